Source: an optimization exercise on an open RTL-to-GDS flow (aim: small area, a short achievable clock period and few clock cycles per item). Production flows keep margins and buffers that such runs may drop. Function was checked by simulation only, so behaviour that the tests miss may differ from the original. Order is by start time. A run may have started before the one above it ended, and the first run may already hold edits. Not every run is shown, and edits may drop behaviour that the tests do not exercise. The clock port is modelled as an ideal driver; clocking choices that lean on that would not hold on a real chip. Power and IR drop assume default switching activity.

--- flow/run.sh ---
#!/bin/bash
# synth_recipe.tcl (not shown) runs the flow's synth.tcl, then flattens the netlist and writes it again
# the make line also repeats each setting of config.mk as NAME=value (left out here)
make -C /OpenROAD-flow-scripts/flow DESIGN_CONFIG=/design/flow/config.mk WORK_HOME=/design/flow/orfs CLKGATE_MAP_FILE= SYNTH_SCRIPT=/design/flow/synth_recipe.tcl finish
--- flow/config.mk ---
export PLATFORM = sky130hd
export DESIGN_NAME = line_codec
export DESIGN_NICKNAME = line_codec
export VERILOG_FILES = /design/flow/design.v
export SDC_FILE = /design/flow/constraint.sdc
export NUM_CORES = 4
export LEC_CHECK = 0
export CAP_MARGIN = 20
export CORE_MARGIN = 2
export CORE_UTILIZATION = 40
export SLEW_MARGIN = 20
--- flow/constraint.sdc ---
create_clock -name core_clock -period 9.0 [get_ports {clk}]
set_input_delay 1.8000 -clock core_clock [delete_from_list [all_inputs] [get_ports {clk}]]
set_output_delay 1.8000 -clock core_clock [all_outputs]
set_load 0.01 [all_outputs]
--- flow/design.v ---
module line_codec (
    input  wire        clk,
    input  wire        rst,           
    input  wire        cmd_valid,
    output wire        cmd_ready,
    input  wire [15:0] cmd,
    input  wire [7:0]  len,
    input  wire [63:0] line_in,
    input  wire [63:0] data_in,       
    output reg         done,
    output reg  [15:0] rsp,
    output reg  [63:0] line_q,
    output reg  [63:0] data_q,
    output reg  [14:0] crc_q,
    output reg  [7:0]  enstat_q
);
    localparam [14:0] CRC_POLY = 15'h4599;
    function [14:0] crc15m;
        input [48:0] msg;
        reg   [14:0] c;
        reg          fb;
        integer      i;
        begin
            c = 15'd0;
            for (i = 48; i >= 0; i = i - 1) begin
                fb = msg[i] ^ c[14];
                c  = {c[13:0], 1'b0};
                if (fb)
                    c = c ^ CRC_POLY;
            end
            crc15m = c;
        end
    endfunction
    wire [3:0] op  = cmd[3:0];
    wire [1:0] fmt = cmd[5:4];
    wire       lb  = cmd[6];
    wire       rsv_ok = (cmd[15:7] == 9'd0);
    wire is_crc  = rsv_ok && (op == 4'h1);
    wire is_dec  = rsv_ok && (op == 4'h2);
    wire is_enc  = rsv_ok && (op == 4'h3);
    wire is_chk  = rsv_ok && (op == 4'h4);
    wire bad_format = (is_dec && (fmt == 2'd3)) ||
                      (is_enc && ((fmt == 2'd3) || (fmt == 2'd0)));
    wire len_gt8 = (len[7:4] != 4'd0) || (len[3] && (len[2:0] != 3'd0));
    wire len_gt6 = (len[7:3] != 5'd0) || (len[2:0] == 3'd7);
    wire bad_length = is_enc && ((fmt == 2'd1) ? (!lb && len_gt8)
                                               : ((fmt == 2'd2) && len_gt6));
    wire ok_crc  = is_crc && (fmt == 2'd0) && !lb;
    wire ok_dec  = is_dec && (fmt != 2'd3) && !lb;
    wire ok_enc  = is_enc && (fmt[1] ^ fmt[0]) && !(fmt[0] && lb) && !bad_length;
    wire ok_chk  = is_chk && (fmt == 2'd0) && !lb;
    wire ok_any  = ok_crc || ok_dec || ok_enc || ok_chk;
    wire [7:0] keep;
    genvar k;
    generate
        for (k = 0; k < 8; k = k + 1) begin : g_keep
            assign keep[k] = len[3] || (len[2:0] > k);
        end
    endgenerate
    wire [63:0] data_m;
    generate
        for (k = 0; k < 8; k = k + 1) begin : g_mask
            assign data_m[8*k +: 8] = data_in[8*k +: 8] & {8{keep[k]}};
        end
    endgenerate
    wire        crc_sel_enc = cmd[1] && cmd[0];
    wire [48:0] crc_msg = crc_sel_enc ? {lb, data_m[47:0]}
                                      : {line_in[63], line_in[47:0]};
    wire [14:0] crc_v = crc15m(crc_msg);
    wire line_ones = &line_in;
    wire crc_ok    = (line_in[62:48] == crc_v);
    wire mismatch  = ok_dec && fmt[1] && !line_ones && !crc_ok;
    wire [2:0] en_count = (data_in[15:0]  == 16'hA5A5) +
                          (data_in[31:16] == 16'h5A5A) +
                          (data_in[47:32] == 16'hA5A5) +
                          (data_in[63:48] == 16'h5A5A);
    wire bad_param = !ok_any;
    wire bad_opc   = bad_param && !bad_format && !bad_length;
    assign cmd_ready = 1'b1;
    wire accept = cmd_valid;
    always @(posedge clk) begin
        if (rst) begin
            done     <= 1'b0;
            rsp      <= 16'd0;
            line_q   <= 64'd0;
            data_q   <= 64'd0;
            crc_q    <= 15'd0;
            enstat_q <= 8'd0;
        end else begin
            done <= accept;
            if (accept) begin
                rsp <= {8'd0,
                        ok_dec && !mismatch && line_in[63],        
                        ok_dec && fmt[1] && line_ones,             
                        mismatch, 1'b0,                            
                        bad_format || bad_length,                  
                        bad_opc || bad_length,                     
                        mismatch,                                  
                        bad_param};                                
                if (ok_crc)
                    crc_q <= crc_v;
                if (ok_dec && !mismatch)
                    data_q[47:0] <= (fmt == 2'd0) ? line_in[62:15] : line_in[47:0];
                if (ok_dec && fmt[0])
                    data_q[63:48] <= line_in[63:48];
                if (ok_enc) begin
                    line_q[47:0]  <= data_m[47:0];
                    line_q[63:48] <= fmt[0] ? data_m[63:48] : {lb, crc_v};
                end
                if (ok_chk)
                    enstat_q <= {4'd0, (en_count != 3'd0), en_count};
            end
        end
    end
endmodule
==> results of run 1 <==
layout by cell type, fill, tap and decap left out, types with 4 or more instances in the layout:
cell type,netlist,layout
xnor2_4,4,4
nor4_1,8,7
and3_1,23,23
a41oi_1,48,48
xnor3_2,6,6
ha_1,6,5
conb_1,2,14
clkinv_8,0,6
xnor3_1,59,59
xnor2_2,11,11
nand2_1,148,147
buf_4,18,124
xnor2_1,157,157
and4_1,4,4
nor4bb_1,9,9
o21a_1,51,51
and2_1,4,4
mux2i_1,61,61
a21oi_2,5,5
a21o_1,4,4
o21ai_0,21,21
nor3_1,8,7
xor2_2,5,5
a21oi_1,127,127
clkdlybuf4s50_1,0,307
inv_1,5,5
clkbuf_16,0,17
nand3_1,50,50
dfxtp_1,154,154
buf_12,0,5
nand4_1,22,22
a22oi_1,7,7
inv_8,0,4
nor2_1,69,69
xor2_1,84,84
xor3_1,12,12
sequential cells by signal, summed over array words and instances (netlist names):
| signal | count |
|---|---|
| data_q | 64 |
| done | 1 |
| enstat_q | 4 |
| line_q | 64 |
| crc_q | 15 |
| rsp | 6 |
synth_stat cells (all sizes together) (3+ instances only):
library cell  count  area share, %
a211oi            3           0.18
a21o              4           0.24
a21oi           132            5.5
a22oi            10           0.80
a41oi            48            3.4
and2              4           0.20
and3             23            1.2
and4              4           0.28
buf              50            2.4
clkbuf           64            1.9
dfxtp           154             25
ha                6           0.61
inv               5           0.15
mux2i            63            5.3
nand2           148            4.5
nand3            50            2.0
nand4            22            1.1
nor2             71            2.2
nor3              8           0.32
nor3b             3           0.18
nor4              8           0.41
nor4bb            9           0.73
o21a             51            3.1
o21ai            24            1.0
o221ai            3           0.26
or2               3           0.15
or4b              3           0.24
xnor2           172             13
xnor3            65             12
xor2             90            6.8
xor3             14            2.7
routing by layer:
layer | up-vias | routed length (um)
met3 | 64 | 3720
met1 | 5538 | 19900
met5 | - | 12
met2 | 507 | 22100
li1 | 5382 | -
met4 | 2 | 1370
cells by family after synthesis:
family	Yosys count	share of synthesized area, %
adders and majority gates	7	0.770
DFF	154	25.0
AOI/OAI and AO/OA	286	15.3
muxes	63	5.31
buffers and inverters	119	4.54
and+or+nand+nor	365	14.2
other	2	0.0608
xor gates and xnor gates	341	34.9
stage by stage:
step	std cells	setup WS, ns	instance area [sq um]	util [%]	hold WS [ns]
detailed placement	2068	-0.0130	16500	54.0	0.444
finish	2100	0.372	17100	56.1	0.451
CTS	2100	0.380	17100	56.0	0.454
floorplan	1349	0.753	12400	-	0.476
global placement	2068	0.00714	16500	54.0	0.437
global route	2100	0.0451	17100	56.1	0.473
final cells by class:
class	count	area (sq um)
tap	396	495
multi-input combinational	1076	8780
timing repair buffer	437	4110
inverter	5	18.8
clock inverter	15	193
fill	2786	13400
clock buffer	17	425
sequential	154	3080
how the worst min path moves through the flow:
stage                                   end  slack (ns)  cells after the start
CTS                 line_q[35]$_SDFFE_PP0P_        0.45                      2
detailed placement  line_q[35]$_SDFFE_PP0P_        0.44                      2
finish              line_q[35]$_SDFFE_PP0P_        0.45                      2
floorplan           data_q[48]$_SDFFE_PP0P_        0.48                      2
global route        data_q[60]$_SDFFE_PP0P_        0.47                      2
global placement    data_q[53]$_SDFFE_PP0P_        0.44                      2
worst register-to-register path: stages (launching register included):
cell     delay [ns]
dfxtp_1        0.32
nand2_1        0.05
o21ai_0        0.10
nor2b_1        0.17
==> out/metrics.csv, run 1 <==
metric,value,unit
startpoint,len[1],
drt_iter0_drc,856,
grt_util_met3,6.62,%
root_buffer,clkbuf_16,
hold_viol,0,
syn_to_final_growth,38.5,%
placementRows,64,
rrSetupSlack,8.23,ns
drt_first_pass_iters,5,
die-area,32300,sq um
grt_busiest_layer,met2,
cts_tree,built,
grt.overflow.total,0,
timing.rr.start,crc_q[14]$_SDFFE_PP0P_,
worst_ep_arrival_time,8.97,ns
clock_path_buffers,2,
cp_max_fo,49,
grt_use_total,28.4,%
ctsHoldBuffers,0,
routed_wl,47100,um
num_vias,11500,
timing.rr.end,crc_q[14]$_SDFFE_PP0P_,
worst-path-stages,24,
ys_types,69,
crit_top_cell,xnor3_1,
top_level_ports,324,
finClkSkew,0,ns
worstSetupPathType,primary input to register,
synth-edff-count,0,
synth_warnings,1,
synthCells,1337,
max_freq,116,MHz
worst_slew_pin_slew,1.06,ns
fp.dieW,180,um
cp_slowest_cell,xnor3_2,
antenna_cells,0,
cts_buffers,17,
async_flop_share,0,%
max-cap-violations,0,
fin_crit_sh,95.9,%
setup_viol,0,
path_clk_slew,0.07,ns
report.final.slew_viol_count,0,
grt_util_met2,45.9,%
ant_nets,0,
nets,1853,
die_h,180,um
port_buffers,309,
path_cells,clkdlybuf4s50_1 -> o21a_1 -> o21ai_1 -> xor3_1 -> mux2i_1 -> xor2_2 -> xnor3_2 -> xnor2_2 -> buf_4 -> xnor3_1 -> xnor2_1 -> xnor3_1 -> xnor3_1 -> xor2_1 -> xnor2_2 -> xor3_1 -> xnor2_1 -> a2111oi_1 -> o311ai_1 -> buf_4 -> o211ai_4 -> buf_12 -> a41oi_1 -> o21a_1,
start_kind,primary input,
clock_latency,0.44,ns
grt_pass1_wl,70500,um
cts_setup_buffers,0,
synth_ff_type,dfxtp_1,
synth.avg_cell_area,9.24,sq um
outcome,timing/DRC/antenna clean,
synth_area,12400,sq um
critPathBufInv,4,
endpoint,data_q[3]$_SDFFE_PP0P_,
core_area,30500,sq um
final.setup.tns,0,ns
fin_crit,8.63,ns
crit_path_max_incr_delay,0.55,ns
required,9.34,ns
max_slew_margin,29.3,%
grt_pass1_vias,11400,
via_per_inst,5.47,
min_path_type,register to register,
place.gp.congestion,0.971,
start_util,40.5,%
drc,0,
ys_seq_elements,154,
use_met1,37.2,%
cts_sinks,154,
hpwl,36300,um
worstSetupEndpointType,register,
grt_antenna_before_repair,1,
wl_per_cell,22.4,um
cts.repair.resized,0,
crit_family,XOR/XNOR gates,
rr_worst_depth,3,
drive_gt1_share,12.6,%
cts-htree-levels,4,
grt_max_degree,94,
holdCritStartpoint,line_q[35]$_SDFFE_PP0P_,
rsz0062_at_grt,no,
yosysSeqAreaShare,25.0,%
Testbench counts, summed over its fixed seeds: cycles 4,800, items 4,800.
Power of run 1 is not shown: default switching activity piles up to over one toggle a cycle in this logic, so the estimate is an artifact.
==> run 2, diff against run 1 <==
--- a/flow/design.v
+++ b/flow/design.v
@@ -14,21 +14,24 @@
     output reg  [14:0] crc_q,
     output reg  [7:0]  enstat_q
 );
-    localparam [14:0] CRC_POLY = 15'h4599;
     function [14:0] crc15m;
         input [48:0] msg;
-        reg   [14:0] c;
-        reg          fb;
-        integer      i;
         begin
-            c = 15'd0;
-            for (i = 48; i >= 0; i = i - 1) begin
-                fb = msg[i] ^ c[14];
-                c  = {c[13:0], 1'b0};
-                if (fb)
-                    c = c ^ CRC_POLY;
-            end
-            crc15m = c;
+            crc15m[0] = ^(msg & 49'h12862283a5edf);
+            crc15m[1] = ^(msg & 49'h050c45074bdbe);
+            crc15m[2] = ^(msg & 49'h0a188a0e97b7c);
+            crc15m[3] = ^(msg & 49'h06b7369e8a827);
+            crc15m[4] = ^(msg & 49'h1fe84fbeb0e91);
+            crc15m[5] = ^(msg & 49'h1fd09f7d61d22);
+            crc15m[6] = ^(msg & 49'h1fa13efac3a44);
+            crc15m[7] = ^(msg & 49'h0dc45f7622a57);
+            crc15m[8] = ^(msg & 49'h090e9c6fe0a71);
+            crc15m[9] = ^(msg & 49'h121d38dfc14e2);
+            crc15m[10] = ^(msg & 49'h16bc533c2771b);
+            crc15m[11] = ^(msg & 49'h0d78a6784ee36);
+            crc15m[12] = ^(msg & 49'h1af14cf09dc6c);
+            crc15m[13] = ^(msg & 49'h15e299e13b8d8);
+            crc15m[14] = ^(msg & 49'h19431141d2f6f);
         end
     endfunction
     wire [3:0] op  = cmd[3:0];
--- a/flow/config.mk
+++ b/flow/config.mk
@@ -5,7 +5,9 @@
 export SDC_FILE = /design/flow/constraint.sdc
 export NUM_CORES = 4
 export LEC_CHECK = 0
+export ABC_CLOCK_PERIOD_IN_PS = 4000
 export CAP_MARGIN = 20
 export CORE_MARGIN = 2
 export CORE_UTILIZATION = 40
+export SETUP_SLACK_MARGIN = 4.5
 export SLEW_MARGIN = 20
==> run 2 against run 1 <==
Effect of this change:
- register-to-register slack got worse by 0.10 ns
- sequential share of layout area decreased by 1.2 points
- setup slack better by 3.6 ns
- critical path depth fell by 10
- non-clock buffer count fell by 15
- core utilization rose by 2.1 points
- count of clock-buffer cells in the layout is 4 higher
- die area rose by 3.1%
- sequential cell count stayed put
- routed wire length increased by 14%
- highest routed layer is now met4
- fmax rose by 72%
==> out/metrics.csv, run 2 <==
metric,value,unit,change
p_seq_share,24.0,%,
fp.dieW,182,um,+1.5%
start_util,40.5,%,about the same
crit_path_max_incr_delay,0.70,ns,+0.15 ns
fin_area,18300,sq um,+7.1%
synth_top_area_share,24.2,%,-0.76 points
wl_per_cell,23.9,um,+6.8%
switching_share,37.2,%,
yosysSeqAreaShare,24.2,%,-0.76 points
die-area,33300,sq um,+3.1%
place.gp.congestion,0.957,,-1.4%
top_regs,"data_q (64), line_q (64), crc_q (15)",,
ys_top_cells_by_count,"xnor2_1, nor2_1, dfxtp_1",,
drt_iter0_drc,1155,,+35%
combPwrFrac,49.6,%,
cp_max_fo,7,,-86%
outcome,timing/DRC/antenna clean,,
fin_crit,5.01,ns,-3.62 ns
ys_types,84,,+22%
min_path_type,register to register,,
worst_ep_arrival_time,5.34,ns,-3.63 ns
die_h,182,um,+1.5%
final.setup.tns,0,ns,unchanged
required,9.33,ns,about the same
synthCells,1546,,+16%
clock_latency,0.44,ns,about the same
setup_slack,3.99,ns,+3.62 ns
area.sequential,3080,sq um,unchanged
hold_viol,0,,unchanged
synth_warnings,1,,unchanged
cts_tree,built,,
fin_hold_ws,0.453,ns,+0.00278 ns
drt_first_pass_iters,5,,unchanged
synth.avg_cell_area,8.24,sq um,-11%
crit_top_cell,nor3_2,,
ys_top_cells_by_area,"dfxtp_1, xnor2_1, xnor3_1, mux2i_1, nor2_1",,
powerDensity,155,nW/um^2,
fin_crit_sh,55.6,%,-40 points
clkPwrFrac,26.4,%,
worstSetupEndpointType,register,,
grt_pass1_vias,12400,,+8.3%
nFillCells,2877,,+3.3%
peakVddDrop,0.000162,V,
most-common-layout-cells,"clkdlybuf4s50_1, dfxtp_1, nor2_1",,
synth_ff_type,dfxtp_1,,
grt_use_total,31.3,%,+2.9 points
root_buffer,clkbuf_16,,
syn_to_final_growth,43.7,%,
max_freq,200,MHz,+72%
async_flop_share,0,%,unchanged
dp_slack,1.80,ns,+1.82 ns
synth-edff-count,0,,unchanged
port_buffers,309,,unchanged
ys_seq_elements,154,,unchanged
core_area,31500,sq um,+3.2%
drive_gt1_share,21.5,%,+8.8 points
num_vias,12800,,+11%
ctsHoldBuffers,0,,unchanged
antenna_cells,0,,unchanged
start_kind,primary input,,
placementRows,65,,+1.6%
p_int,1.78,mW,
rsz0062_at_grt,yes,,
max_slew_margin,40.6,%,+11 points
top_level_ports,324,,unchanged
power,2.84,mW,
p_sw,1.06,mW,
cp_slowest_cell,clkdlybuf4s50_1,,
yosys.area.top_type,dfxtp_1,,
grt_antenna_before_repair,0,,-1
ant_nets,0,,unchanged
layout_commonest_cell,clkdlybuf4s50_1,,
grt_pass1_wl,78500,um,+11%
path_clk_slew,0.06,ns,about the same
finClkSkew,0,ns,unchanged
synth.most_common_cell,xnor2_1,,
multiInputGateArea,9860,sq um,+12%
nets,1995,,+7.7%
synth_area,12700,sq um,+3.1%
worst_slew_pin_slew,0.890,ns,-0.170 ns
routed_wl,53800,um,+14%
clock_path_buffers,2,,unchanged
p_leak,7.25,nW,
setup_viol,0,,unchanged
post_dp_cell_area,15900,sq um,-3.8%
report.final.slew_viol_count,0,,unchanged
via_per_inst,5.69,,+3.9%
max-cap-violations,0,,unchanged
worstSetupPathType,primary input to register,,
cts-htree-levels,4,,unchanged
path_cells,clkdlybuf4s50_1 -> nor2_1 -> nor3_2 -> nand2_1 -> xor2_1 -> a21oi_1 -> xnor3_2 -> xnor2_2 -> nor3_2 -> and4_4 -> a31oi_4 -> buf_12 -> clkbuf_16 -> mux2_4,,
cts_sinks,154,,unchanged
grt.overflow.total,0,,unchanged
grt_max_degree,112,,+19%
cts_buffers,17,,unchanged
drc,0,,unchanged
hpwl,38200,um,+5.3%
## run 2: cell count changes after synthesis, moves of 24 or more
cell,delta
a41oi_1,-48
o21a_1,-45
clkbuf_1,+43
xor2_1,-24
a21oi_1,-24
mux2_2,+28
nor2_1,+92
o211ai_1,+24
nor2b_1,+52
## run 2: logic make-up (layout without fill, tap and decap cells)
logic type | after synthesis | after routing | share of synthesized area (%)
AO/OA/AOI/OAI | 268 | 269 | 13.6
XOR/XNOR | 279 | 279 | 24.1
adder cells (fa/ha/maj) | 11 | 11 | 1.06
buffers and inverters | 183 | 466 | 6.47
flip-flops | 154 | 154 | 24.2
multiplexers | 113 | 113 | 9.97
other | 2 | 14 | 0.0589
AND/OR/NAND/NOR | 536 | 540 | 20.6
## run 2: per-stage QoR
step | utilization [%] | std cells
after CTS | 56.8 | 2225
after detailed placement | 50.4 | 2112
after floorplan | - | 1558
after global routing | 58.2 | 2248
after global placement | 50.4 | 2112
final | 58.2 | 2248
## run 2: power groups by stage
stage / logic [mW] / clock network, mW / registers (mW)
2_1_floorplan: 0.799 / 0 / 0.699
3_3_place_gp: 1.12 / 0 / 0.698
3_5_place_dp: 1.13 / 0 / 0.698
4_1_cts: 1.34 / 0.761 / 0.683
5_1_grt: 1.47 / 0.782 / 0.682
6_report: 1.41 / 0.749 / 0.683
## run 2: final timing paths
path	cells after the start	slack, ns	to	startpoint
worst max-delay path	14	3.99	data_q[41]$_SDFFE_PP0P_	data_in[35]
worst min-delay path	2	0.45	line_q[46]$_SDFFE_PP0P_	line_q[46]$_SDFFE_PP0P_
worst max register to register	2	8.13	data_q[10]$_SDFFE_PP0P_	data_q[10]$_SDFFE_PP0P_
worst min register to register	2	0.45	line_q[46]$_SDFFE_PP0P_	line_q[46]$_SDFFE_PP0P_
## run 2: final cells by class
class	count	area share, %
clock buffers	21	2.51
clock inverters	11	0.738
inverters	12	0.246
multi-input cells	1226	53.8
flip-flops and latches	154	16.8
well taps	402	2.75
repair buffers	422	23.1
## run 2: repair_timing
action                     4_1_cts  5_1_grt
setup buffers                   72       19
cloned                           9        4
pin swaps                       52       34
resized for setup              345      104
setup endpoints to repair      146      131
## run 2: critical path: cells and delay by family
| kind | cells | cell delay (ns) |
|---|---|---|
| simple gates | 5 | 0.98 |
| compound gates | 2 | 0.33 |
| mux | 1 | 0.29 |
| buf+inv | 3 | 1.05 |
| xor+xnor | 3 | 0.88 |
## run 2: metal layers
metal | GRT usage (%) | routed length [um]
met4 | 12.0 | 2180
met2 | 50.3 | 24300
met1 | 41.3 | 23000
met5 | 0 | 0
met3 | 6.59 | 4340
Testbench counts for the RTL of run 2, summed over its fixed seeds: cycles 4,800, items 4,800.
==> run 3, diff against run 2 <==
--- a/flow/config.mk
+++ b/flow/config.mk
@@ -5,9 +5,7 @@
 export SDC_FILE = /design/flow/constraint.sdc
 export NUM_CORES = 4
 export LEC_CHECK = 0
-export ABC_CLOCK_PERIOD_IN_PS = 4000
 export CAP_MARGIN = 20
 export CORE_MARGIN = 2
 export CORE_UTILIZATION = 40
-export SETUP_SLACK_MARGIN = 4.5
 export SLEW_MARGIN = 20
==> run 3 against run 2 <==
Effect of this change:
- still clean
- clock power grew 6.4%
- count of clock-buffer cells in the layout shrank 4
- critical path depth shrank 1
- die area is the same
- core utilization shrank 6.3 points
- sequential power is essentially flat
- cell area shrank 11%
- highest routed layer unchanged
==> out/metrics.csv, run 3 <==
metric,value,unit,change
outcome,timing/DRC/antenna clean,,
drc,0,,unchanged
yosys.area.top_type,dfxtp_1,,
core_area,31500,sq um,unchanged
crit_path_max_incr_delay,1.11,ns,+0.41 ns
routed_wl,49700,um,-7.7%
drt_first_pass_iters,5,,unchanged
fin_crit_sh,77.8,%,+22 points
max_freq,143,MHz,-28%
cts_sinks,154,,unchanged
synthCells,1546,,unchanged
grt_pass1_vias,11500,,-7.0%
drt_iter0_drc,1109,,-4.0%
most-common-layout-cells,"clkdlybuf4s50_1, xnor2_1, nor2_1",,
ys_top_cells_by_count,"xnor2_1, nor2_1, dfxtp_1",,
die-area,33300,sq um,unchanged
crit_top_cell,xnor2_1,,
grt_use_total,29.3,%,-2.0 points
finClkSkew,0,ns,unchanged
ys_top_cells_by_area,"dfxtp_1, xnor2_1, xnor3_1, mux2i_1, nor2_1",,
path_cells,clkdlybuf4s50_1 -> or2_1 -> a211oi_1 -> or3_1 -> a31oi_1 -> xnor3_1 -> xnor2_1 -> xnor2_1 -> nor2_1 -> and4_4 -> a31oi_4 -> buf_4 -> mux2_2,,
crit_family,simple AND/OR/NAND/NOR gates,,
wl_per_cell,23.2,um,-3.1%
clock_path_buffers,2,,unchanged
grt_antenna_before_repair,0,,unchanged
place.gp.congestion,0.941,,-1.6%
powerDensity,160,nW/um^2,+3.2%
worstSetupPathType,primary input to register,,
syn_to_final_growth,28.2,%,
nets,1890,,-5.3%
setup_viol,0,,unchanged
ys_seq_elements,154,,unchanged
worst_slew_pin_slew,1.02,ns,+0.132 ns
peakVddDrop,0.000161,V,-0.23%
fp.dieW,182,um,unchanged
cp_max_fo,28,,+21
synth.most_common_cell,xnor2_1,,
required,9.34,ns,about the same
cts_tree,built,,
synth_ff_type,dfxtp_1,,
antenna_cells,0,,unchanged
async_flop_share,0,%,unchanged
rrSetupSlack,8.14,ns,about the same
post_dp_cell_area,15700,sq um,-0.94%
wl_met2,22400,um,-7.7%
layout_commonest_cell,clkdlybuf4s50_1,,
critPathBufInv,2,,-1
synth.avg_cell_area,8.24,sq um,unchanged
cp_slowest_cell,clkdlybuf4s50_1,,
grt_max_degree,108,,-3.6%
grt.overflow.total,0,,unchanged
power,2.61,mW,-8.0%
yosysSeqAreaShare,24.2,%,unchanged
drive_gt1_share,7.06,%,-14 points
max_slew_margin,31.9,%,-8.8 points
clock_latency,0.45,ns,about the same
cts-htree-levels,4,,unchanged
path_clk_slew,0.07,ns,about the same
dp_slack,1.59,ns,-0.209 ns
top_level_ports,324,,unchanged
ys_types,84,,unchanged
root_buffer,clkbuf_16,,
worstSetupEndpointType,register,,
port_buffers,309,,unchanged
hold_viol,0,,unchanged
final.setup.tns,0,ns,unchanged
cts_setup_buffers,0,,-100%
grt_pass1_wl,73500,um,-6.4%
num_vias,12000,,-5.8%
ant_nets,0,,unchanged
cts.repair.resized,0,,-100%
fin_area,16300,sq um,-11%
nFillCells,3072,,+6.8%
synth_warnings,1,,unchanged
multiInputGateArea,8890,sq um,-9.8%
wl_met1,21900,um,-4.5%
report.final.slew_viol_count,0,,unchanged
synth_area,12700,sq um,unchanged
start_util,40.5,%,unchanged
top_regs,"data_q (64), line_q (64), crc_q (15)",,
synth_top_area_share,24.2,%,unchanged
top_layer,met4,,
fin_crit,7.00,ns,+1.99 ns
min_path_type,register to register,,
hpwl,37700,um,-1.4%
layout.cells.non_filler,2143,,-4.7%
area.sequential,3080,sq um,unchanged
place_inst,2111,,-0.047%
wl_met3,3740,um,-14%
cts_buffers,17,,unchanged
start_kind,primary input,,
p_leak,6.15,nW,-15%
die_h,182,um,unchanged
via_per_inst,5.62,,-1.2%
rsz0062_at_grt,no,,
ctsHoldBuffers,0,,unchanged
synth-edff-count,0,,unchanged
worst_ep_arrival_time,7.34,ns,+2.00 ns
max-cap-violations,0,,unchanged
placementRows,65,,unchanged
setup_slack,2.00,ns,-1.99 ns
## run 3: changes by cell type in the layout (fill, tap and decap cells not counted), sizes merged
cell,change
clkdlybuf4s15,-23
or2,-1
a21o,-1
buf,-113
clkdlybuf4s50,+93
bufinv,+1
dlymetal6s2s,-8
clkbuf,-24
dlygate4sd2,-27
clkinvlp,-2
bufbuf,-2
clkinv,+5
and2,-2
nand2,-1
## run 3: power breakdown
| group | switching [mW] | leakage (nW) | internal [mW] | total (mW) |
|---|---|---|---|---|
| registers | 0.000441 | 1.24 | 0.682 | 0.682 |
| clock network | 0.349 | 0.310 | 0.448 | 0.797 |
| logic | 0.644 | 4.60 | 0.491 | 1.13 |
## run 3: logic make-up (layout without fill, tap and decap cells)
kind of cell	after synthesis	count (layout)	share of synthesized area, %
xor+xnor	279	279	24.1
compound gates	268	268	13.6
buf+inv	183	366	6.47
flops	154	154	24.2
fa+ha+maj	11	11	1.06
simple gates	536	536	20.6
mux	113	113	9.97
other cells	2	14	0.0589
## run 3: worst paths after layout
| check | endpoint | cells past startpoint | startpoint |
|---|---|---|---|
| worst min-delay path | line_q[41]$_SDFFE_PP0P_ | 2 | line_q[41]$_SDFFE_PP0P_ |
| worst max-delay path | data_q[14]$_SDFFE_PP0P_ | 13 | len[2] |
| worst max register to register | data_q[47]$_SDFFE_PP0P_ | 2 | data_q[47]$_SDFFE_PP0P_ |
| worst min register to register | line_q[41]$_SDFFE_PP0P_ | 2 | line_q[41]$_SDFFE_PP0P_ |
## run 3: final cells by class
type                       instances  share of cell area [%]
timing repair buffer             322                    19.5
tap                              402                    3.08
clock buffer                      17                    2.60
inverter                          12                   0.276
clock inverter                    15                    1.28
sequential                       154                    18.9
multi-input combinational       1221                    54.4
## run 3: layer usage
layer  up-vias  global-route usage [%]
li1       5648                       -
met1      5748                    39.4
met2       572                    46.3
met3        77                    5.77
met4         0                    11.4
met5         -                       0
## run 3: metrics by stage
step / utilization [%] / hold WS [ns]
final: 51.9 / 0.456
after global routing: 51.9 / 0.471
after CTS: 51.9 / 0.458
after detailed placement: 49.9 / 0.444
after global placement: 49.9 / 0.441
after floorplan: - / 0.476
## run 3: tightest hold or removal path, cell delays in order (launching register included)
cell,delay (ns)
dfxtp_1,0.31
nand2_1,0.05
a21oi_1,0.05
==> run 4, diff against run 3 <==
--- a/flow/design.v
+++ b/flow/design.v
@@ -52,35 +52,59 @@
     wire ok_dec  = is_dec && (fmt != 2'd3) && !lb;
     wire ok_enc  = is_enc && (fmt[1] ^ fmt[0]) && !(fmt[0] && lb) && !bad_length;
     wire ok_chk  = is_chk && (fmt == 2'd0) && !lb;
-    wire ok_any  = ok_crc || ok_dec || ok_enc || ok_chk;
-    wire [7:0] keep;
+    wire bad_param = !(ok_crc || ok_dec || ok_enc || ok_chk);
+    wire bad_opc   = bad_param && !bad_format && !bad_length;
+    wire sel_d  = cmd[2] || (cmd[1] && cmd[0]);             
+    wire sel_u  = !cmd[0] && !cmd[2] && (fmt == 2'd0);      
+    wire sel_lh = !sel_d;                                   
+    wire sel_ll = !sel_d && !sel_u;                         
+    wire sel_lb = sel_d && fmt[1];                          
+    wire [7:0] sel_dk;
     genvar k;
     generate
         for (k = 0; k < 8; k = k + 1) begin : g_keep
-            assign keep[k] = len[3] || (len[2:0] > k);
+            assign sel_dk[k] = sel_d && (cmd[2] || len[3] || (len[2:0] > k));
         end
     endgenerate
-    wire [63:0] data_m;
+    wire [63:0] opnd_d;
     generate
-        for (k = 0; k < 8; k = k + 1) begin : g_mask
-            assign data_m[8*k +: 8] = data_in[8*k +: 8] & {8{keep[k]}};
+        for (k = 0; k < 6; k = k + 1) begin : g_lo
+            assign opnd_d[8*k +: 8] = (line_in[8*k +: 8]      & {8{sel_ll}})
+                                    | (line_in[8*k + 15 +: 8] & {8{sel_u}})
+                                    | (data_in[8*k +: 8]      & {8{sel_dk[k]}});
         end
     endgenerate
-    wire        crc_sel_enc = cmd[1] && cmd[0];
-    wire [48:0] crc_msg = crc_sel_enc ? {lb, data_m[47:0]}
-                                      : {line_in[63], line_in[47:0]};
-    wire [14:0] crc_v = crc15m(crc_msg);
-    wire line_ones = &line_in;
-    wire crc_ok    = (line_in[62:48] == crc_v);
-    wire mismatch  = ok_dec && fmt[1] && !line_ones && !crc_ok;
-    wire [2:0] en_count = (data_in[15:0]  == 16'hA5A5) +
-                          (data_in[31:16] == 16'h5A5A) +
-                          (data_in[47:32] == 16'hA5A5) +
-                          (data_in[63:48] == 16'h5A5A);
-    wire bad_param = !ok_any;
-    wire bad_opc   = bad_param && !bad_format && !bad_length;
+    assign opnd_d[62:48] = (line_in[62:48] & {15{sel_lh}})
+                         | (data_in[62:48] & {{7{sel_dk[7]}}, {8{sel_dk[6]}}});
+    assign opnd_d[63]    = (line_in[63] & sel_lh) | (data_in[63] & sel_dk[7])
+                         | (lb & sel_lb);
+    reg  [63:0] opnd;
+    reg         a_v;                        
+    reg         a_crc, a_dec, a_ddes, a_draw, a_enc, a_edes, a_chk;
+    reg         a_bp, a_c1, a_c0;           
+    always @(posedge clk) begin
+        a_v    <= cmd_valid && !rst;
+        opnd   <= opnd_d;
+        a_crc  <= ok_crc;
+        a_dec  <= ok_dec;
+        a_ddes <= ok_dec && (fmt == 2'd2);
+        a_draw <= ok_dec && (fmt == 2'd1);
+        a_enc  <= ok_enc;
+        a_edes <= ok_enc && fmt[1];
+        a_chk  <= ok_chk;
+        a_bp   <= bad_param;
+        a_c1   <= bad_format || bad_length;
+        a_c0   <= bad_opc || bad_length;
+    end
+    wire [14:0] crc_v = crc15m({opnd[63], opnd[47:0]});
+    wire        ones  = &opnd;
+    wire        crc_ok = (opnd[62:48] == crc_v);
+    wire        mm    = a_ddes && !ones && !crc_ok;
+    wire [2:0] en_count = (opnd[15:0]  == 16'hA5A5) +
+                          (opnd[31:16] == 16'h5A5A) +
+                          (opnd[47:32] == 16'hA5A5) +
+                          (opnd[63:48] == 16'h5A5A);
     assign cmd_ready = 1'b1;
-    wire accept = cmd_valid;
     always @(posedge clk) begin
         if (rst) begin
             done     <= 1'b0;
@@ -90,27 +114,24 @@
             crc_q    <= 15'd0;
             enstat_q <= 8'd0;
         end else begin
-            done <= accept;
-            if (accept) begin
+            done <= a_v;
+            if (a_v) begin
                 rsp <= {8'd0,
-                        ok_dec && !mismatch && line_in[63],        
-                        ok_dec && fmt[1] && line_ones,             
-                        mismatch, 1'b0,                            
-                        bad_format || bad_length,                  
-                        bad_opc || bad_length,                     
-                        mismatch,                                  
-                        bad_param};                                
-                if (ok_crc)
+                        a_dec && !mm && opnd[63],                  
+                        a_ddes && ones,                            
+                        mm, 1'b0,                                  
+                        a_c1, a_c0,                                
+                        mm,                                        
+                        a_bp};                                     
+                if (a_crc)
                     crc_q <= crc_v;
-                if (ok_dec && !mismatch)
-                    data_q[47:0] <= (fmt == 2'd0) ? line_in[62:15] : line_in[47:0];
-                if (ok_dec && fmt[0])
-                    data_q[63:48] <= line_in[63:48];
-                if (ok_enc) begin
-                    line_q[47:0]  <= data_m[47:0];
-                    line_q[63:48] <= fmt[0] ? data_m[63:48] : {lb, crc_v};
-                end
-                if (ok_chk)
+                if (a_dec && !mm)
+                    data_q[47:0] <= opnd[47:0];
+                if (a_draw)
+                    data_q[63:48] <= opnd[63:48];
+                if (a_enc)
+                    line_q <= {opnd[63], a_edes ? crc_v : opnd[62:48], opnd[47:0]};
+                if (a_chk)
                     enstat_q <= {4'd0, (en_count != 3'd0), en_count};
             end
         end
--- a/flow/config.mk
+++ b/flow/config.mk
@@ -5,7 +5,9 @@
 export SDC_FILE = /design/flow/constraint.sdc
 export NUM_CORES = 4
 export LEC_CHECK = 0
+export ABC_AREA = 1
 export CAP_MARGIN = 20
 export CORE_MARGIN = 2
 export CORE_UTILIZATION = 40
+export SETUP_SLACK_MARGIN = 5
 export SLEW_MARGIN = 20
==> run 4 against run 3 <==
Effect of this change:
- combinational power grew 12%
- count of clock-buffer cells in the layout grew 14
- register-to-register slack lost 2.8 ns
- worst hold slack gained 0.0029 ns
- setup slack gained 3.3 ns
- via count grew 31%
- power grew 33%
- sequential power grew 67%
- first-iteration DRC count shrank 1.9%
- core utilization grew 1.2 points
- critical endpoint is now data_q[46]$_SDFFE_PP0P_
- largest cell class unchanged
- largest power group unchanged
- highest routed layer unchanged
==> out/metrics.csv, run 4 <==
metric,value,unit,change
path_clk_slew,0.06,ns,about the same
clkPwrFrac,30.9,%,+0.4 points
most-common-layout-cells,"nand2_1, clkdlybuf4s50_1, dfxtp_1",,
max-cap-violations,0,,unchanged
rrSetupSlack,5.32,ns,-2.82 ns
final.setup.tns,0,ns,unchanged
synth_ff_type,dfxtp_1,,
async_flop_share,0,%,unchanged
grt_pass1_wl,82500,um,+12%
grt_use_total,29.2,%,-0.090 points
drt_iter0_drc,1088,,-1.9%
die_h,192,um,+5.3%
layout_commonest_cell,nand2_1,,
via_per_inst,5.21,,-7.3%
p_leak,9.03,nW,+47%
min_path_type,register to register,,
die-area,36900,sq um,+11%
cp_max_fo,44,,+57%
timing.rr.start,opnd[11]$_DFF_P_,,
placementRows,68,,+4.6%
syn_to_final_growth,30.2,%,
synth_top_area_share,32.4,%,+8.2 points
rsz0062_at_grt,no,,
synth_area,14200,sq um,+11%
switching_share,39.5,%,+1.5 points
fin_crit_sh,40.9,%,-37 points
grt_pass1_vias,14700,,+28%
synth_warnings,1,,unchanged
place.gp.congestion,0.978,,+3.9%
timing.rr.end,data_q[46]$_SDFFE_PP0P_,,
fp.dieW,192,um,+5.3%
worst_slew_pin_slew,1.03,ns,+0.0115 ns
area.sequential,4600,sq um,+49%
cts_sinks,229,,+49%
setup_viol,0,,unchanged
p_sw,1.37,mW,+38%
synth.most_common_cell,nand2_1,,
report.final.slew_viol_count,0,,unchanged
p_int,2.10,mW,+29%
ys_seq_elements,229,,+49%
yosys.area.top_type,dfxtp_1,,
p_seq_share,32.7,%,+6.6 points
grt_busiest_layer,met2,,
hold_viol,0,,unchanged
max_freq,271,MHz,+90%
hold_path_depth,2,,unchanged
grt_util_met2,47.2,%,+0.82 points
rr_worst_depth,22,,+20
grt_antenna_before_repair,0,,unchanged
antenna_cells,0,,unchanged
yosysSeqAreaShare,32.4,%,+8.2 points
synth-edff-count,0,,unchanged
ctsHoldBuffers,0,,unchanged
max_slew_margin,31.1,%,-0.77 points
worstSetupPathType,register to register,,
powerDensity,188,nW/um^2,+18%
use_met1,38.7,%,-0.65 points
nets,2772,,+47%
place_inst,2989,,+42%
outcome,timing/DRC/antenna clean,,
holdCritStartpoint,a_c1$_DFF_P_,,
cts-htree-levels,1,,-3
worst_ep_arrival_time,4.12,ns,-3.22 ns
fin_crit,3.68,ns,-3.32 ns
top_level_ports,324,,unchanged
final_util,53.1,%,+1.2 points
start_util,40.8,%,+0.32 points
cts_setup_buffers,0,,unchanged
cts_tree,built,,
min_to,rsp[3]$_SDFFE_PP0P_,,
core_area,34700,sq um,+10%
wl_per_cell,18.3,um,-21%
synth.avg_cell_area,6.14,sq um,-26%
ant_nets,0,,unchanged
num_vias,15800,,+31%
grt_util_met3,3.75,%,-2.0 points
clock_latency,0.55,ns,+0.10 ns
synthCells,2308,,+49%
ys_top_cells_by_count,"nand2_1, dfxtp_1, inv_1",,
layout.cells.non_filler,3038,,+42%
worstSetupEndpointType,register,,
ys_types,40,,-52%
root_buffer,clkbuf_16,,
multiInputGateArea,8230,sq um,-7.4%
ys_top_cells_by_area,"dfxtp_1, nand2_1, nand3_1, inv_1, a21oi_1",,
nFillCells,3545,,+15%
peakVddDrop,0.000127,V,-21%
port_buffers,309,,unchanged
drc,0,,unchanged
required,9.44,ns,+0.10 ns
start_kind,register,,
grt.overflow.total,0,,unchanged
clock_path_buffers,3,,+1
cts_buffers,25,,+8
drive_gt1_share,3.95,%,-3.1 points
top_regs,"data_q (64), line_q (64), opnd (64)",,
hpwl,44300,um,+18%
finClkSkew,0.0226,ns,+0.0226 ns
routed_wl,55600,um,+12%
grt_max_degree,120,,+11%
drt_first_pass_iters,7,,+2
combPwrFrac,36.4,%,-7.0 points
-- run 4: changes by cell type in the layout (fill, tap and decap cells not counted), sizes merged, moves of 65 or more --
cell   before  now
inv        17  232
mux2i      65    0
nand3      66  217
nand2     136  946
o21ai      45  115
dfxtp     154  229
xnor2     174   17
-- run 4: repair_timing --
action / 4_1_cts / 5_1_grt
gates cloned: 0 / 2
gates resized for setup: 6 / 15
setup endpoints to repair: 69 / 53
-- run 4: final cells by class --
type / count / area share, %
Tap cell: 455 / 3.09
Sequential cell: 229 / 24.9
Timing Repair Buffer: 322 / 17.7
Inverter: 237 / 4.87
Timing Repair inverter: 1 / 0.0407
Multi-Input combinational cell: 1748 / 44.6
Clock buffer: 31 / 3.79
Clock inverter: 15 / 0.923
-- run 4: per-layer routing --
metal  share of wire (%)  up-vias
met5                   0        -
met1                  44     7156
met4                 4.8        0
met3                 7.1      130
li1                    -     7879
met2                  44      665
-- run 4: power groups by stage --
stage	combinational (mW)	sequential (mW)	clock, mW
floorplan	0.870	1.10	0
global placement	1.21	1.15	0
detailed placement	1.23	1.15	0
CTS	1.24	1.13	1.09
global route	1.42	1.14	1.12
finish	1.26	1.14	1.07
-- run 4: kinds of logic after synthesis --
family | count (synthesis) | share of synthesized area [%]
AOI/OAI and AO/OA | 334 | 13.1
xor gates and xnor gates | 34 | 2.16
adders and majority gates | 53 | 4.73
buffers and inverters | 343 | 9.96
DFF | 229 | 32.4
other | 2 | 0.0530
and+or+nand+nor | 1313 | 37.7
-- run 4: how the worst max path moves through the flow --
stage	startpoint	end	slack [ns]	depth (start not counted)
floorplan	cmd[5]	opnd[15]$_DFF_P_	5.56	9
global placement	cmd[5]	opnd[31]$_DFF_P_	4.08	7
detailed placement	cmd[5]	opnd[17]$_DFF_P_	4.36	9
CTS	opnd[11]$_DFF_P_	data_q[15]$_SDFFE_PP0P_	5.09	22
global route	opnd[12]$_DFF_P_	data_q[21]$_SDFFE_PP0P_	5.07	25
finish	opnd[11]$_DFF_P_	data_q[46]$_SDFFE_PP0P_	5.32	22
-- run 4: metrics by stage --
stage | setup slack, ns | total power, mW | instance area, sq um | hold WS, ns
final | 5.32 | 3.47 | 18400 | 0.458
after global routing | 5.07 | 3.68 | 18400 | 0.481
after CTS | 5.09 | 3.46 | 18300 | 0.459
after detailed placement | 4.36 | 2.39 | 17500 | 0.442
after global placement | 4.08 | 2.36 | 17400 | 0.443
after floorplan | 5.56 | 1.97 | 14200 | 0.431
-- run 4: worst max-delay path: stages, from the launching register on --
cell	delay (ns)
dfxtp_2	0.47
inv_2	0.18
ha_1	0.44
inv_2	0.09
nand2_1	0.09
nand2_2	0.13
inv_2	0.14
nand3_1	0.08
nand2_1	0.21
nand3_1	0.17
nand3_1	0.14
nand2_1	0.10
nand2_1	0.06
nand2_1	0.08
nor2_1	0.12
nand2_1	0.06
nor2_1	0.08
nand2_1	0.09
nand2_4	0.25
clkbuf_16	0.32
nand3_1	0.10
nand2_1	0.09
nor2_1	0.04
Testbench counts for the RTL of run 4, summed over its fixed seeds: cycles 4,808, items 4,800.
==> run 5, diff against run 4 <==
--- a/flow/config.mk
+++ b/flow/config.mk
@@ -5,7 +5,7 @@
 export SDC_FILE = /design/flow/constraint.sdc
 export NUM_CORES = 4
 export LEC_CHECK = 0
-export ABC_AREA = 1
+export ABC_CLOCK_PERIOD_IN_PS = 3000
 export CAP_MARGIN = 20
 export CORE_MARGIN = 2
 export CORE_UTILIZATION = 40
==> run 5 against run 4 <==
Effect of this change:
- power is 8.0% higher
- critical path type unchanged
- still clean
- synthesized cell count is 45% lower
- global-route usage is 0.93 points lower
- via count is 34% lower
- combinational power is 25% higher
- clock skew is 0.0020 ns lower
- sequential cell count stayed put
- setup slack worse by 0.18 ns
- first-iteration DRC count is 2.0% higher
- critical endpoint is now data_q[24]$_SDFFE_PP0P_
- core utilization is 2.1 points higher
==> out/metrics.csv, run 5 <==
metric,value,unit,change
outcome,timing/DRC/antenna clean,,
antenna_cells,0,,unchanged
wl_per_cell,23.3,um,+27%
worst_slew_pin_slew,0.962,ns,-0.0719 ns
powerDensity,238,nW/um^2,+27%
grt_pass1_vias,10300,,-30%
timing.rr.start,opnd[10]$_DFF_P_,,
ys_seq_elements,229,,unchanged
report.final.slew_viol_count,0,,unchanged
synth-simple-area-share,12.6,%,-25 points
layout_commonest_cell,clkdlybuf4s50_1,,
min_path_type,register to register,,
final_util,55.3,%,+2.1 points
max_freq,259,MHz,-4.8%
yosysSeqAreaShare,39.9,%,+7.5 points
synth_area,11500,sq um,-19%
synth_compound_area_share,16.7,%,+3.6 points
placementRows,62,,-8.8%
synthAdderAreaFrac,5.84,%,+1.1 points
routed_wl,44800,um,-19%
nets,1732,,-38%
worst-path-stages,12,,-45%
num_vias,10400,,-34%
synth_mux_area_share,0.784,%,+0.78 points
endpoint,data_q[24]$_SDFFE_PP0P_,,
peakVddDrop,0.000173,V,+36%
synth_xor_xnor_area_share,17.5,%,+15 points
grt_antenna_before_repair,1,,+1
finClkSkew,0.0206,ns,-0.00195 ns
hold_viol,0,,unchanged
rrSetupSlack,5.13,ns,-0.18 ns
synth_comb_area_leader,XOR/XNOR gates,,
async_flop_share,0,%,unchanged
root_buffer,clkbuf_16,,
fp.dieW,173,um,-9.7%
post_dp_cell_area,14700,sq um,-16%
clock_latency,0.54,ns,about the same
cts_tree,built,,
synth_ff_type,dfxtp_1,,
synth-edff-count,0,,unchanged
crit_path_max_incr_delay,0.57,ns,+0.10 ns
synth_warnings,1,,unchanged
final.setup.tns,0,ns,unchanged
clock_path_buffers,3,,unchanged
ys_top_cells_by_count,"dfxtp_1, nand2_1, a21oi_1",,
grt.overflow.total,0,,unchanged
hpwl,32900,um,-26%
drt_iter0_drc,1110,,+2.0%
path_clk_slew,0.06,ns,about the same
power,3.75,mW,+8.0%
grt_use_total,28.3,%,-0.93 points
rsz0062_at_grt,no,,
layout.cells.non_filler,1925,,-37%
fin_crit_sh,43.0,%,+2.0 points
startpoint,opnd[10]$_DFF_P_,,
timing.rr.end,data_q[24]$_SDFFE_PP0P_,,
fin_area,15700,sq um,-15%
dp_slack,4.64,ns,+0.276 ns
top_regs,"data_q (64), line_q (64), opnd (64)",,
cp_slowest_cell,dfxtp_1,,
worstSetupPathType,register to register,,
fin_hold_ws,0.450,ns,-0.00800 ns
die_h,173,um,-9.7%
start_kind,register,,
required,9.45,ns,about the same
grt_pass1_wl,64200,um,-22%
synth.most_common_cell,dfxtp_1,,
port_buffers,309,,unchanged
ant_nets,0,,unchanged
core_area,28500,sq um,-18%
drt_first_pass_iters,9,,+2
most-common-layout-cells,"clkdlybuf4s50_1, dfxtp_1, nand2_1",,
syn_to_final_growth,36.9,%,
setup_slack,5.13,ns,-0.184 ns
top_level_ports,324,,unchanged
fin_crit,3.87,ns,+0.184 ns
setup_viol,0,,unchanged
ys_top_cells_by_area,"dfxtp_1, xnor3_1, xnor2_1, a21oi_1, ha_1",,
drive_gt1_share,6.29,%,+2.3 points
grt_max_degree,91,,-24%
max-cap-violations,0,,unchanged
synth_top_area_share,39.9,%,+7.5 points
place_inst,1873,,-37%
worstSetupEndpointType,register,,
via_per_inst,5.40,,+3.7%
max_slew_margin,35.9,%,+4.8 points
crit_family,XOR/XNOR gates,,
rr_worst_depth,12,,-45%
start_util,40.4,%,-0.44 points
crit_top_cell,xnor3_1,,
synth.avg_cell_area,9.12,sq um,+49%
ys_types,53,,+33%
synthCells,1260,,-45%
place.gp.congestion,0.987,,+0.90%
yosys.area.top_type,dfxtp_1,,
critPathBufInv,2,,-2
cp_max_fo,25,,-43%
nFillCells,2650,,-25%
path_cells,ha_1 -> xnor3_1 -> xnor3_1 -> xnor3_1 -> xnor2_2 -> o2111ai_1 -> a2111o_1 -> o31ai_4 -> buf_4 -> buf_12 -> nand3_1 -> a21oi_1,,
drc,0,,unchanged
cts_sinks,229,,unchanged
cts-htree-levels,1,,unchanged
p_leak,6.08,nW,-33%
die-area,30100,sq um,-19%
cts_buffers,25,,unchanged
worst_ep_arrival_time,4.32,ns,+0.20 ns
==> run 5: worst reg2reg max path, cell delays in order (launching register included) <==
cell	delay, ns
dfxtp_1	0.57
ha_1	0.38
xnor3_1	0.41
xnor3_1	0.27
xnor3_1	0.45
xnor2_2	0.24
o2111ai_1	0.13
a2111o_1	0.44
o31ai_4	0.27
buf_4	0.16
buf_12	0.17
nand3_1	0.16
a21oi_1	0.15
==> run 5: final cells by class <==
| cell class | instances | area, sq um | share of cell area (%) |
|---|---|---|---|
| clock buffer | 35 | 743 | 4.72 |
| inverter | 79 | 297 | 1.88 |
| multi-input combinational | 864 | 6270 | 39.9 |
| tap | 384 | 480 | 3.05 |
| sequential | 229 | 4610 | 29.3 |
| timing repair buffer | 325 | 3260 | 20.7 |
| clock inverter | 9 | 70.1 | 0.445 |
==> run 5: repair_timing <==
action,CTS,global route
hold buffers,0,0
gates resized for setup,6,24
setup buffers,0,5
pin swaps,0,6
cloned,0,2
endpoints found under the setup margin,50,50
==> run 5: logic make-up (layout without fill, tap and decap cells) <==
kind of cell,Yosys count,count (layout)
mux,9,9
fa+ha+maj,53,53
compound gates,297,298
xor+xnor,161,161
flops,229,229
buf+inv,180,448
other cells,2,14
simple gates,329,329
==> run 5: metal layers <==
metal / part of all wire, % / vias to the layer above / track usage, %
li1: - / 4879 / -
met3: 8.2 / 94 / 6.10
met1: 41 / 4925 / 36.1
met2: 47 / 504 / 46.8
met4: 3.7 / 0 / 11.3
met5: 0 / - / 0
==> run 5: how the worst min path moves through the flow <==
stage / start / to / slack, ns / cells past startpoint
after floorplan: a_bp$_DFF_P_ / rsp[0]$_SDFFE_PP0P_ / 0.44 / 2
after CTS: line_q[0]$_SDFFE_PP0P_ / line_q[0]$_SDFFE_PP0P_ / 0.45 / 2
after global placement: line_q[14]$_SDFFE_PP0P_ / line_q[14]$_SDFFE_PP0P_ / 0.44 / 2
final: line_q[30]$_SDFFE_PP0P_ / line_q[30]$_SDFFE_PP0P_ / 0.45 / 2
after global routing: data_q[60]$_SDFFE_PP0P_ / data_q[60]$_SDFFE_PP0P_ / 0.48 / 2
after detailed placement: line_q[0]$_SDFFE_PP0P_ / line_q[0]$_SDFFE_PP0P_ / 0.45 / 2
==> run 5: where the power goes <==
group          internal (mW)  switching (mW)  leakage [nW]
logic                  0.805           0.772          3.80
registers               1.05           0.107          1.87
clock network          0.599           0.416         0.413
total                   2.45            1.29          6.08
==> run 6, diff against run 5 <==
--- a/flow/design.v
+++ b/flow/design.v
@@ -8,11 +8,11 @@
     input  wire [63:0] line_in,
     input  wire [63:0] data_in,       
     output reg         done,
-    output reg  [15:0] rsp,
+    output wire [15:0] rsp,
     output reg  [63:0] line_q,
     output reg  [63:0] data_q,
     output reg  [14:0] crc_q,
-    output reg  [7:0]  enstat_q
+    output wire [7:0]  enstat_q
 );
     function [14:0] crc15m;
         input [48:0] msg;
@@ -105,24 +105,26 @@
                           (opnd[47:32] == 16'hA5A5) +
                           (opnd[63:48] == 16'h5A5A);
     assign cmd_ready = 1'b1;
+    reg [5:0] rsp_r;                        
+    reg [3:0] enstat_r;
+    assign rsp      = {8'd0, rsp_r[5:4], rsp_r[3], 1'b0, rsp_r[2:1], rsp_r[3], rsp_r[0]};
+    assign enstat_q = {4'd0, enstat_r};
     always @(posedge clk) begin
         if (rst) begin
             done     <= 1'b0;
-            rsp      <= 16'd0;
+            rsp_r    <= 6'd0;
             line_q   <= 64'd0;
             data_q   <= 64'd0;
             crc_q    <= 15'd0;
-            enstat_q <= 8'd0;
+            enstat_r <= 4'd0;
         end else begin
             done <= a_v;
             if (a_v) begin
-                rsp <= {8'd0,
-                        a_dec && !mm && opnd[63],                  
-                        a_ddes && ones,                            
-                        mm, 1'b0,                                  
-                        a_c1, a_c0,                                
-                        mm,                                        
-                        a_bp};                                     
+                rsp_r <= {a_dec && !mm && opnd[63],               
+                          a_ddes && ones,                           
+                          mm,                                       
+                          a_c1, a_c0,                               
+                          a_bp};                                    
                 if (a_crc)
                     crc_q <= crc_v;
                 if (a_dec && !mm)
@@ -132,7 +134,7 @@
                 if (a_enc)
                     line_q <= {opnd[63], a_edes ? crc_v : opnd[62:48], opnd[47:0]};
                 if (a_chk)
-                    enstat_q <= {4'd0, (en_count != 3'd0), en_count};
+                    enstat_r <= {(en_count != 3'd0), en_count};
             end
         end
     end
--- a/flow/config.mk
+++ b/flow/config.mk
@@ -8,6 +8,6 @@
 export ABC_CLOCK_PERIOD_IN_PS = 3000
 export CAP_MARGIN = 20
 export CORE_MARGIN = 2
-export CORE_UTILIZATION = 40
+export CORE_UTILIZATION = 55
 export SETUP_SLACK_MARGIN = 5
 export SLEW_MARGIN = 20
==> run 6 against run 5 <==
Effect of this change:
- worst hold slack gained 0.0018 ns
- largest power group unchanged
- cell area fell by 2.0%
- highest routed layer unchanged
- synthesized cell count unchanged
- via count up 1.8%
- sequential power hardly changed
- sequential cell count unchanged
==> out/metrics.csv, run 6 <==
metric,value,unit,change
outcome,timing/DRC/antenna clean,,
max_freq,259,MHz,+0.29%
wl_per_cell,22.5,um,-3.1%
worst_slew_pin_slew,1.01,ns,+0.0498 ns
worstSetupPathType,register to register,,
cp_slowest_cell,dfxtp_2,,
cts-htree-levels,1,,unchanged
ys_seq_elements,229,,unchanged
via_per_inst,5.88,,+8.8%
fp.dieW,148,um,-15%
wl_met3,3740,um,+1.8%
worst_ep_arrival_time,4.28,ns,-0.04 ns
port_buffers,309,,unchanged
synth.most_common_cell,dfxtp_1,,
start_kind,register,,
drt_iter0_drc,1302,,+17%
syn_to_final_growth,35.1,%,
crit_family,XOR/XNOR gates,,
wl_met2,19600,um,-6.4%
ys_top_cells_by_count,"dfxtp_1, nand2_1, a21oi_1",,
final.setup.tns,0,ns,unchanged
cts_buffers,22,,-12%
num_vias,10600,,+1.8%
worst-path-stages,12,,unchanged
setup_viol,0,,unchanged
synth_top_area_share,40.2,%,+0.29 points
cts_sinks,229,,unchanged
yosys.area.top_type,dfxtp_1,,
top_regs,"data_q (64), line_q (64), opnd (64)",,
timing.rr.end,data_q[10]$_SDFFE_PP0P_,,
grt_max_degree,97,,+6.6%
worstSetupEndpointType,register,,
nets,1722,,-0.58%
start_util,56.2,%,+16 points
critPathBufInv,2,,unchanged
fin_crit,3.86,ns,-0.0111 ns
power,3.61,mW,-3.7%
rrSetupSlack,5.14,ns,about the same
antenna_cells,0,,unchanged
most-common-layout-cells,"clkdlybuf4s50_1, dfxtp_1, nand2_1",,
timing.rr.start,opnd[12]$_DFF_P_,,
cts_tree,built,,
grt_pass1_vias,10200,,-0.68%
synth_area,11400,sq um,-0.73%
fin_area,15400,sq um,-2.0%
startpoint,opnd[12]$_DFF_P_,,
grt_antenna_before_repair,0,,-1
post_dp_cell_area,14500,sq um,-1.5%
drive_gt1_share,6.14,%,-0.15 points
synthCells,1260,,unchanged
top_level_ports,324,,unchanged
finClkSkew,0.00984,ns,-0.0108 ns
wl_met1,15400,um,-17%
layout_commonest_cell,clkdlybuf4s50_1,,
yosysSeqAreaShare,40.2,%,+0.29 points
die-area,21900,sq um,-27%
hpwl,30100,um,-8.5%
drc,0,,unchanged
p_leak,5.92,nW,-2.6%
required,9.43,ns,-0.02 ns
final_util,75.9,%,+21 points
grt_pass1_wl,59300,um,-7.7%
synth_warnings,1,,unchanged
top_layer,met4,,
synth_ff_type,dfxtp_1,,
report.final.slew_viol_count,0,,unchanged
clock_latency,0.52,ns,-0.02 ns
rsz0062_at_grt,no,,
crit_top_cell,xnor3_1,,
rr_worst_depth,12,,unchanged
max_slew_margin,32.6,%,-3.3 points
path_clk_slew,0.06,ns,about the same
crit_path_max_incr_delay,0.47,ns,-0.10 ns
min_path_type,register to register,,
synth.avg_cell_area,9.05,sq um,-0.73%
drt_first_pass_iters,14,,+5
synth-edff-count,0,,unchanged
max-cap-violations,0,,unchanged
ant_nets,0,,unchanged
root_buffer,clkbuf_16,,
fin_crit_sh,42.9,%,-0.12 points
die_h,148,um,-15%
powerDensity,234,nW/um^2,-1.7%
routed_wl,40600,um,-9.4%
placementRows,52,,-16%
clock_path_buffers,3,,unchanged
endpoint,data_q[10]$_SDFFE_PP0P_,,
grt.overflow.total,0,,unchanged
path_cells,inv_1 -> ha_1 -> xor2_1 -> xnor3_1 -> xnor2_2 -> xnor3_1 -> nor4_1 -> nand4_1 -> o311ai_4 -> buf_6 -> nand3_1 -> a21oi_1,,
async_flop_share,0,%,unchanged
hold_viol,0,,unchanged
cp_max_fo,49,,+96%
grt_use_total,35.7,%,+7.4 points
place.gp.congestion,1.02,,+3.6%
ys_top_cells_by_area,"dfxtp_1, xnor2_1, a21oi_1, ha_1, xnor3_1",,
peakVddDrop,0.000153,V,-12%
ys_types,51,,-3.8%
core_area,20300,sq um,-29%
[run 6: changes by cell type in the layout (fill, tap and decap cells not counted), moves of 3 or more]
cell | previous run | this run
xnor3_1 | 38 | 26
xor2_2 | 0 | 6
clkinv_2 | 8 | 5
o21ai_1 | 48 | 3
o21ai_0 | 3 | 48
nor2_1 | 60 | 56
clkbuf_16 | 26 | 23
buf_4 | 14 | 8
nand2_1 | 157 | 153
dfxtp_2 | 21 | 18
xor2_1 | 21 | 29
xnor2_1 | 92 | 103
[run 6: timing repair]
action | in CTS | in global routing
hold buffers | 0 | 0
setup buffers | 0 | 1
pin swaps | 0 | 2
resized for setup | 4 | 31
endpoints found under the setup margin | 49 | 50
[run 6: power breakdown]
| group | internal [mW] | switching, mW | total (mW) |
|---|---|---|---|
| clock network | 0.553 | 0.397 | 0.950 |
| logic | 0.781 | 0.728 | 1.51 |
| registers | 1.05 | 0.103 | 1.15 |
[run 6: how the worst min path moves through the flow]
stage                                 start                 endpoint  slack [ns]  cells after the start
global route        line_q[25]$_SDFFE_PP0P_  line_q[25]$_SDFFE_PP0P_        0.47                      2
finish               line_q[3]$_SDFFE_PP0P_   line_q[3]$_SDFFE_PP0P_        0.45                      2
floorplan                      a_bp$_DFF_P_    rsp_r[0]$_SDFFE_PP0P_        0.44                      2
CTS                 line_q[30]$_SDFFE_PP0P_  line_q[30]$_SDFFE_PP0P_        0.45                      2
global placement     line_q[6]$_SDFFE_PP0P_   line_q[6]$_SDFFE_PP0P_        0.44                      2
detailed placement  line_q[30]$_SDFFE_PP0P_  line_q[30]$_SDFFE_PP0P_        0.45                      2
[run 6: layer usage]
| metal | GRT usage (%) | vias up |
|---|---|---|
| li1 | - | 4810 |
| met1 | 46.4 | 4983 |
| met2 | 59.0 | 673 |
| met3 | 5.34 | 121 |
| met4 | 16.5 | 0 |
| met5 | 0 | - |
[run 6: cell type report]
type / count / area, sq um
Clock buffer: 32 / 679
Clock inverter: 8 / 71.3
Fill cell: 1504 / 4880
Inverter: 77 / 289
Multi-Input combinational cell: 865 / 6230
Sequential cell: 229 / 4610
Tap cell: 270 / 338
Timing Repair Buffer: 319 / 3190
[run 6: cells by family (layout without fill, tap and decap cells)]
family	Yosys count	count (layout)	share of synthesized area, %
adder cells (fa/ha/maj)	53	53	5.88
multiplexers	9	9	0.790
AND/OR/NAND/NOR	321	321	12.4
AO/OA/AOI/OAI	291	291	16.3
XOR/XNOR	177	177	17.8
flip-flops	229	229	40.2
buffers and inverters	178	436	6.57
other	2	14	0.0658
[run 6: worst min-delay path, cell delays in order (launching register included)]
cell	delay [ns]
dfxtp_1	0.31
nand2_1	0.05
a21oi_1	0.05
[run 6: through the flow]
stage,hold WS [ns],std cells,setup slack (ns)
after global routing,0.475,1800,5.03
after detailed placement,0.445,1758,4.91
after floorplan,0.441,1272,5.49
after global placement,0.441,1758,4.88
final,0.452,1800,5.14
after CTS,0.454,1798,5.00
Testbench counts for the RTL of run 6, summed over its fixed seeds: cycles 4,808, items 4,800.
==> run 7, diff against run 6 <==
==> flow/flow/run.sh (new file) <==
#!/bin/bash
# Standard ORFS layout, with the port buffers made from the smallest buffer
# cell instead of the flow's default pick (repair may still upsize them).
set -euo pipefail
bash standard.sh BUFFER_PORTS_ARGS="-buffer_cell sky130_fd_sc_hd__buf_1" finish > standard.log 2>&1
==> flow/standard.sh (new file) <==
#!/bin/bash
# synth_recipe.tcl (not shown) runs the flow's synth.tcl, then flattens the netlist and writes it again
# the make line also repeats each setting of config.mk as NAME=value (left out here)
make -C /OpenROAD-flow-scripts/flow DESIGN_CONFIG=/design/flow/config.mk WORK_HOME=/design/flow/orfs CLKGATE_MAP_FILE= SYNTH_SCRIPT=/design/flow/synth_recipe.tcl "${@:-finish}"
removed: flow/run.sh
==> run 7 against run 6 <==
Effect of this change:
- still clean on timing, DRC and antenna
- final cell count up 0.28%
- via count decreased by 1.8%
- clock power up 8%
- area after synthesis unchanged
- first-iteration DRC count down 14%
- global-route usage is 1.2 points lower
- setup slack worse by 0.071 ns
- fmax down 1.8%
- worst hold slack improved by 0.0018 ns
- sequential cell count did not move
- core utilization decreased by 9.4 points
- highest routed layer unchanged
==> out/metrics.csv, run 7 <==
metric,value,unit,change
outcome,timing/DRC/antenna clean,,
async_flop_share,0,%,unchanged
post_dp_cell_area,12600,sq um,-13%
nFillCells,1733,,+15%
clock_latency,0.52,ns,about the same
holdCritStartpoint,line_q[8]$_SDFFE_PP0P_,,
grt_pass1_vias,9700,,-5.1%
clock_path_buffers,3,,unchanged
placementRows,52,,unchanged
p_int,2.37,mW,-0.29%
drt_iter0_drc,1118,,-14%
ys_seq_elements,229,,unchanged
max_freq,255,MHz,-1.8%
yosys.area.top_type,dfxtp_1,,
fin_crit_sh,43.6,%,+0.79 points
port_buffers,309,,unchanged
worst_ep_arrival_time,4.28,ns,about the same
p_seq_share,31.9,%,about the same
die-area,21900,sq um,unchanged
grt_antenna_before_repair,2,,+2
place_inst,1759,,+0.057%
p_sw,1.23,mW,-0.22%
report.final.slew_viol_count,0,,unchanged
top_level_ports,324,,unchanged
top_regs,"data_q (64), line_q (64), opnd (64)",,
place.gp.congestion,1.00,,-1.8%
combPwrFrac,39.6,%,-2.2 points
max-cap-violations,0,,unchanged
drc,0,,unchanged
core_area,20300,sq um,unchanged
layout.cells.non_filler,1805,,+0.28%
syn_to_final_growth,18.4,%,
area.sequential,4600,sq um,-0.27%
peakVddDrop,0.000239,V,+56%
ant_nets,0,,unchanged
die_h,148,um,unchanged
wl_per_cell,21.9,um,-2.8%
grt.overflow.total,0,,unchanged
ys_top_cells_by_area,"dfxtp_1, xnor2_1, a21oi_1, ha_1, xnor3_1",,
startpoint,opnd[42]$_DFF_P_,,
num_vias,10400,,-1.8%
start_util,56.2,%,unchanged
grt_use_total,34.5,%,-1.2 points
grt_max_degree,98,,+1.0%
synth_area,11400,sq um,unchanged
setup_viol,0,,unchanged
path_clk_slew,0.07,ns,about the same
ys_top_cells_by_count,"dfxtp_1, nand2_1, a21oi_1",,
fin_crit,3.93,ns,+0.0715 ns
multiInputGateArea,6190,sq um,-0.66%
timing.rr.start,opnd[42]$_DFF_P_,,
cts_tree,built,,
rsz0062_at_grt,no,,
worstSetupPathType,register to register,,
synth.avg_cell_area,9.05,sq um,unchanged
synth-edff-count,0,,unchanged
cts-htree-levels,1,,unchanged
rrSetupSlack,5.07,ns,-0.07 ns
synth_ff_type,dfxtp_1,,
clkPwrFrac,28.5,%,+2.2 points
worstSetupEndpointType,register,,
routed_wl,39600,um,-2.5%
endpoint,data_q[26]$_SDFFE_PP0P_,,
layout_commonest_cell,buf_1,,
drive_gt1_share,5.48,%,-0.67 points
ys_types,51,,unchanged
hold_viol,0,,unchanged
ctsHoldBuffers,0,,unchanged
synth_top_area_share,40.2,%,unchanged
p_leak,5.18,nW,-13%
start_kind,register,,
nets,1724,,+0.12%
synth.most_common_cell,dfxtp_1,,
cp_max_fo,49,,unchanged
switching_share,34.0,%,about the same
final_util,66.6,%,-9.4 points
fp.dieW,148,um,unchanged
fin_area,13500,sq um,-12%
hpwl,29600,um,-1.6%
min_path_type,register to register,,
timing.rr.end,data_q[26]$_SDFFE_PP0P_,,
synth_warnings,1,,unchanged
synthCells,1260,,unchanged
drt_first_pass_iters,9,,-5
most-common-layout-cells,"buf_1, dfxtp_1, nand2_1",,
power,3.60,mW,-0.27%
cts_sinks,229,,unchanged
via_per_inst,5.76,,-2.1%
root_buffer,clkbuf_16,,
cts_buffers,24,,+9.1%
rr_worst_depth,11,,-1
final.setup.tns,0,ns,unchanged
cts_setup_buffers,0,,unchanged
max_slew_margin,31.8,%,-0.80 points
worst_slew_pin_slew,1.02,ns,+0.0121 ns
yosysSeqAreaShare,40.2,%,unchanged
powerDensity,266,nW/um^2,+14%
finClkSkew,0.0153,ns,+0.00545 ns
required,9.35,ns,-0.08 ns
grt_pass1_wl,57500,um,-3.0%
run 7: cell count changes in the layout (fill, tap and decap cells not counted), moves of 3 or more:
cell,previous run,this run
dfxtp_1,209,215
inv_6,0,3
buf_1,0,308
xor2_1,29,32
dfxtp_2,18,14
clkdlybuf4s50_1,308,0
xor2_2,6,3
run 7: final cells by class:
| class | instances | share of cell area (%) |
|---|---|---|
| clock buffer | 33 | 5.22 |
| timing repair buffer | 319 | 9.34 |
| antenna | 1 | 0.0185 |
| multi-input combinational | 865 | 45.8 |
| clock inverter | 11 | 0.908 |
| tap | 270 | 2.50 |
| sequential | 229 | 34.1 |
| inverter | 77 | 2.14 |
run 7: worst min-delay path by stage:
stage | end | slack [ns] | cells after the start
floorplan | rsp_r[0]$_SDFFE_PP0P_ | 0.44 | 2
global placement | line_q[6]$_SDFFE_PP0P_ | 0.44 | 2
detailed placement | line_q[8]$_SDFFE_PP0P_ | 0.45 | 2
CTS | line_q[8]$_SDFFE_PP0P_ | 0.46 | 2
global route | line_q[19]$_SDFFE_PP0P_ | 0.47 | 2
finish | line_q[8]$_SDFFE_PP0P_ | 0.45 | 2
run 7: per-stage QoR:
stage	hold WS (ns)	setup slack, ns
floorplan	0.441	5.49
global placement	0.442	4.94
detailed placement	0.448	4.91
CTS	0.457	5.03
global route	0.472	4.96
finish	0.454	5.07
run 7: repair_timing:
item,4_1_cts,5_1_grt
pin swaps,0,0
setup endpoints to repair,49,50
gates resized for setup,5,16
run 7: kinds of logic after synthesis:
group	after synthesis	share of synthesized area, %
AND/OR/NAND/NOR	321	12.4
AO/OA/AOI/OAI	291	16.3
flip-flops	229	40.2
buffers and inverters	178	6.57
XOR/XNOR	177	17.8
adder cells (fa/ha/maj)	53	5.88
multiplexers	9	0.790
other	2	0.0658
run 7: critical path, stage by stage, from the launching register on:
cell and delay [ns]:
dfxtp_1 0.56, ha_1 0.33, xnor3_1 0.47, xor2_2 0.28, xnor2_2 0.20, xnor3_1 0.51
xor2_1 0.16, nand4_1 0.22, o311a_1 0.38, buf_4 0.27, o21ai_0 0.25, a21oi_1 0.10
run 7: per-layer routing:
| layer | GRT usage, % | up-vias | part of all wire, % |
|---|---|---|---|
| met4 | 11.6 | 0 | 3.3 |
| met1 | 46.1 | 4943 | 40 |
| met3 | 6.60 | 74 | 9.2 |
| met2 | 56.5 | 554 | 48 |
| met5 | 0 | - | 0 |
| li1 | - | 4827 | - |
run 7: power groups by stage:
stage	registers, mW	clock network, mW	logic, mW
2_1_floorplan	1.10	0	1.10
4_1_cts	1.14	1.03	1.39
6_report	1.15	1.03	1.43
5_1_grt	1.15	1.07	1.50
3_3_place_gp	1.16	0	1.38
3_5_place_dp	1.16	0	1.38
==> run 8, diff against run 7 <==
--- a/flow/design.v
+++ b/flow/design.v
@@ -82,6 +82,12 @@
     reg         a_v;                        
     reg         a_crc, a_dec, a_ddes, a_draw, a_enc, a_edes, a_chk;
     reg         a_bp, a_c1, a_c0;           
+    reg         a_ones;                     
+    reg  [2:0]  a_cnt;                      
+    wire [2:0] en_count = (data_in[15:0]  == 16'hA5A5) +
+                          (data_in[31:16] == 16'h5A5A) +
+                          (data_in[47:32] == 16'hA5A5) +
+                          (data_in[63:48] == 16'h5A5A);
     always @(posedge clk) begin
         a_v    <= cmd_valid && !rst;
         opnd   <= opnd_d;
@@ -95,15 +101,13 @@
         a_bp   <= bad_param;
         a_c1   <= bad_format || bad_length;
         a_c0   <= bad_opc || bad_length;
+        a_ones <= &line_in;
+        a_cnt  <= en_count;
     end
     wire [14:0] crc_v = crc15m({opnd[63], opnd[47:0]});
-    wire        ones  = &opnd;
+    wire        ones  = a_ones;
     wire        crc_ok = (opnd[62:48] == crc_v);
     wire        mm    = a_ddes && !ones && !crc_ok;
-    wire [2:0] en_count = (opnd[15:0]  == 16'hA5A5) +
-                          (opnd[31:16] == 16'h5A5A) +
-                          (opnd[47:32] == 16'hA5A5) +
-                          (opnd[63:48] == 16'h5A5A);
     assign cmd_ready = 1'b1;
     reg [5:0] rsp_r;                        
     reg [3:0] enstat_r;
@@ -134,7 +138,7 @@
                 if (a_enc)
                     line_q <= {opnd[63], a_edes ? crc_v : opnd[62:48], opnd[47:0]};
                 if (a_chk)
-                    enstat_r <= {(en_count != 3'd0), en_count};
+                    enstat_r <= {(a_cnt != 3'd0), a_cnt};
             end
         end
     end
==> run 8 against run 7 <==
Effect of this change:
- still clean on timing, DRC and antenna
- core utilization increased by 0.13 points
- critical path depth decreased by 1
- fmax increased by 1.1%
- die area increased by 0.13%
- count of clock-buffer cells in the layout increased by 3
- register-to-register slack improved by 0.04 ns
- global-route usage decreased by 0.83 points
- sequential cell count increased by 4
- worst hold slack got worse by 0.0045 ns
- setup slack improved by 0.044 ns
==> out/metrics.csv, run 8 <==
metric,value,unit,change
outcome,timing/DRC/antenna clean,,
synth_warnings,1,,unchanged
synthCells,1240,,-1.6%
core_area,20300,sq um,unchanged
nets,1642,,-4.8%
grt.overflow.total,0,,unchanged
worst-path-stages,10,,-1
timing.rr.start,opnd[29]$_DFF_P_,,
worstSetupPathType,register to register,,
most-common-layout-cells,"buf_1, dfxtp_1, nand2_1",,
power,3.68,mW,+2.2%
path_clk_slew,0.06,ns,about the same
drive_gt1_share,5.34,%,-0.13 points
peakVddDrop,0.000169,V,-29%
port_buffers,309,,unchanged
ys_top_cells_by_area,"dfxtp_1, xnor3_1, xnor2_1, a21oi_1, nand2_1",,
place_inst,1724,,-2.0%
rsz0062_at_grt,no,,
placementRows,52,,unchanged
async_flop_share,0,%,unchanged
place.gp.congestion,0.980,,-2.4%
synth_ff_type,dfxtp_1,,
grt_pass1_vias,9488,,-2.2%
rrSetupSlack,5.12,ns,+0.04 ns
max-cap-violations,0,,unchanged
timing.rr.end,data_q[12]$_SDFFE_PP0P_,,
grt_antenna_before_repair,0,,-2
drt_iter0_drc,1155,,+3.3%
area.sequential,4670,sq um,+1.6%
setup_viol,0,,unchanged
rr_worst_depth,10,,-1
grt_max_degree,97,,-1.0%
required,9.35,ns,about the same
clock_latency,0.51,ns,about the same
nFillCells,1752,,+1.1%
start_kind,register,,
critPathBufInv,1,,unchanged
layout.cells.non_filler,1768,,-2.0%
top_level_ports,324,,unchanged
synth.avg_cell_area,9.21,sq um,+1.7%
cp_slowest_cell,dfxtp_1,,
finClkSkew,0.0145,ns,-0.000822 ns
cts_sinks,233,,+1.7%
report.final.slew_viol_count,0,,unchanged
yosysSeqAreaShare,40.8,%,+0.65 points
crit_family,XOR/XNOR gates,,
top_regs,"data_q (64), line_q (64), opnd (64)",,
crit_path_max_incr_delay,0.60,ns,+0.04 ns
cts_buffers,24,,unchanged
drc,0,,unchanged
synth-edff-count,0,,unchanged
hpwl,29100,um,-1.8%
drt_first_pass_iters,13,,+4
routed_wl,38800,um,-2.0%
final.setup.tns,0,ns,unchanged
fin_crit,3.88,ns,-0.0443 ns
startpoint,opnd[29]$_DFF_P_,,
powerDensity,272,nW/um^2,+2.0%
fp.dieW,148,um,about the same
synth.most_common_cell,dfxtp_1,,
root_buffer,clkbuf_16,,
fin_crit_sh,43.2,%,-0.49 points
min_path_type,register to register,,
via_per_inst,5.88,,+2.1%
fin_area,13500,sq um,+0.19%
clock_path_buffers,3,,unchanged
yosys.area.top_type,dfxtp_1,,
num_vias,10400,,+0.0096%
dp_slack,4.86,ns,-0.0523 ns
ys_types,54,,+5.9%
max_freq,257,MHz,+1.1%
cts-htree-levels,1,,unchanged
cts_tree,built,,
worst_slew_pin_slew,1.03,ns,+0.00726 ns
ctsHoldBuffers,0,,unchanged
cts_setup_buffers,0,,unchanged
worstSetupEndpointType,register,,
setup_slack,5.12,ns,+0.0443 ns
start_util,56.3,%,+0.074 points
hold_viol,0,,unchanged
layout_commonest_cell,buf_1,,
wl_per_cell,21.9,um,about the same
synth_area,11400,sq um,+0.13%
cp_max_fo,49,,unchanged
die_h,148,um,about the same
ant_nets,0,,unchanged
die-area,21900,sq um,+0.13%
path_cells,xnor2_1 -> xnor3_1 -> xnor3_1 -> xor2_1 -> xnor2_1 -> or4_1 -> o41a_1 -> buf_4 -> o21ai_1 -> a21oi_1,,
synth_top_area_share,40.8,%,+0.65 points
syn_to_final_growth,18.5,%,about the same
grt_use_total,33.7,%,-0.83 points
post_dp_cell_area,12500,sq um,-0.38%
ys_seq_elements,233,,+1.7%
ys_top_cells_by_count,"dfxtp_1, nand2_1, a21oi_1",,
max_slew_margin,31.3,%,-0.48 points
multiInputGateArea,6200,sq um,+0.14%
endpoint,data_q[12]$_SDFFE_PP0P_,,
grt_pass1_wl,56500,um,-1.8%
p_leak,5.15,nW,-0.60%
worst_ep_arrival_time,4.23,ns,-0.05 ns
[run 8: worst register-to-register path, cell delays in order, from the launching register on]
cell,delay [ns]
dfxtp_1,0.60
xnor2_1,0.21
xnor3_1,0.39
xnor3_1,0.44
xor2_1,0.32
xnor2_1,0.10
or4_1,0.60
o41a_1,0.44
buf_4,0.28
o21ai_1,0.26
a21oi_1,0.08
[run 8: worst min-delay path by stage]
stage,end,slack (ns),cells past startpoint,start
2_1_floorplan,rsp_r[0]$_SDFFE_PP0P_,0.44,2,a_bp$_DFF_P_
3_3_place_gp,line_q[32]$_SDFFE_PP0P_,0.44,2,line_q[32]$_SDFFE_PP0P_
3_5_place_dp,data_q[57]$_SDFFE_PP0P_,0.45,2,data_q[57]$_SDFFE_PP0P_
4_1_cts,line_q[47]$_SDFFE_PP0P_,0.45,2,line_q[47]$_SDFFE_PP0P_
5_1_grt,crc_q[2]$_SDFFE_PP0P_,0.47,2,crc_q[2]$_SDFFE_PP0P_
6_report,line_q[40]$_SDFFE_PP0P_,0.45,2,line_q[40]$_SDFFE_PP0P_
[run 8: repair_timing]
| action | 4_1_cts | 5_1_grt |
|---|---|---|
| resized for setup | 2 | 21 |
| endpoints found under the setup margin | 48 | 49 |
| hold endpoints to repair | 0 | 0 |
[run 8: layer usage]
| layer | track usage [%] | share of wire [%] | vias up |
|---|---|---|---|
| met2 | 55.5 | 48 | 608 |
| li1 | - | - | 4783 |
| met1 | 46.7 | 41 | 4927 |
| met5 | 0 | 0 | - |
| met3 | 4.02 | 8.8 | 81 |
| met4 | 10.8 | 2.8 | 0 |
[run 8: area by class of cell]
cell class,count,area share [%]
multi-input combinational,849,45.8
sequential,233,34.5
clock inverter,7,1.05
clock buffer,36,5.44
timing repair buffer,319,9.21
inverter,53,1.47
tap,270,2.50
antenna,1,0.0185
[run 8: cells by family (layout without fill, tap and decap cells)]
kind of cell | Yosys count | in the layout | synth area share (%)
simple gates | 348 | 348 | 14.1
compound gates | 293 | 293 | 16.6
flops | 233 | 233 | 40.8
xor+xnor | 177 | 177 | 20.4
buf+inv | 170 | 415 | 6.30
mux | 10 | 10 | 0.887
fa+ha+maj | 7 | 7 | 0.833
other cells | 2 | 15 | 0.0657
[run 8: stage by stage]
stage,hold slack (ns),utilization (%)
after detailed placement,0.445,61.8
after CTS,0.454,66.2
after floorplan,0.440,-
after global routing,0.474,66.7
after global placement,0.441,61.8
final,0.450,66.7
[run 8: power breakdown]
part | internal (mW) | total [mW] | switching, mW
clock network | 0.680 | 1.08 | 0.403
logic | 0.717 | 1.44 | 0.727
registers | 1.06 | 1.15 | 0.0869
Testbench counts for the RTL of run 8, summed over its fixed seeds: cycles 4,808, items 4,800.
==> run 9, diff against run 8 <==
==> flow/design.v (replaced) <==
module line_codec (
    input  wire        clk,
    input  wire        rst,           
    input  wire        cmd_valid,
    output wire        cmd_ready,
    input  wire [15:0] cmd,
    input  wire [7:0]  len,
    input  wire [63:0] line_in,
    input  wire [63:0] data_in,       
    output reg         done,
    output wire [15:0] rsp,
    output reg  [63:0] line_q,
    output reg  [63:0] data_q,
    output reg  [14:0] crc_q,
    output wire [7:0]  enstat_q
);
    genvar i;
    wire [3:0] op  = cmd[3:0];
    wire [1:0] fmt = cmd[5:4];
    wire       lb  = cmd[6];
    wire       rsv_ok = (cmd[15:7] == 9'd0);
    wire is_crc  = rsv_ok && (op == 4'h1);
    wire is_dec  = rsv_ok && (op == 4'h2);
    wire is_enc  = rsv_ok && (op == 4'h3);
    wire is_chk  = rsv_ok && (op == 4'h4);
    wire bad_format = (is_dec && (fmt == 2'd3)) ||
                      (is_enc && ((fmt == 2'd3) || (fmt == 2'd0)));
    wire len_gt8 = (len[7:4] != 4'd0) || (len[3] && (len[2:0] != 3'd0));
    wire len_gt6 = (len[7:3] != 5'd0) || (len[2:0] == 3'd7);
    wire bad_length = is_enc && ((fmt == 2'd1) ? (!lb && len_gt8)
                                               : ((fmt == 2'd2) && len_gt6));
    wire ok_crc  = is_crc && (fmt == 2'd0) && !lb;
    wire ok_dec  = is_dec && (fmt != 2'd3) && !lb;
    wire ok_enc  = is_enc && (fmt[1] ^ fmt[0]) && !(fmt[0] && lb) && !bad_length;
    wire ok_chk  = is_chk && (fmt == 2'd0) && !lb;
    wire bad_param = !(ok_crc || ok_dec || ok_enc || ok_chk);
    wire bad_opc   = bad_param && !bad_format && !bad_length;
    wire sel_d  = cmd[2] || (cmd[1] && cmd[0]);             
    wire sel_u  = !cmd[0] && !cmd[2] && (fmt == 2'd0);      
    wire sel_lh = !sel_d;                                   
    wire sel_ll = !sel_d && !sel_u;                         
    wire sel_lb = sel_d && fmt[1];                          
    wire [7:0] sel_dk;
    generate
        for (i = 0; i < 8; i = i + 1) begin : g_keep
            assign sel_dk[i] = sel_d && (cmd[2] || len[3] || (len[2:0] > i));
        end
    endgenerate
    wire [63:0] opnd_d;
    generate
        for (i = 0; i < 48; i = i + 1) begin : g_opl
            lc_ao222 u_op (.a(line_in[i]), .sa(sel_ll),
                           .b(line_in[i + 15]), .sb(sel_u),
                           .c(data_in[i]), .sc(sel_dk[i / 8]),
                           .y(opnd_d[i]));
        end
        for (i = 48; i < 63; i = i + 1) begin : g_oph
            lc_ao22 u_op (.a(line_in[i]), .sa(sel_lh),
                          .b(data_in[i]), .sb(sel_dk[i / 8]),
                          .y(opnd_d[i]));
        end
    endgenerate
    lc_ao222 u_op63 (.a(line_in[63]), .sa(sel_lh),
                     .b(lb), .sb(sel_lb),
                     .c(data_in[63]), .sc(sel_dk[7]),
                     .y(opnd_d[63]));
    wire [2:0] en_count = (data_in[15:0]  == 16'hA5A5) +
                          (data_in[31:16] == 16'h5A5A) +
                          (data_in[47:32] == 16'hA5A5) +
                          (data_in[63:48] == 16'h5A5A);
    reg  [63:0] opnd;
    reg         a_v;                        
    reg         a_crc, a_dec, a_ddes, a_draw, a_enc, a_edes, a_chk;
    reg         a_bp, a_c1, a_c0;           
    reg         a_ones;                     
    reg  [2:0]  a_cnt;                      
    always @(posedge clk) begin
        a_v    <= cmd_valid && !rst;
        opnd   <= opnd_d;
        a_crc  <= ok_crc;
        a_dec  <= ok_dec;
        a_ddes <= ok_dec && (fmt == 2'd2);
        a_draw <= ok_dec && (fmt == 2'd1);
        a_enc  <= ok_enc;
        a_edes <= ok_enc && fmt[1];
        a_chk  <= ok_chk;
        a_bp   <= bad_param;
        a_c1   <= bad_format || bad_length;
        a_c0   <= bad_opc || bad_length;
        a_ones <= &line_in;
        a_cnt  <= en_count;
    end
    wire [48:0] m = {opnd[63], opnd[47:0]};
    wire [14:0] crc_v;
    wire t49;
    wire t50;
    wire t51;
    wire t52;
    wire t53;
    wire t54;
    wire t55;
    wire t56;
    wire t57;
    wire t58;
    wire t59;
    wire t60;
    wire t61;
    wire t62;
    wire t63;
    wire t64;
    wire t65;
    wire t66;
    wire t67;
    wire t68;
    wire t69;
    wire t70;
    wire t71;
    wire t72;
    wire t73;
    wire t74;
    wire t75;
    wire t76;
    wire t77;
    wire t78;
    wire t79;
    wire t80;
    wire t81;
    wire t82;
    wire t83;
    wire t84;
    wire t85;
    wire t86;
    wire t87;
    wire t88;
    wire t89;
    wire t90;
    wire t91;
    wire t92;
    wire t93;
    wire t94;
    wire t95;
    wire t96;
    wire t97;
    wire t98;
    wire t99;
    wire t100;
    wire t101;
    wire t102;
    wire t103;
    wire t104;
    wire t105;
    wire t106;
    wire t107;
    wire t108;
    wire t109;
    wire t110;
    wire t111;
    wire t112;
    wire t113;
    wire t114;
    wire t115;
    wire t116;
    wire u0;
    wire u1;
    wire u2;
    wire u3;
    wire u4;
    wire u5;
    wire u6;
    wire u7;
    wire u8;
    wire u9;
    wire u10;
    wire u11;
    wire u12;
    wire u13;
    wire u14;
    wire u15;
    wire u16;
    wire u17;
    wire u18;
    wire u19;
    wire u20;
    wire u21;
    wire u22;
    wire u23;
    wire u24;
    wire u25;
    wire u26;
    wire u27;
    wire u28;
    wire u29;
    wire u30;
    wire u31;
    wire u32;
    wire u33;
    wire u34;
    wire u35;
    wire u36;
    wire u37;
    wire u38;
    wire u39;
    wire u40;
    wire u41;
    wire u42;
    wire u43;
    wire u44;
    wire u45;
    wire u46;
    wire u47;
    wire u48;
    wire u49;
    wire u50;
    wire u51;
    wire u52;
    wire u53;
    wire u54;
    wire u55;
    wire u56;
    wire u57;
    wire u58;
    wire u59;
    wire u60;
    wire u61;
    wire u62;
    wire u63;
    wire u64;
    wire u65;
    wire u66;
    wire u67;
    wire u68;
    wire u69;
    wire u70;
    wire u71;
    wire u72;
    wire u73;
    wire u74;
    wire u75;
    wire u76;
    wire u77;
    wire u78;
    wire u79;
    wire u80;
    wire u81;
    wire u82;
    wire u83;
    wire u84;
    wire u85;
    wire u86;
    wire u87;
    wire u88;
    wire u89;
    wire u90;
    wire u91;
    wire u92;
    lc_xor2 x0 (.a(m[11]), .b(m[47]), .y(t49));
    lc_xor2 x1 (.a(m[25]), .b(m[30]), .y(t50));
    lc_xor2 x2 (.a(m[44]), .b(m[46]), .y(t51));
    lc_xor2 x3 (.a(m[26]), .b(m[32]), .y(t52));
    lc_xor2 x4 (.a(m[24]), .b(m[29]), .y(t53));
    lc_xor2 x5 (.a(m[10]), .b(m[48]), .y(t54));
    lc_xor2 x6 (.a(m[22]), .b(m[23]), .y(t55));
    lc_xor2 x7 (.a(m[6]), .b(m[31]), .y(t56));
    lc_xor2 x8 (.a(m[12]), .b(m[45]), .y(t57));
    lc_xor2 x9 (.a(m[4]), .b(m[9]), .y(t58));
    lc_xor2 x10 (.a(m[2]), .b(m[13]), .y(t59));
    lc_xor2 x11 (.a(m[19]), .b(m[21]), .y(t60));
    lc_xor2 x12 (.a(t49), .b(t50), .y(t61));
    lc_xor2 x13 (.a(m[41]), .b(m[43]), .y(t62));
    lc_xor2 x14 (.a(m[1]), .b(m[38]), .y(t63));
    lc_xor2 x15 (.a(m[5]), .b(m[18]), .y(t64));
    lc_xor2 x16 (.a(m[28]), .b(m[42]), .y(t65));
    lc_xor2 x17 (.a(m[0]), .b(m[17]), .y(t66));
    lc_xor2 x18 (.a(m[27]), .b(t62), .y(t67));
    lc_xor2 x19 (.a(m[20]), .b(t52), .y(t68));
    lc_xor2 x20 (.a(m[39]), .b(t55), .y(t69));
    lc_xor2 x21 (.a(t51), .b(t53), .y(t70));
    lc_xor2 x22 (.a(t58), .b(t66), .y(t71));
    lc_xor2 x23 (.a(t54), .b(t57), .y(t72));
    lc_xor2 x24 (.a(t61), .b(t70), .y(t73));
    lc_xor2 x25 (.a(m[3]), .b(m[8]), .y(t74));
    lc_xor2 x26 (.a(m[14]), .b(m[40]), .y(t75));
    lc_xor2 x27 (.a(m[33]), .b(t60), .y(t76));
    lc_xor2 x28 (.a(t64), .b(t68), .y(t77));
    lc_xor2 x29 (.a(m[11]), .b(m[37]), .y(t78));
    lc_xor2 x30 (.a(m[35]), .b(t56), .y(t79));
    lc_xor2 x31 (.a(m[7]), .b(t63), .y(t80));
    lc_xor2 x32 (.a(m[36]), .b(t59), .y(t81));
    lc_xor2 x33 (.a(m[16]), .b(t65), .y(t82));
    lc_xor2 x34 (.a(m[15]), .b(t67), .y(t83));
    lc_xor2 x35 (.a(t60), .b(t69), .y(t84));
    lc_xor2 x36 (.a(m[34]), .b(t71), .y(t85));
    lc_xor2 x37 (.a(m[10]), .b(m[39]), .y(t86));
    lc_xor2 x38 (.a(m[26]), .b(m[42]), .y(t87));
    lc_xor2 x39 (.a(m[21]), .b(m[22]), .y(t88));
    lc_xor2 x40 (.a(m[13]), .b(m[25]), .y(t89));
    lc_xor2 x41 (.a(m[24]), .b(m[36]), .y(t90));
    lc_xor2 x42 (.a(m[2]), .b(m[3]), .y(t91));
    lc_xor2 x43 (.a(m[1]), .b(m[35]), .y(t92));
    lc_xor2 x44 (.a(m[32]), .b(m[46]), .y(t93));
    lc_xor2 x45 (.a(m[5]), .b(m[16]), .y(t94));
    lc_xor2 x46 (.a(m[37]), .b(m[44]), .y(t95));
    lc_xor2 x47 (.a(m[4]), .b(m[12]), .y(t96));
    lc_xor2 x48 (.a(m[43]), .b(t65), .y(t97));
    lc_xor2 x49 (.a(t53), .b(t93), .y(t98));
    lc_xor2 x50 (.a(m[40]), .b(t55), .y(t99));
    lc_xor2 x51 (.a(m[15]), .b(t64), .y(t100));
    lc_xor2 x52 (.a(t49), .b(t74), .y(t101));
    lc_xor2 x53 (.a(t59), .b(t75), .y(t102));
    lc_xor2 x54 (.a(t51), .b(t96), .y(t103));
    lc_xor2 x55 (.a(t52), .b(t56), .y(t104));
    lc_xor2 x56 (.a(t59), .b(t88), .y(t105));
    lc_xor2 x57 (.a(m[28]), .b(t74), .y(t106));
    lc_xor2 x58 (.a(t56), .b(t90), .y(t107));
    lc_xor2 x59 (.a(t54), .b(t82), .y(t108));
    lc_xor2 x60 (.a(t69), .b(t72), .y(t109));
    lc_xor2 x61 (.a(m[27]), .b(t80), .y(t110));
    lc_xor2 x62 (.a(m[0]), .b(t81), .y(t111));
    lc_xor2 x63 (.a(t86), .b(t100), .y(t112));
    lc_xor2 x64 (.a(t76), .b(t78), .y(t113));
    lc_xor2 x65 (.a(t58), .b(t102), .y(t114));
    lc_xor2 x66 (.a(t72), .b(t91), .y(t115));
    lc_xor2 x67 (.a(t63), .b(t98), .y(t116));
    lc_xor2 x68 (.a(m[14]), .b(m[20]), .y(u0));
    lc_xor2 x69 (.a(m[29]), .b(m[43]), .y(u1));
    lc_xor2 x70 (.a(m[6]), .b(u0), .y(u2));
    lc_xor2 x71 (.a(u1), .b(t71), .y(u3));
    lc_xor2 x72 (.a(u2), .b(t110), .y(u4));
    lc_xor2 x73 (.a(t113), .b(t115), .y(u5));
    lc_xor2 x74 (.a(u3), .b(u4), .y(u6));
    lc_xor2 x75 (.a(u5), .b(u6), .y(crc_v[0]));
    lc_xor2 x76 (.a(m[11]), .b(m[20]), .y(u7));
    lc_xor2 x77 (.a(m[30]), .b(m[34]), .y(u8));
    lc_xor2 x78 (.a(u7), .b(u8), .y(u9));
    lc_xor2 x79 (.a(t103), .b(t105), .y(u10));
    lc_xor2 x80 (.a(t106), .b(t80), .y(u11));
    lc_xor2 x81 (.a(u9), .b(t112), .y(u12));
    lc_xor2 x82 (.a(u10), .b(u11), .y(u13));
    lc_xor2 x83 (.a(u12), .b(u13), .y(crc_v[1]));
    lc_xor2 x84 (.a(m[29]), .b(t57), .y(u14));
    lc_xor2 x85 (.a(t94), .b(t101), .y(u15));
    lc_xor2 x86 (.a(t79), .b(u14), .y(u16));
    lc_xor2 x87 (.a(t114), .b(t84), .y(u17));
    lc_xor2 x88 (.a(u15), .b(u16), .y(u18));
    lc_xor2 x89 (.a(u17), .b(u18), .y(crc_v[2]));
    lc_xor2 x90 (.a(m[30]), .b(m[45]), .y(u19));
    lc_xor2 x91 (.a(m[5]), .b(u19), .y(u20));
    lc_xor2 x92 (.a(t99), .b(u20), .y(u21));
    lc_xor2 x93 (.a(t111), .b(t113), .y(u22));
    lc_xor2 x94 (.a(t116), .b(t83), .y(u23));
    lc_xor2 x95 (.a(u21), .b(u22), .y(u24));
    lc_xor2 x96 (.a(u23), .b(u24), .y(crc_v[3]));
    lc_xor2 x97 (.a(m[31]), .b(m[45]), .y(u25));
    lc_xor2 x98 (.a(m[7]), .b(u25), .y(u26));
    lc_xor2 x99 (.a(t67), .b(u26), .y(u27));
    lc_xor2 x100 (.a(t108), .b(t73), .y(u28));
    lc_xor2 x101 (.a(t84), .b(t85), .y(u29));
    lc_xor2 x102 (.a(u27), .b(u28), .y(u30));
    lc_xor2 x103 (.a(u29), .b(u30), .y(crc_v[4]));
    lc_xor2 x104 (.a(m[17]), .b(m[31]), .y(u31));
    lc_xor2 x105 (.a(m[8]), .b(t92), .y(u32));
    lc_xor2 x106 (.a(u31), .b(t72), .y(u33));
    lc_xor2 x107 (.a(t97), .b(t99), .y(u34));
    lc_xor2 x108 (.a(u32), .b(t73), .y(u35));
    lc_xor2 x109 (.a(t77), .b(u33), .y(u36));
    lc_xor2 x110 (.a(u34), .b(u35), .y(u37));
    lc_xor2 x111 (.a(u36), .b(u37), .y(crc_v[5]));
    lc_xor2 x112 (.a(m[18]), .b(m[23]), .y(u38));
    lc_xor2 x113 (.a(m[48]), .b(m[9]), .y(u39));
    lc_xor2 x114 (.a(t57), .b(u38), .y(u40));
    lc_xor2 x115 (.a(u39), .b(t104), .y(u41));
    lc_xor2 x116 (.a(t67), .b(t76), .y(u42));
    lc_xor2 x117 (.a(t81), .b(u40), .y(u43));
    lc_xor2 x118 (.a(t73), .b(u41), .y(u44));
    lc_xor2 x119 (.a(u42), .b(u43), .y(u45));
    lc_xor2 x120 (.a(u44), .b(u45), .y(crc_v[6]));
    lc_xor2 x121 (.a(t63), .b(t104), .y(u46));
    lc_xor2 x122 (.a(t105), .b(t97), .y(u47));
    lc_xor2 x123 (.a(t73), .b(t85), .y(u48));
    lc_xor2 x124 (.a(u46), .b(u47), .y(u49));
    lc_xor2 x125 (.a(u48), .b(u49), .y(crc_v[7]));
    lc_xor2 x126 (.a(m[38]), .b(t95), .y(u50));
    lc_xor2 x127 (.a(t61), .b(t71), .y(u51));
    lc_xor2 x128 (.a(t79), .b(u50), .y(u52));
    lc_xor2 x129 (.a(t77), .b(t84), .y(u53));
    lc_xor2 x130 (.a(u51), .b(u52), .y(u54));
    lc_xor2 x131 (.a(u53), .b(u54), .y(crc_v[8]));
    lc_xor2 x132 (.a(m[40]), .b(t107), .y(u55));
    lc_xor2 x133 (.a(t76), .b(t109), .y(u56));
    lc_xor2 x134 (.a(t110), .b(t77), .y(u57));
    lc_xor2 x135 (.a(u55), .b(u56), .y(u58));
    lc_xor2 x136 (.a(u57), .b(u58), .y(crc_v[9]));
    lc_xor2 x137 (.a(t62), .b(t75), .y(u59));
    lc_xor2 x138 (.a(t89), .b(t106), .y(u60));
    lc_xor2 x139 (.a(u59), .b(t109), .y(u61));
    lc_xor2 x140 (.a(t116), .b(t85), .y(u62));
    lc_xor2 x141 (.a(u60), .b(u61), .y(u63));
    lc_xor2 x142 (.a(u62), .b(u63), .y(crc_v[10]));
    lc_xor2 x143 (.a(m[23]), .b(m[33]), .y(u64));
    lc_xor2 x144 (.a(m[41]), .b(t87), .y(u65));
    lc_xor2 x145 (.a(t92), .b(u64), .y(u66));
    lc_xor2 x146 (.a(u65), .b(u66), .y(u67));
    lc_xor2 x147 (.a(t112), .b(t114), .y(u68));
    lc_xor2 x148 (.a(t73), .b(u67), .y(u69));
    lc_xor2 x149 (.a(u68), .b(u69), .y(crc_v[11]));
    lc_xor2 x150 (.a(m[19]), .b(m[34]), .y(u70));
    lc_xor2 x151 (.a(t75), .b(t87), .y(u71));
    lc_xor2 x152 (.a(t94), .b(u70), .y(u72));
    lc_xor2 x153 (.a(t107), .b(t61), .y(u73));
    lc_xor2 x154 (.a(u71), .b(u72), .y(u74));
    lc_xor2 x155 (.a(t115), .b(t83), .y(u75));
    lc_xor2 x156 (.a(u73), .b(u74), .y(u76));
    lc_xor2 x157 (.a(u75), .b(u76), .y(crc_v[12]));
    lc_xor2 x158 (.a(m[17]), .b(m[3]), .y(u77));
    lc_xor2 x159 (.a(m[48]), .b(m[7]), .y(u78));
    lc_xor2 x160 (.a(t78), .b(t89), .y(u79));
    lc_xor2 x161 (.a(u77), .b(u78), .y(u80));
    lc_xor2 x162 (.a(t103), .b(t68), .y(u81));
    lc_xor2 x163 (.a(t79), .b(t82), .y(u82));
    lc_xor2 x164 (.a(u79), .b(u80), .y(u83));
    lc_xor2 x165 (.a(t83), .b(u81), .y(u84));
    lc_xor2 x166 (.a(u82), .b(u83), .y(u85));
    lc_xor2 x167 (.a(u84), .b(u85), .y(crc_v[13]));
    lc_xor2 x168 (.a(m[19]), .b(m[1]), .y(u86));
    lc_xor2 x169 (.a(m[6]), .b(m[9]), .y(u87));
    lc_xor2 x170 (.a(t95), .b(u86), .y(u88));
    lc_xor2 x171 (.a(u87), .b(t101), .y(u89));
    lc_xor2 x172 (.a(u88), .b(t108), .y(u90));
    lc_xor2 x173 (.a(t111), .b(t77), .y(u91));
    lc_xor2 x174 (.a(u89), .b(u90), .y(u92));
    lc_xor2 x175 (.a(u91), .b(u92), .y(crc_v[14]));
    wire [14:0] syn;                        
    generate
        for (i = 0; i < 15; i = i + 1) begin : g_syn
            lc_xor2 u_syn (.a(crc_v[i]), .b(opnd[48 + i]), .y(syn[i]));
        end
    endgenerate
    wire        crc_ok = (syn == 15'd0);
    wire        ones   = a_ones;
    wire        mm     = a_ddes && !ones && !crc_ok;
    assign cmd_ready = 1'b1;
    reg [5:0] rsp_r;                        
    reg [3:0] enstat_r;
    assign rsp      = {8'd0, rsp_r[5:4], rsp_r[3], 1'b0, rsp_r[2:1], rsp_r[3], rsp_r[0]};
    assign enstat_q = {4'd0, enstat_r};
    wire go      = a_v && !rst;
    wire wr_crc  = go && a_crc;
    wire wr_dlo  = go && a_dec && !mm;
    wire wr_dhi  = go && a_draw;
    wire wr_line = go && a_enc;
    wire wr_lraw = go && a_enc && !a_edes;
    wire wr_ldes = go && a_edes;
    wire wr_chk  = go && a_chk;
    wire ho_crc  = !rst && !wr_crc;
    wire ho_dlo  = !rst && !wr_dlo;
    wire ho_dhi  = !rst && !wr_dhi;
    wire ho_line = !rst && !wr_line;
    wire [14:0] crc_d;
    wire [63:0] data_d, line_d;
    generate
        for (i = 0; i < 15; i = i + 1) begin : g_crc
            lc_ao22 u_c (.a(crc_v[i]), .sa(wr_crc), .b(crc_q[i]), .sb(ho_crc),
                         .y(crc_d[i]));
            lc_ao222 u_lc (.a(opnd[48 + i]), .sa(wr_lraw), .b(crc_v[i]), .sb(wr_ldes),
                           .c(line_q[48 + i]), .sc(ho_line), .y(line_d[48 + i]));
        end
        for (i = 0; i < 48; i = i + 1) begin : g_lo
            lc_ao22 u_d (.a(opnd[i]), .sa(wr_dlo), .b(data_q[i]), .sb(ho_dlo),
                         .y(data_d[i]));
            lc_ao22 u_l (.a(opnd[i]), .sa(wr_line), .b(line_q[i]), .sb(ho_line),
                         .y(line_d[i]));
        end
        for (i = 48; i < 64; i = i + 1) begin : g_dh
            lc_ao22 u_d (.a(opnd[i]), .sa(wr_dhi), .b(data_q[i]), .sb(ho_dhi),
                         .y(data_d[i]));
        end
    endgenerate
    lc_ao22 u_l63 (.a(opnd[63]), .sa(wr_line), .b(line_q[63]), .sb(ho_line),
                   .y(line_d[63]));
    wire [5:0] rsp_n = {a_dec && !mm && opnd[63],               
                        a_ddes && ones,                         
                        mm,                                     
                        a_c1, a_c0,                             
                        a_bp};                                  
    always @(posedge clk) begin
        done     <= go;
        rsp_r    <= rst ? 6'd0 : (a_v ? rsp_n : rsp_r);
        enstat_r <= rst ? 4'd0 : (a_v && a_chk ? {(a_cnt != 3'd0), a_cnt} : enstat_r);
        crc_q    <= crc_d;
        data_q   <= data_d;
        line_q   <= line_d;
    end
endmodule
module lc_xor2 (
    input  wire a,
    input  wire b,
    output wire y
);
    assign y = a ^ b;
endmodule
module lc_ao22 (
    input  wire a,
    input  wire sa,
    input  wire b,
    input  wire sb,
    output wire y
);
    assign y = (a & sa) | (b & sb);
endmodule
module lc_ao222 (
    input  wire a,
    input  wire sa,
    input  wire b,
    input  wire sb,
    input  wire c,
    input  wire sc,
    output wire y
);
    assign y = (a & sa) | (b & sb) | (c & sc);
endmodule
--- a/flow/config.mk
+++ b/flow/config.mk
@@ -11,3 +11,5 @@
 export CORE_UTILIZATION = 55
 export SETUP_SLACK_MARGIN = 5
 export SLEW_MARGIN = 20
+export SYNTH_HIERARCHICAL = 1
+export SYNTH_MINIMUM_KEEP_SIZE = 0
==> run 9 against run 8 <==
Effect of this change:
- sequential power about the same
- critical path depth is 3 higher
- largest power group is now sequential cells
- cell area fell by 11%
- still clean on timing, DRC and antenna
- final cell count shrank 18%
- clock skew increased by 0.0014 ns
==> out/metrics.csv, run 9 <==
metric,value,unit,change
outcome,timing/DRC/antenna clean,,
ys_types,44,,-19%
max_freq,260,MHz,+1.1%
cts_tree,built,,
crit_family,XOR/XNOR gates,,
worstSetupEndpointType,register,,
ys_top_cells_by_area,"dfxtp_1, xor2_1, a22o_1, a222oi_1, inv_1",,
async_flop_share,0,%,unchanged
grt.overflow.total,0,,unchanged
start_util,56.2,%,-0.084 points
routed_wl,33500,um,-14%
dp_slack,4.44,ns,-0.417 ns
port_buffers,309,,unchanged
layout_commonest_cell,buf_1,,
nets,1377,,-16%
worst_ep_arrival_time,4.31,ns,+0.08 ns
max-cap-violations,0,,unchanged
via_per_inst,5.98,,+1.7%
p_seq_share,35.5,%,+4.2 points
ys_seq_elements,233,,unchanged
grt_use_total,34.2,%,+0.54 points
clkPwrFrac,31.0,%,+1.6 points
holdCritStartpoint,enstat_r[1]$_SDFFE_PP0P_,,
syn_to_final_growth,25.0,%,
peakVddDrop,0.000187,V,+11%
synth.most_common_cell,dfxtp_1,,
fin_crit,3.84,ns,-0.0417 ns
hold_viol,0,,unchanged
setup_viol,0,,unchanged
ant_nets,0,,unchanged
worstSetupPathType,register to register,,
grt_pass1_wl,48200,um,-15%
fp.dieW,137,um,-7.7%
cts_buffers,24,,unchanged
worst_slew_pin_slew,1.10,ns,+0.0676 ns
path_clk_slew,0.07,ns,about the same
wl_per_cell,23.0,um,+4.8%
cp_slowest_cell,dfxtp_1,,
min_path_type,register to register,,
timing.rr.start,opnd[13]$_DFF_P_,,
area.sequential,4670,sq um,-0.13%
crit_path_max_incr_delay,0.49,ns,-0.11 ns
hold_path_depth,2,,unchanged
nFillCells,1385,,-21%
root_buffer,clkbuf_16,,
hpwl,25700,um,-12%
ys_top_cells_by_count,"dfxtp_1, xor2_1, a22o_1",,
cp_max_fo,48,,-2.0%
rrSetupSlack,5.16,ns,+0.04 ns
report.final.slew_viol_count,0,,unchanged
max_slew_margin,26.5,%,-4.8 points
rsz0062_at_grt,no,,
multiInputGateArea,4870,sq um,-21%
path_cells,xor2_2 -> xor2_1 -> xor2_2 -> xor2_1 -> xor2_1 -> xor2_1 -> xor2_1 -> nor4_1 -> and4_1 -> o21ai_1 -> nor3b_4 -> buf_12 -> a22o_1,,
critPathBufInv,1,,unchanged
p_leak,4.93,nW,-4.2%
drc,0,,unchanged
num_vias,8714,,-16%
final.setup.tns,0,ns,unchanged
clock_path_buffers,3,,unchanged
drt_first_pass_iters,12,,-1
synth_area,9680,sq um,-15%
crit_top_cell,xor2_1,,
yosys.area.top_type,dfxtp_1,,
min_to,enstat_r[1]$_SDFFE_PP0P_,,
clock_latency,0.53,ns,+0.02 ns
synth-edff-count,0,,unchanged
drive_gt1_share,6.82,%,+1.5 points
post_dp_cell_area,11100,sq um,-11%
antenna_cells,0,,-1
core_area,17200,sq um,-15%
powerDensity,262,nW/um^2,-3.7%
yosysSeqAreaShare,48.2,%,+7.3 points
combPwrFrac,33.5,%,-5.8 points
synth_top_area_share,48.2,%,+7.3 points
most-common-layout-cells,"buf_1, dfxtp_1, xor2_1",,
cts_sinks,233,,unchanged
placementRows,48,,-7.7%
drt_iter0_drc,1359,,+18%
p_int,2.00,mW,-19%
fin_area,12100,sq um,-11%
required,9.47,ns,+0.12 ns
die-area,18700,sq um,-15%
fin_crit_sh,42.7,%,-0.46 points
top_regs,"data_q (64), line_q (64), opnd (64)",,
setup_slack,5.16,ns,+0.0417 ns
die_h,137,um,-7.7%
grt_max_degree,52,,-46%
synth_warnings,7,,+6
place.gp.congestion,0.958,,-2.3%
finClkSkew,0.0158,ns,+0.00135 ns
timing.rr.end,data_q[42]$_DFF_P_,,
switching_share,36.8,%,+3.7 points
start_kind,register,,
grt_antenna_before_repair,0,,unchanged
synth.avg_cell_area,11.0,sq um,+19%
synthCells,880,,-29%
cts-htree-levels,1,,unchanged
top_level_ports,324,,unchanged
synth_ff_type,dfxtp_1,,
p_sw,1.17,mW,-4.3%
grt_pass1_vias,8048,,-15%
rr_worst_depth,13,,+3
==> run 9: changes by cell type after synthesis, moves of 51 or more <==
cell,change
clkbuf_1,-80
nand3_1,-51
nand2_1,-142
a21oi_1,-129
a22o_1,+128
xnor2_1,-86
xor2_1,+157
==> run 9: area by class of cell <==
cell class                      count  area share [%]
Clock buffer                       34            5.78
Multi-Input combinational cell    567            40.2
Timing Repair Buffer              317            10.2
Sequential cell                   233            38.6
Inverter                           72            2.23
Tap cell                          225            2.33
Clock inverter                      9           0.682
==> run 9: timing repair <==
action / in CTS / in global routing
setup buffers: 0 / 2
pin swaps: 0 / 6
hold buffers: 0 / 0
setup endpoints to repair: 63 / 48
gates resized for setup: 5 / 25
==> run 9: worst reg2reg max path, delay by kind of cell (launching register included) <==
family                 cells  cell delay (ns)
AND/OR/NAND/NOR            3             0.82
AO/OA/AOI/OAI              2             0.36
flip-flops                 1             0.49
buffers and inverters      1             0.28
XOR/XNOR                   7             1.85
==> run 9: worst max-delay path by stage <==
stage	cells after the start	startpoint	slack [ns]	end
after floorplan	12	opnd[11]$_DFF_P_	5.00	data_q[0]$_DFF_P_
after global placement	7	rst	4.54	line_q[62]$_DFF_P_
after detailed placement	7	rst	4.44	line_q[59]$_DFF_P_
after CTS	13	opnd[11]$_DFF_P_	5.02	data_q[34]$_DFF_P_
after global routing	13	opnd[28]$_DFF_P_	5.00	data_q[12]$_DFF_P_
final	13	opnd[13]$_DFF_P_	5.16	data_q[42]$_DFF_P_
==> run 9: stage by stage <==
step / std cells / hold slack [ns] / utilization, % / total power [mW]
6_report: 1457 / 0.469 / 70.2 / 3.17
5_1_grt: 1457 / 0.490 / 70.2 / 3.28
4_1_cts: 1455 / 0.467 / 69.2 / 3.11
3_5_place_dp: 1412 / 0.456 / 64.5 / 2.13
3_3_place_gp: 1412 / 0.451 / 64.5 / 2.13
2_1_floorplan: 892 / 0.441 / - / 1.84
==> run 9: layer usage <==
| metal | vias to the layer above | wire length [um] | GRT usage (%) |
|---|---|---|---|
| li1 | 3930 | - | - |
| met1 | 4113 | 13500 | 46.9 |
| met2 | 584 | 15300 | 54.2 |
| met3 | 87 | 3310 | 5.96 |
| met4 | 0 | 1370 | 12.8 |
| met5 | - | 0 | 0 |
==> run 9: per-module statistics from Yosys, one instance, submodules excluded <==
module | times used | area, sq um | cells inside
lc_ao222 | 64 | 13.8 | 2
line_codec | 1 | 5880 | 418
lc_ao22 | 143 | 8.76 | 1
lc_xor2 | 191 | 8.76 | 1
==> run 9: logic make-up (layout without fill, tap and decap cells) <==
| logic type | Yosys count | after routing | share of synthesized area, % |
|---|---|---|---|
| adders and majority gates | 7 | 7 | 0.982 |
| DFF | 233 | 233 | 48.2 |
| and+or+nand+nor | 116 | 116 | 7.69 |
| xor gates and xnor gates | 192 | 192 | 17.4 |
| other | 2 | 14 | 0.0775 |
| buffers and inverters | 92 | 432 | 4.17 |
| AOI/OAI and AO/OA | 235 | 235 | 21.2 |
| muxes | 3 | 3 | 0.310 |
==> run 9: power by group through the flow <==
stage,combinational (mW),clock [mW],sequential (mW)
after floorplan,0.717,0,1.12
after CTS,1.01,0.989,1.12
after global routing,1.12,1.03,1.13
after global placement,0.984,0,1.14
after detailed placement,0.989,0,1.14
final,1.06,0.982,1.12
Testbench counts for the RTL of run 9, summed over its fixed seeds: cycles 4,808, items 4,800.
==> run 10, diff against run 9 <==
==> flow/design.v (replaced) <==
module line_codec (
    input  wire        clk,
    input  wire        rst,           
    input  wire        cmd_valid,
    output wire        cmd_ready,
    input  wire [15:0] cmd,
    input  wire [7:0]  len,
    input  wire [63:0] line_in,
    input  wire [63:0] data_in,       
    output reg         done,
    output wire [15:0] rsp,
    output reg  [63:0] line_q,
    output reg  [63:0] data_q,
    output reg  [14:0] crc_q,
    output wire [7:0]  enstat_q
);
    genvar i;
    wire [3:0] op  = cmd[3:0];
    wire [1:0] fmt = cmd[5:4];
    wire       lb  = cmd[6];
    wire       rsv_ok = (cmd[15:7] == 9'd0);
    wire is_crc  = rsv_ok && (op == 4'h1);
    wire is_dec  = rsv_ok && (op == 4'h2);
    wire is_enc  = rsv_ok && (op == 4'h3);
    wire is_chk  = rsv_ok && (op == 4'h4);
    wire bad_format = (is_dec && (fmt == 2'd3)) ||
                      (is_enc && ((fmt == 2'd3) || (fmt == 2'd0)));
    wire len_gt8 = (len[7:4] != 4'd0) || (len[3] && (len[2:0] != 3'd0));
    wire len_gt6 = (len[7:3] != 5'd0) || (len[2:0] == 3'd7);
    wire bad_length = is_enc && ((fmt == 2'd1) ? (!lb && len_gt8)
                                               : ((fmt == 2'd2) && len_gt6));
    wire ok_crc  = is_crc && (fmt == 2'd0) && !lb;
    wire ok_dec  = is_dec && (fmt != 2'd3) && !lb;
    wire ok_enc  = is_enc && (fmt[1] ^ fmt[0]) && !(fmt[0] && lb) && !bad_length;
    wire ok_chk  = is_chk && (fmt == 2'd0) && !lb;
    wire bad_param = !(ok_crc || ok_dec || ok_enc || ok_chk);
    wire bad_opc   = bad_param && !bad_format && !bad_length;
    wire sel_d  = cmd[2] || (cmd[1] && cmd[0]);             
    wire sel_u  = !cmd[0] && !cmd[2] && (fmt == 2'd0);      
    wire sel_lh = !sel_d;                                   
    wire sel_ll = !sel_d && !sel_u;                         
    wire sel_lb = sel_d && fmt[1];                          
    wire [7:0] sel_dk;
    generate
        for (i = 0; i < 8; i = i + 1) begin : g_keep
            assign sel_dk[i] = sel_d && (cmd[2] || len[3] || (len[2:0] > i));
        end
    endgenerate
    wire [63:0] opnd_d;
    generate
        for (i = 0; i < 48; i = i + 1) begin : g_opl
            lc_ao222 u_op (.a(line_in[i]), .sa(sel_ll),
                           .b(line_in[i + 15]), .sb(sel_u),
                           .c(data_in[i]), .sc(sel_dk[i / 8]),
                           .y(opnd_d[i]));
        end
        for (i = 48; i < 63; i = i + 1) begin : g_oph
            lc_ao22 u_op (.a(line_in[i]), .sa(sel_lh),
                          .b(data_in[i]), .sb(sel_dk[i / 8]),
                          .y(opnd_d[i]));
        end
    endgenerate
    lc_ao222 u_op63 (.a(line_in[63]), .sa(sel_lh),
                     .b(lb), .sb(sel_lb),
                     .c(data_in[63]), .sc(sel_dk[7]),
                     .y(opnd_d[63]));
    wire [2:0] cls_d = ok_crc ? 3'd1 :
                       ok_dec ? {1'b0, 2'd2} + {1'b0, fmt} :
                       ok_enc ? (fmt[1] ? 3'd6 : 3'd5) :
                       ok_chk ? 3'd7 : 3'd0;
    wire [1:0] cause_d = bad_length ? 2'd3 :
                         bad_format ? 2'd2 :
                         bad_opc    ? 2'd1 : 2'd0;
    reg  [63:0] opnd;
    reg         a_v;                        
    reg  [2:0]  a_cls;
    reg  [1:0]  a_cause;
    always @(posedge clk) begin
        a_v     <= cmd_valid && !rst;
        opnd    <= opnd_d;
        a_cls   <= cls_d;
        a_cause <= cause_d;
    end
    wire a_crc  = (a_cls == 3'd1);
    wire a_dec  = (a_cls == 3'd2) || (a_cls == 3'd3) || (a_cls == 3'd4);
    wire a_draw = (a_cls == 3'd3);
    wire a_ddes = (a_cls == 3'd4);
    wire a_enc  = (a_cls == 3'd5) || (a_cls == 3'd6);
    wire a_edes = (a_cls == 3'd6);
    wire a_chk  = (a_cls == 3'd7);
    wire a_bp   = (a_cause != 2'd0);
    wire a_c1   = a_cause[1];
    wire a_c0   = a_cause[0];
    wire [63:0] m = {opnd[62:48], opnd[63], opnd[47:0]};
    wire [14:0] syn;
    wire [14:0] crc_v;
    wire t64;
    wire t65;
    wire t66;
    wire t67;
    wire t68;
    wire t69;
    wire t70;
    wire t71;
    wire t72;
    wire t73;
    wire t74;
    wire t75;
    wire t76;
    wire t77;
    wire t78;
    wire t79;
    wire t80;
    wire t81;
    wire t82;
    wire t83;
    wire t84;
    wire t85;
    wire t86;
    wire t87;
    wire t88;
    wire t89;
    wire t90;
    wire t91;
    wire t92;
    wire t93;
    wire t94;
    wire t95;
    wire t96;
    wire t97;
    wire t98;
    wire t99;
    wire t100;
    wire t101;
    wire t102;
    wire t103;
    wire t104;
    wire t105;
    wire t106;
    wire t107;
    wire t108;
    wire t109;
    wire t110;
    wire t111;
    wire t112;
    wire t113;
    wire t114;
    wire t115;
    wire t116;
    wire t117;
    wire t118;
    wire t119;
    wire t120;
    wire t121;
    wire t122;
    wire t123;
    wire t124;
    wire t125;
    wire u0;
    wire u1;
    wire u2;
    wire u3;
    wire u4;
    wire u5;
    wire u6;
    wire u7;
    wire u8;
    wire u9;
    wire u10;
    wire u11;
    wire u12;
    wire u13;
    wire u14;
    wire u15;
    wire u16;
    wire u17;
    wire u18;
    wire u19;
    wire u20;
    wire u21;
    wire u22;
    wire u23;
    wire u24;
    wire u25;
    wire u26;
    wire u27;
    wire u28;
    wire u29;
    wire u30;
    wire u31;
    wire u32;
    wire u33;
    wire u34;
    wire u35;
    wire u36;
    wire u37;
    wire u38;
    wire u39;
    wire u40;
    wire u41;
    wire u42;
    wire u43;
    wire u44;
    wire u45;
    wire u46;
    wire u47;
    wire u48;
    wire u49;
    wire u50;
    wire u51;
    wire u52;
    wire u53;
    wire u54;
    wire u55;
    wire u56;
    wire u57;
    wire u58;
    wire u59;
    wire u60;
    wire u61;
    wire u62;
    wire u63;
    wire u64;
    wire u65;
    wire u66;
    wire u67;
    wire u68;
    wire u69;
    wire u70;
    wire u71;
    wire u72;
    wire u73;
    wire u74;
    wire u75;
    wire u76;
    wire u77;
    wire u78;
    wire u79;
    wire u80;
    wire u81;
    wire u82;
    wire u83;
    wire u84;
    wire u85;
    wire u86;
    wire u87;
    wire u88;
    wire u89;
    wire u90;
    wire u91;
    wire u92;
    wire u93;
    wire u94;
    wire u95;
    wire u96;
    wire u97;
    wire u98;
    wire u99;
    wire u100;
    wire u101;
    wire u102;
    wire u103;
    wire u104;
    wire u105;
    wire u106;
    wire u107;
    wire u108;
    wire u109;
    wire u110;
    wire u111;
    wire u112;
    wire u113;
    wire u114;
    wire u115;
    wire u116;
    wire u117;
    wire u118;
    wire u119;
    wire u120;
    lc_xor2 x0 (.a(m[2]), .b(m[11]), .y(t64));
    lc_xor2 x1 (.a(m[12]), .b(m[45]), .y(t65));
    lc_xor2 x2 (.a(m[19]), .b(m[21]), .y(t66));
    lc_xor2 x3 (.a(m[25]), .b(m[30]), .y(t67));
    lc_xor2 x4 (.a(m[43]), .b(m[48]), .y(t68));
    lc_xor2 x5 (.a(m[31]), .b(m[47]), .y(t69));
    lc_xor2 x6 (.a(m[44]), .b(m[46]), .y(t70));
    lc_xor2 x7 (.a(m[22]), .b(m[23]), .y(t71));
    lc_xor2 x8 (.a(m[26]), .b(m[32]), .y(t72));
    lc_xor2 x9 (.a(m[1]), .b(m[10]), .y(t73));
    lc_xor2 x10 (.a(m[24]), .b(m[29]), .y(t74));
    lc_xor2 x11 (.a(m[4]), .b(m[9]), .y(t75));
    lc_xor2 x12 (.a(m[13]), .b(t64), .y(t76));
    lc_xor2 x13 (.a(m[5]), .b(m[40]), .y(t77));
    lc_xor2 x14 (.a(m[6]), .b(t72), .y(t78));
    lc_xor2 x15 (.a(t67), .b(t69), .y(t79));
    lc_xor2 x16 (.a(m[17]), .b(m[28]), .y(t80));
    lc_xor2 x17 (.a(m[18]), .b(m[20]), .y(t81));
    lc_xor2 x18 (.a(m[0]), .b(m[38]), .y(t82));
    lc_xor2 x19 (.a(m[27]), .b(m[41]), .y(t83));
    lc_xor2 x20 (.a(m[39]), .b(t75), .y(t84));
    lc_xor2 x21 (.a(t70), .b(t74), .y(t85));
    lc_xor2 x22 (.a(t66), .b(t71), .y(t86));
    lc_xor2 x23 (.a(t65), .b(t68), .y(t87));
    lc_xor2 x24 (.a(m[16]), .b(m[42]), .y(t88));
    lc_xor2 x25 (.a(m[3]), .b(m[14]), .y(t89));
    lc_xor2 x26 (.a(m[8]), .b(t73), .y(t90));
    lc_xor2 x27 (.a(t79), .b(t85), .y(t91));
    lc_xor2 x28 (.a(m[33]), .b(m[36]), .y(t92));
    lc_xor2 x29 (.a(m[11]), .b(m[35]), .y(t93));
    lc_xor2 x30 (.a(m[37]), .b(t82), .y(t94));
    lc_xor2 x31 (.a(m[15]), .b(t77), .y(t95));
    lc_xor2 x32 (.a(m[5]), .b(t81), .y(t96));
    lc_xor2 x33 (.a(m[6]), .b(t89), .y(t97));
    lc_xor2 x34 (.a(t83), .b(t88), .y(t98));
    lc_xor2 x35 (.a(m[34]), .b(t80), .y(t99));
    lc_xor2 x36 (.a(t76), .b(t78), .y(t100));
    lc_xor2 x37 (.a(t84), .b(t86), .y(t101));
    lc_xor2 x38 (.a(m[3]), .b(m[37]), .y(t102));
    lc_xor2 x39 (.a(m[13]), .b(m[25]), .y(t103));
    lc_xor2 x40 (.a(m[38]), .b(m[39]), .y(t104));
    lc_xor2 x41 (.a(m[7]), .b(m[31]), .y(t105));
    lc_xor2 x42 (.a(m[32]), .b(m[46]), .y(t106));
    lc_xor2 x43 (.a(m[12]), .b(m[15]), .y(t107));
    lc_xor2 x44 (.a(m[19]), .b(m[36]), .y(t108));
    lc_xor2 x45 (.a(m[21]), .b(m[22]), .y(t109));
    lc_xor2 x46 (.a(m[18]), .b(m[23]), .y(t110));
    lc_xor2 x47 (.a(m[1]), .b(m[43]), .y(t111));
    lc_xor2 x48 (.a(t77), .b(t81), .y(t112));
    lc_xor2 x49 (.a(m[4]), .b(t107), .y(t113));
    lc_xor2 x50 (.a(t83), .b(t92), .y(t114));
    lc_xor2 x51 (.a(t74), .b(t106), .y(t115));
    lc_xor2 x52 (.a(m[33]), .b(t73), .y(t116));
    lc_xor2 x53 (.a(t80), .b(t93), .y(t117));
    lc_xor2 x54 (.a(t90), .b(t96), .y(t118));
    lc_xor2 x55 (.a(t70), .b(t113), .y(t119));
    lc_xor2 x56 (.a(t87), .b(t90), .y(t120));
    lc_xor2 x57 (.a(t87), .b(t97), .y(t121));
    lc_xor2 x58 (.a(t78), .b(t105), .y(t122));
    lc_xor2 x59 (.a(t76), .b(t95), .y(t123));
    lc_xor2 x60 (.a(m[17]), .b(t94), .y(t124));
    lc_xor2 x61 (.a(t91), .b(t100), .y(t125));
    lc_xor2 x62 (.a(m[20]), .b(m[27]), .y(u0));
    lc_xor2 x63 (.a(m[29]), .b(m[49]), .y(u1));
    lc_xor2 x64 (.a(m[7]), .b(t64), .y(u2));
    lc_xor2 x65 (.a(t66), .b(t75), .y(u3));
    lc_xor2 x66 (.a(u0), .b(u1), .y(u4));
    lc_xor2 x67 (.a(t116), .b(u2), .y(u5));
    lc_xor2 x68 (.a(u3), .b(u4), .y(u6));
    lc_xor2 x69 (.a(t121), .b(t124), .y(u7));
    lc_xor2 x70 (.a(u5), .b(u6), .y(u8));
    lc_xor2 x71 (.a(u7), .b(u8), .y(syn[0]));
    lc_xor2 x72 (.a(m[28]), .b(m[30]), .y(u9));
    lc_xor2 x73 (.a(m[34]), .b(m[3]), .y(u10));
    lc_xor2 x74 (.a(m[50]), .b(m[7]), .y(u11));
    lc_xor2 x75 (.a(t104), .b(t109), .y(u12));
    lc_xor2 x76 (.a(u10), .b(u11), .y(u13));
    lc_xor2 x77 (.a(u9), .b(t76), .y(u14));
    lc_xor2 x78 (.a(u12), .b(u13), .y(u15));
    lc_xor2 x79 (.a(t118), .b(t119), .y(u16));
    lc_xor2 x80 (.a(u14), .b(u15), .y(u17));
    lc_xor2 x81 (.a(u16), .b(u17), .y(syn[1]));
    lc_xor2 x82 (.a(m[16]), .b(m[29]), .y(u18));
    lc_xor2 x83 (.a(m[35]), .b(m[51]), .y(u19));
    lc_xor2 x84 (.a(m[8]), .b(t65), .y(u20));
    lc_xor2 x85 (.a(t69), .b(t77), .y(u21));
    lc_xor2 x86 (.a(u18), .b(u19), .y(u22));
    lc_xor2 x87 (.a(t76), .b(t97), .y(u23));
    lc_xor2 x88 (.a(u20), .b(u21), .y(u24));
    lc_xor2 x89 (.a(u22), .b(t101), .y(u25));
    lc_xor2 x90 (.a(u23), .b(u24), .y(u26));
    lc_xor2 x91 (.a(u25), .b(u26), .y(syn[2]));
    lc_xor2 x92 (.a(m[30]), .b(m[45]), .y(u27));
    lc_xor2 x93 (.a(m[52]), .b(t111), .y(u28));
    lc_xor2 x94 (.a(u27), .b(t114), .y(u29));
    lc_xor2 x95 (.a(t115), .b(t86), .y(u30));
    lc_xor2 x96 (.a(t94), .b(u28), .y(u31));
    lc_xor2 x97 (.a(t123), .b(u29), .y(u32));
    lc_xor2 x98 (.a(u30), .b(u31), .y(u33));
    lc_xor2 x99 (.a(u32), .b(u33), .y(syn[3]));
    lc_xor2 x100 (.a(m[0]), .b(m[10]), .y(u34));
    lc_xor2 x101 (.a(m[11]), .b(m[45]), .y(u35));
    lc_xor2 x102 (.a(m[53]), .b(m[7]), .y(u36));
    lc_xor2 x103 (.a(t68), .b(u34), .y(u37));
    lc_xor2 x104 (.a(u35), .b(u36), .y(u38));
    lc_xor2 x105 (.a(t98), .b(t99), .y(u39));
    lc_xor2 x106 (.a(u37), .b(u38), .y(u40));
    lc_xor2 x107 (.a(t101), .b(t91), .y(u41));
    lc_xor2 x108 (.a(u39), .b(u40), .y(u42));
    lc_xor2 x109 (.a(u41), .b(u42), .y(syn[4]));
    lc_xor2 x110 (.a(m[42]), .b(m[54]), .y(u43));
    lc_xor2 x111 (.a(t71), .b(t72), .y(u44));
    lc_xor2 x112 (.a(u43), .b(t112), .y(u45));
    lc_xor2 x113 (.a(t117), .b(u44), .y(u46));
    lc_xor2 x114 (.a(t120), .b(t91), .y(u47));
    lc_xor2 x115 (.a(u45), .b(u46), .y(u48));
    lc_xor2 x116 (.a(u47), .b(u48), .y(syn[5]));
    lc_xor2 x117 (.a(m[55]), .b(m[9]), .y(u49));
    lc_xor2 x118 (.a(t110), .b(t66), .y(u50));
    lc_xor2 x119 (.a(u49), .b(t114), .y(u51));
    lc_xor2 x120 (.a(t87), .b(u50), .y(u52));
    lc_xor2 x121 (.a(u51), .b(u52), .y(u53));
    lc_xor2 x122 (.a(t125), .b(u53), .y(syn[6]));
    lc_xor2 x123 (.a(m[42]), .b(m[56]), .y(u54));
    lc_xor2 x124 (.a(t109), .b(t111), .y(u55));
    lc_xor2 x125 (.a(t75), .b(t82), .y(u56));
    lc_xor2 x126 (.a(u54), .b(t99), .y(u57));
    lc_xor2 x127 (.a(u55), .b(u56), .y(u58));
    lc_xor2 x128 (.a(u57), .b(u58), .y(u59));
    lc_xor2 x129 (.a(t125), .b(u59), .y(syn[7]));
    lc_xor2 x130 (.a(m[44]), .b(m[57]), .y(u60));
    lc_xor2 x131 (.a(t93), .b(u60), .y(u61));
    lc_xor2 x132 (.a(t78), .b(t79), .y(u62));
    lc_xor2 x133 (.a(t96), .b(u61), .y(u63));
    lc_xor2 x134 (.a(t101), .b(t124), .y(u64));
    lc_xor2 x135 (.a(u62), .b(u63), .y(u65));
    lc_xor2 x136 (.a(u64), .b(u65), .y(syn[8]));
    lc_xor2 x137 (.a(m[24]), .b(m[27]), .y(u66));
    lc_xor2 x138 (.a(m[48]), .b(m[58]), .y(u67));
    lc_xor2 x139 (.a(t104), .b(t65), .y(u68));
    lc_xor2 x140 (.a(t73), .b(t92), .y(u69));
    lc_xor2 x141 (.a(u66), .b(u67), .y(u70));
    lc_xor2 x142 (.a(t112), .b(t86), .y(u71));
    lc_xor2 x143 (.a(u68), .b(u69), .y(u72));
    lc_xor2 x144 (.a(u70), .b(t122), .y(u73));
    lc_xor2 x145 (.a(u71), .b(u72), .y(u74));
    lc_xor2 x146 (.a(u73), .b(u74), .y(syn[9]));
    lc_xor2 x147 (.a(m[40]), .b(m[41]), .y(u75));
    lc_xor2 x148 (.a(m[59]), .b(t103), .y(u76));
    lc_xor2 x149 (.a(t71), .b(t82), .y(u77));
    lc_xor2 x150 (.a(t89), .b(u75), .y(u78));
    lc_xor2 x151 (.a(t115), .b(t84), .y(u79));
    lc_xor2 x152 (.a(t99), .b(u76), .y(u80));
    lc_xor2 x153 (.a(u77), .b(u78), .y(u81));
    lc_xor2 x154 (.a(t120), .b(u79), .y(u82));
    lc_xor2 x155 (.a(u80), .b(u81), .y(u83));
    lc_xor2 x156 (.a(u82), .b(u83), .y(syn[10]));
    lc_xor2 x157 (.a(m[14]), .b(m[26]), .y(u84));
    lc_xor2 x158 (.a(m[35]), .b(m[41]), .y(u85));
    lc_xor2 x159 (.a(m[42]), .b(m[47]), .y(u86));
    lc_xor2 x160 (.a(m[60]), .b(t110), .y(u87));
    lc_xor2 x161 (.a(t67), .b(u84), .y(u88));
    lc_xor2 x162 (.a(u85), .b(u86), .y(u89));
    lc_xor2 x163 (.a(t116), .b(t84), .y(u90));
    lc_xor2 x164 (.a(t85), .b(u87), .y(u91));
    lc_xor2 x165 (.a(u88), .b(u89), .y(u92));
    lc_xor2 x166 (.a(t123), .b(u90), .y(u93));
    lc_xor2 x167 (.a(u91), .b(u92), .y(u94));
    lc_xor2 x168 (.a(u93), .b(u94), .y(syn[11]));
    lc_xor2 x169 (.a(m[10]), .b(m[24]), .y(u95));
    lc_xor2 x170 (.a(m[26]), .b(m[34]), .y(u96));
    lc_xor2 x171 (.a(m[61]), .b(t108), .y(u97));
    lc_xor2 x172 (.a(t64), .b(u95), .y(u98));
    lc_xor2 x173 (.a(u96), .b(t79), .y(u99));
    lc_xor2 x174 (.a(t95), .b(t98), .y(u100));
    lc_xor2 x175 (.a(u97), .b(u98), .y(u101));
    lc_xor2 x176 (.a(t121), .b(u100), .y(u102));
    lc_xor2 x177 (.a(u101), .b(u99), .y(u103));
    lc_xor2 x178 (.a(u102), .b(u103), .y(syn[12]));
    lc_xor2 x179 (.a(m[20]), .b(m[62]), .y(u104));
    lc_xor2 x180 (.a(t102), .b(t103), .y(u105));
    lc_xor2 x181 (.a(t68), .b(u104), .y(u106));
    lc_xor2 x182 (.a(t117), .b(t98), .y(u107));
    lc_xor2 x183 (.a(u105), .b(u106), .y(u108));
    lc_xor2 x184 (.a(t119), .b(t122), .y(u109));
    lc_xor2 x185 (.a(u107), .b(u108), .y(u110));
    lc_xor2 x186 (.a(u109), .b(u110), .y(syn[13]));
    lc_xor2 x187 (.a(m[0]), .b(m[28]), .y(u111));
    lc_xor2 x188 (.a(m[44]), .b(m[47]), .y(u112));
    lc_xor2 x189 (.a(m[48]), .b(m[63]), .y(u113));
    lc_xor2 x190 (.a(m[9]), .b(t102), .y(u114));
    lc_xor2 x191 (.a(t108), .b(t88), .y(u115));
    lc_xor2 x192 (.a(u111), .b(u112), .y(u116));
    lc_xor2 x193 (.a(u113), .b(u114), .y(u117));
    lc_xor2 x194 (.a(u115), .b(u116), .y(u118));
    lc_xor2 x195 (.a(t100), .b(t118), .y(u119));
    lc_xor2 x196 (.a(u117), .b(u118), .y(u120));
    lc_xor2 x197 (.a(u119), .b(u120), .y(syn[14]));
    lc_xor2 x198 (.a(syn[0]), .b(m[49]), .y(crc_v[0]));
    lc_xor2 x199 (.a(syn[1]), .b(m[50]), .y(crc_v[1]));
    lc_xor2 x200 (.a(syn[2]), .b(m[51]), .y(crc_v[2]));
    lc_xor2 x201 (.a(syn[3]), .b(m[52]), .y(crc_v[3]));
    lc_xor2 x202 (.a(syn[4]), .b(m[53]), .y(crc_v[4]));
    lc_xor2 x203 (.a(syn[5]), .b(m[54]), .y(crc_v[5]));
    lc_xor2 x204 (.a(syn[6]), .b(m[55]), .y(crc_v[6]));
    lc_xor2 x205 (.a(syn[7]), .b(m[56]), .y(crc_v[7]));
    lc_xor2 x206 (.a(syn[8]), .b(m[57]), .y(crc_v[8]));
    lc_xor2 x207 (.a(syn[9]), .b(m[58]), .y(crc_v[9]));
    lc_xor2 x208 (.a(syn[10]), .b(m[59]), .y(crc_v[10]));
    lc_xor2 x209 (.a(syn[11]), .b(m[60]), .y(crc_v[11]));
    lc_xor2 x210 (.a(syn[12]), .b(m[61]), .y(crc_v[12]));
    lc_xor2 x211 (.a(syn[13]), .b(m[62]), .y(crc_v[13]));
    lc_xor2 x212 (.a(syn[14]), .b(m[63]), .y(crc_v[14]));
    wire        crc_ok = (syn == 15'd0);
    wire        ones   = &opnd;
    wire [2:0]  a_cnt  = (opnd[15:0]  == 16'hA5A5) +
                         (opnd[31:16] == 16'h5A5A) +
                         (opnd[47:32] == 16'hA5A5) +
                         (opnd[63:48] == 16'h5A5A);
    wire        mm     = a_ddes && !ones && !crc_ok;
    assign cmd_ready = 1'b1;
    reg [5:0] rsp_r;                        
    reg [3:0] enstat_r;
    assign rsp      = {8'd0, rsp_r[5:4], rsp_r[3], 1'b0, rsp_r[2:1], rsp_r[3], rsp_r[0]};
    assign enstat_q = {4'd0, enstat_r};
    wire go      = a_v && !rst;
    wire wr_crc  = go && a_crc;
    wire wr_dlo  = go && a_dec && !mm;
    wire wr_dhi  = go && a_draw;
    wire wr_line = go && a_enc;
    wire wr_lraw = go && a_enc && !a_edes;
    wire wr_ldes = go && a_edes;
    wire wr_chk  = go && a_chk;
    wire ho_crc  = !rst && !wr_crc;
    wire ho_dlo  = !rst && !wr_dlo;
    wire ho_dhi  = !rst && !wr_dhi;
    wire ho_line = !rst && !wr_line;
    wire [14:0] crc_d;
    wire [63:0] data_d, line_d;
    generate
        for (i = 0; i < 15; i = i + 1) begin : g_crc
            lc_ao22 u_c (.a(crc_v[i]), .sa(wr_crc), .b(crc_q[i]), .sb(ho_crc),
                         .y(crc_d[i]));
            lc_ao222 u_lc (.a(opnd[48 + i]), .sa(wr_lraw), .b(crc_v[i]), .sb(wr_ldes),
                           .c(line_q[48 + i]), .sc(ho_line), .y(line_d[48 + i]));
        end
        for (i = 0; i < 48; i = i + 1) begin : g_lo
            lc_ao22 u_d (.a(opnd[i]), .sa(wr_dlo), .b(data_q[i]), .sb(ho_dlo),
                         .y(data_d[i]));
            lc_ao22 u_l (.a(opnd[i]), .sa(wr_line), .b(line_q[i]), .sb(ho_line),
                         .y(line_d[i]));
        end
        for (i = 48; i < 64; i = i + 1) begin : g_dh
            lc_ao22 u_d (.a(opnd[i]), .sa(wr_dhi), .b(data_q[i]), .sb(ho_dhi),
                         .y(data_d[i]));
        end
    endgenerate
    lc_ao22 u_l63 (.a(opnd[63]), .sa(wr_line), .b(line_q[63]), .sb(ho_line),
                   .y(line_d[63]));
    wire [5:0] rsp_n = {a_dec && !mm && opnd[63],               
                        a_ddes && ones,                         
                        mm,                                     
                        a_c1, a_c0,                             
                        a_bp};                                  
    always @(posedge clk) begin
        done     <= go;
        rsp_r    <= rst ? 6'd0 : (a_v ? rsp_n : rsp_r);
        enstat_r <= rst ? 4'd0 : (a_v && a_chk ? {(a_cnt != 3'd0), a_cnt} : enstat_r);
        crc_q    <= crc_d;
        data_q   <= data_d;
        line_q   <= line_d;
    end
endmodule
module lc_xor2 (
    input  wire a,
    input  wire b,
    output wire y
);
    assign y = a ^ b;
endmodule
module lc_ao22 (
    input  wire a,
    input  wire sa,
    input  wire b,
    input  wire sb,
    output wire y
);
    assign y = (a & sa) | (b & sb);
endmodule
module lc_ao222 (
    input  wire a,
    input  wire sa,
    input  wire b,
    input  wire sb,
    input  wire c,
    input  wire sc,
    output wire y
);
    assign y = (a & sa) | (b & sb) | (c & sc);
endmodule
==> flow/flow/run.sh (replaced) <==
#!/bin/bash
# Standard ORFS layout, with the port buffers made from the smallest buffer
# cell and a clock tree of clkbuf_4/clkbuf_8 without dummy loads.
set -euo pipefail
bash standard.sh \
  BUFFER_PORTS_ARGS="-buffer_cell sky130_fd_sc_hd__buf_1" \
  CTS_ARGS="-sink_clustering_enable -repair_clock_nets -dont_use_dummy_load -buf_list {sky130_fd_sc_hd__clkbuf_4 sky130_fd_sc_hd__clkbuf_8}" \
  finish > standard.log 2>&1
--- a/flow/config.mk
+++ b/flow/config.mk
@@ -8,7 +8,7 @@
 export ABC_CLOCK_PERIOD_IN_PS = 3000
 export CAP_MARGIN = 20
 export CORE_MARGIN = 2
-export CORE_UTILIZATION = 55
+export CORE_UTILIZATION = 45
 export SETUP_SLACK_MARGIN = 5
 export SLEW_MARGIN = 20
 export SYNTH_HIERARCHICAL = 1
==> run 10 against run 9 <==
Effect of this change:
- sequential share of layout area fell by 0.35 points
- synthesized cell count increased by 0.34%
- worst hold slack better by 0.0034 ns
- via count up 0.92%
- die area up 20%
- non-clock buffer count up 7
- core utilization is 14 points lower
- cell area down 3.1%
- count of clock-buffer cells in the layout increased by 3
- final cell count up 4.1%
- clock skew grew 0.036 ns
- register-to-register slack about the same
- critical path type unchanged
- critical endpoint is now data_q[14]$_DFF_P_
==> out/metrics.csv, run 10 <==
metric,value,unit,change
grt_use_total,30.8,%,-3.4 points
cts-htree-levels,2,,+1
synthCells,883,,+0.34%
fin_hold_ws,0.472,ns,+0.00342 ns
ys_top_cells_by_count,"dfxtp_1, xor2_1, a22o_1",,
cp_slowest_cell,dfxtp_1,,
crit_path_max_incr_delay,0.63,ns,+0.14 ns
via_per_inst,5.80,,-3.1%
power,2.84,mW,-10%
grt_pass1_vias,8631,,+7.2%
top_level_ports,324,,unchanged
use_met1,39.6,%,-7.3 points
grt_pass1_wl,51800,um,+7.4%
grt_max_degree,50,,-3.8%
layout.cells.non_filler,1517,,+4.1%
port_buffers,309,,unchanged
outcome,timing/DRC/antenna clean,,
ys_seq_elements,224,,-3.9%
setup_slack,5.17,ns,+0.0135 ns
fp.dieW,150,um,+9.7%
cts_tree,built,,
dp_slack,4.22,ns,-0.224 ns
timing.rr.end,data_q[14]$_DFF_P_,,
ys_top_cells_by_area,"dfxtp_1, xor2_1, a22o_1, a222oi_1, inv_1",,
rr_worst_depth,11,,-2
crit_top_cell,xor2_1,,
fin_crit,3.83,ns,-0.0135 ns
clock_latency,0.53,ns,about the same
min_path_type,register to register,,
final_util,56.0,%,-14 points
final.setup.tns,0,ns,unchanged
timing.rr.start,opnd[9]$_DFF_P_,,
yosys.area.top_type,dfxtp_1,,
worstSetupEndpointType,register,,
clkPwrFrac,24.8,%,-6.2 points
synth-edff-count,0,,unchanged
hpwl,26100,um,+1.5%
cts_sinks,224,,-3.9%
path_clk_slew,0.06,ns,about the same
syn_to_final_growth,22.5,%,
p_sw,1.10,mW,-5.4%
synth.avg_cell_area,10.9,sq um,-1.4%
synth_area,9580,sq um,-1.1%
max_slew_margin,28.3,%,+1.8 points
drive_gt1_share,6.04,%,-0.78 points
ctsHoldBuffers,0,,unchanged
combPwrFrac,35.9,%,+2.4 points
fin_crit_sh,42.5,%,-0.15 points
async_flop_share,0,%,unchanged
ys_types,46,,+4.5%
ant_nets,0,,unchanged
layout_commonest_cell,buf_1,,
p_int,1.74,mW,-13%
grt.overflow.total,0,,unchanged
hold_path_depth,1,,-1
required,9.44,ns,-0.03 ns
synth_warnings,7,,unchanged
antenna_cells,0,,unchanged
grt_util_met3,6.01,%,+0.043 points
wl_per_cell,23.8,um,+3.5%
rsz0062_at_grt,no,,
yosysSeqAreaShare,46.8,%,-1.4 points
p_seq_share,39.3,%,+3.8 points
setup_viol,0,,unchanged
hold_viol,0,,unchanged
top_regs,"data_q (64), line_q (64), opnd (64)",,
worst_slew_pin_slew,1.07,ns,-0.0259 ns
routed_wl,36100,um,+7.7%
drt_iter0_drc,1079,,-21%
placementRows,53,,+10%
min_to,line_q[20]$_DFF_P_,,
path_cells,xor2_1 -> xor2_1 -> xor2_1 -> xor2_1 -> xor2_1 -> nor4_1 -> nand4_1 -> nand3_1 -> a31oi_4 -> buf_6 -> a22o_1,,
synth_top_area_share,46.8,%,-1.4 points
switching_share,38.8,%,+2.0 points
die-area,22500,sq um,+20%
core_area,21000,sq um,+22%
peakVddDrop,0.000129,V,-31%
powerDensity,242,nW/um^2,-7.3%
worstSetupPathType,register to register,,
max_freq,261,MHz,+0.35%
report.final.slew_viol_count,0,,unchanged
clock_path_buffers,3,,unchanged
post_dp_cell_area,11100,sq um,-0.12%
place.gp.congestion,0.914,,-4.6%
nets,1406,,+2.1%
drt_first_pass_iters,10,,-2
p_leak,4.89,nW,-0.82%
start_kind,register,,
synth.most_common_cell,dfxtp_1,,
holdCritStartpoint,line_q[20]$_DFF_P_,,
max-cap-violations,0,,unchanged
num_vias,8794,,+0.92%
place_inst,1469,,+4.0%
die_h,150,um,+9.7%
grt_util_met2,51.9,%,-2.2 points
cp_max_fo,48,,unchanged
rrSetupSlack,5.17,ns,about the same
grt_busiest_layer,met2,,
grt_antenna_before_repair,0,,unchanged
root_buffer,clkbuf_8,,
most-common-layout-cells,"buf_1, dfxtp_1, xor2_1",,
drc,0,,unchanged
start_util,45.7,%,-10 points
worst_ep_arrival_time,4.27,ns,-0.04 ns
synth_ff_type,dfxtp_1,,
finClkSkew,0.0521,ns,+0.0362 ns
fin_area,11700,sq um,-3.1%
cts_buffers,37,,+54%
-- run 10: repair_timing --
action / 4_1_cts / 5_1_grt
pin swaps: 2 / 3
resized for setup: 2 / 5
endpoints found under the hold margin: 0 / 0
setup buffers: 0 / 7
setup endpoints to repair: 83 / 83
cloned: 2 / 2
-- run 10: how the worst max path moves through the flow --
stage                              end  depth (start not counted)  slack [ns]             start
floorplan           data_q[48]$_DFF_P_                          5        5.06               rst
global placement    line_q[48]$_DFF_P_                          9        4.28               rst
detailed placement  line_q[56]$_DFF_P_                          9        4.22               rst
CTS                  data_q[7]$_DFF_P_                         10        5.05  opnd[30]$_DFF_P_
global route         data_q[7]$_DFF_P_                         11        5.02   opnd[9]$_DFF_P_
finish              data_q[14]$_DFF_P_                         11        5.17   opnd[9]$_DFF_P_
-- run 10: power by group through the flow --
stage | registers (mW) | logic [mW] | clock network, mW
6_report | 1.12 | 1.02 | 0.706
5_1_grt | 1.12 | 1.10 | 0.762
4_1_cts | 1.11 | 1.01 | 0.721
3_5_place_dp | 1.13 | 1.00 | 0
3_3_place_gp | 1.13 | 1.01 | 0
2_1_floorplan | 1.09 | 0.742 | 0
-- run 10: worst max-delay path, delay by kind of cell (launching register included) --
kind | cells | cell delay (ns)
DFF | 1 | 0.63
buffers and inverters | 1 | 0.39
xor gates and xnor gates | 5 | 1.67
AOI/OAI and AO/OA | 2 | 0.46
and+or+nand+nor | 3 | 0.54
-- run 10: Yosys stat by module, one instance, submodules excluded --
module / cell area [sq um] / copies in the design / flops+latches
line_codec: 5580 / 1 / 224
lc_xor2: 8.76 / 213 / 0
lc_ao22: 8.76 / 143 / 0
lc_ao222: 13.8 / 64 / 0
-- run 10: area by class of cell --
class                   count  area (sq um)
fillers                  2000          9220
multi-input cells         582          4830
flip-flops and latches    224          4480
repair buffers            324          1290
clock buffers              37           509
well taps                 275           344
inverters                  75           282
-- run 10: cells by family (layout without fill, tap and decap cells) --
group | after synthesis | after routing | share of synthesized area, %
simple gates | 105 | 109 | 6.18
other cells | 2 | 14 | 0.0784
mux | 5 | 5 | 0.522
compound gates | 234 | 234 | 21.7
fa+ha+maj | 7 | 7 | 0.992
flops | 224 | 224 | 46.8
buf+inv | 93 | 436 | 4.26
xor+xnor | 213 | 213 | 19.5
-- run 10: metal layers --
metal / up-vias / wire, um
met1: 4191 / 14700
met5: - / 0
met2: 543 / 17300
li1: 3995 / -
met3: 65 / 3020
met4: 0 / 1070
Testbench counts for the RTL of run 10, summed over its fixed seeds: cycles 4,808, items 4,800.
==> run 11, diff against run 10 <==
--- a/flow/design.v
+++ b/flow/design.v
@@ -502,7 +502,9 @@
     reg [3:0] enstat_r;
     assign rsp      = {8'd0, rsp_r[5:4], rsp_r[3], 1'b0, rsp_r[2:1], rsp_r[3], rsp_r[0]};
     assign enstat_q = {4'd0, enstat_r};
-    wire go      = a_v && !rst;
+    reg rst_q;
+    always @(posedge clk) rst_q <= rst;
+    wire go      = a_v && !rst_q;
     wire wr_crc  = go && a_crc;
     wire wr_dlo  = go && a_dec && !mm;
     wire wr_dhi  = go && a_draw;
@@ -510,10 +512,10 @@
     wire wr_lraw = go && a_enc && !a_edes;
     wire wr_ldes = go && a_edes;
     wire wr_chk  = go && a_chk;
-    wire ho_crc  = !rst && !wr_crc;
-    wire ho_dlo  = !rst && !wr_dlo;
-    wire ho_dhi  = !rst && !wr_dhi;
-    wire ho_line = !rst && !wr_line;
+    wire ho_crc  = !rst_q && !wr_crc;
+    wire ho_dlo  = !rst_q && !wr_dlo;
+    wire ho_dhi  = !rst_q && !wr_dhi;
+    wire ho_line = !rst_q && !wr_line;
     wire [14:0] crc_d;
     wire [63:0] data_d, line_d;
     generate
@@ -542,9 +544,9 @@
                         a_c1, a_c0,                             
                         a_bp};                                  
     always @(posedge clk) begin
-        done     <= go;
-        rsp_r    <= rst ? 6'd0 : (a_v ? rsp_n : rsp_r);
-        enstat_r <= rst ? 4'd0 : (a_v && a_chk ? {(a_cnt != 3'd0), a_cnt} : enstat_r);
+        done     <= a_v && !rst;
+        rsp_r    <= rst_q ? 6'd0 : (a_v ? rsp_n : rsp_r);
+        enstat_r <= rst_q ? 4'd0 : (a_v && a_chk ? {(a_cnt != 3'd0), a_cnt} : enstat_r);
         crc_q    <= crc_d;
         data_q   <= data_d;
         line_q   <= line_d;
==> flow/flow/run.sh (replaced) <==
#!/bin/bash
# Standard ORFS layout, with the port buffers made from the smallest buffer
# cell, a clock tree of clkbuf_4/clkbuf_8 without dummy loads, and the
# timing repair aimed at a setup slack of MARGIN ns at the 9 ns clock.
set -euo pipefail
MARGIN=$(cat flow/margin.txt)
bash standard.sh \
  BUFFER_PORTS_ARGS="-buffer_cell sky130_fd_sc_hd__buf_1" \
  CTS_ARGS="-sink_clustering_enable -repair_clock_nets -dont_use_dummy_load -buf_list {sky130_fd_sc_hd__clkbuf_4 sky130_fd_sc_hd__clkbuf_8}" \
  SETUP_SLACK_MARGIN=$MARGIN \
  finish > standard.log 2>&1
==> flow/flow/margin.txt (new file) <==
5.5
--- a/flow/config.mk
+++ b/flow/config.mk
@@ -9,7 +9,6 @@
 export CAP_MARGIN = 20
 export CORE_MARGIN = 2
 export CORE_UTILIZATION = 45
-export SETUP_SLACK_MARGIN = 5
 export SLEW_MARGIN = 20
 export SYNTH_HIERARCHICAL = 1
 export SYNTH_MINIMUM_KEEP_SIZE = 0
==> run 11 against run 10 <==
Effect of this change:
- via count up 0.49%
- first-iteration DRC count up 1.2%
- routed wire length rose by 2.9%
- sequential cell count is 1 higher
- synthesized cell count up 0.23%
- critical path type is now primary input to register
- highest routed layer unchanged
==> out/metrics.csv, run 11 <==
metric,value,unit,change
synthCells,885,,+0.23%
cts_buffers,37,,unchanged
report.final.slew_viol_count,0,,unchanged
final.setup.tns,0,ns,unchanged
grt_use_total,32.3,%,+1.5 points
yosys.area.top_type,dfxtp_1,,
wl_per_cell,24.5,um,+3.0%
synth_area,9610,sq um,+0.34%
drt_first_pass_iters,12,,+2
hold_viol,0,,unchanged
worst_ep_arrival_time,3.82,ns,-0.45 ns
finClkSkew,0.0295,ns,-0.0226 ns
crit_top_cell,nand2_1,,
drc,0,,unchanged
powerDensity,239,nW/um^2,-1.4%
layout_commonest_cell,buf_1,,
required,9.44,ns,about the same
ant_nets,0,,unchanged
placementRows,53,,unchanged
clock_path_buffers,3,,unchanged
routed_wl,37100,um,+2.9%
cts_sinks,225,,+0.45%
drt_iter0_drc,1092,,+1.2%
via_per_inst,5.83,,+0.62%
cts_tree,built,,
grt_max_degree,52,,+4.0%
cp_max_fo,10,,-79%
grt.overflow.total,0,,unchanged
crit_path_max_incr_delay,0.61,ns,-0.02 ns
worstSetupPathType,primary input to register,,
hpwl,26600,um,+2.0%
cts-htree-levels,2,,unchanged
fp.dieW,150,um,+0.16%
nets,1403,,-0.21%
grt_pass1_vias,8647,,+0.19%
fin_crit_sh,37.6,%,-5.0 points
path_clk_slew,0.06,ns,about the same
ys_seq_elements,225,,+0.45%
ys_top_cells_by_area,"dfxtp_1, xor2_1, a22o_1, a222oi_1, inv_1",,
num_vias,8837,,+0.49%
critPathBufInv,2,,+1
syn_to_final_growth,24.5,%,
grt_pass1_wl,53600,um,+3.5%
ys_top_cells_by_count,"dfxtp_1, xor2_1, a22o_1",,
min_path_type,register to register,,
outcome,timing/DRC/antenna clean,,
drive_gt1_share,9.28,%,+3.2 points
max-cap-violations,0,,unchanged
ctsHoldBuffers,0,,unchanged
synth-edff-count,0,,unchanged
start_kind,primary input,,
async_flop_share,0,%,unchanged
place.gp.congestion,0.989,,+8.2%
max_freq,296,MHz,+13%
worst_slew_pin_slew,1.03,ns,-0.0404 ns
top_level_ports,324,,unchanged
port_buffers,309,,unchanged
root_buffer,clkbuf_8,,
core_area,21000,sq um,+0.32%
synth_ff_type,dfxtp_1,,
crit_family,compound AO/OA/AOI/OAI gates,,
worstSetupEndpointType,register,,
clock_latency,0.51,ns,-0.02 ns
grt_antenna_before_repair,1,,+1
synth.avg_cell_area,10.9,sq um,+0.11%
die-area,22500,sq um,+0.33%
p_leak,4.92,nW,+0.60%
setup_viol,0,,unchanged
path_cells,buf_1 -> nand2_1 -> nand2b_1 -> nand2_1 -> o21ai_1 -> a222oi_1 -> inv_1,,
rsz0062_at_grt,no,,
max_slew_margin,30.9,%,+2.6 points
most-common-layout-cells,"buf_1, dfxtp_1, xor2_1",,
top_regs,"data_q (64), line_q (64), opnd (64)",,
start_util,45.7,%,about the same
layout.cells.non_filler,1515,,-0.13%
cp_slowest_cell,o21ai_1,,
synth.most_common_cell,dfxtp_1,,
peakVddDrop,0.000130,V,+0.71%
fin_crit,3.38,ns,-0.448 ns
synth_top_area_share,46.9,%,+0.050 points
place_inst,1469,,unchanged
ys_types,47,,+2.2%
synth_warnings,7,,unchanged
yosysSeqAreaShare,46.9,%,+0.050 points
die_h,150,um,+0.16%
run 11: changes by cell type after synthesis, moves of 2 or more:
cell / delta
nor3_1: -2
nor2_1: +2
o21ai_0: -3
nand2b_1: +2
o21ai_1: +3
run 11: cell families after synthesis:
family | Yosys count | synth area share (%)
fa+ha+maj | 7 | 0.989
other cells | 2 | 0.0781
flops | 225 | 46.9
simple gates | 108 | 6.40
buf+inv | 92 | 4.20
compound gates | 233 | 21.6
xor+xnor | 213 | 19.4
mux | 5 | 0.521
run 11: final cells by class:
class                           count  area (sq um)
Sequential cell                   225          4530
Fill cell                        1923          9050
Timing Repair Buffer              318          1260
Multi-Input combinational cell    585          5050
Clock buffer                       37           509
Tap cell                          275           344
Antenna cell                        1          2.50
Inverter                           74           278
run 11: final timing paths:
path,start,to,slack [ns],cells after the start
worst max register to register,opnd[28]$_DFF_P_,data_q[34]$_DFF_P_,5.63,11
worst min register to register,line_q[39]$_DFF_P_,line_q[39]$_DFF_P_,0.47,1
worst min-delay path,line_q[39]$_DFF_P_,line_q[39]$_DFF_P_,0.47,1
worst max-delay path,cmd[0],opnd[45]$_DFF_P_,5.62,7
run 11: power breakdown:
group	total, mW	internal [mW]	switching, mW
sequential	1.13	1.03	0.0982
combinational	1.02	0.365	0.654
clock	0.714	0.363	0.350
run 11: per-module statistics from Yosys, one instance, submodules excluded:
module      flip-flops and latches  area (sq um)  times used  cells
line_codec                     225          5620           1    401
lc_xor2                          0          8.76         213      1
lc_ao22                          0          8.76         143      1
lc_ao222                         0          13.8          64      2
run 11: layer usage:
layer | vias up | part of all wire, % | global-route usage [%] | routed length, um
met2 | 530 | 48 | 52.4 | 17700
li1 | 3967 | - | - | -
met3 | 92 | 9.4 | 7.94 | 3500
met5 | - | 0 | 0 | 0
met1 | 4248 | 39 | 40.9 | 14600
met4 | 0 | 3.7 | 13.9 | 1380
run 11: per-stage QoR:
step / setup slack, ns / total power [mW] / area, sq um / util, % / hold slack (ns)
6_report: 5.62 / 2.86 / 12000 / 56.9 / 0.469
5_1_grt: 5.52 / 3.00 / 12000 / 56.9 / 0.479
4_1_cts: 5.49 / 2.84 / 11700 / 55.8 / 0.472
3_5_place_dp: 4.68 / 2.12 / 11100 / 52.9 / 0.455
3_3_place_gp: 4.67 / 2.13 / 11100 / 52.9 / 0.455
2_1_floorplan: 5.55 / 1.83 / 9690 / - / 0.464
run 11: timing repair:
item                       4_1_cts  5_1_grt
hold endpoints to repair         0        0
setup endpoints to repair      130       90
resized for setup               16       42
setup buffers                    0        3
pin swaps                        3        4
gates cloned                     5        0
Testbench counts for the RTL of run 11, summed over its fixed seeds: cycles 4,808, items 4,800.
==> run 12, diff against run 11 <==
==> flow/flow/margin.txt (replaced) <==
6.0
==> run 12 against run 11 <==
Effect of this change:
- still clean on timing, DRC and antenna
- combinational power up 42%
- sequential cell count is the same
- setup slack about the same
- critical path depth increased by 6
- final cell count is 4.6% higher
- global-route usage grew 1.1 points
- die area unchanged
- critical endpoint is now data_q[42]$_DFF_P_
==> out/metrics.csv, run 12 <==
metric,value,unit,change
cts_sinks,225,,unchanged
grt_max_degree,52,,unchanged
cts_tree,built,,
grt.overflow.total,0,,unchanged
report.final.slew_viol_count,0,,unchanged
cts_buffers,36,,-2.7%
fp.dieW,150,um,unchanged
routed_wl,40600,um,+9.4%
layout_commonest_cell,buf_1,,
max-cap-violations,0,,unchanged
grt_use_total,33.4,%,+1.1 points
start_kind,register,,
port_buffers,309,,unchanged
worst-path-stages,13,,+6
grt_pass1_vias,8880,,+2.7%
fin_crit_sh,37.6,%,about the same
die_h,150,um,unchanged
top_level_ports,324,,unchanged
max_freq,296,MHz,about the same
timing.rr.start,opnd[43]$_DFF_P_,,
root_buffer,clkbuf_8,,
worst_slew_pin_slew,1.06,ns,+0.0302 ns
finClkSkew,0.0456,ns,+0.0161 ns
final.setup.tns,0,ns,unchanged
synth_warnings,7,,unchanged
cts-htree-levels,2,,unchanged
hold_viol,0,,unchanged
fin_crit,3.38,ns,-0.000420 ns
synthCells,885,,unchanged
outcome,timing/DRC/antenna clean,,
via_per_inst,5.97,,+2.4%
yosys.area.top_type,dfxtp_1,,
wl_per_cell,25.6,um,+4.5%
startpoint,opnd[43]$_DFF_P_,,
synth-edff-count,0,,unchanged
grt_pass1_wl,55500,um,+3.6%
worstSetupEndpointType,register,,
synth_ff_type,dfxtp_1,,
holdCritStartpoint,line_q[4]$_DFF_P_,,
min_path_type,register to register,,
ctsHoldBuffers,0,,unchanged
num_vias,9468,,+7.1%
hold_path_depth,1,,unchanged
rr_worst_depth,13,,+2
drt_first_pass_iters,10,,-2
p_leak,5.43,nW,+10%
drc,0,,unchanged
critPathBufInv,3,,+1
synth.avg_cell_area,10.9,sq um,unchanged
peakVddDrop,0.000171,V,+31%
drive_gt1_share,21.5,%,+12 points
nets,1473,,+5.0%
cp_slowest_cell,dfxtp_4,,
max_slew_margin,28.9,%,-2.0 points
synth.most_common_cell,dfxtp_1,,
crit_path_max_incr_delay,0.45,ns,-0.16 ns
place.gp.congestion,0.967,,-2.2%
synth_area,9610,sq um,unchanged
worstSetupPathType,register to register,,
grt_antenna_before_repair,0,,-1
die-area,22500,sq um,unchanged
cp_max_fo,6,,-4
clock_latency,0.52,ns,about the same
ant_nets,0,,unchanged
most-common-layout-cells,"buf_1, dfxtp_1, xor2_1",,
clock_path_buffers,3,,unchanged
top_regs,"data_q (64), line_q (64), opnd (64)",,
power,3.30,mW,+15%
yosysSeqAreaShare,46.9,%,unchanged
ys_top_cells_by_count,"dfxtp_1, xor2_1, a22o_1",,
synth_top_area_share,46.9,%,unchanged
placementRows,53,,unchanged
path_cells,xor2_4 -> buf_4 -> xor2_1 -> xor2_1 -> xor2_1 -> xor2_1 -> nor4_1 -> nand4_1 -> nand3_4 -> a31oi_4 -> buf_12 -> clkbuf_16 -> a22o_1,,
hpwl,26500,um,-0.35%
core_area,21000,sq um,unchanged
start_util,45.7,%,unchanged
powerDensity,245,nW/um^2,+2.6%
required,9.39,ns,-0.05 ns
rsz0062_at_grt,yes,,
syn_to_final_growth,39.9,%,
ys_seq_elements,225,,unchanged
crit_top_cell,xor2_1,,
async_flop_share,0,%,unchanged
path_clk_slew,0.06,ns,about the same
setup_viol,0,,unchanged
ys_top_cells_by_area,"dfxtp_1, xor2_1, a22o_1, a222oi_1, inv_1",,
crit_family,XOR/XNOR gates,,
worst_ep_arrival_time,3.77,ns,-0.05 ns
drt_iter0_drc,1127,,+3.2%
ys_types,47,,unchanged
[run 12: path summary, 6_finish.rpt]
path / to / slack (ns)
hold reg to reg: line_q[4]$_DFF_P_ / 0.47
setup reg to reg: data_q[42]$_DFF_P_ / 5.62
hold / removal: line_q[4]$_DFF_P_ / 0.47
setup / recovery: data_q[42]$_DFF_P_ / 5.62
[run 12: modules after synthesis, one instance, submodules excluded]
module,cells,flops+latches
line_codec,401,225
lc_ao222,2,0
lc_ao22,1,0
lc_xor2,1,0
[run 12: repair_timing]
item                       4_1_cts  5_1_grt
cloned                           9        3
pin swaps                       13       51
setup buffers                   21       45
resized for setup               96      119
setup endpoints to repair      168      113
[run 12: kinds of logic after synthesis]
logic type	Yosys count	synth area share (%)
other	2	0.0781
adder cells (fa/ha/maj)	7	0.989
multiplexers	5	0.521
XOR/XNOR	213	19.4
AND/OR/NAND/NOR	108	6.40
AO/OA/AOI/OAI	233	21.6
buffers and inverters	92	4.20
flip-flops	225	46.9
[run 12: power breakdown]
part / switching (mW) / internal [mW]
registers: 0.111 / 1.03
logic: 0.859 / 0.590
clock network: 0.352 / 0.354
total: 1.32 / 1.98
[run 12: worst register-to-register path: cells and delay by family (launching register included)]
| kind | cells | cell delay, ns |
|---|---|---|
| buffers and inverters | 3 | 0.51 |
| DFF | 1 | 0.45 |
| and+or+nand+nor | 3 | 0.82 |
| AOI/OAI and AO/OA | 2 | 0.29 |
| xor gates and xnor gates | 5 | 1.17 |
[run 12: routing by layer]
layer / GRT usage [%] / vias up / part of all wire, %
met4: 13.1 / 0 / 4.9
met2: 55.7 / 689 / 48
met3: 6.61 / 151 / 9.6
li1: - / 4091 / -
met1: 42.8 / 4537 / 38
met5: 0 / - / 0
[run 12: cell type report]
| class | instances | area [sq um] |
|---|---|---|
| diodes | 1 | 2.50 |
| clock buffers | 36 | 495 |
| fillers | 1733 | 7570 |
| inverters | 74 | 295 |
| multi-input cells | 589 | 5790 |
| flip-flops and latches | 225 | 4670 |
| well taps | 275 | 344 |
| repair buffers | 385 | 1850 |
[run 12: metrics by stage]
stage          instances  util (%)  hold WS (ns)  worst slack (ns)  cell area [sq um]
3_3_place_gp        1470      53.5         0.455              4.80              11200
3_5_place_dp        1470      53.5         0.455              4.83              11200
5_1_grt             1584      64.0         0.484              5.65              13400
4_1_cts             1536      58.9         0.469              5.87              12400
2_1_floorplan        897         -         0.464              5.89               9830
6_report            1585      64.0         0.468              5.62              13400
==> run 13, diff against run 12 <==
==> flow/flow/margin.txt (replaced) <==
5.7
==> run 13 against run 12 <==
Effect of this change:
- sequential cell count unchanged
- final cell count decreased by 3.5%
- still clean
- global-route usage decreased by 1.3 points
- clock power increased by 1%
- synthesized cell count unchanged
- critical path type is now primary input to register
- via count decreased by 4.2%
- non-clock buffer count decreased by 52
- largest power group is now sequential cells
- routed wire length decreased by 5.8%
==> out/metrics.csv, run 13 <==
metric,value,unit,change
routed_wl,38300,um,-5.8%
num_vias,9067,,-4.2%
rsz0062_at_grt,yes,,
grt_busiest_layer,met2,,
top_level_ports,324,,unchanged
rr_worst_depth,11,,-2
nFillCells,1846,,+6.5%
grt.overflow.total,0,,unchanged
peakVddDrop,0.000123,V,-28%
drt_iter0_drc,1253,,+11%
placementRows,53,,unchanged
drive_gt1_share,14.7,%,-6.8 points
syn_to_final_growth,30.3,%,
required,9.39,ns,about the same
critPathBufInv,2,,-1
worst_ep_arrival_time,3.67,ns,-0.10 ns
cts_sinks,225,,unchanged
synth-edff-count,0,,unchanged
powerDensity,237,nW/um^2,-3.3%
crit_path_max_incr_delay,0.57,ns,+0.12 ns
grt_pass1_vias,8770,,-1.2%
port_buffers,309,,unchanged
grt_use_total,32.2,%,-1.3 points
report.final.slew_viol_count,0,,unchanged
ys_seq_elements,225,,unchanged
cp_max_fo,10,,+4
drc,0,,unchanged
layout_commonest_cell,buf_1,,
fp.dieW,150,um,unchanged
final_util,59.6,%,-4.4 points
via_per_inst,5.93,,-0.79%
cp_slowest_cell,a222oi_1,,
yosys.area.top_type,dfxtp_1,,
synth.avg_cell_area,10.9,sq um,unchanged
worst_slew_pin_slew,1.00,ns,-0.0587 ns
hold_viol,0,,unchanged
drt_first_pass_iters,9,,-1
ant_nets,0,,unchanged
max-cap-violations,0,,unchanged
place.gp.congestion,0.971,,+0.41%
fin_crit_sh,36.4,%,-1.1 points
cts-htree-levels,2,,unchanged
hold_path_depth,1,,unchanged
fin_crit,3.28,ns,-0.102 ns
path_clk_slew,0.05,ns,about the same
synth_warnings,7,,unchanged
die_h,150,um,unchanged
grt_pass1_wl,53700,um,-3.2%
min_path_type,register to register,,
final.setup.tns,0,ns,unchanged
grt_antenna_before_repair,1,,+1
path_cells,buf_1 -> nand2_1 -> nand2b_1 -> nand3_1 -> nand2_1 -> a222oi_1 -> inv_1,,
synth.most_common_cell,dfxtp_1,,
p_leak,5.05,nW,-7.1%
worst-path-stages,7,,-6
max_freq,305,MHz,+3.1%
die-area,22500,sq um,unchanged
grt_max_degree,61,,+17%
wl_per_cell,25.0,um,-2.4%
synth_ff_type,dfxtp_1,,
clock_latency,0.53,ns,about the same
crit_family,simple AND/OR/NAND/NOR gates,,
start_util,45.7,%,unchanged
clock_path_buffers,3,,unchanged
nets,1418,,-3.7%
finClkSkew,0.0467,ns,+0.00115 ns
root_buffer,clkbuf_8,,
cts_buffers,37,,+2.8%
outcome,timing/DRC/antenna clean,,
ys_types,47,,unchanged
cts_tree,built,,
async_flop_share,0,%,unchanged
ctsHoldBuffers,0,,unchanged
core_area,21000,sq um,unchanged
worstSetupPathType,primary input to register,,
synth_top_area_share,46.9,%,unchanged
yosysSeqAreaShare,46.9,%,unchanged
ys_top_cells_by_area,"dfxtp_1, xor2_1, a22o_1, a222oi_1, inv_1",,
start_kind,primary input,,
hpwl,26600,um,+0.46%
grt_util_met3,7.85,%,+1.2 points
crit_top_cell,nand2_1,,
ys_top_cells_by_count,"dfxtp_1, xor2_1, a22o_1",,
setup_viol,0,,unchanged
max_slew_margin,32.8,%,+3.9 points
grt_util_met2,53.4,%,-2.3 points
top_regs,"data_q (64), line_q (64), opnd (64)",,
use_met1,40.4,%,-2.4 points
worstSetupEndpointType,register,,
synthCells,885,,unchanged
most-common-layout-cells,"buf_1, dfxtp_1, xor2_1",,
synth_area,9610,sq um,unchanged
run 13: changes by cell type in the layout (fill, tap and decap cells not counted), moves of 3 or more:
cell	delta
buf_1	+4
buf_12	-4
buf_4	-45
dfxtp_1	+4
dfxtp_2	+20
dfxtp_4	-24
nand2_1	+3
nand2_2	-3
nor2_4	-3
xor2_1	+25
xor2_2	-18
xor2_4	-7
run 13: layout make-up:
cell class / instances / area [sq um] / area share [%]
Multi-Input combinational cell: 585 / 5430 / 43.3
Sequential cell: 225 / 4600 / 36.7
Timing Repair Buffer: 333 / 1360 / 10.9
Clock buffer: 37 / 509 / 4.06
Tap cell: 275 / 344 / 2.75
Inverter: 74 / 282 / 2.25
Antenna cell: 1 / 2.50 / 0.0200
run 13: Yosys stat by module (local to each module, per instance):
module	cell area, sq um	flip-flops and latches	cells inside
lc_ao222	13.8	0	2
lc_xor2	8.76	0	1
line_codec	5620	225	401
lc_ao22	8.76	0	1
run 13: layer usage:
layer | vias up | wire length (um)
met5 | - | 0
met4 | 0 | 1370
met3 | 94 | 3530
met2 | 611 | 18400
met1 | 4370 | 15000
li1 | 3992 | -
run 13: what timing repair did:
item / CTS / global route
gates cloned: 4 / 1
setup buffers: 1 / 17
resized for setup: 56 / 91
pin swaps: 4 / 18
setup endpoints to repair: 127 / 134
run 13: logic make-up after synthesis:
family / after synthesis / synth area share (%)
AO/OA/AOI/OAI: 233 / 21.6
XOR/XNOR: 213 / 19.4
adder cells (fa/ha/maj): 7 / 0.989
buffers and inverters: 92 / 4.20
flip-flops: 225 / 46.9
multiplexers: 5 / 0.521
other: 2 / 0.0781
AND/OR/NAND/NOR: 108 / 6.40
run 13: final timing paths:
kind,startpoint,to,slack (ns)
worst max-delay path,cmd[0],opnd[22]$_DFF_P_,5.72
worst max register to register,opnd[0]$_DFF_P_,data_q[11]$_DFF_P_,5.72
worst min-delay path,crc_q[0]$_DFF_P_,crc_q[0]$_DFF_P_,0.47
worst min register to register,crc_q[0]$_DFF_P_,crc_q[0]$_DFF_P_,0.47
run 13: power by group:
group / internal [mW] / total (mW) / switching, mW
Combinational: 0.411 / 1.11 / 0.704
Sequential: 1.03 / 1.14 / 0.110
Clock: 0.363 / 0.716 / 0.352
run 13: through the flow:
step           setup WS, ns  power (mW)  area, sq um  hold slack, ns  instances
6_report               5.72        2.97        12500           0.470       1530
5_1_grt                5.61        3.11        12500           0.478       1530
4_1_cts                5.65        2.87        11900           0.473       1511
3_5_place_dp           4.84        2.12        11100           0.456       1469
3_3_place_gp           4.74        2.13        11100           0.456       1469
2_1_floorplan          5.77        1.83         9690           0.464        897
==> run 14, diff against run 13 <==
==> flow/flow/margin.txt (replaced) <==
5.8
==> run 14 against run 13 <==
Effect of this change:
- clock power decreased by 1%
- fmax down 0.72%
- worst hold slack got worse by 0.0025 ns
- critical path depth up 4
==> out/metrics.csv, run 14 <==
metric,value,unit,change
max_slew_margin,31.1,%,-1.8 points
hpwl,26700,um,+0.42%
drt_iter0_drc,1224,,-2.3%
ys_seq_elements,225,,unchanged
wl_per_cell,25.5,um,+2.2%
cp_max_fo,24,,+14
cts_buffers,36,,-2.7%
via_per_inst,5.90,,-0.37%
cts_tree,built,,
nets,1431,,+0.92%
use_met1,41.9,%,+1.6 points
max-cap-violations,0,,unchanged
antenna_cells,0,,-1
max_freq,303,MHz,-0.72%
grt_pass1_vias,8767,,-0.034%
hold_viol,0,,unchanged
post_dp_cell_area,11100,sq um,about the same
yosysSeqAreaShare,46.9,%,unchanged
grt_pass1_wl,54100,um,+0.77%
cts_sinks,225,,unchanged
start_util,45.7,%,unchanged
synth.most_common_cell,dfxtp_1,,
top_level_ports,324,,unchanged
core_area,21000,sq um,unchanged
synth_comb_area_leader,compound AO/OA/AOI/OAI gates,,
grt_antenna_before_repair,0,,-1
synth-simple-area-share,6.40,%,unchanged
drt_first_pass_iters,12,,+3
synth-edff-count,0,,unchanged
synth_mux_area_share,0.521,%,unchanged
powerDensity,237,nW/um^2,-0.19%
fin_crit_sh,36.7,%,+0.26 points
most-common-layout-cells,"buf_1, dfxtp_1, xor2_1",,
setup_viol,0,,unchanged
peakVddDrop,0.000135,V,+10%
crit_path_max_incr_delay,0.46,ns,-0.11 ns
ant_nets,0,,unchanged
worst_ep_arrival_time,3.68,ns,about the same
min_to,line_q[39]$_DFF_P_,,
synth_warnings,7,,unchanged
synthCells,885,,unchanged
rsz0062_at_grt,yes,,
syn_to_final_growth,33.9,%,
worstSetupEndpointType,register,,
grt_busiest_layer,met2,,
hold_path_depth,1,,unchanged
place_inst,1469,,unchanged
holdCritStartpoint,line_q[39]$_DFF_P_,,
ys_top_cells_by_area,"dfxtp_1, xor2_1, a22o_1, a222oi_1, inv_1",,
synth_area,9610,sq um,unchanged
required,9.38,ns,about the same
synth_xor_xnor_area_share,19.4,%,unchanged
fin_area,12900,sq um,+2.8%
rr_worst_depth,11,,unchanged
outcome,timing/DRC/antenna clean,,
ys_top_cells_by_count,"dfxtp_1, xor2_1, a22o_1",,
port_buffers,309,,unchanged
routed_wl,39400,um,+3.0%
p_leak,5.17,nW,+2.4%
grt.overflow.total,0,,unchanged
report.final.slew_viol_count,0,,unchanged
clock_path_buffers,3,,unchanged
min_path_type,register to register,,
start_kind,register,,
die-area,22500,sq um,unchanged
cp_slowest_cell,dfxtp_2,,
fp.dieW,150,um,unchanged
layout.cells.non_filler,1542,,+0.78%
path_clk_slew,0.05,ns,about the same
timing.rr.end,data_q[25]$_DFF_P_,,
rrSetupSlack,5.70,ns,-0.02 ns
cts-htree-levels,2,,unchanged
path_cells,xor2_1 -> xor2_1 -> xor2_1 -> xor2_1 -> xor2_1 -> nor4_1 -> nand4_1 -> nand3_4 -> a31oi_4 -> buf_12 -> a22o_1,,
grt_use_total,32.7,%,+0.52 points
async_flop_share,0,%,unchanged
final.setup.tns,0,ns,unchanged
worst_slew_pin_slew,1.03,ns,+0.0263 ns
finClkSkew,0.0464,ns,-0.000343 ns
synthAdderAreaFrac,0.989,%,unchanged
grt_max_degree,52,,-15%
grt_util_met2,53.7,%,+0.30 points
yosys.area.top_type,dfxtp_1,,
worstSetupPathType,register to register,,
die_h,150,um,unchanged
top_regs,"data_q (64), line_q (64), opnd (64)",,
placementRows,53,,unchanged
num_vias,9104,,+0.41%
dp_slack,4.84,ns,+0.00678 ns
ys_types,47,,unchanged
synth_compound_area_share,21.6,%,unchanged
crit_top_cell,xor2_1,,
synth.avg_cell_area,10.9,sq um,unchanged
drc,0,,unchanged
grt_util_met3,7.79,%,-0.061 points
clock_latency,0.53,ns,about the same
synth_top_area_share,46.9,%,unchanged
ctsHoldBuffers,0,,unchanged
fin_crit,3.30,ns,+0.0237 ns
timing.rr.start,opnd[36]$_DFF_P_,,
place.gp.congestion,0.946,,-2.6%
drive_gt1_share,17.2,%,+2.5 points
power,3.05,mW,+2.6%
root_buffer,clkbuf_8,,
setup_slack,5.70,ns,-0.0237 ns
layout_commonest_cell,buf_1,,
synth_ff_type,dfxtp_1,,
[run 14: cell count changes in the layout (fill, tap and decap cells not counted), sizes merged]
cell      change
diode         -1
and2          +1
and3          +2
buf          +10
inv           +1
clkinvlp      -1
[run 14: worst max-delay path by stage]
| stage | from | endpoint | slack, ns | cells after the start |
|---|---|---|---|---|
| 6_report | opnd[36]$_DFF_P_ | data_q[25]$_DFF_P_ | 5.70 | 11 |
| 3_3_place_gp | cmd[0] | opnd[37]$_DFF_P_ | 4.82 | 7 |
| 4_1_cts | opnd[31]$_DFF_P_ | data_q[39]$_DFF_P_ | 5.74 | 11 |
| 5_1_grt | opnd[36]$_DFF_P_ | data_q[8]$_DFF_P_ | 5.63 | 11 |
| 2_1_floorplan | cmd[0] | opnd[0]$_DFF_P_ | 5.81 | 6 |
| 3_5_place_dp | cmd[5] | opnd[31]$_DFF_P_ | 4.84 | 7 |
[run 14: timing repair]
| item | 4_1_cts | 5_1_grt |
|---|---|---|
| setup endpoints to repair | 147 | 113 |
| gates cloned | 6 | 4 |
| hold endpoints to repair | 0 | 0 |
| pin swaps | 12 | 35 |
| setup buffers | 5 | 22 |
| gates resized for setup | 68 | 124 |
[run 14: where the power goes]
part	total [mW]	leakage [nW]	switching (mW)	internal, mW
Sequential	1.15	1.85	0.113	1.03
Clock	0.706	0.259	0.352	0.354
Combinational	1.20	3.06	0.740	0.459
[run 14: worst max-delay path: cells and delay by family (launching register included)]
family | cells | cell delay, ns
buf+inv | 1 | 0.23
compound gates | 2 | 0.35
flops | 1 | 0.46
simple gates | 3 | 0.70
xor+xnor | 5 | 1.38
[run 14: cell families after synthesis]
| group | count (synthesis) |
|---|---|
| multiplexers | 5 |
| flip-flops | 225 |
| XOR/XNOR | 213 |
| adder cells (fa/ha/maj) | 7 |
| AND/OR/NAND/NOR | 108 |
| buffers and inverters | 92 |
| AO/OA/AOI/OAI | 233 |
| other | 2 |
[run 14: area by class of cell]
cell class                      instances  area [sq um]
Clock buffer                           36           495
Fill cell                            1772          8150
Inverter                               74           278
Multi-Input combinational cell        588          5610
Sequential cell                       225          4650
Tap cell                              275           344
Timing Repair Buffer                  344          1490
[run 14: through the flow]
stage	utilization, %	hold WS, ns
final	61.2	0.467
after global routing	61.2	0.481
after CTS	57.1	0.468
after detailed placement	52.9	0.454
after global placement	52.9	0.456
after floorplan	-	0.464
[run 14: modules after synthesis (local to each module, per instance)]
| module | area [sq um] | cells inside | flip-flops and latches |
|---|---|---|---|
| line_codec | 5620 | 401 | 225 |
| lc_ao222 | 13.8 | 2 | 0 |
| lc_ao22 | 8.76 | 1 | 0 |
| lc_xor2 | 8.76 | 1 | 0 |
[run 14: layer usage]
| layer | wire length [um] | part of all wire, % |
|---|---|---|
| met4 | 1860 | 4.7 |
| met1 | 15200 | 39 |
| met5 | 0 | 0 |
| met3 | 3930 | 10 |
| met2 | 18400 | 47 |
==> run 15, diff against run 14 <==
==> flow/flow/run.sh (replaced) <==
#!/bin/bash
# Standard ORFS layout, with the port buffers made from the smallest buffer
# cell, a clock tree of clkbuf_8 (clusters of up to 16 sinks) without dummy loads, and the
# timing repair aimed at a setup slack of MARGIN ns at the 9 ns clock.
set -euo pipefail
MARGIN=$(cat flow/margin.txt)
bash standard.sh \
  BUFFER_PORTS_ARGS="-buffer_cell sky130_fd_sc_hd__buf_1" \
  CTS_ARGS="-sink_clustering_enable -repair_clock_nets -dont_use_dummy_load -buf_list {sky130_fd_sc_hd__clkbuf_8} -sink_clustering_size 16 -sink_clustering_max_diameter 50" \
  SETUP_SLACK_MARGIN=$MARGIN \
  finish > standard.log 2>&1
==> flow/flow/margin.txt (replaced) <==
5.5
==> run 15 against run 14 <==
Effect of this change:
- still clean on timing, DRC and antenna
- critical path depth fell by 4
- combinational power fell by 15%
- via count fell by 4.2%
- global-route usage fell by 0.92 points
- synthesized cell count did not move
- critical path type is now primary input to register
- largest power group is now sequential cells
- highest routed layer unchanged
==> out/metrics.csv, run 15 <==
metric,value,unit,change
drt_iter0_drc,1025,,-16%
hold_viol,0,,unchanged
wl_per_cell,24.6,um,-3.6%
synth.avg_cell_area,10.9,sq um,unchanged
die-area,22500,sq um,unchanged
yosys.area.top_type,dfxtp_1,,
core_area,21000,sq um,unchanged
final.setup.tns,0,ns,unchanged
synthCells,885,,unchanged
top_regs,"data_q (64), line_q (64), opnd (64)",,
worstSetupEndpointType,register,,
start_util,45.7,%,unchanged
synth-edff-count,0,,unchanged
num_vias,8721,,-4.2%
grt_pass1_wl,53100,um,-2.0%
port_buffers,309,,unchanged
outcome,timing/DRC/antenna clean,,
grt.overflow.total,0,,unchanged
ys_top_cells_by_area,"dfxtp_1, xor2_1, a22o_1, a222oi_1, inv_1",,
worst_ep_arrival_time,3.89,ns,+0.21 ns
min_path_type,register to register,,
cts_buffers,21,,-42%
drive_gt1_share,7.86,%,-9.3 points
routed_wl,36800,um,-6.5%
cts-htree-levels,1,,-1
fin_crit,3.45,ns,+0.153 ns
worst_slew_pin_slew,0.997,ns,-0.0328 ns
p_leak,4.79,nW,-7.4%
nets,1385,,-3.2%
nFillCells,1970,,+11%
max-cap-violations,0,,unchanged
grt_use_total,31.8,%,-0.92 points
ys_top_cells_by_count,"dfxtp_1, xor2_1, a22o_1",,
powerDensity,228,nW/um^2,-3.8%
async_flop_share,0,%,unchanged
path_clk_slew,0.09,ns,+0.04 ns
cts_sinks,225,,unchanged
yosysSeqAreaShare,46.9,%,unchanged
rsz0062_at_grt,no,,
grt_pass1_vias,8409,,-4.1%
fin_hold_ws,0.467,ns,-0.000882 ns
ctsHoldBuffers,0,,unchanged
setup_viol,0,,unchanged
layout_commonest_cell,buf_1,,
required,9.44,ns,+0.06 ns
ant_nets,0,,unchanged
start_kind,primary input,,
grt_max_degree,52,,unchanged
max_slew_margin,33.3,%,+2.2 points
syn_to_final_growth,21.7,%,
placementRows,53,,unchanged
grt_antenna_before_repair,0,,unchanged
place.gp.congestion,0.989,,+4.5%
synth_warnings,7,,unchanged
report.final.slew_viol_count,0,,unchanged
antenna_cells,0,,unchanged
fp.dieW,150,um,unchanged
die_h,150,um,unchanged
synth.most_common_cell,dfxtp_1,,
synth_ff_type,dfxtp_1,,
max_freq,289,MHz,-4.4%
synth_area,9610,sq um,unchanged
peakVddDrop,0.000130,V,-3.6%
most-common-layout-cells,"buf_1, dfxtp_1, xor2_1",,
finClkSkew,0.0385,ns,-0.00784 ns
rrSetupSlack,5.60,ns,-0.10 ns
ys_types,47,,unchanged
cts_tree,built,,
drc,0,,unchanged
drt_first_pass_iters,10,,-2
ys_seq_elements,225,,unchanged
top_level_ports,324,,unchanged
clock_latency,0.53,ns,about the same
via_per_inst,5.83,,-1.3%
root_buffer,clkbuf_8,,
clock_path_buffers,3,,unchanged
synth_top_area_share,46.9,%,unchanged
worstSetupPathType,primary input to register,,
fin_crit_sh,38.4,%,+1.7 points
cp_max_fo,10,,-58%
hpwl,26600,um,-0.53%
==> run 15: path summary, 6_finish.rpt <==
| kind | from | to | cells past startpoint |
|---|---|---|---|
| worst min-delay path | a_cause[1]$_SDFF_PP1_ | rsp_r[0]$_SDFFE_PP0P_ | 2 |
| worst min register to register | a_cause[1]$_SDFF_PP1_ | rsp_r[0]$_SDFFE_PP0P_ | 2 |
| worst max register to register | opnd[20]$_DFF_P_ | data_q[27]$_DFF_P_ | 11 |
| worst max-delay path | cmd[0] | opnd[45]$_DFF_P_ | 7 |
==> run 15: cells by family after synthesis <==
| kind of cell | Yosys count | share of synthesized area (%) |
|---|---|---|
| compound gates | 233 | 21.6 |
| xor+xnor | 213 | 19.4 |
| fa+ha+maj | 7 | 0.989 |
| buf+inv | 92 | 4.20 |
| flops | 225 | 46.9 |
| mux | 5 | 0.521 |
| other cells | 2 | 0.0781 |
| simple gates | 108 | 6.40 |
==> run 15: area by class of cell <==
class | instances | area, sq um | share of cell area (%)
Tap cell | 275 | 344 | 2.94
Inverter | 74 | 278 | 2.37
Multi-Input combinational cell | 585 | 5040 | 43.1
Clock buffer | 21 | 289 | 2.47
Timing Repair Buffer | 316 | 1220 | 10.5
Sequential cell | 225 | 4530 | 38.7
==> run 15: stage by stage <==
stage | total power, mW | cells | utilization [%] | cell area, sq um | worst slack (ns)
finish | 2.67 | 1496 | 55.7 | 11700 | 5.55
global route | 2.80 | 1496 | 55.7 | 11700 | 5.49
CTS | 2.65 | 1496 | 54.8 | 11500 | 5.50
detailed placement | 2.12 | 1469 | 52.9 | 11100 | 4.68
global placement | 2.13 | 1469 | 52.9 | 11100 | 4.67
floorplan | 1.83 | 897 | - | 9690 | 5.55
==> run 15: power by group <==
group | internal, mW | switching, mW | leakage, nW
clock | 0.209 | 0.314 | 0.151
combinational | 0.362 | 0.657 | 2.80
sequential | 1.03 | 0.0973 | 1.84
==> run 15: repair_timing <==
| item | in CTS | in global routing |
|---|---|---|
| setup buffers | 1 | 0 |
| gates resized for setup | 15 | 42 |
| gates cloned | 5 | 0 |
| pin swaps | 3 | 3 |
| endpoints found under the setup margin | 130 | 70 |
==> run 15: routing by layer <==
metal  wire length, um  global-route usage (%)  part of all wire (%)
met5                 0                       0                     0
met3              3130                    6.58                   8.5
met2             17500                    52.1                    47
met1             15100                    41.8                    41
met4              1130                    10.8                   3.1
==> run 15: Yosys stat by module, one instance, submodules excluded <==
| module | times used | area (sq um) |
|---|---|---|
| lc_ao22 | 143 | 8.76 |
| lc_ao222 | 64 | 13.8 |
| line_codec | 1 | 5620 |
| lc_xor2 | 213 | 8.76 |
==> run 15: worst max-delay path, cell delays in order <==
cell and delay, ns:
buf_1 0.40, nand2_1 0.20, nand2b_1 0.34, nand2_1 0.14
o21ai_1 0.65, a222oi_1 0.23, inv_1 0.12
==> run 16, diff against run 15 <==
==> flow/flow/margin.txt (replaced) <==
5.3
==> run 16 against run 15 <==
Effect of this change:
- global-route usage shrank 0.49 points
- die area is the same
- fmax down 2.6%
- largest cell class unchanged
- register-to-register slack got worse by 0.15 ns
- routed wire length decreased by 1.3%
- critical path type is now register to register
==> out/metrics.csv, run 16 <==
metric,value,unit,change
fin_crit_sh,39.4,%,+1.0 points
required,9.37,ns,-0.07 ns
grt_use_total,31.3,%,-0.49 points
fin_crit,3.55,ns,+0.0931 ns
grt_pass1_vias,8623,,+2.5%
num_vias,8792,,+0.81%
cts_buffers,21,,unchanged
start_kind,register,,
synth_area,9610,sq um,unchanged
yosysSeqAreaShare,46.9,%,unchanged
post_dp_cell_area,11100,sq um,unchanged
async_flop_share,0,%,unchanged
grt.overflow.total,0,,unchanged
path_clk_slew,0.09,ns,about the same
start_util,45.7,%,unchanged
ctsHoldBuffers,0,,unchanged
syn_to_final_growth,21.1,%,
synth.avg_cell_area,10.9,sq um,unchanged
synth_top_area_share,46.9,%,unchanged
clock_latency,0.55,ns,+0.02 ns
rr_worst_depth,11,,unchanged
antenna_cells,0,,unchanged
drc,0,,unchanged
synth-edff-count,0,,unchanged
synth_ff_type,dfxtp_1,,
powerDensity,229,nW/um^2,+0.62%
placementRows,53,,unchanged
core_area,21000,sq um,unchanged
ys_top_cells_by_area,"dfxtp_1, xor2_1, a22o_1, a222oi_1, inv_1",,
rrSetupSlack,5.45,ns,-0.15 ns
cts-htree-levels,1,,unchanged
rsz0062_at_grt,no,,
grt_pass1_wl,52600,um,-0.91%
cts_sinks,225,,unchanged
p_leak,4.77,nW,-0.29%
hold_viol,0,,unchanged
ys_seq_elements,225,,unchanged
synth_warnings,7,,unchanged
clock_path_buffers,3,,unchanged
worst_slew_pin_slew,1.03,ns,+0.0344 ns
most-common-layout-cells,"buf_1, dfxtp_1, xor2_1",,
top_regs,"data_q (64), line_q (64), opnd (64)",,
startpoint,opnd[27]$_DFF_P_,,
die-area,22500,sq um,unchanged
min_path_type,register to register,,
wl_per_cell,24.3,um,-1.1%
yosys.area.top_type,dfxtp_1,,
root_buffer,clkbuf_8,,
peakVddDrop,0.000115,V,-12%
synth.most_common_cell,dfxtp_1,,
synthCells,885,,unchanged
ys_top_cells_by_count,"dfxtp_1, xor2_1, a22o_1",,
endpoint,data_q[34]$_DFF_P_,,
power,2.67,mW,about the same
cp_max_fo,48,,+38
worstSetupPathType,register to register,,
port_buffers,309,,unchanged
die_h,150,um,unchanged
cts_tree,built,,
ys_types,47,,unchanged
outcome,timing/DRC/antenna clean,,
timing.rr.start,opnd[27]$_DFF_P_,,
ant_nets,0,,unchanged
max-cap-violations,0,,unchanged
finClkSkew,0.0733,ns,+0.0348 ns
hpwl,26600,um,about the same
setup_viol,0,,unchanged
drt_first_pass_iters,10,,unchanged
report.final.slew_viol_count,0,,unchanged
place.gp.congestion,1.01,,+2.2%
via_per_inst,5.89,,+1.0%
routed_wl,36300,um,-1.3%
cts_setup_buffers,0,,-1
max_freq,282,MHz,-2.6%
worstSetupEndpointType,register,,
drt_iter0_drc,1058,,+3.2%
max_slew_margin,31.0,%,-2.3 points
fp.dieW,150,um,unchanged
worst_ep_arrival_time,3.92,ns,+0.03 ns
fin_area,11600,sq um,-0.55%
grt_antenna_before_repair,0,,unchanged
layout_commonest_cell,buf_1,,
top_level_ports,324,,unchanged
nets,1382,,-0.22%
timing.rr.end,data_q[34]$_DFF_P_,,
drive_gt1_share,6.90,%,-0.97 points
final.setup.tns,0,ns,unchanged
grt_max_degree,61,,+17%
[run 16: final cells by class]
type                            instances  area, sq um
Tap cell                              275          344
Inverter                               74          278
Multi-Input combinational cell        583         4990
Fill cell                            1972         9380
Clock buffer                           21          289
Sequential cell                       225         4520
Timing Repair Buffer                  315         1210
[run 16: modules after synthesis, one instance, submodules excluded]
module	cells	times used	flops+latches	area, sq um
lc_ao222	2	64	0	13.8
lc_ao22	1	143	0	8.76
line_codec	401	1	225	5620
lc_xor2	1	213	0	8.76
[run 16: worst min-delay path by stage]
stage / startpoint / end / slack [ns] / cells after the start
global route: data_q[3]$_DFF_P_ / data_q[3]$_DFF_P_ / 0.48 / 1
floorplan: rst_q$_DFF_P_ / rsp_r[3]$_SDFFE_PP0P_ / 0.46 / 1
CTS: data_q[42]$_DFF_P_ / data_q[42]$_DFF_P_ / 0.48 / 1
global placement: line_q[8]$_DFF_P_ / line_q[8]$_DFF_P_ / 0.46 / 1
detailed placement: data_q[8]$_DFF_P_ / data_q[8]$_DFF_P_ / 0.46 / 1
finish: line_q[3]$_DFF_P_ / line_q[3]$_DFF_P_ / 0.47 / 1
[run 16: metal layers]
| layer | track usage, % | part of all wire (%) |
|---|---|---|
| met5 | 0 | 0 |
| met4 | 11.2 | 4.1 |
| met3 | 6.88 | 9.4 |
| met2 | 51.6 | 47 |
| met1 | 40.4 | 40 |
[run 16: critical path, cell delays in order (launching register included)]
cell and delay [ns]:
dfxtp_1 0.57, xor2_1 0.35, xor2_1 0.34, xor2_1 0.30, xor2_1 0.21, xor2_1 0.12
nor4_1 0.27, nand4_1 0.24, nand3_2 0.29, a31oi_4 0.11, clkbuf_8 0.31, a22o_1 0.24
[run 16: through the flow]
stage | hold WS (ns) | setup WS (ns) | instances | utilization [%]
2_1_floorplan | 0.463 | 5.33 | 897 | -
3_3_place_gp | 0.456 | 4.65 | 1469 | 52.9
3_5_place_dp | 0.455 | 4.66 | 1469 | 52.9
4_1_cts | 0.476 | 5.31 | 1493 | 54.6
5_1_grt | 0.485 | 5.30 | 1493 | 55.4
6_report | 0.475 | 5.45 | 1493 | 55.4
[run 16: cells by family after synthesis]
group	after synthesis	synth area share, %
compound gates	233	21.6
simple gates	108	6.40
mux	5	0.521
other cells	2	0.0781
flops	225	46.9
xor+xnor	213	19.4
fa+ha+maj	7	0.989
buf+inv	92	4.20
[run 16: power by group]
part	total, mW	leakage [nW]	internal (mW)	switching [mW]
sequential	1.12	1.84	1.03	0.0954
clock	0.523	0.151	0.208	0.314
combinational	1.02	2.79	0.361	0.662
total	2.67	4.77	1.60	1.07
[run 16: repair_timing]
action	in CTS	in global routing
pin swaps	2	1
setup endpoints to repair	56	97
gates resized for setup	9	34
cloned	3	0
==> run 17, diff against run 16 <==
==> flow/flow/run.sh (replaced) <==
#!/bin/bash
# Standard ORFS layout, with the port buffers made from the smallest buffer
# cell, a clock tree of clkbuf_4/clkbuf_8 without dummy loads, and the
# timing repair aimed at a setup slack of MARGIN ns at the 9 ns clock,
# then downsizing of gates off the critical paths (RECOVER_POWER).
set -euo pipefail
MARGIN=$(cat flow/margin.txt)
bash standard.sh \
  BUFFER_PORTS_ARGS="-buffer_cell sky130_fd_sc_hd__buf_1" \
  CTS_ARGS="-sink_clustering_enable -repair_clock_nets -dont_use_dummy_load -buf_list {sky130_fd_sc_hd__clkbuf_4 sky130_fd_sc_hd__clkbuf_8}" \
  SETUP_SLACK_MARGIN=$MARGIN \
  RECOVER_POWER=100 \
  finish > standard.log 2>&1
==> flow/flow/margin.txt (replaced) <==
5.5
==> run 17 against run 16 <==
Effect of this change:
- the layout now fails its checks (max-capacitance violations, max-slew violations)
- power increased by 6.8%
- worst hold slack got worse by 0.0055 ns
- register-to-register slack got worse by 2.1 ns
- combinational power hardly changed
- sequential share of layout area down 0.64 points
- first-iteration DRC count down 2.4%
- highest routed layer unchanged
==> out/metrics.csv, run 17 <==
metric,value,unit,change
synth_area,9610,sq um,unchanged
start_util,45.7,%,unchanged
ys_seq_elements,225,,unchanged
worstSetupPathType,register to register,,
grt_pass1_vias,8647,,+0.28%
p_leak,4.86,nW,+1.7%
area.sequential,4520,sq um,about the same
yosysSeqAreaShare,46.9,%,unchanged
cts-htree-levels,2,,+1
placementRows,53,,unchanged
drt_iter0_drc,1033,,-2.4%
ys_top_cells_by_area,"dfxtp_1, xor2_1, a22o_1, a222oi_1, inv_1",,
max_freq,176,MHz,-37%
async_flop_share,0,%,unchanged
fp.dieW,150,um,unchanged
top_level_ports,324,,unchanged
grt.overflow.total,0,,unchanged
worstSetupEndpointType,register,,
violations,"max-capacitance violations, max-slew violations",,
multiInputGateArea,4980,sq um,-0.25%
port_buffers,309,,unchanged
required,9.39,ns,+0.02 ns
wl_per_cell,24.5,um,+0.83%
max_slew_margin,-89.9,%,-120 points
post_dp_cell_area,11100,sq um,unchanged
outcome,"complete, but fails checks",,
powerDensity,241,nW/um^2,+5.0%
synth.most_common_cell,dfxtp_1,,
most-common-layout-cells,"buf_1, dfxtp_1, xor2_1",,
worst_ep_arrival_time,6.06,ns,+2.14 ns
path_cells,and2b_1 -> nand2_1 -> nor3b_1 -> clkbuf_1 -> or2_2 -> clkbuf_1 -> nor2_4 -> clkbuf_1 -> buf_4 -> a222oi_1 -> inv_1,,
synth-edff-count,0,,unchanged
clock_path_buffers,3,,unchanged
start_kind,register,,
drt_first_pass_iters,7,,-3
place.gp.congestion,0.989,,-2.1%
critPathBufInv,5,,+4
yosys.area.top_type,dfxtp_1,,
max-cap-violations,3,,+3
fin_crit_sh,63.0,%,+24 points
synthCells,885,,unchanged
peakVddDrop,0.000130,V,+13%
fin_area,11800,sq um,+1.7%
grt_max_degree,52,,-15%
path_clk_slew,0.06,ns,-0.03 ns
synth.avg_cell_area,10.9,sq um,unchanged
synth_warnings,7,,unchanged
cts_buffers,37,,+76%
die-area,22500,sq um,unchanged
rsz0062_at_grt,no,,
finClkSkew,0.0287,ns,-0.0446 ns
drive_gt1_share,7.59,%,+0.69 points
synth_ff_type,dfxtp_1,,
hold_viol,0,,unchanged
cts_tree,built,,
ant_nets,0,,unchanged
cp_max_fo,51,,+6.3%
drc,0,,unchanged
final.setup.tns,0,ns,unchanged
cp_slowest_cell,clkbuf_1,,
ys_top_cells_by_count,"dfxtp_1, xor2_1, a22o_1",,
core_area,21000,sq um,unchanged
num_vias,8835,,+0.49%
grt_antenna_before_repair,1,,+1
routed_wl,37200,um,+2.3%
ys_types,47,,unchanged
final_util,56.3,%,+0.94 points
cts_sinks,225,,unchanged
grt_pass1_wl,53600,um,+1.9%
top_regs,"data_q (64), line_q (64), opnd (64)",,
setup_viol,0,,unchanged
min_path_type,register to register,,
crit_top_cell,clkbuf_1,,
report.final.slew_viol_count,152,,+152
grt_use_total,32.3,%,+1.0 points
nets,1403,,+1.5%
die_h,150,um,unchanged
hpwl,26600,um,about the same
syn_to_final_growth,23.1,%,
crit_family,buffers and inverters,,
nFillCells,1949,,-1.2%
worst_slew_pin_slew,2.85,ns,+1.82 ns
synth_top_area_share,46.9,%,unchanged
layout_commonest_cell,buf_1,,
root_buffer,clkbuf_8,,
fin_crit,5.67,ns,+2.12 ns
crit_path_max_incr_delay,1.99,ns,+1.42 ns
clock_latency,0.52,ns,-0.03 ns
via_per_inst,5.83,,-0.97%
power,2.85,mW,+6.8%
run 17: cell counts after synthesis:
No cell type changed its count.
run 17: kinds of logic after synthesis:
group,after synthesis,synth area share [%]
AOI/OAI and AO/OA,233,21.6
DFF,225,46.9
xor gates and xnor gates,213,19.4
and+or+nand+nor,108,6.40
buffers and inverters,92,4.20
adders and majority gates,7,0.989
muxes,5,0.521
other,2,0.0781
run 17: repair_timing:
item | 4_1_cts | 5_1_grt
setup buffers | 0 | 3
hold buffers | 0 | 0
gates cloned | 5 | 0
pin swaps | 3 | 4
endpoints found under the setup margin | 130 | 90
resized for setup | 16 | 42
run 17: layout make-up:
type | count | share of cell area [%]
multi-input cells | 585 | 42.1
flip-flops and latches | 225 | 38.2
repair buffers | 318 | 10.1
clock buffers | 37 | 4.30
well taps | 275 | 2.91
inverters | 74 | 2.35
diodes | 1 | 0.0211
run 17: routing by layer:
layer / global-route usage (%) / routed length [um] / up-vias
met3: 7.94 / 3300 / 99
li1: - / - / 3968
met5: 0 / 0 / -
met1: 40.9 / 14900 / 4239
met4: 13.9 / 1380 / 0
met2: 52.4 / 17600 / 529
run 17: modules after synthesis (local to each module, per instance):
module / times used / cells
lc_ao22: 143 / 1
lc_ao222: 64 / 2
lc_xor2: 213 / 1
line_codec: 1 / 401
run 17: path summary, 6_finish.rpt:
kind	slack, ns	endpoint	cells past startpoint	start
setup reg to reg	3.33	line_q[56]$_DFF_P_	11	rst_q$_DFF_P_
setup / recovery	3.33	line_q[56]$_DFF_P_	11	rst_q$_DFF_P_
hold reg to reg	0.47	line_q[39]$_DFF_P_	1	line_q[39]$_DFF_P_
hold / removal	0.47	line_q[39]$_DFF_P_	1	line_q[39]$_DFF_P_
run 17: through the flow:
stage	hold slack [ns]	cells	setup WS, ns
after floorplan	0.464	897	5.55
after global placement	0.455	1469	4.67
after detailed placement	0.455	1469	4.68
after CTS	0.472	1511	5.49
after global routing	0.479	1515	3.00
final	0.469	1515	3.33
run 17: power by group:
part / total [mW] / switching (mW) / internal [mW] / leakage, nW
logic: 1.01 / 0.649 / 0.360 / 2.75
clock network: 0.715 / 0.351 / 0.363 / 0.266
registers: 1.13 / 0.0975 / 1.03 / 1.84
==> run 18, diff against run 17 <==
==> flow/flow/run.sh (replaced) <==
#!/bin/bash
# Standard ORFS layout, with the port buffers made from the smallest buffer
# cell, a clock tree of clkbuf_8 (clusters of up to 12 sinks) without dummy loads, and the
# timing repair aimed at a setup slack of MARGIN ns at the 9 ns clock.
set -euo pipefail
MARGIN=$(cat flow/margin.txt)
bash standard.sh \
  BUFFER_PORTS_ARGS="-buffer_cell sky130_fd_sc_hd__buf_1" \
  CTS_ARGS="-sink_clustering_enable -repair_clock_nets -dont_use_dummy_load -buf_list {sky130_fd_sc_hd__clkbuf_8} -sink_clustering_size 12 -sink_clustering_max_diameter 40" \
  SETUP_SLACK_MARGIN=$MARGIN \
  finish > standard.log 2>&1
==> run 18 against run 17 <==
Effect of this change:
- the run now finishes clean
- die area is the same
- sequential share of layout area is 0.16 points higher
- register-to-register slack better by 2.3 ns
- core utilization is 0.11 points lower
- clock skew rose by 0.025 ns
- final cell count is 0.79% lower
- via count shrank 0.78%
- worst hold slack better by 0.0022 ns
- clock power fell by 14%
- largest power group unchanged
==> out/metrics.csv, run 18 <==
metric,value,unit,change
outcome,timing/DRC/antenna clean,,
ys_types,47,,unchanged
multiInputGateArea,5040,sq um,+1.2%
powerDensity,234,nW/um^2,-3.0%
rsz0062_at_grt,yes,,
top_regs,"data_q (64), line_q (64), opnd (64)",,
place.gp.congestion,0.989,,unchanged
die-area,22500,sq um,unchanged
drt_first_pass_iters,9,,+2
path_cells,xor2_1 -> xor2_1 -> xor2_1 -> xor2_1 -> xor2_1 -> nor4_1 -> nand4_1 -> nand3_2 -> a31oi_4 -> buf_12 -> a22o_1,,
die_h,150,um,unchanged
fin_crit,3.40,ns,-2.27 ns
min_path_type,register to register,,
ys_seq_elements,225,,unchanged
cts_setup_buffers,0,,unchanged
worst_ep_arrival_time,3.82,ns,-2.24 ns
startpoint,opnd[28]$_DFF_P_,,
syn_to_final_growth,22.9,%,
synth_ff_type,dfxtp_1,,
cp_max_fo,48,,-5.9%
synth.avg_cell_area,10.9,sq um,unchanged
grt_antenna_before_repair,1,,unchanged
report.final.slew_viol_count,0,,-100%
hpwl,26600,um,unchanged
drive_gt1_share,8.80,%,+1.2 points
rrSetupSlack,5.60,ns,+2.27 ns
nets,1391,,-0.86%
start_util,45.7,%,unchanged
ys_top_cells_by_count,"dfxtp_1, xor2_1, a22o_1",,
yosysSeqAreaShare,46.9,%,unchanged
port_buffers,309,,unchanged
grt_pass1_vias,8542,,-1.2%
synth_area,9610,sq um,unchanged
fin_crit_sh,37.8,%,-25 points
top_level_ports,324,,unchanged
critPathBufInv,1,,-4
routed_wl,36700,um,-1.3%
synth-edff-count,0,,unchanged
endpoint,data_q[34]$_DFF_P_,,
cts_tree,built,,
max-cap-violations,0,,-3
async_flop_share,0,%,unchanged
layout.cells.non_filler,1503,,-0.79%
most-common-layout-cells,"buf_1, dfxtp_1, xor2_1",,
area.sequential,4530,sq um,+0.22%
worst-path-stages,11,,unchanged
crit_top_cell,xor2_1,,
synthCells,885,,unchanged
setup_viol,0,,unchanged
rr_worst_depth,11,,unchanged
final_util,56.2,%,-0.11 points
wl_per_cell,24.4,um,-0.54%
via_per_inst,5.83,,about the same
core_area,21000,sq um,unchanged
cp_slowest_cell,dfxtp_1,,
yosys.area.top_type,dfxtp_1,,
path_clk_slew,0.06,ns,about the same
finClkSkew,0.0540,ns,+0.0253 ns
placementRows,53,,unchanged
final.setup.tns,0,ns,unchanged
max_freq,294,MHz,+67%
worstSetupEndpointType,register,,
clock_latency,0.58,ns,+0.06 ns
clock_path_buffers,3,,unchanged
nFillCells,1961,,+0.62%
crit_path_max_incr_delay,0.58,ns,-1.41 ns
ant_nets,0,,unchanged
num_vias,8766,,-0.78%
drt_iter0_drc,1074,,+4.0%
grt.overflow.total,0,,unchanged
crit_family,XOR/XNOR gates,,
fp.dieW,150,um,unchanged
cts-htree-levels,1,,-1
cts_sinks,225,,unchanged
drc,0,,unchanged
hold_viol,0,,unchanged
timing.rr.start,opnd[28]$_DFF_P_,,
grt_use_total,31.6,%,-0.67 points
ys_top_cells_by_area,"dfxtp_1, xor2_1, a22o_1, a222oi_1, inv_1",,
root_buffer,clkbuf_8,,
required,9.42,ns,+0.03 ns
max_slew_margin,30.7,%,+120 points
power,2.76,mW,-3.2%
peakVddDrop,0.000132,V,+1.2%
p_leak,4.84,nW,-0.33%
synth_top_area_share,46.9,%,unchanged
layout_commonest_cell,buf_1,,
grt_max_degree,52,,unchanged
synth_warnings,7,,unchanged
cts_buffers,29,,-22%
place_inst,1469,,unchanged
synth.most_common_cell,dfxtp_1,,
start_kind,register,,
worst_slew_pin_slew,1.04,ns,-1.81 ns
worstSetupPathType,register to register,,
timing.rr.end,data_q[34]$_DFF_P_,,
grt_pass1_wl,52900,um,-1.4%
ctsHoldBuffers,0,,unchanged
==> run 18: cell type report <==
type | instances | area share [%]
multi-input combinational | 584 | 42.6
timing repair buffer | 315 | 10.3
sequential | 225 | 38.4
clock buffer | 29 | 3.38
inverter | 74 | 2.35
tap | 275 | 2.91
antenna | 1 | 0.0212
==> run 18: modules after synthesis (local to each module, per instance) <==
module	area [sq um]	flip-flops and latches	times used	cells inside
lc_ao222	13.8	0	64	2
lc_ao22	8.76	0	143	1
lc_xor2	8.76	0	213	1
line_codec	5620	225	1	401
==> run 18: worst min path at each step <==
| stage | slack [ns] | cells after the start | to | from |
|---|---|---|---|---|
| CTS | 0.47 | 1 | crc_q[3]$_DFF_P_ | crc_q[3]$_DFF_P_ |
| global route | 0.48 | 1 | crc_q[3]$_DFF_P_ | crc_q[3]$_DFF_P_ |
| global placement | 0.45 | 1 | line_q[34]$_DFF_P_ | line_q[34]$_DFF_P_ |
| floorplan | 0.46 | 2 | rsp_r[1]$_SDFFE_PP0P_ | a_cause[0]$_SDFF_PP1_ |
| detailed placement | 0.46 | 1 | data_q[46]$_DFF_P_ | data_q[46]$_DFF_P_ |
| finish | 0.47 | 1 | crc_q[3]$_DFF_P_ | crc_q[3]$_DFF_P_ |
==> run 18: routing by layer <==
layer  wire (um)  share of wire (%)  up-vias  track usage (%)
met1       14600                 40     4202             40.8
met5           0                  0        -                0
met2       17400                 47      520             51.8
li1            -                  -     3945                -
met4        1400                3.8        0             12.1
met3        3300                9.0       99             6.82
==> run 18: worst register-to-register path, cell delays in order (launching register included) <==
cell	delay (ns)
dfxtp_1	0.58
xor2_1	0.29
xor2_1	0.46
xor2_1	0.23
xor2_1	0.20
xor2_1	0.12
nor4_1	0.29
nand4_1	0.23
nand3_2	0.29
a31oi_4	0.13
buf_12	0.19
a22o_1	0.27
==> run 18: repair_timing <==
| action | 4_1_cts | 5_1_grt |
|---|---|---|
| endpoints found under the setup margin | 130 | 76 |
| cloned | 4 | 0 |
| gates resized for setup | 19 | 43 |
| pin swaps | 3 | 4 |
==> run 18: logic make-up after synthesis <==
family                     after synthesis  share of synthesized area, %
buffers and inverters                   92                          4.20
DFF                                    225                          46.9
adders and majority gates                7                         0.989
other                                    2                        0.0781
muxes                                    5                         0.521
AOI/OAI and AO/OA                      233                          21.6
and+or+nand+nor                        108                          6.40
xor gates and xnor gates               213                          19.4
==> run 18: per-stage QoR <==
step                      hold WS (ns)  area (sq um)  worst slack, ns
after floorplan                  0.464          9690             5.55
after global placement           0.455         11100             4.67
after detailed placement         0.455         11100             4.68
after CTS                        0.473         11600             5.51
after global routing             0.479         11800             5.51
final                            0.472         11800             5.60
==> run 18: power breakdown <==
part	internal, mW	switching [mW]
sequential	1.03	0.0980
combinational	0.363	0.655
clock	0.283	0.332
==> run 19, diff against run 18 <==
--- a/flow/config.mk
+++ b/flow/config.mk
@@ -8,7 +8,7 @@
 export ABC_CLOCK_PERIOD_IN_PS = 3000
 export CAP_MARGIN = 20
 export CORE_MARGIN = 2
-export CORE_UTILIZATION = 45
+export CORE_UTILIZATION = 35
 export SLEW_MARGIN = 20
 export SYNTH_HIERARCHICAL = 1
 export SYNTH_MINIMUM_KEEP_SIZE = 0
==> run 19 against run 18 <==
Effect of this change:
- area after synthesis unchanged
- clock power increased by 3.9%
- count of clock-buffer cells in the layout increased by 1
- critical path type unchanged
==> out/metrics.csv, run 19 <==
metric,value,unit,change
via_per_inst,5.60,,-4.0%
max_freq,295,MHz,+0.38%
grt.overflow.total,0,,unchanged
max_slew_margin,31.4,%,+0.67 points
final.setup.tns,0,ns,unchanged
post_dp_cell_area,11200,sq um,+0.81%
place.gp.congestion,0.934,,-5.6%
cp_max_fo,48,,unchanged
crit_top_cell,xor2_1,,
synthCells,885,,unchanged
timing.rr.end,data_q[39]$_DFF_P_,,
outcome,timing/DRC/antenna clean,,
yosysSeqAreaShare,46.9,%,unchanged
synth.avg_cell_area,10.9,sq um,unchanged
multiInputGateArea,5120,sq um,+1.8%
peakVddDrop,0.000131,V,-0.49%
worst_ep_arrival_time,3.86,ns,+0.04 ns
cts-htree-levels,1,,unchanged
grt_use_total,25.6,%,-6.0 points
synth_top_area_share,46.9,%,unchanged
required,9.48,ns,+0.06 ns
top_regs,"data_q (64), line_q (64), opnd (64)",,
worst_slew_pin_slew,1.03,ns,-0.00995 ns
synth-simple-area-share,6.40,%,unchanged
crit_path_max_incr_delay,0.47,ns,-0.11 ns
worstSetupEndpointType,register,,
synth_area,9610,sq um,unchanged
core_area,27000,sq um,+28%
ys_types,47,,unchanged
path_clk_slew,0.07,ns,about the same
grt_pass1_vias,8642,,+1.2%
layout.cells.non_filler,1572,,+4.6%
wl_per_cell,24.6,um,+0.83%
min_path_type,register to register,,
critPathBufInv,1,,unchanged
hold_viol,0,,unchanged
path_cells,xor2_1 -> xor2_1 -> xor2_1 -> xor2_1 -> xor2_1 -> nor4_1 -> nand4_1 -> nand3_2 -> and3_2 -> buf_12 -> a22o_1,,
ys_top_cells_by_area,"dfxtp_1, xor2_1, a22o_1, a222oi_1, inv_1",,
synth_comb_area_leader,compound AO/OA/AOI/OAI gates,,
worstSetupPathType,register to register,,
synth_ff_type,dfxtp_1,,
nFillCells,2625,,+34%
synth.most_common_cell,dfxtp_1,,
placementRows,60,,+13%
port_buffers,309,,unchanged
start_util,35.7,%,-10 points
cts_sinks,225,,unchanged
area.sequential,4560,sq um,+0.61%
fin_crit_sh,37.6,%,-0.14 points
rr_worst_depth,11,,unchanged
startpoint,opnd[33]$_DFF_P_,,
synth_warnings,7,,unchanged
clock_path_buffers,3,,unchanged
setup_viol,0,,unchanged
cp_slowest_cell,dfxtp_2,,
top_level_ports,324,,unchanged
ys_top_cells_by_count,"dfxtp_1, xor2_1, a22o_1",,
ys_seq_elements,225,,unchanged
root_buffer,clkbuf_8,,
worst-path-stages,11,,unchanged
drt_first_pass_iters,10,,+1
fin_hold_ws,0.471,ns,-0.000171 ns
synth-edff-count,0,,unchanged
synthAdderAreaFrac,0.989,%,unchanged
cts_buffers,30,,+3.4%
report.final.slew_viol_count,0,,unchanged
routed_wl,38700,um,+5.5%
fin_area,12100,sq um,+2.1%
fin_crit,3.39,ns,-0.0127 ns
grt_max_degree,51,,-1.9%
synth_compound_area_share,21.6,%,unchanged
fp.dieW,170,um,+13%
synth_xor_xnor_area_share,19.4,%,unchanged
grt_pass1_wl,55000,um,+4.0%
drive_gt1_share,10.7,%,+1.9 points
synth_mux_area_share,0.521,%,unchanged
powerDensity,235,nW/um^2,+0.39%
place_inst,1536,,+4.6%
nets,1395,,+0.29%
yosys.area.top_type,dfxtp_1,,
max-cap-violations,0,,unchanged
num_vias,8801,,+0.40%
antenna_cells,0,,-1
grt_antenna_before_repair,0,,-1
finClkSkew,0.0837,ns,+0.0297 ns
clock_latency,0.60,ns,+0.02 ns
most-common-layout-cells,"buf_1, dfxtp_1, xor2_1",,
hpwl,28500,um,+7.3%
cts_tree,built,,
p_leak,4.89,nW,+0.94%
rsz0062_at_grt,no,,
async_flop_share,0,%,unchanged
crit_family,XOR/XNOR gates,,
timing.rr.start,opnd[33]$_DFF_P_,,
start_kind,register,,
drt_iter0_drc,1014,,-5.6%
final_util,44.8,%,-11 points
drc,0,,unchanged
ctsHoldBuffers,0,,unchanged
rrSetupSlack,5.61,ns,about the same
layout_commonest_cell,buf_1,,
endpoint,data_q[39]$_DFF_P_,,
syn_to_final_growth,25.5,%,
die_h,170,um,+13%
ant_nets,0,,unchanged
die-area,28800,sq um,+28%
## run 19: cell counts after synthesis
No cell type changed its count.
## run 19: metrics by stage
stage	power (mW)	setup slack [ns]
floorplan	1.83	5.55
global placement	2.15	4.86
detailed placement	2.15	4.81
CTS	2.80	5.51
global route	2.97	5.49
finish	2.83	5.61
## run 19: cells by family after synthesis
logic type               after synthesis
other                                  2
adder cells (fa/ha/maj)                7
flip-flops                           225
multiplexers                           5
AND/OR/NAND/NOR                      108
XOR/XNOR                             213
buffers and inverters                 92
AO/OA/AOI/OAI                        233
## run 19: final cells by class
type	instances	area share (%)
clock buffers	30	3.42
inverters	74	2.30
multi-input cells	582	42.5
well taps	341	3.54
flip-flops and latches	225	37.8
repair buffers	320	10.5
## run 19: metal layers
metal  up-vias  track usage [%]  share of wire, %
met5         -                0                 0
met4         0             8.10               3.2
met3        78             4.57               8.1
met2       534             43.6                48
met1      4237             33.0                41
li1       3952                -                 -
## run 19: worst reg2reg max path, delay by kind of cell, from the launching register on
family                 cells  cell delay (ns)
AO/OA/AOI/OAI              1             0.24
AND/OR/NAND/NOR            4             0.95
flip-flops                 1             0.47
buffers and inverters      1             0.26
XOR/XNOR                   5             1.34
## run 19: repair_timing
action	4_1_cts	5_1_grt
resized for setup	42	49
setup buffers	0	4
pin swaps	2	4
gates cloned	1	1
endpoints found under the setup margin	96	96
## run 19: worst min-delay path by stage
stage / from / end / slack [ns] / cells after the start
final: data_q[38]$_DFF_P_ / data_q[38]$_DFF_P_ / 0.47 / 1
after global routing: line_q[38]$_DFF_P_ / line_q[38]$_DFF_P_ / 0.49 / 1
after CTS: data_q[40]$_DFF_P_ / data_q[40]$_DFF_P_ / 0.47 / 1
after detailed placement: data_q[40]$_DFF_P_ / data_q[40]$_DFF_P_ / 0.45 / 1
after global placement: line_q[33]$_DFF_P_ / line_q[33]$_DFF_P_ / 0.45 / 1
after floorplan: a_cause[0]$_SDFF_PP1_ / rsp_r[1]$_SDFFE_PP0P_ / 0.46 / 2
## run 19: modules after synthesis, one instance, submodules excluded
module,flops+latches,area [sq um]
lc_ao22,0,8.76
lc_ao222,0,13.8
lc_xor2,0,8.76
line_codec,225,5620
## run 19: report_power, final
| group | switching [mW] | leakage, nW | internal [mW] |
|---|---|---|---|
| logic | 0.673 | 2.83 | 0.375 |
| registers | 0.111 | 1.84 | 1.03 |
| clock network | 0.347 | 0.216 | 0.292 |
==> run 20, diff against run 19 <==
==> flow/flow/run.sh (replaced) <==
#!/bin/bash
# Standard ORFS layout, with the port buffers made from the smallest buffer
# cell, a clock tree of clkbuf_8 (clusters of up to 12 sinks) without dummy
# loads, the timing repair aimed at a setup slack of MARGIN ns at the 9 ns
# clock, and a later clock for the stage-B result registers (flow/skew.tcl,
# applied to the CTS result before routing).
set -euo pipefail
MARGIN=$(cat flow/margin.txt)
ARGS=(BUFFER_PORTS_ARGS="-buffer_cell sky130_fd_sc_hd__buf_1"
      CTS_ARGS="-sink_clustering_enable -repair_clock_nets -dont_use_dummy_load -buf_list {sky130_fd_sc_hd__clkbuf_8} -sink_clustering_size 12 -sink_clustering_max_diameter 40"
      SETUP_SLACK_MARGIN=$MARGIN)
bash standard.sh "${ARGS[@]}" cts > standard_cts.log 2>&1
RES=$PWD/orfs/results/sky130hd/line_codec/base openroad -no_init -exit flow/skew.tcl > skew.log 2>&1
bash standard.sh "${ARGS[@]}" finish > standard.log 2>&1
==> flow/flow/margin.txt (replaced) <==
5.6
==> flow/flow/skew.tcl (new file) <==
# Delay the clock of the stage-B result registers (data_q, line_q, crc_q):
# their data inputs come only from other registers (the stage-A operand and
# flags), so a later capture clock gives the register-to-register CRC path
# more time; their paths to the outputs lose the same time. One clock
# buffer is inserted per leaf clock net, driving that net's result
# registers. Runs on the CTS result, before global routing.
set res $::env(RES)
set plat $::env(FLOW_HOME)/platforms/sky130hd
read_lef $plat/lef/sky130_fd_sc_hd.tlef
read_lef $plat/lef/sky130_fd_sc_hd_merged.lef
read_liberty $plat/lib/sky130_fd_sc_hd__tt_025C_1v80.lib
read_db $res/4_cts.odb
read_sdc $res/4_cts.sdc
source $plat/setRC.tcl
set_propagated_clock [all_clocks]
estimate_parasitics -placement
report_worst_slack
set groups [dict create]
foreach inst [get_cells -filter "ref_name=~*dfxtp*"] {
  if {![regexp {^(data_q|line_q|crc_q)\[} [get_full_name $inst]]} continue
  set pin [get_pins -of_objects $inst -filter "name==CLK"]
  dict lappend groups [get_full_name [get_nets -of_objects $pin]] [get_full_name $pin]
}
set k 0
dict for {net pins} $groups {
  insert_buffer -buffer_cell sky130_fd_sc_hd__clkbuf_4 -net $net -load_pins $pins \
    -buffer_name skewbuf_$k -net_name skewnet_$k
  incr k
}
puts "inserted $k skew buffers"
detailed_placement
check_placement
estimate_parasitics -placement
report_worst_slack
write_db $res/4_cts.odb
--- a/flow/config.mk
+++ b/flow/config.mk
@@ -8,7 +8,7 @@
 export ABC_CLOCK_PERIOD_IN_PS = 3000
 export CAP_MARGIN = 20
 export CORE_MARGIN = 2
-export CORE_UTILIZATION = 35
+export CORE_UTILIZATION = 45
 export SLEW_MARGIN = 20
 export SYNTH_HIERARCHICAL = 1
 export SYNTH_MINIMUM_KEEP_SIZE = 0
==> run 20 against run 19 <==
Effect of this change:
- count of clock-buffer cells in the layout increased by 21
- critical endpoint is now opnd[52]$_DFF_P_
- still clean
- critical path type is now primary input to register
- non-clock buffer count decreased by 4
- cell area decreased by 0.68%
- largest power group unchanged
==> out/metrics.csv, run 20 <==
metric,value,unit,change
wl_per_cell,24.4,um,-0.79%
ant_nets,0,,unchanged
async_flop_share,0,%,unchanged
top_level_ports,324,,unchanged
via_per_inst,5.88,,+5.0%
start_kind,primary input,,
powerDensity,244,nW/um^2,+3.9%
worst_slew_pin_slew,0.944,ns,-0.0815 ns
hold_viol,0,,unchanged
port_buffers,309,,unchanged
final.setup.tns,0,ns,unchanged
drc,0,,unchanged
fin_crit_sh,37.4,%,-0.25 points
layout_commonest_cell,buf_1,,
start_util,45.7,%,+10 points
routed_wl,37300,um,-3.7%
dp_slack,4.92,ns,+0.105 ns
synth_top_area_share,46.9,%,unchanged
power,2.92,mW,+3.2%
die-area,22500,sq um,-22%
outcome,timing/DRC/antenna clean,,
synth_warnings,7,,unchanged
clkPwrFrac,25.5,%,+2.9 points
fin_area,12000,sq um,-0.68%
drt_first_pass_iters,9,,-1
layout.cells.non_filler,1526,,-2.9%
rsz0062_at_grt,yes,,
most-common-layout-cells,"buf_1, dfxtp_1, xor2_1",,
ys_top_cells_by_count,"dfxtp_1, xor2_1, a22o_1",,
synth_area,9610,sq um,unchanged
cts_tree,built,,
finClkSkew,0.181,ns,+0.0977 ns
fp.dieW,150,um,-12%
worstSetupPathType,primary input to register,,
die_h,150,um,-12%
synth_compound_area_share,21.6,%,unchanged
num_vias,8972,,+1.9%
p_seq_share,38.6,%,-1.8 points
synth_ff_type,dfxtp_1,,
setup_slack,5.64,ns,+0.0229 ns
min_path_type,register to register,,
root_buffer,clkbuf_8,,
p_sw,1.14,mW,+1.1%
p_int,1.78,mW,+4.6%
ys_types,47,,unchanged
worst_ep_arrival_time,3.80,ns,-0.06 ns
combPwrFrac,35.9,%,-1.1 points
ys_seq_elements,225,,unchanged
post_dp_cell_area,11100,sq um,-0.79%
p_leak,4.95,nW,+1.3%
nFillCells,2007,,-24%
synthAdderAreaFrac,0.989,%,unchanged
yosysSeqAreaShare,46.9,%,unchanged
syn_to_final_growth,24.6,%,
fin_hold_ws,0.451,ns,-0.0205 ns
ctsHoldBuffers,0,,unchanged
max-cap-violations,0,,unchanged
antenna_cells,0,,unchanged
grt_max_degree,52,,+2.0%
grt.overflow.total,0,,unchanged
cts-htree-levels,1,,unchanged
yosys.area.top_type,dfxtp_1,,
grt_use_total,31.8,%,+6.2 points
final_util,57.0,%,+12 points
grt_antenna_before_repair,0,,unchanged
synthCells,885,,unchanged
report.final.slew_viol_count,0,,unchanged
top_regs,"data_q (64), line_q (64), opnd (64)",,
cts_buffers,27,,-10%
synth-edff-count,0,,unchanged
place.gp.congestion,1.04,,+11%
synth_comb_area_leader,compound AO/OA/AOI/OAI gates,,
max_slew_margin,36.8,%,+5.5 points
grt_pass1_wl,53300,um,-3.0%
max_freq,297,MHz,+0.68%
synth.most_common_cell,dfxtp_1,,
fin_crit,3.36,ns,-0.0229 ns
switching_share,39.2,%,-0.82 points
cts_sinks,225,,unchanged
grt_pass1_vias,8837,,+2.3%
placementRows,53,,-12%
worstSetupEndpointType,register,,
synth-simple-area-share,6.40,%,unchanged
drive_gt1_share,10.6,%,-0.17 points
peakVddDrop,0.000155,V,+19%
synth_xor_xnor_area_share,19.4,%,unchanged
clock_latency,0.68,ns,+0.08 ns
clock_path_buffers,3,,unchanged
cp_max_fo,10,,-79%
ys_top_cells_by_area,"dfxtp_1, xor2_1, a22o_1, a222oi_1, inv_1",,
setup_viol,0,,unchanged
drt_iter0_drc,1136,,+12%
required,9.44,ns,-0.04 ns
synth.avg_cell_area,10.9,sq um,unchanged
core_area,21000,sq um,-22%
nets,1415,,+1.4%
path_clk_slew,0.12,ns,+0.05 ns
hpwl,26500,um,-7.1%
place_inst,1469,,-4.4%
synth_mux_area_share,0.521,%,unchanged
[run 20: cell counts after synthesis]
Identical to the previous run, type by type.
[run 20: area by class of cell]
| class | count | area [sq um] | area share [%] |
|---|---|---|---|
| sequential | 225 | 4540 | 37.9 |
| timing repair buffer | 316 | 1220 | 10.2 |
| tap | 275 | 344 | 2.87 |
| clock buffer | 51 | 552 | 4.60 |
| multi-input combinational | 585 | 5050 | 42.1 |
| inverter | 74 | 278 | 2.32 |
[run 20: worst paths after layout]
check | depth (start not counted) | end | slack [ns] | startpoint
setup reg to reg | 7 | line_q[19]$_DFF_P_ | 5.73 | rst_q$_DFF_P_
hold reg to reg | 1 | line_q[11]$_DFF_P_ | 0.45 | opnd[11]$_DFF_P_
hold / removal | 1 | line_q[11]$_DFF_P_ | 0.45 | opnd[11]$_DFF_P_
setup / recovery | 6 | opnd[52]$_DFF_P_ | 5.64 | cmd[0]
[run 20: kinds of logic (layout without fill, tap and decap cells)]
logic type / after synthesis / count (layout)
other: 2 / 14
adder cells (fa/ha/maj): 7 / 7
flip-flops: 225 / 225
buffers and inverters: 92 / 441
XOR/XNOR: 213 / 213
multiplexers: 5 / 5
AO/OA/AOI/OAI: 233 / 233
AND/OR/NAND/NOR: 108 / 113
[run 20: Yosys stat by module (local to each module, per instance)]
module,flip-flops and latches,copies in the design,cells inside,area [sq um]
line_codec,225,1,401,5620
lc_xor2,0,213,1,8.76
lc_ao22,0,143,1,8.76
lc_ao222,0,64,2,13.8
[run 20: metal layers]
layer | up-vias | track usage, % | part of all wire [%] | wire length [um]
met4 | 0 | 12.6 | 3.8 | 1420
li1 | 4002 | - | - | -
met2 | 580 | 52.9 | 47 | 17500
met1 | 4296 | 40.5 | 40 | 14900
met3 | 94 | 6.42 | 9.2 | 3440
met5 | - | 0 | 0 | 0
[run 20: worst max-delay path, stage by stage]
cell	delay, ns
buf_1	0.36
nand2_1	0.22
nand2b_1	0.34
nand3_1	0.15
o21ai_1	0.66
a22o_1	0.28
[run 20: power by group through the flow]
| stage | sequential, mW | combinational [mW] | clock [mW] |
|---|---|---|---|
| floorplan | 1.09 | 0.743 | 0 |
| global placement | 1.14 | 1.00 | 0 |
| detailed placement | 1.14 | 0.994 | 0 |
| CTS | 1.12 | 1.02 | 0.606 |
| global route | 1.13 | 1.11 | 0.813 |
| finish | 1.13 | 1.05 | 0.746 |
[run 20: timing repair]
action,4_1_cts,5_1_grt
setup buffers,0,1
endpoints found under the hold margin,0,0
resized for setup,36,26
endpoints found under the setup margin,87,96
cloned,4,1
pin swaps,6,4
==> run 21, diff against run 20 <==
==> flow/flow/run.sh (replaced) <==
#!/bin/bash
# Standard ORFS layout, with the port buffers made from the smallest buffer
# cell, a clock tree of clkbuf_8 (clusters of up to 12 sinks) without dummy loads, and the
# timing repair aimed at a setup slack of MARGIN ns at the 9 ns clock.
set -euo pipefail
MARGIN=$(cat flow/margin.txt)
bash standard.sh \
  BUFFER_PORTS_ARGS="-buffer_cell sky130_fd_sc_hd__buf_1" \
  CTS_ARGS="-sink_clustering_enable -repair_clock_nets -dont_use_dummy_load -buf_list {sky130_fd_sc_hd__clkbuf_8} -sink_clustering_size 12 -sink_clustering_max_diameter 40" \
  SETUP_SLACK_MARGIN=$MARGIN \
  finish > standard.log 2>&1
removed: flow/flow/skew.tcl
==> run 21 against run 20 <==
Effect of this change:
- core utilization decreased by 0.45 points
- area after synthesis did not move
- first-iteration DRC count is 8.3% lower
- count of clock-buffer cells in the layout fell by 24
- fmax decreased by 1.7%
- critical path depth up 5
- sequential share of layout area is 0.38 points higher
- still clean on timing, DRC and antenna
==> out/metrics.csv, run 21 <==
metric,value,unit,change
outcome,timing/DRC/antenna clean,,
clock_path_buffers,3,,unchanged
report.final.slew_viol_count,0,,unchanged
place.gp.congestion,1.04,,unchanged
hpwl,26500,um,unchanged
placementRows,53,,unchanged
combPwrFrac,38.1,%,+2.2 points
final_util,56.6,%,-0.45 points
p_leak,4.86,nW,-1.7%
setup_viol,0,,unchanged
path_clk_slew,0.07,ns,-0.05 ns
synth_xor_xnor_area_share,19.4,%,unchanged
fin_crit_sh,38.0,%,+0.64 points
cts_sinks,225,,unchanged
setup_slack,5.58,ns,-0.0580 ns
use_met1,40.2,%,-0.26 points
required,9.39,ns,-0.05 ns
p_sw,1.11,mW,-2.6%
drc,0,,unchanged
p_seq_share,40.5,%,+1.9 points
worstSetupEndpointType,register,,
ys_top_cells_by_count,"dfxtp_1, xor2_1, a22o_1",,
top_regs,"data_q (64), line_q (64), opnd (64)",,
start_kind,register,,
via_per_inst,5.90,,+0.42%
cp_max_fo,48,,+38
fp.dieW,150,um,unchanged
worst_ep_arrival_time,3.81,ns,about the same
cts_buffers,27,,unchanged
synthCells,885,,unchanged
ant_nets,0,,unchanged
core_area,21000,sq um,unchanged
synth.most_common_cell,dfxtp_1,,
rsz0062_at_grt,yes,,
synth-simple-area-share,6.40,%,unchanged
drt_first_pass_iters,12,,+3
ys_top_cells_by_area,"dfxtp_1, xor2_1, a22o_1, a222oi_1, inv_1",,
routed_wl,37400,um,+0.22%
synth_mux_area_share,0.521,%,unchanged
grt_busiest_layer,met2,,
finClkSkew,0.0384,ns,-0.143 ns
grt_use_total,31.5,%,-0.30 points
wl_per_cell,24.8,um,+1.5%
worstSetupPathType,register to register,,
most-common-layout-cells,"buf_1, dfxtp_1, xor2_1",,
peakVddDrop,0.000157,V,+0.94%
max_slew_margin,36.8,%,unchanged
grt_antenna_before_repair,0,,unchanged
p_int,1.67,mW,-6.0%
synth_top_area_share,46.9,%,unchanged
antenna_cells,0,,unchanged
clkPwrFrac,21.4,%,-4.1 points
synth_ff_type,dfxtp_1,,
root_buffer,clkbuf_8,,
syn_to_final_growth,23.6,%,
clock_latency,0.54,ns,-0.14 ns
synth_compound_area_share,21.6,%,unchanged
num_vias,8892,,-0.89%
async_flop_share,0,%,unchanged
cts-htree-levels,1,,unchanged
ctsHoldBuffers,0,,unchanged
powerDensity,234,nW/um^2,-3.9%
layout_commonest_cell,buf_1,,
cts_tree,built,,
synth_warnings,7,,unchanged
synth_comb_area_leader,compound AO/OA/AOI/OAI gates,,
drt_iter0_drc,1042,,-8.3%
dp_slack,4.92,ns,unchanged
max-cap-violations,0,,unchanged
synth-edff-count,0,,unchanged
top_level_ports,324,,unchanged
final.setup.tns,0,ns,unchanged
grt_pass1_wl,52700,um,-1.1%
yosys.area.top_type,dfxtp_1,,
max_freq,292,MHz,-1.7%
grt_max_degree,52,,unchanged
port_buffers,309,,unchanged
synth.avg_cell_area,10.9,sq um,unchanged
hold_viol,0,,unchanged
drive_gt1_share,10.1,%,-0.48 points
synthAdderAreaFrac,0.989,%,unchanged
grt_pass1_vias,8674,,-1.8%
ys_seq_elements,225,,unchanged
die_h,150,um,unchanged
yosysSeqAreaShare,46.9,%,unchanged
fin_crit,3.42,ns,+0.0580 ns
synth_area,9610,sq um,unchanged
ys_types,47,,unchanged
min_path_type,register to register,,
die-area,22500,sq um,unchanged
worst_slew_pin_slew,0.944,ns,-0.000000119 ns
grt_util_met3,6.15,%,-0.27 points
nets,1395,,-1.4%
start_util,45.7,%,unchanged
switching_share,40.0,%,+0.86 points
grt.overflow.total,0,,unchanged
post_dp_cell_area,11100,sq um,unchanged
fin_area,11900,sq um,-0.79%
grt_util_met2,52.8,%,-0.16 points
## run 21: final timing paths
| path | start | cells after the start | end | slack (ns) |
|---|---|---|---|---|
| max | opnd[5]$_DFF_P_ | 11 | data_q[27]$_DFF_P_ | 5.58 |
| min | line_q[39]$_DFF_P_ | 1 | line_q[39]$_DFF_P_ | 0.47 |
| max reg2reg | opnd[5]$_DFF_P_ | 11 | data_q[27]$_DFF_P_ | 5.58 |
| min reg2reg | line_q[39]$_DFF_P_ | 1 | line_q[39]$_DFF_P_ | 0.47 |
## run 21: power by group through the flow
stage	Clock, mW	Sequential (mW)	Combinational, mW
global route	0.647	1.13	1.13
finish	0.595	1.13	1.06
detailed placement	0	1.14	0.994
floorplan	0	1.09	0.743
global placement	0	1.14	1.00
CTS	0.606	1.12	1.02
## run 21: logic make-up after synthesis
| logic type | Yosys count |
|---|---|
| fa+ha+maj | 7 |
| flops | 225 |
| compound gates | 233 |
| mux | 5 |
| buf+inv | 92 |
| xor+xnor | 213 |
| other cells | 2 |
| simple gates | 108 |
## run 21: area by class of cell
| cell class | instances | area [sq um] |
|---|---|---|
| well taps | 275 | 344 |
| flip-flops and latches | 225 | 4540 |
| multi-input cells | 586 | 5100 |
| repair buffers | 319 | 1250 |
| fillers | 1997 | 9130 |
| clock buffers | 27 | 372 |
| inverters | 74 | 278 |
## run 21: metal layers
| layer | wire (um) | up-vias | share of wire [%] |
|---|---|---|---|
| met4 | 1440 | 0 | 3.9 |
| met1 | 14900 | 4259 | 40 |
| met3 | 3480 | 101 | 9.3 |
| met5 | 0 | - | 0 |
| li1 | - | 3949 | - |
| met2 | 17600 | 583 | 47 |
## run 21: what timing repair did
item                                    4_1_cts  5_1_grt
cloned                                        4        2
setup buffers                                 0        4
hold endpoints to repair                      0        0
endpoints found under the setup margin       87      142
pin swaps                                     6        5
gates resized for setup                      36       40
## run 21: per-module statistics from Yosys (local to each module, per instance)
module	cells inside	copies in the design
lc_ao222	2	64
line_codec	401	1
lc_xor2	1	213
lc_ao22	1	143
## run 21: per-stage QoR
step | hold slack, ns | std cells | total power [mW]
detailed placement | 0.458 | 1469 | 2.13
finish | 0.469 | 1506 | 2.78
CTS | 0.471 | 1500 | 2.74
global placement | 0.456 | 1469 | 2.14
global route | 0.490 | 1506 | 2.90
floorplan | 0.464 | 897 | 1.83
## run 21: critical path, stage by stage, from the launching register on
cell and delay, ns:
dfxtp_1 0.53, xor2_2 0.33, xor2_1 0.36, xor2_1 0.21, xor2_1 0.25, xor2_1 0.16
nor4_1 0.31, nand4_1 0.25, nand3_4 0.25, a31oi_4 0.11, buf_8 0.24, a22o_1 0.22
==> run 22, diff against run 21 <==
==> flow/flow/margin.txt (replaced) <==
5.5
--- a/flow/config.mk
+++ b/flow/config.mk
@@ -9,6 +9,7 @@
 export CAP_MARGIN = 20
 export CORE_MARGIN = 2
 export CORE_UTILIZATION = 45
+export PLACE_DENSITY = 0.75
 export SLEW_MARGIN = 20
 export SYNTH_HIERARCHICAL = 1
 export SYNTH_MINIMUM_KEEP_SIZE = 0
==> run 22 against run 21 <==
Effect of this change:
- via count up 3.1%
- clock power about the same
- first-iteration DRC count is 7.9% higher
- largest cell class unchanged
- area after synthesis unchanged
- core utilization is 0.14 points lower
- synthesized cell count is the same
- fmax rose by 0.38%
- sequential share of layout area rose by 0.093 points
- still clean on timing, DRC and antenna
- die area is the same
==> out/metrics.csv, run 22 <==
metric,value,unit,change
outcome,timing/DRC/antenna clean,,
cts_tree,built,,
worst_slew_pin_slew,1.07,ns,+0.128 ns
grt_pass1_wl,51500,um,-2.4%
layout_commonest_cell,buf_1,,
yosys.area.top_type,dfxtp_1,,
synthCells,885,,unchanged
cts_buffers,27,,unchanged
wl_per_cell,24.2,um,-2.4%
worst_ep_arrival_time,3.84,ns,+0.03 ns
power,2.78,mW,-0.25%
max-cap-violations,0,,unchanged
syn_to_final_growth,23.3,%,
cts-htree-levels,1,,unchanged
drc,0,,unchanged
start_kind,register,,
synth_top_area_share,46.9,%,unchanged
hold_viol,0,,unchanged
yosysSeqAreaShare,46.9,%,unchanged
via_per_inst,6.10,,+3.3%
start_util,45.7,%,unchanged
top_level_ports,324,,unchanged
clock_latency,0.56,ns,+0.02 ns
nets,1392,,-0.22%
synth-edff-count,0,,unchanged
ys_seq_elements,225,,unchanged
top_regs,"data_q (64), line_q (64), opnd (64)",,
drive_gt1_share,9.69,%,-0.38 points
synth_ff_type,dfxtp_1,,
peakVddDrop,0.000156,V,-0.72%
port_buffers,309,,unchanged
ys_top_cells_by_area,"dfxtp_1, xor2_1, a22o_1, a222oi_1, inv_1",,
synth_area,9610,sq um,unchanged
report.final.slew_viol_count,0,,unchanged
max_slew_margin,28.3,%,-8.6 points
layout.cells.non_filler,1504,,-0.13%
ys_types,47,,unchanged
grt.overflow.total,0,,unchanged
placementRows,53,,unchanged
min_path_type,register to register,,
setup_slack,5.59,ns,+0.0130 ns
hpwl,25900,um,-2.3%
num_vias,9169,,+3.1%
cp_max_fo,48,,unchanged
drt_iter0_drc,1124,,+7.9%
place_inst,1468,,-0.068%
grt_max_degree,51,,-1.9%
die-area,22500,sq um,unchanged
ys_top_cells_by_count,"dfxtp_1, xor2_1, a22o_1",,
synth.most_common_cell,dfxtp_1,,
fin_crit_sh,37.9,%,-0.14 points
powerDensity,234,nW/um^2,about the same
grt_use_total,30.4,%,-1.1 points
rsz0062_at_grt,no,,
finClkSkew,0.0425,ns,+0.00418 ns
ctsHoldBuffers,0,,unchanged
die_h,150,um,unchanged
p_leak,4.85,nW,-0.37%
most-common-layout-cells,"buf_1, dfxtp_1, xor2_1",,
root_buffer,clkbuf_8,,
synth_warnings,7,,unchanged
cts_sinks,225,,unchanged
routed_wl,36400,um,-2.6%
ant_nets,0,,unchanged
grt_antenna_before_repair,1,,+1
required,9.44,ns,+0.05 ns
max_freq,293,MHz,+0.38%
setup_viol,0,,unchanged
final.setup.tns,0,ns,unchanged
async_flop_share,0,%,unchanged
core_area,21000,sq um,unchanged
synth.avg_cell_area,10.9,sq um,unchanged
worstSetupPathType,register to register,,
path_clk_slew,0.08,ns,about the same
worstSetupEndpointType,register,,
grt_pass1_vias,8634,,-0.46%
clock_path_buffers,3,,unchanged
place.gp.congestion,1.02,,-2.2%
drt_first_pass_iters,9,,-3
fin_crit,3.41,ns,-0.0130 ns
dp_slack,4.79,ns,-0.131 ns
fp.dieW,150,um,unchanged
[run 22: cell types whose count changed in the layout (fill, tap and decap cells not counted)]
cell and delta:
diode_2 +1, o21ai_2 -2, and4b_1 +1, and2_2 -1, xor2_2 +1, o21ai_1 +2, buf_6 -2, xor2_1 -1
and4b_2 -1
[run 22: final timing paths]
path                                         start                  to  slack [ns]  cells after the start
worst max-delay path              opnd[26]$_DFF_P_  data_q[35]$_DFF_P_        5.59                     11
worst min register to register  data_q[46]$_DFF_P_  data_q[46]$_DFF_P_        0.48                      1
worst min-delay path            data_q[46]$_DFF_P_  data_q[46]$_DFF_P_        0.48                      1
worst max register to register    opnd[26]$_DFF_P_  data_q[35]$_DFF_P_        5.59                     11
[run 22: critical path, stage by stage (launching register included)]
cell and delay [ns]:
dfxtp_2 0.50, xor2_2 0.29, xor2_2 0.37, xor2_1 0.29, xor2_1 0.28, xor2_1 0.15
nor4_1 0.30, nand4_1 0.24, nand3_4 0.24, a31oi_4 0.11, buf_8 0.23, a22o_1 0.23
[run 22: per-module statistics from Yosys (local to each module, per instance)]
module	cell area (sq um)	times used	cells
line_codec	5620	1	401
lc_ao222	13.8	64	2
lc_ao22	8.76	143	1
lc_xor2	8.76	213	1
[run 22: what timing repair did]
action	CTS	global route
resized for setup	18	54
pin swaps	3	3
setup buffers	0	2
gates cloned	4	1
endpoints found under the setup margin	95	87
[run 22: metrics by stage]
step / utilization [%] / cell area (sq um) / hold WS, ns
floorplan: - / 9690 / 0.464
global placement: 52.8 / 11100 / 0.457
detailed placement: 52.8 / 11100 / 0.453
CTS: 55.2 / 11600 / 0.475
global route: 56.4 / 11900 / 0.484
finish: 56.4 / 11900 / 0.475
[run 22: logic make-up after synthesis]
family | after synthesis | share of synthesized area [%]
AOI/OAI and AO/OA | 233 | 21.6
xor gates and xnor gates | 213 | 19.4
adders and majority gates | 7 | 0.989
buffers and inverters | 92 | 4.20
DFF | 225 | 46.9
muxes | 5 | 0.521
other | 2 | 0.0781
and+or+nand+nor | 108 | 6.40
[run 22: where the power goes]
| part | leakage, nW | internal, mW | switching (mW) |
|---|---|---|---|
| clock | 0.194 | 0.264 | 0.329 |
| sequential | 1.84 | 1.03 | 0.103 |
| combinational | 2.81 | 0.369 | 0.683 |
| total | 4.85 | 1.66 | 1.11 |
[run 22: metal layers]
layer  share of wire, %  vias up  global-route usage, %
met1                 39     4407                   39.1
met2                 47      684                   50.0
met4                4.3        0                   12.5
li1                   -     3950                      -
met5                  0        -                      0
met3                 10      128                   5.91
[run 22: final cells by class]
| cell class | count | area, sq um |
|---|---|---|
| antenna | 1 | 2.50 |
| clock buffer | 27 | 372 |
| fill | 1869 | 9160 |
| inverter | 74 | 278 |
| multi-input combinational | 585 | 5090 |
| sequential | 225 | 4540 |
| tap | 275 | 344 |
| timing repair buffer | 317 | 1230 |
==> run 23, diff against run 22 <==
--- a/flow/config.mk
+++ b/flow/config.mk
@@ -8,8 +8,8 @@
 export ABC_CLOCK_PERIOD_IN_PS = 3000
 export CAP_MARGIN = 20
 export CORE_MARGIN = 2
-export CORE_UTILIZATION = 45
-export PLACE_DENSITY = 0.75
+export CORE_UTILIZATION = 50
+export PLACE_DENSITY = 0.68
 export SLEW_MARGIN = 20
 export SYNTH_HIERARCHICAL = 1
 export SYNTH_MINIMUM_KEEP_SIZE = 0
==> run 23 against run 22 <==
Effect of this change:
- still clean
- setup slack got worse by 0.048 ns
- combinational power about the same
- first-iteration DRC count decreased by 0.18%
- die area decreased by 9.7%
- via count decreased by 2.8%
- critical path depth unchanged
- non-clock buffer count decreased by 2
- critical endpoint is now data_q[11]$_DFF_P_
- highest routed layer unchanged
==> out/metrics.csv, run 23 <==
metric,value,unit,change
synth_warnings,7,,unchanged
peakVddDrop,0.000146,V,-6.5%
cp_max_fo,48,,unchanged
dp_slack,4.69,ns,-0.0958 ns
yosys.area.top_type,dfxtp_1,,
synth_top_area_share,46.9,%,unchanged
place.gp.congestion,0.993,,-2.3%
worst_ep_arrival_time,3.92,ns,+0.08 ns
ys_types,47,,unchanged
grt.overflow.total,0,,unchanged
cts_buffers,29,,+7.4%
hpwl,25000,um,-3.3%
clock_latency,0.55,ns,about the same
ys_top_cells_by_area,"dfxtp_1, xor2_1, a22o_1, a222oi_1, inv_1",,
synth.most_common_cell,dfxtp_1,,
fin_area,11800,sq um,-0.86%
root_buffer,clkbuf_8,,
worstSetupEndpointType,register,,
rsz0062_at_grt,yes,,
synth.avg_cell_area,10.9,sq um,unchanged
top_layer,met4,,
core_area,18800,sq um,-11%
power,2.77,mW,-0.33%
top_level_ports,324,,unchanged
finClkSkew,0.0444,ns,+0.00181 ns
synth_ff_type,dfxtp_1,,
drt_iter0_drc,1122,,-0.18%
wl_met2,16900,um,-1.6%
hold_viol,0,,unchanged
async_flop_share,0,%,unchanged
min_path_type,register to register,,
fin_crit,3.46,ns,+0.0480 ns
grt_antenna_before_repair,0,,-1
top_regs,"data_q (64), line_q (64), opnd (64)",,
worst_slew_pin_slew,1.03,ns,-0.0429 ns
clock_path_buffers,3,,unchanged
drive_gt1_share,8.31,%,-1.4 points
syn_to_final_growth,22.3,%,
antenna_cells,0,,-1
required,9.47,ns,+0.03 ns
post_dp_cell_area,11100,sq um,-0.46%
fin_crit_sh,38.4,%,+0.53 points
final.setup.tns,0,ns,unchanged
via_per_inst,6.10,,about the same
die-area,20400,sq um,-9.7%
drc,0,,unchanged
ys_top_cells_by_count,"dfxtp_1, xor2_1, a22o_1",,
max-cap-violations,0,,unchanged
wl_met3,3380,um,-7.7%
ys_seq_elements,225,,unchanged
synth-edff-count,0,,unchanged
num_vias,8911,,-2.8%
report.final.slew_viol_count,0,,unchanged
worstSetupPathType,register to register,,
routed_wl,35200,um,-3.3%
die_h,143,um,-5.0%
grt_use_total,33.4,%,+3.0 points
synthCells,885,,unchanged
wl_met1,13800,um,-1.8%
start_util,51.2,%,+5.5 points
setup_slack,5.54,ns,-0.0480 ns
max_slew_margin,31.1,%,+2.9 points
placementRows,50,,-5.7%
path_clk_slew,0.08,ns,about the same
powerDensity,235,nW/um^2,+0.52%
ant_nets,0,,unchanged
nets,1391,,-0.072%
setup_viol,0,,unchanged
most-common-layout-cells,"buf_1, dfxtp_1, xor2_1",,
grt_pass1_wl,51200,um,-0.52%
outcome,timing/DRC/antenna clean,,
port_buffers,309,,unchanged
grt_max_degree,65,,+27%
grt_pass1_vias,8565,,-0.80%
synth_area,9610,sq um,unchanged
cts_sinks,225,,unchanged
start_kind,register,,
max_freq,289,MHz,-1.4%
drt_first_pass_iters,9,,unchanged
cts_tree,built,,
fp.dieW,143,um,-5.0%
layout_commonest_cell,buf_1,,
wl_per_cell,24.1,um,-0.49%
p_leak,4.84,nW,-0.11%
ctsHoldBuffers,0,,unchanged
yosysSeqAreaShare,46.9,%,unchanged
cts-htree-levels,1,,unchanged
run 23: cell type report:
type	instances	area [sq um]
fill	1621	7010
multi-input combinational	584	5040
sequential	225	4530
timing repair buffer	315	1220
clock buffer	29	399
tap	234	293
inverter	74	278
run 23: logic make-up after synthesis:
logic type,Yosys count,synth area share [%]
compound gates,233,21.6
xor+xnor,213,19.4
flops,225,46.9
buf+inv,92,4.20
mux,5,0.521
fa+ha+maj,7,0.989
simple gates,108,6.40
other cells,2,0.0781
run 23: final timing paths:
kind | start | end | slack (ns) | cells after the start
max | opnd[16]$_DFF_P_ | data_q[11]$_DFF_P_ | 5.54 | 11
min | line_q[16]$_DFF_P_ | line_q[16]$_DFF_P_ | 0.47 | 1
max reg2reg | opnd[16]$_DFF_P_ | data_q[11]$_DFF_P_ | 5.54 | 11
min reg2reg | line_q[16]$_DFF_P_ | line_q[16]$_DFF_P_ | 0.47 | 1
run 23: worst max-delay path, cell delays in order, from the launching register on:
cell and delay, ns:
dfxtp_1 0.59, xor2_1 0.37, xor2_2 0.33, xor2_1 0.22, xor2_1 0.24, xor2_1 0.33
nor3_1 0.09, nand4_1 0.16, nand3_2 0.28, a31oi_4 0.29, buf_12 0.27, a22o_1 0.16
run 23: routing by layer:
layer	track usage, %	vias to the layer above
li1	-	3940
met2	55.1	620
met1	44.0	4261
met3	5.40	90
met5	0	-
met4	13.1	0
run 23: stage by stage:
step / std cells / util, % / hold slack [ns]
after floorplan: 897 / - / 0.464
after global placement: 1427 / 58.9 / 0.455
after detailed placement: 1427 / 58.9 / 0.455
after CTS: 1460 / 61.6 / 0.470
after global routing: 1461 / 62.6 / 0.477
final: 1461 / 62.6 / 0.471
run 23: repair_timing:
item                                    4_1_cts  5_1_grt
setup buffers                                 0        0
endpoints found under the setup margin       96      120
gates resized for setup                      15       41
pin swaps                                     3        1
cloned                                        4        0
run 23: Yosys stat by module, one instance, submodules excluded:
module	flip-flops and latches	cells inside
line_codec	225	401
lc_ao22	0	1
lc_ao222	0	2
lc_xor2	0	1
run 23: power breakdown:
part / switching [mW] / leakage [nW] / internal (mW)
combinational: 0.672 / 2.79 / 0.363
clock: 0.323 / 0.209 / 0.283
sequential: 0.0982 / 1.84 / 1.03
==> run 24, diff against run 23 <==
--- a/flow/design.v
+++ b/flow/design.v
@@ -36,16 +36,20 @@
     wire bad_param = !(ok_crc || ok_dec || ok_enc || ok_chk);
     wire bad_opc   = bad_param && !bad_format && !bad_length;
     wire sel_d  = cmd[2] || (cmd[1] && cmd[0]);             
-    wire sel_u  = !cmd[0] && !cmd[2] && (fmt == 2'd0);      
-    wire sel_lh = !sel_d;                                   
-    wire sel_ll = !sel_d && !sel_u;                         
+    wire sel_u  = !(cmd[0] || cmd[2] || cmd[4] || cmd[5]);  
+    wire sel_lh = !cmd[2] && !(cmd[1] && cmd[0]);           
+    wire sel_ll = !cmd[2] && (cmd[0] ? !cmd[1]              
+                                     : (cmd[4] || cmd[5]));
     wire sel_lb = sel_d && fmt[1];                          
-    wire [7:0] sel_dk;
-    generate
-        for (i = 0; i < 8; i = i + 1) begin : g_keep
-            assign sel_dk[i] = sel_d && (cmd[2] || len[3] || (len[2:0] > i));
-        end
-    endgenerate
+    wire [7:0] keep = {len[3],
+                       len[3] || (len[2] && len[1] && len[0]),
+                       len[3] || (len[2] && len[1]),
+                       len[3] || (len[2] && (len[1] || len[0])),
+                       len[3] || len[2],
+                       len[3] || len[2] || (len[1] && len[0]),
+                       len[3] || len[2] || len[1],
+                       len[3] || len[2] || len[1] || len[0]};
+    wire [7:0] sel_dk = {8{cmd[2]}} | ({8{cmd[1] && cmd[0]}} & keep);
     wire [63:0] opnd_d;
     generate
         for (i = 0; i < 48; i = i + 1) begin : g_opl
@@ -506,14 +510,16 @@
     always @(posedge clk) rst_q <= rst;
     wire go      = a_v && !rst_q;
     wire wr_crc  = go && a_crc;
-    wire wr_dlo  = go && a_dec && !mm;
+    wire dlo_early = go && a_dec && (!a_ddes || ones);
+    wire dlo_chk   = go && a_ddes && !ones;
+    wire wr_dlo  = dlo_early || (dlo_chk && crc_ok);
     wire wr_dhi  = go && a_draw;
     wire wr_line = go && a_enc;
     wire wr_lraw = go && a_enc && !a_edes;
     wire wr_ldes = go && a_edes;
     wire wr_chk  = go && a_chk;
     wire ho_crc  = !rst_q && !wr_crc;
-    wire ho_dlo  = !rst_q && !wr_dlo;
+    wire ho_dlo  = !rst_q && !dlo_early && !(dlo_chk && crc_ok);
     wire ho_dhi  = !rst_q && !wr_dhi;
     wire ho_line = !rst_q && !wr_line;
     wire [14:0] crc_d;
--- a/flow/config.mk
+++ b/flow/config.mk
@@ -8,8 +8,7 @@
 export ABC_CLOCK_PERIOD_IN_PS = 3000
 export CAP_MARGIN = 20
 export CORE_MARGIN = 2
-export CORE_UTILIZATION = 50
-export PLACE_DENSITY = 0.68
+export CORE_UTILIZATION = 45
 export SLEW_MARGIN = 20
 export SYNTH_HIERARCHICAL = 1
 export SYNTH_MINIMUM_KEEP_SIZE = 0
==> run 24 against run 23 <==
Effect of this change:
- still clean
- core utilization fell by 5.2 points
- global-route usage fell by 2.1 points
- sequential cell count did not move
- routed wire length rose by 5.5%
- via count barely moved
- register-to-register slack improved by 0.06 ns
- final cell count rose by 3.6%
- die area rose by 11%
- sequential power barely moved
- clock skew rose by 0.026 ns
- clock power fell by 0.7%
- power rose by 2.3%
- largest power group unchanged
==> out/metrics.csv, run 24 <==
metric,value,unit,change
holdCritStartpoint,line_q[45]$_DFF_P_,,
worstSetupPathType,register to register,,
yosysSeqAreaShare,46.9,%,about the same
min_to,line_q[45]$_DFF_P_,,
fin_area,12000,sq um,+2.4%
syn_to_final_growth,25.3,%,
rsz0062_at_grt,no,,
max_slew_margin,28.9,%,-2.2 points
ys_types,44,,-6.4%
p_sw,1.15,mW,+4.8%
ys_top_cells_by_count,"dfxtp_1, xor2_1, a22o_1",,
cts_tree,built,,
drt_iter0_drc,1048,,-6.6%
report.final.slew_viol_count,0,,unchanged
post_dp_cell_area,11200,sq um,+1.2%
min_path_type,register to register,,
core_area,21000,sq um,+12%
final_util,57.5,%,-5.2 points
placementRows,53,,+6.0%
synth_xor_xnor_area_share,19.5,%,+0.11 points
synth.most_common_cell,dfxtp_1,,
num_vias,8908,,-0.034%
synth_ff_type,dfxtp_1,,
fin_crit_sh,37.8,%,-0.64 points
powerDensity,235,nW/um^2,-0.10%
rrSetupSlack,5.60,ns,+0.06 ns
cts_buffers,27,,-6.9%
ant_nets,0,,unchanged
hpwl,26800,um,+7.2%
most-common-layout-cells,"buf_1, dfxtp_1, xor2_1",,
ys_seq_elements,225,,unchanged
grt_antenna_before_repair,0,,unchanged
layout_commonest_cell,buf_1,,
place_inst,1473,,+3.2%
worst_slew_pin_slew,1.06,ns,+0.0327 ns
synth_mux_area_share,0.521,%,about the same
synth-simple-area-share,6.17,%,-0.23 points
synthAdderAreaFrac,0.990,%,about the same
setup_slack,5.60,ns,+0.0575 ns
async_flop_share,0,%,unchanged
grt.overflow.total,0,,unchanged
switching_share,40.5,%,+0.95 points
synth.avg_cell_area,10.8,sq um,-0.20%
antenna_cells,0,,unchanged
worstSetupEndpointType,register,,
peakVddDrop,0.000141,V,-3.5%
rr_worst_depth,11,,unchanged
p_seq_share,40.2,%,-0.5 points
routed_wl,37100,um,+5.5%
place.gp.congestion,0.999,,+0.59%
hold_viol,0,,unchanged
multiInputGateArea,5120,sq um,+1.5%
top_regs,"data_q (64), line_q (64), opnd (64)",,
max-cap-violations,0,,unchanged
outcome,timing/DRC/antenna clean,,
die-area,22500,sq um,+11%
yosys.area.top_type,dfxtp_1,,
p_leak,4.95,nW,+2.3%
drt_first_pass_iters,10,,+1
combPwrFrac,38.5,%,+1.1 points
setup_viol,0,,unchanged
path_clk_slew,0.07,ns,about the same
grt_pass1_wl,52600,um,+2.7%
grt_pass1_vias,8669,,+1.2%
nFillCells,1920,,+18%
grt_use_total,31.3,%,-2.1 points
synth_top_area_share,46.9,%,about the same
start_kind,register,,
clock_latency,0.58,ns,+0.03 ns
ys_top_cells_by_area,"dfxtp_1, xor2_1, a22o_1, a222oi_1, inv_1",,
worst_ep_arrival_time,3.90,ns,-0.02 ns
synth-edff-count,0,,unchanged
synthCells,886,,+0.11%
synth_warnings,7,,unchanged
cp_max_fo,29,,-40%
clkPwrFrac,21.3,%,-0.6 points
top_level_ports,324,,unchanged
drive_gt1_share,11.3,%,+3.0 points
root_buffer,clkbuf_8,,
drc,0,,unchanged
fp.dieW,150,um,+5.2%
p_int,1.69,mW,+0.69%
clock_path_buffers,3,,unchanged
via_per_inst,5.89,,-3.5%
required,9.50,ns,+0.03 ns
finClkSkew,0.0706,ns,+0.0263 ns
timing.rr.start,opnd[19]$_DFF_P_,,
dp_slack,4.88,ns,+0.184 ns
fin_crit,3.40,ns,-0.0575 ns
nets,1402,,+0.79%
fin_hold_ws,0.473,ns,+0.00257 ns
max_freq,294,MHz,+1.7%
area.sequential,4550,sq um,+0.58%
final.setup.tns,0,ns,unchanged
synth_comb_area_leader,compound AO/OA/AOI/OAI gates,,
grt_max_degree,51,,-22%
synth_area,9610,sq um,about the same
cts-htree-levels,1,,unchanged
hold_path_depth,1,,unchanged
timing.rr.end,data_q[43]$_DFF_P_,,
cts_sinks,225,,unchanged
port_buffers,309,,unchanged
start_util,45.8,%,-5.4 points
wl_per_cell,24.5,um,+1.9%
layout.cells.non_filler,1513,,+3.6%
power,2.83,mW,+2.3%
die_h,150,um,+5.2%
synth_compound_area_share,21.5,%,-0.059 points
run 24: changes by cell type in the layout (fill, tap and decap cells not counted), moves of 4 or more:
cell,previous run,this run
nor4_1,15,19
nand2_1,15,10
buf_4,4,18
nor3_1,8,14
xor2_1,187,179
xor2_2,26,33
dfxtp_1,208,187
and3_4,4,0
dfxtp_2,17,38
run 24: cell type report:
| type | count | area share [%] |
|---|---|---|
| inverters | 76 | 2.37 |
| multi-input cells | 579 | 42.5 |
| repair buffers | 331 | 11.4 |
| clock buffers | 27 | 3.09 |
| flip-flops and latches | 225 | 37.8 |
| well taps | 275 | 2.86 |
run 24: logic make-up (layout without fill, tap and decap cells):
family,after synthesis,in the layout
AOI/OAI and AO/OA,230,232
DFF,225,225
xor gates and xnor gates,214,214
and+or+nand+nor,107,107
buffers and inverters,96,434
adders and majority gates,7,7
muxes,5,5
other,2,14
run 24: modules after synthesis, one instance, submodules excluded:
module,times used,flops+latches
line_codec,1,225
lc_ao222,64,0
lc_ao22,143,0
lc_xor2,213,0
run 24: repair_timing:
action	4_1_cts	5_1_grt
cloned	1	2
setup buffers	1	9
hold buffers	0	0
pin swaps	3	4
resized for setup	31	49
endpoints found under the setup margin	52	93
run 24: layer usage:
metal	part of all wire, %	up-vias	wire (um)	GRT usage, %
li1	-	3962	-	-
met1	40	4333	14900	41.4
met2	48	533	17700	51.0
met3	8.9	80	3300	6.09
met4	3.2	0	1200	11.2
met5	0	-	0	0
run 24: worst max-delay path by stage:
stage | start | to | slack [ns] | cells past startpoint
after detailed placement | cmd[2] | opnd[50]$_DFF_P_ | 4.88 | 5
after global placement | cmd[0] | opnd[48]$_DFF_P_ | 4.83 | 5
after CTS | opnd[40]$_DFF_P_ | data_q[43]$_DFF_P_ | 5.49 | 11
after floorplan | cmd[0] | opnd[0]$_DFF_P_ | 5.48 | 4
final | opnd[19]$_DFF_P_ | data_q[43]$_DFF_P_ | 5.60 | 11
after global routing | opnd[26]$_DFF_P_ | data_q[43]$_DFF_P_ | 5.51 | 11
run 24: power by group through the flow:
stage	clock network [mW]	registers [mW]	logic, mW
3_5_place_dp	0	1.14	1.04
6_report	0.602	1.14	1.09
3_3_place_gp	0	1.14	1.05
5_1_grt	0.649	1.14	1.17
2_1_floorplan	0	1.10	0.772
4_1_cts	0.609	1.13	1.06
run 24: critical path, stage by stage (launching register included):
cell and delay (ns):
dfxtp_1 0.54, xor2_2 0.32, xor2_2 0.31, xor2_2 0.28, xor2_1 0.20, xor2_1 0.29, nor4_1 0.11, nand4_1 0.14
nand3_1 0.31, a31oi_4 0.36, buf_6 0.28, a22o_1 0.18
Testbench counts for the RTL of run 24, summed over its fixed seeds: cycles 4,808, items 4,800.
==> run 25, diff against run 24 <==
==> flow/flow/margin.txt (replaced) <==
5.7
==> run 25 against run 24 <==
Effect of this change:
- fmax rose by 3.9%
- still clean
- largest power group unchanged
- area after synthesis unchanged
- routed wire length shrank 1.8%
==> out/metrics.csv, run 25 <==
metric,value,unit,change
outcome,timing/DRC/antenna clean,,
core_area,21000,sq um,unchanged
hold_viol,0,,unchanged
required,9.48,ns,-0.02 ns
drt_iter0_drc,853,,-19%
worstSetupPathType,register to register,,
start_kind,register,,
path_clk_slew,0.07,ns,about the same
worst_ep_arrival_time,3.75,ns,-0.15 ns
grt_antenna_before_repair,0,,unchanged
finClkSkew,0.0446,ns,-0.0261 ns
synth.avg_cell_area,10.8,sq um,unchanged
nets,1401,,-0.071%
synth.most_common_cell,dfxtp_1,,
worst_slew_pin_slew,1.00,ns,-0.0586 ns
ant_nets,0,,unchanged
yosysSeqAreaShare,46.9,%,unchanged
drc,0,,unchanged
synth_comb_area_leader,compound AO/OA/AOI/OAI gates,,
powerDensity,238,nW/um^2,+1.4%
start_util,45.8,%,unchanged
min_path_type,register to register,,
num_vias,8826,,-0.92%
layout.cells.non_filler,1512,,-0.066%
top_regs,"data_q (64), line_q (64), opnd (64)",,
wl_per_cell,24.1,um,-1.7%
grt_use_total,30.6,%,-0.74 points
cts_buffers,30,,+11%
layout_commonest_cell,buf_1,,
antenna_cells,0,,unchanged
grt_max_degree,51,,unchanged
synth-edff-count,0,,unchanged
clock_latency,0.57,ns,about the same
routed_wl,36500,um,-1.8%
place.gp.congestion,0.927,,-7.2%
place_inst,1473,,unchanged
cts-htree-levels,1,,unchanged
most-common-layout-cells,"buf_1, dfxtp_1, xor2_1",,
synth_xor_xnor_area_share,19.5,%,unchanged
power,2.91,mW,+2.8%
synth_mux_area_share,0.521,%,unchanged
root_buffer,clkbuf_8,,
max-cap-violations,0,,unchanged
cts_tree,built,,
die-area,22500,sq um,unchanged
max_freq,306,MHz,+3.9%
fin_crit,3.27,ns,-0.128 ns
via_per_inst,5.84,,-0.85%
synth_warnings,7,,unchanged
syn_to_final_growth,27.2,%,
grt_pass1_wl,51600,um,-2.0%
setup_viol,0,,unchanged
synth_compound_area_share,21.5,%,unchanged
async_flop_share,0,%,unchanged
grt.overflow.total,0,,unchanged
placementRows,53,,unchanged
top_level_ports,324,,unchanged
report.final.slew_viol_count,0,,unchanged
clock_path_buffers,3,,unchanged
max_slew_margin,32.9,%,+3.9 points
grt_pass1_vias,8281,,-4.5%
ys_top_cells_by_area,"dfxtp_1, xor2_1, a22o_1, a222oi_1, inv_1",,
synth-simple-area-share,6.17,%,unchanged
ys_top_cells_by_count,"dfxtp_1, xor2_1, a22o_1",,
drive_gt1_share,12.1,%,+0.82 points
cts_sinks,225,,unchanged
synth_top_area_share,46.9,%,unchanged
final.setup.tns,0,ns,unchanged
fin_crit_sh,36.3,%,-1.4 points
worstSetupEndpointType,register,,
ys_types,44,,unchanged
synth_area,9610,sq um,unchanged
hpwl,26600,um,-0.74%
port_buffers,309,,unchanged
synthAdderAreaFrac,0.990,%,unchanged
peakVddDrop,0.000127,V,-9.4%
synth_ff_type,dfxtp_1,,
fp.dieW,150,um,unchanged
ys_seq_elements,225,,unchanged
p_leak,4.99,nW,+0.74%
rsz0062_at_grt,yes,,
cp_max_fo,24,,-17%
die_h,150,um,unchanged
drt_first_pass_iters,13,,+3
synthCells,886,,unchanged
yosys.area.top_type,dfxtp_1,,
run 25: changes by cell type in the layout (fill, tap and decap cells not counted), sizes merged:
| cell | delta |
|---|---|
| a31oi | -1 |
| buf | -5 |
| clkbuf | +5 |
run 25: Yosys stat by module, one instance, submodules excluded:
module | copies in the design | cells inside | flip-flops and latches
lc_xor2 | 213 | 1 | 0
lc_ao22 | 143 | 1 | 0
lc_ao222 | 64 | 2 | 0
line_codec | 1 | 402 | 225
run 25: layer usage:
metal	wire length (um)	share of wire, %	GRT usage [%]	vias to the layer above
met3	3390	9.3	5.58	76
met1	14600	40	41.6	4234
met4	1020	2.8	9.06	0
met5	0	0	0	-
li1	-	-	-	3968
met2	17400	48	49.6	548
run 25: worst max-delay path, stage by stage, from the launching register on:
cell	delay [ns]
dfxtp_1	0.64
xor2_1	0.22
xor2_1	0.19
xor2_1	0.22
xor2_1	0.33
xor2_1	0.17
nor4_2	0.26
nand4_1	0.17
and3_1	0.25
nor3_4	0.23
buf_12	0.14
clkbuf_16	0.20
a22o_1	0.16
run 25: metrics by stage:
step	hold slack (ns)	utilization [%]	instance area, sq um	worst slack [ns]
4_1_cts	0.471	56.6	11900	5.70
3_3_place_gp	0.454	53.8	11300	5.11
5_1_grt	0.477	58.3	12200	5.62
6_report	0.470	58.3	12200	5.73
2_1_floorplan	0.465	-	9840	5.48
3_5_place_dp	0.456	53.8	11300	5.11
run 25: power by group:
group | switching, mW | internal, mW | leakage, nW
registers | 0.112 | 1.03 | 1.84
clock network | 0.338 | 0.292 | 0.216
logic | 0.731 | 0.406 | 2.93
run 25: worst paths after layout:
kind | from | endpoint | slack (ns) | depth (start not counted)
worst max-delay path | opnd[48]$_DFF_P_ | data_q[20]$_DFF_P_ | 5.73 | 12
worst max register to register | opnd[48]$_DFF_P_ | data_q[20]$_DFF_P_ | 5.73 | 12
worst min register to register | data_q[40]$_DFF_P_ | data_q[40]$_DFF_P_ | 0.47 | 1
worst min-delay path | data_q[40]$_DFF_P_ | data_q[40]$_DFF_P_ | 0.47 | 1
run 25: timing repair:
action,CTS,global route
resized for setup,35,64
setup buffers,3,3
endpoints found under the setup margin,96,127
pin swaps,1,8
hold buffers,0,0
gates cloned,0,2
run 25: layout make-up:
cell class / count / area, sq um
multi-input cells: 578 / 5230
repair buffers: 328 / 1360
well taps: 275 / 344
flip-flops and latches: 225 / 4580
fillers: 1906 / 8740
clock buffers: 30 / 413
inverters: 76 / 285
run 25: kinds of logic (layout without fill, tap and decap cells):
| group | after synthesis | count (layout) |
|---|---|---|
| simple gates | 107 | 107 |
| compound gates | 230 | 231 |
| other cells | 2 | 14 |
| fa+ha+maj | 7 | 7 |
| mux | 5 | 5 |
| buf+inv | 96 | 434 |
| xor+xnor | 214 | 214 |
| flops | 225 | 225 |
==> run 26, diff against run 25 <==
==> flow/flow/margin.txt (replaced) <==
5.9
==> run 26 against run 25 <==
Effect of this change:
- fmax rose by 0.26%
- area after synthesis did not move
- setup slack improved by 0.0084 ns
- core utilization rose by 4.2 points
- critical path depth rose by 1
- non-clock buffer count rose by 45
- count of clock-buffer cells in the layout did not move
- clock skew rose by 0.0065 ns
- final cell count rose by 3.0%
- largest power group is now combinational logic
- highest routed layer unchanged
==> out/metrics.csv, run 26 <==
metric,value,unit,change
outcome,timing/DRC/antenna clean,,
drt_iter0_drc,1229,,+44%
synth_warnings,7,,unchanged
placementRows,53,,unchanged
max_slew_margin,29.1,%,-3.8 points
grt_util_met2,51.2,%,+1.6 points
powerDensity,242,nW/um^2,+1.4%
syn_to_final_growth,36.3,%,
start_kind,register,,
grt.overflow.total,0,,unchanged
cp_slowest_cell,dfxtp_4,,
worst_ep_arrival_time,3.77,ns,+0.02 ns
nets,1446,,+3.2%
p_seq_share,36.2,%,-3.1 points
synth_top_area_share,46.9,%,unchanged
wl_per_cell,24.3,um,+0.78%
p_leak,5.31,nW,+6.4%
final.setup.tns,0,ns,unchanged
setup_viol,0,,unchanged
cp_max_fo,12,,-50%
yosys.area.top_type,dfxtp_1,,
top_level_ports,324,,unchanged
drt_first_pass_iters,12,,-1
cts_tree,built,,
min_path_type,register to register,,
grt_use_total,30.7,%,+0.14 points
hpwl,26400,um,-0.78%
layout_commonest_cell,buf_1,,
clock_path_buffers,3,,unchanged
path_clk_slew,0.08,ns,about the same
synth.avg_cell_area,10.8,sq um,unchanged
synthCells,886,,unchanged
peakVddDrop,0.000180,V,+41%
grt_util_met3,5.67,%,+0.091 points
grt_max_degree,51,,unchanged
ys_top_cells_by_area,"dfxtp_1, xor2_1, a22o_1, a222oi_1, inv_1",,
async_flop_share,0,%,unchanged
synth.most_common_cell,dfxtp_1,,
p_int,1.90,mW,+9.8%
core_area,21000,sq um,unchanged
synth-edff-count,0,,unchanged
drc,0,,unchanged
crit_path_max_incr_delay,0.37,ns,-0.27 ns
synth_ff_type,dfxtp_1,,
clock_latency,0.57,ns,about the same
max_freq,307,MHz,+0.26%
via_per_inst,5.86,,+0.45%
finClkSkew,0.0511,ns,+0.00645 ns
p_sw,1.26,mW,+7.1%
hold_viol,0,,unchanged
worst_slew_pin_slew,1.06,ns,+0.0565 ns
ys_seq_elements,225,,unchanged
num_vias,9135,,+3.5%
max-cap-violations,0,,unchanged
die_h,150,um,unchanged
area.sequential,4660,sq um,+1.7%
fin_crit_sh,36.2,%,-0.093 points
cts-htree-levels,1,,unchanged
power,3.16,mW,+8.7%
required,9.51,ns,+0.03 ns
multiInputGateArea,5620,sq um,+7.4%
worstSetupPathType,register to register,,
place.gp.congestion,0.955,,+3.0%
root_buffer,clkbuf_8,,
die-area,22500,sq um,unchanged
port_buffers,309,,unchanged
grt_pass1_wl,52000,um,+0.86%
most-common-layout-cells,"buf_1, dfxtp_1, xor2_1",,
fp.dieW,150,um,unchanged
start_util,45.8,%,unchanged
use_met1,39.9,%,-1.7 points
yosysSeqAreaShare,46.9,%,unchanged
ys_top_cells_by_count,"dfxtp_1, xor2_1, a22o_1",,
grt_busiest_layer,met2,,
grt_pass1_vias,8598,,+3.8%
crit_top_cell,xor2_1,,
fin_crit,3.26,ns,-0.00840 ns
ant_nets,0,,unchanged
rsz0062_at_grt,yes,,
top_regs,"data_q (64), line_q (64), opnd (64)",,
switching_share,39.9,%,-0.61 points
routed_wl,37900,um,+3.9%
combPwrFrac,43.8,%,+4.7 points
drive_gt1_share,18.3,%,+6.1 points
grt_antenna_before_repair,1,,+1
path_cells,buf_4 -> xor2_2 -> xor2_1 -> xor2_1 -> xor2_1 -> xor2_2 -> nor4_1 -> nand4_1 -> and3_4 -> nor3_4 -> buf_4 -> clkbuf_16 -> a22o_1,,
report.final.slew_viol_count,0,,unchanged
ys_types,44,,unchanged
cts_sinks,225,,unchanged
synth_area,9610,sq um,unchanged
clkPwrFrac,20.0,%,-1.6 points
cts_buffers,30,,unchanged
worstSetupEndpointType,register,,
nFillCells,1813,,-4.9%
-- run 26: cell counts after synthesis --
Identical to the previous run, type by type.
-- run 26: cells by family (layout without fill, tap and decap cells) --
family	Yosys count	after routing	synth area share [%]
compound gates	230	231	21.5
flops	225	225	46.9
xor+xnor	214	214	19.5
simple gates	107	107	6.17
buf+inv	96	479	4.34
fa+ha+maj	7	7	0.990
mux	5	5	0.521
other cells	2	15	0.0782
-- run 26: metrics by stage --
stage | utilization, % | worst slack [ns] | area (sq um) | hold slack, ns | cells
5_1_grt | 62.5 | 5.65 | 13100 | 0.487 | 1557
3_5_place_dp | 53.8 | 5.07 | 11300 | 0.455 | 1472
2_1_floorplan | - | 5.48 | 9840 | 0.465 | 898
4_1_cts | 58.6 | 5.86 | 12300 | 0.465 | 1514
3_3_place_gp | 53.8 | 5.12 | 11300 | 0.456 | 1472
6_report | 62.5 | 5.74 | 13100 | 0.462 | 1558
-- run 26: path summary, 6_finish.rpt --
| kind | endpoint | cells after the start | slack, ns | start |
|---|---|---|---|---|
| min | rsp_r[0]$_SDFFE_PP0P_ | 2 | 0.46 | a_cause[1]$_SDFF_PP1_ |
| max | data_q[16]$_DFF_P_ | 13 | 5.74 | opnd[23]$_DFF_P_ |
| max reg2reg | data_q[16]$_DFF_P_ | 13 | 5.74 | opnd[23]$_DFF_P_ |
| min reg2reg | rsp_r[0]$_SDFFE_PP0P_ | 2 | 0.46 | a_cause[1]$_SDFF_PP1_ |
-- run 26: power by group through the flow --
stage	Combinational, mW	Sequential, mW	Clock, mW
after floorplan	0.777	1.10	0
after CTS	1.10	1.14	0.641
after global routing	1.46	1.15	0.683
after global placement	1.04	1.15	0
after detailed placement	1.04	1.15	0
final	1.39	1.15	0.632
-- run 26: per-module statistics from Yosys, one instance, submodules excluded --
module / copies in the design / cells inside / flops+latches / area [sq um]
line_codec: 1 / 402 / 225 / 5610
lc_ao222: 64 / 2 / 0 / 13.8
lc_ao22: 143 / 1 / 0 / 8.76
lc_xor2: 213 / 1 / 0 / 8.76
-- run 26: repair_timing --
item / 4_1_cts / 5_1_grt
hold buffers: 0 / 0
setup endpoints to repair: 144 / 65
pin swaps: 6 / 47
resized for setup: 116 / 69
gates cloned: 2 / 4
setup buffers: 10 / 39
-- run 26: per-layer routing --
layer / share of wire (%) / wire, um / vias up
met3: 9.8 / 3700 / 91
met2: 48 / 18200 / 604
met1: 39 / 14700 / 4407
met5: 0 / 0 / -
li1: - / - / 4033
met4: 3.4 / 1300 / 0
-- run 26: cell type report --
| cell class | count | share of cell area [%] |
|---|---|---|
| repair buffers | 373 | 13.5 |
| inverters | 76 | 2.18 |
| clock buffers | 30 | 3.15 |
| flip-flops and latches | 225 | 35.6 |
| well taps | 275 | 2.63 |
| diodes | 1 | 0.0191 |
| multi-input cells | 578 | 42.9 |
-- run 26: critical path, delay by kind of cell, from the launching register on --
kind	cells	cell delay (ns)
buf+inv	3	0.56
simple gates	4	0.95
flops	1	0.37
compound gates	1	0.14
xor+xnor	5	1.17
==> run 27, diff against run 26 <==
==> flow/flow/margin.txt (replaced) <==
6.1
==> run 27 against run 26 <==
Effect of this change:
- non-clock buffer count shrank 7
- clock power shrank 2%
- still clean
- power shrank 4.5%
- setup slack lost 0.035 ns
- global-route usage grew 1.4 points
- sequential power is essentially flat
- largest cell class unchanged
- synthesized cell count is the same
- critical path type unchanged
- cell area grew 0.91%
- sequential cell count is the same
- combinational power shrank 9%
- via count shrank 1.1%
==> out/metrics.csv, run 27 <==
metric,value,unit,change
max-cap-violations,0,,unchanged
outcome,timing/DRC/antenna clean,,
place_inst,1472,,unchanged
synth.most_common_cell,dfxtp_1,,
clkPwrFrac,20.6,%,+0.6 points
switching_share,39.6,%,-0.35 points
grt_max_degree,65,,+27%
peakVddDrop,0.000128,V,-29%
cts-htree-levels,1,,unchanged
grt_use_total,32.1,%,+1.4 points
crit_path_max_incr_delay,0.50,ns,+0.13 ns
crit_top_cell,xor2_1,,
via_per_inst,5.82,,-0.67%
synth-edff-count,0,,unchanged
fin_crit,3.30,ns,+0.0353 ns
grt_antenna_before_repair,3,,+2
max_slew_margin,31.6,%,+2.5 points
p_leak,5.67,nW,+6.9%
clock_latency,0.58,ns,about the same
p_sw,1.20,mW,-5.4%
finClkSkew,0.0626,ns,+0.0115 ns
top_level_ports,324,,unchanged
die-area,22500,sq um,unchanged
layout_commonest_cell,buf_1,,
cts_tree,built,,
drc,0,,unchanged
syn_to_final_growth,37.6,%,
synth_top_area_share,46.9,%,unchanged
ant_nets,0,,unchanged
core_area,21000,sq um,unchanged
ys_types,44,,unchanged
drt_first_pass_iters,8,,-4
synthCells,886,,unchanged
synth_area,9610,sq um,unchanged
fin_crit_sh,36.6,%,+0.39 points
path_cells,xor2_2 -> xor2_1 -> xor2_1 -> xor2_1 -> xor2_1 -> nor4_1 -> nand4_1 -> and3_4 -> nor3_4 -> buf_4 -> clkbuf_16 -> a22o_1,,
die_h,150,um,unchanged
num_vias,9039,,-1.1%
most-common-layout-cells,"buf_1, xor2_1, dfxtp_1",,
required,9.49,ns,-0.02 ns
grt_pass1_vias,8894,,+3.4%
grt.overflow.total,0,,unchanged
power,3.02,mW,-4.5%
cp_slowest_cell,dfxtp_2,,
root_buffer,clkbuf_8,,
rrSetupSlack,5.70,ns,-0.04 ns
report.final.slew_viol_count,0,,unchanged
yosys.area.top_type,dfxtp_1,,
async_flop_share,0,%,unchanged
clock_path_buffers,3,,unchanged
fp.dieW,150,um,unchanged
worst_ep_arrival_time,3.79,ns,+0.02 ns
cts_sinks,225,,unchanged
final_util,63.1,%,+0.57 points
rsz0062_at_grt,yes,,
worst_slew_pin_slew,1.02,ns,-0.0378 ns
p_int,1.82,mW,-4.0%
hold_viol,0,,unchanged
min_path_type,register to register,,
grt_pass1_wl,54500,um,+4.7%
drive_gt1_share,27.7,%,+9.4 points
path_clk_slew,0.08,ns,about the same
start_kind,register,,
ys_top_cells_by_count,"dfxtp_1, xor2_1, a22o_1",,
yosysSeqAreaShare,46.9,%,unchanged
top_regs,"data_q (64), line_q (64), opnd (64)",,
p_seq_share,37.9,%,+1.7 points
cts_buffers,30,,unchanged
drt_iter0_drc,1104,,-10%
synth_ff_type,dfxtp_1,,
ys_top_cells_by_area,"dfxtp_1, xor2_1, a22o_1, a222oi_1, inv_1",,
ctsHoldBuffers,0,,unchanged
wl_per_cell,24.4,um,+0.38%
setup_viol,0,,unchanged
max_freq,303,MHz,-1.1%
hpwl,26600,um,+0.43%
routed_wl,37900,um,about the same
worstSetupEndpointType,register,,
start_util,45.8,%,unchanged
combPwrFrac,41.5,%,-2.3 points
final.setup.tns,0,ns,unchanged
ys_seq_elements,225,,unchanged
place.gp.congestion,0.909,,-4.9%
cp_max_fo,12,,unchanged
powerDensity,229,nW/um^2,-5.4%
layout.cells.non_filler,1552,,-0.39%
placementRows,53,,unchanged
port_buffers,309,,unchanged
synth_warnings,7,,unchanged
worstSetupPathType,register to register,,
synth.avg_cell_area,10.8,sq um,unchanged
nets,1439,,-0.48%
[run 27: cell counts after synthesis]
No cell type changed its count.
[run 27: cell families (layout without fill, tap and decap cells)]
kind of cell / count (synthesis) / after routing / synth area share (%)
and+or+nand+nor: 107 / 107 / 6.17
AOI/OAI and AO/OA: 230 / 231 / 21.5
muxes: 5 / 5 / 0.521
adders and majority gates: 7 / 7 / 0.990
DFF: 225 / 225 / 46.9
xor gates and xnor gates: 214 / 214 / 19.5
other: 2 / 16 / 0.0782
buffers and inverters: 96 / 472 / 4.34
[run 27: power by group through the flow]
| stage | combinational [mW] | sequential [mW] | clock, mW |
|---|---|---|---|
| detailed placement | 1.03 | 1.15 | 0 |
| global route | 1.33 | 1.15 | 0.682 |
| floorplan | 0.778 | 1.10 | 0 |
| global placement | 1.04 | 1.15 | 0 |
| finish | 1.26 | 1.14 | 0.622 |
| CTS | 1.17 | 1.14 | 0.640 |
[run 27: repair_timing]
item,4_1_cts,5_1_grt
setup buffers,31,11
pin swaps,28,38
gates cloned,4,2
setup endpoints to repair,216,164
resized for setup,204,121
[run 27: layout make-up]
class / instances / area [sq um]
fillers: 1765 / 7740
multi-input cells: 578 / 5560
flip-flops and latches: 225 / 4690
repair buffers: 366 / 1910
clock buffers: 30 / 413
well taps: 275 / 344
inverters: 76 / 289
diodes: 2 / 5.00
[run 27: final timing paths]
path	end	from	cells after the start
worst max-delay path	data_q[29]$_DFF_P_	opnd[33]$_DFF_P_	12
worst min-delay path	rsp_r[0]$_SDFFE_PP0P_	a_cause[1]$_SDFF_PP1_	2
worst max register to register	data_q[29]$_DFF_P_	opnd[33]$_DFF_P_	12
worst min register to register	rsp_r[0]$_SDFFE_PP0P_	a_cause[1]$_SDFF_PP1_	2
[run 27: critical path: cells and delay by family, from the launching register on]
family | cells | cell delay [ns]
and+or+nand+nor | 4 | 0.89
xor gates and xnor gates | 5 | 1.29
DFF | 1 | 0.50
AOI/OAI and AO/OA | 1 | 0.14
buffers and inverters | 2 | 0.40
[run 27: modules after synthesis (local to each module, per instance)]
module      cell area [sq um]  flops+latches  cells
lc_ao22                  8.76              0      1
lc_ao222                 13.8              0      2
line_codec               5610            225    402
lc_xor2                  8.76              0      1
[run 27: layer usage]
| metal | up-vias | wire, um | global-route usage (%) |
|---|---|---|---|
| met1 | 4348 | 15100 | 42.4 |
| li1 | 4040 | - | - |
| met4 | 2 | 1310 | 12.1 |
| met3 | 90 | 3590 | 6.82 |
| met5 | - | 13 | 0 |
| met2 | 559 | 17900 | 51.8 |
[run 27: metrics by stage]
| step | setup slack, ns | hold WS (ns) | instance area [sq um] |
|---|---|---|---|
| after floorplan | 5.48 | 0.465 | 9880 |
| after global placement | 5.04 | 0.456 | 11300 |
| after detailed placement | 5.03 | 0.458 | 11300 |
| after CTS | 5.92 | 0.467 | 12800 |
| after global routing | 5.66 | 0.484 | 13200 |
| final | 5.70 | 0.468 | 13200 |
==> run 28, diff against run 27 <==
==> flow/flow/run.sh (replaced) <==
#!/bin/bash
# Standard ORFS layout, with the port buffers made from the smallest buffer
# cell, a clock tree of clkbuf_8 (clusters of up to 12 sinks) without dummy
# loads, the timing repair aimed at a setup slack of MARGIN ns at the 9 ns
# clock, and a later clock for the result registers that wait for the CRC
# check (flow/skew.tcl, applied to the CTS result before routing).
set -euo pipefail
MARGIN=$(cat flow/margin.txt)
ARGS=(BUFFER_PORTS_ARGS="-buffer_cell sky130_fd_sc_hd__buf_1"
      CTS_ARGS="-sink_clustering_enable -repair_clock_nets -dont_use_dummy_load -buf_list {sky130_fd_sc_hd__clkbuf_8} -sink_clustering_size 12 -sink_clustering_max_diameter 40"
      SETUP_SLACK_MARGIN=$MARGIN)
bash standard.sh "${ARGS[@]}" cts > standard_cts.log 2>&1
RES=$PWD/orfs/results/sky130hd/line_codec/base openroad -no_init -exit flow/skew.tcl > skew.log 2>&1
bash standard.sh "${ARGS[@]}" finish > standard.log 2>&1
==> flow/flow/margin.txt (replaced) <==
6.0
==> flow/flow/skew.tcl (new file) <==
# Delay the clock of the result registers that wait for the CRC check
# (data_q[47:0] and rsp_r): their data inputs come only from other
# registers (the stage-A operand and flags), so a later capture clock gives
# the register-to-register CRC path more time; their paths to the outputs
# lose the same time. One clock buffer is inserted per leaf clock net,
# driving that net's registers of this set. Runs on the CTS result, before
# global routing.
set res $::env(RES)
set plat $::env(FLOW_HOME)/platforms/sky130hd
read_lef $plat/lef/sky130_fd_sc_hd.tlef
read_lef $plat/lef/sky130_fd_sc_hd_merged.lef
read_liberty $plat/lib/sky130_fd_sc_hd__tt_025C_1v80.lib
read_db $res/4_cts.odb
read_sdc $res/4_cts.sdc
source $plat/setRC.tcl
set_propagated_clock [all_clocks]
estimate_parasitics -placement
report_worst_slack
set groups [dict create]
foreach inst [get_cells -filter "ref_name=~*dfxtp*"] {
  if {![regexp {^(data_q\[([0-9]|[1-3][0-9]|4[0-7])\]|rsp_r\[)} [get_full_name $inst]]} continue
  set pin [get_pins -of_objects $inst -filter "name==CLK"]
  dict lappend groups [get_full_name [get_nets -of_objects $pin]] [get_full_name $pin]
}
set k 0
dict for {net pins} $groups {
  insert_buffer -buffer_cell sky130_fd_sc_hd__clkbuf_8 -net $net -load_pins $pins \
    -buffer_name skewbuf_$k -net_name skewnet_$k
  incr k
}
puts "inserted $k skew buffers"
detailed_placement
check_placement
estimate_parasitics -placement
report_worst_slack
write_db $res/4_cts.odb
==> run 28 against run 27 <==
Effect of this change:
- clock power is 31% higher
- power up 13%
- worst hold slack worse by 0.071 ns
- largest cell class unchanged
- combinational power up 15%
- sequential share of layout area shrank 1.2 points
- die area did not move
- highest routed layer unchanged
- setup slack improved by 0.15 ns
- still clean on timing, DRC and antenna
==> out/metrics.csv, run 28 <==
metric,value,unit,change
outcome,timing/DRC/antenna clean,,
required,9.58,ns,+0.09 ns
die-area,22500,sq um,unchanged
grt_max_degree,52,,-20%
synth.most_common_cell,dfxtp_1,,
via_per_inst,5.89,,+1.2%
cts_tree,built,,
power,3.41,mW,+13%
drt_first_pass_iters,15,,+7
use_met1,44.6,%,+2.2 points
crit_family,XOR/XNOR gates,,
max-cap-violations,0,,unchanged
ant_nets,0,,unchanged
synth_ff_type,dfxtp_1,,
drt_iter0_drc,1035,,-6.3%
drc,0,,unchanged
worstSetupPathType,register to register,,
clock_path_buffers,3,,unchanged
report.final.slew_viol_count,0,,unchanged
path_clk_slew,0.07,ns,about the same
top_regs,"data_q (64), line_q (64), opnd (64)",,
path_cells,xor2_2 -> xor2_1 -> xor2_1 -> xor2_1 -> xor2_1 -> nor4_1 -> nand4_1 -> and3_4 -> nor3_4 -> buf_6 -> buf_6 -> buf_12 -> a22o_1,,
synth_top_area_share,46.9,%,unchanged
ys_seq_elements,225,,unchanged
fin_crit,3.14,ns,-0.154 ns
synth_area,9610,sq um,unchanged
yosys.area.top_type,dfxtp_1,,
place.gp.congestion,0.955,,+5.1%
fp.dieW,150,um,unchanged
placementRows,53,,unchanged
grt.overflow.total,0,,unchanged
syn_to_final_growth,42.2,%,
most-common-layout-cells,"buf_1, dfxtp_1, xor2_1",,
grt_util_met2,54.5,%,+2.7 points
clock_latency,0.69,ns,+0.11 ns
crit_path_max_incr_delay,0.44,ns,-0.06 ns
ys_top_cells_by_count,"dfxtp_1, xor2_1, a22o_1",,
peakVddDrop,0.000156,V,+22%
synthCells,886,,unchanged
layout_commonest_cell,buf_1,,
startpoint,opnd[39]$_DFF_P_,,
crit_top_cell,xor2_1,,
cts_sinks,225,,unchanged
grt_antenna_before_repair,3,,unchanged
top_level_ports,324,,unchanged
cts_buffers,28,,-6.7%
final.setup.tns,0,ns,unchanged
grt_busiest_layer,met2,,
grt_util_met3,5.70,%,-1.1 points
synth.avg_cell_area,10.8,sq um,unchanged
setup_viol,0,,unchanged
num_vias,9410,,+4.1%
yosysSeqAreaShare,46.9,%,unchanged
holdCritStartpoint,a_cause[0]$_SDFF_PP1_,,
powerDensity,250,nW/um^2,+9.2%
drive_gt1_share,24.3,%,-3.4 points
wl_per_cell,24.8,um,+1.7%
worstSetupEndpointType,register,,
final_util,65.2,%,+2.1 points
grt_pass1_vias,9073,,+2.0%
async_flop_share,0,%,unchanged
worst_ep_arrival_time,3.72,ns,-0.07 ns
start_util,45.8,%,unchanged
critPathBufInv,3,,+1
routed_wl,39600,um,+4.6%
fin_crit_sh,34.9,%,-1.7 points
start_kind,register,,
hold_viol,0,,unchanged
ys_top_cells_by_area,"dfxtp_1, xor2_1, a22o_1, a222oi_1, inv_1",,
root_buffer,clkbuf_8,,
cp_max_fo,6,,-6
grt_use_total,33.3,%,+1.2 points
synth-edff-count,0,,unchanged
max_freq,318,MHz,+4.9%
hpwl,26800,um,+0.86%
cp_slowest_cell,dfxtp_4,,
port_buffers,309,,unchanged
timing.rr.start,opnd[39]$_DFF_P_,,
grt_pass1_wl,56000,um,+2.8%
cts-htree-levels,1,,unchanged
nets,1483,,+3.1%
worst_slew_pin_slew,1.04,ns,+0.0152 ns
ys_types,44,,unchanged
die_h,150,um,unchanged
core_area,21000,sq um,unchanged
max_slew_margin,30.6,%,-1.0 points
rsz0062_at_grt,yes,,
synth_warnings,7,,unchanged
finClkSkew,0.161,ns,+0.0983 ns
min_path_type,register to register,,
p_leak,5.71,nW,+0.60%
[run 28: area by class of cell]
type | count | area [sq um]
fillers | 1762 | 7300
multi-input cells | 579 | 5630
inverters | 76 | 285
diodes | 3 | 7.51
repair buffers | 394 | 2080
clock buffers | 45 | 619
well taps | 275 | 344
flip-flops and latches | 225 | 4680
[run 28: kinds of logic after synthesis]
group	synth area share [%]
mux	0.521
fa+ha+maj	0.990
other cells	0.0782
simple gates	6.17
xor+xnor	19.5
compound gates	21.5
buf+inv	4.34
flops	46.9
[run 28: report_power, final]
| part | leakage [nW] | switching, mW | total (mW) | internal (mW) |
|---|---|---|---|---|
| clock network | 0.324 | 0.379 | 0.815 | 0.436 |
| registers | 1.86 | 0.109 | 1.14 | 1.03 |
| logic | 3.53 | 0.826 | 1.45 | 0.626 |
[run 28: per-module statistics from Yosys, one instance, submodules excluded]
module	cells inside	flops+latches	copies in the design
line_codec	402	225	1
lc_ao22	1	0	143
lc_ao222	2	0	64
lc_xor2	1	0	213
[run 28: path summary, 6_finish.rpt]
path	endpoint	slack (ns)	cells past startpoint
max	data_q[37]$_DFF_P_	5.86	13
min	rsp_r[1]$_SDFFE_PP0P_	0.40	2
max reg2reg	data_q[37]$_DFF_P_	5.86	13
min reg2reg	rsp_r[1]$_SDFFE_PP0P_	0.40	2
[run 28: what timing repair did]
action,4_1_cts,5_1_grt
setup buffers,53,13
resized for setup,168,94
gates cloned,4,5
pin swaps,37,64
hold buffers,0,0
setup endpoints to repair,142,149
[run 28: through the flow]
step / cell area [sq um] / setup WS (ns) / hold slack [ns] / std cells
floorplan: 9860 / 5.48 / 0.465 / 898
global placement: 11300 / 4.98 / 0.455 / 1474
detailed placement: 11300 / 4.98 / 0.452 / 1474
CTS: 12900 / 5.96 / 0.474 / 1559
global route: 13700 / 5.85 / 0.458 / 1597
finish: 13700 / 5.86 / 0.396 / 1597
[run 28: layer usage]
layer	vias to the layer above	share of wire [%]
met1	4584	40
li1	4135	-
met3	91	9.2
met2	598	48
met4	2	3.1
met5	-	0.033
[run 28: worst min-delay path: stages, from the launching register on]
cell and delay (ns):
dfxtp_1 0.32, mux2i_1 0.07, nor2_1 0.08
==> run 29, diff against run 28 <==
==> flow/flow/margin.txt (replaced) <==
5.8
==> run 29 against run 28 <==
Effect of this change:
- worst hold slack got worse by 0.028 ns
- global-route usage decreased by 1.9 points
- sequential cell count unchanged
- combinational power decreased by 21%
- die area unchanged
- still clean on timing, DRC and antenna
- routed wire length decreased by 6.4%
- critical endpoint is now data_q[34]$_DFF_P_
- via count decreased by 4.8%
==> out/metrics.csv, run 29 <==
metric,value,unit,change
setup_viol,0,,unchanged
synth.avg_cell_area,10.8,sq um,unchanged
place_inst,1472,,-0.14%
layout_commonest_cell,buf_1,,
ys_seq_elements,225,,unchanged
synth_warnings,7,,unchanged
fin_hold_ws,0.369,ns,-0.0277 ns
wl_per_cell,24.1,um,-2.7%
final.setup.tns,0,ns,unchanged
drive_gt1_share,14.4,%,-9.9 points
combPwrFrac,36.6,%,-6.0 points
synth_area,9610,sq um,unchanged
synth_ff_type,dfxtp_1,,
place.gp.congestion,0.939,,-1.7%
top_level_ports,324,,unchanged
synth_top_area_share,46.9,%,unchanged
port_buffers,309,,unchanged
powerDensity,247,nW/um^2,-1.1%
core_area,21000,sq um,unchanged
top_regs,"data_q (64), line_q (64), opnd (64)",,
rsz0062_at_grt,yes,,
synth.most_common_cell,dfxtp_1,,
layout.cells.non_filler,1536,,-3.8%
area.sequential,4610,sq um,-1.5%
cts_buffers,29,,+3.6%
required,9.59,ns,about the same
drt_iter0_drc,1031,,-0.39%
fin_crit,3.22,ns,+0.0758 ns
synthCells,886,,unchanged
cp_max_fo,24,,+18
outcome,timing/DRC/antenna clean,,
ys_top_cells_by_area,"dfxtp_1, xor2_1, a22o_1, a222oi_1, inv_1",,
cts-htree-levels,1,,unchanged
p_leak,5.15,nW,-9.7%
holdCritStartpoint,a_cause[0]$_SDFF_PP1_,,
fin_crit_sh,35.8,%,+0.84 points
via_per_inst,5.83,,-0.99%
synth-edff-count,0,,unchanged
worstSetupPathType,register to register,,
clock_path_buffers,3,,unchanged
worstSetupEndpointType,register,,
hold_viol,0,,unchanged
grt_use_total,31.4,%,-1.9 points
clkPwrFrac,26.6,%,+2.7 points
most-common-layout-cells,"buf_1, dfxtp_1, xor2_1",,
power,3.11,mW,-8.8%
worst_ep_arrival_time,3.81,ns,+0.09 ns
drt_first_pass_iters,13,,-2
start_util,45.8,%,unchanged
max-cap-violations,0,,unchanged
max_slew_margin,28.9,%,-1.7 points
p_seq_share,36.9,%,+3.4 points
ys_types,44,,unchanged
multiInputGateArea,5310,sq um,-5.7%
report.final.slew_viol_count,0,,unchanged
hpwl,26700,um,-0.28%
path_clk_slew,0.07,ns,about the same
grt_pass1_vias,8682,,-4.3%
grt.overflow.total,0,,unchanged
grt_util_met3,6.48,%,+0.79 points
drc,0,,unchanged
grt_max_degree,51,,-1.9%
ant_nets,0,,unchanged
startpoint,opnd[33]$_DFF_P_,,
grt_util_met2,52.0,%,-2.5 points
max_freq,311,MHz,-2.4%
fp.dieW,150,um,unchanged
peakVddDrop,0.000122,V,-22%
root_buffer,clkbuf_8,,
nFillCells,1856,,+5.3%
yosysSeqAreaShare,46.9,%,unchanged
grt_pass1_wl,53100,um,-5.1%
min_path_type,register to register,,
yosys.area.top_type,dfxtp_1,,
grt_antenna_before_repair,2,,-1
async_flop_share,0,%,unchanged
start_kind,register,,
switching_share,38.9,%,+0.40 points
die_h,150,um,unchanged
grt_busiest_layer,met2,,
p_sw,1.21,mW,-7.8%
num_vias,8961,,-4.8%
p_int,1.90,mW,-9.3%
routed_wl,37100,um,-6.4%
placementRows,53,,unchanged
syn_to_final_growth,31.2,%,
die-area,22500,sq um,unchanged
use_met1,41.0,%,-3.5 points
clock_latency,0.72,ns,+0.03 ns
cts_sinks,225,,unchanged
cts_tree,built,,
worst_slew_pin_slew,1.06,ns,+0.0258 ns
ys_top_cells_by_count,"dfxtp_1, xor2_1, a22o_1",,
timing.rr.start,opnd[33]$_DFF_P_,,
finClkSkew,0.207,ns,+0.0464 ns
nets,1424,,-4.0%
==> run 29: worst max-delay path, stage by stage (launching register included) <==
cell	delay (ns)
dfxtp_2	0.47
xor2_1	0.38
xor2_1	0.24
xor2_1	0.20
xor2_1	0.26
xor2_1	0.16
nor4_1	0.29
nand4_1	0.25
and3_4	0.27
nor3_4	0.19
buf_4	0.17
buf_16	0.18
a22o_1	0.16
==> run 29: per-layer routing <==
| metal | wire length, um | vias to the layer above |
|---|---|---|
| met5 | 13 | - |
| met4 | 1170 | 2 |
| met3 | 3160 | 89 |
| met2 | 17900 | 514 |
| met1 | 14900 | 4345 |
| li1 | - | 4011 |
==> run 29: path summary, 6_finish.rpt <==
kind / end / slack (ns) / cells after the start
setup / recovery: data_q[34]$_DFF_P_ / 5.78 / 12
hold / removal: rsp_r[1]$_SDFFE_PP0P_ / 0.37 / 2
setup reg to reg: data_q[34]$_DFF_P_ / 5.78 / 12
hold reg to reg: rsp_r[1]$_SDFFE_PP0P_ / 0.37 / 2
==> run 29: through the flow <==
step	util, %	setup slack, ns	area (sq um)
2_1_floorplan	-	5.48	9840
3_3_place_gp	53.8	5.14	11300
3_5_place_dp	53.8	5.07	11300
4_1_cts	58.3	5.80	12200
5_1_grt	60.1	5.72	12600
6_report	60.1	5.78	12600
==> run 29: Yosys stat by module, one instance, submodules excluded <==
module | flops+latches | times used | cells inside | area [sq um]
line_codec | 225 | 1 | 402 | 5610
lc_ao22 | 0 | 143 | 1 | 8.76
lc_ao222 | 0 | 64 | 2 | 13.8
lc_xor2 | 0 | 213 | 1 | 8.76
==> run 29: power by group through the flow <==
stage               Combinational (mW)  Sequential (mW)  Clock [mW]
CTS                               1.10             1.14       0.631
detailed placement                1.03             1.15           0
global placement                  1.04             1.15           0
global route                      1.22             1.15       0.885
floorplan                        0.777             1.10           0
finish                            1.14             1.15       0.826
==> run 29: area by class of cell <==
class,count,area share (%)
repair buffers,335,11.2
multi-input cells,578,42.2
clock buffers,46,5.02
diodes,1,0.0199
inverters,76,2.26
flip-flops and latches,225,36.6
well taps,275,2.73
==> run 29: cell families after synthesis <==
| logic type | count (synthesis) | share of synthesized area, % |
|---|---|---|
| muxes | 5 | 0.521 |
| AOI/OAI and AO/OA | 230 | 21.5 |
| adders and majority gates | 7 | 0.990 |
| buffers and inverters | 96 | 4.34 |
| and+or+nand+nor | 107 | 6.17 |
| other | 2 | 0.0782 |
| DFF | 225 | 46.9 |
| xor gates and xnor gates | 214 | 19.5 |
==> run 29: timing repair <==
item	4_1_cts	5_1_grt
endpoints found under the hold margin	0	0
pin swaps	12	11
setup buffers	11	4
resized for setup	102	24
hold buffers	0	0
setup endpoints to repair	105	94
gates cloned	2	0
==> run 30, diff against run 29 <==
==> flow/flow/run.sh (replaced) <==
#!/bin/bash
# Standard ORFS layout, with the port buffers made from the smallest buffer
# cell, a clock tree of clkbuf_8 (clusters of up to 16 sinks) without dummy loads, and the
# timing repair aimed at a setup slack of MARGIN ns at the 9 ns clock.
set -euo pipefail
MARGIN=$(cat flow/margin.txt)
bash standard.sh \
  BUFFER_PORTS_ARGS="-buffer_cell sky130_fd_sc_hd__buf_1" \
  CTS_ARGS="-sink_clustering_enable -repair_clock_nets -dont_use_dummy_load -buf_list {sky130_fd_sc_hd__clkbuf_8} -sink_clustering_size 16 -sink_clustering_max_diameter 50" \
  SETUP_SLACK_MARGIN=$MARGIN \
  finish > standard.log 2>&1
==> flow/flow/margin.txt (replaced) <==
5.7
removed: flow/flow/skew.tcl
==> run 30 against run 29 <==
Effect of this change:
- final cell count shrank 2.2%
- critical path depth unchanged
- count of clock-buffer cells in the layout decreased by 26
- global-route usage shrank 0.92 points
- clock power shrank 38%
- core utilization decreased by 2.9 points
- worst hold slack improved by 0.11 ns
- sequential share of layout area is 1.6 points higher
- highest routed layer is now met4
- setup slack worse by 0.10 ns
- first-iteration DRC count is 4.5% higher
- routed wire length shrank 2.0%
==> out/metrics.csv, run 30 <==
metric,value,unit,change
grt_max_degree,51,,unchanged
cts_sinks,225,,unchanged
rrSetupSlack,5.68,ns,-0.10 ns
antenna_cells,0,,-1
peakVddDrop,0.000125,V,+3.2%
p_leak,4.90,nW,-4.9%
place.gp.congestion,0.927,,-1.3%
dp_slack,5.11,ns,+0.0371 ns
post_dp_cell_area,11300,sq um,about the same
final_util,57.3,%,-2.9 points
worst_slew_pin_slew,1.02,ns,-0.0448 ns
die-area,22500,sq um,unchanged
async_flop_share,0,%,unchanged
top_level_ports,324,,unchanged
fp.dieW,150,um,unchanged
synth_top_area_share,46.9,%,unchanged
worst_ep_arrival_time,3.77,ns,-0.04 ns
synth_area,9610,sq um,unchanged
synth_warnings,7,,unchanged
ant_nets,0,,unchanged
cp_slowest_cell,dfxtp_1,,
die_h,150,um,unchanged
multiInputGateArea,5170,sq um,-2.7%
final.setup.tns,0,ns,unchanged
required,9.45,ns,-0.14 ns
ys_seq_elements,225,,unchanged
routed_wl,36300,um,-2.0%
placementRows,53,,unchanged
drive_gt1_share,11.2,%,-3.1 points
max_freq,301,MHz,-3.0%
rsz0062_at_grt,yes,,
most-common-layout-cells,"buf_1, dfxtp_1, xor2_1",,
syn_to_final_growth,24.9,%,
nets,1391,,-2.3%
report.final.slew_viol_count,0,,unchanged
top_regs,"data_q (64), line_q (64), opnd (64)",,
worstSetupPathType,register to register,,
ctsHoldBuffers,0,,unchanged
grt_pass1_vias,8238,,-5.1%
powerDensity,230,nW/um^2,-6.8%
path_clk_slew,0.09,ns,+0.02 ns
fin_crit,3.32,ns,+0.101 ns
layout_commonest_cell,buf_1,,
max-cap-violations,0,,unchanged
cts_buffers,20,,-31%
worstSetupEndpointType,register,,
ys_top_cells_by_area,"dfxtp_1, xor2_1, a22o_1, a222oi_1, inv_1",,
max_slew_margin,31.9,%,+3.0 points
fin_hold_ws,0.478,ns,+0.109 ns
fin_crit_sh,36.9,%,+1.1 points
outcome,timing/DRC/antenna clean,,
cp_max_fo,24,,unchanged
setup_viol,0,,unchanged
synth_ff_type,dfxtp_1,,
area.sequential,4580,sq um,-0.73%
grt_antenna_before_repair,0,,-2
crit_path_max_incr_delay,0.65,ns,+0.18 ns
ys_top_cells_by_count,"dfxtp_1, xor2_1, a22o_1",,
setup_slack,5.68,ns,-0.101 ns
synthCells,886,,unchanged
ys_types,44,,unchanged
via_per_inst,5.76,,-1.3%
core_area,21000,sq um,unchanged
path_cells,xor2_1 -> xor2_1 -> xor2_1 -> xor2_1 -> xor2_1 -> nor4_1 -> nand4_1 -> and3_1 -> nor3_4 -> buf_4 -> buf_12 -> a22o_1,,
port_buffers,309,,unchanged
wl_per_cell,24.2,um,+0.18%
start_util,45.8,%,unchanged
drc,0,,unchanged
start_kind,register,,
fin_area,12000,sq um,-4.8%
crit_top_cell,xor2_1,,
synth.most_common_cell,dfxtp_1,,
clock_latency,0.56,ns,-0.16 ns
critPathBufInv,2,,unchanged
num_vias,8648,,-3.5%
grt_pass1_wl,51200,um,-3.5%
synth.avg_cell_area,10.8,sq um,unchanged
finClkSkew,0.0864,ns,-0.121 ns
hpwl,26600,um,-0.22%
min_path_type,register to register,,
nFillCells,1940,,+4.5%
root_buffer,clkbuf_8,,
crit_family,XOR/XNOR gates,,
yosysSeqAreaShare,46.9,%,unchanged
cts-htree-levels,1,,unchanged
drt_first_pass_iters,13,,unchanged
hold_viol,0,,unchanged
cts_tree,built,,
yosys.area.top_type,dfxtp_1,,
grt.overflow.total,0,,unchanged
synth-edff-count,0,,unchanged
clock_path_buffers,3,,unchanged
grt_use_total,30.5,%,-0.92 points
drt_iter0_drc,1077,,+4.5%
[run 30: cell counts after synthesis]
Identical to the previous run, type by type.
[run 30: cell families (layout without fill, tap and decap cells)]
family,count (synthesis),count (layout),share of synthesized area (%)
compound gates,230,231,21.5
xor+xnor,214,214,19.5
fa+ha+maj,7,7,0.990
buf+inv,96,424,4.34
flops,225,225,46.9
mux,5,5,0.521
other cells,2,14,0.0782
simple gates,107,107,6.17
[run 30: final cells by class]
type / instances / area share [%]
inverter: 76 / 2.38
multi-input combinational: 578 / 43.1
tap: 275 / 2.87
clock buffer: 20 / 2.29
timing repair buffer: 328 / 11.2
sequential: 225 / 38.2
[run 30: what timing repair did]
| item | 4_1_cts | 5_1_grt |
|---|---|---|
| resized for setup | 44 | 48 |
| setup endpoints to repair | 74 | 105 |
| gates cloned | 0 | 2 |
| pin swaps | 1 | 4 |
| setup buffers | 2 | 5 |
[run 30: Yosys stat by module (local to each module, per instance)]
module,cell area [sq um],flip-flops and latches,times used,cells
lc_ao22,8.76,0,143,1
lc_ao222,13.8,0,64,2
lc_xor2,8.76,0,213,1
line_codec,5610,225,1,402
[run 30: path summary, 6_finish.rpt]
| check | to | cells after the start | startpoint |
|---|---|---|---|
| min reg2reg | line_q[30]$_DFF_P_ | 1 | line_q[30]$_DFF_P_ |
| max | data_q[31]$_DFF_P_ | 12 | opnd[48]$_DFF_P_ |
| max reg2reg | data_q[31]$_DFF_P_ | 12 | opnd[48]$_DFF_P_ |
| min | line_q[30]$_DFF_P_ | 1 | line_q[30]$_DFF_P_ |
[run 30: routing by layer]
| metal | GRT usage (%) | routed length (um) | up-vias | part of all wire, % |
|---|---|---|---|---|
| met5 | 0 | 0 | - | 0 |
| met4 | 9.62 | 1130 | 0 | 3.1 |
| met3 | 5.70 | 3160 | 80 | 8.7 |
| met2 | 49.3 | 17200 | 492 | 47 |
| met1 | 41.3 | 14800 | 4125 | 41 |
| li1 | - | - | 3951 | - |
[run 30: through the flow]
step / cells / power (mW)
global placement: 1473 / 2.19
global route: 1502 / 2.88
CTS: 1495 / 2.72
floorplan: 898 / 1.88
finish: 1502 / 2.76
detailed placement: 1473 / 2.19
[run 30: where the power goes]
group	total, mW	switching (mW)	internal [mW]
clock network	0.512	0.313	0.199
logic	1.11	0.709	0.398
registers	1.14	0.109	1.03
total	2.76	1.13	1.63
[run 30: worst register-to-register path, delay by kind of cell, from the launching register on]
family          cells  cell delay, ns
simple gates        4            0.96
buf+inv             2            0.31
xor+xnor            5            1.11
flops               1            0.65
compound gates      1            0.18
==> run 31, diff against run 30 <==
==> flow/flow/run.sh (replaced) <==
#!/bin/bash
# Standard ORFS layout, with the port buffers made from the smallest buffer
# cell, a clock tree of clkbuf_8 (clusters of up to 12 sinks) without dummy loads, and the
# timing repair aimed at a setup slack of MARGIN ns at the 9 ns clock.
set -euo pipefail
MARGIN=$(cat flow/margin.txt)
bash standard.sh \
  BUFFER_PORTS_ARGS="-buffer_cell sky130_fd_sc_hd__buf_1" \
  CTS_ARGS="-sink_clustering_enable -repair_clock_nets -dont_use_dummy_load -buf_list {sky130_fd_sc_hd__clkbuf_8} -sink_clustering_size 12 -sink_clustering_max_diameter 40" \
  SETUP_SLACK_MARGIN=$MARGIN \
  finish > standard.log 2>&1
==> flow/flow/margin.txt (replaced) <==
5.8
==> run 31 against run 30 <==
Effect of this change:
- non-clock buffer count rose by 44
- area after synthesis unchanged
- critical path depth up 1
- sequential power about the same
- setup slack better by 0.0023 ns
- largest power group is now combinational logic
- worst hold slack worse by 0.0031 ns
- power up 15%
- global-route usage up 0.65 points
- critical endpoint is now data_q[6]$_DFF_P_
- combinational power rose by 25%
==> out/metrics.csv, run 31 <==
metric,value,unit,change
die_h,150,um,unchanged
max-cap-violations,0,,unchanged
ys_seq_elements,225,,unchanged
ys_top_cells_by_count,"dfxtp_1, xor2_1, a22o_1",,
grt_use_total,31.1,%,+0.65 points
grt_pass1_vias,8564,,+4.0%
fp.dieW,150,um,unchanged
synth-edff-count,0,,unchanged
clock_latency,0.60,ns,+0.04 ns
worst_ep_arrival_time,3.79,ns,+0.02 ns
synth_xor_xnor_area_share,19.5,%,unchanged
grt.overflow.total,0,,unchanged
report.final.slew_viol_count,0,,unchanged
die-area,22500,sq um,unchanged
synth_top_area_share,46.9,%,unchanged
use_met1,41.2,%,-0.042 points
fin_hold_ws,0.474,ns,-0.00313 ns
synth_warnings,7,,unchanged
synth_mux_area_share,0.521,%,unchanged
nets,1445,,+3.9%
max_slew_margin,28.3,%,-3.5 points
required,9.47,ns,+0.02 ns
synth.avg_cell_area,10.8,sq um,unchanged
powerDensity,241,nW/um^2,+4.6%
layout_commonest_cell,buf_1,,
p_leak,5.33,nW,+8.7%
cp_max_fo,6,,-75%
drt_iter0_drc,1079,,+0.19%
nFillCells,1762,,-9.2%
outcome,timing/DRC/antenna clean,,
yosys.area.top_type,dfxtp_1,,
clock_path_buffers,3,,unchanged
synth_compound_area_share,21.5,%,unchanged
port_buffers,309,,unchanged
routed_wl,38700,um,+6.4%
hold_viol,0,,unchanged
num_vias,9138,,+5.7%
drt_first_pass_iters,9,,-4
most-common-layout-cells,"buf_1, dfxtp_1, xor2_1",,
dp_slack,5.07,ns,-0.0371 ns
placementRows,53,,unchanged
start_util,45.8,%,unchanged
cts_buffers,29,,+45%
setup_slack,5.68,ns,+0.00228 ns
final.setup.tns,0,ns,unchanged
synth-simple-area-share,6.17,%,unchanged
via_per_inst,5.87,,+1.9%
setup_viol,0,,unchanged
root_buffer,clkbuf_8,,
synth_ff_type,dfxtp_1,,
core_area,21000,sq um,unchanged
worstSetupEndpointType,register,,
cts_tree,built,,
rr_worst_depth,13,,+1
grt_antenna_before_repair,2,,+2
area.sequential,4640,sq um,+1.4%
hpwl,26700,um,+0.22%
grt_util_met3,6.12,%,+0.42 points
wl_per_cell,24.8,um,+2.6%
ant_nets,0,,unchanged
multiInputGateArea,5620,sq um,+8.7%
drive_gt1_share,17.6,%,+6.3 points
fin_crit_sh,36.9,%,about the same
syn_to_final_growth,36.9,%,
layout.cells.non_filler,1557,,+3.7%
ctsHoldBuffers,0,,unchanged
fin_crit,3.32,ns,-0.00228 ns
finClkSkew,0.0727,ns,-0.0137 ns
synth_area,9610,sq um,unchanged
top_regs,"data_q (64), line_q (64), opnd (64)",,
grt_pass1_wl,52600,um,+2.6%
place.gp.congestion,0.939,,+1.3%
place_inst,1472,,-0.068%
min_path_type,register to register,,
yosysSeqAreaShare,46.9,%,unchanged
final_util,62.7,%,+5.5 points
cts_sinks,225,,unchanged
peakVddDrop,0.000180,V,+43%
grt_util_met2,51.4,%,+2.1 points
max_freq,301,MHz,about the same
grt_busiest_layer,met2,,
rsz0062_at_grt,yes,,
synth_comb_area_leader,compound AO/OA/AOI/OAI gates,,
hold_path_depth,1,,unchanged
synth.most_common_cell,dfxtp_1,,
async_flop_share,0,%,unchanged
synthAdderAreaFrac,0.990,%,unchanged
worst_slew_pin_slew,1.07,ns,+0.0529 ns
ys_top_cells_by_area,"dfxtp_1, xor2_1, a22o_1, a222oi_1, inv_1",,
drc,0,,unchanged
top_level_ports,324,,unchanged
ys_types,44,,unchanged
synthCells,886,,unchanged
start_kind,register,,
path_clk_slew,0.08,ns,about the same
cts-htree-levels,1,,unchanged
worstSetupPathType,register to register,,
grt_max_degree,51,,unchanged
run 31: cell count changes in the layout (fill, tap and decap cells not counted), moves of 8 or more:
cell / change
buf_4: +29
clkbuf_8: +8
xor2_1: -25
dfxtp_4: +23
xor2_4: +21
dfxtp_2: -18
run 31: final cells by class:
cell class / count / area share (%)
flip-flops and latches: 225 / 35.3
multi-input cells: 579 / 42.7
diodes: 1 / 0.0190
clock buffers: 29 / 3.04
well taps: 275 / 2.62
repair buffers: 372 / 14.1
inverters: 76 / 2.17
run 31: modules after synthesis (local to each module, per instance):
module      flip-flops and latches  times used  cells inside
line_codec                     225           1           402
lc_ao22                          0         143             1
lc_ao222                         0          64             2
lc_xor2                          0         213             1
run 31: timing repair:
item	4_1_cts	5_1_grt
pin swaps	12	68
setup endpoints to repair	105	92
resized for setup	102	73
cloned	2	8
setup buffers	11	34
run 31: kinds of logic (layout without fill, tap and decap cells):
| family | Yosys count | after routing |
|---|---|---|
| simple gates | 107 | 108 |
| flops | 225 | 225 |
| other cells | 2 | 15 |
| mux | 5 | 5 |
| compound gates | 230 | 231 |
| xor+xnor | 214 | 214 |
| buf+inv | 96 | 477 |
| fa+ha+maj | 7 | 7 |
run 31: report_power, final:
group	switching (mW)	internal (mW)	leakage [nW]
combinational	0.834	0.560	3.27
clock	0.340	0.283	0.209
sequential	0.114	1.03	1.85
total	1.29	1.88	5.33
run 31: path summary, 6_finish.rpt:
| kind | to | slack (ns) | startpoint |
|---|---|---|---|
| worst max-delay path | data_q[6]$_DFF_P_ | 5.68 | opnd[44]$_DFF_P_ |
| worst min-delay path | line_q[34]$_DFF_P_ | 0.47 | line_q[34]$_DFF_P_ |
| worst max register to register | data_q[6]$_DFF_P_ | 5.68 | opnd[44]$_DFF_P_ |
| worst min register to register | line_q[34]$_DFF_P_ | 0.47 | line_q[34]$_DFF_P_ |
run 31: worst max-delay path, cell delays in order, from the launching register on:
cell and delay (ns):
dfxtp_4 0.42, buf_4 0.15, xor2_1 0.18, xor2_1 0.22
xor2_1 0.36, xor2_1 0.28, xor2_2 0.12, nor4_2 0.29
nand4_1 0.25, and3_4 0.27, nor3_4 0.16, buf_6 0.19
clkbuf_16 0.17, a22o_1 0.13
run 31: metal layers:
metal / part of all wire, % / wire length (um)
met3: 9.1 / 3530
met5: 0.034 / 13
met1: 39 / 14900
met2: 48 / 18700
met4: 3.7 / 1440
run 31: per-stage QoR:
stage	instance area, sq um	total power [mW]
global placement	11300	2.19
finish	13100	3.16
detailed placement	11300	2.18
floorplan	9840	1.88
global route	13100	3.30
CTS	12200	2.87
==> run 32, diff against run 31 <==
--- a/flow/design.v
+++ b/flow/design.v
@@ -512,14 +512,20 @@
     wire wr_crc  = go && a_crc;
     wire dlo_early = go && a_dec && (!a_ddes || ones);
     wire dlo_chk   = go && a_ddes && !ones;
-    wire wr_dlo  = dlo_early || (dlo_chk && crc_ok);
+    wire [3:0] zg;                          
+    lc_nor4 u_zg0 (.a(!dlo_chk), .b(syn[0]),  .c(syn[1]),  .d(syn[2]),  .y(zg[0]));
+    lc_nor4 u_zg1 (.a(syn[3]),   .b(syn[4]),  .c(syn[5]),  .d(syn[6]),  .y(zg[1]));
+    lc_nor4 u_zg2 (.a(syn[7]),   .b(syn[8]),  .c(syn[9]),  .d(syn[10]), .y(zg[2]));
+    lc_nor4 u_zg3 (.a(syn[11]),  .b(syn[12]), .c(syn[13]), .d(syn[14]), .y(zg[3]));
+    wire wr_dlo, ho_dlo;
+    lc_a41o  u_wr (.a(zg), .b(dlo_early), .y(wr_dlo));
+    lc_a41oi u_ho (.a(zg), .b(dlo_early || rst_q), .y(ho_dlo));
     wire wr_dhi  = go && a_draw;
     wire wr_line = go && a_enc;
     wire wr_lraw = go && a_enc && !a_edes;
     wire wr_ldes = go && a_edes;
     wire wr_chk  = go && a_chk;
     wire ho_crc  = !rst_q && !wr_crc;
-    wire ho_dlo  = !rst_q && !dlo_early && !(dlo_chk && crc_ok);
     wire ho_dhi  = !rst_q && !wr_dhi;
     wire ho_line = !rst_q && !wr_line;
     wire [14:0] crc_d;
@@ -585,3 +591,26 @@
 );
     assign y = (a & sa) | (b & sb) | (c & sc);
 endmodule
+module lc_nor4 (
+    input  wire a,
+    input  wire b,
+    input  wire c,
+    input  wire d,
+    output wire y
+);
+    assign y = !(a | b | c | d);
+endmodule
+module lc_a41o (
+    input  wire [3:0] a,
+    input  wire       b,
+    output wire       y
+);
+    assign y = (&a) | b;
+endmodule
+module lc_a41oi (
+    input  wire [3:0] a,
+    input  wire       b,
+    output wire       y
+);
+    assign y = !((&a) | b);
+endmodule
==> flow/flow/margin.txt (replaced) <==
5.9
==> run 32 against run 31 <==
Effect of this change:
- area after synthesis rose by 1.7%
- critical endpoint is now data_q[46]$_DFF_P_
- clock skew fell by 0.0042 ns
- die area rose by 1.6%
- register-to-register slack improved by 0.26 ns
- sequential power barely moved
- sequential cell count did not move
- core utilization fell by 3.9 points
- routed wire length fell by 2.9%
- cell area fell by 5.3%
- final cell count fell by 2.0%
- worst hold slack got worse by 0.0040 ns
==> out/metrics.csv, run 32 <==
metric,value,unit,change
clock_latency,0.59,ns,about the same
setup_slack,5.94,ns,+0.257 ns
ys_top_cells_by_area,"dfxtp_1, xor2_1, a22o_1, a222oi_1, inv_1",,
ys_types,48,,+9.1%
drc,0,,unchanged
ctsHoldBuffers,0,,unchanged
ant_nets,0,,unchanged
switching_share,44.0,%,+3.2 points
synthCells,896,,+1.1%
top_level_ports,324,,unchanged
worstSetupPathType,register to register,,
p_seq_share,34.7,%,-1.5 points
clock_path_buffers,3,,unchanged
synth_area,9770,sq um,+1.7%
finClkSkew,0.0685,ns,-0.00422 ns
top_regs,"data_q (64), line_q (64), opnd (64)",,
fin_crit,3.06,ns,-0.257 ns
synth-edff-count,0,,unchanged
nFillCells,1910,,+8.4%
fin_crit_sh,34.0,%,-2.9 points
cts-htree-levels,1,,unchanged
hpwl,26300,um,-1.5%
layout.cells.non_filler,1526,,-2.0%
antenna_cells,0,,-1
rrSetupSlack,5.94,ns,+0.26 ns
startpoint,opnd[56]$_DFF_P_,,
timing.rr.start,opnd[56]$_DFF_P_,,
required,9.44,ns,-0.03 ns
outcome,timing/DRC/antenna clean,,
ys_top_cells_by_count,"dfxtp_1, xor2_1, a22o_1",,
cts_buffers,30,,+3.4%
grt_busiest_layer,met2,,
max-cap-violations,0,,unchanged
worst_ep_arrival_time,3.50,ns,-0.29 ns
max_freq,327,MHz,+8.4%
grt_max_degree,55,,+7.8%
drive_gt1_share,14.0,%,-3.6 points
final.setup.tns,0,ns,unchanged
die-area,22900,sq um,+1.6%
yosys.area.top_type,dfxtp_1,,
cp_max_fo,48,,+42
port_buffers,309,,unchanged
via_per_inst,5.90,,+0.50%
worst_slew_pin_slew,1.03,ns,-0.0386 ns
dp_slack,4.82,ns,-0.249 ns
grt_use_total,31.5,%,+0.42 points
async_flop_share,0,%,unchanged
setup_viol,0,,unchanged
min_to,crc_q[6]$_DFF_P_,,
wl_per_cell,24.6,um,-0.90%
hold_path_depth,1,,unchanged
drt_iter0_drc,902,,-16%
combPwrFrac,46.0,%,+1.9 points
fin_hold_ws,0.471,ns,-0.00395 ns
p_leak,5.03,nW,-5.6%
min_path_type,register to register,,
fp.dieW,151,um,+0.82%
grt.overflow.total,0,,unchanged
yosysSeqAreaShare,46.1,%,-0.78 points
hold_viol,0,,unchanged
grt_antenna_before_repair,2,,unchanged
start_kind,register,,
rsz0062_at_grt,yes,,
core_area,21200,sq um,+0.95%
num_vias,9001,,-1.5%
place.gp.congestion,0.955,,+1.8%
grt_pass1_vias,8628,,+0.75%
p_sw,1.45,mW,+12%
final_util,58.8,%,-3.9 points
place_inst,1481,,+0.61%
clkPwrFrac,19.3,%,-0.4 points
cts_sinks,225,,unchanged
max_slew_margin,30.9,%,+2.6 points
drt_first_pass_iters,9,,unchanged
synth_top_area_share,46.1,%,-0.78 points
synth.avg_cell_area,10.9,sq um,+0.56%
grt_pass1_wl,53500,um,+1.7%
cts_tree,built,,
grt_util_met2,50.6,%,-0.78 points
powerDensity,264,nW/um^2,+9.9%
layout_commonest_cell,buf_1,,
grt_util_met3,7.41,%,+1.3 points
root_buffer,clkbuf_8,,
start_util,46.2,%,+0.34 points
placementRows,53,,unchanged
p_int,1.85,mW,-1.6%
synth_ff_type,dfxtp_1,,
nets,1415,,-2.1%
die_h,151,um,+0.82%
ys_seq_elements,225,,unchanged
report.final.slew_viol_count,0,,unchanged
timing.rr.end,data_q[46]$_DFF_P_,,
most-common-layout-cells,"buf_1, dfxtp_1, xor2_1",,
peakVddDrop,0.000198,V,+10%
use_met1,41.0,%,-0.17 points
holdCritStartpoint,crc_q[6]$_DFF_P_,,
synth.most_common_cell,dfxtp_1,,
path_clk_slew,0.08,ns,about the same
synth_warnings,7,,unchanged
syn_to_final_growth,27.4,%,
worstSetupEndpointType,register,,
routed_wl,37500,um,-2.9%
rr_worst_depth,10,,-3
==> run 32: worst max path at each step <==
stage | endpoint | slack, ns | cells past startpoint
2_1_floorplan | opnd[0]$_DFF_P_ | 5.55 | 5
3_3_place_gp | opnd[55]$_DFF_P_ | 4.92 | 6
3_5_place_dp | opnd[53]$_DFF_P_ | 4.82 | 6
4_1_cts | data_q[44]$_DFF_P_ | 5.79 | 10
5_1_grt | data_q[44]$_DFF_P_ | 5.84 | 10
6_report | data_q[46]$_DFF_P_ | 5.94 | 10
==> run 32: kinds of logic after synthesis <==
group / Yosys count / synth area share [%]
buf+inv: 91 / 4.07
xor+xnor: 213 / 19.1
simple gates: 117 / 7.26
other cells: 2 / 0.0769
mux: 5 / 0.512
flops: 225 / 46.1
fa+ha+maj: 7 / 0.973
compound gates: 236 / 21.9
==> run 32: metal layers <==
layer	vias to the layer above	routed length (um)	share of wire, %
li1	4031	-	-
met1	4320	14800	40
met2	564	17600	47
met3	84	3710	9.9
met4	2	1390	3.7
met5	-	12	0.032
==> run 32: layout make-up <==
type | count | area (sq um) | area share (%)
multi-input cells | 596 | 5520 | 44.4
flip-flops and latches | 225 | 4560 | 36.6
repair buffers | 330 | 1350 | 10.8
clock buffers | 30 | 413 | 3.32
well taps | 275 | 344 | 2.76
inverters | 70 | 263 | 2.11
==> run 32: per-module statistics from Yosys (local to each module, per instance) <==
module      cell area (sq um)  times used
line_codec               5690           1
lc_a41oi                 16.3           1
lc_ao222                 13.8          64
lc_nor4                  12.5           4
lc_a41o                  10.0           1
lc_ao22                  8.76         143
lc_xor2                  8.76         213
==> run 32: timing repair <==
action | 4_1_cts | 5_1_grt
pin swaps | 5 | 7
resized for setup | 42 | 75
setup endpoints to repair | 157 | 106
gates cloned | 3 | 1
setup buffers | 10 | 0
==> run 32: power groups by stage <==
stage | logic (mW) | clock network [mW] | registers (mW)
3_3_place_gp | 1.14 | 0 | 1.15
2_1_floorplan | 0.873 | 0 | 1.10
6_report | 1.51 | 0.636 | 1.14
5_1_grt | 1.60 | 0.690 | 1.14
4_1_cts | 1.40 | 0.644 | 1.13
3_5_place_dp | 1.14 | 0 | 1.15
==> run 32: per-stage QoR <==
step | instance area (sq um) | power (mW)
4_1_cts | 12100 | 3.18
3_5_place_dp | 11300 | 2.29
6_report | 12400 | 3.29
5_1_grt | 12400 | 3.43
2_1_floorplan | 9910 | 1.97
3_3_place_gp | 11300 | 2.29
==> run 32: worst max-delay path: stages (launching register included) <==
cell	delay [ns]
dfxtp_1	0.65
xor2_1	0.23
xor2_1	0.20
xor2_1	0.23
xor2_1	0.31
xor2_2	0.18
nor4_4	0.33
buf_4	0.18
a41oi_4	0.12
buf_12	0.19
a22o_1	0.22
Testbench counts for the RTL of run 32, summed over its fixed seeds: cycles 4,808, items 4,800.
==> run 33, diff against run 32 <==
==> flow/flow/margin.txt (replaced) <==
5.7
==> run 33 against run 32 <==
Effect of this change:
- combinational power hardly changed
- highest routed layer is now met4
- power is 1.3% lower
- critical endpoint is now data_q[12]$_DFF_P_
- still clean on timing, DRC and antenna
- count of clock-buffer cells in the layout stayed put
- routed wire length is 1.4% lower
- global-route usage is 0.072 points lower
- clock skew is 0.010 ns lower
- largest power group unchanged
- sequential share of layout area is 0.57 points higher
- synthesized cell count stayed put
- register-to-register slack worse by 0.20 ns
==> out/metrics.csv, run 33 <==
metric,value,unit,change
outcome,timing/DRC/antenna clean,,
grt_use_total,31.5,%,-0.072 points
grt_busiest_layer,met2,,
use_met1,41.0,%,-0.058 points
report.final.slew_viol_count,0,,unchanged
antenna_cells,0,,unchanged
fin_crit_sh,36.2,%,+2.2 points
top_regs,"data_q (64), line_q (64), opnd (64)",,
clock_latency,0.58,ns,about the same
wl_per_cell,24.3,um,-1.2%
holdCritStartpoint,line_q[63]$_DFF_P_,,
clkPwrFrac,19.2,%,about the same
async_flop_share,0,%,unchanged
synth-edff-count,0,,unchanged
p_seq_share,35.0,%,+0.3 points
grt.overflow.total,0,,unchanged
worst_slew_pin_slew,1.07,ns,+0.0357 ns
hold_viol,0,,unchanged
place_inst,1482,,+0.068%
num_vias,8935,,-0.73%
layout_commonest_cell,buf_1,,
final_util,57.6,%,-1.3 points
cts-htree-levels,1,,unchanged
drive_gt1_share,10.2,%,-3.8 points
drt_first_pass_iters,11,,+2
via_per_inst,5.87,,-0.47%
grt_antenna_before_repair,0,,-2
synth_area,9770,sq um,unchanged
nets,1411,,-0.28%
setup_slack,5.74,ns,-0.201 ns
final.setup.tns,0,ns,unchanged
post_dp_cell_area,11300,sq um,about the same
yosysSeqAreaShare,46.1,%,unchanged
clock_path_buffers,3,,unchanged
worstSetupEndpointType,register,,
drc,0,,unchanged
port_buffers,309,,unchanged
die-area,22900,sq um,unchanged
syn_to_final_growth,24.7,%,
synth_top_area_share,46.1,%,unchanged
die_h,151,um,unchanged
cts_buffers,30,,unchanged
fin_hold_ws,0.468,ns,-0.00280 ns
top_level_ports,324,,unchanged
grt_pass1_wl,53300,um,-0.31%
powerDensity,267,nW/um^2,+0.92%
most-common-layout-cells,"buf_1, dfxtp_1, xor2_1",,
p_int,1.82,mW,-1.2%
ys_seq_elements,225,,unchanged
dp_slack,4.80,ns,-0.0188 ns
peakVddDrop,0.000164,V,-17%
ctsHoldBuffers,0,,unchanged
placementRows,53,,unchanged
power,3.25,mW,-1.3%
required,9.50,ns,+0.06 ns
place.gp.congestion,0.926,,-3.0%
ant_nets,0,,unchanged
ys_top_cells_by_area,"dfxtp_1, xor2_1, a22o_1, a222oi_1, inv_1",,
synth.most_common_cell,dfxtp_1,,
grt_max_degree,52,,-5.5%
synth.avg_cell_area,10.9,sq um,unchanged
ys_top_cells_by_count,"dfxtp_1, xor2_1, a22o_1",,
p_leak,4.97,nW,-1.1%
grt_pass1_vias,8613,,-0.17%
synth_warnings,7,,unchanged
nFillCells,1939,,+1.5%
max_freq,307,MHz,-6.2%
cts_sinks,225,,unchanged
synth_ff_type,dfxtp_1,,
worstSetupPathType,register to register,,
path_clk_slew,0.07,ns,about the same
hpwl,26500,um,+0.73%
worst_ep_arrival_time,3.76,ns,+0.26 ns
p_sw,1.43,mW,-1.3%
start_kind,register,,
routed_wl,37000,um,-1.4%
switching_share,43.9,%,about the same
finClkSkew,0.0583,ns,-0.0101 ns
combPwrFrac,45.9,%,about the same
fin_area,12200,sq um,-2.2%
rsz0062_at_grt,yes,,
start_util,46.2,%,unchanged
cp_max_fo,12,,-75%
cts_tree,built,,
min_path_type,register to register,,
drt_iter0_drc,1004,,+11%
timing.rr.start,opnd[16]$_DFF_P_,,
synthCells,896,,unchanged
grt_util_met2,51.3,%,+0.72 points
ys_types,48,,unchanged
max-cap-violations,0,,unchanged
setup_viol,0,,unchanged
fp.dieW,151,um,unchanged
core_area,21200,sq um,unchanged
yosys.area.top_type,dfxtp_1,,
fin_crit,3.26,ns,+0.201 ns
root_buffer,clkbuf_8,,
grt_util_met3,7.14,%,-0.27 points
startpoint,opnd[16]$_DFF_P_,,
layout.cells.non_filler,1522,,-0.26%
max_slew_margin,28.5,%,-2.4 points
run 33: cell counts after synthesis:
Identical to the previous run, type by type.
run 33: path summary, 6_finish.rpt:
check / end / slack (ns) / cells after the start
hold reg to reg: line_q[63]$_DFF_P_ / 0.47 / 1
setup / recovery: data_q[12]$_DFF_P_ / 5.74 / 9
setup reg to reg: data_q[12]$_DFF_P_ / 5.74 / 9
hold / removal: line_q[63]$_DFF_P_ / 0.47 / 1
run 33: power by group through the flow:
stage,registers (mW),clock network (mW),logic (mW)
after CTS,1.13,0.636,1.40
after detailed placement,1.15,0,1.16
after floorplan,1.10,0,0.872
after global routing,1.14,0.678,1.58
final,1.14,0.623,1.49
after global placement,1.15,0,1.16
run 33: cell type report:
class | instances | area, sq um | area share [%]
tap | 275 | 344 | 2.83
clock buffer | 30 | 413 | 3.39
sequential | 225 | 4530 | 37.2
timing repair buffer | 327 | 1310 | 10.7
inverter | 70 | 263 | 2.16
multi-input combinational | 595 | 5320 | 43.7
run 33: cell families after synthesis:
group	share of synthesized area, %
AO/OA/AOI/OAI	21.9
flip-flops	46.1
XOR/XNOR	19.1
AND/OR/NAND/NOR	7.26
buffers and inverters	4.07
adder cells (fa/ha/maj)	0.973
multiplexers	0.512
other	0.0769
run 33: per-module statistics from Yosys, one instance, submodules excluded:
module	cell area (sq um)	flops+latches	times used	cells
lc_ao22	8.76	0	143	1
line_codec	5690	225	1	406
lc_ao222	13.8	0	64	2
lc_a41oi	16.3	0	1	1
lc_a41o	10.0	0	1	1
lc_nor4	12.5	0	4	1
lc_xor2	8.76	0	213	1
run 33: repair_timing:
item | in CTS | in global routing
setup buffers | 7 | 0
setup endpoints to repair | 79 | 82
endpoints found under the hold margin | 0 | 0
pin swaps | 6 | 2
gates cloned | 3 | 0
gates resized for setup | 28 | 39
run 33: critical path, stage by stage (launching register included):
cell and delay, ns:
dfxtp_1 0.57, xor2_1 0.39, xor2_2 0.32, xor2_1 0.25, xor2_1 0.31, xor2_2 0.17
nor4_4 0.34, buf_4 0.22, a41o_2 0.44, a22o_1 0.20
run 33: layer usage:
metal	routed length (um)	vias up
met4	1200	0
met5	0	-
met3	3840	82
li1	-	4022
met1	14500	4268
met2	17500	563
==> run 34, diff against run 33 <==
==> flow/flow/margin.txt (replaced) <==
6.1
==> run 34 against run 33 <==
Effect of this change:
- worst hold slack worse by 0.0044 ns
- clock skew is 0.015 ns lower
- fmax is 2.7% higher
- critical path depth is 2 higher
- sequential share of layout area is 3.6 points lower
- first-iteration DRC count is 12% higher
- sequential cell count stayed put
- largest power group unchanged
- global-route usage is 0.97 points higher
- largest cell class unchanged
- via count is 7.1% higher
- register-to-register slack better by 0.08 ns
- final cell count is 4.5% higher
==> out/metrics.csv, run 34 <==
metric,value,unit,change
outcome,timing/DRC/antenna clean,,
grt_pass1_wl,54900,um,+3.1%
critPathBufInv,3,,+2
root_buffer,clkbuf_8,,
port_buffers,309,,unchanged
report.final.slew_viol_count,0,,unchanged
synth.avg_cell_area,10.9,sq um,unchanged
drt_first_pass_iters,13,,+2
top_regs,"data_q (64), line_q (64), opnd (64)",,
wl_per_cell,26.0,um,+7.0%
grt.overflow.total,0,,unchanged
finClkSkew,0.0435,ns,-0.0149 ns
synth-edff-count,0,,unchanged
grt_pass1_vias,8873,,+3.0%
ctsHoldBuffers,0,,unchanged
worst_slew_pin_slew,1.01,ns,-0.0627 ns
fp.dieW,151,um,unchanged
area.sequential,4740,sq um,+4.7%
placementRows,53,,unchanged
post_dp_cell_area,11500,sq um,+1.8%
grt_max_degree,51,,-1.9%
clock_latency,0.58,ns,about the same
cts_tree,built,,
synthCells,896,,unchanged
worst_ep_arrival_time,3.62,ns,-0.14 ns
async_flop_share,0,%,unchanged
clock_path_buffers,3,,unchanged
drt_iter0_drc,1124,,+12%
p_sw,1.68,mW,+18%
synth_ff_type,dfxtp_1,,
num_vias,9570,,+7.1%
hpwl,26400,um,-0.28%
min_path_type,register to register,,
hold_viol,0,,unchanged
synth_area,9770,sq um,unchanged
crit_family,XOR/XNOR gates,,
ys_types,48,,unchanged
path_clk_slew,0.07,ns,about the same
nets,1478,,+4.7%
max_freq,315,MHz,+2.7%
die-area,22900,sq um,unchanged
place.gp.congestion,0.930,,+0.45%
ys_top_cells_by_count,"dfxtp_1, xor2_1, a22o_1",,
top_level_ports,324,,unchanged
fin_crit,3.18,ns,-0.0844 ns
ant_nets,0,,unchanged
fin_area,14100,sq um,+16%
p_seq_share,30.0,%,-5.0 points
ys_top_cells_by_area,"dfxtp_1, xor2_1, a22o_1, a222oi_1, inv_1",,
cp_max_fo,8,,-4
die_h,151,um,unchanged
max_slew_margin,32.7,%,+4.2 points
max-cap-violations,0,,unchanged
start_kind,register,,
rsz0062_at_grt,yes,,
powerDensity,273,nW/um^2,+2.1%
clkPwrFrac,16.6,%,-2.6 points
routed_wl,41400,um,+12%
cts_sinks,225,,unchanged
grt_antenna_before_repair,3,,+3
ys_seq_elements,225,,unchanged
cts-htree-levels,1,,unchanged
yosys.area.top_type,dfxtp_1,,
start_util,46.2,%,unchanged
p_leak,5.98,nW,+20%
fin_hold_ws,0.463,ns,-0.00443 ns
place_inst,1480,,-0.13%
crit_top_cell,xor2_1,,
layout.cells.non_filler,1591,,+4.5%
nFillCells,1708,,-12%
drive_gt1_share,35.2,%,+25 points
crit_path_max_incr_delay,0.43,ns,-0.14 ns
multiInputGateArea,6170,sq um,+16%
yosysSeqAreaShare,46.1,%,unchanged
p_int,2.16,mW,+19%
peakVddDrop,0.000161,V,-1.3%
grt_use_total,32.4,%,+0.97 points
syn_to_final_growth,44.4,%,
setup_viol,0,,unchanged
required,9.44,ns,-0.06 ns
synth_warnings,7,,unchanged
cp_slowest_cell,dfxtp_4,,
worstSetupPathType,register to register,,
most-common-layout-cells,"buf_1, a22o_1, xor2_1",,
via_per_inst,6.02,,+2.5%
path_cells,xor2_4 -> xor2_1 -> xor2_1 -> xor2_1 -> xor2_2 -> nor4_4 -> buf_6 -> a41oi_4 -> buf_12 -> clkbuf_16 -> a22o_1,,
cts_buffers,30,,unchanged
synth.most_common_cell,dfxtp_1,,
layout_commonest_cell,buf_1,,
worstSetupEndpointType,register,,
synth_top_area_share,46.1,%,unchanged
drc,0,,unchanged
switching_share,43.7,%,-0.21 points
combPwrFrac,53.4,%,+7.5 points
final.setup.tns,0,ns,unchanged
core_area,21200,sq um,unchanged
fin_crit_sh,35.3,%,-0.94 points
==> run 34: cell counts after synthesis <==
Identical to the previous run, type by type.
==> run 34: final cells by class <==
cell class | instances | share of cell area (%)
Tap cell | 275 | 2.44
Clock buffer | 30 | 2.93
Inverter | 70 | 1.89
Antenna cell | 2 | 0.0355
Timing Repair Buffer | 393 | 15.4
Sequential cell | 225 | 33.6
Multi-Input combinational cell | 596 | 43.7
==> run 34: cell families after synthesis <==
group	after synthesis	synth area share [%]
and+or+nand+nor	117	7.26
AOI/OAI and AO/OA	236	21.9
muxes	5	0.512
other	2	0.0769
xor gates and xnor gates	213	19.1
adders and majority gates	7	0.973
DFF	225	46.1
buffers and inverters	91	4.07
==> run 34: Yosys stat by module (local to each module, per instance) <==
module      area, sq um  cells inside  flops+latches  copies in the design
line_codec         5690           406            225                     1
lc_a41oi           16.3             1              0                     1
lc_ao222           13.8             2              0                    64
lc_nor4            12.5             1              0                     4
lc_a41o            10.0             1              0                     1
lc_ao22            8.76             1              0                   143
lc_xor2            8.76             1              0                   213
==> run 34: worst paths after layout <==
kind                                     endpoint  slack, ns               from  depth (start not counted)
worst max-delay path            data_q[9]$_DFF_P_       5.82   opnd[10]$_DFF_P_                         11
worst min-delay path            line_q[9]$_DFF_P_       0.46  line_q[9]$_DFF_P_                          1
worst max register to register  data_q[9]$_DFF_P_       5.82   opnd[10]$_DFF_P_                         11
worst min register to register  line_q[9]$_DFF_P_       0.46  line_q[9]$_DFF_P_                          1
==> run 34: layer usage <==
layer	vias to the layer above	global-route usage, %	part of all wire, %
li1	4151	-	-
met1	4661	40.9	37
met2	637	53.9	48
met3	117	9.10	11
met4	4	10.2	3.9
met5	-	0	0.060
==> run 34: repair_timing <==
| action | 4_1_cts | 5_1_grt |
|---|---|---|
| resized for setup | 146 | 243 |
| gates cloned | 3 | 8 |
| hold endpoints to repair | 0 | 0 |
| pin swaps | 21 | 50 |
| endpoints found under the setup margin | 181 | 260 |
| setup buffers | 20 | 48 |
==> run 34: power by group through the flow <==
stage | combinational (mW) | clock [mW] | sequential, mW
floorplan | 0.889 | 0 | 1.10
global route | 2.14 | 0.689 | 1.15
finish | 2.05 | 0.639 | 1.15
CTS | 1.59 | 0.644 | 1.14
detailed placement | 1.17 | 0 | 1.15
global placement | 1.17 | 0 | 1.15
==> run 34: worst reg2reg max path, cell delays in order, from the launching register on <==
cell,delay [ns]
dfxtp_4,0.43
xor2_4,0.31
xor2_1,0.29
xor2_1,0.36
xor2_1,0.30
xor2_2,0.16
nor4_4,0.33
buf_6,0.19
a41oi_4,0.14
buf_12,0.18
clkbuf_16,0.19
a22o_1,0.18
==> run 34: through the flow <==
step                util [%]  setup slack (ns)  total power, mW
floorplan                  -              5.55             1.99
global placement        54.5              4.98             2.32
detailed placement      54.5              4.88             2.32
CTS                     60.4              5.95             3.38
global route            66.7              5.86             3.98
finish                  66.7              5.82             3.85
==> run 35, diff against run 34 <==
--- a/flow/design.v
+++ b/flow/design.v
@@ -517,9 +517,14 @@
     lc_nor4 u_zg1 (.a(syn[3]),   .b(syn[4]),  .c(syn[5]),  .d(syn[6]),  .y(zg[1]));
     lc_nor4 u_zg2 (.a(syn[7]),   .b(syn[8]),  .c(syn[9]),  .d(syn[10]), .y(zg[2]));
     lc_nor4 u_zg3 (.a(syn[11]),  .b(syn[12]), .c(syn[13]), .d(syn[14]), .y(zg[3]));
-    wire wr_dlo, ho_dlo;
-    lc_a41o  u_wr (.a(zg), .b(dlo_early), .y(wr_dlo));
-    lc_a41oi u_ho (.a(zg), .b(dlo_early || rst_q), .y(ho_dlo));
+    wire       ho_early = dlo_early || rst_q;
+    wire [3:0] wr_dlo, ho_dlo;
+    generate
+        for (i = 0; i < 4; i = i + 1) begin : g_dlo
+            lc_a41o  u_wr (.a(zg), .b(dlo_early), .y(wr_dlo[i]));
+            lc_a41oi u_ho (.a(zg), .b(ho_early),  .y(ho_dlo[i]));
+        end
+    endgenerate
     wire wr_dhi  = go && a_draw;
     wire wr_line = go && a_enc;
     wire wr_lraw = go && a_enc && !a_edes;
@@ -538,7 +543,7 @@
                            .c(line_q[48 + i]), .sc(ho_line), .y(line_d[48 + i]));
         end
         for (i = 0; i < 48; i = i + 1) begin : g_lo
-            lc_ao22 u_d (.a(opnd[i]), .sa(wr_dlo), .b(data_q[i]), .sb(ho_dlo),
+            lc_ao22 u_d (.a(opnd[i]), .sa(wr_dlo[i / 12]), .b(data_q[i]), .sb(ho_dlo[i / 12]),
                          .y(data_d[i]));
             lc_ao22 u_l (.a(opnd[i]), .sa(wr_line), .b(line_q[i]), .sb(ho_line),
                          .y(line_d[i]));
==> flow/flow/margin.txt (replaced) <==
5.9
==> run 35 against run 34 <==
Effect of this change:
- still clean on timing, DRC and antenna
- setup slack improved by 0.091 ns
- sequential cell count stayed put
- clock skew grew 0.013 ns
- global-route usage rose by 0.26 points
- die area is 0.79% higher
- non-clock buffer count shrank 49
- final cell count shrank 2.1%
- core utilization is 6.2 points lower
- area after synthesis up 0.81%
- clock power is 6.7% higher
- worst hold slack worse by 0.00077 ns
- via count decreased by 1.7%
- critical path type unchanged
- highest routed layer is now met4
==> out/metrics.csv, run 35 <==
metric,value,unit,change
ys_top_cells_by_area,"dfxtp_1, xor2_1, a22o_1, a222oi_1, inv_1",,
cp_max_fo,12,,+4
num_vias,9407,,-1.7%
max_freq,324,MHz,+2.9%
synth.avg_cell_area,10.9,sq um,+0.14%
root_buffer,clkbuf_8,,
async_flop_share,0,%,unchanged
start_util,45.5,%,-0.63 points
rsz0062_at_grt,yes,,
max-cap-violations,0,,unchanged
min_path_type,register to register,,
area.sequential,4600,sq um,-2.9%
yosys.area.top_type,dfxtp_1,,
max_slew_margin,25.3,%,-7.4 points
cts_sinks,225,,unchanged
path_clk_slew,0.06,ns,about the same
die_h,152,um,+0.39%
drt_first_pass_iters,9,,-4
powerDensity,278,nW/um^2,+2.0%
peakVddDrop,0.000213,V,+32%
synth.most_common_cell,dfxtp_1,,
fin_crit_sh,34.3,%,-1.0 points
cp_slowest_cell,dfxtp_2,,
finClkSkew,0.0563,ns,+0.0128 ns
grt_antenna_before_repair,1,,-2
drc,0,,unchanged
grt_pass1_wl,57700,um,+5.0%
core_area,21600,sq um,+2.2%
multiInputGateArea,5850,sq um,-5.1%
wl_per_cell,25.6,um,-1.8%
worst_slew_pin_slew,1.12,ns,+0.111 ns
yosysSeqAreaShare,45.7,%,-0.37 points
clock_path_buffers,3,,unchanged
fp.dieW,152,um,+0.39%
ys_seq_elements,225,,unchanged
cts_buffers,34,,+13%
synthCells,902,,+0.67%
syn_to_final_growth,32.7,%,
p_leak,5.22,nW,-13%
ys_types,48,,unchanged
top_level_ports,324,,unchanged
setup_viol,0,,unchanged
nFillCells,1919,,+12%
nets,1440,,-2.6%
grt_max_degree,50,,-2.0%
hpwl,28100,um,+6.4%
port_buffers,309,,unchanged
hold_viol,0,,unchanged
report.final.slew_viol_count,0,,unchanged
cts_tree,built,,
drive_gt1_share,16.8,%,-18 points
placementRows,54,,+1.9%
place.gp.congestion,0.956,,+2.7%
path_cells,xor2_4 -> xor2_2 -> xor2_1 -> xor2_1 -> xor2_2 -> nor4_4 -> buf_4 -> buf_4 -> a41oi_4 -> buf_12 -> a22o_1,,
layout_commonest_cell,buf_1,,
ys_top_cells_by_count,"dfxtp_1, xor2_1, a22o_1",,
power,3.63,mW,-5.5%
drt_iter0_drc,1331,,+18%
outcome,timing/DRC/antenna clean,,
start_kind,register,,
die-area,23100,sq um,+0.79%
worst_ep_arrival_time,3.47,ns,-0.15 ns
synth_top_area_share,45.7,%,-0.37 points
synth_ff_type,dfxtp_1,,
worstSetupPathType,register to register,,
routed_wl,39800,um,-3.9%
fin_crit,3.09,ns,-0.0906 ns
grt_pass1_vias,9206,,+3.8%
ant_nets,0,,unchanged
synth_area,9850,sq um,+0.81%
clock_latency,0.53,ns,-0.05 ns
crit_path_max_incr_delay,0.49,ns,+0.06 ns
worstSetupEndpointType,register,,
via_per_inst,6.04,,+0.44%
cts-htree-levels,2,,+1
required,9.39,ns,-0.05 ns
final.setup.tns,0,ns,unchanged
synth-edff-count,0,,unchanged
top_regs,"data_q (64), line_q (64), opnd (64)",,
grt.overflow.total,0,,unchanged
grt_use_total,32.7,%,+0.26 points
most-common-layout-cells,"buf_1, dfxtp_1, xor2_1",,
synth_warnings,7,,unchanged
## run 35: cells by family (layout without fill, tap and decap cells)
group / count (synthesis) / after routing / synth area share [%]
AO/OA/AOI/OAI: 242 / 246 / 22.5
XOR/XNOR: 213 / 213 / 18.9
AND/OR/NAND/NOR: 117 / 118 / 7.20
adder cells (fa/ha/maj): 7 / 7 / 0.966
other: 2 / 15 / 0.0763
flip-flops: 225 / 225 / 45.7
multiplexers: 5 / 5 / 0.508
buffers and inverters: 91 / 448 / 4.04
## run 35: what timing repair did
action                                 in CTS  in global routing
gates resized for setup                    94                 67
endpoints found under the hold margin       0                  0
hold buffers                                0                  0
setup buffers                              16                 12
pin swaps                                  16                 17
gates cloned                                5                  0
setup endpoints to repair                 114                 94
## run 35: per-layer routing
metal / vias up / track usage (%) / routed length [um]
met5: - / 0 / 0
met4: 0 / 13.2 / 1430
met3: 93 / 6.87 / 3980
met2: 683 / 52.5 / 18800
met1: 4544 / 43.1 / 15600
li1: 4087 / - / -
## run 35: final cells by class
type | count | area share, %
inverter | 70 | 2.01
tap | 280 | 2.68
antenna | 1 | 0.0191
timing repair buffer | 344 | 11.7
sequential | 225 | 35.2
clock buffer | 34 | 3.58
multi-input combinational | 603 | 44.8
## run 35: where the power goes
group / internal (mW) / total, mW / switching, mW
clock: 0.334 / 0.682 / 0.348
sequential: 1.03 / 1.16 / 0.122
combinational: 0.668 / 1.80 / 1.13
total: 2.04 / 3.63 / 1.60
## run 35: worst paths after layout
kind | slack (ns) | endpoint | start | depth (start not counted)
worst min-delay path | 0.46 | line_q[6]$_DFF_P_ | line_q[6]$_DFF_P_ | 1
worst min register to register | 0.46 | line_q[6]$_DFF_P_ | line_q[6]$_DFF_P_ | 1
worst max register to register | 5.91 | data_q[16]$_DFF_P_ | opnd[38]$_DFF_P_ | 11
worst max-delay path | 5.91 | data_q[16]$_DFF_P_ | opnd[38]$_DFF_P_ | 11
## run 35: per-module statistics from Yosys, one instance, submodules excluded
module	cells inside	cell area, sq um	times used
line_codec	406	5690	1
lc_a41oi	1	16.3	4
lc_ao222	2	13.8	64
lc_nor4	1	12.5	4
lc_a41o	1	10.0	4
lc_ao22	1	8.76	143
lc_xor2	1	8.76	213
## run 35: stage by stage
stage | cells | cell area (sq um) | hold slack (ns) | worst slack, ns | util (%)
global placement | 1489 | 11400 | 0.446 | 4.71 | 52.7
CTS | 1544 | 12600 | 0.471 | 5.90 | 58.1
finish | 1557 | 13100 | 0.463 | 5.91 | 60.4
floorplan | 914 | 9990 | 0.465 | 5.55 | -
detailed placement | 1489 | 11400 | 0.454 | 4.69 | 52.7
global route | 1557 | 13100 | 0.489 | 5.79 | 60.4
## run 35: critical path, delay by kind of cell (launching register included)
kind	cells	cell delay, ns
compound gates	2	0.33
simple gates	1	0.28
buf+inv	3	0.57
xor+xnor	5	1.28
flops	1	0.49
Testbench counts for the RTL of run 35, summed over its fixed seeds: cycles 4,808, items 4,800.
==> run 36, diff against run 35 <==
--- a/flow/design.v
+++ b/flow/design.v
@@ -79,11 +79,19 @@
     reg         a_v;                        
     reg  [2:0]  a_cls;
     reg  [1:0]  a_cause;
+    reg         a_ones;                     
+    reg  [2:0]  a_cnt;                      
+    wire [2:0] en_count = (data_in[15:0]  == 16'hA5A5) +
+                          (data_in[31:16] == 16'h5A5A) +
+                          (data_in[47:32] == 16'hA5A5) +
+                          (data_in[63:48] == 16'h5A5A);
     always @(posedge clk) begin
         a_v     <= cmd_valid && !rst;
         opnd    <= opnd_d;
         a_cls   <= cls_d;
         a_cause <= cause_d;
+        a_ones  <= &line_in;
+        a_cnt   <= en_count;
     end
     wire a_crc  = (a_cls == 3'd1);
     wire a_dec  = (a_cls == 3'd2) || (a_cls == 3'd3) || (a_cls == 3'd4);
@@ -495,11 +503,7 @@
     lc_xor2 x211 (.a(syn[13]), .b(m[62]), .y(crc_v[13]));
     lc_xor2 x212 (.a(syn[14]), .b(m[63]), .y(crc_v[14]));
     wire        crc_ok = (syn == 15'd0);
-    wire        ones   = &opnd;
-    wire [2:0]  a_cnt  = (opnd[15:0]  == 16'hA5A5) +
-                         (opnd[31:16] == 16'h5A5A) +
-                         (opnd[47:32] == 16'hA5A5) +
-                         (opnd[63:48] == 16'h5A5A);
+    wire        ones   = a_ones;
     wire        mm     = a_ddes && !ones && !crc_ok;
     assign cmd_ready = 1'b1;
     reg [5:0] rsp_r;                        
@@ -517,14 +521,9 @@
     lc_nor4 u_zg1 (.a(syn[3]),   .b(syn[4]),  .c(syn[5]),  .d(syn[6]),  .y(zg[1]));
     lc_nor4 u_zg2 (.a(syn[7]),   .b(syn[8]),  .c(syn[9]),  .d(syn[10]), .y(zg[2]));
     lc_nor4 u_zg3 (.a(syn[11]),  .b(syn[12]), .c(syn[13]), .d(syn[14]), .y(zg[3]));
-    wire       ho_early = dlo_early || rst_q;
-    wire [3:0] wr_dlo, ho_dlo;
-    generate
-        for (i = 0; i < 4; i = i + 1) begin : g_dlo
-            lc_a41o  u_wr (.a(zg), .b(dlo_early), .y(wr_dlo[i]));
-            lc_a41oi u_ho (.a(zg), .b(ho_early),  .y(ho_dlo[i]));
-        end
-    endgenerate
+    wire wr_dlo, ho_dlo;
+    lc_a41o  u_wr (.a(zg), .b(dlo_early), .y(wr_dlo));
+    lc_a41oi u_ho (.a(zg), .b(dlo_early || rst_q), .y(ho_dlo));
     wire wr_dhi  = go && a_draw;
     wire wr_line = go && a_enc;
     wire wr_lraw = go && a_enc && !a_edes;
@@ -543,7 +542,7 @@
                            .c(line_q[48 + i]), .sc(ho_line), .y(line_d[48 + i]));
         end
         for (i = 0; i < 48; i = i + 1) begin : g_lo
-            lc_ao22 u_d (.a(opnd[i]), .sa(wr_dlo[i / 12]), .b(data_q[i]), .sb(ho_dlo[i / 12]),
+            lc_ao22 u_d (.a(opnd[i]), .sa(wr_dlo), .b(data_q[i]), .sb(ho_dlo),
                          .y(data_d[i]));
             lc_ao22 u_l (.a(opnd[i]), .sa(wr_line), .b(line_q[i]), .sb(ho_line),
                          .y(line_d[i]));
==> run 36 against run 35 <==
Effect of this change:
- still clean on timing, DRC and antenna
- count of clock-buffer cells in the layout shrank 5
- setup slack lost 0.043 ns
- register-to-register slack worse by 0.04 ns
- synthesized cell count up 1.0%
- sequential power is essentially flat
- non-clock buffer count decreased by 13
- clock power shrank 8.7%
- critical path type unchanged
- largest cell class unchanged
==> out/metrics.csv, run 36 <==
metric,value,unit,change
outcome,timing/DRC/antenna clean,,
routed_wl,37800,um,-4.9%
synth.avg_cell_area,10.9,sq um,-0.55%
port_buffers,309,,unchanged
crit_family,XOR/XNOR gates,,
fin_area,12700,sq um,-2.8%
crit_top_cell,xor2_2,,
fp.dieW,152,um,+0.22%
clock_path_buffers,3,,unchanged
grt_use_total,30.4,%,-2.2 points
drc,0,,unchanged
grt_antenna_before_repair,0,,-1
ys_types,47,,-2.1%
layout.cells.non_filler,1550,,-0.45%
clock_latency,0.58,ns,+0.05 ns
placementRows,54,,unchanged
powerDensity,269,nW/um^2,-3.2%
worst_ep_arrival_time,3.58,ns,+0.11 ns
hpwl,27500,um,-2.3%
required,9.45,ns,+0.06 ns
drive_gt1_share,14.2,%,-2.6 points
grt_pass1_vias,8863,,-3.7%
fin_crit_sh,34.8,%,+0.47 points
synth_ff_type,dfxtp_1,,
yosys.area.top_type,dfxtp_1,,
grt.overflow.total,0,,unchanged
async_flop_share,0,%,unchanged
cts_tree,built,,
yosysSeqAreaShare,46.4,%,+0.61 points
max_slew_margin,26.0,%,+0.76 points
most-common-layout-cells,"buf_1, dfxtp_1, xor2_1",,
place.gp.congestion,0.941,,-1.6%
grt_pass1_wl,54500,um,-5.5%
ant_nets,0,,unchanged
post_dp_cell_area,11400,sq um,+0.50%
start_util,45.6,%,+0.060 points
worst_slew_pin_slew,1.11,ns,-0.0114 ns
wl_per_cell,24.4,um,-4.5%
final.setup.tns,0,ns,unchanged
cp_slowest_cell,dfxtp_1,,
synth_mux_area_share,0.506,%,-0.0023 points
cp_max_fo,48,,+36
max_freq,320,MHz,-1.4%
ys_seq_elements,229,,+1.8%
synth_warnings,7,,unchanged
synth_area,9890,sq um,+0.44%
root_buffer,clkbuf_8,,
max-cap-violations,0,,unchanged
fin_hold_ws,0.470,ns,+0.00724 ns
die-area,23200,sq um,+0.43%
cts_sinks,229,,+1.8%
nets,1434,,-0.42%
grt_max_degree,65,,+30%
p_leak,5.15,nW,-1.4%
hold_viol,0,,unchanged
wl_met3,3800,um,-4.5%
synth.most_common_cell,dfxtp_1,,
report.final.slew_viol_count,0,,unchanged
place_inst,1499,,+0.67%
peakVddDrop,0.000168,V,-21%
dp_slack,4.65,ns,-0.0419 ns
synthAdderAreaFrac,0.961,%,-0.0043 points
wl_met2,17900,um,-4.7%
fin_crit,3.13,ns,+0.0426 ns
worstSetupEndpointType,register,,
synth-edff-count,0,,unchanged
rsz0062_at_grt,yes,,
synth-simple-area-share,7.62,%,+0.41 points
drt_iter0_drc,1044,,-22%
via_per_inst,5.83,,-3.6%
synth_comb_area_leader,compound AO/OA/AOI/OAI gates,,
path_cells,xor2_2 -> xor2_2 -> xor2_1 -> xor2_1 -> xor2_2 -> nor4_4 -> buf_4 -> a41oi_4 -> buf_12 -> a22o_1,,
synth_top_area_share,46.4,%,+0.61 points
drt_first_pass_iters,14,,+5
min_path_type,register to register,,
num_vias,9032,,-4.0%
setup_slack,5.87,ns,-0.0426 ns
core_area,21700,sq um,+0.31%
setup_viol,0,,unchanged
path_clk_slew,0.06,ns,about the same
cts_buffers,29,,-15%
die_h,152,um,+0.22%
antenna_cells,0,,-1
critPathBufInv,2,,-1
ys_top_cells_by_area,"dfxtp_1, xor2_1, a22o_1, a222oi_1, inv_1",,
top_regs,"data_q (64), line_q (64), opnd (64)",,
layout_commonest_cell,buf_1,,
synth_compound_area_share,21.4,%,-1.1 points
ys_top_cells_by_count,"dfxtp_1, xor2_1, a22o_1",,
crit_path_max_incr_delay,0.53,ns,+0.04 ns
wl_met1,15100,um,-3.4%
top_level_ports,324,,unchanged
rrSetupSlack,5.87,ns,-0.04 ns
start_kind,register,,
synthCells,911,,+1.0%
syn_to_final_growth,28.4,%,
worstSetupPathType,register to register,,
top_layer,met4,,
synth_xor_xnor_area_share,19.0,%,about the same
cts-htree-levels,1,,-1
finClkSkew,0.0770,ns,+0.0207 ns
[run 36: metal layers]
metal | up-vias | GRT usage (%)
met2 | 572 | 49.2
met4 | 0 | 10.1
met5 | - | 0
li1 | 4062 | -
met3 | 76 | 7.34
met1 | 4322 | 40.2
[run 36: worst register-to-register path, cell delays in order (launching register included)]
cell     delay (ns)
dfxtp_1        0.53
xor2_2         0.33
xor2_2         0.32
xor2_1         0.22
xor2_1         0.31
xor2_2         0.18
nor4_4         0.28
buf_4          0.22
a41oi_4        0.14
buf_12         0.20
a22o_1         0.27
[run 36: area by class of cell]
class / count / area, sq um
clock buffers: 29 / 399
fillers: 1917 / 8990
inverters: 72 / 270
multi-input cells: 609 / 5710
flip-flops and latches: 229 / 4630
well taps: 280 / 350
repair buffers: 331 / 1340
[run 36: cell families after synthesis]
family	after synthesis
xor+xnor	214
buf+inv	92
other cells	2
fa+ha+maj	7
simple gates	122
flops	229
mux	5
compound gates	240
[run 36: power by group]
group	internal, mW	leakage, nW	switching (mW)
logic	0.592	3.07	1.07
clock network	0.284	0.209	0.340
registers	1.05	1.87	0.0867
total	1.92	5.15	1.49
[run 36: metrics by stage]
step / power [mW] / util (%)
floorplan: 1.98 / -
global placement: 2.32 / 52.8
detailed placement: 2.32 / 52.8
CTS: 3.23 / 56.8
global route: 3.55 / 58.5
finish: 3.42 / 58.5
[run 36: final timing paths]
path	from	to	cells after the start
worst max-delay path	opnd[18]$_DFF_P_	data_q[23]$_DFF_P_	10
worst min-delay path	line_q[33]$_DFF_P_	line_q[33]$_DFF_P_	1
worst max register to register	opnd[18]$_DFF_P_	data_q[23]$_DFF_P_	10
worst min register to register	line_q[33]$_DFF_P_	line_q[33]$_DFF_P_	1
[run 36: repair_timing]
item | 4_1_cts | 5_1_grt
setup buffers | 5 | 10
hold buffers | 0 | 0
resized for setup | 57 | 66
setup endpoints to repair | 122 | 112
pin swaps | 7 | 18
gates cloned | 4 | 3
[run 36: modules after synthesis, one instance, submodules excluded]
module | flops+latches | cells inside | cell area [sq um]
lc_a41o | 0 | 1 | 10.0
lc_a41oi | 0 | 1 | 16.3
lc_ao22 | 0 | 1 | 8.76
lc_ao222 | 0 | 2 | 13.8
lc_nor4 | 0 | 1 | 12.5
lc_xor2 | 0 | 1 | 8.76
line_codec | 229 | 421 | 5820
Testbench counts for the RTL of run 36, summed over its fixed seeds: cycles 4,808, items 4,800.
==> run 37, diff against run 36 <==
==> flow/flow/margin.txt (replaced) <==
6.0
==> run 37 against run 36 <==
Effect of this change:
- sequential cell count unchanged
- die area stayed put
- via count rose by 7.6%
- routed wire length increased by 9.4%
- core utilization rose by 5.6 points
- count of clock-buffer cells in the layout did not move
- combinational power increased by 33%
- clock power barely moved
- synthesized cell count unchanged
- power grew 16%
- highest routed layer unchanged
- sequential share of layout area fell by 2.5 points
- worst hold slack got worse by 0.0011 ns
==> out/metrics.csv, run 37 <==
metric,value,unit,change
drt_first_pass_iters,15,,+1
root_buffer,clkbuf_8,,
layout_commonest_cell,buf_1,,
worst_slew_pin_slew,1.13,ns,+0.0232 ns
async_flop_share,0,%,unchanged
synth_compound_area_share,21.4,%,unchanged
required,9.47,ns,+0.02 ns
start_util,45.6,%,unchanged
synthAdderAreaFrac,0.961,%,unchanged
synth_comb_area_leader,compound AO/OA/AOI/OAI gates,,
cts_tree,built,,
port_buffers,309,,unchanged
powerDensity,285,nW/um^2,+6.1%
worst_ep_arrival_time,3.64,ns,+0.06 ns
top_level_ports,324,,unchanged
grt_pass1_vias,8946,,+0.94%
worstSetupPathType,register to register,,
ys_seq_elements,229,,unchanged
report.final.slew_viol_count,0,,unchanged
start_kind,register,,
wl_per_cell,25.7,um,+5.1%
nFillCells,1762,,-8.1%
worstSetupEndpointType,register,,
nets,1498,,+4.5%
fin_crit,3.18,ns,+0.0486 ns
cts_buffers,29,,unchanged
synth-simple-area-share,7.62,%,unchanged
cts_sinks,229,,unchanged
drive_gt1_share,21.7,%,+7.6 points
ys_types,47,,unchanged
synthCells,911,,unchanged
synth.avg_cell_area,10.9,sq um,unchanged
fin_crit_sh,35.3,%,+0.54 points
setup_slack,5.82,ns,-0.0486 ns
grt_antenna_before_repair,0,,unchanged
syn_to_final_growth,40.6,%,
ys_top_cells_by_area,"dfxtp_1, xor2_1, a22o_1, a222oi_1, inv_1",,
hpwl,27400,um,-0.45%
synth.most_common_cell,dfxtp_1,,
max_freq,315,MHz,-1.5%
ys_top_cells_by_count,"dfxtp_1, xor2_1, a22o_1",,
yosys.area.top_type,dfxtp_1,,
area.sequential,4730,sq um,+2.1%
synth-edff-count,0,,unchanged
dp_slack,4.56,ns,-0.0859 ns
synth_ff_type,dfxtp_1,,
antenna_cells,0,,unchanged
setup_viol,0,,unchanged
cp_max_fo,11,,-77%
hold_viol,0,,unchanged
synth_area,9890,sq um,unchanged
fp.dieW,152,um,unchanged
finClkSkew,0.0699,ns,-0.00710 ns
grt_max_degree,65,,unchanged
via_per_inst,6.02,,+3.4%
final.setup.tns,0,ns,unchanged
rsz0062_at_grt,yes,,
synth_warnings,7,,unchanged
multiInputGateArea,6270,sq um,+9.9%
place.gp.congestion,0.980,,+4.2%
max-cap-violations,0,,unchanged
clock_latency,0.59,ns,about the same
die-area,23200,sq um,unchanged
synth_top_area_share,46.4,%,unchanged
cts-htree-levels,1,,unchanged
p_leak,5.62,nW,+9.1%
min_path_type,register to register,,
max_slew_margin,24.4,%,-1.7 points
placementRows,54,,unchanged
num_vias,9722,,+7.6%
clock_path_buffers,3,,unchanged
grt_pass1_wl,55500,um,+1.7%
synth_mux_area_share,0.506,%,unchanged
outcome,timing/DRC/antenna clean,,
top_regs,"data_q (64), line_q (64), opnd (64)",,
ant_nets,0,,unchanged
drt_iter0_drc,1399,,+34%
most-common-layout-cells,"buf_1, dfxtp_1, a22o_1",,
path_clk_slew,0.05,ns,about the same
grt_use_total,31.0,%,+0.57 points
synth_xor_xnor_area_share,19.0,%,unchanged
grt.overflow.total,0,,unchanged
die_h,152,um,unchanged
drc,0,,unchanged
routed_wl,41400,um,+9.4%
yosysSeqAreaShare,46.4,%,unchanged
peakVddDrop,0.000228,V,+36%
core_area,21700,sq um,unchanged
## run 37: cell counts after synthesis
No cell type changed its count.
## run 37: power by group
group          leakage, nW  switching (mW)  internal, mW
Clock                0.209           0.342         0.283
Combinational         3.52            1.35         0.850
Sequential            1.88          0.0947          1.05
## run 37: final timing paths
path	startpoint	endpoint	slack (ns)	depth (start not counted)
worst min-delay path	data_q[3]$_DFF_P_	data_q[3]$_DFF_P_	0.47	1
worst max-delay path	opnd[39]$_DFF_P_	data_q[5]$_DFF_P_	5.82	11
worst min register to register	data_q[3]$_DFF_P_	data_q[3]$_DFF_P_	0.47	1
worst max register to register	opnd[39]$_DFF_P_	data_q[5]$_DFF_P_	5.82	11
## run 37: final cells by class
cell class / count / area share, %
clock buffers: 29 / 2.87
flip-flops and latches: 229 / 34.0
repair buffers: 392 / 13.6
multi-input cells: 612 / 45.1
well taps: 280 / 2.52
inverters: 72 / 1.94
## run 37: kinds of logic (layout without fill, tap and decap cells)
family          count (synthesis)  in the layout
flops                         229            229
mux                             5              5
xor+xnor                      214            214
other cells                     2             14
simple gates                  122            125
fa+ha+maj                       7              7
buf+inv                        92            493
compound gates                240            247
## run 37: layer usage
metal	GRT usage, %	vias up	wire [um]
li1	-	4195	-
met1	41.7	4723	16200
met2	49.5	692	19300
met3	6.66	112	4160
met4	11.3	0	1680
met5	0	-	0
## run 37: what timing repair did
item | CTS | global route
pin swaps | 17 | 38
cloned | 5 | 7
hold buffers | 0 | 0
resized for setup | 108 | 125
setup buffers | 17 | 57
setup endpoints to repair | 124 | 120
## run 37: modules after synthesis (local to each module, per instance)
module | cells inside | copies in the design | flops+latches
lc_ao222 | 2 | 64 | 0
lc_ao22 | 1 | 143 | 0
lc_xor2 | 1 | 213 | 0
lc_a41o | 1 | 1 | 0
lc_nor4 | 1 | 4 | 0
lc_a41oi | 1 | 1 | 0
line_codec | 421 | 1 | 229
## run 37: worst max-delay path: stages, from the launching register on
cell and delay [ns]:
dfxtp_2 0.45, xor2_1 0.36, xor2_2 0.19, xor2_1 0.35, xor2_2 0.31, xor2_2 0.19, nor4_4 0.32, buf_4 0.19
a41oi_4 0.14, buf_4 0.19, clkbuf_16 0.18, a22o_1 0.18
## run 37: per-stage QoR
stage | util [%] | cells | hold WS, ns | instance area [sq um] | power (mW)
floorplan | - | 923 | 0.460 | 10100 | 1.98
global placement | 53.0 | 1499 | 0.455 | 11500 | 2.32
detailed placement | 53.0 | 1499 | 0.455 | 11500 | 2.32
CTS | 58.3 | 1550 | 0.472 | 12600 | 3.33
global route | 64.1 | 1614 | 0.480 | 13900 | 4.06
finish | 64.1 | 1614 | 0.469 | 13900 | 3.97
==> run 38, diff against run 37 <==
--- a/flow/design.v
+++ b/flow/design.v
@@ -79,19 +79,11 @@
     reg         a_v;                        
     reg  [2:0]  a_cls;
     reg  [1:0]  a_cause;
-    reg         a_ones;                     
-    reg  [2:0]  a_cnt;                      
-    wire [2:0] en_count = (data_in[15:0]  == 16'hA5A5) +
-                          (data_in[31:16] == 16'h5A5A) +
-                          (data_in[47:32] == 16'hA5A5) +
-                          (data_in[63:48] == 16'h5A5A);
     always @(posedge clk) begin
         a_v     <= cmd_valid && !rst;
         opnd    <= opnd_d;
         a_cls   <= cls_d;
         a_cause <= cause_d;
-        a_ones  <= &line_in;
-        a_cnt   <= en_count;
     end
     wire a_crc  = (a_cls == 3'd1);
     wire a_dec  = (a_cls == 3'd2) || (a_cls == 3'd3) || (a_cls == 3'd4);
@@ -503,7 +495,11 @@
     lc_xor2 x211 (.a(syn[13]), .b(m[62]), .y(crc_v[13]));
     lc_xor2 x212 (.a(syn[14]), .b(m[63]), .y(crc_v[14]));
     wire        crc_ok = (syn == 15'd0);
-    wire        ones   = a_ones;
+    wire        ones   = &opnd;
+    wire [2:0]  a_cnt  = (opnd[15:0]  == 16'hA5A5) +
+                         (opnd[31:16] == 16'h5A5A) +
+                         (opnd[47:32] == 16'hA5A5) +
+                         (opnd[63:48] == 16'h5A5A);
     wire        mm     = a_ddes && !ones && !crc_ok;
     assign cmd_ready = 1'b1;
     reg [5:0] rsp_r;                        
==> flow/flow/run.sh (replaced) <==
#!/bin/bash
# Standard ORFS layout, with the port buffers made from the smallest buffer
# cell, a clock tree of clkbuf_8 (clusters of up to 16 sinks) without dummy loads, and the
# timing repair aimed at a setup slack of MARGIN ns at the 9 ns clock.
set -euo pipefail
MARGIN=$(cat flow/margin.txt)
bash standard.sh \
  BUFFER_PORTS_ARGS="-buffer_cell sky130_fd_sc_hd__buf_1" \
  CTS_ARGS="-sink_clustering_enable -repair_clock_nets -dont_use_dummy_load -buf_list {sky130_fd_sc_hd__clkbuf_8} -sink_clustering_size 16 -sink_clustering_max_diameter 50" \
  SETUP_SLACK_MARGIN=$MARGIN \
  finish > standard.log 2>&1
==> flow/flow/margin.txt (replaced) <==
5.9
==> run 38 against run 37 <==
Effect of this change:
- still clean
- clock power decreased by 17%
- first-iteration DRC count decreased by 27%
- cell area decreased by 11%
- final cell count decreased by 6.0%
- clock skew decreased by 0.044 ns
- largest power group unchanged
==> out/metrics.csv, run 38 <==
metric,value,unit,change
outcome,timing/DRC/antenna clean,,
grt_pass1_wl,53800,um,-3.1%
worst_ep_arrival_time,3.45,ns,-0.19 ns
grt_antenna_before_repair,3,,+3
ys_top_cells_by_count,"dfxtp_1, xor2_1, a22o_1",,
setup_viol,0,,unchanged
synthCells,896,,-1.6%
drive_gt1_share,13.7,%,-8.0 points
grt_pass1_vias,8635,,-3.5%
port_buffers,309,,unchanged
via_per_inst,5.89,,-2.2%
worst_slew_pin_slew,0.994,ns,-0.135 ns
peakVddDrop,0.000220,V,-3.3%
powerDensity,259,nW/um^2,-9.3%
synth_area,9770,sq um,-1.2%
synth_warnings,7,,unchanged
top_level_ports,324,,unchanged
synth_ff_type,dfxtp_1,,
crit_family,XOR/XNOR gates,,
critPathBufInv,2,,-1
num_vias,8939,,-8.1%
drt_first_pass_iters,9,,-6
ys_top_cells_by_area,"dfxtp_1, xor2_1, a22o_1, a222oi_1, inv_1",,
grt_use_total,31.9,%,+0.84 points
max_slew_margin,33.5,%,+9.2 points
grt.overflow.total,0,,unchanged
fin_crit,3.03,ns,-0.144 ns
place.gp.congestion,0.955,,-2.6%
setup_slack,5.97,ns,+0.144 ns
yosys.area.top_type,dfxtp_1,,
wl_per_cell,24.9,um,-2.9%
worstSetupPathType,register to register,,
die_h,151,um,-0.61%
start_kind,register,,
rsz0062_at_grt,no,,
required,9.42,ns,-0.05 ns
rrSetupSlack,5.97,ns,+0.14 ns
hpwl,26300,um,-3.8%
p_leak,4.97,nW,-12%
async_flop_share,0,%,unchanged
routed_wl,37800,um,-8.8%
root_buffer,clkbuf_8,,
min_path_type,register to register,,
report.final.slew_viol_count,0,,unchanged
cts_sinks,225,,-1.7%
drt_iter0_drc,1027,,-27%
cts_tree,built,,
top_regs,"data_q (64), line_q (64), opnd (64)",,
path_cells,xor2_2 -> xor2_1 -> xor2_2 -> xor2_1 -> xor2_2 -> nor4_4 -> buf_4 -> a41oi_4 -> buf_12 -> a22o_1,,
syn_to_final_growth,26.9,%,
fin_crit_sh,33.7,%,-1.6 points
start_util,46.2,%,+0.57 points
die-area,22900,sq um,-1.2%
synth.most_common_cell,dfxtp_1,,
cts-htree-levels,1,,unchanged
finClkSkew,0.0262,ns,-0.0437 ns
hold_path_depth,1,,unchanged
crit_path_max_incr_delay,0.46,ns,about the same
clock_latency,0.54,ns,-0.05 ns
path_clk_slew,0.09,ns,+0.04 ns
rr_worst_depth,10,,-1
synth.avg_cell_area,10.9,sq um,+0.41%
yosysSeqAreaShare,46.1,%,-0.24 points
placementRows,53,,-1.9%
final.setup.tns,0,ns,unchanged
cts_buffers,20,,-31%
layout_commonest_cell,buf_1,,
nets,1405,,-6.2%
clock_path_buffers,3,,unchanged
max-cap-violations,0,,unchanged
fp.dieW,151,um,-0.61%
dp_slack,4.82,ns,+0.261 ns
worst-path-stages,10,,-1
most-common-layout-cells,"buf_1, dfxtp_1, xor2_1",,
crit_top_cell,xor2_2,,
synth_top_area_share,46.1,%,-0.24 points
cp_max_fo,48,,+37
synth-edff-count,0,,unchanged
hold_viol,0,,unchanged
ys_seq_elements,225,,-1.7%
core_area,21200,sq um,-2.5%
ys_types,48,,+2.1%
max_freq,330,MHz,+4.7%
worstSetupEndpointType,register,,
ant_nets,0,,unchanged
grt_max_degree,55,,-15%
drc,0,,unchanged
cp_slowest_cell,dfxtp_2,,
-- run 38: per-layer routing --
layer  wire (um)  track usage (%)  up-vias
met5          15                0        -
met4        1270             10.8        2
met3        3690             6.78       85
met2       18000             52.6      582
met1       14800             41.4     4270
li1            -                -     4000
-- run 38: what timing repair did --
item | 4_1_cts | 5_1_grt
endpoints found under the setup margin | 158 | 112
gates cloned | 4 | 0
hold buffers | 0 | 0
setup buffers | 9 | 1
pin swaps | 8 | 4
gates resized for setup | 68 | 58
-- run 38: per-stage QoR --
| stage | hold WS [ns] | power [mW] | std cells | util [%] | area, sq um |
|---|---|---|---|---|---|
| floorplan | 0.465 | 1.97 | 908 | - | 9910 |
| global placement | 0.456 | 2.29 | 1481 | 53.5 | 11300 |
| detailed placement | 0.454 | 2.29 | 1481 | 53.6 | 11300 |
| CTS | 0.477 | 3.11 | 1514 | 57.0 | 12100 |
| global route | 0.486 | 3.34 | 1517 | 58.6 | 12400 |
| finish | 0.475 | 3.21 | 1517 | 58.6 | 12400 |
-- run 38: per-module statistics from Yosys (local to each module, per instance) --
module	copies in the design	cells	flip-flops and latches	cell area [sq um]
lc_ao222	64	2	0	13.8
lc_nor4	4	1	0	12.5
line_codec	1	406	225	5690
lc_xor2	213	1	0	8.76
lc_ao22	143	1	0	8.76
lc_a41o	1	1	0	10.0
lc_a41oi	1	1	0	16.3
-- run 38: logic make-up (layout without fill, tap and decap cells) --
logic type | after synthesis | in the layout | share of synthesized area, %
other | 2 | 15 | 0.0769
multiplexers | 5 | 5 | 0.512
XOR/XNOR | 213 | 213 | 19.1
AND/OR/NAND/NOR | 117 | 117 | 7.26
buffers and inverters | 91 | 420 | 4.07
adder cells (fa/ha/maj) | 7 | 7 | 0.973
AO/OA/AOI/OAI | 236 | 240 | 21.9
flip-flops | 225 | 225 | 46.1
-- run 38: area by class of cell --
class                   count  area [sq um]
fillers                  1885          8760
repair buffers            330          1350
inverters                  70           263
well taps                 275           344
multi-input cells         596          5600
clock buffers              20           275
diodes                      1          2.50
flip-flops and latches    225          4560
-- run 38: worst paths after layout --
check	startpoint	to
worst min register to register	data_q[1]$_DFF_P_	data_q[1]$_DFF_P_
worst max register to register	opnd[38]$_DFF_P_	data_q[19]$_DFF_P_
worst max-delay path	opnd[38]$_DFF_P_	data_q[19]$_DFF_P_
worst min-delay path	data_q[1]$_DFF_P_	data_q[1]$_DFF_P_
-- run 38: where the power goes --
part | total (mW) | switching (mW) | internal, mW
Clock | 0.519 | 0.319 | 0.199
Combinational | 1.55 | 1.01 | 0.533
Sequential | 1.14 | 0.112 | 1.03
Testbench counts for the RTL of run 38, summed over its fixed seeds: cycles 4,808, items 4,800.
==> run 39, diff against run 38 <==
==> flow/flow/run.sh (replaced) <==
#!/bin/bash
# Standard ORFS layout, with the port buffers made from the smallest buffer
# cell, a clock tree of clkbuf_8 (clusters of up to 12 sinks) without dummy loads, and the
# timing repair aimed at a setup slack of MARGIN ns at the 9 ns clock.
set -euo pipefail
MARGIN=$(cat flow/margin.txt)
bash standard.sh \
  BUFFER_PORTS_ARGS="-buffer_cell sky130_fd_sc_hd__buf_1" \
  CTS_ARGS="-sink_clustering_enable -repair_clock_nets -dont_use_dummy_load -buf_list {sky130_fd_sc_hd__clkbuf_8} -sink_clustering_size 12 -sink_clustering_max_diameter 40" \
  SETUP_SLACK_MARGIN=$MARGIN \
  finish > standard.log 2>&1
==> flow/flow/margin.txt (replaced) <==
6.0
==> run 39 against run 38 <==
Effect of this change:
- routed wire length is 2.0% higher
- combinational power up 9.7%
- first-iteration DRC count is 5.2% higher
- non-clock buffer count grew 14
- highest routed layer unchanged
- die area did not move
- largest cell class unchanged
- clock skew rose by 0.0051 ns
- still clean on timing, DRC and antenna
==> out/metrics.csv, run 39 <==
metric,value,unit,change
yosys.area.top_type,dfxtp_1,,
fin_crit,3.04,ns,+0.00940 ns
drive_gt1_share,16.8,%,+3.1 points
grt.overflow.total,0,,unchanged
top_regs,"data_q (64), line_q (64), opnd (64)",,
nets,1426,,+1.5%
final.setup.tns,0,ns,unchanged
place.gp.congestion,0.921,,-3.6%
max_slew_margin,30.4,%,-3.1 points
port_buffers,309,,unchanged
synth_area,9770,sq um,unchanged
clock_latency,0.56,ns,+0.02 ns
clock_path_buffers,3,,unchanged
cts-htree-levels,1,,unchanged
root_buffer,clkbuf_8,,
drt_first_pass_iters,9,,unchanged
placementRows,53,,unchanged
fp.dieW,151,um,unchanged
worst_slew_pin_slew,1.04,ns,+0.0470 ns
die_h,151,um,unchanged
setup_viol,0,,unchanged
grt_max_degree,65,,+18%
required,9.49,ns,+0.07 ns
cp_max_fo,48,,unchanged
p_leak,5.16,nW,+3.8%
hold_path_depth,1,,unchanged
num_vias,9094,,+1.7%
setup_slack,5.96,ns,-0.00940 ns
ys_seq_elements,225,,unchanged
powerDensity,265,nW/um^2,+2.5%
synthCells,896,,unchanged
synth-edff-count,0,,unchanged
holdCritStartpoint,data_q[11]$_DFF_P_,,
peakVddDrop,0.000152,V,-31%
die-area,22900,sq um,unchanged
min_path_type,register to register,,
syn_to_final_growth,33.2,%,
start_util,46.2,%,unchanged
drt_iter0_drc,1080,,+5.2%
start_kind,register,,
grt_antenna_before_repair,2,,-1
synth.avg_cell_area,10.9,sq um,unchanged
dp_slack,4.89,ns,+0.0640 ns
drc,0,,unchanged
worstSetupPathType,register to register,,
layout_commonest_cell,buf_1,,
ys_types,48,,unchanged
top_level_ports,324,,unchanged
fin_crit_sh,33.8,%,+0.10 points
routed_wl,38500,um,+2.0%
worstSetupEndpointType,register,,
yosysSeqAreaShare,46.1,%,unchanged
core_area,21200,sq um,unchanged
synth_top_area_share,46.1,%,unchanged
report.final.slew_viol_count,0,,unchanged
rr_worst_depth,10,,unchanged
timing.rr.start,opnd[3]$_DFF_P_,,
path_clk_slew,0.08,ns,about the same
grt_pass1_wl,54400,um,+1.1%
hold_viol,0,,unchanged
timing.rr.end,data_q[44]$_DFF_P_,,
cts_tree,built,,
grt_use_total,32.1,%,+0.23 points
rrSetupSlack,5.96,ns,about the same
min_to,data_q[11]$_DFF_P_,,
max-cap-violations,0,,unchanged
grt_pass1_vias,8815,,+2.1%
max_freq,329,MHz,-0.31%
rsz0062_at_grt,yes,,
synth.most_common_cell,dfxtp_1,,
finClkSkew,0.0314,ns,+0.00513 ns
async_flop_share,0,%,unchanged
cts_buffers,27,,+35%
wl_per_cell,25.0,um,+0.51%
cts_sinks,225,,unchanged
worst_ep_arrival_time,3.53,ns,+0.08 ns
most-common-layout-cells,"buf_1, dfxtp_1, a22o_1",,
synth_warnings,7,,unchanged
via_per_inst,5.91,,+0.21%
hpwl,26300,um,-0.14%
outcome,timing/DRC/antenna clean,,
synth_ff_type,dfxtp_1,,
ys_top_cells_by_area,"dfxtp_1, xor2_1, a22o_1, a222oi_1, inv_1",,
ys_top_cells_by_count,"dfxtp_1, xor2_1, a22o_1",,
ant_nets,0,,unchanged
-- run 39: cell types whose count changed in the layout (fill, tap and decap cells not counted), moves of 2 or more --
cell      previous run  this run
buf_12               1         3
buf_4               17        27
buf_6                3         5
clkbuf_8            20        27
dfxtp_1            182       177
dfxtp_2             42        25
dfxtp_4              1        23
diode_2              1         3
xor2_1             158       141
xor2_4               5        23
-- run 39: layout make-up --
cell class / instances / area (sq um)
Fill cell: 1815 / 8140
Inverter: 70 / 263
Antenna cell: 3 / 7.51
Sequential cell: 225 / 4620
Multi-Input combinational cell: 596 / 5920
Tap cell: 275 / 344
Clock buffer: 27 / 372
Timing Repair Buffer: 344 / 1480
-- run 39: power by group --
| group | total [mW] | switching (mW) | internal (mW) | leakage (nW) |
|---|---|---|---|---|
| combinational | 1.70 | 1.09 | 0.614 | 3.11 |
| clock | 0.596 | 0.331 | 0.265 | 0.194 |
| sequential | 1.15 | 0.120 | 1.03 | 1.85 |
-- run 39: cell families after synthesis --
logic type,share of synthesized area [%]
other cells,0.0769
xor+xnor,19.1
fa+ha+maj,0.973
flops,46.1
compound gates,21.9
buf+inv,4.07
mux,0.512
simple gates,7.26
-- run 39: routing by layer --
layer,track usage (%),vias up,wire length [um]
met3,9.79,80,3760
met5,0,-,13
met1,40.3,4410,15000
met2,52.2,567,18600
li1,-,4035,-
met4,11.5,2,1160
-- run 39: what timing repair did --
action | CTS | global route
setup endpoints to repair | 111 | 141
hold buffers | 0 | 0
resized for setup | 76 | 103
gates cloned | 4 | 0
setup buffers | 6 | 18
pin swaps | 9 | 20
-- run 39: per-module statistics from Yosys, one instance, submodules excluded --
| module | cells | times used | flip-flops and latches | cell area (sq um) |
|---|---|---|---|---|
| lc_a41o | 1 | 1 | 0 | 10.0 |
| lc_ao22 | 1 | 143 | 0 | 8.76 |
| lc_a41oi | 1 | 1 | 0 | 16.3 |
| lc_xor2 | 1 | 213 | 0 | 8.76 |
| lc_ao222 | 2 | 64 | 0 | 13.8 |
| lc_nor4 | 1 | 4 | 0 | 12.5 |
| line_codec | 406 | 1 | 225 | 5690 |
-- run 39: worst max-delay path, stage by stage, from the launching register on --
cell     delay, ns
dfxtp_4       0.47
xor2_2        0.29
xor2_2        0.28
xor2_2        0.27
xor2_1        0.33
xor2_2        0.33
nor4_4        0.06
buf_4         0.19
a41oi_4       0.25
buf_12        0.25
a22o_1        0.17
-- run 39: worst max path at each step --
| stage | end | slack, ns | start | cells past startpoint |
|---|---|---|---|---|
| 2_1_floorplan | opnd[0]$_DFF_P_ | 5.55 | cmd[0] | 5 |
| 3_3_place_gp | opnd[50]$_DFF_P_ | 4.97 | cmd[2] | 6 |
| 3_5_place_dp | opnd[50]$_DFF_P_ | 4.89 | cmd[0] | 6 |
| 4_1_cts | data_q[25]$_DFF_P_ | 5.93 | opnd[11]$_DFF_P_ | 10 |
| 5_1_grt | data_q[25]$_DFF_P_ | 5.86 | opnd[3]$_DFF_P_ | 10 |
| 6_report | data_q[44]$_DFF_P_ | 5.96 | opnd[3]$_DFF_P_ | 10 |
-- run 39: through the flow --
stage / instance area [sq um] / power (mW) / util [%] / instances / hold WS [ns]
2_1_floorplan: 9980 / 1.98 / - / 908 / 0.465
3_3_place_gp: 11400 / 2.32 / 53.9 / 1482 / 0.456
3_5_place_dp: 11400 / 2.32 / 53.9 / 1482 / 0.452
4_1_cts: 12300 / 3.22 / 58.0 / 1519 / 0.473
5_1_grt: 13000 / 3.58 / 61.5 / 1538 / 0.485
6_report: 13000 / 3.45 / 61.5 / 1540 / 0.474

afterwards: timing with drivers on the ports:
The flow's constraints put no driver on any port. The routed layouts listed below were extracted and timed again, unchanged, in two steps.
Step 1 assumes that a clkbuf_16 drives the clock port and a buf_2 every other input.
Step 2 times the ports against the registers' clock, not the clock port: input delays grow and output delays shrink by t, the midpoint of the rising clock arrivals with the driver on.
Slacks: ideal ports / drivers / drivers and shift; pairs: ideal ports / drivers.
run | shift t [ns] | slack for setup (ns) | worst hold slack (ns)
run 1 | 0.497 | 0.372 / 0.390 / -0.107 | 0.451 / 0.451 / 0.451
run 2 | 0.495 | 3.992 / 4.019 / 3.524 | 0.453 / 0.453 / 0.453
run 3 | 0.506 | 1.998 / 2.022 / 1.516 | 0.456 / 0.456 / 0.456
run 4 | 0.602 | 5.316 / 5.316 / 4.834 | 0.458 / 0.458 / 0.458
run 5 | 0.575 | 5.132 / 5.132 / 4.766 | 0.450 / 0.450 / 0.450
run 6 | 0.561 | 5.143 / 5.143 / 4.900 | 0.452 / 0.452 / 0.452
run 7 | 0.563 | 5.072 / 5.072 / 5.072 | 0.454 / 0.454 / 0.454
run 8 | 0.557 | 5.116 / 5.116 / 5.116 | 0.450 / 0.450 / 0.450
run 9 | 0.569 | 5.158 / 5.158 / 4.650 | 0.469 / 0.469 / 0.469
run 10 | 0.541 | 5.171 / 5.171 / 4.684 | 0.472 / 0.472 / 0.472
run 11 | 0.544 | 5.619 / 5.628 / 5.088 | 0.469 / 0.469 / 0.469
run 12 | 0.545 | 5.619 / 5.619 / 5.372 | 0.468 / 0.468 / 0.468
run 13 | 0.544 | 5.722 / 5.724 / 5.199 | 0.470 / 0.470 / 0.470
run 14 | 0.546 | 5.698 / 5.698 / 5.293 | 0.467 / 0.467 / 0.467
run 15 | 0.555 | 5.545 / 5.559 / 5.004 | 0.467 / 0.467 / 0.467
run 16 | 0.555 | 5.452 / 5.452 / 4.951 | 0.475 / 0.475 / 0.475
run 17 | 0.547 | 3.330 / 3.330 / 3.270 | 0.469 / 0.469 / 0.469
run 18 | 0.594 | 5.601 / 5.601 / 5.083 | 0.472 / 0.472 / 0.472
run 19 | 0.607 | 5.614 / 5.614 / 5.061 | 0.471 / 0.471 / 0.471
run 20 | 0.631 | 5.637 / 5.622 / 4.991 | 0.451 / 0.451 / 0.451
run 21 | 0.566 | 5.579 / 5.579 / 5.061 | 0.469 / 0.469 / 0.469
run 22 | 0.584 | 5.592 / 5.592 / 5.113 | 0.475 / 0.475 / 0.475
run 23 | 0.574 | 5.544 / 5.544 / 4.996 | 0.471 / 0.471 / 0.471
run 24 | 0.589 | 5.602 / 5.602 / 5.074 | 0.473 / 0.473 / 0.473
run 25 | 0.587 | 5.729 / 5.729 / 5.373 | 0.470 / 0.470 / 0.470
run 26 | 0.590 | 5.738 / 5.738 / 5.412 | 0.462 / 0.462 / 0.462
run 27 | 0.592 | 5.702 / 5.702 / 5.598 | 0.468 / 0.468 / 0.468
run 28 | 0.641 | 5.856 / 5.856 / 5.449 | 0.396 / 0.396 / 0.396
run 29 | 0.660 | 5.781 / 5.781 / 5.206 | 0.369 / 0.369 / 0.369
run 30 | 0.565 | 5.680 / 5.680 / 5.267 | 0.478 / 0.478 / 0.478
run 31 | 0.607 | 5.682 / 5.682 / 5.330 | 0.474 / 0.474 / 0.474
run 32 | 0.601 | 5.939 / 5.939 / 5.483 | 0.471 / 0.471 / 0.471
run 33 | 0.597 | 5.739 / 5.739 / 5.219 | 0.468 / 0.468 / 0.468
run 34 | 0.609 | 5.823 / 5.823 / 5.550 | 0.463 / 0.463 / 0.463
run 35 | 0.540 | 5.914 / 5.914 / 5.398 | 0.463 / 0.463 / 0.463
run 36 | 0.584 | 5.871 / 5.871 / 5.392 | 0.470 / 0.470 / 0.470
run 37 | 0.587 | 5.822 / 5.822 / 5.432 | 0.469 / 0.469 / 0.469
run 38 | 0.573 | 5.966 / 5.966 / 5.452 | 0.475 / 0.475 / 0.475
run 39 | 0.596 | 5.957 / 5.957 / 5.465 | 0.474 / 0.474 / 0.474
Met with ideal ports but missed after step 2: setup timing in run 1. For run 20, which loses most, drivers alone change the setup slack by -0.015 ns; drivers and shift together by -0.646 ns.
